This design comes from an exercise in tuning for small area, a short achievable clock period and few clock cycles on the open sky130 flow, not from production work. Only simulation tests tie the RTL to the original design; equivalence was not proved. The runs stand in the order in which they began. Some may have run side by side, so a run need not build on the results above it, and the first need not be the original design. Some runs may be left out. An edit can pass the tests and still lose a function that they never use.

$ cat design/flow/constraint.sdc
create_clock -name core_clock -period 70.0 [get_ports {clk}]
set_input_delay 14.0000 -clock core_clock [delete_from_list [all_inputs] [get_ports {clk}]]
set_output_delay 14.0000 -clock core_clock [all_outputs]
set_load 0.01 [all_outputs]
$ cat design/flow/run.sh
#!/bin/bash
# synth_recipe.tcl (not shown) runs the flow's synth.tcl, then flattens the netlist and writes it again
# the make line also repeats each setting of config.mk as NAME=value (left out here)
make -C /OpenROAD-flow-scripts/flow DESIGN_CONFIG=/design/flow/config.mk WORK_HOME=/design/flow/orfs CLKGATE_MAP_FILE= SYNTH_SCRIPT=/design/flow/synth_recipe.tcl finish
$ cat design/flow/design.v
module ambi_rsh26 (
    input  wire [25:0] v,
    input  wire [7:0]  n,
    output reg  [25:0] y,
    output reg         st
);
    always @(*) begin
        y  = v;
        st = 1'b0;
        if (n[0]) begin st = st | y[0];      y = y >> 1;  end
        if (n[1]) begin st = st | |y[1:0];   y = y >> 2;  end
        if (n[2]) begin st = st | |y[3:0];   y = y >> 4;  end
        if (n[3]) begin st = st | |y[7:0];   y = y >> 8;  end
        if (n[4]) begin st = st | |y[15:0];  y = y >> 16; end
        if (n[7:5] != 3'd0) begin st = st | |y; y = 26'd0; end
    end
endmodule
module ambi_add_a (
    input  wire [31:0] a,
    input  wire [31:0] b,
    output wire        sx,         
    output wire        sz,         
    output wire [7:0]  ex,         
    output wire [27:0] s           
);
    wire        a_big = a[30:0] >= b[30:0];
    wire [31:0] x = a_big ? a : b;
    wire [31:0] z = a_big ? b : a;
    wire        xn = x[30:23] != 8'd0;
    wire        zn = z[30:23] != 8'd0;
    assign ex  = {x[30:24], x[23] | ~xn};
    wire [7:0]  ez  = {z[30:24], z[23] | ~zn};
    assign sx  = x[31];
    assign sz  = z[31];
    wire        sub = x[31] ^ z[31];
    wire [25:0] za;
    wire        zst;
    ambi_rsh26 u_rsh (.v({zn, z[22:0], 2'b00}), .n(ex - ez), .y(za), .st(zst));
    wire [28:0] xw = {1'b0, xn, x[22:0], 3'b000, 1'b1};
    wire [28:0] zw = {1'b0, za, zst, sub} ^ {{28{sub}}, 1'b0};
    wire [28:0] sum = xw + zw;
    assign s = sum[28:1];
endmodule
module ambi_add_b (
    input  wire        sx,
    input  wire        sz,
    input  wire [7:0]  ex,
    input  wire [27:0] s,
    output reg  [31:0] y
);
    wire [7:0]  em1 = ex - 8'd1;
    wire [26:0] mark = (em1 < 8'd27) ? (27'h4000000 >> em1) : 27'd0;
    wire [26:0] sv = s[26:0] | mark;
    reg  [4:0]  lz;
    integer i;
    always @(*) begin
        lz = 5'd0;
        for (i = 0; i < 27; i = i + 1)
            if (sv[i]) lz = 5'd26 - i[4:0];
    end
    reg [26:0] q;
    reg [7:0]  e;
    reg        inc;
    reg [30:0] mag;
    always @(*) begin
        if (s[27]) begin
            q = {s[27:2], s[1] | s[0]};
            e = ex + 8'd1;
        end else begin
            q = s[26:0] << lz;
            e = ex - {3'd0, lz};
        end
        inc = q[2] & (q[1] | q[0] | q[3]);
        mag = {(q[26] ? e : 8'd0), q[25:3]} + {30'd0, inc};
        if (s == 28'd0)
            y = {sx & sz, 31'd0};
        else
            y = {sx, mag};
    end
endmodule
module ambi_b2f (
    input  wire [7:0]  s,
    output wire [31:0] y
);
    reg [2:0] n;
    reg [7:0] m;
    always @(*) begin
        n = s[7] ? 3'd7 : s[6] ? 3'd6 : s[5] ? 3'd5 : s[4] ? 3'd4 :
            s[3] ? 3'd3 : s[2] ? 3'd2 : s[1] ? 3'd1 : 3'd0;
        m = s << (3'd7 - n);
    end
    assign y = (s == 8'd0) ? 32'd0 : {1'b0, 8'd127 + {5'd0, n}, m[6:0], 16'd0};
endmodule
module ambi_sub_b (
    input  wire        sx,
    input  wire [7:0]  ex,
    input  wire [27:0] s,
    output wire        dz,         
    output wire        ds,         
    output reg  [9:0]  de,         
    output reg  [22:0] df          
);
    assign dz = s == 28'd0;
    assign ds = sx;
    reg [26:0] q;
    reg [9:0]  e;
    reg        inc;
    reg [32:0] r;
    always @(*) begin
        q = s[26:0];
        e = {2'b00, ex};
        if (s[27]) begin
            q = {s[27:2], s[1] | s[0]};
            e = e + 10'd1;
        end else begin
            if (q[26:11] == 16'd0) begin q = q << 16; e = e - 10'd16; end
            if (q[26:19] == 8'd0)  begin q = q << 8;  e = e - 10'd8;  end
            if (q[26:23] == 4'd0)  begin q = q << 4;  e = e - 10'd4;  end
            if (q[26:25] == 2'd0)  begin q = q << 2;  e = e - 10'd2;  end
            if (q[26] == 1'b0)     begin q = q << 1;  e = e - 10'd1;  end
        end
        inc = q[2] & (q[1] | q[0] | q[3]);
        r   = {e, q[25:3]} + {32'd0, inc};
        de  = r[32:23];
        df  = r[22:0];
    end
endmodule
module ambi_mul_a (
    input  wire [31:0] a,
    input  wire        dz,
    input  wire        ds,
    input  wire [9:0]  de,
    input  wire [22:0] df,
    output wire        pz,         
    output wire        ps,         
    output reg  [9:0]  pe,         
    output reg  [24:0] pm,
    output reg         pst
);
    wire        an = a[30:23] != 8'd0;
    reg  [23:0] ma;
    reg  [9:0]  ea;
    always @(*) begin
        ma = {an, a[22:0]};
        ea = an ? {2'b00, a[30:23]} : 10'd1;
        if (ma[23:8] == 16'd0) begin ma = ma << 16; ea = ea - 10'd16; end
        if (ma[23:16] == 8'd0) begin ma = ma << 8;  ea = ea - 10'd8;  end
        if (ma[23:20] == 4'd0) begin ma = ma << 4;  ea = ea - 10'd4;  end
        if (ma[23:22] == 2'd0) begin ma = ma << 2;  ea = ea - 10'd2;  end
        if (ma[23] == 1'b0)    begin ma = ma << 1;  ea = ea - 10'd1;  end
    end
    assign pz = (a[30:0] == 31'd0) | dz;
    assign ps = a[31] ^ ds;
    wire [47:0] p = ma * {1'b1, df};
    always @(*) begin
        pe = ea + de - 10'd126;
        if (p[47]) begin
            pm  = p[47:23];
            pst = |p[22:0];
        end else begin
            pm  = p[46:22];
            pst = |p[21:0];
            pe  = pe - 10'd1;
        end
    end
endmodule
module ambi_mul_b (
    input  wire        pz,
    input  wire        ps,
    input  wire [9:0]  pe,
    input  wire [24:0] pm,
    input  wire        pst,
    output reg  [31:0] y
);
    reg  [9:0]  k;
    reg  [24:0] mv;
    reg         sv;
    reg         inc;
    reg  [31:0] mag;
    always @(*) begin
        k  = 10'd1 - pe;
        mv = pm;
        sv = pst;
        if (pe[9] || pe == 10'd0) begin
            if (k > 10'd25) begin
                sv = 1'b1;
                mv = 25'd0;
            end else begin
                if (k[0]) begin sv = sv | mv[0];     mv = mv >> 1;  end
                if (k[1]) begin sv = sv | |mv[1:0];  mv = mv >> 2;  end
                if (k[2]) begin sv = sv | |mv[3:0];  mv = mv >> 4;  end
                if (k[3]) begin sv = sv | |mv[7:0];  mv = mv >> 8;  end
                if (k[4]) begin sv = sv | |mv[15:0]; mv = mv >> 16; end
            end
        end
        inc = mv[0] & (sv | mv[1]);
        mag = {1'b0, (mv[24] ? pe[7:0] : 8'd0), mv[23:1]} + {31'd0, inc};
        y   = pz ? {ps, 31'd0} : {ps, mag[30:0]};
    end
endmodule
module ambi_i2f (
    input  wire [31:0] v,
    output reg  [31:0] y
);
    wire        sg  = v[31];
    wire [31:0] mag = sg ? (~v + 32'd1) : v;
    reg  [31:0] q;
    reg  [7:0]  e;
    reg         inc;
    reg  [30:0] r;
    always @(*) begin
        q = mag;
        e = 8'd158;
        if (q[31:16] == 16'd0) begin q = q << 16; e = e - 8'd16; end
        if (q[31:24] == 8'd0)  begin q = q << 8;  e = e - 8'd8;  end
        if (q[31:28] == 4'd0)  begin q = q << 4;  e = e - 8'd4;  end
        if (q[31:30] == 2'd0)  begin q = q << 2;  e = e - 8'd2;  end
        if (q[31] == 1'b0)     begin q = q << 1;  e = e - 8'd1;  end
        inc = q[7] & ((|q[6:0]) | q[8]);
        r   = {e, q[30:8]} + {30'd0, inc};
        y   = (mag == 32'd0) ? 32'd0 : {sg, r};
    end
endmodule
module ambi_shape_index (
    input  wire [31:0] t,
    output reg  [7:0]  idx
);
    wire [7:0] e = t[30:23];
    reg  [8:0] v;               
    reg  [8:0] w;
    always @(*) begin
        v = {1'b1, t[22:15]} >> (8'd134 - e);
        w = v + 9'd1;
        if (t[31] || e < 8'd126)
            idx = 8'd0;
        else if (t[30:0] > 31'h437F0000)
            idx = 8'd255;
        else
            idx = w[8:1];
    end
endmodule
module ambi_shape_scale (
    input  wire [7:0]  gv,
    input  wire [31:0] bright,    
    output wire [7:0]  o
);
    wire [7:0]  eb  = (bright[30:23] == 8'd0) ? 8'd1 : bright[30:23];
    wire [23:0] mb  = {bright[30:23] != 8'd0, bright[22:0]};
    wire [31:0] prd = gv * mb;
    wire [7:0]  s1  = 8'd149 - eb;           
    wire [9:0]  v   = (s1 > 8'd32) ? 10'd0 : (prd[31:22] >> (s1 - 8'd22));
    wire [9:0]  w   = v + 10'd1;
    assign o = w[8:1];
endmodule
module ambi_core (
    input  wire        clk,
    input  wire        rst,            
    input  wire        cmd_valid,
    output wire        cmd_ready,
    input  wire [3:0]  cmd_op,
    input  wire [7:0]  cmd_addr,
    input  wire [31:0] cmd_data,
    output wire        out_valid,
    input  wire        out_ready,
    output wire [7:0]  out_data,
    output wire        out_last,
    output reg         rsp_valid,
    output reg  [31:0] rsp_data
);
    localparam NCH = 24;
    localparam [31:0] ALPHA_INIT  = 32'h3F000000;    
    localparam [31:0] BRIGHT_INIT = 32'h3F800000;    
    localparam [31:0] F32_ONE     = 32'h3F800000;
    integer k;
    reg rst_q;
    always @(posedge clk) rst_q <= rst;
    reg  [7:0] lr [0:255];
    reg  [7:0] ph;
    reg        sweep;                   
    wire [7:0] ins_slot  = ph + 8'd1;
    wire [7:0] ins_entry = {ins_slot[0], ins_slot[7:1]};
    reg        rdy_r;
    reg        h_v, q_v;
    reg [3:0]  h_op, q_op;
    reg [7:0]  h_addr, q_addr;
    reg [31:0] h_data, q_data;
    assign cmd_ready = rdy_r;
    wire h_show   = h_op == 4'd0;
    wire h_smooth = h_op == 4'd1;
    wire h_bright = h_op == 4'd2;
    wire h_lut    = h_op == 4'd3;
    wire h_pix    = h_op == 4'd4;
    wire h_new    = h_op == 4'd5;
    wire h_frame  = h_op == 4'd6;
    wire h_clear  = h_op == 4'd7;
    wire h_read   = h_op == 4'd8;
    wire data_ok  = h_data[30:23] != 8'hFF;
    wire h_ch     = h_addr[7:5] == 3'd0 && h_addr[4:0] < NCH;    
    wire h_proc   = h_show | (h_bright & data_ok) | h_pix | h_frame;    
    wire h_xop    = h_proc | h_clear;                                   
    reg        proc_busy;       
    reg [4:0]  pc;              
    reg        smooth_m;        
    reg        xfer_pend;       
    reg        ov_r, ol_r;      
    reg [7:0]  od_r;
    wire frame_rd = proc_busy & smooth_m & (pc < NCH);     
    wire new_hz   = frame_rd & (h_addr[7:5] == 3'd0) & (h_addr[4:0] > pc);
    wire o_free   = !xfer_pend & (!ov_r | ol_r);            
    wire x_idle   = !xfer_pend & !ov_r;
    reg h_can;
    always @(*) begin
        if (sweep)          h_can = 1'b0;
        else if (h_new)     h_can = !new_hz;
        else if (h_lut)     h_can = !proc_busy & (ins_entry == h_addr);
        else if (h_smooth)  h_can = !proc_busy;
        else if (h_read)    h_can = !proc_busy & x_idle;
        else if (h_xop)     h_can = !proc_busy & o_free;
        else                h_can = 1'b1;
    end
    wire h_exec = h_v & h_can;
    wire h_free = !h_v | h_exec;
    wire push   = cmd_valid & rdy_r;
    always @(posedge clk) begin
        if (rdy_r) begin
            q_op   <= cmd_op;
            q_addr <= cmd_addr;
            q_data <= cmd_data;
        end
        if (h_free) begin
            h_op   <= q_v ? q_op   : cmd_op;
            h_addr <= q_v ? q_addr : cmd_addr;
            h_data <= q_v ? q_data : cmd_data;
        end
        if (rst | rst_q | sweep) begin
            h_v   <= 1'b0;
            q_v   <= 1'b0;
            rdy_r <= !rst & !rst_q & (ph == 8'd255);
        end else begin
            h_v   <= h_free ? (q_v | push) : 1'b1;
            q_v   <= h_free ? 1'b0 : (q_v | push);
            rdy_r <= h_free | (!q_v & !push);
        end
    end
    reg [31:0] alpha;
    reg [31:0] bright;
    reg [31:0] data_clamped;
    always @(*) begin
        if (h_data[31] && h_data[30:0] != 31'd0)
            data_clamped = 32'd0;
        else if (!h_data[31] && h_data[30:0] > F32_ONE[30:0])
            data_clamped = F32_ONE;
        else
            data_clamped = h_data;
    end
    always @(posedge clk) begin
        if (rst_q) begin
            alpha  <= ALPHA_INIT;
            bright <= BRIGHT_INIT;
        end else if (h_exec & data_ok) begin
            if (h_smooth) alpha  <= data_clamped;
            if (h_bright) bright <= data_clamped;
        end
    end
    reg [31:0] tm [0:NCH-1];      
    reg [7:0]  om [0:NCH-1];      
    reg [7:0]  sm [0:NCH-1];      
    wire [4:0]  t_ridx = proc_busy ? pc : h_addr[4:0];
    reg  [31:0] t_rd;
    reg  [7:0]  s_rd;
    always @(*) begin
        t_rd = 32'd0;
        s_rd = 8'd0;
        for (k = 0; k < NCH; k = k + 1) begin
            t_rd = t_rd | ({32{t_ridx == k}} & tm[k]);
            s_rd = s_rd | ({8{pc == k}} & sm[k]);
        end
    end
    reg  [4:0]  xptr;
    wire [4:0]  o_ridx = x_idle ? h_addr[4:0] : xptr;
    reg  [7:0]  o_rd;
    always @(*) begin
        o_rd = 8'd0;
        for (k = 0; k < NCH; k = k + 1)
            o_rd = o_rd | ({8{o_ridx == k}} & om[k]);
    end
    always @(posedge clk) begin
        if (rst_q)
            proc_busy <= 1'b0;
        else if (h_exec & h_proc) begin
            proc_busy <= 1'b1;
            pc        <= 5'd0;
            smooth_m  <= h_frame;
        end else if (proc_busy) begin
            pc <= pc + 5'd1;
            if (pc == NCH + 5)
                proc_busy <= 1'b0;
        end
    end
    wire [31:0] sf;
    ambi_b2f u_b2f (.s(s_rd), .y(sf));
    wire        a_sx, a_sz;
    wire [7:0]  a_ex;
    wire [27:0] a_s;
    ambi_add_a u_suba (.a(sf), .b({~t_rd[31], t_rd[30:0]}), .sx(a_sx), .sz(a_sz), .ex(a_ex), .s(a_s));
    reg         rb_sx;
    reg [7:0]   rb_ex;
    reg [27:0]  rb_s;
    reg [31:0]  rb_t;
    always @(posedge clk) begin
        rb_sx <= a_sx;
        rb_ex <= a_ex;
        rb_s  <= a_s;
        rb_t  <= t_rd;
    end
    wire        b_dz, b_ds;
    wire [9:0]  b_de;
    wire [22:0] b_df;
    ambi_sub_b u_subb (.sx(rb_sx), .ex(rb_ex), .s(rb_s), .dz(b_dz), .ds(b_ds), .de(b_de), .df(b_df));
    reg         rc_dz, rc_ds;
    reg [9:0]   rc_de;
    reg [22:0]  rc_df;
    reg [31:0]  rc_t;
    always @(posedge clk) begin
        rc_dz <= b_dz;
        rc_ds <= b_ds;
        rc_de <= b_de;
        rc_df <= b_df;
        rc_t  <= rb_t;
    end
    wire        c_pz, c_ps, c_pst;
    wire [9:0]  c_pe;
    wire [24:0] c_pm;
    ambi_mul_a u_mula (.a(alpha), .dz(rc_dz), .ds(rc_ds), .de(rc_de), .df(rc_df),
                       .pz(c_pz), .ps(c_ps), .pe(c_pe), .pm(c_pm), .pst(c_pst));
    reg         rd_pz, rd_ps, rd_pst;
    reg [9:0]   rd_pe;
    reg [24:0]  rd_pm;
    reg [31:0]  rd_t;
    always @(posedge clk) begin
        rd_pz  <= c_pz;
        rd_ps  <= c_ps;
        rd_pst <= c_pst;
        rd_pe  <= c_pe;
        rd_pm  <= c_pm;
        rd_t   <= rc_t;
    end
    wire [31:0] d_p;
    ambi_mul_b u_mulb (.pz(rd_pz), .ps(rd_ps), .pe(rd_pe), .pm(rd_pm), .pst(rd_pst), .y(d_p));
    reg [31:0]  re_p, re_t;
    always @(posedge clk) begin
        re_p <= smooth_m ? d_p : 32'h80000000;
        re_t <= rd_t;
    end
    wire        e_sx, e_sz;
    wire [7:0]  e_ex;
    wire [27:0] e_s;
    ambi_add_a u_adda (.a(re_t), .b(re_p), .sx(e_sx), .sz(e_sz), .ex(e_ex), .s(e_s));
    reg         rf_sx, rf_sz;
    reg [7:0]   rf_ex;
    reg [27:0]  rf_s;
    always @(posedge clk) begin
        rf_sx <= e_sx;
        rf_sz <= e_sz;
        rf_ex <= e_ex;
        rf_s  <= e_s;
    end
    wire [31:0] t_new;
    ambi_add_b u_addb (.sx(rf_sx), .sz(rf_sz), .ex(rf_ex), .s(rf_s), .y(t_new));
    wire [7:0] sh_idx;
    ambi_shape_index u_idx (.t(t_new), .idx(sh_idx));
    reg [7:0] rg_pos;               
    always @(posedge clk)
        rg_pos <= ins_slot - {sh_idx[6:0], sh_idx[7]};
    reg [7:0] l_rd;
    always @(*) begin
        l_rd = 8'd0;
        for (k = 0; k < 256; k = k + 1)
            l_rd = l_rd | ({8{rg_pos == k}} & lr[k]);
    end
    wire [7:0] shaped;
    ambi_shape_scale u_scale (.gv(l_rd), .bright(bright), .o(shaped));
    wire [31:0] pix_f;
    ambi_i2f u_pix (.v(h_data), .y(pix_f));
    wire        t_clr   = rst_q | (h_exec & h_clear);
    wire        t_wpix  = h_exec & h_pix & h_ch;
    wire [4:0]  t_widx  = t_wpix ? h_addr[4:0] : pc - 5'd5;
    wire        t_wen   = t_wpix | (proc_busy & smooth_m);
    wire [31:0] t_wd    = t_clr ? 32'd0 : (t_wpix ? pix_f : t_new);
    wire [4:0]  o_widx  = pc - 5'd6;
    wire        o_wen   = proc_busy;
    wire [7:0]  o_wd    = t_clr ? 8'd0 : shaped;
    wire        s_wen   = h_exec & h_new & h_ch;
    wire [7:0]  s_wd    = rst_q ? 8'd0 : h_data[7:0];
    genvar g;
    generate
        for (g = 0; g < NCH; g = g + 1) begin : g_ch
            always @(posedge clk) begin
                if (t_clr | (t_wen & (t_widx == g)))
                    tm[g] <= t_wd;
                if (t_clr | (o_wen & (o_widx == g)))
                    om[g] <= o_wd;
                if (rst_q | (s_wen & (h_addr[4:0] == g)))
                    sm[g] <= s_wd;
            end
        end
    endgenerate
    wire       l_wen   = h_exec & h_lut;
    wire [7:0] ins_val = sweep ? ins_entry : h_data[7:0];
    always @(posedge clk) begin
        if (rst_q) begin
            ph    <= 8'd0;
            sweep <= 1'b1;
        end else begin
            ph <= ph + 8'd1;
            if (ph == 8'd255)
                sweep <= 1'b0;
        end
        lr[0] <= (sweep | l_wen) ? ins_val : lr[255];
        for (k = 1; k < 256; k = k + 1)
            lr[k] <= lr[k-1];
    end
    reg [2:0]  gcnt;            
    assign out_valid = ov_r;
    assign out_data  = od_r;
    assign out_last  = ol_r;
    wire o0_ok = !proc_busy | (pc > 5'd6);         
    wire start = xfer_pend & !ov_r & (gcnt == 3'd0) & o0_ok;
    wire adv   = ov_r & out_ready;
    always @(posedge clk) begin
        if (rst | rst_q)
            ov_r <= 1'b0;
        else if (start)
            ov_r <= 1'b1;
        else if (adv & ol_r)
            ov_r <= 1'b0;
        if (start | (adv & !ol_r)) begin
            od_r <= o_rd;
            ol_r <= xptr == NCH - 1;
        end
        if (rst_q) begin
            xfer_pend <= 1'b0;
            xptr      <= 5'd0;
            gcnt      <= 3'd0;
        end else begin
            if (h_exec & h_xop)
                xfer_pend <= 1'b1;
            else if (start)
                xfer_pend <= 1'b0;
            if (adv & ol_r)
                xptr <= 5'd0;
            else if (start | adv)
                xptr <= xptr + 5'd1;
            if (adv & ol_r)
                gcnt <= 3'd7;
            else if (gcnt != 3'd0)
                gcnt <= gcnt - 3'd1;
        end
    end
    always @(posedge clk) begin
        if (rst | rst_q)
            rsp_valid <= 1'b0;
        else
            rsp_valid <= h_exec & h_read;
        if (h_exec & h_read) begin
            if (h_addr[7:5] == 3'd0)
                rsp_data <= t_rd;
            else if (h_addr[7:5] == 3'd1)
                rsp_data <= {24'd0, o_rd};
            else if (h_addr == 8'd64)
                rsp_data <= alpha;
            else if (h_addr == 8'd65)
                rsp_data <= bright;
            else
                rsp_data <= 32'd0;
        end
    end
endmodule
$ cat design/flow/config.mk
export PLATFORM = sky130hd
export DESIGN_NAME = ambi_core
export DESIGN_NICKNAME = ambi_core
export VERILOG_FILES = /design/flow/design.v
export SDC_FILE = /design/flow/constraint.sdc
export NUM_CORES = 8
export LEC_CHECK = 0
export CAP_MARGIN = 20
export CORE_MARGIN = 2
export CORE_UTILIZATION = 40
export SETUP_SLACK_MARGIN = 2
export SLEW_MARGIN = 20
==> results of run 1 <==
registers in the layout, summed over array words and instances, names as in the netlist, 10 cells and up:
signal / count
lr: 2048
tm: 768
om: 192
sm: 192
alpha: 32
bright: 32
h_data: 32
q_data: 32
rb_t: 32
rc_t: 32
rd_t: 32
re_p: 32
re_t: 32
rsp_data: 32
rb_s: 28
rf_s: 28
rd_pm: 25
rc_df: 23
rc_de: 10
rd_pe: 10
cell type report:
| type | instances | area, um^2 | share of cell area [%] |
|---|---|---|---|
| clock buffers | 508 | 10580 | 5.560 |
| repair buffers | 655 | 5241 | 2.754 |
| multi-input cells | 9469 | 74030 | 38.90 |
| diodes | 99 | 247.7 | 0.1302 |
| clock inverters | 169 | 1988 | 1.045 |
| inverters | 948 | 3558 | 1.870 |
| flip-flops and latches | 3740 | 87770 | 46.12 |
| well taps | 5497 | 6878 | 3.614 |
kinds of logic after synthesis:
kind of cell               synth area share (%)
and+or+nand+nor                           12.03
DFF                                       52.44
AOI/OAI and AO/OA                         15.36
buffers and inverters                     4.142
adders and majority gates                 10.41
muxes                                     3.602
xor gates and xnor gates                  2.014
cells in the mapped netlist, drive strengths merged (35+ instances only):
master / n
dfxtp: 2453
edfxtp: 1287
nand2: 1127
inv: 942
nor2: 843
a22oi: 717
clkbuf: 691
fa: 616
o21ai: 543
a21oi: 501
ha: 406
and2: 385
nand3: 352
mux2i: 313
xnor2: 281
nor3: 239
a22o: 200
o22ai: 193
nand4: 190
a32oi: 182
buf: 180
a221oi: 167
mux2: 155
nor4: 154
a21o: 115
a222oi: 113
xor2: 102
a211oi: 92
nor2b: 91
o211ai: 88
and3: 81
or3: 80
nand2b: 76
a31oi: 73
a32o: 64
mux4: 51
or4: 49
or2: 47
nor3b: 46
o21a: 43
o31ai: 41
a2111oi: 40
a221o: 38
o2111ai: 37
a211o: 35
stage by stage:
step	hold WS [ns]	cells	instance area, um^2	util [%]	worst slack, ns
floorplan	0.3096	15028	167300	-	54.69
detailed placement	0.3121	20307	177300	42.57	53.90
global placement	0.3105	20303	177200	42.54	53.90
CTS	0.2971	20984	189900	45.58	53.34
finish	0.3007	21085	190300	45.68	53.39
global route	0.3034	20992	190100	45.62	53.33
path summary, 6_finish.rpt:
check,startpoint,end,cells past startpoint
worst max-delay path,rdy_r,cmd_ready,2
worst min-delay path,rc_t[27],rd_t[27],0
worst max register to register,alpha[18],rd_pe[9],51
worst min register to register,rc_t[27],rd_t[27],0
per-layer routing:
metal | vias to the layer above | wire length (um) | global-route usage (%)
li1 | 55578 | - | -
met1 | 66907 | 282600 | 43.86
met2 | 10303 | 293600 | 46.51
met3 | 2434 | 96110 | 11.14
met4 | 48 | 52480 | 19.05
met5 | - | 417 | 0.06791
worst reg2reg max path, delay by kind of cell, from the launching register on:
kind,cells,cell delay (ns)
AO/OA/AOI/OAI,16,4.89
buffers and inverters,9,1.76
multiplexers,2,0.34
flip-flops,1,0.35
AND/OR/NAND/NOR,14,4.16
adder cells (fa/ha/maj),8,3.44
XOR/XNOR,2,0.21
==> parameters.txt, run 1 <==
Parameter                              Value

Global routing
  Via count of the first global-routing pass ... 125.7k
  Total routing usage reported by global routing ... 32.98%
  Remaining Overflow, GRT ... 0
  Pin count of the biggest net entering global routing ... 75
  Initial antenna violation count ... 82
  Wire length of the first global-routing pass ... 995300 um

Floorplanning
  Core region area ... 416600 um^2
  Number of ports placed on the die boundary ... 92
  Floorplan die height ... 650.8 um
  Number of core rows ... 237
  Die outline area ... 423500 um^2
  Horizontal die dimension ... 650.8 um
  Starting density of the core ... 40.16%

Synthesis
  Sequential fraction of the synthesis area ... 52.44%
  Post-synthesis register bit count ... 3740
  Post-synth top area share ... 29.35%
  Number of different library cells in the post-synthesis netlist ... 121
  Post-Synthesis Net Count ... 16.10k
  Avg Cell Area, Syn ... 11.13 um^2
  Most area-consuming cells after synthesis ... sky130_fd_sc_hd__dfxtp_1, sky130_fd_sc_hd__edfxtp_1, sky130_fd_sc_hd__fa_1
  Number of enable-type register cells in the synthesized netlist ... 1287
  Total of warnings raised by yosys ... 13
  Cell count after synthesis ... 15.03k
  Total standard cell area after synthesis ... 167300 um^2
  Leading register cell type out of synthesis ... sky130_fd_sc_hd__dfxtp_1
  Share of synthesized registers carrying an async set or reset ... 0%
  Yosys top cell by area ... sky130_fd_sc_hd__dfxtp_1

Clock network
  Post-CTS Hold Fix Bufs ... 0
  Total clock sinks ... 3740
  CTS clk-pin slew, worst paths ... 0.06 ns
  Clock network latency to the later pin of the worst-skew pair ... 1.03 ns
  H-tree Lvls ... 5
  Number of cells upsized or downsized after cts ... 0
  Setup repair bufs after CTS ... 0
  Number of buffers added by the clock tree synthesis step ... 374
  TritonCTS clock tree ... built
  Buffers from clock root to sink, at most ... 4
  Clock root buffer master ... sky130_fd_sc_hd__clkbuf_16

Placement
  Final HPWL from detailed placement ... 505400 um
  Gpl congestion ... 1.068
  Number of buffer cells added on primary ports ... 91

Worst setup path
  Worst path buffer plus inverter count ... 2
  Required time at the endpoint of the critical path ... 56.00 ns
  Max Fanout on Critical Path ... 46
  Type of the worst setup path ... reg2out
  Slowest-stage cell, CP ... sky130_fd_sc_hd__clkdlybuf4s50_1
  CP delay by family, top ... buffers and inverters
  Flop2flop setup slack ... 54.78 ns
  Cell-by-cell listing of the critical path ... buf_4, clkdlybuf4s50_1
  Startpoint types ... flop
  CP max stage delay ... 0.67 ns
  Data arrival, critical path ... 2.61 ns
  Crit. End Element ... primary output

Final layout
  Fillcell total ... 38.22k
  Highest-count cells in the layout ignoring fill and taps ... sky130_fd_sc_hd__dfxtp_1, sky130_fd_sc_hd__edfxtp_1, sky130_fd_sc_hd__nand2_1
  Most common cell after layout, fill and taps aside ... sky130_fd_sc_hd__dfxtp_1
  Fraction of layout instances using a drive strength above 1 ... 11.36%
  Nets ... 16.26k
  Synth-to-layout area growth ... 13.73%

Drt
  Total Routed Length ... 725200 um
  Number of design-rule violations left by the first detailed-router iteration ... 21.54k
  Drt via density ... 6.415
  Post-DR wirelength/cell ... 34.39 um
  DRC ... 0
  First drt pass iteration count ... 10
  Via count ... 135.3k
  Number of nets with antenna violations after detailed routing ... 0

Worst hold path
  Path category of the worst min-delay check ... reg2reg

Timing
  Maximum clock rate ... 0.06020 GHz
  Transition time at the pin with the least slew margin ... 1.431 ns
  Fin crit share ... 23.73%
  Final count of negative-setup-slack endpoints ... 0
  Final worst clock skew ... 0.1215 ns
  Final Hold Violating Endpoints ... 0
  Max-slew violations ... 0
  Remaining max-slew budget at the tightest pin ... 4.222%
  Clock period minus worst slack ... 16.61 ns
  Fin Setup TNS ... 0 ns
  Setup repair after global routing missed its margin ... no

Status
  Outcome ... no timing/DRC/antenna violations

Job
  MaxCap Viol Count ... 0
Testbench counts, summed over its fixed seeds: cycles 4,304.
Power of run 1 is not shown: the default activity estimate is doubtful for this run.
==> run 2: too many edits to list; what changed since run 1 <==
design/flow/design.v: 578 -> 2161 lines; modules unchanged: 8
  ambi_mul_a: edited, 39 -> 31 lines
  ambi_mul24: new, 1550 lines, shown in part
  ambi_core: edited, 324 -> 388 lines
  removed: ambi_i2f
==> module ambi_mul_a as of run 2 <==
module ambi_mul_a (
    input  wire        az,
    input  wire        as,
    input  wire [9:0]  ae,
    input  wire [22:0] af,
    input  wire        dz,
    input  wire        ds,
    input  wire [9:0]  de,
    input  wire [22:0] df,
    output wire        pz,         
    output wire        ps,         
    output reg  [9:0]  pe,         
    output reg  [24:0] pm,
    output reg         pst
);
    assign pz = az | dz;
    assign ps = as ^ ds;
    wire [47:0] p;
    ambi_mul24 u_m (.a({1'b1, af}), .b({1'b1, df}), .y(p));
    always @(*) begin
        pe = ae + de - 10'd126;
        if (p[47]) begin
            pm  = p[47:23];
            pst = |p[22:0];
        end else begin
            pm  = p[46:22];
            pst = |p[21:0];
            pe  = pe - 10'd1;
        end
    end
endmodule
==> module ambi_mul24 as of run 2, first 64 of 1550 lines <==
module ambi_mul24 (
    input  wire [23:0] a,
    input  wire [23:0] b,
    output wire [47:0] y
);
    wire w0 = a[0] & b[0];
    wire w1 = a[1] & b[0];
    wire w2 = a[2] & b[0];
    wire w3 = a[3] & b[0];
    wire w4 = a[4] & b[0];
    wire w5 = a[5] & b[0];
    wire w6 = a[6] & b[0];
    wire w7 = a[7] & b[0];
    wire w8 = a[8] & b[0];
    wire w9 = a[9] & b[0];
    wire w10 = a[10] & b[0];
    wire w11 = a[11] & b[0];
    wire w12 = a[12] & b[0];
    wire w13 = a[13] & b[0];
    wire w14 = a[14] & b[0];
    wire w15 = a[15] & b[0];
    wire w16 = a[16] & b[0];
    wire w17 = a[17] & b[0];
    wire w18 = a[18] & b[0];
    wire w19 = a[19] & b[0];
    wire w20 = a[20] & b[0];
    wire w21 = a[21] & b[0];
    wire w22 = a[22] & b[0];
    wire w23 = a[0] & b[1];
    wire w24 = a[1] & b[1];
    wire w25 = a[2] & b[1];
    wire w26 = a[3] & b[1];
    wire w27 = a[4] & b[1];
    wire w28 = a[5] & b[1];
    wire w29 = a[6] & b[1];
    wire w30 = a[7] & b[1];
    wire w31 = a[8] & b[1];
    wire w32 = a[9] & b[1];
    wire w33 = a[10] & b[1];
    wire w34 = a[11] & b[1];
    wire w35 = a[12] & b[1];
    wire w36 = a[13] & b[1];
    wire w37 = a[14] & b[1];
    wire w38 = a[15] & b[1];
    wire w39 = a[16] & b[1];
    wire w40 = a[17] & b[1];
    wire w41 = a[18] & b[1];
    wire w42 = a[19] & b[1];
    wire w43 = a[20] & b[1];
    wire w44 = a[21] & b[1];
    wire w45 = a[22] & b[1];
    wire w46 = a[0] & b[2];
    wire w47 = a[1] & b[2];
    wire w48 = a[2] & b[2];
    wire w49 = a[3] & b[2];
    wire w50 = a[4] & b[2];
    wire w51 = a[5] & b[2];
    wire w52 = a[6] & b[2];
    wire w53 = a[7] & b[2];
    wire w54 = a[8] & b[2];
    wire w55 = a[9] & b[2];
    wire w56 = a[10] & b[2];
    wire w57 = a[11] & b[2];
    wire w58 = a[12] & b[2];
==> module ambi_core as of run 2 <==
module ambi_core (
    input  wire        clk,
    input  wire        rst,            
    input  wire        cmd_valid,
    output wire        cmd_ready,
    input  wire [3:0]  cmd_op,
    input  wire [7:0]  cmd_addr,
    input  wire [31:0] cmd_data,
    output wire        out_valid,
    input  wire        out_ready,
    output wire [7:0]  out_data,
    output wire        out_last,
    output reg         rsp_valid,
    output reg  [31:0] rsp_data
);
    localparam NCH = 24;
    localparam [31:0] ALPHA_INIT  = 32'h3F000000;    
    localparam [31:0] BRIGHT_INIT = 32'h3F800000;    
    localparam [31:0] F32_ONE     = 32'h3F800000;
    integer k;
    reg rst_q;
    always @(posedge clk) rst_q <= rst;
    reg  [7:0] lr [0:255];
    reg  [7:0] ph;
    reg        sweep;                   
    wire [7:0] ins_slot  = ph + 8'd1;
    wire [7:0] ins_entry = {ins_slot[0], ins_slot[7:1]};
    reg        rdy_r;
    reg        rdy_port;            
    reg        h_v, q_v;
    reg [3:0]  h_op, q_op;
    reg [7:0]  h_addr, q_addr;
    reg [31:0] h_data, q_data;
    assign cmd_ready = rdy_port;
    wire h_show   = h_op == 4'd0;
    wire h_smooth = h_op == 4'd1;
    wire h_bright = h_op == 4'd2;
    wire h_lut    = h_op == 4'd3;
    wire h_pix    = h_op == 4'd4;
    wire h_new    = h_op == 4'd5;
    wire h_frame  = h_op == 4'd6;
    wire h_clear  = h_op == 4'd7;
    wire h_read   = h_op == 4'd8;
    wire data_ok  = h_data[30:23] != 8'hFF;
    wire h_ch     = h_addr[7:5] == 3'd0 && h_addr[4:0] < NCH;    
    wire h_proc   = h_show | (h_bright & data_ok) | h_pix | h_frame;    
    wire h_xop    = h_proc | h_clear;                                   
    reg        proc_busy;       
    reg [4:0]  rph;             
    reg        clear_m;         
    reg        px_put;          
    reg        smooth_m;        
    reg        xfer_pend;       
    reg        ov_r, ol_r;      
    reg [7:0]  od_r;
    reg        px_busy;         
    reg        px_abs;          
    reg        px_sg;           
    reg        px_zero;         
    reg [4:0]  px_cnt;          
    wire frame_rd = proc_busy & smooth_m & (rph < NCH);    
    wire new_hz   = frame_rd & (h_addr[7:5] == 3'd0) & (h_addr[4:0] > rph);
    wire at_0     = rph == 5'd31;                           
    wire o_free   = !xfer_pend & (!ov_r | ol_r);            
    wire x_idle   = !xfer_pend & !ov_r;
    reg h_can;
    always @(*) begin
        if (sweep)          h_can = 1'b0;
        else if (h_new)     h_can = !new_hz;
        else if (h_lut)     h_can = !proc_busy & (ins_entry == h_addr);
        else if (h_smooth)  h_can = !proc_busy & !an_busy;
        else if (h_read)    h_can = !proc_busy & x_idle & (!h_ch | (rph == h_addr[4:0]));
        else if (h_pix)     h_can = !proc_busy & o_free & at_0 & !an_busy & (px_put | !h_ch);
        else if (h_xop)     h_can = !proc_busy & o_free & at_0 & !an_busy;
        else                h_can = 1'b1;
    end
    wire h_exec = h_v & h_can;
    wire       px_step = h_v & h_pix & px_busy & (!px_abs | !h_data[31]);
    wire [31:0] px_neg = ~h_data + 32'd1;
    wire [31:0] px_next = !px_abs ? (h_data[31] ? px_neg : h_data) : {h_data[30:0], 1'b0};
    wire px_inj = h_v & h_pix & !px_busy & !px_put & h_ch & !proc_busy & (rph == h_addr[4:0]);
    always @(posedge clk) begin
        if (h_free)
            px_put <= 1'b0;
        else if (px_inj)
            px_put <= 1'b1;
    end
    always @(posedge clk) begin
        if (h_free) begin
            px_busy <= 1'b1;
            px_abs  <= 1'b0;
        end else if (h_v & h_pix & px_busy) begin
            if (!px_abs) begin
                px_abs  <= 1'b1;
                px_sg   <= h_data[31];
                px_zero <= h_data == 32'd0;
                px_cnt  <= 5'd0;
                if (h_data == 32'd0)
                    px_busy <= 1'b0;
            end else if (h_data[31])
                px_busy <= 1'b0;
            else
                px_cnt <= px_cnt + 5'd1;
        end
    end
    wire        px_inc = h_data[7] & ((|h_data[6:0]) | h_data[8]);
    wire [30:0] px_mag = {8'd158 - {3'd0, px_cnt}, h_data[30:8]} + {30'd0, px_inc};
    wire [31:0] pix_f  = px_zero ? 32'd0 : {px_sg, px_mag};
    wire h_free = !h_v | h_exec;
    wire push   = cmd_valid & rdy_r;
    always @(posedge clk) begin
        if (rdy_r) begin
            q_op   <= cmd_op;
            q_addr <= cmd_addr;
            q_data <= cmd_data;
        end
        if (h_free) begin
            h_op   <= q_v ? q_op   : cmd_op;
            h_addr <= q_v ? q_addr : cmd_addr;
            h_data <= q_v ? q_data : cmd_data;
        end else if (px_step)
            h_data <= px_next;
        if (rst | rst_q | sweep) begin
            h_v      <= 1'b0;
            q_v      <= 1'b0;
            rdy_r    <= !rst & !rst_q & (ph == 8'd255);
            rdy_port <= !rst & !rst_q & (ph == 8'd255);
        end else begin
            h_v      <= h_free ? (q_v | push) : 1'b1;
            q_v      <= h_free ? 1'b0 : (q_v | push);
            rdy_r    <= h_free | (!q_v & !push);
            rdy_port <= h_free | (!q_v & !(cmd_valid & rdy_port));
        end
    end
    reg [31:0] alpha;
    reg [31:0] bright;
    reg        an_z;            
    reg [9:0]  an_e;            
    reg [23:0] an_m;            
    wire       an_busy = !an_m[23] & !an_z;    
    reg [31:0] data_clamped;
    always @(*) begin
        if (h_data[31] && h_data[30:0] != 31'd0)
            data_clamped = 32'd0;
        else if (!h_data[31] && h_data[30:0] > F32_ONE[30:0])
            data_clamped = F32_ONE;
        else
            data_clamped = h_data;
    end
    wire dc_n = data_clamped[30:23] != 8'd0;
    always @(posedge clk) begin
        if (rst_q) begin
            alpha  <= ALPHA_INIT;
            bright <= BRIGHT_INIT;
            an_z   <= 1'b0;
            an_e   <= 10'd126;
            an_m   <= 24'h800000;
        end else if (h_exec & data_ok & h_smooth) begin
            alpha <= data_clamped;
            an_z  <= data_clamped[30:0] == 31'd0;
            an_e  <= dc_n ? {2'b00, data_clamped[30:23]} : 10'd1;
            an_m  <= {dc_n, data_clamped[22:0]};
        end else if (an_busy) begin
            an_e  <= an_e - 10'd1;
            an_m  <= {an_m[22:0], 1'b0};
        end
        if (!rst_q & h_exec & data_ok & h_bright)
            bright <= data_clamped;
    end
    reg [31:0] tr [0:31];         
    reg [7:0]  om [0:NCH-1];      
    reg [7:0]  sm [0:NCH-1];      
    wire [31:0] t_rd = tr[0];
    reg  [7:0]  s_rd;
    always @(*) begin
        s_rd = 8'd0;
        for (k = 0; k < NCH; k = k + 1)
            s_rd = s_rd | ({8{rph == k}} & sm[k]);
    end
    reg  [4:0]  xptr;
    wire [4:0]  o_ridx = x_idle ? h_addr[4:0] : xptr;
    reg  [7:0]  o_rd;
    always @(*) begin
        o_rd = 8'd0;
        for (k = 0; k < NCH; k = k + 1)
            o_rd = o_rd | ({8{o_ridx == k}} & om[k]);
    end
    always @(posedge clk) begin
        if (rst_q) begin
            proc_busy <= 1'b0;
            rph       <= 5'd0;
        end else begin
            rph <= rph + 5'd1;
            if (h_exec & h_xop) begin
                proc_busy <= 1'b1;
                smooth_m  <= h_frame;
                clear_m   <= h_clear;
            end else if (proc_busy & (rph == NCH + 5))
                proc_busy <= 1'b0;
        end
    end
    wire [31:0] sf;
    ambi_b2f u_b2f (.s(s_rd), .y(sf));
    wire        a_sx, a_sz;
    wire [7:0]  a_ex;
    wire [27:0] a_s;
    ambi_add_a u_suba (.a(sf), .b({~t_rd[31], t_rd[30:0]}), .sx(a_sx), .sz(a_sz), .ex(a_ex), .s(a_s));
    reg         rb_sx;
    reg [7:0]   rb_ex;
    reg [27:0]  rb_s;
    always @(posedge clk) begin
        rb_sx <= a_sx;
        rb_ex <= a_ex;
        rb_s  <= a_s;
    end
    wire        b_dz, b_ds;
    wire [9:0]  b_de;
    wire [22:0] b_df;
    ambi_sub_b u_subb (.sx(rb_sx), .ex(rb_ex), .s(rb_s), .dz(b_dz), .ds(b_ds), .de(b_de), .df(b_df));
    reg         rc_dz, rc_ds;
    reg [9:0]   rc_de;
    reg [22:0]  rc_df;
    always @(posedge clk) begin
        rc_dz <= b_dz;
        rc_ds <= b_ds;
        rc_de <= b_de;
        rc_df <= b_df;
    end
    wire        c_pz, c_ps, c_pst;
    wire [9:0]  c_pe;
    wire [24:0] c_pm;
    ambi_mul_a u_mula (.az(an_z), .as(alpha[31]), .ae(an_e), .af(an_m[22:0]),
                       .dz(rc_dz), .ds(rc_ds), .de(rc_de), .df(rc_df),
                       .pz(c_pz), .ps(c_ps), .pe(c_pe), .pm(c_pm), .pst(c_pst));
    reg         rd_pz, rd_ps, rd_pst;
    reg [9:0]   rd_pe;
    reg [24:0]  rd_pm;
    always @(posedge clk) begin
        rd_pz  <= c_pz;
        rd_ps  <= c_ps;
        rd_pst <= c_pst;
        rd_pe  <= c_pe;
        rd_pm  <= c_pm;
    end
    wire [31:0] d_p;
    ambi_mul_b u_mulb (.pz(rd_pz), .ps(rd_ps), .pe(rd_pe), .pm(rd_pm), .pst(rd_pst), .y(d_p));
    reg [31:0]  re_p;
    always @(posedge clk)
        re_p <= smooth_m ? d_p : 32'h80000000;
    wire        e_sx, e_sz;
    wire [7:0]  e_ex;
    wire [27:0] e_s;
    ambi_add_a u_adda (.a(tr[4]), .b(re_p), .sx(e_sx), .sz(e_sz), .ex(e_ex), .s(e_s));
    reg         rf_sx, rf_sz;
    reg [7:0]   rf_ex;
    reg [27:0]  rf_s;
    always @(posedge clk) begin
        rf_sx <= e_sx;
        rf_sz <= e_sz;
        rf_ex <= e_ex;
        rf_s  <= e_s;
    end
    wire [31:0] t_new;
    ambi_add_b u_addb (.sx(rf_sx), .sz(rf_sz), .ex(rf_ex), .s(rf_s), .y(t_new));
    wire [7:0] sh_idx;
    ambi_shape_index u_idx (.t(t_new), .idx(sh_idx));
    reg [7:0] rg_pos;               
    always @(posedge clk)
        rg_pos <= ins_slot - {sh_idx[6:0], sh_idx[7]};
    reg [7:0] l_rd;
    always @(*) begin
        l_rd = 8'd0;
        for (k = 0; k < 256; k = k + 1)
            l_rd = l_rd | ({8{rg_pos == k}} & lr[k]);
    end
    wire [7:0] shaped;
    ambi_shape_scale u_scale (.gv(l_rd), .bright(bright), .o(shaped));
    wire        t_zero  = sweep | (proc_busy & clear_m & (rph < NCH));
    wire        t_ins   = proc_busy & smooth_m & (rph >= 5'd5) & (rph <= NCH + 4);
    always @(posedge clk) begin
        tr[0] <= tr[31];
        tr[1] <= t_zero ? 32'd0 : (px_inj ? pix_f : tr[0]);
        for (k = 2; k < 6; k = k + 1)
            tr[k] <= tr[k-1];
        tr[6] <= t_ins ? t_new : tr[5];
        for (k = 7; k < 32; k = k + 1)
            tr[k] <= tr[k-1];
    end
    wire        o_clr   = rst_q | (h_exec & h_clear);
    wire [4:0]  o_widx  = rph - 5'd6;
    wire        o_wen   = proc_busy & !clear_m;
    wire [7:0]  o_wd    = o_clr ? 8'd0 : shaped;
    wire        s_wen   = h_exec & h_new & h_ch;
    wire [7:0]  s_wd    = rst_q ? 8'd0 : h_data[7:0];
    genvar g;
    generate
        for (g = 0; g < NCH; g = g + 1) begin : g_ch
            always @(posedge clk) begin
                if (o_clr | (o_wen & (o_widx == g)))
                    om[g] <= o_wd;
                if (rst_q | (s_wen & (h_addr[4:0] == g)))
                    sm[g] <= s_wd;
            end
        end
    endgenerate
    wire       l_wen   = h_exec & h_lut;
    wire [7:0] ins_val = sweep ? ins_entry : h_data[7:0];
    always @(posedge clk) begin
        if (rst_q) begin
            ph    <= 8'd0;
            sweep <= 1'b1;
        end else begin
            ph <= ph + 8'd1;
            if (ph == 8'd255)
                sweep <= 1'b0;
        end
        lr[0] <= (sweep | l_wen) ? ins_val : lr[255];
        for (k = 1; k < 256; k = k + 1)
            lr[k] <= lr[k-1];
    end
    reg [2:0]  gcnt;            
    reg        ov_port, ol_port;    
    assign out_valid = ov_port;
    assign out_data  = od_r;
    assign out_last  = ol_port;
    wire o_byp  = o_wen & (o_widx == xptr);
    wire o0_ok  = !proc_busy | clear_m | (rph > 5'd5);
    wire start = xfer_pend & !ov_r & (gcnt == 3'd0) & o0_ok;
    wire adv   = ov_r & out_ready;
    always @(posedge clk) begin
        if (rst | rst_q)
            ov_r <= 1'b0;
        else if (start)
            ov_r <= 1'b1;
        else if (adv & ol_r)
            ov_r <= 1'b0;
        if (rst | rst_q)
            ov_port <= 1'b0;
        else if (start)
            ov_port <= 1'b1;
        else if (ov_port & out_ready & ol_port)
            ov_port <= 1'b0;
        if (start | (adv & !ol_r)) begin
            od_r <= o_byp ? shaped : o_rd;
            ol_r <= xptr == NCH - 1;
        end
        if (start | (ov_port & out_ready & !ol_port))
            ol_port <= xptr == NCH - 1;
        if (rst_q) begin
            xfer_pend <= 1'b0;
            xptr      <= 5'd0;
            gcnt      <= 3'd0;
        end else begin
            if (h_exec & h_xop)
                xfer_pend <= 1'b1;
            else if (start)
                xfer_pend <= 1'b0;
            if (adv & ol_r)
                xptr <= 5'd0;
            else if (start | adv)
                xptr <= xptr + 5'd1;
            if (adv & ol_r)
                gcnt <= 3'd7;
            else if (gcnt != 3'd0)
                gcnt <= gcnt - 3'd1;
        end
    end
    always @(posedge clk) begin
        if (rst | rst_q)
            rsp_valid <= 1'b0;
        else
            rsp_valid <= h_exec & h_read;
        if (h_exec & h_read) begin
            if (h_ch)
                rsp_data <= t_rd;
            else if (h_addr[7:5] == 3'd0)
                rsp_data <= 32'd0;
            else if (h_addr[7:5] == 3'd1)
                rsp_data <= {24'd0, o_rd};
            else if (h_addr == 8'd64)
                rsp_data <= alpha;
            else if (h_addr == 8'd65)
                rsp_data <= bright;
            else
                rsp_data <= 32'd0;
        end
    end
endmodule
removed: design/flow/run.sh
==> design/flow/flow/run.sh (new file) <==
#!/bin/bash
# The standard layout, with a stronger buffer on every port than the
# default choice of buffer_ports.
set -euo pipefail
export BUFFER_PORTS_ARGS="-buffer_cell sky130_fd_sc_hd__buf_4"
bash standard.sh finish > standard_flow.log 2>&1
==> design/flow/standard.sh (new file) <==
#!/bin/bash
# synth_recipe.tcl (not shown) runs the flow's synth.tcl, then flattens the netlist and writes it again
# the make line also repeats each setting of config.mk as NAME=value (left out here)
make -C /OpenROAD-flow-scripts/flow DESIGN_CONFIG=/design/flow/config.mk WORK_HOME=/design/flow/orfs CLKGATE_MAP_FILE= SYNTH_SCRIPT=/design/flow/synth_recipe.tcl "${@:-finish}"
--- a/design/flow/config.mk
+++ b/design/flow/config.mk
@@ -6,7 +6,9 @@
 export NUM_CORES = 8
 export LEC_CHECK = 0
-export CAP_MARGIN = 20
+export CAP_MARGIN = 40
 export CORE_MARGIN = 2
 export CORE_UTILIZATION = 40
+export CTS_CLUSTER_DIAMETER = 80
+export CTS_CLUSTER_SIZE = 25
 export SETUP_SLACK_MARGIN = 2
-export SLEW_MARGIN = 20
+export SLEW_MARGIN = 40
==> run 2 against run 1 <==
Hold slack worse by 0.041 ns. Core utilization down 1.7 points. Sequential share of layout area up 3.5 points. Clock skew up 0.022 ns. Register-to-register slack better by 1.1 ns. Cell area down 11%. Largest cell class unchanged. Highest routed layer unchanged.
==> parameters.txt, run 2 <==
Parameter                              Value

Synthesis
  Leading register cell type out of synthesis ... sky130_fd_sc_hd__dfxtp_1
  Total standard cell area after synthesis ... 154600 um^2 (-7.6%)
  Share of synthesized registers carrying an async set or reset ... 0% (unchanged)
  Sequential fraction of the synthesis area ... 54.33% (+1.9 points)
  Number of different library cells in the post-synthesis netlist ... 121 (unchanged)
  Avg Cell Area, Syn ... 11.07 um^2 (-0.56%)
  Total of warnings raised by yosys ... 16 (+3)
  Post-synthesis register bit count ... 3917 (+4.7%)
  Cell count after synthesis ... 13.96k (-7.1%)
  Most area-consuming cells after synthesis ... sky130_fd_sc_hd__dfxtp_1, sky130_fd_sc_hd__edfxtp_1, sky130_fd_sc_hd__fa_1
  Count leader, synth ... sky130_fd_sc_hd__dfxtp_1
  Number of enable-type register cells in the synthesized netlist ... 555 (-57%)
  Most common library cells after synthesis ... sky130_fd_sc_hd__dfxtp_1, sky130_fd_sc_hd__inv_1, sky130_fd_sc_hd__nand2_1
  Post-synth top area share ... 43.54% (+14 points)
  Post-Synthesis Net Count ... 14.92k (-7.3%)
  Yosys top cell by area ... sky130_fd_sc_hd__dfxtp_1

Worst setup path
  Data arrival, critical path ... 1.55 ns (-1.06 ns)
  Cell-by-cell listing of the critical path ... buf_4
  Flop2flop setup slack ... 55.84 ns (+1.06 ns)
  Type of the worst setup path ... reg2out
  CP max stage delay ... 0.43 ns (-0.24 ns)
  Required time at the endpoint of the critical path ... 56.00 ns (about the same)
  Slowest-stage cell, CP ... sky130_fd_sc_hd__edfxtp_1
  Worst path buffer plus inverter count ... 1 (-1)
  Crit. End Element ... primary output
  CP delay by family, top ... flip-flops
  Startpoint types ... flop
  Max Fanout on Critical Path ... 3 (-93%)

Final layout
  Most common cell after layout, fill and taps aside ... sky130_fd_sc_hd__dfxtp_1
  Highest-count cells in the layout ignoring fill and taps ... sky130_fd_sc_hd__dfxtp_1, sky130_fd_sc_hd__inv_1, sky130_fd_sc_hd__nand2_1
  Nets ... 14.89k (-8.4%)
  Flip-flop count of the largest register, all copies and words added ... 2048 (unchanged)
  Fraction of layout instances using a drive strength above 1 ... 9.110% (-2.3 points)
  Largest reg by FF count ... lr
  Filler-free cell count of the finished design ... 19.12k (-9.3%)
  Largest registers ... lr: 2048 flops, tr: 1024 flops
  Final non-filler cell area ... 169200 um^2 (-11%)
  Utilization of the core after routing ... 43.93% (-1.7 points)
  Synth-to-layout area growth ... 9.454%

Timing
  Final Hold Violating Endpoints ... 0 (unchanged)
  Setup repair after global routing missed its margin ... no
  Final worst clock skew ... 0.1430 ns (+0.02153 ns)
  Fin Setup TNS ... 0 ns (unchanged)
  Clock period minus worst slack ... 15.55 ns (-1.063 ns)
  Transition time at the pin with the least slew margin ... 1.075 ns (-0.3559 ns)
  Max-slew violations ... 0 (unchanged)
  Maximum clock rate ... 0.06431 GHz (+6.8%)
  Final count of negative-setup-slack endpoints ... 0 (unchanged)
  Fin crit share ... 22.21% (-1.5 points)
  Remaining max-slew budget at the tightest pin ... 28.22% (+24 points)

Floorplanning
  Number of ports placed on the die boundary ... 92 (unchanged)
  Number of core rows ... 228 (-3.8%)
  Core region area ... 385100 um^2 (-7.6%)
  Floorplan die height ... 625.6 um (-3.9%)
  Horizontal die dimension ... 625.6 um (-3.9%)
  Starting density of the core ... 40.13% (about the same)
  Die outline area ... 391400 um^2 (-7.6%)

Global routing
  Via count of the first global-routing pass ... 109.6k (-13%)
  Wire length of the first global-routing pass ... 850100 um (-15%)
  Total routing usage reported by global routing ... 30.52% (-2.5 points)
  Initial antenna violation count ... 73 (-11%)
  Pin count of the biggest net entering global routing ... 74 (-1.3%)
  Remaining Overflow, GRT ... 0 (unchanged)

Drt
  Via count ... 116.9k (-14%)
  Number of nets with antenna violations after detailed routing ... 0 (unchanged)
  First drt pass iteration count ... 10 (unchanged)
  Post-DR wirelength/cell ... 31.92 um (-7.2%)
  DRC ... 0 (unchanged)
  Total Routed Length ... 610400 um (-16%)
  Number of design-rule violations left by the first detailed-router iteration ... 16.13k (-25%)
  Drt via density ... 6.113 (-4.7%)

Placement
  Gpl congestion ... 1.071 (+0.28%)
  Placed Cells ... 18.78k (-7.5%)
  Number of buffer cells added on primary ports ... 91 (unchanged)
  Area of placed instances ... 163100 um^2 (-8.1%)
  Final HPWL from detailed placement ... 434900 um (-14%)

Worst hold path
  Path category of the worst min-delay check ... reg2reg

Clock network
  TritonCTS clock tree ... built
  Buffers from clock root to sink, at most ... 4 (unchanged)
  Number of buffers added by the clock tree synthesis step ... 196 (-48%)
  Setup repair bufs after CTS ... 0 (unchanged)
  Clock network latency to the later pin of the worst-skew pair ... 0.99 ns (-0.04 ns)
  Clock root buffer master ... sky130_fd_sc_hd__clkbuf_16
  CTS clk-pin slew, worst paths ... 0.10 ns (+0.04 ns)
  Total clock sinks ... 3917 (+4.7%)
  Number of cells upsized or downsized after cts ... 0 (unchanged)
  H-tree Lvls ... 4 (-1)
  Post-CTS Hold Fix Bufs ... 0 (unchanged)

Job
  MaxCap Viol Count ... 0 (unchanged)

Status
  Outcome ... no timing/DRC/antenna violations
==> run 2: cell count changes after synthesis, sizes merged, moves of 41 or more <==
cell | before | now
dfxtp | 2453 | 3362
a22oi | 717 | 518
a21oi | 501 | 438
ha | 406 | 295
a32oi | 182 | 132
o21ai | 543 | 390
clkbuf | 691 | 646
and2 | 385 | 559
mux2i | 313 | 213
a221oi | 167 | 208
buf | 180 | 121
edfxtp | 1287 | 555
nand2 | 1127 | 916
o22ai | 193 | 147
==> run 2: layout make-up <==
type	instances	area (um^2)
antenna	68	170.2
inverter	982	3691
tap	5060	6331
clock buffer	232	5135
clock inverter	38	586.8
timing repair buffer	533	4140
fill	36153	215900
multi-input combinational	8294	65130
sequential	3917	84000
==> run 2: path summary, 6_finish.rpt <==
kind	endpoint	start	depth (start not counted)
max	out_last	ol_port	1
min	tr[29][3]	tr[28][3]	0
max reg2reg	rb_s[24]	rph[1]	51
min reg2reg	tr[29][3]	tr[28][3]	0
==> run 2: kinds of logic (layout without fill, tap and decap cells) <==
family                   count (synthesis)  in the layout  share of synthesized area, %
AO/OA/AOI/OAI                         2904           2904                         13.67
XOR/XNOR                               379            379                         2.156
adder cells (fa/ha/maj)                913            913                         10.39
buffers and inverters                 1749           1785                         4.341
flip-flops                            3917           3917                         54.33
multiplexers                           375            375                         2.880
other                                    1             69                      0.002426
AND/OR/NAND/NOR                       3722           3722                         12.23
==> run 2: per-stage QoR <==
step                      worst slack [ns]  hold slack (ns)
after floorplan                      54.86           0.3096
after global placement               54.50           0.3097
after detailed placement             54.78           0.3121
after CTS                            54.41           0.2795
after global routing                 54.40           0.2879
final                                54.45           0.2601
==> run 2: metal layers <==
layer  global-route usage [%]  vias to the layer above  part of all wire (%)
li1                         -                    49310                     -
met1                    39.09                    57449                    38
met2                    45.10                     7982                    42
met3                    9.315                     2126                    12
met4                    18.45                       36                   7.6
met5                   0.3334                        -                 0.086
==> run 2: worst reg2reg max path: cells and delay by family, from the launching register on <==
family	cells	cell delay, ns
AOI/OAI and AO/OA	21	5.86
xor gates and xnor gates	1	0.15
adders and majority gates	7	1.99
buffers and inverters	7	1.29
DFF	1	0.50
muxes	2	0.50
and+or+nand+nor	13	3.70
Testbench counts for the RTL of run 2, summed over its fixed seeds: cycles 4,419.
Power of run 2 is not shown: the default activity estimate is doubtful for this run.
==> run 3, diff against run 2 <==
==> design/flow/design.v (replaced) <==
module ambi_rsh26 (
    input  wire [25:0] v,
    input  wire [7:0]  n,
    output reg  [25:0] y,
    output reg         st
);
    always @(*) begin
        y  = v;
        st = 1'b0;
        if (n[0]) begin st = st | y[0];      y = y >> 1;  end
        if (n[1]) begin st = st | |y[1:0];   y = y >> 2;  end
        if (n[2]) begin st = st | |y[3:0];   y = y >> 4;  end
        if (n[3]) begin st = st | |y[7:0];   y = y >> 8;  end
        if (n[4]) begin st = st | |y[15:0];  y = y >> 16; end
        if (n[7:5] != 3'd0) begin st = st | |y; y = 26'd0; end
    end
endmodule
module ambi_add_a (
    input  wire [31:0] a,
    input  wire [31:0] b,
    output wire        sx,         
    output wire        sz,         
    output wire [7:0]  ex,         
    output wire [27:0] s           
);
    wire        a_big = a[30:0] >= b[30:0];
    wire [31:0] x = a_big ? a : b;
    wire [31:0] z = a_big ? b : a;
    wire        xn = x[30:23] != 8'd0;
    wire        zn = z[30:23] != 8'd0;
    assign ex  = {x[30:24], x[23] | ~xn};
    wire [7:0]  ez  = {z[30:24], z[23] | ~zn};
    assign sx  = x[31];
    assign sz  = z[31];
    wire        sub = x[31] ^ z[31];
    wire [25:0] za;
    wire        zst;
    ambi_rsh26 u_rsh (.v({zn, z[22:0], 2'b00}), .n(ex - ez), .y(za), .st(zst));
    wire [28:0] xw = {1'b0, xn, x[22:0], 3'b000, 1'b1};
    wire [28:0] zw = {1'b0, za, zst, sub} ^ {{28{sub}}, 1'b0};
    wire [28:0] sum = xw + zw;
    assign s = sum[28:1];
endmodule
module ambi_add_b (
    input  wire        sx,
    input  wire        sz,
    input  wire [7:0]  ex,
    input  wire [27:0] s,
    output reg  [31:0] y
);
    wire [7:0]  em1 = ex - 8'd1;
    wire [26:0] mark = (em1 < 8'd27) ? (27'h4000000 >> em1) : 27'd0;
    wire [26:0] sv = s[26:0] | mark;
    reg  [4:0]  lz;
    integer i;
    always @(*) begin
        lz = 5'd0;
        for (i = 0; i < 27; i = i + 1)
            if (sv[i]) lz = 5'd26 - i[4:0];
    end
    reg [26:0] q;
    reg [7:0]  e;
    reg        inc;
    reg [30:0] mag;
    always @(*) begin
        if (s[27]) begin
            q = {s[27:2], s[1] | s[0]};
            e = ex + 8'd1;
        end else begin
            q = s[26:0] << lz;
            e = ex - {3'd0, lz};
        end
        inc = q[2] & (q[1] | q[0] | q[3]);
        mag = {(q[26] ? e : 8'd0), q[25:3]} + {30'd0, inc};
        if (s == 28'd0)
            y = {sx & sz, 31'd0};
        else
            y = {sx, mag};
    end
endmodule
module ambi_b2f (
    input  wire [7:0]  s,
    output wire [31:0] y
);
    reg [2:0] n;
    reg [7:0] m;
    always @(*) begin
        n = s[7] ? 3'd7 : s[6] ? 3'd6 : s[5] ? 3'd5 : s[4] ? 3'd4 :
            s[3] ? 3'd3 : s[2] ? 3'd2 : s[1] ? 3'd1 : 3'd0;
        m = s << (3'd7 - n);
    end
    assign y = (s == 8'd0) ? 32'd0 : {1'b0, 8'd127 + {5'd0, n}, m[6:0], 16'd0};
endmodule
module ambi_sub_b (
    input  wire        sx,
    input  wire [7:0]  ex,
    input  wire [27:0] s,
    output wire        dz,         
    output wire        ds,         
    output reg  [9:0]  de,         
    output reg  [22:0] df          
);
    assign dz = s == 28'd0;
    assign ds = sx;
    reg [26:0] q;
    reg [9:0]  e;
    reg        inc;
    reg [32:0] r;
    always @(*) begin
        q = s[26:0];
        e = {2'b00, ex};
        if (s[27]) begin
            q = {s[27:2], s[1] | s[0]};
            e = e + 10'd1;
        end else begin
            if (q[26:11] == 16'd0) begin q = q << 16; e = e - 10'd16; end
            if (q[26:19] == 8'd0)  begin q = q << 8;  e = e - 10'd8;  end
            if (q[26:23] == 4'd0)  begin q = q << 4;  e = e - 10'd4;  end
            if (q[26:25] == 2'd0)  begin q = q << 2;  e = e - 10'd2;  end
            if (q[26] == 1'b0)     begin q = q << 1;  e = e - 10'd1;  end
        end
        inc = q[2] & (q[1] | q[0] | q[3]);
        r   = {e, q[25:3]} + {32'd0, inc};
        de  = r[32:23];
        df  = r[22:0];
    end
endmodule
module ambi_mul_a (
    input  wire        az,
    input  wire        as,
    input  wire [9:0]  ae,
    input  wire [22:0] af,
    input  wire        dz,
    input  wire        ds,
    input  wire [9:0]  de,
    input  wire [22:0] df,
    output wire        pz,         
    output wire        ps,         
    output reg  [9:0]  pe,         
    output reg  [24:0] pm,
    output reg         pst
);
    assign pz = az | dz;
    assign ps = as ^ ds;
    wire [24:0] ab = {1'b1, af, 1'b0};
    wire [11:0] b_one, b_two, b_neg;
    genvar i;
    generate
        for (i = 0; i < 12; i = i + 1) begin : g_booth
            wire [2:0] t = ab[2*i+2 -: 3];
            assign b_one[i] = t[1] ^ t[0];
            assign b_two[i] = (t == 3'b011) | (t == 3'b100);
            assign b_neg[i] = t[2];
        end
    endgenerate
    wire [49:0] pw;
    ambi_mul24 u_m (.a({1'b1, df}), .one(b_one), .two(b_two), .neg(b_neg), .y(pw));
    wire [47:0] p = pw[47:0];
    always @(*) begin
        pe = ae + de - 10'd126;
        if (p[47]) begin
            pm  = p[47:23];
            pst = |p[22:0];
        end else begin
            pm  = p[46:22];
            pst = |p[21:0];
            pe  = pe - 10'd1;
        end
    end
endmodule
module ambi_mul_b (
    input  wire        pz,
    input  wire        ps,
    input  wire [9:0]  pe,
    input  wire [24:0] pm,
    input  wire        pst,
    output reg  [31:0] y
);
    reg  [9:0]  k;
    reg  [24:0] mv;
    reg         sv;
    reg         inc;
    reg  [31:0] mag;
    always @(*) begin
        k  = 10'd1 - pe;
        mv = pm;
        sv = pst;
        if (pe[9] || pe == 10'd0) begin
            if (k > 10'd25) begin
                sv = 1'b1;
                mv = 25'd0;
            end else begin
                if (k[0]) begin sv = sv | mv[0];     mv = mv >> 1;  end
                if (k[1]) begin sv = sv | |mv[1:0];  mv = mv >> 2;  end
                if (k[2]) begin sv = sv | |mv[3:0];  mv = mv >> 4;  end
                if (k[3]) begin sv = sv | |mv[7:0];  mv = mv >> 8;  end
                if (k[4]) begin sv = sv | |mv[15:0]; mv = mv >> 16; end
            end
        end
        inc = mv[0] & (sv | mv[1]);
        mag = {1'b0, (mv[24] ? pe[7:0] : 8'd0), mv[23:1]} + {31'd0, inc};
        y   = pz ? {ps, 31'd0} : {ps, mag[30:0]};
    end
endmodule
module ambi_shape_index (
    input  wire [31:0] t,
    output reg  [7:0]  idx
);
    wire [7:0] e = t[30:23];
    reg  [8:0] v;               
    reg  [8:0] w;
    always @(*) begin
        v = {1'b1, t[22:15]} >> (8'd134 - e);
        w = v + 9'd1;
        if (t[31] || e < 8'd126)
            idx = 8'd0;
        else if (t[30:0] > 31'h437F0000)
            idx = 8'd255;
        else
            idx = w[8:1];
    end
endmodule
module ambi_shape_scale (
    input  wire [7:0]  gv,
    input  wire [31:0] bright,    
    output wire [7:0]  o
);
    wire [7:0]  eb  = (bright[30:23] == 8'd0) ? 8'd1 : bright[30:23];
    wire [23:0] mb  = {bright[30:23] != 8'd0, bright[22:0]};
    wire [31:0] prd = gv * mb;
    wire [7:0]  s1  = 8'd149 - eb;           
    wire [9:0]  v   = (s1 > 8'd32) ? 10'd0 : (prd[31:22] >> (s1 - 8'd22));
    wire [9:0]  w   = v + 10'd1;
    assign o = w[8:1];
endmodule
module ambi_mul24 (
    input  wire [23:0] a,
    input  wire [11:0] one,
    input  wire [11:0] two,
    input  wire [11:0] neg,
    output wire [49:0] y
);
    wire w0 = ((one[0] & a[0])) ^ neg[0];
    wire w1 = ((one[0] & a[1]) | (two[0] & a[0])) ^ neg[0];
    wire w2 = ((one[0] & a[2]) | (two[0] & a[1])) ^ neg[0];
    wire w3 = ((one[0] & a[3]) | (two[0] & a[2])) ^ neg[0];
    wire w4 = ((one[0] & a[4]) | (two[0] & a[3])) ^ neg[0];
    wire w5 = ((one[0] & a[5]) | (two[0] & a[4])) ^ neg[0];
    wire w6 = ((one[0] & a[6]) | (two[0] & a[5])) ^ neg[0];
    wire w7 = ((one[0] & a[7]) | (two[0] & a[6])) ^ neg[0];
    wire w8 = ((one[0] & a[8]) | (two[0] & a[7])) ^ neg[0];
    wire w9 = ((one[0] & a[9]) | (two[0] & a[8])) ^ neg[0];
    wire w10 = ((one[0] & a[10]) | (two[0] & a[9])) ^ neg[0];
    wire w11 = ((one[0] & a[11]) | (two[0] & a[10])) ^ neg[0];
    wire w12 = ((one[0] & a[12]) | (two[0] & a[11])) ^ neg[0];
    wire w13 = ((one[0] & a[13]) | (two[0] & a[12])) ^ neg[0];
    wire w14 = ((one[0] & a[14]) | (two[0] & a[13])) ^ neg[0];
    wire w15 = ((one[0] & a[15]) | (two[0] & a[14])) ^ neg[0];
    wire w16 = ((one[0] & a[16]) | (two[0] & a[15])) ^ neg[0];
    wire w17 = ((one[0] & a[17]) | (two[0] & a[16])) ^ neg[0];
    wire w18 = ((one[0] & a[18]) | (two[0] & a[17])) ^ neg[0];
    wire w19 = ((one[0] & a[19]) | (two[0] & a[18])) ^ neg[0];
    wire w20 = ((one[0] & a[20]) | (two[0] & a[19])) ^ neg[0];
    wire w21 = ((one[0] & a[21]) | (two[0] & a[20])) ^ neg[0];
    wire w22 = ((one[0] & a[22]) | (two[0] & a[21])) ^ neg[0];
    wire w23 = ((one[0] & a[23]) | (two[0] & a[22])) ^ neg[0];
    wire w24 = ((two[0] & a[23])) ^ neg[0];
    wire w25 = ~neg[0];
    wire w26 = ((one[1] & a[0])) ^ neg[1];
    wire w27 = ((one[1] & a[1]) | (two[1] & a[0])) ^ neg[1];
    wire w28 = ((one[1] & a[2]) | (two[1] & a[1])) ^ neg[1];
    wire w29 = ((one[1] & a[3]) | (two[1] & a[2])) ^ neg[1];
    wire w30 = ((one[1] & a[4]) | (two[1] & a[3])) ^ neg[1];
    wire w31 = ((one[1] & a[5]) | (two[1] & a[4])) ^ neg[1];
    wire w32 = ((one[1] & a[6]) | (two[1] & a[5])) ^ neg[1];
    wire w33 = ((one[1] & a[7]) | (two[1] & a[6])) ^ neg[1];
    wire w34 = ((one[1] & a[8]) | (two[1] & a[7])) ^ neg[1];
    wire w35 = ((one[1] & a[9]) | (two[1] & a[8])) ^ neg[1];
    wire w36 = ((one[1] & a[10]) | (two[1] & a[9])) ^ neg[1];
    wire w37 = ((one[1] & a[11]) | (two[1] & a[10])) ^ neg[1];
    wire w38 = ((one[1] & a[12]) | (two[1] & a[11])) ^ neg[1];
    wire w39 = ((one[1] & a[13]) | (two[1] & a[12])) ^ neg[1];
    wire w40 = ((one[1] & a[14]) | (two[1] & a[13])) ^ neg[1];
    wire w41 = ((one[1] & a[15]) | (two[1] & a[14])) ^ neg[1];
    wire w42 = ((one[1] & a[16]) | (two[1] & a[15])) ^ neg[1];
    wire w43 = ((one[1] & a[17]) | (two[1] & a[16])) ^ neg[1];
    wire w44 = ((one[1] & a[18]) | (two[1] & a[17])) ^ neg[1];
    wire w45 = ((one[1] & a[19]) | (two[1] & a[18])) ^ neg[1];
    wire w46 = ((one[1] & a[20]) | (two[1] & a[19])) ^ neg[1];
    wire w47 = ((one[1] & a[21]) | (two[1] & a[20])) ^ neg[1];
    wire w48 = ((one[1] & a[22]) | (two[1] & a[21])) ^ neg[1];
    wire w49 = ((one[1] & a[23]) | (two[1] & a[22])) ^ neg[1];
    wire w50 = ((two[1] & a[23])) ^ neg[1];
    wire w51 = ~neg[1];
    wire w52 = ((one[2] & a[0])) ^ neg[2];
    wire w53 = ((one[2] & a[1]) | (two[2] & a[0])) ^ neg[2];
    wire w54 = ((one[2] & a[2]) | (two[2] & a[1])) ^ neg[2];
    wire w55 = ((one[2] & a[3]) | (two[2] & a[2])) ^ neg[2];
    wire w56 = ((one[2] & a[4]) | (two[2] & a[3])) ^ neg[2];
    wire w57 = ((one[2] & a[5]) | (two[2] & a[4])) ^ neg[2];
    wire w58 = ((one[2] & a[6]) | (two[2] & a[5])) ^ neg[2];
    wire w59 = ((one[2] & a[7]) | (two[2] & a[6])) ^ neg[2];
    wire w60 = ((one[2] & a[8]) | (two[2] & a[7])) ^ neg[2];
    wire w61 = ((one[2] & a[9]) | (two[2] & a[8])) ^ neg[2];
    wire w62 = ((one[2] & a[10]) | (two[2] & a[9])) ^ neg[2];
    wire w63 = ((one[2] & a[11]) | (two[2] & a[10])) ^ neg[2];
    wire w64 = ((one[2] & a[12]) | (two[2] & a[11])) ^ neg[2];
    wire w65 = ((one[2] & a[13]) | (two[2] & a[12])) ^ neg[2];
    wire w66 = ((one[2] & a[14]) | (two[2] & a[13])) ^ neg[2];
    wire w67 = ((one[2] & a[15]) | (two[2] & a[14])) ^ neg[2];
    wire w68 = ((one[2] & a[16]) | (two[2] & a[15])) ^ neg[2];
    wire w69 = ((one[2] & a[17]) | (two[2] & a[16])) ^ neg[2];
    wire w70 = ((one[2] & a[18]) | (two[2] & a[17])) ^ neg[2];
    wire w71 = ((one[2] & a[19]) | (two[2] & a[18])) ^ neg[2];
    wire w72 = ((one[2] & a[20]) | (two[2] & a[19])) ^ neg[2];
    wire w73 = ((one[2] & a[21]) | (two[2] & a[20])) ^ neg[2];
    wire w74 = ((one[2] & a[22]) | (two[2] & a[21])) ^ neg[2];
    wire w75 = ((one[2] & a[23]) | (two[2] & a[22])) ^ neg[2];
    wire w76 = ((two[2] & a[23])) ^ neg[2];
    wire w77 = ~neg[2];
    wire w78 = ((one[3] & a[0])) ^ neg[3];
    wire w79 = ((one[3] & a[1]) | (two[3] & a[0])) ^ neg[3];
    wire w80 = ((one[3] & a[2]) | (two[3] & a[1])) ^ neg[3];
    wire w81 = ((one[3] & a[3]) | (two[3] & a[2])) ^ neg[3];
    wire w82 = ((one[3] & a[4]) | (two[3] & a[3])) ^ neg[3];
    wire w83 = ((one[3] & a[5]) | (two[3] & a[4])) ^ neg[3];
    wire w84 = ((one[3] & a[6]) | (two[3] & a[5])) ^ neg[3];
    wire w85 = ((one[3] & a[7]) | (two[3] & a[6])) ^ neg[3];
    wire w86 = ((one[3] & a[8]) | (two[3] & a[7])) ^ neg[3];
    wire w87 = ((one[3] & a[9]) | (two[3] & a[8])) ^ neg[3];
    wire w88 = ((one[3] & a[10]) | (two[3] & a[9])) ^ neg[3];
    wire w89 = ((one[3] & a[11]) | (two[3] & a[10])) ^ neg[3];
    wire w90 = ((one[3] & a[12]) | (two[3] & a[11])) ^ neg[3];
    wire w91 = ((one[3] & a[13]) | (two[3] & a[12])) ^ neg[3];
    wire w92 = ((one[3] & a[14]) | (two[3] & a[13])) ^ neg[3];
    wire w93 = ((one[3] & a[15]) | (two[3] & a[14])) ^ neg[3];
    wire w94 = ((one[3] & a[16]) | (two[3] & a[15])) ^ neg[3];
    wire w95 = ((one[3] & a[17]) | (two[3] & a[16])) ^ neg[3];
    wire w96 = ((one[3] & a[18]) | (two[3] & a[17])) ^ neg[3];
    wire w97 = ((one[3] & a[19]) | (two[3] & a[18])) ^ neg[3];
    wire w98 = ((one[3] & a[20]) | (two[3] & a[19])) ^ neg[3];
    wire w99 = ((one[3] & a[21]) | (two[3] & a[20])) ^ neg[3];
    wire w100 = ((one[3] & a[22]) | (two[3] & a[21])) ^ neg[3];
    wire w101 = ((one[3] & a[23]) | (two[3] & a[22])) ^ neg[3];
    wire w102 = ((two[3] & a[23])) ^ neg[3];
    wire w103 = ~neg[3];
    wire w104 = ((one[4] & a[0])) ^ neg[4];
    wire w105 = ((one[4] & a[1]) | (two[4] & a[0])) ^ neg[4];
    wire w106 = ((one[4] & a[2]) | (two[4] & a[1])) ^ neg[4];
    wire w107 = ((one[4] & a[3]) | (two[4] & a[2])) ^ neg[4];
    wire w108 = ((one[4] & a[4]) | (two[4] & a[3])) ^ neg[4];
    wire w109 = ((one[4] & a[5]) | (two[4] & a[4])) ^ neg[4];
    wire w110 = ((one[4] & a[6]) | (two[4] & a[5])) ^ neg[4];
    wire w111 = ((one[4] & a[7]) | (two[4] & a[6])) ^ neg[4];
    wire w112 = ((one[4] & a[8]) | (two[4] & a[7])) ^ neg[4];
    wire w113 = ((one[4] & a[9]) | (two[4] & a[8])) ^ neg[4];
    wire w114 = ((one[4] & a[10]) | (two[4] & a[9])) ^ neg[4];
    wire w115 = ((one[4] & a[11]) | (two[4] & a[10])) ^ neg[4];
    wire w116 = ((one[4] & a[12]) | (two[4] & a[11])) ^ neg[4];
    wire w117 = ((one[4] & a[13]) | (two[4] & a[12])) ^ neg[4];
    wire w118 = ((one[4] & a[14]) | (two[4] & a[13])) ^ neg[4];
    wire w119 = ((one[4] & a[15]) | (two[4] & a[14])) ^ neg[4];
    wire w120 = ((one[4] & a[16]) | (two[4] & a[15])) ^ neg[4];
    wire w121 = ((one[4] & a[17]) | (two[4] & a[16])) ^ neg[4];
    wire w122 = ((one[4] & a[18]) | (two[4] & a[17])) ^ neg[4];
    wire w123 = ((one[4] & a[19]) | (two[4] & a[18])) ^ neg[4];
    wire w124 = ((one[4] & a[20]) | (two[4] & a[19])) ^ neg[4];
    wire w125 = ((one[4] & a[21]) | (two[4] & a[20])) ^ neg[4];
    wire w126 = ((one[4] & a[22]) | (two[4] & a[21])) ^ neg[4];
    wire w127 = ((one[4] & a[23]) | (two[4] & a[22])) ^ neg[4];
    wire w128 = ((two[4] & a[23])) ^ neg[4];
    wire w129 = ~neg[4];
    wire w130 = ((one[5] & a[0])) ^ neg[5];
    wire w131 = ((one[5] & a[1]) | (two[5] & a[0])) ^ neg[5];
    wire w132 = ((one[5] & a[2]) | (two[5] & a[1])) ^ neg[5];
    wire w133 = ((one[5] & a[3]) | (two[5] & a[2])) ^ neg[5];
    wire w134 = ((one[5] & a[4]) | (two[5] & a[3])) ^ neg[5];
    wire w135 = ((one[5] & a[5]) | (two[5] & a[4])) ^ neg[5];
    wire w136 = ((one[5] & a[6]) | (two[5] & a[5])) ^ neg[5];
    wire w137 = ((one[5] & a[7]) | (two[5] & a[6])) ^ neg[5];
    wire w138 = ((one[5] & a[8]) | (two[5] & a[7])) ^ neg[5];
    wire w139 = ((one[5] & a[9]) | (two[5] & a[8])) ^ neg[5];
    wire w140 = ((one[5] & a[10]) | (two[5] & a[9])) ^ neg[5];
    wire w141 = ((one[5] & a[11]) | (two[5] & a[10])) ^ neg[5];
    wire w142 = ((one[5] & a[12]) | (two[5] & a[11])) ^ neg[5];
    wire w143 = ((one[5] & a[13]) | (two[5] & a[12])) ^ neg[5];
    wire w144 = ((one[5] & a[14]) | (two[5] & a[13])) ^ neg[5];
    wire w145 = ((one[5] & a[15]) | (two[5] & a[14])) ^ neg[5];
    wire w146 = ((one[5] & a[16]) | (two[5] & a[15])) ^ neg[5];
    wire w147 = ((one[5] & a[17]) | (two[5] & a[16])) ^ neg[5];
    wire w148 = ((one[5] & a[18]) | (two[5] & a[17])) ^ neg[5];
    wire w149 = ((one[5] & a[19]) | (two[5] & a[18])) ^ neg[5];
    wire w150 = ((one[5] & a[20]) | (two[5] & a[19])) ^ neg[5];
    wire w151 = ((one[5] & a[21]) | (two[5] & a[20])) ^ neg[5];
    wire w152 = ((one[5] & a[22]) | (two[5] & a[21])) ^ neg[5];
    wire w153 = ((one[5] & a[23]) | (two[5] & a[22])) ^ neg[5];
    wire w154 = ((two[5] & a[23])) ^ neg[5];
    wire w155 = ~neg[5];
    wire w156 = ((one[6] & a[0])) ^ neg[6];
    wire w157 = ((one[6] & a[1]) | (two[6] & a[0])) ^ neg[6];
    wire w158 = ((one[6] & a[2]) | (two[6] & a[1])) ^ neg[6];
    wire w159 = ((one[6] & a[3]) | (two[6] & a[2])) ^ neg[6];
    wire w160 = ((one[6] & a[4]) | (two[6] & a[3])) ^ neg[6];
    wire w161 = ((one[6] & a[5]) | (two[6] & a[4])) ^ neg[6];
    wire w162 = ((one[6] & a[6]) | (two[6] & a[5])) ^ neg[6];
    wire w163 = ((one[6] & a[7]) | (two[6] & a[6])) ^ neg[6];
    wire w164 = ((one[6] & a[8]) | (two[6] & a[7])) ^ neg[6];
    wire w165 = ((one[6] & a[9]) | (two[6] & a[8])) ^ neg[6];
    wire w166 = ((one[6] & a[10]) | (two[6] & a[9])) ^ neg[6];
    wire w167 = ((one[6] & a[11]) | (two[6] & a[10])) ^ neg[6];
    wire w168 = ((one[6] & a[12]) | (two[6] & a[11])) ^ neg[6];
    wire w169 = ((one[6] & a[13]) | (two[6] & a[12])) ^ neg[6];
    wire w170 = ((one[6] & a[14]) | (two[6] & a[13])) ^ neg[6];
    wire w171 = ((one[6] & a[15]) | (two[6] & a[14])) ^ neg[6];
    wire w172 = ((one[6] & a[16]) | (two[6] & a[15])) ^ neg[6];
    wire w173 = ((one[6] & a[17]) | (two[6] & a[16])) ^ neg[6];
    wire w174 = ((one[6] & a[18]) | (two[6] & a[17])) ^ neg[6];
    wire w175 = ((one[6] & a[19]) | (two[6] & a[18])) ^ neg[6];
    wire w176 = ((one[6] & a[20]) | (two[6] & a[19])) ^ neg[6];
    wire w177 = ((one[6] & a[21]) | (two[6] & a[20])) ^ neg[6];
    wire w178 = ((one[6] & a[22]) | (two[6] & a[21])) ^ neg[6];
    wire w179 = ((one[6] & a[23]) | (two[6] & a[22])) ^ neg[6];
    wire w180 = ((two[6] & a[23])) ^ neg[6];
    wire w181 = ~neg[6];
    wire w182 = ((one[7] & a[0])) ^ neg[7];
    wire w183 = ((one[7] & a[1]) | (two[7] & a[0])) ^ neg[7];
    wire w184 = ((one[7] & a[2]) | (two[7] & a[1])) ^ neg[7];
    wire w185 = ((one[7] & a[3]) | (two[7] & a[2])) ^ neg[7];
    wire w186 = ((one[7] & a[4]) | (two[7] & a[3])) ^ neg[7];
    wire w187 = ((one[7] & a[5]) | (two[7] & a[4])) ^ neg[7];
    wire w188 = ((one[7] & a[6]) | (two[7] & a[5])) ^ neg[7];
    wire w189 = ((one[7] & a[7]) | (two[7] & a[6])) ^ neg[7];
    wire w190 = ((one[7] & a[8]) | (two[7] & a[7])) ^ neg[7];
    wire w191 = ((one[7] & a[9]) | (two[7] & a[8])) ^ neg[7];
    wire w192 = ((one[7] & a[10]) | (two[7] & a[9])) ^ neg[7];
    wire w193 = ((one[7] & a[11]) | (two[7] & a[10])) ^ neg[7];
    wire w194 = ((one[7] & a[12]) | (two[7] & a[11])) ^ neg[7];
    wire w195 = ((one[7] & a[13]) | (two[7] & a[12])) ^ neg[7];
    wire w196 = ((one[7] & a[14]) | (two[7] & a[13])) ^ neg[7];
    wire w197 = ((one[7] & a[15]) | (two[7] & a[14])) ^ neg[7];
    wire w198 = ((one[7] & a[16]) | (two[7] & a[15])) ^ neg[7];
    wire w199 = ((one[7] & a[17]) | (two[7] & a[16])) ^ neg[7];
    wire w200 = ((one[7] & a[18]) | (two[7] & a[17])) ^ neg[7];
    wire w201 = ((one[7] & a[19]) | (two[7] & a[18])) ^ neg[7];
    wire w202 = ((one[7] & a[20]) | (two[7] & a[19])) ^ neg[7];
    wire w203 = ((one[7] & a[21]) | (two[7] & a[20])) ^ neg[7];
    wire w204 = ((one[7] & a[22]) | (two[7] & a[21])) ^ neg[7];
    wire w205 = ((one[7] & a[23]) | (two[7] & a[22])) ^ neg[7];
    wire w206 = ((two[7] & a[23])) ^ neg[7];
    wire w207 = ~neg[7];
    wire w208 = ((one[8] & a[0])) ^ neg[8];
    wire w209 = ((one[8] & a[1]) | (two[8] & a[0])) ^ neg[8];
    wire w210 = ((one[8] & a[2]) | (two[8] & a[1])) ^ neg[8];
    wire w211 = ((one[8] & a[3]) | (two[8] & a[2])) ^ neg[8];
    wire w212 = ((one[8] & a[4]) | (two[8] & a[3])) ^ neg[8];
    wire w213 = ((one[8] & a[5]) | (two[8] & a[4])) ^ neg[8];
    wire w214 = ((one[8] & a[6]) | (two[8] & a[5])) ^ neg[8];
    wire w215 = ((one[8] & a[7]) | (two[8] & a[6])) ^ neg[8];
    wire w216 = ((one[8] & a[8]) | (two[8] & a[7])) ^ neg[8];
    wire w217 = ((one[8] & a[9]) | (two[8] & a[8])) ^ neg[8];
    wire w218 = ((one[8] & a[10]) | (two[8] & a[9])) ^ neg[8];
    wire w219 = ((one[8] & a[11]) | (two[8] & a[10])) ^ neg[8];
    wire w220 = ((one[8] & a[12]) | (two[8] & a[11])) ^ neg[8];
    wire w221 = ((one[8] & a[13]) | (two[8] & a[12])) ^ neg[8];
    wire w222 = ((one[8] & a[14]) | (two[8] & a[13])) ^ neg[8];
    wire w223 = ((one[8] & a[15]) | (two[8] & a[14])) ^ neg[8];
    wire w224 = ((one[8] & a[16]) | (two[8] & a[15])) ^ neg[8];
    wire w225 = ((one[8] & a[17]) | (two[8] & a[16])) ^ neg[8];
    wire w226 = ((one[8] & a[18]) | (two[8] & a[17])) ^ neg[8];
    wire w227 = ((one[8] & a[19]) | (two[8] & a[18])) ^ neg[8];
    wire w228 = ((one[8] & a[20]) | (two[8] & a[19])) ^ neg[8];
    wire w229 = ((one[8] & a[21]) | (two[8] & a[20])) ^ neg[8];
    wire w230 = ((one[8] & a[22]) | (two[8] & a[21])) ^ neg[8];
    wire w231 = ((one[8] & a[23]) | (two[8] & a[22])) ^ neg[8];
    wire w232 = ((two[8] & a[23])) ^ neg[8];
    wire w233 = ~neg[8];
    wire w234 = ((one[9] & a[0])) ^ neg[9];
    wire w235 = ((one[9] & a[1]) | (two[9] & a[0])) ^ neg[9];
    wire w236 = ((one[9] & a[2]) | (two[9] & a[1])) ^ neg[9];
    wire w237 = ((one[9] & a[3]) | (two[9] & a[2])) ^ neg[9];
    wire w238 = ((one[9] & a[4]) | (two[9] & a[3])) ^ neg[9];
    wire w239 = ((one[9] & a[5]) | (two[9] & a[4])) ^ neg[9];
    wire w240 = ((one[9] & a[6]) | (two[9] & a[5])) ^ neg[9];
    wire w241 = ((one[9] & a[7]) | (two[9] & a[6])) ^ neg[9];
    wire w242 = ((one[9] & a[8]) | (two[9] & a[7])) ^ neg[9];
    wire w243 = ((one[9] & a[9]) | (two[9] & a[8])) ^ neg[9];
    wire w244 = ((one[9] & a[10]) | (two[9] & a[9])) ^ neg[9];
    wire w245 = ((one[9] & a[11]) | (two[9] & a[10])) ^ neg[9];
    wire w246 = ((one[9] & a[12]) | (two[9] & a[11])) ^ neg[9];
    wire w247 = ((one[9] & a[13]) | (two[9] & a[12])) ^ neg[9];
    wire w248 = ((one[9] & a[14]) | (two[9] & a[13])) ^ neg[9];
    wire w249 = ((one[9] & a[15]) | (two[9] & a[14])) ^ neg[9];
    wire w250 = ((one[9] & a[16]) | (two[9] & a[15])) ^ neg[9];
    wire w251 = ((one[9] & a[17]) | (two[9] & a[16])) ^ neg[9];
    wire w252 = ((one[9] & a[18]) | (two[9] & a[17])) ^ neg[9];
    wire w253 = ((one[9] & a[19]) | (two[9] & a[18])) ^ neg[9];
    wire w254 = ((one[9] & a[20]) | (two[9] & a[19])) ^ neg[9];
    wire w255 = ((one[9] & a[21]) | (two[9] & a[20])) ^ neg[9];
    wire w256 = ((one[9] & a[22]) | (two[9] & a[21])) ^ neg[9];
    wire w257 = ((one[9] & a[23]) | (two[9] & a[22])) ^ neg[9];
    wire w258 = ((two[9] & a[23])) ^ neg[9];
    wire w259 = ~neg[9];
    wire w260 = ((one[10] & a[0])) ^ neg[10];
    wire w261 = ((one[10] & a[1]) | (two[10] & a[0])) ^ neg[10];
    wire w262 = ((one[10] & a[2]) | (two[10] & a[1])) ^ neg[10];
    wire w263 = ((one[10] & a[3]) | (two[10] & a[2])) ^ neg[10];
    wire w264 = ((one[10] & a[4]) | (two[10] & a[3])) ^ neg[10];
    wire w265 = ((one[10] & a[5]) | (two[10] & a[4])) ^ neg[10];
    wire w266 = ((one[10] & a[6]) | (two[10] & a[5])) ^ neg[10];
    wire w267 = ((one[10] & a[7]) | (two[10] & a[6])) ^ neg[10];
    wire w268 = ((one[10] & a[8]) | (two[10] & a[7])) ^ neg[10];
    wire w269 = ((one[10] & a[9]) | (two[10] & a[8])) ^ neg[10];
    wire w270 = ((one[10] & a[10]) | (two[10] & a[9])) ^ neg[10];
    wire w271 = ((one[10] & a[11]) | (two[10] & a[10])) ^ neg[10];
    wire w272 = ((one[10] & a[12]) | (two[10] & a[11])) ^ neg[10];
    wire w273 = ((one[10] & a[13]) | (two[10] & a[12])) ^ neg[10];
    wire w274 = ((one[10] & a[14]) | (two[10] & a[13])) ^ neg[10];
    wire w275 = ((one[10] & a[15]) | (two[10] & a[14])) ^ neg[10];
    wire w276 = ((one[10] & a[16]) | (two[10] & a[15])) ^ neg[10];
    wire w277 = ((one[10] & a[17]) | (two[10] & a[16])) ^ neg[10];
    wire w278 = ((one[10] & a[18]) | (two[10] & a[17])) ^ neg[10];
    wire w279 = ((one[10] & a[19]) | (two[10] & a[18])) ^ neg[10];
    wire w280 = ((one[10] & a[20]) | (two[10] & a[19])) ^ neg[10];
    wire w281 = ((one[10] & a[21]) | (two[10] & a[20])) ^ neg[10];
    wire w282 = ((one[10] & a[22]) | (two[10] & a[21])) ^ neg[10];
    wire w283 = ((one[10] & a[23]) | (two[10] & a[22])) ^ neg[10];
    wire w284 = ((two[10] & a[23])) ^ neg[10];
    wire w285 = ~neg[10];
    wire w286 = ((one[11] & a[0])) ^ neg[11];
    wire w287 = ((one[11] & a[1]) | (two[11] & a[0])) ^ neg[11];
    wire w288 = ((one[11] & a[2]) | (two[11] & a[1])) ^ neg[11];
    wire w289 = ((one[11] & a[3]) | (two[11] & a[2])) ^ neg[11];
    wire w290 = ((one[11] & a[4]) | (two[11] & a[3])) ^ neg[11];
    wire w291 = ((one[11] & a[5]) | (two[11] & a[4])) ^ neg[11];
    wire w292 = ((one[11] & a[6]) | (two[11] & a[5])) ^ neg[11];
    wire w293 = ((one[11] & a[7]) | (two[11] & a[6])) ^ neg[11];
    wire w294 = ((one[11] & a[8]) | (two[11] & a[7])) ^ neg[11];
    wire w295 = ((one[11] & a[9]) | (two[11] & a[8])) ^ neg[11];
    wire w296 = ((one[11] & a[10]) | (two[11] & a[9])) ^ neg[11];
    wire w297 = ((one[11] & a[11]) | (two[11] & a[10])) ^ neg[11];
    wire w298 = ((one[11] & a[12]) | (two[11] & a[11])) ^ neg[11];
    wire w299 = ((one[11] & a[13]) | (two[11] & a[12])) ^ neg[11];
    wire w300 = ((one[11] & a[14]) | (two[11] & a[13])) ^ neg[11];
    wire w301 = ((one[11] & a[15]) | (two[11] & a[14])) ^ neg[11];
    wire w302 = ((one[11] & a[16]) | (two[11] & a[15])) ^ neg[11];
    wire w303 = ((one[11] & a[17]) | (two[11] & a[16])) ^ neg[11];
    wire w304 = ((one[11] & a[18]) | (two[11] & a[17])) ^ neg[11];
    wire w305 = ((one[11] & a[19]) | (two[11] & a[18])) ^ neg[11];
    wire w306 = ((one[11] & a[20]) | (two[11] & a[19])) ^ neg[11];
    wire w307 = ((one[11] & a[21]) | (two[11] & a[20])) ^ neg[11];
    wire w308 = ((one[11] & a[22]) | (two[11] & a[21])) ^ neg[11];
    wire w309 = ((one[11] & a[23]) | (two[11] & a[22])) ^ neg[11];
    wire w310 = ((two[11] & a[23])) ^ neg[11];
    wire w311 = ~neg[11];
    wire w312 = w25 ^ w49;
    wire w313 = w25 & w49;
    wire w314 = w50 ^ w74;
    wire w315 = w50 & w74;
    wire w316 = w16 ^ w40;
    wire w317 = w16 & w40;
    wire w318 = w17 ^ w41;
    wire w319 = w17 & w41;
    wire w320 = w18 ^ w42 ^ w66;
    wire w321 = (w18 & w42) | (w18 & w66) | (w42 & w66);
    wire w322 = w90 ^ w114;
    wire w323 = w90 & w114;
    wire w324 = w19 ^ w43 ^ w67;
    wire w325 = (w19 & w43) | (w19 & w67) | (w43 & w67);
    wire w326 = w91 ^ w115;
    wire w327 = w91 & w115;
    wire w328 = w20 ^ w44 ^ w68;
    wire w329 = (w20 & w44) | (w20 & w68) | (w44 & w68);
    wire w330 = w92 ^ w116 ^ w140;
    wire w331 = (w92 & w116) | (w92 & w140) | (w116 & w140);
    wire w332 = w164 ^ w188;
    wire w333 = w164 & w188;
    wire w334 = w21 ^ w45 ^ w69;
    wire w335 = (w21 & w45) | (w21 & w69) | (w45 & w69);
    wire w336 = w93 ^ w117 ^ w141;
    wire w337 = (w93 & w117) | (w93 & w141) | (w117 & w141);
    wire w338 = w165 ^ w189;
    wire w339 = w165 & w189;
    wire w340 = w22 ^ w46 ^ w70;
    wire w341 = (w22 & w46) | (w22 & w70) | (w46 & w70);
    wire w342 = w94 ^ w118 ^ w142;
    wire w343 = (w94 & w118) | (w94 & w142) | (w118 & w142);
    wire w344 = w166 ^ w190 ^ w214;
    wire w345 = (w166 & w190) | (w166 & w214) | (w190 & w214);
    wire w346 = w238 ^ w262;
    wire w347 = w238 & w262;
    wire w348 = w23 ^ w47 ^ w71;
    wire w349 = (w23 & w47) | (w23 & w71) | (w47 & w71);
    wire w350 = w95 ^ w119 ^ w143;
    wire w351 = (w95 & w119) | (w95 & w143) | (w119 & w143);
    wire w352 = w167 ^ w191 ^ w215;
    wire w353 = (w167 & w191) | (w167 & w215) | (w191 & w215);
    wire w354 = w239 ^ w263;
    wire w355 = w239 & w263;
    wire w356 = w24 ^ w48 ^ w72;
    wire w357 = (w24 & w48) | (w24 & w72) | (w48 & w72);
    wire w358 = w96 ^ w120 ^ w144;
    wire w359 = (w96 & w120) | (w96 & w144) | (w120 & w144);
    wire w360 = w168 ^ w192 ^ w216;
    wire w361 = (w168 & w192) | (w168 & w216) | (w192 & w216);
    wire w362 = w240 ^ w264 ^ w288;
    wire w363 = (w240 & w264) | (w240 & w288) | (w264 & w288);
    wire w364 = w312 ^ w73 ^ w97;
    wire w365 = (w312 & w73) | (w312 & w97) | (w73 & w97);
    wire w366 = w121 ^ w145 ^ w169;
    wire w367 = (w121 & w145) | (w121 & w169) | (w145 & w169);
    wire w368 = w193 ^ w217 ^ w241;
    wire w369 = (w193 & w217) | (w193 & w241) | (w217 & w241);
    wire w370 = w265 ^ w289 ^ a[1];
    wire w371 = (w265 & w289) | (w265 & a[1]) | (w289 & a[1]);
    wire w372 = w313 ^ w314 ^ w98;
    wire w373 = (w313 & w314) | (w313 & w98) | (w314 & w98);
    wire w374 = w122 ^ w146 ^ w170;
    wire w375 = (w122 & w146) | (w122 & w170) | (w146 & w170);
    wire w376 = w194 ^ w218 ^ w242;
    wire w377 = (w194 & w218) | (w194 & w242) | (w218 & w242);
    wire w378 = w266 ^ w290 ^ a[2];
    wire w379 = (w266 & w290) | (w266 & a[2]) | (w290 & a[2]);
    wire w380 = w315 ^ w51 ^ w75;
    wire w381 = (w315 & w51) | (w315 & w75) | (w51 & w75);
    wire w382 = w99 ^ w123 ^ w147;
    wire w383 = (w99 & w123) | (w99 & w147) | (w123 & w147);
    wire w384 = w171 ^ w195 ^ w219;
    wire w385 = (w171 & w195) | (w171 & w219) | (w195 & w219);
    wire w386 = w243 ^ w267 ^ w291;
    wire w387 = (w243 & w267) | (w243 & w291) | (w267 & w291);
    wire w388 = w76 ^ w100 ^ w124;
    wire w389 = (w76 & w100) | (w76 & w124) | (w100 & w124);
    wire w390 = w148 ^ w172 ^ w196;
    wire w391 = (w148 & w172) | (w148 & w196) | (w172 & w196);
    wire w392 = w220 ^ w244 ^ w268;
    wire w393 = (w220 & w244) | (w220 & w268) | (w244 & w268);
    wire w394 = w292 ^ a[4];
    wire w395 = w292 & a[4];
    wire w396 = w77 ^ w101 ^ w125;
    wire w397 = (w77 & w101) | (w77 & w125) | (w101 & w125);
    wire w398 = w149 ^ w173 ^ w197;
    wire w399 = (w149 & w173) | (w149 & w197) | (w173 & w197);
    wire w400 = w221 ^ w245 ^ w269;
    wire w401 = (w221 & w245) | (w221 & w269) | (w245 & w269);
    wire w402 = w102 ^ w126 ^ w150;
    wire w403 = (w102 & w126) | (w102 & w150) | (w126 & w150);
    wire w404 = w174 ^ w198 ^ w222;
    wire w405 = (w174 & w198) | (w174 & w222) | (w198 & w222);
    wire w406 = w246 ^ w270;
    wire w407 = w246 & w270;
    wire w408 = w103 ^ w127 ^ w151;
    wire w409 = (w103 & w127) | (w103 & w151) | (w127 & w151);
    wire w410 = w175 ^ w199 ^ w223;
    wire w411 = (w175 & w199) | (w175 & w223) | (w199 & w223);
    wire w412 = w128 ^ w152 ^ w176;
    wire w413 = (w128 & w152) | (w128 & w176) | (w152 & w176);
    wire w414 = w200 ^ w224;
    wire w415 = w200 & w224;
    wire w416 = w129 ^ w153 ^ w177;
    wire w417 = (w129 & w153) | (w129 & w177) | (w153 & w177);
    wire w418 = w154 ^ w178;
    wire w419 = w154 & w178;
    wire w420 = w10 ^ w34;
    wire w421 = w10 & w34;
    wire w422 = w11 ^ w35;
    wire w423 = w11 & w35;
    wire w424 = w12 ^ w36 ^ w60;
    wire w425 = (w12 & w36) | (w12 & w60) | (w36 & w60);
    wire w426 = w84 ^ w108;
    wire w427 = w84 & w108;
    wire w428 = w13 ^ w37 ^ w61;
    wire w429 = (w13 & w37) | (w13 & w61) | (w37 & w61);
    wire w430 = w85 ^ w109;
    wire w431 = w85 & w109;
    wire w432 = w14 ^ w38 ^ w62;
    wire w433 = (w14 & w38) | (w14 & w62) | (w38 & w62);
    wire w434 = w86 ^ w110 ^ w134;
    wire w435 = (w86 & w110) | (w86 & w134) | (w110 & w134);
    wire w436 = w158 ^ w182;
    wire w437 = w158 & w182;
    wire w438 = w15 ^ w39 ^ w63;
    wire w439 = (w15 & w39) | (w15 & w63) | (w39 & w63);
    wire w440 = w87 ^ w111 ^ w135;
    wire w441 = (w87 & w111) | (w87 & w135) | (w111 & w135);
    wire w442 = w159 ^ w183;
    wire w443 = w159 & w183;
    wire w444 = w316 ^ w64 ^ w88;
    wire w445 = (w316 & w64) | (w316 & w88) | (w64 & w88);
    wire w446 = w112 ^ w136 ^ w160;
    wire w447 = (w112 & w136) | (w112 & w160) | (w136 & w160);
    wire w448 = w184 ^ w208 ^ neg[8];
    wire w449 = (w184 & w208) | (w184 & neg[8]) | (w208 & neg[8]);
    wire w450 = w317 ^ w318 ^ w65;
    wire w451 = (w317 & w318) | (w317 & w65) | (w318 & w65);
    wire w452 = w89 ^ w113 ^ w137;
    wire w453 = (w89 & w113) | (w89 & w137) | (w113 & w137);
    wire w454 = w161 ^ w185 ^ w209;
    wire w455 = (w161 & w185) | (w161 & w209) | (w185 & w209);
    wire w456 = w319 ^ w320 ^ w322;
    wire w457 = (w319 & w320) | (w319 & w322) | (w320 & w322);
    wire w458 = w138 ^ w162 ^ w186;
    wire w459 = (w138 & w162) | (w138 & w186) | (w162 & w186);
    wire w460 = w210 ^ w234 ^ neg[9];
    wire w461 = (w210 & w234) | (w210 & neg[9]) | (w234 & neg[9]);
    wire w462 = w321 ^ w323 ^ w324;
    wire w463 = (w321 & w323) | (w321 & w324) | (w323 & w324);
    wire w464 = w326 ^ w139 ^ w163;
    wire w465 = (w326 & w139) | (w326 & w163) | (w139 & w163);
    wire w466 = w187 ^ w211 ^ w235;
    wire w467 = (w187 & w211) | (w187 & w235) | (w211 & w235);
    wire w468 = w325 ^ w327 ^ w328;
    wire w469 = (w325 & w327) | (w325 & w328) | (w327 & w328);
    wire w470 = w330 ^ w332 ^ w212;
    wire w471 = (w330 & w332) | (w330 & w212) | (w332 & w212);
    wire w472 = w236 ^ w260 ^ neg[10];
    wire w473 = (w236 & w260) | (w236 & neg[10]) | (w260 & neg[10]);
    wire w474 = w329 ^ w331 ^ w333;
    wire w475 = (w329 & w331) | (w329 & w333) | (w331 & w333);
    wire w476 = w334 ^ w336 ^ w338;
    wire w477 = (w334 & w336) | (w334 & w338) | (w336 & w338);
    wire w478 = w213 ^ w237 ^ w261;
    wire w479 = (w213 & w237) | (w213 & w261) | (w237 & w261);
    wire w480 = w335 ^ w337 ^ w339;
    wire w481 = (w335 & w337) | (w335 & w339) | (w337 & w339);
    wire w482 = w340 ^ w342 ^ w344;
    wire w483 = (w340 & w342) | (w340 & w344) | (w342 & w344);
    wire w484 = w346 ^ w286 ^ neg[11];
    wire w485 = (w346 & w286) | (w346 & neg[11]) | (w286 & neg[11]);
    wire w486 = w341 ^ w343 ^ w345;
    wire w487 = (w341 & w343) | (w341 & w345) | (w343 & w345);
    wire w488 = w347 ^ w348 ^ w350;
    wire w489 = (w347 & w348) | (w347 & w350) | (w348 & w350);
    wire w490 = w352 ^ w354 ^ w287;
    wire w491 = (w352 & w354) | (w352 & w287) | (w354 & w287);
    wire w492 = w349 ^ w351 ^ w353;
    wire w493 = (w349 & w351) | (w349 & w353) | (w351 & w353);
    wire w494 = w355 ^ w356 ^ w358;
    wire w495 = (w355 & w356) | (w355 & w358) | (w356 & w358);
    wire w496 = w360 ^ w362 ^ a[0];
    wire w497 = (w360 & w362) | (w360 & a[0]) | (w362 & a[0]);
    wire w498 = w357 ^ w359 ^ w361;
    wire w499 = (w357 & w359) | (w357 & w361) | (w359 & w361);
    wire w500 = w363 ^ w364 ^ w366;
    wire w501 = (w363 & w364) | (w363 & w366) | (w364 & w366);
    wire w502 = w368 ^ w370 ^ 1'b1;
    wire w503 = (w368 & w370) | (w368 & 1'b1) | (w370 & 1'b1);
    wire w504 = w365 ^ w367 ^ w369;
    wire w505 = (w365 & w367) | (w365 & w369) | (w367 & w369);
    wire w506 = w371 ^ w372 ^ w374;
    wire w507 = (w371 & w372) | (w371 & w374) | (w372 & w374);
    wire w508 = w376 ^ w378 ^ 1'b1;
    wire w509 = (w376 & w378) | (w376 & 1'b1) | (w378 & 1'b1);
    wire w510 = w373 ^ w375 ^ w377;
    wire w511 = (w373 & w375) | (w373 & w377) | (w375 & w377);
    wire w512 = w379 ^ w380 ^ w382;
    wire w513 = (w379 & w380) | (w379 & w382) | (w380 & w382);
    wire w514 = w384 ^ w386 ^ a[3];
    wire w515 = (w384 & w386) | (w384 & a[3]) | (w386 & a[3]);
    wire w516 = w381 ^ w383 ^ w385;
    wire w517 = (w381 & w383) | (w381 & w385) | (w383 & w385);
    wire w518 = w387 ^ w388 ^ w390;
    wire w519 = (w387 & w388) | (w387 & w390) | (w388 & w390);
    wire w520 = w392 ^ w394 ^ 1'b1;
    wire w521 = (w392 & w394) | (w392 & 1'b1) | (w394 & 1'b1);
    wire w522 = w389 ^ w391 ^ w393;
    wire w523 = (w389 & w391) | (w389 & w393) | (w391 & w393);
    wire w524 = w395 ^ w396 ^ w398;
    wire w525 = (w395 & w396) | (w395 & w398) | (w396 & w398);
    wire w526 = w400 ^ w293 ^ a[5];
    wire w527 = (w400 & w293) | (w400 & a[5]) | (w293 & a[5]);
    wire w528 = w397 ^ w399 ^ w401;
    wire w529 = (w397 & w399) | (w397 & w401) | (w399 & w401);
    wire w530 = w402 ^ w404 ^ w406;
    wire w531 = (w402 & w404) | (w402 & w406) | (w404 & w406);
    wire w532 = w294 ^ a[6] ^ 1'b1;
    wire w533 = (w294 & a[6]) | (w294 & 1'b1) | (a[6] & 1'b1);
    wire w534 = w403 ^ w405 ^ w407;
    wire w535 = (w403 & w405) | (w403 & w407) | (w405 & w407);
    wire w536 = w408 ^ w410 ^ w247;
    wire w537 = (w408 & w410) | (w408 & w247) | (w410 & w247);
    wire w538 = w271 ^ w295 ^ a[7];
    wire w539 = (w271 & w295) | (w271 & a[7]) | (w295 & a[7]);
    wire w540 = w409 ^ w411 ^ w412;
    wire w541 = (w409 & w411) | (w409 & w412) | (w411 & w412);
    wire w542 = w414 ^ w248 ^ w272;
    wire w543 = (w414 & w248) | (w414 & w272) | (w248 & w272);
    wire w544 = w296 ^ a[8] ^ 1'b1;
    wire w545 = (w296 & a[8]) | (w296 & 1'b1) | (a[8] & 1'b1);
    wire w546 = w413 ^ w415 ^ w416;
    wire w547 = (w413 & w415) | (w413 & w416) | (w415 & w416);
    wire w548 = w201 ^ w225 ^ w249;
    wire w549 = (w201 & w225) | (w201 & w249) | (w225 & w249);
    wire w550 = w273 ^ w297 ^ a[9];
    wire w551 = (w273 & w297) | (w273 & a[9]) | (w297 & a[9]);
    wire w552 = w417 ^ w418 ^ w202;
    wire w553 = (w417 & w418) | (w417 & w202) | (w418 & w202);
    wire w554 = w226 ^ w250 ^ w274;
    wire w555 = (w226 & w250) | (w226 & w274) | (w250 & w274);
    wire w556 = w298 ^ a[10] ^ 1'b1;
    wire w557 = (w298 & a[10]) | (w298 & 1'b1) | (a[10] & 1'b1);
    wire w558 = w419 ^ w155 ^ w179;
    wire w559 = (w419 & w155) | (w419 & w179) | (w155 & w179);
    wire w560 = w203 ^ w227 ^ w251;
    wire w561 = (w203 & w227) | (w203 & w251) | (w227 & w251);
    wire w562 = w275 ^ w299 ^ a[11];
    wire w563 = (w275 & w299) | (w275 & a[11]) | (w299 & a[11]);
    wire w564 = w180 ^ w204 ^ w228;
    wire w565 = (w180 & w204) | (w180 & w228) | (w204 & w228);
    wire w566 = w252 ^ w276 ^ w300;
    wire w567 = (w252 & w276) | (w252 & w300) | (w276 & w300);
    wire w568 = a[12] ^ 1'b1;
    wire w569 = a[12] & 1'b1;
    wire w570 = w181 ^ w205 ^ w229;
    wire w571 = (w181 & w205) | (w181 & w229) | (w205 & w229);
    wire w572 = w253 ^ w277 ^ w301;
    wire w573 = (w253 & w277) | (w253 & w301) | (w277 & w301);
    wire w574 = w206 ^ w230 ^ w254;
    wire w575 = (w206 & w230) | (w206 & w254) | (w230 & w254);
    wire w576 = w278 ^ w302;
    wire w577 = w278 & w302;
    wire w578 = w207 ^ w231 ^ w255;
    wire w579 = (w207 & w231) | (w207 & w255) | (w231 & w255);
    wire w580 = w232 ^ w256;
    wire w581 = w232 & w256;
    wire w582 = w6 ^ w30;
    wire w583 = w6 & w30;
    wire w584 = w7 ^ w31;
    wire w585 = w7 & w31;
    wire w586 = w8 ^ w32 ^ w56;
    wire w587 = (w8 & w32) | (w8 & w56) | (w32 & w56);
    wire w588 = w80 ^ w104;
    wire w589 = w80 & w104;
    wire w590 = w9 ^ w33 ^ w57;
    wire w591 = (w9 & w33) | (w9 & w57) | (w33 & w57);
    wire w592 = w81 ^ w105;
    wire w593 = w81 & w105;
    wire w594 = w420 ^ w58 ^ w82;
    wire w595 = (w420 & w58) | (w420 & w82) | (w58 & w82);
    wire w596 = w106 ^ w130 ^ neg[5];
    wire w597 = (w106 & w130) | (w106 & neg[5]) | (w130 & neg[5]);
    wire w598 = w421 ^ w422 ^ w59;
    wire w599 = (w421 & w422) | (w421 & w59) | (w422 & w59);
    wire w600 = w83 ^ w107 ^ w131;
    wire w601 = (w83 & w107) | (w83 & w131) | (w107 & w131);
    wire w602 = w423 ^ w424 ^ w426;
    wire w603 = (w423 & w424) | (w423 & w426) | (w424 & w426);
    wire w604 = w132 ^ w156 ^ neg[6];
    wire w605 = (w132 & w156) | (w132 & neg[6]) | (w156 & neg[6]);
    wire w606 = w425 ^ w427 ^ w428;
    wire w607 = (w425 & w427) | (w425 & w428) | (w427 & w428);
    wire w608 = w430 ^ w133 ^ w157;
    wire w609 = (w430 & w133) | (w430 & w157) | (w133 & w157);
    wire w610 = w429 ^ w431 ^ w432;
    wire w611 = (w429 & w431) | (w429 & w432) | (w431 & w432);
    wire w612 = w434 ^ w436 ^ neg[7];
    wire w613 = (w434 & w436) | (w434 & neg[7]) | (w436 & neg[7]);
    wire w614 = w433 ^ w435 ^ w437;
    wire w615 = (w433 & w435) | (w433 & w437) | (w435 & w437);
    wire w616 = w438 ^ w440 ^ w442;
    wire w617 = (w438 & w440) | (w438 & w442) | (w440 & w442);
    wire w618 = w439 ^ w441 ^ w443;
    wire w619 = (w439 & w441) | (w439 & w443) | (w441 & w443);
    wire w620 = w444 ^ w446 ^ w448;
    wire w621 = (w444 & w446) | (w444 & w448) | (w446 & w448);
    wire w622 = w445 ^ w447 ^ w449;
    wire w623 = (w445 & w447) | (w445 & w449) | (w447 & w449);
    wire w624 = w450 ^ w452 ^ w454;
    wire w625 = (w450 & w452) | (w450 & w454) | (w452 & w454);
    wire w626 = w451 ^ w453 ^ w455;
    wire w627 = (w451 & w453) | (w451 & w455) | (w453 & w455);
    wire w628 = w456 ^ w458 ^ w460;
    wire w629 = (w456 & w458) | (w456 & w460) | (w458 & w460);
    wire w630 = w457 ^ w459 ^ w461;
    wire w631 = (w457 & w459) | (w457 & w461) | (w459 & w461);
    wire w632 = w462 ^ w464 ^ w466;
    wire w633 = (w462 & w464) | (w462 & w466) | (w464 & w466);
    wire w634 = w463 ^ w465 ^ w467;
    wire w635 = (w463 & w465) | (w463 & w467) | (w465 & w467);
    wire w636 = w468 ^ w470 ^ w472;
    wire w637 = (w468 & w470) | (w468 & w472) | (w470 & w472);
    wire w638 = w469 ^ w471 ^ w473;
    wire w639 = (w469 & w471) | (w469 & w473) | (w471 & w473);
    wire w640 = w474 ^ w476 ^ w478;
    wire w641 = (w474 & w476) | (w474 & w478) | (w476 & w478);
    wire w642 = w475 ^ w477 ^ w479;
    wire w643 = (w475 & w477) | (w475 & w479) | (w477 & w479);
    wire w644 = w480 ^ w482 ^ w484;
    wire w645 = (w480 & w482) | (w480 & w484) | (w482 & w484);
    wire w646 = w481 ^ w483 ^ w485;
    wire w647 = (w481 & w483) | (w481 & w485) | (w483 & w485);
    wire w648 = w486 ^ w488 ^ w490;
    wire w649 = (w486 & w488) | (w486 & w490) | (w488 & w490);
    wire w650 = w487 ^ w489 ^ w491;
    wire w651 = (w487 & w489) | (w487 & w491) | (w489 & w491);
    wire w652 = w492 ^ w494 ^ w496;
    wire w653 = (w492 & w494) | (w492 & w496) | (w494 & w496);
    wire w654 = w493 ^ w495 ^ w497;
    wire w655 = (w493 & w495) | (w493 & w497) | (w495 & w497);
    wire w656 = w498 ^ w500 ^ w502;
    wire w657 = (w498 & w500) | (w498 & w502) | (w500 & w502);
    wire w658 = w499 ^ w501 ^ w503;
    wire w659 = (w499 & w501) | (w499 & w503) | (w501 & w503);
    wire w660 = w504 ^ w506 ^ w508;
    wire w661 = (w504 & w506) | (w504 & w508) | (w506 & w508);
    wire w662 = w505 ^ w507 ^ w509;
    wire w663 = (w505 & w507) | (w505 & w509) | (w507 & w509);
    wire w664 = w510 ^ w512 ^ w514;
    wire w665 = (w510 & w512) | (w510 & w514) | (w512 & w514);
    wire w666 = w511 ^ w513 ^ w515;
    wire w667 = (w511 & w513) | (w511 & w515) | (w513 & w515);
    wire w668 = w516 ^ w518 ^ w520;
    wire w669 = (w516 & w518) | (w516 & w520) | (w518 & w520);
    wire w670 = w517 ^ w519 ^ w521;
    wire w671 = (w517 & w519) | (w517 & w521) | (w519 & w521);
    wire w672 = w522 ^ w524 ^ w526;
    wire w673 = (w522 & w524) | (w522 & w526) | (w524 & w526);
    wire w674 = w523 ^ w525 ^ w527;
    wire w675 = (w523 & w525) | (w523 & w527) | (w525 & w527);
    wire w676 = w528 ^ w530 ^ w532;
    wire w677 = (w528 & w530) | (w528 & w532) | (w530 & w532);
    wire w678 = w529 ^ w531 ^ w533;
    wire w679 = (w529 & w531) | (w529 & w533) | (w531 & w533);
    wire w680 = w534 ^ w536 ^ w538;
    wire w681 = (w534 & w536) | (w534 & w538) | (w536 & w538);
    wire w682 = w535 ^ w537 ^ w539;
    wire w683 = (w535 & w537) | (w535 & w539) | (w537 & w539);
    wire w684 = w540 ^ w542 ^ w544;
    wire w685 = (w540 & w542) | (w540 & w544) | (w542 & w544);
    wire w686 = w541 ^ w543 ^ w545;
    wire w687 = (w541 & w543) | (w541 & w545) | (w543 & w545);
    wire w688 = w546 ^ w548 ^ w550;
    wire w689 = (w546 & w548) | (w546 & w550) | (w548 & w550);
    wire w690 = w547 ^ w549 ^ w551;
    wire w691 = (w547 & w549) | (w547 & w551) | (w549 & w551);
    wire w692 = w552 ^ w554 ^ w556;
    wire w693 = (w552 & w554) | (w552 & w556) | (w554 & w556);
    wire w694 = w553 ^ w555 ^ w557;
    wire w695 = (w553 & w555) | (w553 & w557) | (w555 & w557);
    wire w696 = w558 ^ w560 ^ w562;
    wire w697 = (w558 & w560) | (w558 & w562) | (w560 & w562);
    wire w698 = w559 ^ w561 ^ w563;
    wire w699 = (w559 & w561) | (w559 & w563) | (w561 & w563);
    wire w700 = w564 ^ w566 ^ w568;
    wire w701 = (w564 & w566) | (w564 & w568) | (w566 & w568);
    wire w702 = w565 ^ w567 ^ w569;
    wire w703 = (w565 & w567) | (w565 & w569) | (w567 & w569);
    wire w704 = w570 ^ w572 ^ a[13];
    wire w705 = (w570 & w572) | (w570 & a[13]) | (w572 & a[13]);
    wire w706 = w571 ^ w573 ^ w574;
    wire w707 = (w571 & w573) | (w571 & w574) | (w573 & w574);
    wire w708 = w576 ^ a[14] ^ 1'b1;
    wire w709 = (w576 & a[14]) | (w576 & 1'b1) | (a[14] & 1'b1);
    wire w710 = w575 ^ w577 ^ w578;
    wire w711 = (w575 & w577) | (w575 & w578) | (w577 & w578);
    wire w712 = w279 ^ w303 ^ a[15];
    wire w713 = (w279 & w303) | (w279 & a[15]) | (w303 & a[15]);
    wire w714 = w579 ^ w580 ^ w280;
    wire w715 = (w579 & w580) | (w579 & w280) | (w580 & w280);
    wire w716 = w304 ^ a[16] ^ 1'b1;
    wire w717 = (w304 & a[16]) | (w304 & 1'b1) | (a[16] & 1'b1);
    wire w718 = w581 ^ w233 ^ w257;
    wire w719 = (w581 & w233) | (w581 & w257) | (w233 & w257);
    wire w720 = w281 ^ w305 ^ a[17];
    wire w721 = (w281 & w305) | (w281 & a[17]) | (w305 & a[17]);
    wire w722 = w258 ^ w282 ^ w306;
    wire w723 = (w258 & w282) | (w258 & w306) | (w282 & w306);
    wire w724 = a[18] ^ 1'b1;
    wire w725 = a[18] & 1'b1;
    wire w726 = w259 ^ w283 ^ w307;
    wire w727 = (w259 & w283) | (w259 & w307) | (w283 & w307);
    wire w728 = w284 ^ w308;
    wire w729 = w284 & w308;
    wire w730 = w4 ^ w28;
    wire w731 = w4 & w28;
    wire w732 = w5 ^ w29;
    wire w733 = w5 & w29;
    wire w734 = w582 ^ w54 ^ w78;
    wire w735 = (w582 & w54) | (w582 & w78) | (w54 & w78);
    wire w736 = w583 ^ w584 ^ w55;
    wire w737 = (w583 & w584) | (w583 & w55) | (w584 & w55);
    wire w738 = w585 ^ w586 ^ w588;
    wire w739 = (w585 & w586) | (w585 & w588) | (w586 & w588);
    wire w740 = w587 ^ w589 ^ w590;
    wire w741 = (w587 & w589) | (w587 & w590) | (w589 & w590);
    wire w742 = w591 ^ w593 ^ w594;
    wire w743 = (w591 & w593) | (w591 & w594) | (w593 & w594);
    wire w744 = w595 ^ w597 ^ w598;
    wire w745 = (w595 & w597) | (w595 & w598) | (w597 & w598);
    wire w746 = w599 ^ w601 ^ w602;
    wire w747 = (w599 & w601) | (w599 & w602) | (w601 & w602);
    wire w748 = w603 ^ w605 ^ w606;
    wire w749 = (w603 & w605) | (w603 & w606) | (w605 & w606);
    wire w750 = w607 ^ w609 ^ w610;
    wire w751 = (w607 & w609) | (w607 & w610) | (w609 & w610);
    wire w752 = w611 ^ w613 ^ w614;
    wire w753 = (w611 & w613) | (w611 & w614) | (w613 & w614);
    wire w754 = w615 ^ w617 ^ w618;
    wire w755 = (w615 & w617) | (w615 & w618) | (w617 & w618);
    wire w756 = w619 ^ w621 ^ w622;
    wire w757 = (w619 & w621) | (w619 & w622) | (w621 & w622);
    wire w758 = w623 ^ w625 ^ w626;
    wire w759 = (w623 & w625) | (w623 & w626) | (w625 & w626);
    wire w760 = w627 ^ w629 ^ w630;
    wire w761 = (w627 & w629) | (w627 & w630) | (w629 & w630);
    wire w762 = w631 ^ w633 ^ w634;
    wire w763 = (w631 & w633) | (w631 & w634) | (w633 & w634);
    wire w764 = w635 ^ w637 ^ w638;
    wire w765 = (w635 & w637) | (w635 & w638) | (w637 & w638);
    wire w766 = w639 ^ w641 ^ w642;
    wire w767 = (w639 & w641) | (w639 & w642) | (w641 & w642);
    wire w768 = w643 ^ w645 ^ w646;
    wire w769 = (w643 & w645) | (w643 & w646) | (w645 & w646);
    wire w770 = w647 ^ w649 ^ w650;
    wire w771 = (w647 & w649) | (w647 & w650) | (w649 & w650);
    wire w772 = w651 ^ w653 ^ w654;
    wire w773 = (w651 & w653) | (w651 & w654) | (w653 & w654);
    wire w774 = w655 ^ w657 ^ w658;
    wire w775 = (w655 & w657) | (w655 & w658) | (w657 & w658);
    wire w776 = w659 ^ w661 ^ w662;
    wire w777 = (w659 & w661) | (w659 & w662) | (w661 & w662);
    wire w778 = w663 ^ w665 ^ w666;
    wire w779 = (w663 & w665) | (w663 & w666) | (w665 & w666);
    wire w780 = w667 ^ w669 ^ w670;
    wire w781 = (w667 & w669) | (w667 & w670) | (w669 & w670);
    wire w782 = w671 ^ w673 ^ w674;
    wire w783 = (w671 & w673) | (w671 & w674) | (w673 & w674);
    wire w784 = w675 ^ w677 ^ w678;
    wire w785 = (w675 & w677) | (w675 & w678) | (w677 & w678);
    wire w786 = w679 ^ w681 ^ w682;
    wire w787 = (w679 & w681) | (w679 & w682) | (w681 & w682);
    wire w788 = w683 ^ w685 ^ w686;
    wire w789 = (w683 & w685) | (w683 & w686) | (w685 & w686);
    wire w790 = w687 ^ w689 ^ w690;
    wire w791 = (w687 & w689) | (w687 & w690) | (w689 & w690);
    wire w792 = w691 ^ w693 ^ w694;
    wire w793 = (w691 & w693) | (w691 & w694) | (w693 & w694);
    wire w794 = w695 ^ w697 ^ w698;
    wire w795 = (w695 & w697) | (w695 & w698) | (w697 & w698);
    wire w796 = w699 ^ w701 ^ w702;
    wire w797 = (w699 & w701) | (w699 & w702) | (w701 & w702);
    wire w798 = w703 ^ w705 ^ w706;
    wire w799 = (w703 & w705) | (w703 & w706) | (w705 & w706);
    wire w800 = w707 ^ w709 ^ w710;
    wire w801 = (w707 & w709) | (w707 & w710) | (w709 & w710);
    wire w802 = w711 ^ w713 ^ w714;
    wire w803 = (w711 & w713) | (w711 & w714) | (w713 & w714);
    wire w804 = w715 ^ w717 ^ w718;
    wire w805 = (w715 & w717) | (w715 & w718) | (w717 & w718);
    wire w806 = w719 ^ w721 ^ w722;
    wire w807 = (w719 & w721) | (w719 & w722) | (w721 & w722);
    wire w808 = w723 ^ w725 ^ w726;
    wire w809 = (w723 & w725) | (w723 & w726) | (w725 & w726);
    wire w810 = w727 ^ w728 ^ a[20];
    wire w811 = (w727 & w728) | (w727 & a[20]) | (w728 & a[20]);
    wire w812 = w729 ^ w285 ^ w309;
    wire w813 = (w729 & w285) | (w729 & w309) | (w285 & w309);
    wire w814 = w310 ^ a[22];
    wire w815 = w310 & a[22];
    wire w816 = w2 ^ w26;
    wire w817 = w2 & w26;
    wire w818 = w3 ^ w27;
    wire w819 = w3 & w27;
    wire w820 = w730 ^ w52 ^ neg[2];
    wire w821 = (w730 & w52) | (w730 & neg[2]) | (w52 & neg[2]);
    wire w822 = w731 ^ w732 ^ w53;
    wire w823 = (w731 & w732) | (w731 & w53) | (w732 & w53);
    wire w824 = w733 ^ w734 ^ neg[3];
    wire w825 = (w733 & w734) | (w733 & neg[3]) | (w734 & neg[3]);
    wire w826 = w735 ^ w736 ^ w79;
    wire w827 = (w735 & w736) | (w735 & w79) | (w736 & w79);
    wire w828 = w737 ^ w738 ^ neg[4];
    wire w829 = (w737 & w738) | (w737 & neg[4]) | (w738 & neg[4]);
    wire w830 = w739 ^ w740 ^ w592;
    wire w831 = (w739 & w740) | (w739 & w592) | (w740 & w592);
    wire w832 = w741 ^ w742 ^ w596;
    wire w833 = (w741 & w742) | (w741 & w596) | (w742 & w596);
    wire w834 = w743 ^ w744 ^ w600;
    wire w835 = (w743 & w744) | (w743 & w600) | (w744 & w600);
    wire w836 = w745 ^ w746 ^ w604;
    wire w837 = (w745 & w746) | (w745 & w604) | (w746 & w604);
    wire w838 = w747 ^ w748 ^ w608;
    wire w839 = (w747 & w748) | (w747 & w608) | (w748 & w608);
    wire w840 = w749 ^ w750 ^ w612;
    wire w841 = (w749 & w750) | (w749 & w612) | (w750 & w612);
    wire w842 = w751 ^ w752 ^ w616;
    wire w843 = (w751 & w752) | (w751 & w616) | (w752 & w616);
    wire w844 = w753 ^ w754 ^ w620;
    wire w845 = (w753 & w754) | (w753 & w620) | (w754 & w620);
    wire w846 = w755 ^ w756 ^ w624;
    wire w847 = (w755 & w756) | (w755 & w624) | (w756 & w624);
    wire w848 = w757 ^ w758 ^ w628;
    wire w849 = (w757 & w758) | (w757 & w628) | (w758 & w628);
    wire w850 = w759 ^ w760 ^ w632;
    wire w851 = (w759 & w760) | (w759 & w632) | (w760 & w632);
    wire w852 = w761 ^ w762 ^ w636;
    wire w853 = (w761 & w762) | (w761 & w636) | (w762 & w636);
    wire w854 = w763 ^ w764 ^ w640;
    wire w855 = (w763 & w764) | (w763 & w640) | (w764 & w640);
    wire w856 = w765 ^ w766 ^ w644;
    wire w857 = (w765 & w766) | (w765 & w644) | (w766 & w644);
    wire w858 = w767 ^ w768 ^ w648;
    wire w859 = (w767 & w768) | (w767 & w648) | (w768 & w648);
    wire w860 = w769 ^ w770 ^ w652;
    wire w861 = (w769 & w770) | (w769 & w652) | (w770 & w652);
    wire w862 = w771 ^ w772 ^ w656;
    wire w863 = (w771 & w772) | (w771 & w656) | (w772 & w656);
    wire w864 = w773 ^ w774 ^ w660;
    wire w865 = (w773 & w774) | (w773 & w660) | (w774 & w660);
    wire w866 = w775 ^ w776 ^ w664;
    wire w867 = (w775 & w776) | (w775 & w664) | (w776 & w664);
    wire w868 = w777 ^ w778 ^ w668;
    wire w869 = (w777 & w778) | (w777 & w668) | (w778 & w668);
    wire w870 = w779 ^ w780 ^ w672;
    wire w871 = (w779 & w780) | (w779 & w672) | (w780 & w672);
    wire w872 = w781 ^ w782 ^ w676;
    wire w873 = (w781 & w782) | (w781 & w676) | (w782 & w676);
    wire w874 = w783 ^ w784 ^ w680;
    wire w875 = (w783 & w784) | (w783 & w680) | (w784 & w680);
    wire w876 = w785 ^ w786 ^ w684;
    wire w877 = (w785 & w786) | (w785 & w684) | (w786 & w684);
    wire w878 = w787 ^ w788 ^ w688;
    wire w879 = (w787 & w788) | (w787 & w688) | (w788 & w688);
    wire w880 = w789 ^ w790 ^ w692;
    wire w881 = (w789 & w790) | (w789 & w692) | (w790 & w692);
    wire w882 = w791 ^ w792 ^ w696;
    wire w883 = (w791 & w792) | (w791 & w696) | (w792 & w696);
    wire w884 = w793 ^ w794 ^ w700;
    wire w885 = (w793 & w794) | (w793 & w700) | (w794 & w700);
    wire w886 = w795 ^ w796 ^ w704;
    wire w887 = (w795 & w796) | (w795 & w704) | (w796 & w704);
    wire w888 = w797 ^ w798 ^ w708;
    wire w889 = (w797 & w798) | (w797 & w708) | (w798 & w708);
    wire w890 = w799 ^ w800 ^ w712;
    wire w891 = (w799 & w800) | (w799 & w712) | (w800 & w712);
    wire w892 = w801 ^ w802 ^ w716;
    wire w893 = (w801 & w802) | (w801 & w716) | (w802 & w716);
    wire w894 = w803 ^ w804 ^ w720;
    wire w895 = (w803 & w804) | (w803 & w720) | (w804 & w720);
    wire w896 = w805 ^ w806 ^ w724;
    wire w897 = (w805 & w806) | (w805 & w724) | (w806 & w724);
    wire w898 = w807 ^ w808 ^ a[19];
    wire w899 = (w807 & w808) | (w807 & a[19]) | (w808 & a[19]);
    wire w900 = w809 ^ w810 ^ 1'b1;
    wire w901 = (w809 & w810) | (w809 & 1'b1) | (w810 & 1'b1);
    wire w902 = w811 ^ w812 ^ a[21];
    wire w903 = (w811 & w812) | (w811 & a[21]) | (w812 & a[21]);
    wire w904 = w813 ^ w814 ^ 1'b1;
    wire w905 = (w813 & w814) | (w813 & 1'b1) | (w814 & 1'b1);
    wire w906 = w815 ^ w311 ^ a[23];
    wire w907 = (w815 & w311) | (w815 & a[23]) | (w311 & a[23]);
    wire [49:0] r0 = {1'b1, w907, w905, w903, w901, w899, w897, w895, w893, w891, w889, w887, w885, w883, w881, w879, w877, w875, w873, w871, w869, w867, w865, w863, w861, w859, w857, w855, w853, w851, w849, w847, w845, w843, w841, w839, w837, w835, w833, w831, w829, w827, w825, w823, w821, w819, w817, w816, w1, w0};
    wire [49:0] r1 = {1'b0, 1'b1, w906, w904, w902, w900, w898, w896, w894, w892, w890, w888, w886, w884, w882, w880, w878, w876, w874, w872, w870, w868, w866, w864, w862, w860, w858, w856, w854, w852, w850, w848, w846, w844, w842, w840, w838, w836, w834, w832, w830, w828, w826, w824, w822, w820, w818, neg[1], 1'b0, neg[0]};
    assign y = r0 + r1;
endmodule
module ambi_core (
    input  wire        clk,
    input  wire        rst,            
    input  wire        cmd_valid,
    output wire        cmd_ready,
    input  wire [3:0]  cmd_op,
    input  wire [7:0]  cmd_addr,
    input  wire [31:0] cmd_data,
    output wire        out_valid,
    input  wire        out_ready,
    output wire [7:0]  out_data,
    output wire        out_last,
    output reg         rsp_valid,
    output reg  [31:0] rsp_data
);
    localparam NCH = 24;
    localparam [31:0] ALPHA_INIT  = 32'h3F000000;    
    localparam [31:0] BRIGHT_INIT = 32'h3F800000;    
    localparam [31:0] F32_ONE     = 32'h3F800000;
    integer k;
    reg rst_q;
    always @(posedge clk) rst_q <= rst;
    reg  [7:0] lr [0:255];
    reg  [7:0] ph;
    reg        sweep;                   
    wire [7:0] ins_slot  = ph + 8'd1;
    wire [7:0] ins_entry = {ins_slot[0], ins_slot[7:1]};
    reg        rdy_r;
    reg        rdy_port;            
    reg        h_v;
    reg [3:0]  h_op;
    reg [7:0]  h_addr;
    reg [31:0] h_data;
    assign cmd_ready = rdy_port;
    wire h_show   = h_op == 4'd0;
    wire h_smooth = h_op == 4'd1;
    wire h_bright = h_op == 4'd2;
    wire h_lut    = h_op == 4'd3;
    wire h_pix    = h_op == 4'd4;
    wire h_new    = h_op == 4'd5;
    wire h_frame  = h_op == 4'd6;
    wire h_clear  = h_op == 4'd7;
    wire h_read   = h_op == 4'd8;
    wire data_ok  = h_data[30:23] != 8'hFF;
    wire h_ch     = h_addr[7:5] == 3'd0 && h_addr[4:0] < NCH;    
    wire h_proc   = h_show | (h_bright & data_ok) | h_pix | h_frame;    
    wire h_xop    = h_proc | h_clear;                                   
    reg        proc_busy;       
    reg [4:0]  rph;             
    reg        clear_m;         
    reg        px_put;          
    reg        smooth_m;        
    reg        xfer_pend;       
    reg        ov_r, ol_r;      
    reg [7:0]  od_r;
    reg        px_busy;         
    reg        px_abs;          
    reg        px_sg;           
    reg        px_zero;         
    reg [4:0]  px_cnt;          
    wire [4:0] rph5 = rph - 5'd5;
    wire new_at   = !h_ch | (h_addr[4:0] == rph - 5'd6);      
    wire at_0     = rph == 5'd31;                           
    wire o_free   = !xfer_pend & (!ov_r | ol_r);            
    wire x_idle   = !xfer_pend & !ov_r;
    reg h_can;
    always @(*) begin
        if (sweep)          h_can = 1'b0;
        else if (h_new)     h_can = new_at;
        else if (h_lut)     h_can = !proc_busy & (ins_entry == h_addr);
        else if (h_smooth)  h_can = !proc_busy & !an_busy;
        else if (h_read)    h_can = !proc_busy & x_idle & (!h_ch | (rph == h_addr[4:0]));
        else if (h_pix)     h_can = !proc_busy & o_free & at_0 & !an_busy & (px_put | !h_ch);
        else if (h_xop)     h_can = !proc_busy & o_free & at_0 & !an_busy;
        else                h_can = 1'b1;
    end
    wire h_exec = h_v & h_can;
    wire       px_step = h_v & h_pix & px_busy & (!px_abs | !h_data[31]);
    wire [31:0] px_neg = ~h_data + 32'd1;
    wire [31:0] px_next = !px_abs ? (h_data[31] ? px_neg : h_data) : {h_data[30:0], 1'b0};
    wire px_inj = h_v & h_pix & !px_busy & !px_put & h_ch & !proc_busy & (rph == h_addr[4:0]);
    always @(posedge clk) begin
        if (h_free)
            px_put <= 1'b0;
        else if (px_inj)
            px_put <= 1'b1;
    end
    always @(posedge clk) begin
        if (h_free) begin
            px_busy <= 1'b1;
            px_abs  <= 1'b0;
        end else if (h_v & h_pix & px_busy) begin
            if (!px_abs) begin
                px_abs  <= 1'b1;
                px_sg   <= h_data[31];
                px_zero <= h_data == 32'd0;
                px_cnt  <= 5'd0;
                if (h_data == 32'd0)
                    px_busy <= 1'b0;
            end else if (h_data[31])
                px_busy <= 1'b0;
            else
                px_cnt <= px_cnt + 5'd1;
        end
    end
    wire        px_inc = h_data[7] & ((|h_data[6:0]) | h_data[8]);
    wire [30:0] px_mag = {8'd158 - {3'd0, px_cnt}, h_data[30:8]} + {30'd0, px_inc};
    wire [31:0] pix_f  = px_zero ? 32'd0 : {px_sg, px_mag};
    wire h_free = !h_v | h_exec;
    wire x_new = cmd_op == 4'd5;
    wire x_nop = cmd_op[3] & (cmd_op[2:0] != 3'd0);
    wire x_at  = (cmd_addr[7:5] != 3'd0) | (cmd_addr[4:3] == 2'b11) | (cmd_addr[4:0] == rph5);
    wire x_can = x_nop | (x_new & x_at);
    wire h_soon = h_v & h_new & (h_addr[4:0] == rph5);
    always @(posedge clk) begin
        if (rdy_r) begin
            h_op   <= cmd_op;
            h_addr <= cmd_addr;
            h_data <= cmd_data;
        end else if (px_step)
            h_data <= px_next;
        if (rst | rst_q | sweep) begin
            h_v      <= 1'b0;
            rdy_r    <= !rst & !rst_q & (ph == 8'd255);
            rdy_port <= !rst & !rst_q & (ph == 8'd255);
        end else begin
            if (rdy_r)
                h_v <= cmd_valid;
            else if (h_exec)
                h_v <= 1'b0;
            rdy_r    <= rdy_r ? (!cmd_valid | x_can) : (h_free | h_soon);
            rdy_port <= rdy_port ? (!cmd_valid | x_can) : (h_free | h_soon);
        end
    end
    reg [31:0] alpha;
    reg [31:0] bright;
    reg        an_z;            
    reg [9:0]  an_e;            
    reg [23:0] an_m;            
    wire       an_busy = !an_m[23] & !an_z;    
    reg [31:0] data_clamped;
    always @(*) begin
        if (h_data[31] && h_data[30:0] != 31'd0)
            data_clamped = 32'd0;
        else if (!h_data[31] && h_data[30:0] > F32_ONE[30:0])
            data_clamped = F32_ONE;
        else
            data_clamped = h_data;
    end
    wire dc_n = data_clamped[30:23] != 8'd0;
    always @(posedge clk) begin
        if (rst_q) begin
            alpha  <= ALPHA_INIT;
            bright <= BRIGHT_INIT;
            an_z   <= 1'b0;
            an_e   <= 10'd126;
            an_m   <= 24'h800000;
        end else if (h_exec & data_ok & h_smooth) begin
            alpha <= data_clamped;
            an_z  <= data_clamped[30:0] == 31'd0;
            an_e  <= dc_n ? {2'b00, data_clamped[30:23]} : 10'd1;
            an_m  <= {dc_n, data_clamped[22:0]};
        end else if (an_busy) begin
            an_e  <= an_e - 10'd1;
            an_m  <= {an_m[22:0], 1'b0};
        end
        if (!rst_q & h_exec & data_ok & h_bright)
            bright <= data_clamped;
    end
    reg [31:0] tr [0:31];         
    reg [7:0]  om [0:NCH-1];      
    reg [7:0]  sr [0:31];         
    wire [31:0] t_rd = tr[0];
    wire [7:0]  s_rd = sr[0];
    reg  [4:0]  xptr;
    wire [4:0]  o_ridx = x_idle ? h_addr[4:0] : xptr;
    reg  [7:0]  o_rd;
    always @(*) begin
        o_rd = 8'd0;
        for (k = 0; k < NCH; k = k + 1)
            o_rd = o_rd | ({8{o_ridx == k}} & om[k]);
    end
    always @(posedge clk) begin
        if (rst_q) begin
            proc_busy <= 1'b0;
            rph       <= 5'd0;
        end else begin
            rph <= rph + 5'd1;
            if (h_exec & h_xop) begin
                proc_busy <= 1'b1;
                smooth_m  <= h_frame;
                clear_m   <= h_clear;
            end else if (proc_busy & (rph == NCH + 5))
                proc_busy <= 1'b0;
        end
    end
    wire [31:0] sf;
    ambi_b2f u_b2f (.s(s_rd), .y(sf));
    wire        a_sx, a_sz;
    wire [7:0]  a_ex;
    wire [27:0] a_s;
    ambi_add_a u_suba (.a(sf), .b({~t_rd[31], t_rd[30:0]}), .sx(a_sx), .sz(a_sz), .ex(a_ex), .s(a_s));
    reg         rb_sx;
    reg [7:0]   rb_ex;
    reg [27:0]  rb_s;
    always @(posedge clk) begin
        rb_sx <= a_sx;
        rb_ex <= a_ex;
        rb_s  <= a_s;
    end
    wire        b_dz, b_ds;
    wire [9:0]  b_de;
    wire [22:0] b_df;
    ambi_sub_b u_subb (.sx(rb_sx), .ex(rb_ex), .s(rb_s), .dz(b_dz), .ds(b_ds), .de(b_de), .df(b_df));
    reg         rc_dz, rc_ds;
    reg [9:0]   rc_de;
    reg [22:0]  rc_df;
    always @(posedge clk) begin
        rc_dz <= b_dz;
        rc_ds <= b_ds;
        rc_de <= b_de;
        rc_df <= b_df;
    end
    wire        c_pz, c_ps, c_pst;
    wire [9:0]  c_pe;
    wire [24:0] c_pm;
    ambi_mul_a u_mula (.az(an_z), .as(alpha[31]), .ae(an_e), .af(an_m[22:0]),
                       .dz(rc_dz), .ds(rc_ds), .de(rc_de), .df(rc_df),
                       .pz(c_pz), .ps(c_ps), .pe(c_pe), .pm(c_pm), .pst(c_pst));
    reg         rd_pz, rd_ps, rd_pst;
    reg [9:0]   rd_pe;
    reg [24:0]  rd_pm;
    always @(posedge clk) begin
        rd_pz  <= c_pz;
        rd_ps  <= c_ps;
        rd_pst <= c_pst;
        rd_pe  <= c_pe;
        rd_pm  <= c_pm;
    end
    wire [31:0] d_p;
    ambi_mul_b u_mulb (.pz(rd_pz), .ps(rd_ps), .pe(rd_pe), .pm(rd_pm), .pst(rd_pst), .y(d_p));
    reg [31:0]  re_p;
    always @(posedge clk)
        re_p <= smooth_m ? d_p : 32'h80000000;
    wire        e_sx, e_sz;
    wire [7:0]  e_ex;
    wire [27:0] e_s;
    ambi_add_a u_adda (.a(tr[4]), .b(re_p), .sx(e_sx), .sz(e_sz), .ex(e_ex), .s(e_s));
    reg         rf_sx, rf_sz;
    reg [7:0]   rf_ex;
    reg [27:0]  rf_s;
    always @(posedge clk) begin
        rf_sx <= e_sx;
        rf_sz <= e_sz;
        rf_ex <= e_ex;
        rf_s  <= e_s;
    end
    wire [31:0] t_new;
    ambi_add_b u_addb (.sx(rf_sx), .sz(rf_sz), .ex(rf_ex), .s(rf_s), .y(t_new));
    wire [7:0] sh_idx;
    ambi_shape_index u_idx (.t(t_new), .idx(sh_idx));
    reg [7:0] rg_pos;               
    always @(posedge clk)
        rg_pos <= ins_slot - {sh_idx[6:0], sh_idx[7]};
    reg [7:0] l_rd;
    always @(*) begin
        l_rd = 8'd0;
        for (k = 0; k < 256; k = k + 1)
            l_rd = l_rd | ({8{rg_pos == k}} & lr[k]);
    end
    wire [7:0] shaped;
    ambi_shape_scale u_scale (.gv(l_rd), .bright(bright), .o(shaped));
    wire        t_zero  = sweep | (proc_busy & clear_m & (rph < NCH));
    wire        t_ins   = proc_busy & smooth_m & (rph >= 5'd5) & (rph <= NCH + 4);
    always @(posedge clk) begin
        tr[0] <= tr[31];
        tr[1] <= t_zero ? 32'd0 : (px_inj ? pix_f : tr[0]);
        for (k = 2; k < 6; k = k + 1)
            tr[k] <= tr[k-1];
        tr[6] <= t_ins ? t_new : tr[5];
        for (k = 7; k < 32; k = k + 1)
            tr[k] <= tr[k-1];
    end
    wire        o_clr   = rst_q | (h_exec & h_clear);
    wire [4:0]  o_widx  = rph - 5'd6;
    wire        o_wen   = proc_busy & !clear_m;
    wire [7:0]  o_wd    = o_clr ? 8'd0 : shaped;
    wire        s_wen   = h_exec & h_new & h_ch;
    always @(posedge clk) begin
        sr[0] <= sr[31];
        for (k = 1; k < 32; k = k + 1)
            sr[k] <= sr[k-1];
        if (sweep)
            sr[7] <= 8'd0;
        else if (s_wen)
            sr[7] <= h_data[7:0];
    end
    genvar g;
    generate
        for (g = 0; g < NCH; g = g + 1) begin : g_ch
            always @(posedge clk) begin
                if (o_clr | (o_wen & (o_widx == g)))
                    om[g] <= o_wd;
            end
        end
    endgenerate
    wire       l_wen   = h_exec & h_lut;
    wire [7:0] ins_val = sweep ? ins_entry : h_data[7:0];
    always @(posedge clk) begin
        if (rst_q) begin
            ph    <= 8'd0;
            sweep <= 1'b1;
        end else begin
            ph <= ph + 8'd1;
            if (ph == 8'd255)
                sweep <= 1'b0;
        end
        lr[0] <= (sweep | l_wen) ? ins_val : lr[255];
        for (k = 1; k < 256; k = k + 1)
            lr[k] <= lr[k-1];
    end
    reg [2:0]  gcnt;            
    reg        ov_port, ol_port;    
    assign out_valid = ov_port;
    assign out_data  = od_r;
    assign out_last  = ol_port;
    wire o_byp  = o_wen & (o_widx == xptr);
    wire o0_ok  = !proc_busy | clear_m | (rph > 5'd5);
    wire start = xfer_pend & !ov_r & (gcnt == 3'd0) & o0_ok;
    wire adv   = ov_r & out_ready;
    always @(posedge clk) begin
        if (rst | rst_q)
            ov_r <= 1'b0;
        else if (start)
            ov_r <= 1'b1;
        else if (adv & ol_r)
            ov_r <= 1'b0;
        if (rst | rst_q)
            ov_port <= 1'b0;
        else if (start)
            ov_port <= 1'b1;
        else if (ov_port & out_ready & ol_port)
            ov_port <= 1'b0;
        if (start | (adv & !ol_r)) begin
            od_r <= o_byp ? shaped : o_rd;
            ol_r <= xptr == NCH - 1;
        end
        if (start | (ov_port & out_ready & !ol_port))
            ol_port <= xptr == NCH - 1;
        if (rst_q) begin
            xfer_pend <= 1'b0;
            xptr      <= 5'd0;
            gcnt      <= 3'd0;
        end else begin
            if (h_exec & h_xop)
                xfer_pend <= 1'b1;
            else if (start)
                xfer_pend <= 1'b0;
            if (adv & ol_r)
                xptr <= 5'd0;
            else if (start | adv)
                xptr <= xptr + 5'd1;
            if (adv & ol_r)
                gcnt <= 3'd7;
            else if (gcnt != 3'd0)
                gcnt <= gcnt - 3'd1;
        end
    end
    always @(posedge clk) begin
        if (rst | rst_q)
            rsp_valid <= 1'b0;
        else
            rsp_valid <= h_exec & h_read;
        if (h_ch)
            rsp_data <= t_rd;
        else if (h_addr[7:5] == 3'd1)
            rsp_data <= {24'd0, o_rd};
        else if (h_addr == 8'd64)
            rsp_data <= alpha;
        else if (h_addr == 8'd65)
            rsp_data <= bright;
        else
            rsp_data <= 32'd0;
    end
endmodule
==> run 3 against run 2 <==
Critical path depth stayed put. Area after synthesis shrank 4.5%. Flip-flop and latch count rose by 19. Highest routed layer unchanged. Clock skew grew 0.037 ns. Global-route usage is 0.53 points lower. Cell area down 4.6%. Via count down 4.1%. Non-clock buffer count shrank 47. Core utilization is 0.11 points lower. Synthesized cell count fell by 3.0%.
==> parameters.txt, run 3 <==
Parameter                              Value

Timing
  Worst Setup Slack, final ... 54.48 ns (+0.03290 ns)
  Final Hold Violating Endpoints ... 0 (unchanged)
  Fin crit share ... 22.17% (-0.047 points)
  Final worst clock skew ... 0.1797 ns (+0.03669 ns)
  Transition time at the pin with the least slew margin ... 0.9748 ns (-0.1007 ns)
  Clock period minus worst slack ... 15.52 ns (-0.03290 ns)
  Maximum clock rate ... 0.06445 GHz (+0.21%)
  Final count of negative-setup-slack endpoints ... 0 (unchanged)
  Max-slew violations ... 0 (unchanged)
  Remaining max-slew budget at the tightest pin ... 34.94% (+6.7 points)
  Setup repair after global routing missed its margin ... no
  Fin Setup TNS ... 0 ns (unchanged)

Clock network
  Number of cells upsized or downsized after cts ... 0 (unchanged)
  Total clock sinks ... 3936 (+0.49%)
  Buffers from clock root to sink, at most ... 4 (unchanged)
  Clock network latency to the later pin of the worst-skew pair ... 1.03 ns (+0.04 ns)
  Post-CTS Hold Fix Bufs ... 0 (unchanged)
  Number of buffers added by the clock tree synthesis step ... 195 (-0.51%)
  CTS clk-pin slew, worst paths ... 0.10 ns (about the same)
  Setup repair bufs after CTS ... 0 (unchanged)
  Clock root buffer master ... sky130_fd_sc_hd__clkbuf_16
  H-tree Lvls ... 4 (unchanged)
  TritonCTS clock tree ... built

Drt
  First drt pass iteration count ... 9 (-1)
  Number of design-rule violations left by the first detailed-router iteration ... 15.64k (-3.0%)
  Number of nets with antenna violations after detailed routing ... 0 (unchanged)
  DRC ... 0 (unchanged)
  Drt via density ... 6.076 (-0.60%)
  Total Routed Length ... 577900 um (-5.3%)
  Via count ... 112.1k (-4.1%)
  Post-DR wirelength/cell ... 31.32 um (-1.9%)

Worst setup path
  Worst path buffer plus inverter count ... 1 (unchanged)
  Data arrival, critical path ... 1.52 ns (-0.03 ns)
  Crit. End Element ... primary output
  Required time at the endpoint of the critical path ... 56.00 ns (about the same)
  Cell-by-cell listing of the critical path ... buf_4
  Startpoint types ... flop
  CP max stage delay ... 0.43 ns (about the same)
  Slowest-stage cell, CP ... sky130_fd_sc_hd__edfxtp_1
  Max Fanout on Critical Path ... 3 (unchanged)
  CP delay by family, top ... flip-flops
  Type of the worst setup path ... reg2out

Global routing
  Total routing usage reported by global routing ... 29.99% (-0.53 points)
  Via count of the first global-routing pass ... 105.0k (-4.2%)
  Remaining Overflow, GRT ... 0 (unchanged)
  Initial antenna violation count ... 62 (-15%)
  Wire length of the first global-routing pass ... 803500 um (-5.5%)
  Pin count of the biggest net entering global routing ... 73 (-1.4%)

Final layout
  Utilization of the core after routing ... 43.82% (-0.11 points)
  Synth-to-layout area growth ... 9.282%
  Fillcell total ... 34.61k (-4.3%)
  Filler-free cell count of the finished design ... 18.45k (-3.5%)
  Fraction of layout instances using a drive strength above 1 ... 8.790% (-0.32 points)
  Largest reg by FF count ... lr
  Most common cell after layout, fill and taps aside ... sky130_fd_sc_hd__dfxtp_1
  Largest registers ... lr: 2048 flops, tr: 1024 flops, sr: 256 flops
  Highest-count cells in the layout ignoring fill and taps ... sky130_fd_sc_hd__dfxtp_1, sky130_fd_sc_hd__nand2_1, sky130_fd_sc_hd__inv_1
  Flip-flop count of the largest register, all copies and words added ... 2048 (unchanged)
  Nets ... 14.22k (-4.4%)

Synthesis
  Number of different library cells in the post-synthesis netlist ... 123 (+1.7%)
  Count leader, synth ... sky130_fd_sc_hd__dfxtp_1
  Yosys top cell by area ... sky130_fd_sc_hd__dfxtp_1
  Most common library cells after synthesis ... sky130_fd_sc_hd__dfxtp_1, sky130_fd_sc_hd__nand2_1, sky130_fd_sc_hd__inv_1
  Leading register cell type out of synthesis ... sky130_fd_sc_hd__dfxtp_1
  Total of warnings raised by yosys ... 16 (unchanged)
  Post-synth top area share ... 49.47% (+5.9 points)
  Most area-consuming cells after synthesis ... sky130_fd_sc_hd__dfxtp_1, sky130_fd_sc_hd__edfxtp_1, sky130_fd_sc_hd__fa_1
  Share of synthesized registers carrying an async set or reset ... 0% (unchanged)
  Total standard cell area after synthesis ... 147700 um^2 (-4.5%)
  Cell count after synthesis ... 13.55k (-3.0%)
  Sequential fraction of the synthesis area ... 55.30% (+0.98 points)
  Post-Synthesis Net Count ... 14.30k (-4.1%)
  Number of enable-type register cells in the synthesized netlist ... 287 (-48%)
  Post-synthesis register bit count ... 3936 (+0.49%)
  Avg Cell Area, Syn ... 10.90 um^2 (-1.5%)

Floorplanning
  Core region area ... 368300 um^2 (-4.4%)
  Number of ports placed on the die boundary ... 92 (unchanged)
  Number of core rows ... 223 (-2.2%)
  Horizontal die dimension ... 611.6 um (-2.2%)
  Floorplan die height ... 611.6 um (-2.2%)
  Die outline area ... 374100 um^2 (-4.4%)
  Starting density of the core ... 40.10% (about the same)

Placement
  Final HPWL from detailed placement ... 417400 um (-4.0%)
  Placed Cells ... 18.10k (-3.6%)
  Number of buffer cells added on primary ports ... 91 (unchanged)
  Gpl congestion ... 1.067 (-0.35%)
  Post-Place Setup Slack ... 53.72 ns (-1.055 ns)

Status
  Outcome ... no timing/DRC/antenna violations

Job
  MaxCap Viol Count ... 0 (unchanged)

Worst hold path
  Path category of the worst min-delay check ... reg2reg
[run 3: changes by cell type in the layout (fill, tap and decap cells not counted), sizes merged, moves of 40 or more]
| cell | before | now |
|---|---|---|
| nand3 | 318 | 414 |
| nor2 | 847 | 717 |
| dfxtp | 3362 | 3649 |
| inv | 994 | 768 |
| edfxtp | 555 | 287 |
| xnor2 | 251 | 520 |
| a22oi | 518 | 715 |
| buf | 532 | 486 |
| mux2i | 213 | 276 |
| and2 | 559 | 202 |
| o21ai | 390 | 433 |
| a221oi | 208 | 157 |
| a21oi | 438 | 478 |
| fa | 618 | 376 |
[run 3: final timing paths]
kind	from	to	slack [ns]	cells after the start
worst min-delay path	lr[173][0]	lr[174][0]	0.18	0
worst max register to register	rf_ex[0]	rg_pos[7]	56.62	47
worst max-delay path	ol_port	out_last	54.48	1
worst min register to register	lr[173][0]	lr[174][0]	0.18	0
[run 3: kinds of logic after synthesis]
| kind of cell | after synthesis | share of synthesized area, % |
|---|---|---|
| multiplexers | 421 | 3.276 |
| other | 1 | 0.002539 |
| AND/OR/NAND/NOR | 3307 | 11.15 |
| adder cells (fa/ha/maj) | 713 | 7.947 |
| buffers and inverters | 1519 | 3.959 |
| flip-flops | 3936 | 55.30 |
| XOR/XNOR | 671 | 3.992 |
| AO/OA/AOI/OAI | 2977 | 14.37 |
[run 3: final cells by class]
cell class                 instances  area, um^2  area share, %
antenna                           74       185.2         0.1147
inverter                         756        2848          1.765
sequential                      3936       81700          50.62
tap                             4837        6052          3.750
clock inverter                    51       737.0         0.4566
multi-input combinational       8090       61080          37.85
timing repair buffer             486        3742          2.319
clock buffer                     219        5042          3.124
[run 3: per-layer routing]
layer | vias to the layer above | part of all wire [%] | wire [um] | global-route usage (%)
met5 | - | 0.039 | 226 | 0.2970
met4 | 30 | 7.7 | 44360 | 18.81
met3 | 2015 | 11 | 65030 | 8.617
met2 | 7256 | 42 | 244100 | 44.57
met1 | 54775 | 39 | 224100 | 38.26
li1 | 48026 | - | - | -
[run 3: per-stage QoR]
step                      hold WS (ns)  cell area, um^2
after floorplan                 0.3096           147700
after global placement          0.3095           154800
after detailed placement        0.3121           155300
after CTS                       0.2232           161100
after global routing            0.2417           161200
final                           0.1843           161400
Testbench counts for the RTL of run 3, summed over its fixed seeds: cycles 4,465.
Power of run 3 is not shown: the default activity estimate is doubtful for this run.
==> run 4, diff against run 3 <==
--- a/design/flow/design.v
+++ b/design/flow/design.v
@@ -1323,5 +1323,5 @@
     end
     reg [31:0] tr [0:31];         
-    reg [7:0]  om [0:NCH-1];      
+    reg [7:0]  orr [0:31];        
     reg [7:0]  sr [0:31];         
     wire [31:0] t_rd = tr[0];
@@ -1329,9 +1329,11 @@
     reg  [4:0]  xptr;
     wire [4:0]  o_ridx = x_idle ? h_addr[4:0] : xptr;
+    wire [4:0]  o_pos  = rph - o_ridx;
+    wire        o_in   = o_ridx < NCH;
     reg  [7:0]  o_rd;
     always @(*) begin
         o_rd = 8'd0;
-        for (k = 0; k < NCH; k = k + 1)
-            o_rd = o_rd | ({8{o_ridx == k}} & om[k]);
+        for (k = 0; k < 32; k = k + 1)
+            o_rd = o_rd | ({8{o_in & (o_pos == k)}} & orr[k]);
     end
     always @(posedge clk) begin
@@ -1436,8 +1438,16 @@
             tr[k] <= tr[k-1];
     end
-    wire        o_clr   = rst_q | (h_exec & h_clear);
     wire [4:0]  o_widx  = rph - 5'd6;
-    wire        o_wen   = proc_busy & !clear_m;
-    wire [7:0]  o_wd    = o_clr ? 8'd0 : shaped;
+    wire        o_wen   = proc_busy & (rph >= 5'd6);
+    wire [7:0]  o_wd    = clear_m ? 8'd0 : shaped;
+    always @(posedge clk) begin
+        orr[0] <= orr[31];
+        for (k = 1; k < 32; k = k + 1)
+            orr[k] <= orr[k-1];
+        if (sweep)
+            orr[7] <= 8'd0;
+        else if (o_wen)
+            orr[7] <= o_wd;
+    end
     wire        s_wen   = h_exec & h_new & h_ch;
     always @(posedge clk) begin
@@ -1450,13 +1460,4 @@
             sr[7] <= h_data[7:0];
     end
-    genvar g;
-    generate
-        for (g = 0; g < NCH; g = g + 1) begin : g_ch
-            always @(posedge clk) begin
-                if (o_clr | (o_wen & (o_widx == g)))
-                    om[g] <= o_wd;
-            end
-        end
-    endgenerate
     wire       l_wen   = h_exec & h_lut;
     wire [7:0] ins_val = sweep ? ins_entry : h_data[7:0];
@@ -1480,5 +1481,5 @@
     assign out_last  = ol_port;
     wire o_byp  = o_wen & (o_widx == xptr);
-    wire o0_ok  = !proc_busy | clear_m | (rph > 5'd5);
+    wire o0_ok  = !proc_busy | (rph > 5'd5);
     wire start = xfer_pend & !ov_r & (gcnt == 3'd0) & o0_ok;
     wire adv   = ov_r & out_ready;
@@ -1497,5 +1498,5 @@
             ov_port <= 1'b0;
         if (start | (adv & !ol_r)) begin
-            od_r <= o_byp ? shaped : o_rd;
+            od_r <= o_byp ? o_wd : o_rd;
             ol_r <= xptr == NCH - 1;
         end
--- a/design/flow/config.mk
+++ b/design/flow/config.mk
@@ -10,5 +10,5 @@
 export CORE_UTILIZATION = 40
 export CTS_CLUSTER_DIAMETER = 80
-export CTS_CLUSTER_SIZE = 25
+export CTS_CLUSTER_SIZE = 20
 export SETUP_SLACK_MARGIN = 2
 export SLEW_MARGIN = 40
==> run 4 against run 3 <==
Wire length is 4.8% higher. Area after synthesis is 0.13% lower. Global-route usage is 1.4 points higher. Clock skew is 0.0055 ns lower. Sequential share of layout area is 0.69 points lower. Cell count is 1.1% higher. Via count is 3.1% higher. Setup slack worse by 0.38 ns. First-iteration DRC count is 6.5% higher. Critical path depth is 11 higher. Hold slack better by 0.059 ns. Core utilization is 0.48 points higher. Critical endpoint is now rdy_r. Highest routed layer unchanged.
==> parameters.txt, run 4 <==
Parameter                              Value

Status
  Outcome ... no timing/DRC/antenna violations

Timing
  Fin Setup TNS ... 0 ns (unchanged)
  Maximum clock rate ... 0.06292 GHz (-2.4%)
  Final worst clock skew ... 0.1742 ns (-0.005474 ns)
  Fin crit share ... 22.71% (+0.54 points)
  Clock period minus worst slack ... 15.89 ns (+0.3784 ns)
  Final Hold Violating Endpoints ... 0 (unchanged)
  Transition time at the pin with the least slew margin ... 1.096 ns (+0.1208 ns)
  Remaining max-slew budget at the tightest pin ... 26.69% (-8.3 points)
  Final count of negative-setup-slack endpoints ... 0 (unchanged)
  Setup repair after global routing missed its margin ... no
  Max-slew violations ... 0 (unchanged)

Synthesis
  Most common library cells after synthesis ... sky130_fd_sc_hd__dfxtp_1, sky130_fd_sc_hd__nand2_1, sky130_fd_sc_hd__nor2_1
  Cell count after synthesis ... 13.73k (+1.3%)
  Leading register cell type out of synthesis ... sky130_fd_sc_hd__dfxtp_1
  XOR/XNOR share of the synthesized area ... 3.990% (about the same)
  Count leader, synth ... sky130_fd_sc_hd__dfxtp_1
  Post-synthesis adder-cell area fraction ... 7.988% (+0.041 points)
  Share of synthesized registers carrying an async set or reset ... 0% (unchanged)
  Multiplexer share of the synthesized area ... 2.883% (-0.39 points)
  Post-Synthesis Net Count ... 14.49k (+1.3%)
  Complex-gate fraction of the synthesized area ... 15.20% (+0.82 points)
  Avg Cell Area, Syn ... 10.75 um^2 (-1.4%)
  Total of warnings raised by yosys ... 16 (unchanged)
  Post-synthesis register bit count ... 4000 (+1.6%)
  Post-synth top area share ... 53.00% (+3.5 points)
  Sequential fraction of the synthesis area ... 54.94% (-0.36 points)
  Total standard cell area after synthesis ... 147500 um^2 (-0.13%)
  Most area-consuming cells after synthesis ... sky130_fd_sc_hd__dfxtp_1, sky130_fd_sc_hd__fa_1, sky130_fd_sc_hd__a22oi_1
  Largest family of logic cells by synthesized area ... compound AO/OA/AOI/OAI gates
  Number of enable-type register cells in the synthesized netlist ... 95 (-67%)
  Yosys top cell by area ... sky130_fd_sc_hd__dfxtp_1
  Number of different library cells in the post-synthesis netlist ... 119 (-3.3%)
  Post-synthesis share of cell area spent on and, or, nand and nor gates ... 11.10% (-0.046 points)

Worst hold path
  Path category of the worst min-delay check ... reg2reg

Final layout
  Fillcell total ... 34.54k (-0.22%)
  Most common cell after layout, fill and taps aside ... sky130_fd_sc_hd__dfxtp_1
  Highest-count cells in the layout ignoring fill and taps ... sky130_fd_sc_hd__dfxtp_1, sky130_fd_sc_hd__nand2_1, sky130_fd_sc_hd__a22oi_1
  Nets ... 14.47k (+1.7%)
  Flip-flop count of the largest register, all copies and words added ... 2048 (unchanged)
  Largest registers ... lr: 2048 flops, tr: 1024 flops
  Fraction of layout instances using a drive strength above 1 ... 9.233% (+0.44 points)
  Filler-free cell count of the finished design ... 18.65k (+1.1%)
  Synth-to-layout area growth ... 10.04%
  Largest reg by FF count ... lr

Drt
  Post-DR wirelength/cell ... 32.48 um (+3.7%)
  Number of design-rule violations left by the first detailed-router iteration ... 16.65k (+6.5%)
  DRC ... 0 (unchanged)
  First drt pass iteration count ... 7 (-2)
  Via count ... 115.6k (+3.1%)
  Total Routed Length ... 605800 um (+4.8%)
  Number of nets with antenna violations after detailed routing ... 0 (unchanged)
  Drt via density ... 6.199 (+2.0%)

Clock network
  Number of buffers added by the clock tree synthesis step ... 233 (+19%)
  Clock network latency to the later pin of the worst-skew pair ... 1.02 ns (about the same)
  Number of cells upsized or downsized after cts ... 0 (unchanged)
  Post-CTS Hold Fix Bufs ... 0 (unchanged)
  Clock root buffer master ... sky130_fd_sc_hd__clkbuf_16
  Setup repair bufs after CTS ... 0 (unchanged)
  CTS clk-pin slew, worst paths ... 0.08 ns (-0.02 ns)
  Total clock sinks ... 4000 (+1.6%)
  Buffers from clock root to sink, at most ... 4 (unchanged)
  TritonCTS clock tree ... built
  H-tree Lvls ... 4 (unchanged)

Placement
  Number of buffer cells added on primary ports ... 91 (unchanged)
  Placed Cells ... 18.28k (+1.0%)
  Gpl congestion ... 1.072 (+0.51%)
  Final HPWL from detailed placement ... 436900 um (+4.7%)

Worst setup path
  Type of the worst setup path ... in2reg
  Max Fanout on Critical Path ... 3 (unchanged)
  Slowest-stage cell, CP ... sky130_fd_sc_hd__o21ai_0
  Worst path buffer plus inverter count ... 1 (unchanged)
  Startpoint types ... primary input
  Data arrival, critical path ... 16.73 ns (+15.21 ns)
  Cell-by-cell listing of the critical path ... buf_4, xnor2_1, xor2_1, nor3_1, a31oi_1, o21ai_0, and3b_1, o21ai_0, nand3_1, a21oi_1, o21a_1, nor3_1
  CP max stage delay ... 0.72 ns (+0.29 ns)
  CP delay by family, top ... compound AO/OA/AOI/OAI gates
  Crit. End Element ... flop
  Required time at the endpoint of the critical path ... 70.84 ns (+14.84 ns)

Floorplanning
  Core region area ... 366400 um^2 (-0.52%)
  Starting density of the core ... 40.26% (+0.16 points)
  Floorplan die height ... 611.2 um (about the same)
  Die outline area ... 373600 um^2 (-0.13%)
  Number of core rows ... 222 (-0.45%)
  Number of ports placed on the die boundary ... 92 (unchanged)
  Horizontal die dimension ... 611.2 um (about the same)

Global routing
  Met3 track demand over resource in global routing ... 9.878% (+1.3 points)
  Pin count of the biggest net entering global routing ... 79 (+8.2%)
  Total routing usage reported by global routing ... 31.39% (+1.4 points)
  Via count of the first global-routing pass ... 106.4k (+1.3%)
  Global Route met1 Usage ... 41.36% (+3.1 points)
  Wire length of the first global-routing pass ... 834400 um (+3.8%)
  Initial antenna violation count ... 84 (+35%)
  Remaining Overflow, GRT ... 0 (unchanged)
  GRT Max-Usage Layer ... met2
  Met2 capacity usage during global routing ... 44.50% (-0.064 points)

Job
  MaxCap Viol Count ... 0 (unchanged)
run 4: path summary, 6_finish.rpt:
kind                             startpoint  slack, ns  cells past startpoint    endpoint
worst min-delay path             tr[27][30]       0.24                      0  tr[28][30]
worst max-delay path            cmd_addr[4]      54.11                     12       rdy_r
worst min register to register   tr[27][30]       0.24                      0  tr[28][30]
worst max register to register    rg_pos[3]      57.05                     40     od_r[7]
run 4: worst reg2reg max path: cells and delay by family (launching register included):
kind,cells,cell delay (ns)
flops,1,0.32
fa+ha+maj,6,2.40
xor+xnor,1,0.21
simple gates,10,3.63
compound gates,13,3.60
buf+inv,10,2.53
run 4: layer usage:
metal | wire [um] | vias to the layer above
met5 | 189 | -
met4 | 45950 | 30
met3 | 74780 | 2209
met2 | 244400 | 8294
met1 | 240500 | 56338
li1 | - | 48743
run 4: kinds of logic (layout without fill, tap and decap cells):
family,Yosys count,after routing
flops,4000,4000
fa+ha+maj,716,716
xor+xnor,668,668
buf+inv,1512,1542
compound gates,3139,3139
simple gates,3325,3325
other cells,1,81
mux,364,364
run 4: stage by stage:
step / hold slack [ns] / worst slack, ns / instance area (um^2) / util, %
3_5_place_dp: 0.3121 / 53.31 / 155500 / 42.44
3_3_place_gp: 0.3095 / 53.20 / 154900 / 42.29
4_1_cts: 0.2838 / 54.27 / 161900 / 44.20
6_report: 0.2437 / 54.11 / 162300 / 44.30
5_1_grt: 0.2999 / 54.18 / 162100 / 44.25
2_1_floorplan: 0.3096 / 54.58 / 147500 / -
run 4: layout make-up:
class	instances	area, um^2	area share, %
clock buffers	248	5928	3.653
well taps	4816	6026	3.713
repair buffers	516	4028	2.482
inverters	745	2796	1.723
flip-flops and latches	4000	81050	49.94
multi-input cells	8213	61760	38.05
diodes	80	200.2	0.1233
clock inverters	33	515.5	0.3176
Testbench counts for the RTL of run 4, summed over its fixed seeds: cycles 4,465.
Power of run 4 is not shown: the default activity estimate is doubtful for this run.
==> run 5, diff against run 4 <==
--- a/design/flow/config.mk
+++ b/design/flow/config.mk
@@ -8,7 +8,8 @@
 export CAP_MARGIN = 40
 export CORE_MARGIN = 2
-export CORE_UTILIZATION = 40
+export CORE_UTILIZATION = 55
 export CTS_CLUSTER_DIAMETER = 80
 export CTS_CLUSTER_SIZE = 20
+export PLACE_DENSITY = 0.65
 export SETUP_SLACK_MARGIN = 2
 export SLEW_MARGIN = 40
==> run 5 against run 4 <==
Clock skew is 0.011 ns lower. Non-clock buffer count increased by 18. Still clean on timing, DRC and antenna. Synthesized cell count unchanged. Area after synthesis is the same. Register-to-register slack worse by 0.49 ns. Flip-flop and latch count unchanged. Core utilization increased by 16 points. Setup slack better by 0.21 ns.
==> parameters.txt, run 5 <==
Parameter                              Value

Floorplanning
  Core region area ... 267400 um^2 (-27%)
  Horizontal die dimension ... 521.9 um (-15%)
  Number of core rows ... 190 (-14%)
  Number of ports placed on the die boundary ... 92 (unchanged)
  Starting density of the core ... 55.15% (+15 points)
  Floorplan die height ... 521.9 um (-15%)
  Die outline area ... 272300 um^2 (-27%)

Synthesis
  Share of synthesized registers carrying an async set or reset ... 0% (unchanged)
  Post-synth top area share ... 53.00% (unchanged)
  Sequential fraction of the synthesis area ... 54.94% (unchanged)
  Number of different library cells in the post-synthesis netlist ... 119 (unchanged)
  Total of warnings raised by yosys ... 16 (unchanged)
  Multiplexer share of the synthesized area ... 2.883% (unchanged)
  Total standard cell area after synthesis ... 147500 um^2 (unchanged)
  XOR/XNOR share of the synthesized area ... 3.990% (unchanged)
  Post-synthesis adder-cell area fraction ... 7.988% (unchanged)
  Largest family of logic cells by synthesized area ... compound AO/OA/AOI/OAI gates
  Yosys top cell by area ... sky130_fd_sc_hd__dfxtp_1
  Post-Synthesis Net Count ... 14.49k (unchanged)
  Leading register cell type out of synthesis ... sky130_fd_sc_hd__dfxtp_1
  Count leader, synth ... sky130_fd_sc_hd__dfxtp_1
  Most area-consuming cells after synthesis ... sky130_fd_sc_hd__dfxtp_1, sky130_fd_sc_hd__fa_1, sky130_fd_sc_hd__a22oi_1
  Complex-gate fraction of the synthesized area ... 15.20% (unchanged)
  Number of enable-type register cells in the synthesized netlist ... 95 (unchanged)
  Post-synthesis share of cell area spent on and, or, nand and nor gates ... 11.10% (unchanged)
  Cell count after synthesis ... 13.73k (unchanged)
  Avg Cell Area, Syn ... 10.75 um^2 (unchanged)
  Post-synthesis register bit count ... 4000 (unchanged)
  Most common library cells after synthesis ... sky130_fd_sc_hd__dfxtp_1, sky130_fd_sc_hd__nand2_1, sky130_fd_sc_hd__nor2_1

Worst hold path
  Path category of the worst min-delay check ... reg2reg
  Worst hold endpoint ... tr[2][19]
  Hold-critical path depth ... 0 (unchanged)
  Worst min-delay path startpoint ... tr[1][19]

Worst setup path
  Startpoint types ... flop
  Type of the worst setup path ... reg2out
  Worst reg2reg path endpoint ... od_r[7]
  Startpoint of the worst register-to-register path ... rg_pos[7]
  Slowest-stage cell, CP ... sky130_fd_sc_hd__dfxtp_1
  Register-to-Register Path Depth ... 38 (-5.0%)
  Worst path buffer plus inverter count ... 1 (unchanged)
  Flop2flop setup slack ... 56.56 ns (-0.49 ns)
  Cell-by-cell listing of the critical path ... buf_4
  Required time at the endpoint of the critical path ... 56.00 ns (-14.84 ns)
  CP delay by family, top ... flip-flops
  Crit. End Element ... primary output
  CP max stage delay ... 0.53 ns (-0.19 ns)
  Data arrival, critical path ... 1.69 ns (-15.04 ns)
  Max Fanout on Critical Path ... 3 (unchanged)

Global routing
  Total routing usage reported by global routing ... 46.55% (+15 points)
  Initial antenna violation count ... 91 (+8.3%)
  Wire length of the first global-routing pass ... 893300 um (+7.1%)
  Remaining Overflow, GRT ... 0 (unchanged)
  Pin count of the biggest net entering global routing ... 81 (+2.5%)
  Via count of the first global-routing pass ... 114.7k (+7.9%)

Drt
  Number of nets with antenna violations after detailed routing ... 0 (unchanged)
  Post-DR wirelength/cell ... 37.36 um (+15%)
  Routed length on met2 ... 273800 um (+12%)
  Total Routed Length ... 650400 um (+7.4%)
  Met3 layer wire length in the routed design ... 80550 um (+7.7%)
  Post-Route M1 WL ... 230100 um (-4.3%)
  DRC ... 0 (unchanged)
  Number of design-rule violations left by the first detailed-router iteration ... 18.66k (+12%)
  First drt pass iteration count ... 13 (+6)
  Via count ... 119.8k (+3.6%)
  Uppermost signal routing layer after detailed routing ... met5
  Drt via density ... 6.882 (+11%)

Timing
  Clock period minus worst slack ... 15.69 ns (-0.2065 ns)
  Final worst clock skew ... 0.1634 ns (-0.01080 ns)
  Max-slew violations ... 0 (unchanged)
  Fin crit share ... 22.41% (-0.29 points)
  Fin Setup TNS ... 0 ns (unchanged)
  Setup repair after global routing missed its margin ... no
  Maximum clock rate ... 0.06374 GHz (+1.3%)
  Final count of negative-setup-slack endpoints ... 0 (unchanged)
  Final Hold Violating Endpoints ... 0 (unchanged)
  Transition time at the pin with the least slew margin ... 1.016 ns (-0.07983 ns)
  Worst Setup Slack, final ... 54.31 ns (+0.2065 ns)
  Remaining max-slew budget at the tightest pin ... 31.66% (+5.0 points)

Clock network
  Post-CTS Hold Fix Bufs ... 0 (unchanged)
  TritonCTS clock tree ... built
  Number of cells upsized or downsized after cts ... 0 (unchanged)
  H-tree Lvls ... 4 (unchanged)
  Total clock sinks ... 4000 (unchanged)
  Clock network latency to the later pin of the worst-skew pair ... 1.04 ns (+0.02 ns)
  Clock root buffer master ... sky130_fd_sc_hd__clkbuf_16
  Setup repair bufs after CTS ... 0 (unchanged)
  Buffers from clock root to sink, at most ... 4 (unchanged)
  CTS clk-pin slew, worst paths ... 0.08 ns (about the same)
  Number of buffers added by the clock tree synthesis step ... 233 (unchanged)

Placement
  Area of placed instances ... 154000 um^2 (-0.93%)
  Gpl congestion ... 1.072 (about the same)
  Post-Place Setup Slack ... 54.16 ns (+0.8498 ns)
  Number of buffer cells added on primary ports ... 91 (unchanged)
  Final HPWL from detailed placement ... 467900 um (+7.1%)

Final layout
  Largest registers ... lr: 2048 flops, tr: 1024 flops
  Synth-to-layout area growth ... 9.179%
  Largest reg by FF count ... lr
  Flip-flop count of the largest register, all copies and words added ... 2048 (unchanged)
  Final non-filler cell area ... 161000 um^2 (-0.78%)
  Highest-count cells in the layout ignoring fill and taps ... sky130_fd_sc_hd__dfxtp_1, sky130_fd_sc_hd__nand2_1, sky130_fd_sc_hd__a22oi_1
  Nets ... 14.49k (+0.12%)
  Most common cell after layout, fill and taps aside ... sky130_fd_sc_hd__dfxtp_1
  Fraction of layout instances using a drive strength above 1 ... 9.470% (+0.24 points)

Status
  Outcome ... no timing/DRC/antenna violations

Job
  MaxCap Viol Count ... 0 (unchanged)
## run 5: how the worst max path moves through the flow
| stage | from | endpoint | slack [ns] | depth (start not counted) |
|---|---|---|---|---|
| CTS | rdy_port | cmd_ready | 54.27 | 1 |
| global placement | cmd_addr[4] | rdy_port | 53.94 | 12 |
| global route | rdy_port | cmd_ready | 54.30 | 1 |
| detailed placement | cmd_addr[4] | rdy_port | 54.16 | 12 |
| floorplan | cmd_addr[4] | rdy_port | 54.58 | 11 |
| finish | rdy_port | cmd_ready | 54.31 | 1 |
## run 5: through the flow
| stage | hold WS [ns] | util (%) | cells |
|---|---|---|---|
| 6_report | 0.2374 | 60.21 | 17409 |
| 5_1_grt | 0.2568 | 60.15 | 17340 |
| 4_1_cts | 0.2472 | 60.03 | 17323 |
| 3_5_place_dp | 0.3121 | 57.59 | 17035 |
| 3_3_place_gp | 0.3095 | 57.42 | 17025 |
| 2_1_floorplan | 0.3096 | - | 13725 |
## run 5: metal layers
layer  vias to the layer above  track usage [%]
met5                         -           0.3861
met1                     58128            55.07
met2                      9801            68.51
li1                      48794                -
met3                      3038            15.88
met4                        54            38.08
## run 5: kinds of logic after synthesis
kind of cell | after synthesis
other | 1
buffers and inverters | 1512
muxes | 364
and+or+nand+nor | 3325
adders and majority gates | 716
xor gates and xnor gates | 668
DFF | 4000
AOI/OAI and AO/OA | 3139
## run 5: layout make-up
| cell class | instances | area (um^2) |
|---|---|---|
| tap | 3552 | 4444 |
| inverter | 745 | 2796 |
| clock buffer | 252 | 5986 |
| multi-input combinational | 8213 | 61830 |
| fill | 21345 | 106400 |
| timing repair buffer | 534 | 4200 |
| antenna | 77 | 192.7 |
| sequential | 4000 | 81050 |
| clock inverter | 36 | 533.0 |
Power of run 5 is not shown: the default activity estimate is doubtful for this run.
==> run 6, diff against run 5 <==
--- a/design/flow/design.v
+++ b/design/flow/design.v
@@ -1182,8 +1182,8 @@
     reg        rdy_r;
     reg        rdy_port;            
-    reg        h_v;
-    reg [3:0]  h_op;
-    reg [7:0]  h_addr;
-    reg [31:0] h_data;
+    reg        h_v, q_v;
+    reg [3:0]  h_op, q_op;
+    reg [7:0]  h_addr, q_addr;
+    reg [31:0] h_data, q_data;
     assign cmd_ready = rdy_port;
     wire h_show   = h_op == 4'd0;
@@ -1262,27 +1262,27 @@
     wire [31:0] pix_f  = px_zero ? 32'd0 : {px_sg, px_mag};
     wire h_free = !h_v | h_exec;
-    wire x_new = cmd_op == 4'd5;
-    wire x_nop = cmd_op[3] & (cmd_op[2:0] != 3'd0);
-    wire x_at  = (cmd_addr[7:5] != 3'd0) | (cmd_addr[4:3] == 2'b11) | (cmd_addr[4:0] == rph5);
-    wire x_can = x_nop | (x_new & x_at);
-    wire h_soon = h_v & h_new & (h_addr[4:0] == rph5);
+    wire push   = cmd_valid & rdy_r;
     always @(posedge clk) begin
         if (rdy_r) begin
-            h_op   <= cmd_op;
-            h_addr <= cmd_addr;
-            h_data <= cmd_data;
+            q_op   <= cmd_op;
+            q_addr <= cmd_addr;
+            q_data <= cmd_data;
+        end
+        if (h_free) begin
+            h_op   <= q_v ? q_op   : cmd_op;
+            h_addr <= q_v ? q_addr : cmd_addr;
+            h_data <= q_v ? q_data : cmd_data;
         end else if (px_step)
             h_data <= px_next;
         if (rst | rst_q | sweep) begin
             h_v      <= 1'b0;
+            q_v      <= 1'b0;
             rdy_r    <= !rst & !rst_q & (ph == 8'd255);
             rdy_port <= !rst & !rst_q & (ph == 8'd255);
         end else begin
-            if (rdy_r)
-                h_v <= cmd_valid;
-            else if (h_exec)
-                h_v <= 1'b0;
-            rdy_r    <= rdy_r ? (!cmd_valid | x_can) : (h_free | h_soon);
-            rdy_port <= rdy_port ? (!cmd_valid | x_can) : (h_free | h_soon);
+            h_v      <= h_free ? (q_v | push) : 1'b1;
+            q_v      <= h_free ? 1'b0 : (q_v | push);
+            rdy_r    <= h_free | (!q_v & !push);
+            rdy_port <= h_free | (!q_v & !(cmd_valid & rdy_port));
         end
     end
--- a/design/flow/config.mk
+++ b/design/flow/config.mk
@@ -8,8 +8,7 @@
 export CAP_MARGIN = 40
 export CORE_MARGIN = 2
-export CORE_UTILIZATION = 55
+export CORE_UTILIZATION = 40
 export CTS_CLUSTER_DIAMETER = 80
 export CTS_CLUSTER_SIZE = 20
-export PLACE_DENSITY = 0.65
 export SETUP_SLACK_MARGIN = 2
 export SLEW_MARGIN = 40
==> run 6 against run 5 <==
Still clean on timing, DRC and antenna. Global-route usage shrank 14 points. Non-clock buffer count shrank 24. Synthesized cell count increased by 0.40%. Critical path type unchanged. Largest cell class unchanged.
==> parameters.txt, run 6 <==
Parameter                              Value

Status
  Outcome ... no timing/DRC/antenna violations

Placement
  Placed Cells ... 18.48k (+8.5%)
  Number of buffer cells added on primary ports ... 91 (unchanged)
  Post-Place Setup Slack ... 54.74 ns (+0.5833 ns)
  Gpl congestion ... 1.039 (-3.0%)
  Final HPWL from detailed placement ... 458200 um (-2.1%)

Final layout
  Filler-free cell count of the finished design ... 18.89k (+8.5%)
  Synth-to-layout area growth ... 10.32%
  Fraction of layout instances using a drive strength above 1 ... 9.140% (-0.33 points)
  Largest registers ... lr: 2048 flops, tr: 1024 flops
  Most common cell after layout, fill and taps aside ... sky130_fd_sc_hd__dfxtp_1
  Nets ... 14.54k (+0.33%)
  Highest-count cells in the layout ignoring fill and taps ... sky130_fd_sc_hd__dfxtp_1, sky130_fd_sc_hd__nand2_1, sky130_fd_sc_hd__a22oi_1
  Flip-flop count of the largest register, all copies and words added ... 2048 (unchanged)
  Largest reg by FF count ... lr

Synthesis
  Leading register cell type out of synthesis ... sky130_fd_sc_hd__dfxtp_1
  Total standard cell area after synthesis ... 148700 um^2 (+0.79%)
  Most common library cells after synthesis ... sky130_fd_sc_hd__dfxtp_1, sky130_fd_sc_hd__nand2_1, sky130_fd_sc_hd__nor2_1
  Total of warnings raised by yosys ... 16 (unchanged)
  Sequential fraction of the synthesis area ... 55.41% (+0.47 points)
  Number of enable-type register cells in the synthesized netlist ... 139 (+46%)
  Most area-consuming cells after synthesis ... sky130_fd_sc_hd__dfxtp_1, sky130_fd_sc_hd__fa_1, sky130_fd_sc_hd__a22oi_1
  Count leader, synth ... sky130_fd_sc_hd__dfxtp_1
  Cell count after synthesis ... 13.78k (+0.40%)
  Avg Cell Area, Syn ... 10.79 um^2 (+0.39%)
  Post-Synthesis Net Count ... 14.54k (+0.37%)
  Yosys top cell by area ... sky130_fd_sc_hd__dfxtp_1
  Share of synthesized registers carrying an async set or reset ... 0% (unchanged)
  Post-synth top area share ... 52.60% (-0.40 points)
  Post-synthesis register bit count ... 4045 (+1.1%)
  Number of different library cells in the post-synthesis netlist ... 110 (-7.6%)

Timing
  Fin crit share ... 22.29% (-0.12 points)
  Clock period minus worst slack ... 15.60 ns (-0.08630 ns)
  Transition time at the pin with the least slew margin ... 1.060 ns (+0.04437 ns)
  Worst Setup Slack, final ... 54.40 ns (+0.08630 ns)
  Final Hold Violating Endpoints ... 0 (unchanged)
  Max-slew violations ... 0 (unchanged)
  Final count of negative-setup-slack endpoints ... 0 (unchanged)
  Setup repair after global routing missed its margin ... no
  Final worst clock skew ... 0.1272 ns (-0.03619 ns)
  Remaining max-slew budget at the tightest pin ... 29.06% (-2.6 points)
  Fin Setup TNS ... 0 ns (unchanged)
  Maximum clock rate ... 0.06410 GHz (+0.55%)

Floorplanning
  Core region area ... 369400 um^2 (+38%)
  Number of ports placed on the die boundary ... 92 (unchanged)
  Number of core rows ... 223 (+17%)
  Die outline area ... 376500 um^2 (+38%)
  Horizontal die dimension ... 613.6 um (+18%)
  Starting density of the core ... 40.24% (-15 points)
  Floorplan die height ... 613.6 um (+18%)

Worst setup path
  Cell-by-cell listing of the critical path ... buf_4
  Levels on crit path ... 1 (unchanged)
  Type of the worst setup path ... reg2out
  Required time at the endpoint of the critical path ... 56.00 ns (about the same)
  Slowest-stage cell, CP ... sky130_fd_sc_hd__edfxtp_1
  Data arrival, critical path ... 1.60 ns (-0.09 ns)
  Startpoint types ... flop
  Worst path buffer plus inverter count ... 1 (unchanged)
  Crit. End Element ... primary output
  CP delay by family, top ... flip-flops
  CP max stage delay ... 0.43 ns (-0.10 ns)
  Max Fanout on Critical Path ... 3 (unchanged)
  Register-to-Register Path Depth ... 35 (-7.9%)

Clock network
  Post-CTS Hold Fix Bufs ... 0 (unchanged)
  CTS clk-pin slew, worst paths ... 0.09 ns (about the same)
  Setup repair bufs after CTS ... 0 (unchanged)
  TritonCTS clock tree ... built
  Buffers from clock root to sink, at most ... 4 (unchanged)
  Clock network latency to the later pin of the worst-skew pair ... 1.06 ns (+0.02 ns)
  Number of buffers added by the clock tree synthesis step ... 235 (+0.86%)
  H-tree Lvls ... 4 (unchanged)
  Clock root buffer master ... sky130_fd_sc_hd__clkbuf_16
  Total clock sinks ... 4045 (+1.1%)
  Number of cells upsized or downsized after cts ... 0 (unchanged)

Drt
  Total Routed Length ... 636800 um (-2.1%)
  DRC ... 0 (unchanged)
  First drt pass iteration count ... 9 (-4)
  Post-DR wirelength/cell ... 33.71 um (-9.8%)
  Drt via density ... 6.159 (-11%)
  Number of nets with antenna violations after detailed routing ... 0 (unchanged)
  Via count ... 116.3k (-2.9%)
  Number of design-rule violations left by the first detailed-router iteration ... 17.13k (-8.2%)

Global routing
  Via count of the first global-routing pass ... 107.7k (-6.1%)
  Remaining Overflow, GRT ... 0 (unchanged)
  Pin count of the biggest net entering global routing ... 77 (-4.9%)
  Wire length of the first global-routing pass ... 866800 um (-3.0%)
  Initial antenna violation count ... 90 (-1.1%)
  Total routing usage reported by global routing ... 32.80% (-14 points)

Worst hold path
  Hold-critical path depth ... 0 (unchanged)
  Path category of the worst min-delay check ... reg2reg

Job
  MaxCap Viol Count ... 0 (unchanged)
[run 6: logic make-up after synthesis]
| logic type | count (synthesis) | share of synthesized area, % |
|---|---|---|
| and+or+nand+nor | 3375 | 11.22 |
| AOI/OAI and AO/OA | 3128 | 14.88 |
| adders and majority gates | 714 | 7.910 |
| buffers and inverters | 1480 | 3.783 |
| other | 1 | 0.002523 |
| muxes | 385 | 2.930 |
| DFF | 4045 | 55.41 |
| xor gates and xnor gates | 652 | 3.865 |
[run 6: cell type report]
| class | instances | area, um^2 |
|---|---|---|
| clock inverter | 32 | 446.7 |
| clock buffer | 270 | 6178 |
| fill | 34876 | 205400 |
| timing repair buffer | 510 | 3964 |
| antenna | 101 | 252.7 |
| inverter | 729 | 2736 |
| tap | 4950 | 6193 |
| sequential | 4045 | 82390 |
| multi-input combinational | 8255 | 61830 |
[run 6: layer usage]
layer	vias to the layer above	track usage, %	part of all wire, %
met4	26	19.53	7.3
met1	57107	43.48	40
met3	2023	10.26	12
met2	8184	46.56	40
li1	49009	-	-
met5	-	0.2583	0.049
[run 6: worst paths after layout]
check / startpoint / endpoint / slack, ns
min reg2reg: lr[20][3] / lr[21][3] / 0.26
min: lr[20][3] / lr[21][3] / 0.26
max: ol_port / out_last / 54.40
max reg2reg: rg_pos[3] / od_r[6] / 56.53
[run 6: stage by stage]
stage | utilization, % | cell area, um^2 | hold WS, ns
4_1_cts | 44.28 | 163600 | 0.2965
3_5_place_dp | 42.49 | 157000 | 0.3121
5_1_grt | 44.34 | 163800 | 0.2841
2_1_floorplan | - | 148700 | 0.3096
3_3_place_gp | 42.35 | 156500 | 0.3096
6_report | 44.39 | 164000 | 0.2636
Testbench counts for the RTL of run 6, summed over its fixed seeds: cycles 4,451.
Power of run 6 is not shown: the default activity estimate is doubtful for this run.
==> run 7, diff against run 6 <==
--- a/design/flow/design.v
+++ b/design/flow/design.v
@@ -1181,10 +1181,10 @@
     wire [7:0] ins_entry = {ins_slot[0], ins_slot[7:1]};
     reg        rdy_r;
-    reg        rdy_port;            
-    reg        h_v, q_v;
-    reg [3:0]  h_op, q_op;
-    reg [7:0]  h_addr, q_addr;
-    reg [31:0] h_data, q_data;
-    assign cmd_ready = rdy_port;
+    reg        rdy_pn;              
+    reg        h_v;
+    reg [3:0]  h_op;
+    reg [7:0]  h_addr;
+    reg [31:0] h_data;
+    assign cmd_ready = ~rdy_pn;
     wire h_show   = h_op == 4'd0;
     wire h_smooth = h_op == 4'd1;
@@ -1262,27 +1262,27 @@
     wire [31:0] pix_f  = px_zero ? 32'd0 : {px_sg, px_mag};
     wire h_free = !h_v | h_exec;
-    wire push   = cmd_valid & rdy_r;
+    wire x_new = cmd_op == 4'd5;
+    wire x_nop = cmd_op[3] & (cmd_op[2:0] != 3'd0);
+    wire x_at  = (cmd_addr[7:5] != 3'd0) | (cmd_addr[4:3] == 2'b11) | (cmd_addr[4:0] == rph5);
+    wire x_can = x_nop | (x_new & x_at);
+    wire h_soon = h_v & h_new & (h_addr[4:0] == rph5);
     always @(posedge clk) begin
         if (rdy_r) begin
-            q_op   <= cmd_op;
-            q_addr <= cmd_addr;
-            q_data <= cmd_data;
-        end
-        if (h_free) begin
-            h_op   <= q_v ? q_op   : cmd_op;
-            h_addr <= q_v ? q_addr : cmd_addr;
-            h_data <= q_v ? q_data : cmd_data;
+            h_op   <= cmd_op;
+            h_addr <= cmd_addr;
+            h_data <= cmd_data;
         end else if (px_step)
             h_data <= px_next;
         if (rst | rst_q | sweep) begin
             h_v      <= 1'b0;
-            q_v      <= 1'b0;
             rdy_r    <= !rst & !rst_q & (ph == 8'd255);
-            rdy_port <= !rst & !rst_q & (ph == 8'd255);
+            rdy_pn   <= rst | rst_q | (ph != 8'd255);
         end else begin
-            h_v      <= h_free ? (q_v | push) : 1'b1;
-            q_v      <= h_free ? 1'b0 : (q_v | push);
-            rdy_r    <= h_free | (!q_v & !push);
-            rdy_port <= h_free | (!q_v & !(cmd_valid & rdy_port));
+            if (rdy_r)
+                h_v <= cmd_valid;
+            else if (h_exec)
+                h_v <= 1'b0;
+            rdy_r    <= rdy_r ? (!cmd_valid | x_can) : (h_free | h_soon);
+            rdy_pn   <= rdy_r ? (cmd_valid & !x_can) : !(h_free | h_soon);
         end
     end
@@ -1476,8 +1476,8 @@
     end
     reg [2:0]  gcnt;            
-    reg        ov_port, ol_port;    
-    assign out_valid = ov_port;
+    reg        ov_pn, ol_pn;        
+    assign out_valid = ~ov_pn;
     assign out_data  = od_r;
-    assign out_last  = ol_port;
+    assign out_last  = ~ol_pn;
     wire o_byp  = o_wen & (o_widx == xptr);
     wire o0_ok  = !proc_busy | (rph > 5'd5);
@@ -1492,15 +1492,15 @@
             ov_r <= 1'b0;
         if (rst | rst_q)
-            ov_port <= 1'b0;
+            ov_pn <= 1'b1;
         else if (start)
-            ov_port <= 1'b1;
-        else if (ov_port & out_ready & ol_port)
-            ov_port <= 1'b0;
+            ov_pn <= 1'b0;
+        else if (adv & ol_r)
+            ov_pn <= 1'b1;
         if (start | (adv & !ol_r)) begin
             od_r <= o_byp ? o_wd : o_rd;
             ol_r <= xptr == NCH - 1;
         end
-        if (start | (ov_port & out_ready & !ol_port))
-            ol_port <= xptr == NCH - 1;
+        if (start | (adv & !ol_r))
+            ol_pn <= xptr != NCH - 1;
         if (rst_q) begin
             xfer_pend <= 1'b0;
==> design/flow/flow/run.sh (replaced) <==
#!/bin/bash
# The standard layout, with a stronger buffer on every port than the
# default choice of buffer_ports, and timing repair aimed at a slack of
# 54.6 ns on the design's 70 ns clock.
set -euo pipefail
export BUFFER_PORTS_ARGS="-buffer_cell sky130_fd_sc_hd__buf_4"
export SETUP_SLACK_MARGIN=54.6
bash standard.sh finish > standard_flow.log 2>&1
--- a/design/flow/config.mk
+++ b/design/flow/config.mk
@@ -10,5 +10,4 @@
 export CORE_UTILIZATION = 40
 export CTS_CLUSTER_DIAMETER = 80
-export CTS_CLUSTER_SIZE = 20
-export SETUP_SLACK_MARGIN = 2
+export CTS_CLUSTER_SIZE = 22
 export SLEW_MARGIN = 40
==> run 7 against run 6 <==
Area after synthesis shrank 1.4%. Flip-flop and latch count shrank 45. Cell area shrank 1.4%. Largest cell class unchanged. Sequential share of layout area shrank 0.10 points. Cell count shrank 2.6%. Die area shrank 1.4%. Critical endpoint unchanged. Non-clock buffer count shrank 14. Maximum frequency grew 0.13%. Via count shrank 3.5%.
==> parameters.txt, run 7 <==
Parameter                              Value

Worst setup path
  Worst reg2reg path endpoint ... orr[7][7]
  Crit. End Element ... primary output
  Cell-by-cell listing of the critical path ... inv_1, buf_4
  Startpoint types ... flop
  Worst path buffer plus inverter count ... 2 (+1)
  Slowest-stage cell, CP ... sky130_fd_sc_hd__edfxtp_1
  Type of the worst setup path ... reg2out
  Worst Setup SP ... ol_pn
  Levels on crit path ... 2 (+1)
  Required time at the endpoint of the critical path ... 56.00 ns (about the same)
  Data arrival, critical path ... 1.58 ns (-0.02 ns)
  Register-to-Register Path Depth ... 45 (+29%)
  Startpoint of the worst register-to-register path ... rg_pos[0]
  Flop2flop setup slack ... 56.18 ns (-0.35 ns)
  CP max stage delay ... 0.37 ns (-0.06 ns)
  CP delay by family, top ... flip-flops
  Max Fanout on Critical Path ... 1 (-2)

Synthesis
  Most area-consuming cells after synthesis ... sky130_fd_sc_hd__dfxtp_1, sky130_fd_sc_hd__fa_1, sky130_fd_sc_hd__a22oi_1
  Yosys top cell by area ... sky130_fd_sc_hd__dfxtp_1
  Post-Synthesis Net Count ... 14.23k (-2.1%)
  Most common library cells after synthesis ... sky130_fd_sc_hd__dfxtp_1, sky130_fd_sc_hd__a22oi_1, sky130_fd_sc_hd__nand2_1
  Cell count after synthesis ... 13.47k (-2.2%)
  Sequential fraction of the synthesis area ... 55.29% (-0.12 points)
  Avg Cell Area, Syn ... 10.88 um^2 (+0.84%)
  Number of different library cells in the post-synthesis netlist ... 125 (+14%)
  Count leader, synth ... sky130_fd_sc_hd__dfxtp_1
  Post-synth top area share ... 53.34% (+0.74 points)
  Total of warnings raised by yosys ... 16 (unchanged)
  Total standard cell area after synthesis ... 146600 um^2 (-1.4%)
  Share of synthesized registers carrying an async set or reset ... 0% (unchanged)
  Leading register cell type out of synthesis ... sky130_fd_sc_hd__dfxtp_1
  Post-synthesis register bit count ... 4000 (-1.1%)
  Number of enable-type register cells in the synthesized netlist ... 95 (-32%)

Global routing
  Via count of the first global-routing pass ... 105.7k (-1.9%)
  Total routing usage reported by global routing ... 32.54% (-0.25 points)
  Wire length of the first global-routing pass ... 852700 um (-1.6%)
  Initial antenna violation count ... 97 (+7.8%)
  Remaining Overflow, GRT ... 0 (unchanged)
  Pin count of the biggest net entering global routing ... 70 (-9.1%)

Floorplanning
  Die outline area ... 371300 um^2 (-1.4%)
  Starting density of the core ... 40.13% (-0.11 points)
  Number of ports placed on the die boundary ... 92 (unchanged)
  Number of core rows ... 222 (-0.45%)
  Horizontal die dimension ... 609.3 um (-0.70%)
  Floorplan die height ... 609.3 um (-0.70%)
  Core region area ... 365300 um^2 (-1.1%)

Clock network
  Clock root buffer master ... sky130_fd_sc_hd__clkbuf_16
  H-tree Lvls ... 4 (unchanged)
  Total clock sinks ... 4000 (-1.1%)
  Number of buffers added by the clock tree synthesis step ... 224 (-4.7%)
  TritonCTS clock tree ... built
  Buffers from clock root to sink, at most ... 4 (unchanged)
  Post-CTS Hold Fix Bufs ... 0 (unchanged)
  CTS clk-pin slew, worst paths ... 0.10 ns (about the same)
  Clock network latency to the later pin of the worst-skew pair ... 1.03 ns (-0.03 ns)

Worst hold path
  Path category of the worst min-delay check ... reg2reg
  Worst min-delay path startpoint ... lr[18][0]
  Hold-critical path depth ... 0 (unchanged)
  Worst hold endpoint ... lr[19][0]

Timing
  Final count of negative-setup-slack endpoints ... 0 (unchanged)
  Maximum clock rate ... 0.06418 GHz (+0.13%)
  Final worst clock skew ... 0.1586 ns (+0.03136 ns)
  Remaining max-slew budget at the tightest pin ... 32.04% (+3.0 points)
  Transition time at the pin with the least slew margin ... 1.016 ns (-0.04445 ns)
  Fin crit share ... 22.26% (-0.029 points)
  Setup repair after global routing missed its margin ... yes
  Final Hold Violating Endpoints ... 0 (unchanged)
  Max-slew violations ... 0 (unchanged)
  Fin Setup TNS ... 0 ns (unchanged)
  Clock period minus worst slack ... 15.58 ns (-0.02010 ns)

Final layout
  Fillcell total ... 34.23k (-1.9%)
  Synth-to-layout area growth ... 10.34% (about the same)
  Highest-count cells in the layout ignoring fill and taps ... sky130_fd_sc_hd__dfxtp_1, sky130_fd_sc_hd__a22oi_1, sky130_fd_sc_hd__nand2_1
  Flip-flop count of the largest register, all copies and words added ... 2048 (unchanged)
  Most common cell after layout, fill and taps aside ... sky130_fd_sc_hd__dfxtp_1
  Largest reg by FF count ... lr
  Nets ... 14.22k (-2.2%)
  Fraction of layout instances using a drive strength above 1 ... 9.979% (+0.84 points)
  Largest registers ... lr: 2048 flops, tr: 1024 flops
  Filler-free cell count of the finished design ... 18.41k (-2.6%)

Placement
  Number of buffer cells added on primary ports ... 91 (unchanged)
  Gpl congestion ... 1.049 (+0.88%)
  Final HPWL from detailed placement ... 449000 um (-2.0%)
  Placed Cells ... 18.04k (-2.4%)

Drt
  First drt pass iteration count ... 10 (+1)
  Post-DR wirelength/cell ... 33.80 um (+0.26%)
  Via count ... 112.2k (-3.5%)
  Number of design-rule violations left by the first detailed-router iteration ... 16.07k (-6.2%)
  Number of nets with antenna violations after detailed routing ... 0 (unchanged)
  Total Routed Length ... 622000 um (-2.3%)
  DRC ... 0 (unchanged)
  Drt via density ... 6.097 (-1.0%)

Job
  MaxCap Viol Count ... 0 (unchanged)

Status
  Outcome ... no timing/DRC/antenna violations
[run 7: worst max path at each step]
stage	end	slack, ns
floorplan	rdy_pn	54.20
global placement	rdy_pn	53.38
detailed placement	rdy_pn	53.45
CTS	out_last	54.35
global route	out_last	54.34
finish	out_last	54.42
[run 7: final cells by class]
cell class / count / area [um^2] / share of cell area [%]
flip-flops and latches: 4000 / 81090 / 50.14
repair buffers: 496 / 4004 / 2.476
diodes: 71 / 177.7 / 0.1099
well taps: 4816 / 6026 / 3.726
inverters: 769 / 2887 / 1.785
clock buffers: 245 / 5839 / 3.611
multi-input cells: 7964 / 60940 / 37.68
clock inverters: 45 / 760.7 / 0.4704
[run 7: through the flow]
step	setup WS, ns	hold WS (ns)	util, %	area [um^2]
after floorplan	54.20	0.3096	-	146600
after global placement	53.38	0.3097	42.20	154100
after detailed placement	53.45	0.3121	42.33	154600
after CTS	54.35	0.2451	44.19	161400
after global routing	54.34	0.2481	44.23	161600
final	54.42	0.2175	44.28	161700
[run 7: kinds of logic after synthesis]
group                      synth area share [%]
other                                  0.002559
AOI/OAI and AO/OA                         14.93
muxes                                     3.228
xor gates and xnor gates                  4.087
buffers and inverters                     3.959
and+or+nand+nor                           10.48
adders and majority gates                 8.025
DFF                                       55.29
[run 7: what timing repair did]
| action | 4_1_cts | 5_1_grt |
|---|---|---|
| setup endpoints to repair | 44 | 45 |
| setup buffers | 0 | 0 |
| pin swaps | 0 | 6 |
| resized for setup | 63 | 15 |
[run 7: metal layers]
layer,global-route usage [%],share of wire (%),vias up
li1,-,-,47734
met1,40.66,38,54903
met2,47.96,42,7357
met3,9.213,11,2190
met4,23.80,8.9,42
met5,0,0.050,-
[run 7: worst reg2reg max path, delay by kind of cell, from the launching register on]
family	cells	cell delay (ns)
compound gates	17	4.52
xor+xnor	1	0.26
fa+ha+maj	6	2.27
buf+inv	8	1.90
flops	1	0.33
simple gates	13	4.44
Testbench counts for the RTL of run 7, summed over its fixed seeds: cycles 4,465.
Power of run 7 is not shown: the default activity estimate is doubtful for this run.
==> run 8, diff against run 7 <==
--- a/design/flow/config.mk
+++ b/design/flow/config.mk
@@ -6,4 +6,5 @@
 export NUM_CORES = 8
 export LEC_CHECK = 0
+export ABC_AREA = 1
 export CAP_MARGIN = 40
 export CORE_MARGIN = 2
==> run 8 against run 7 <==
Setup slack gained 0.028 ns. Sequential share of layout area grew 0.72 points. Critical path type unchanged. Area after synthesis shrank 1.9%. Hold slack gained 0.049 ns.
==> parameters.txt, run 8 <==
Parameter                              Value

Final layout
  Filler-free cell count of the finished design ... 20.10k (+9.2%)
  Largest registers ... lr: 2048 flops, tr: 1024 flops
  Flip-flop count of the largest register, all copies and words added ... 2048 (unchanged)
  Nets ... 15.94k (+12%)
  Synth-to-layout area growth ... 10.81%
  Most common cell after layout, fill and taps aside ... sky130_fd_sc_hd__dfxtp_1
  Largest reg by FF count ... lr
  Fraction of layout instances using a drive strength above 1 ... 7.553% (-2.4 points)
  Highest-count cells in the layout ignoring fill and taps ... sky130_fd_sc_hd__dfxtp_1, sky130_fd_sc_hd__nand2_1, sky130_fd_sc_hd__inv_1
  Fillcell total ... 34.29k (+0.18%)
  Final non-filler cell area ... 159400 um^2 (-1.4%)

Timing
  Fin crit share ... 22.22% (-0.040 points)
  Worst Setup Slack, final ... 54.45 ns (+0.02810 ns)
  Fin Setup TNS ... 0 ns (unchanged)
  Clock period minus worst slack ... 15.55 ns (-0.02810 ns)
  Remaining max-slew budget at the tightest pin ... 29.31% (-2.7 points)
  Final Hold Violating Endpoints ... 0 (unchanged)
  Final count of negative-setup-slack endpoints ... 0 (unchanged)
  Transition time at the pin with the least slew margin ... 1.051 ns (+0.03499 ns)
  Final worst clock skew ... 0.1628 ns (+0.004238 ns)
  Setup repair after global routing missed its margin ... yes
  Max-slew violations ... 0 (unchanged)
  Maximum clock rate ... 0.06429 GHz (+0.18%)

Drt
  Via count ... 109.3k (-2.6%)
  Number of nets with antenna violations after detailed routing ... 0 (unchanged)
  Post-DR wirelength/cell ... 28.12 um (-17%)
  Total Routed Length ... 565100 um (-9.2%)
  Number of design-rule violations left by the first detailed-router iteration ... 11.43k (-29%)
  DRC ... 0 (unchanged)
  Drt via density ... 5.440 (-11%)
  First drt pass iteration count ... 8 (-2)

Worst setup path
  Startpoint types ... flop
  Max Fanout on Critical Path ... 1 (unchanged)
  Register-to-Register Path Depth ... 45 (unchanged)
  Startpoint of the worst register-to-register path ... rg_pos[0]
  Worst Setup SP ... ol_pn
  Type of the worst setup path ... reg2out
  Crit. End Element ... primary output
  Flop2flop setup slack ... 58.01 ns (+1.83 ns)
  Worst reg2reg path endpoint ... od_r[6]
  Required time at the endpoint of the critical path ... 56.00 ns (about the same)
  Data arrival, critical path ... 1.55 ns (-0.03 ns)
  Worst setup path endpoint ... out_last

Synthesis
  Number of different library cells in the post-synthesis netlist ... 78 (-38%)
  Count leader, synth ... sky130_fd_sc_hd__dfxtp_1
  Total standard cell area after synthesis ... 143800 um^2 (-1.9%)
  Cell count after synthesis ... 14.90k (+11%)
  Share of synthesized registers carrying an async set or reset ... 0% (unchanged)
  Number of enable-type register cells in the synthesized netlist ... 95 (unchanged)
  Leading register cell type out of synthesis ... sky130_fd_sc_hd__dfxtp_1
  Total of warnings raised by yosys ... 16 (unchanged)
  Post-Synthesis Net Count ... 15.67k (+10%)
  Avg Cell Area, Syn ... 9.652 um^2 (-11%)
  Post-synth top area share ... 54.35% (+1.0 points)
  Post-synthesis register bit count ... 4000 (unchanged)
  Most area-consuming cells after synthesis ... sky130_fd_sc_hd__dfxtp_1, sky130_fd_sc_hd__nand2_1, sky130_fd_sc_hd__fa_1
  Sequential fraction of the synthesis area ... 56.33% (+1.0 points)
  Yosys top cell by area ... sky130_fd_sc_hd__dfxtp_1
  Most common library cells after synthesis ... sky130_fd_sc_hd__dfxtp_1, sky130_fd_sc_hd__nand2_1, sky130_fd_sc_hd__inv_1

Clock network
  CTS clk-pin slew, worst paths ... 0.09 ns (about the same)
  Number of buffers added by the clock tree synthesis step ... 219 (-2.2%)
  Total clock sinks ... 4000 (unchanged)
  Setup repair bufs after CTS ... 0 (unchanged)
  Clock root buffer master ... sky130_fd_sc_hd__clkbuf_16
  H-tree Lvls ... 4 (unchanged)
  Number of cells upsized or downsized after cts ... 61 (-3.2%)
  Buffers from clock root to sink, at most ... 4 (unchanged)
  Clock network latency to the later pin of the worst-skew pair ... 1.04 ns (about the same)
  TritonCTS clock tree ... built
  Post-CTS Hold Fix Bufs ... 0 (unchanged)

Job
  MaxCap Viol Count ... 0 (unchanged)

Floorplanning
  Core region area ... 358700 um^2 (-1.8%)
  Floorplan die height ... 603.7 um (-0.92%)
  Die outline area ... 364400 um^2 (-1.8%)
  Number of ports placed on the die boundary ... 92 (unchanged)
  Starting density of the core ... 40.11% (about the same)
  Number of core rows ... 220 (-0.90%)
  Horizontal die dimension ... 603.7 um (-0.92%)

Global routing
  Initial antenna violation count ... 70 (-28%)
  Pin count of the biggest net entering global routing ... 75 (+7.1%)
  Wire length of the first global-routing pass ... 779800 um (-8.6%)
  Remaining Overflow, GRT ... 0 (unchanged)
  Total routing usage reported by global routing ... 30.24% (-2.3 points)
  Via count of the first global-routing pass ... 102.6k (-2.9%)

Placement
  Gpl congestion ... 1.099 (+4.8%)
  Number of buffer cells added on primary ports ... 91 (unchanged)
  Area of placed instances ... 152600 um^2 (-1.3%)
  Post-Place Setup Slack ... 54.52 ns (+1.064 ns)
  Placed Cells ... 19.73k (+9.3%)
  Final HPWL from detailed placement ... 434900 um (-3.2%)

Worst hold path
  Path category of the worst min-delay check ... reg2reg

Status
  Outcome ... no timing/DRC/antenna violations
[run 8: cell families after synthesis]
group	count (synthesis)	synth area share, %
XOR/XNOR	568	3.464
buffers and inverters	2153	5.677
flip-flops	4000	56.33
adder cells (fa/ha/maj)	713	8.169
other	1	0.002607
AND/OR/NAND/NOR	4875	14.43
multiplexers	34	0.2392
AO/OA/AOI/OAI	2560	11.69
[run 8: metal layers]
metal  routed length (um)  global-route usage, %  vias to the layer above  share of wire, %
met2               250300                  47.66                     5060                44
met1               209600                  34.77                    52540                37
met4                61480                  27.13                       38                11
li1                     -                      -                    50055                 -
met3                43310                  6.263                     1652               7.7
met5                  504                      0                        -             0.089
[run 8: per-stage QoR]
stage,util (%),hold slack [ns]
after floorplan,-,0.3096
after global placement,42.41,0.3095
after detailed placement,42.55,0.3121
after CTS,44.34,0.2783
after global routing,44.42,0.2915
final,44.44,0.2667
[run 8: critical path, cell delays in order, from the launching register on]
cell                       delay (ns)
sky130_fd_sc_hd__edfxtp_1        0.39
sky130_fd_sc_hd__inv_2           0.07
sky130_fd_sc_hd__buf_6           0.09
[run 8: how the worst min path moves through the flow]
| stage | start | to | cells past startpoint |
|---|---|---|---|
| 6_report | tr[22][20] | tr[23][20] | 0 |
| 5_1_grt | tr[23][10] | tr[24][10] | 0 |
| 4_1_cts | lr[46][3] | lr[47][3] | 0 |
| 3_5_place_dp | sr[18][3] | sr[19][3] | 0 |
| 3_3_place_gp | tr[15][8] | tr[16][8] | 0 |
| 2_1_floorplan | rb_sx | rc_ds | 0 |
[run 8: area by class of cell]
cell class / instances / area [um^2] / share of cell area, %
Multi-Input combinational cell: 8751 / 55570 / 34.86
Timing Repair Buffer: 486 / 3840 / 2.409
Tap cell: 4773 / 5972 / 3.747
Inverter: 1720 / 6459 / 4.052
Clock inverter: 42 / 616.8 / 0.3870
Sequential cell: 4000 / 81070 / 50.86
Clock buffer: 240 / 5645 / 3.542
Antenna cell: 87 / 217.7 / 0.1366
Power of run 8 is not shown: the default activity estimate is doubtful for this run.
==> run 9, diff against run 8 <==
--- a/design/flow/design.v
+++ b/design/flow/design.v
@@ -1202,4 +1202,5 @@
     reg        proc_busy;       
     reg [4:0]  rph;             
+    reg        poff;            
     reg        clear_m;         
     reg        px_put;          
@@ -1213,7 +1214,13 @@
     reg        px_zero;         
     reg [4:0]  px_cnt;          
-    wire [4:0] rph5 = rph - 5'd5;
-    wire new_at   = !h_ch | (h_addr[4:0] == rph - 5'd6);      
-    wire at_0     = rph == 5'd31;                           
+    wire [4:0] q    = rph ^ {poff, 4'b0000};                
+    wire       fpass = proc_busy & smooth_m;                
+    wire al0      = !fpass | !poff;
+    wire al1      = !fpass | poff;
+    wire na0      = al0 & (h_addr[4:0] == rph - 5'd6);
+    wire na1      = al1 & (h_addr[4:0] == rph - 5'd22);
+    wire new_at   = !h_ch | na0 | na1;
+    wire at_0a    = rph == 5'd31;                           
+    wire at_0b    = rph == 5'd15;                           
     wire o_free   = !xfer_pend & (!ov_r | ol_r);            
     wire x_idle   = !xfer_pend & !ov_r;
@@ -1225,6 +1232,7 @@
         else if (h_smooth)  h_can = !proc_busy & !an_busy;
         else if (h_read)    h_can = !proc_busy & x_idle & (!h_ch | (rph == h_addr[4:0]));
-        else if (h_pix)     h_can = !proc_busy & o_free & at_0 & !an_busy & (px_put | !h_ch);
-        else if (h_xop)     h_can = !proc_busy & o_free & at_0 & !an_busy;
+        else if (h_pix)     h_can = !proc_busy & o_free & at_0a & !an_busy & (px_put | !h_ch);
+        else if (h_frame)   h_can = !proc_busy & o_free & (at_0a | at_0b) & !an_busy;
+        else if (h_xop)     h_can = !proc_busy & o_free & at_0a & !an_busy;
         else                h_can = 1'b1;
     end
@@ -1264,7 +1272,14 @@
     wire x_new = cmd_op == 4'd5;
     wire x_nop = cmd_op[3] & (cmd_op[2:0] != 3'd0);
-    wire x_at  = (cmd_addr[7:5] != 3'd0) | (cmd_addr[4:3] == 2'b11) | (cmd_addr[4:0] == rph5);
+    wire       fpass_n = (fpass & (q != NCH + 5)) | (h_exec & h_frame);
+    wire       poff_n  = (h_exec & h_xop) ? (h_frame & at_0b) : poff;
+    wire       al0_n   = !fpass_n | !poff_n;
+    wire       al1_n   = !fpass_n | poff_n;
+    wire [4:0] rph5    = rph - 5'd5;
+    wire [4:0] rph21   = rph - 5'd21;
+    wire x_at  = (cmd_addr[7:5] != 3'd0) | (cmd_addr[4:3] == 2'b11) |
+                 (al0_n & (cmd_addr[4:0] == rph5)) | (al1_n & (cmd_addr[4:0] == rph21));
     wire x_can = x_nop | (x_new & x_at);
-    wire h_soon = h_v & h_new & (h_addr[4:0] == rph5);
+    wire h_soon = h_v & h_new & ((al0_n & (h_addr[4:0] == rph5)) | (al1_n & (h_addr[4:0] == rph21)));
     always @(posedge clk) begin
         if (rdy_r) begin
@@ -1325,6 +1340,6 @@
     reg [7:0]  orr [0:31];        
     reg [7:0]  sr [0:31];         
-    wire [31:0] t_rd = tr[0];
-    wire [7:0]  s_rd = sr[0];
+    wire [31:0] t_rd = poff ? tr[16] : tr[0];
+    wire [7:0]  s_rd = poff ? sr[16] : sr[0];
     reg  [4:0]  xptr;
     wire [4:0]  o_ridx = x_idle ? h_addr[4:0] : xptr;
@@ -1341,4 +1356,5 @@
             proc_busy <= 1'b0;
             rph       <= 5'd0;
+            poff      <= 1'b0;
         end else begin
             rph <= rph + 5'd1;
@@ -1347,5 +1363,6 @@
                 smooth_m  <= h_frame;
                 clear_m   <= h_clear;
-            end else if (proc_busy & (rph == NCH + 5))
+                poff      <= h_frame & at_0b;
+            end else if (proc_busy & (q == NCH + 5))
                 proc_busy <= 1'b0;
         end
@@ -1402,5 +1419,5 @@
     wire [7:0]  e_ex;
     wire [27:0] e_s;
-    ambi_add_a u_adda (.a(tr[4]), .b(re_p), .sx(e_sx), .sz(e_sz), .ex(e_ex), .s(e_s));
+    ambi_add_a u_adda (.a(poff ? tr[20] : tr[4]), .b(re_p), .sx(e_sx), .sz(e_sz), .ex(e_ex), .s(e_s));
     reg         rf_sx, rf_sz;
     reg [7:0]   rf_ex;
@@ -1428,16 +1445,17 @@
     ambi_shape_scale u_scale (.gv(l_rd), .bright(bright), .o(shaped));
     wire        t_zero  = sweep | (proc_busy & clear_m & (rph < NCH));
-    wire        t_ins   = proc_busy & smooth_m & (rph >= 5'd5) & (rph <= NCH + 4);
+    wire        t_ins   = proc_busy & smooth_m & (q >= 5'd5) & (q <= NCH + 4);
     always @(posedge clk) begin
         tr[0] <= tr[31];
         tr[1] <= t_zero ? 32'd0 : (px_inj ? pix_f : tr[0]);
-        for (k = 2; k < 6; k = k + 1)
-            tr[k] <= tr[k-1];
-        tr[6] <= t_ins ? t_new : tr[5];
-        for (k = 7; k < 32; k = k + 1)
+        for (k = 2; k < 32; k = k + 1)
             tr[k] <= tr[k-1];
+        if (t_ins & !poff)
+            tr[6] <= t_new;
+        if (t_ins & poff)
+            tr[22] <= t_new;
     end
-    wire [4:0]  o_widx  = rph - 5'd6;
-    wire        o_wen   = proc_busy & (rph >= 5'd6);
+    wire [4:0]  o_widx  = q - 5'd6;
+    wire        o_wen   = proc_busy & (q >= 5'd6);
     wire [7:0]  o_wd    = clear_m ? 8'd0 : shaped;
     always @(posedge clk) begin
@@ -1447,6 +1465,8 @@
         if (sweep)
             orr[7] <= 8'd0;
-        else if (o_wen)
+        else if (o_wen & !poff)
             orr[7] <= o_wd;
+        if (o_wen & poff)
+            orr[23] <= o_wd;
     end
     wire        s_wen   = h_exec & h_new & h_ch;
@@ -1457,6 +1477,8 @@
         if (sweep)
             sr[7] <= 8'd0;
-        else if (s_wen)
+        else if (s_wen & na0)
             sr[7] <= h_data[7:0];
+        if (s_wen & na1)
+            sr[23] <= h_data[7:0];
     end
     wire       l_wen   = h_exec & h_lut;
@@ -1481,5 +1503,5 @@
     assign out_last  = ~ol_pn;
     wire o_byp  = o_wen & (o_widx == xptr);
-    wire o0_ok  = !proc_busy | (rph > 5'd5);
+    wire o0_ok  = !proc_busy | (q > 5'd5);
     wire start = xfer_pend & !ov_r & (gcnt == 3'd0) & o0_ok;
     wire adv   = ov_r & out_ready;
@@ -1491,16 +1513,10 @@
         else if (adv & ol_r)
             ov_r <= 1'b0;
-        if (rst | rst_q)
-            ov_pn <= 1'b1;
-        else if (start)
-            ov_pn <= 1'b0;
-        else if (adv & ol_r)
-            ov_pn <= 1'b1;
+        ov_pn <= rst | rst_q | !(start | (ov_r & !(adv & ol_r)));
         if (start | (adv & !ol_r)) begin
             od_r <= o_byp ? o_wd : o_rd;
             ol_r <= xptr == NCH - 1;
         end
-        if (start | (adv & !ol_r))
-            ol_pn <= xptr != NCH - 1;
+        ol_pn <= (start | (adv & !ol_r)) ? (xptr != NCH - 1) : !ol_r;
         if (rst_q) begin
             xfer_pend <= 1'b0;
@@ -1528,5 +1544,5 @@
             rsp_valid <= h_exec & h_read;
         if (h_ch)
-            rsp_data <= t_rd;
+            rsp_data <= tr[0];
         else if (h_addr[7:5] == 3'd1)
             rsp_data <= {24'd0, o_rd};
==> run 9 against run 8 <==
Die area increased by 0.91%. Hold slack better by 0.0082 ns. Flip-flop and latch count rose by 1. Wire length grew 7.8%. Non-clock buffer count up 41. Core utilization increased by 0.11 points. Critical endpoint is now out_data[7]. Setup slack got worse by 0.0078 ns. First-iteration DRC count increased by 4.5%. Global-route usage increased by 2.2 points. Register-to-register slack worse by 1.2 ns. Still clean. Clock skew down 0.069 ns.
==> parameters.txt, run 9 <==
Parameter                              Value

Synthesis
  Post-synthesis share of cell area spent on and, or, nand and nor gates ... 14.87% (+0.45 points)
  Multiplexer share of the synthesized area ... 0.5594% (+0.32 points)
  Total of warnings raised by yosys ... 12 (-4)
  Total standard cell area after synthesis ... 145200 um^2 (+0.92%)
  Most common library cells after synthesis ... sky130_fd_sc_hd__dfxtp_1, sky130_fd_sc_hd__nand2_1, sky130_fd_sc_hd__inv_1
  Post-synthesis register bit count ... 4001 (+0.025%)
  Leading register cell type out of synthesis ... sky130_fd_sc_hd__dfxtp_1
  Cell count after synthesis ... 15.06k (+1.0%)
  Post-synthesis adder-cell area fraction ... 8.103% (-0.066 points)
  Sequential fraction of the synthesis area ... 55.82% (-0.51 points)
  Post-synth top area share ... 53.88% (-0.47 points)
  Complex-gate fraction of the synthesized area ... 11.66% (-0.027 points)
  Most area-consuming cells after synthesis ... sky130_fd_sc_hd__dfxtp_1, sky130_fd_sc_hd__nand2_1, sky130_fd_sc_hd__fa_1
  Share of synthesized registers carrying an async set or reset ... 0% (unchanged)
  XOR/XNOR share of the synthesized area ... 3.480% (+0.017 points)
  Avg Cell Area, Syn ... 9.641 um^2 (-0.11%)
  Count leader, synth ... sky130_fd_sc_hd__dfxtp_1
  Yosys top cell by area ... sky130_fd_sc_hd__dfxtp_1
  Largest family of logic cells by synthesized area ... simple AND/OR/NAND/NOR gates
  Number of enable-type register cells in the synthesized netlist ... 94 (-1.1%)
  Number of different library cells in the post-synthesis netlist ... 80 (+2.6%)
  Post-Synthesis Net Count ... 15.82k (+0.98%)

Clock network
  CTS clk-pin slew, worst paths ... 0.09 ns (about the same)
  Buffers from clock root to sink, at most ... 4 (unchanged)
  Clock root buffer master ... sky130_fd_sc_hd__clkbuf_16
  Total clock sinks ... 4001 (+0.025%)
  TritonCTS clock tree ... built
  H-tree Lvls ... 4 (unchanged)
  Number of buffers added by the clock tree synthesis step ... 220 (+0.46%)
  Clock network latency to the later pin of the worst-skew pair ... 1.02 ns (-0.02 ns)

Drt
  Post-DR wirelength/cell ... 29.98 um (+6.6%)
  Number of nets with antenna violations after detailed routing ... 0 (unchanged)
  Total Routed Length ... 609000 um (+7.8%)
  Number of design-rule violations left by the first detailed-router iteration ... 11.95k (+4.5%)
  Drt via density ... 5.513 (+1.3%)
  DRC ... 0 (unchanged)
  First drt pass iteration count ... 8 (unchanged)
  Via count ... 112.0k (+2.4%)

Floorplanning
  Number of ports placed on the die boundary ... 92 (unchanged)
  Number of core rows ... 221 (+0.45%)
  Core region area ... 361700 um^2 (+0.84%)
  Die outline area ... 367800 um^2 (+0.91%)
  Floorplan die height ... 606.4 um (+0.46%)
  Starting density of the core ... 40.14% (about the same)
  Horizontal die dimension ... 606.4 um (+0.46%)

Worst setup path
  Data arrival, critical path ... 1.56 ns (about the same)
  Required time at the endpoint of the critical path ... 56.00 ns (about the same)
  Slowest-stage cell, CP ... sky130_fd_sc_hd__edfxtp_1
  Levels on crit path ... 1 (-1)
  CP max stage delay ... 0.41 ns (+0.02 ns)
  Register-to-Register Path Depth ... 61 (+36%)
  Cell-by-cell listing of the critical path ... buf_6
  Max Fanout on Critical Path ... 1 (unchanged)
  Startpoint types ... flop
  CP delay by family, top ... flip-flops
  Type of the worst setup path ... reg2out
  Crit. End Element ... primary output
  Worst path buffer plus inverter count ... 1 (-1)

Timing
  Worst Setup Slack, final ... 54.44 ns (-0.007800 ns)
  Max-slew violations ... 0 (unchanged)
  Final Hold Violating Endpoints ... 0 (unchanged)
  Clock period minus worst slack ... 15.56 ns (+0.007800 ns)
  Final count of negative-setup-slack endpoints ... 0 (unchanged)
  Fin Setup TNS ... 0 ns (unchanged)
  Setup repair after global routing missed its margin ... yes
  Final hold slack ... 0.2749 ns (+0.008223 ns)
  Fin crit share ... 22.23% (about the same)
  Maximum clock rate ... 0.06426 GHz (about the same)
  Transition time at the pin with the least slew margin ... 1.074 ns (+0.02340 ns)
  Final worst clock skew ... 0.09384 ns (-0.06896 ns)
  Remaining max-slew budget at the tightest pin ... 28.39% (-0.91 points)

Global routing
  Total routing usage reported by global routing ... 32.40% (+2.2 points)
  Initial antenna violation count ... 66 (-5.7%)
  Via count of the first global-routing pass ... 104.7k (+2.0%)
  Wire length of the first global-routing pass ... 830000 um (+6.4%)
  Remaining Overflow, GRT ... 0 (unchanged)
  Pin count of the biggest net entering global routing ... 83 (+11%)

Status
  Outcome ... no timing/DRC/antenna violations

Final layout
  Fraction of layout instances using a drive strength above 1 ... 8.793% (+1.2 points)
  Fillcell total ... 34.97k (+2.0%)
  Synth-to-layout area growth ... 11.00%
  Flip-flop count of the largest register, all copies and words added ... 2048 (unchanged)
  Filler-free cell count of the finished design ... 20.32k (+1.1%)
  Highest-count cells in the layout ignoring fill and taps ... sky130_fd_sc_hd__dfxtp_1, sky130_fd_sc_hd__nand2_1, sky130_fd_sc_hd__inv_1
  Largest reg by FF count ... lr
  Most common cell after layout, fill and taps aside ... sky130_fd_sc_hd__dfxtp_1
  Largest registers ... lr: 2048 flops, tr: 1024 flops
  Nets ... 16.13k (+1.2%)

Worst hold path
  Hold-critical path depth ... 0 (unchanged)
  Path category of the worst min-delay check ... reg2reg

Placement
  Gpl congestion ... 1.096 (-0.26%)
  Number of buffer cells added on primary ports ... 91 (unchanged)
  Placed Cells ... 19.93k (+1.0%)
  Final HPWL from detailed placement ... 469800 um (+8.0%)
  Post-Place Setup Slack ... 54.65 ns (+0.1292 ns)

Job
  MaxCap Viol Count ... 0 (unchanged)
-- run 9: final timing paths --
| path | endpoint | startpoint | slack [ns] |
|---|---|---|---|
| worst min register to register | sr[15][6] | sr[14][6] | 0.27 |
| worst min-delay path | sr[15][6] | sr[14][6] | 0.27 |
| worst max register to register | rb_s[26] | poff | 56.82 |
| worst max-delay path | out_data[7] | od_r[7] | 54.44 |
-- run 9: layer usage --
layer / GRT usage (%) / share of wire [%]
met5: 0.02613 / 0.030
met4: 26.58 / 9.7
met3: 6.121 / 8.0
met2: 50.36 / 44
met1: 39.17 / 38
-- run 9: timing repair --
item,CTS,global route
resized for setup,59,21
setup buffers,0,0
setup endpoints to repair,44,43
hold buffers,0,0
-- run 9: metrics by stage --
step,area (um^2),utilization (%)
floorplan,145200,-
global placement,153800,42.52
detailed placement,154200,42.64
CTS,160700,44.44
global route,161100,44.53
finish,161100,44.55
-- run 9: layout make-up --
type / instances / area [um^2] / area share, %
clock inverter: 47 / 653.1 / 0.4053
inverter: 1657 / 6222 / 3.861
tap: 4794 / 5998 / 3.722
sequential: 4001 / 81090 / 50.32
clock buffer: 238 / 5688 / 3.530
timing repair buffer: 527 / 4153 / 2.577
multi-input combinational: 8963 / 57120 / 35.44
antenna: 90 / 225.2 / 0.1398
-- run 9: cell families (layout without fill, tap and decap cells) --
group                    after synthesis  in the layout
AND/OR/NAND/NOR                     5005           5005
XOR/XNOR                             576            576
multiplexers                          80             80
adder cells (fa/ha/maj)              714            714
flip-flops                          4001           4001
AO/OA/AOI/OAI                       2587           2587
buffers and inverters               2093           2469
other                                  1             91
Testbench counts for the RTL of run 9, summed over its fixed seeds: cycles 4,385.
Power of run 9 is not shown: the default activity estimate is doubtful for this run.
==> run 10, diff against run 9 <==
--- a/design/flow/design.v
+++ b/design/flow/design.v
@@ -1202,5 +1202,6 @@
     reg        proc_busy;       
     reg [4:0]  rph;             
-    reg        poff;            
+    reg [1:0]  pm;              
+    reg [4:0]  pc;              
     reg        clear_m;         
     reg        px_put;          
@@ -1214,13 +1215,15 @@
     reg        px_zero;         
     reg [4:0]  px_cnt;          
-    wire [4:0] q    = rph ^ {poff, 4'b0000};                
     wire       fpass = proc_busy & smooth_m;                
-    wire al0      = !fpass | !poff;
-    wire al1      = !fpass | poff;
-    wire na0      = al0 & (h_addr[4:0] == rph - 5'd6);
-    wire na1      = al1 & (h_addr[4:0] == rph - 5'd22);
-    wire new_at   = !h_ch | na0 | na1;
-    wire at_0a    = rph == 5'd31;                           
-    wire at_0b    = rph == 5'd15;                           
+    wire [4:0] e0 = (rph >= 5'd6)  ? rph - 5'd6  : rph + 5'd18;
+    wire [4:0] e1 = (rph >= 5'd14) ? rph - 5'd14 : rph + 5'd10;
+    wire [4:0] e2 = (rph >= 5'd22) ? rph - 5'd22 : rph + 5'd2;
+    wire       fp_ok = pc >= 5'd6;
+    wire na0      = (!fpass | ((pm == 2'd0) & fp_ok)) & (h_addr[4:0] == e0);
+    wire na1      = (!fpass | ((pm == 2'd1) & fp_ok)) & (h_addr[4:0] == e1);
+    wire na2      = (!fpass | ((pm == 2'd2) & fp_ok)) & (h_addr[4:0] == e2);
+    wire new_at   = !h_ch | na0 | na1 | na2;
+    wire at_tap   = (rph == 5'd7) | (rph == 5'd15) | (rph == 5'd23);
+    wire [1:0] tap_n = (rph == 5'd7) ? 2'd1 : (rph == 5'd15) ? 2'd2 : 2'd0;
     wire o_free   = !xfer_pend & (!ov_r | ol_r);            
     wire x_idle   = !xfer_pend & !ov_r;
@@ -1232,7 +1235,6 @@
         else if (h_smooth)  h_can = !proc_busy & !an_busy;
         else if (h_read)    h_can = !proc_busy & x_idle & (!h_ch | (rph == h_addr[4:0]));
-        else if (h_pix)     h_can = !proc_busy & o_free & at_0a & !an_busy & (px_put | !h_ch);
-        else if (h_frame)   h_can = !proc_busy & o_free & (at_0a | at_0b) & !an_busy;
-        else if (h_xop)     h_can = !proc_busy & o_free & at_0a & !an_busy;
+        else if (h_pix)     h_can = !proc_busy & o_free & at_tap & !an_busy & (px_put | !h_ch);
+        else if (h_xop)     h_can = !proc_busy & o_free & at_tap & !an_busy;
         else                h_can = 1'b1;
     end
@@ -1272,14 +1274,19 @@
     wire x_new = cmd_op == 4'd5;
     wire x_nop = cmd_op[3] & (cmd_op[2:0] != 3'd0);
-    wire       fpass_n = (fpass & (q != NCH + 5)) | (h_exec & h_frame);
-    wire       poff_n  = (h_exec & h_xop) ? (h_frame & at_0b) : poff;
-    wire       al0_n   = !fpass_n | !poff_n;
-    wire       al1_n   = !fpass_n | poff_n;
-    wire [4:0] rph5    = rph - 5'd5;
-    wire [4:0] rph21   = rph - 5'd21;
+    wire       fpass_n = (fpass & (pc != NCH + 5)) | (h_exec & h_frame);
+    wire [1:0] pm_n    = (h_exec & h_xop) ? tap_n : pm;
+    wire       fp_ok_n = !(h_exec & h_xop) & (pc >= 5'd5);
+    wire       al0_n   = !fpass_n | ((pm_n == 2'd0) & fp_ok_n);
+    wire       al1_n   = !fpass_n | ((pm_n == 2'd1) & fp_ok_n);
+    wire       al2_n   = !fpass_n | ((pm_n == 2'd2) & fp_ok_n);
+    wire [4:0] f0 = (rph >= 5'd5)  ? rph - 5'd5  : rph + 5'd19;
+    wire [4:0] f1 = (rph >= 5'd13) ? rph - 5'd13 : rph + 5'd11;
+    wire [4:0] f2 = (rph >= 5'd21) ? rph - 5'd21 : rph + 5'd3;
     wire x_at  = (cmd_addr[7:5] != 3'd0) | (cmd_addr[4:3] == 2'b11) |
-                 (al0_n & (cmd_addr[4:0] == rph5)) | (al1_n & (cmd_addr[4:0] == rph21));
+                 (al0_n & (cmd_addr[4:0] == f0)) | (al1_n & (cmd_addr[4:0] == f1)) |
+                 (al2_n & (cmd_addr[4:0] == f2));
     wire x_can = x_nop | (x_new & x_at);
-    wire h_soon = h_v & h_new & ((al0_n & (h_addr[4:0] == rph5)) | (al1_n & (h_addr[4:0] == rph21)));
+    wire h_soon = h_v & h_new & ((al0_n & (h_addr[4:0] == f0)) | (al1_n & (h_addr[4:0] == f1)) |
+                                 (al2_n & (h_addr[4:0] == f2)));
     always @(posedge clk) begin
         if (rdy_r) begin
@@ -1337,17 +1344,17 @@
             bright <= data_clamped;
     end
-    reg [31:0] tr [0:31];         
-    reg [7:0]  orr [0:31];        
-    reg [7:0]  sr [0:31];         
-    wire [31:0] t_rd = poff ? tr[16] : tr[0];
-    wire [7:0]  s_rd = poff ? sr[16] : sr[0];
+    reg [31:0] tr [0:NCH-1];      
+    reg [7:0]  orr [0:NCH-1];     
+    reg [7:0]  sr [0:NCH-1];      
+    wire [31:0] t_rd = (pm == 2'd1) ? tr[8] : (pm == 2'd2) ? tr[16] : tr[0];
+    wire [7:0]  s_rd = (pm == 2'd1) ? sr[8] : (pm == 2'd2) ? sr[16] : sr[0];
     reg  [4:0]  xptr;
     wire [4:0]  o_ridx = x_idle ? h_addr[4:0] : xptr;
-    wire [4:0]  o_pos  = rph - o_ridx;
+    wire [4:0]  o_pos  = (rph >= o_ridx) ? rph - o_ridx : rph + 5'd24 - o_ridx;
     wire        o_in   = o_ridx < NCH;
     reg  [7:0]  o_rd;
     always @(*) begin
         o_rd = 8'd0;
-        for (k = 0; k < 32; k = k + 1)
+        for (k = 0; k < NCH; k = k + 1)
             o_rd = o_rd | ({8{o_in & (o_pos == k)}} & orr[k]);
     end
@@ -1356,14 +1363,18 @@
             proc_busy <= 1'b0;
             rph       <= 5'd0;
-            poff      <= 1'b0;
+            pm        <= 2'd0;
         end else begin
-            rph <= rph + 5'd1;
+            rph <= (rph == NCH - 1) ? 5'd0 : rph + 5'd1;
             if (h_exec & h_xop) begin
                 proc_busy <= 1'b1;
                 smooth_m  <= h_frame;
                 clear_m   <= h_clear;
-                poff      <= h_frame & at_0b;
-            end else if (proc_busy & (q == NCH + 5))
-                proc_busy <= 1'b0;
+                pm        <= tap_n;
+                pc        <= 5'd0;
+            end else if (proc_busy) begin
+                pc <= pc + 5'd1;
+                if (pc == NCH + 5)
+                    proc_busy <= 1'b0;
+            end
         end
     end
@@ -1419,5 +1430,6 @@
     wire [7:0]  e_ex;
     wire [27:0] e_s;
-    ambi_add_a u_adda (.a(poff ? tr[20] : tr[4]), .b(re_p), .sx(e_sx), .sz(e_sz), .ex(e_ex), .s(e_s));
+    wire [31:0] e_t = (pm == 2'd1) ? tr[12] : (pm == 2'd2) ? tr[20] : tr[4];
+    ambi_add_a u_adda (.a(e_t), .b(re_p), .sx(e_sx), .sz(e_sz), .ex(e_ex), .s(e_s));
     reg         rf_sx, rf_sz;
     reg [7:0]   rf_ex;
@@ -1444,34 +1456,38 @@
     wire [7:0] shaped;
     ambi_shape_scale u_scale (.gv(l_rd), .bright(bright), .o(shaped));
-    wire        t_zero  = sweep | (proc_busy & clear_m & (rph < NCH));
-    wire        t_ins   = proc_busy & smooth_m & (q >= 5'd5) & (q <= NCH + 4);
+    wire        t_zero  = sweep | (proc_busy & clear_m);
+    wire        t_ins   = proc_busy & smooth_m & (pc >= 5'd5) & (pc <= NCH + 4);
     always @(posedge clk) begin
-        tr[0] <= tr[31];
+        tr[0] <= tr[NCH-1];
         tr[1] <= t_zero ? 32'd0 : (px_inj ? pix_f : tr[0]);
-        for (k = 2; k < 32; k = k + 1)
+        for (k = 2; k < NCH; k = k + 1)
             tr[k] <= tr[k-1];
-        if (t_ins & !poff)
+        if (t_ins & (pm == 2'd0))
             tr[6] <= t_new;
-        if (t_ins & poff)
+        if (t_ins & (pm == 2'd1))
+            tr[14] <= t_new;
+        if (t_ins & (pm == 2'd2))
             tr[22] <= t_new;
     end
-    wire [4:0]  o_widx  = q - 5'd6;
-    wire        o_wen   = proc_busy & (q >= 5'd6);
+    wire [4:0]  o_widx  = pc - 5'd6;
+    wire        o_wen   = proc_busy & (pc >= 5'd6);
     wire [7:0]  o_wd    = clear_m ? 8'd0 : shaped;
     always @(posedge clk) begin
-        orr[0] <= orr[31];
-        for (k = 1; k < 32; k = k + 1)
+        orr[0] <= orr[NCH-1];
+        for (k = 1; k < NCH; k = k + 1)
             orr[k] <= orr[k-1];
         if (sweep)
             orr[7] <= 8'd0;
-        else if (o_wen & !poff)
+        else if (o_wen & (pm == 2'd0))
             orr[7] <= o_wd;
-        if (o_wen & poff)
+        if (o_wen & (pm == 2'd1))
+            orr[15] <= o_wd;
+        if (o_wen & (pm == 2'd2))
             orr[23] <= o_wd;
     end
     wire        s_wen   = h_exec & h_new & h_ch;
     always @(posedge clk) begin
-        sr[0] <= sr[31];
-        for (k = 1; k < 32; k = k + 1)
+        sr[0] <= sr[NCH-1];
+        for (k = 1; k < NCH; k = k + 1)
             sr[k] <= sr[k-1];
         if (sweep)
@@ -1480,4 +1496,6 @@
             sr[7] <= h_data[7:0];
         if (s_wen & na1)
+            sr[15] <= h_data[7:0];
+        if (s_wen & na2)
             sr[23] <= h_data[7:0];
     end
@@ -1503,5 +1521,5 @@
     assign out_last  = ~ol_pn;
     wire o_byp  = o_wen & (o_widx == xptr);
-    wire o0_ok  = !proc_busy | (q > 5'd5);
+    wire o0_ok  = !proc_busy | (pc > 5'd5);
     wire start = xfer_pend & !ov_r & (gcnt == 3'd0) & o0_ok;
     wire adv   = ov_r & out_ready;
==> run 10 against run 9 <==
First-iteration DRC count up 0.78%. Register-to-register slack better by 0.45 ns. Cell area shrank 5.2%. Cell count decreased by 2.1%. Hold slack got worse by 0.036 ns. Maximum frequency up 0.26%. Global-route usage is 5.2 points lower. Count of clock-buffer cells in the layout shrank 27. Flip-flop and latch count down 378.
==> parameters.txt, run 10 <==
Parameter                              Value

Final layout
  Highest-count cells in the layout ignoring fill and taps ... sky130_fd_sc_hd__dfxtp_1, sky130_fd_sc_hd__nand2_1, sky130_fd_sc_hd__inv_1
  Nets ... 16.03k (-0.63%)
  Utilization of the core after routing ... 44.10% (-0.45 points)
  Final non-filler cell area ... 152700 um^2 (-5.2%)
  Fillcell total ... 33.49k (-4.2%)
  Fraction of layout instances using a drive strength above 1 ... 6.627% (-2.2 points)
  Largest reg by FF count ... lr
  Largest registers ... lr: 2048 flops, tr: 768 flops
  Most common cell after layout, fill and taps aside ... sky130_fd_sc_hd__dfxtp_1
  Flip-flop count of the largest register, all copies and words added ... 2048 (unchanged)
  Synth-to-layout area growth ... 9.670%

Timing
  Transition time at the pin with the least slew margin ... 0.9983 ns (-0.07585 ns)
  Final worst clock skew ... 0.1537 ns (+0.05982 ns)
  Maximum clock rate ... 0.06443 GHz (+0.26%)
  Clock period minus worst slack ... 15.52 ns (-0.04100 ns)
  Final Hold Violating Endpoints ... 0 (unchanged)
  Max-slew violations ... 0 (unchanged)
  Fin crit share ... 22.17% (-0.059 points)
  Remaining max-slew budget at the tightest pin ... 33.45% (+5.1 points)
  Fin Setup TNS ... 0 ns (unchanged)
  Final count of negative-setup-slack endpoints ... 0 (unchanged)
  Setup repair after global routing missed its margin ... yes

Worst setup path
  Cell-by-cell listing of the critical path ... buf_6
  Crit. End Element ... primary output
  Required time at the endpoint of the critical path ... 56.00 ns (about the same)
  Startpoint types ... flop
  Startpoint of the worst register-to-register path ... rg_pos[1]
  CP max stage delay ... 0.42 ns (about the same)
  Worst reg2reg path endpoint ... od_r[5]
  CP delay by family, top ... flip-flops
  Register-to-Register Path Depth ... 51 (-16%)
  Flop2flop setup slack ... 57.27 ns (+0.45 ns)
  Slowest-stage cell, CP ... sky130_fd_sc_hd__edfxtp_1
  Max Fanout on Critical Path ... 1 (unchanged)
  Data arrival, critical path ... 1.52 ns (-0.04 ns)
  Worst path buffer plus inverter count ... 1 (unchanged)
  Type of the worst setup path ... reg2out

Status
  Outcome ... no timing/DRC/antenna violations

Floorplanning
  Number of core rows ... 216 (-2.3%)
  Starting density of the core ... 40.21% (+0.076 points)
  Floorplan die height ... 594.0 um (-2.1%)
  Number of ports placed on the die boundary ... 92 (unchanged)
  Core region area ... 346200 um^2 (-4.3%)
  Horizontal die dimension ... 594.0 um (-2.1%)
  Die outline area ... 352800 um^2 (-4.1%)

Global routing
  Wire length of the first global-routing pass ... 708600 um (-15%)
  Remaining Overflow, GRT ... 0 (unchanged)
  Total routing usage reported by global routing ... 27.18% (-5.2 points)
  Initial antenna violation count ... 38 (-42%)
  Pin count of the biggest net entering global routing ... 81 (-2.4%)
  Via count of the first global-routing pass ... 101.6k (-3.0%)

Synthesis
  Total standard cell area after synthesis ... 139200 um^2 (-4.1%)
  XOR/XNOR share of the synthesized area ... 3.578% (+0.098 points)
  Post-synth top area share ... 50.67% (-3.2 points)
  Yosys top cell by area ... sky130_fd_sc_hd__dfxtp_1
  Most area-consuming cells after synthesis ... sky130_fd_sc_hd__dfxtp_1, sky130_fd_sc_hd__nand2_1, sky130_fd_sc_hd__fa_1
  Avg Cell Area, Syn ... 9.221 um^2 (-4.4%)
  Share of synthesized registers carrying an async set or reset ... 0% (unchanged)
  Number of enable-type register cells in the synthesized netlist ... 99 (+5.3%)
  Post-synthesis register bit count ... 3623 (-9.4%)
  Most common library cells after synthesis ... sky130_fd_sc_hd__dfxtp_1, sky130_fd_sc_hd__nand2_1, sky130_fd_sc_hd__inv_1
  Sequential fraction of the synthesis area ... 52.81% (-3.0 points)
  Leading register cell type out of synthesis ... sky130_fd_sc_hd__dfxtp_1
  Largest family of logic cells by synthesized area ... simple AND/OR/NAND/NOR gates
  Cell count after synthesis ... 15.10k (+0.27%)
  Multiplexer share of the synthesized area ... 0.1600% (-0.40 points)
  Post-synthesis adder-cell area fraction ... 8.610% (+0.51 points)
  Total of warnings raised by yosys ... 12 (unchanged)
  Post-synthesis share of cell area spent on and, or, nand and nor gates ... 15.54% (+0.67 points)
  Count leader, synth ... sky130_fd_sc_hd__dfxtp_1
  Number of different library cells in the post-synthesis netlist ... 82 (+2.5%)
  Complex-gate fraction of the synthesized area ... 13.16% (+1.5 points)
  Post-Synthesis Net Count ... 15.88k (+0.36%)

Worst hold path
  Worst hold endpoint ... lr[25][3]
  Worst min-delay path startpoint ... lr[24][3]
  Path category of the worst min-delay check ... reg2reg
  Hold-critical path depth ... 0 (unchanged)

Clock network
  Clock root buffer master ... sky130_fd_sc_hd__clkbuf_16
  Buffers from clock root to sink, at most ... 4 (unchanged)
  Total clock sinks ... 3623 (-9.4%)
  Clock network latency to the later pin of the worst-skew pair ... 0.98 ns (-0.04 ns)
  CTS clk-pin slew, worst paths ... 0.09 ns (about the same)
  Setup repair bufs after CTS ... 0 (unchanged)
  Number of buffers added by the clock tree synthesis step ... 199 (-9.5%)
  TritonCTS clock tree ... built
  H-tree Lvls ... 4 (unchanged)

Drt
  Total Routed Length ... 496100 um (-19%)
  DRC ... 0 (unchanged)
  Number of nets with antenna violations after detailed routing ... 0 (unchanged)
  Number of design-rule violations left by the first detailed-router iteration ... 12.04k (+0.78%)
  First drt pass iteration count ... 6 (-2)
  Via count ... 108.9k (-2.8%)
  Post-DR wirelength/cell ... 24.93 um (-17%)
  Drt via density ... 5.472 (-0.75%)

Placement
  Gpl congestion ... 1.065 (-2.8%)
  Number of buffer cells added on primary ports ... 91 (unchanged)
  Final HPWL from detailed placement ... 382000 um (-19%)
  Area of placed instances ... 146700 um^2 (-4.9%)

Job
  MaxCap Viol Count ... 0 (unchanged)
-- run 10: how the worst max path moves through the flow --
stage | from | end | slack [ns] | depth (start not counted)
2_1_floorplan | cmd_addr[1] | rdy_pn | 54.60 | 14
3_3_place_gp | cmd_addr[1] | rdy_pn | 53.99 | 15
3_5_place_dp | cmd_addr[1] | rdy_pn | 54.05 | 15
4_1_cts | od_r[5] | out_data[5] | 54.43 | 1
5_1_grt | od_r[3] | out_data[3] | 54.43 | 1
6_report | od_r[3] | out_data[3] | 54.48 | 1
-- run 10: routing by layer --
metal	vias up	wire [um]	GRT usage, %
met5	-	235	0.1082
met2	4810	203900	39.55
met1	52586	219100	38.14
li1	50486	-	-
met4	22	24590	11.56
met3	968	48340	6.655
-- run 10: final cells by class --
cell class	count	area, um^2	area share, %
Clock buffer	211	5119	3.352
Timing Repair Buffer	413	3312	2.169
Inverter	1799	6758	4.426
Antenna cell	18	45.04	0.02950
Tap cell	4578	5728	3.752
Clock inverter	38	529.3	0.3466
Sequential cell	3623	73570	48.18
Multi-Input combinational cell	9217	57620	37.74
-- run 10: stage by stage --
| stage | hold WS (ns) | cells | setup WS [ns] |
|---|---|---|---|
| 6_report | 0.2392 | 19897 | 54.48 |
| 5_1_grt | 0.2615 | 19880 | 54.43 |
| 4_1_cts | 0.2424 | 19876 | 54.43 |
| 3_5_place_dp | 0.3121 | 19627 | 54.05 |
| 3_3_place_gp | 0.3095 | 19617 | 53.99 |
| 2_1_floorplan | 0.3096 | 15098 | 54.60 |
-- run 10: repair_timing --
item | 4_1_cts | 5_1_grt
pin swaps | 0 | 0
hold buffers | 0 | 0
endpoints found under the setup margin | 44 | 25
resized for setup | 72 | 7
-- run 10: kinds of logic after synthesis --
logic type,count (synthesis)
and+or+nand+nor,5084
DFF,3623
AOI/OAI and AO/OA,2813
buffers and inverters,2258
adders and majority gates,730
xor gates and xnor gates,567
muxes,22
other,1
Testbench counts for the RTL of run 10, summed over its fixed seeds: cycles 4,337.
Power of run 10 is not shown: the default activity estimate is doubtful for this run.
==> run 11, diff against run 10 <==
--- a/design/flow/config.mk
+++ b/design/flow/config.mk
@@ -11,4 +11,4 @@
 export CORE_UTILIZATION = 40
 export CTS_CLUSTER_DIAMETER = 80
-export CTS_CLUSTER_SIZE = 22
+export CTS_CLUSTER_SIZE = 25
 export SLEW_MARGIN = 40
==> run 11 against run 10 <==
Die area unchanged. Core utilization shrank 0.065 points. Count of clock-buffer cells in the layout down 16. Cell area shrank 0.15%. Cell count barely moved. Setup slack improved by 0.0084 ns. Global-route usage about the same. Critical path depth unchanged. Synthesized cell count is the same. Sequential share of layout area rose by 0.072 points. Via count barely moved. Flip-flop and latch count unchanged.
==> parameters.txt, run 11 <==
Parameter                              Value

Final layout
  Final non-filler cell area ... 152500 um^2 (-0.15%)
  Fraction of layout instances using a drive strength above 1 ... 6.585% (-0.042 points)
  Synth-to-layout area growth ... 9.508%
  Flip-flop count of the largest register, all copies and words added ... 2048 (unchanged)
  Most common cell after layout, fill and taps aside ... sky130_fd_sc_hd__dfxtp_1
  Nets ... 16.02k (-0.10%)
  Largest registers ... lr: 2048 flops, tr: 768 flops
  Highest-count cells in the layout ignoring fill and taps ... sky130_fd_sc_hd__dfxtp_1, sky130_fd_sc_hd__nand2_1, sky130_fd_sc_hd__inv_1
  Fillcell total ... 33.53k (+0.12%)
  Utilization of the core after routing ... 44.04% (-0.065 points)
  Filler-free cell count of the finished design ... 19.89k (-0.040%)
  Largest reg by FF count ... lr

Floorplanning
  Starting density of the core ... 40.21% (unchanged)
  Die outline area ... 352800 um^2 (unchanged)
  Floorplan die height ... 594.0 um (unchanged)
  Number of core rows ... 216 (unchanged)
  Horizontal die dimension ... 594.0 um (unchanged)
  Core region area ... 346200 um^2 (unchanged)
  Number of ports placed on the die boundary ... 92 (unchanged)

Synthesis
  Leading register cell type out of synthesis ... sky130_fd_sc_hd__dfxtp_1
  Count leader, synth ... sky130_fd_sc_hd__dfxtp_1
  Avg Cell Area, Syn ... 9.221 um^2 (unchanged)
  Most common library cells after synthesis ... sky130_fd_sc_hd__dfxtp_1, sky130_fd_sc_hd__nand2_1, sky130_fd_sc_hd__inv_1
  Number of different library cells in the post-synthesis netlist ... 82 (unchanged)
  Yosys top cell by area ... sky130_fd_sc_hd__dfxtp_1
  Post-synth top area share ... 50.67% (unchanged)
  Number of enable-type register cells in the synthesized netlist ... 99 (unchanged)
  Total of warnings raised by yosys ... 12 (unchanged)
  Cell count after synthesis ... 15.10k (unchanged)
  Total standard cell area after synthesis ... 139200 um^2 (unchanged)
  Post-synthesis register bit count ... 3623 (unchanged)
  Most area-consuming cells after synthesis ... sky130_fd_sc_hd__dfxtp_1, sky130_fd_sc_hd__nand2_1, sky130_fd_sc_hd__fa_1
  Share of synthesized registers carrying an async set or reset ... 0% (unchanged)
  Post-Synthesis Net Count ... 15.88k (unchanged)
  Sequential fraction of the synthesis area ... 52.81% (unchanged)

Worst setup path
  Register-to-Register Path Depth ... 53 (+3.9%)
  Flop2flop setup slack ... 57.41 ns (+0.14 ns)
  CP max stage delay ... 0.42 ns (about the same)
  Data arrival, critical path ... 1.51 ns (about the same)
  Worst reg2reg path endpoint ... od_r[7]
  Startpoint types ... flop
  Slowest-stage cell, CP ... sky130_fd_sc_hd__edfxtp_1
  Crit. End Element ... primary output
  Worst path buffer plus inverter count ... 1 (unchanged)
  Startpoint of the worst register-to-register path ... rg_pos[1]
  Max Fanout on Critical Path ... 1 (unchanged)
  CP delay by family, top ... flip-flops
  Cell-by-cell listing of the critical path ... buf_6
  Required time at the endpoint of the critical path ... 56.00 ns (about the same)
  Type of the worst setup path ... reg2out

Worst hold path
  Worst hold endpoint ... lr[75][3]
  Hold-critical path depth ... 0 (unchanged)
  Worst min-delay path startpoint ... lr[74][3]
  Path category of the worst min-delay check ... reg2reg

Drt
  DRC ... 0 (unchanged)
  Drt via density ... 5.477 (about the same)
  Total Routed Length ... 495800 um (about the same)
  Post-DR wirelength/cell ... 24.93 um (about the same)
  Number of nets with antenna violations after detailed routing ... 0 (unchanged)
  Number of design-rule violations left by the first detailed-router iteration ... 11.74k (-2.5%)
  Via count ... 108.9k (+0.048%)
  First drt pass iteration count ... 9 (+3)

Timing
  Final Hold Violating Endpoints ... 0 (unchanged)
  Final count of negative-setup-slack endpoints ... 0 (unchanged)
  Fin crit share ... 22.16% (about the same)
  Transition time at the pin with the least slew margin ... 1.055 ns (+0.05695 ns)
  Maximum clock rate ... 0.06447 GHz (about the same)
  Max-slew violations ... 0 (unchanged)
  Fin Setup TNS ... 0 ns (unchanged)
  Setup repair after global routing missed its margin ... yes
  Final worst clock skew ... 0.1348 ns (-0.01888 ns)
  Remaining max-slew budget at the tightest pin ... 29.22% (-4.2 points)
  Clock period minus worst slack ... 15.51 ns (-0.008400 ns)

Global routing
  Total routing usage reported by global routing ... 27.16% (about the same)
  Initial antenna violation count ... 52 (+37%)
  Pin count of the biggest net entering global routing ... 81 (unchanged)
  Via count of the first global-routing pass ... 101.4k (-0.25%)
  Wire length of the first global-routing pass ... 708000 um (about the same)
  Remaining Overflow, GRT ... 0 (unchanged)

Clock network
  Number of buffers added by the clock tree synthesis step ... 183 (-8.0%)
  Total clock sinks ... 3623 (unchanged)
  Post-CTS Hold Fix Bufs ... 0 (unchanged)
  Clock root buffer master ... sky130_fd_sc_hd__clkbuf_16
  H-tree Lvls ... 4 (unchanged)
  Setup repair bufs after CTS ... 0 (unchanged)
  Clock network latency to the later pin of the worst-skew pair ... 0.95 ns (-0.03 ns)
  CTS clk-pin slew, worst paths ... 0.10 ns (about the same)
  Buffers from clock root to sink, at most ... 4 (unchanged)
  TritonCTS clock tree ... built

Placement
  Number of buffer cells added on primary ports ... 91 (unchanged)
  Placed Cells ... 19.63k (unchanged)
  Area of placed instances ... 146700 um^2 (unchanged)
  Gpl congestion ... 1.065 (unchanged)
  Final HPWL from detailed placement ... 382000 um (unchanged)

Status
  Outcome ... no timing/DRC/antenna violations

Job
  MaxCap Viol Count ... 0 (unchanged)
[run 11: cell counts after synthesis]
No cell type changed its count.
[run 11: worst max path at each step]
stage                           start           to  slack, ns  cells past startpoint
after floorplan           cmd_addr[1]       rdy_pn      54.60                     14
after detailed placement  cmd_addr[1]       rdy_pn      54.05                     15
after global placement    cmd_addr[1]       rdy_pn      53.99                     15
after CTS                     od_r[5]  out_data[5]      54.43                      1
after global routing          od_r[3]  out_data[3]      54.44                      1
final                         od_r[3]  out_data[3]      54.49                      1
[run 11: logic make-up (layout without fill, tap and decap cells)]
logic type | count (synthesis) | after routing | synth area share [%]
compound gates | 2813 | 2813 | 13.16
buf+inv | 2258 | 2452 | 6.145
xor+xnor | 567 | 567 | 3.578
simple gates | 5084 | 5084 | 15.54
other cells | 1 | 20 | 0.002694
fa+ha+maj | 730 | 730 | 8.610
flops | 3623 | 3623 | 52.81
mux | 22 | 22 | 0.1600
[run 11: per-stage QoR]
step | worst slack [ns] | hold slack [ns]
final | 54.49 | 0.2306
after global routing | 54.44 | 0.2745
after CTS | 54.43 | 0.2552
after detailed placement | 54.05 | 0.3121
after global placement | 53.99 | 0.3095
after floorplan | 54.60 | 0.3096
[run 11: repair_timing]
action / 4_1_cts / 5_1_grt
pin swaps: 0 / 0
setup endpoints to repair: 44 / 36
gates resized for setup: 72 / 8
[run 11: layer usage]
metal | vias to the layer above | track usage [%] | share of wire (%)
met5 | - | 0.1217 | 0.078
met4 | 32 | 11.38 | 5.0
met3 | 1018 | 6.753 | 9.6
met2 | 4820 | 39.48 | 41
met1 | 52586 | 38.14 | 44
li1 | 50468 | - | -
[run 11: cell type report]
cell class              count  area [um^2]  area share [%]
flip-flops and latches   3623        73570           48.26
clock buffers             195         4742           3.110
multi-input cells        9217        57620           37.79
inverters                1799         6758           4.433
clock inverters            45        684.4          0.4489
diodes                     19        47.55         0.03119
repair buffers            413         3312           2.172
well taps                4578         5728           3.757
Power of run 11 is not shown: the default activity estimate is doubtful for this run.
==> run 12, diff against run 11 <==
--- a/design/flow/design.v
+++ b/design/flow/design.v
@@ -1,2 +1,17 @@
+module ambi_inc #(parameter W = 32) (
+    input  wire [W-1:0] a,
+    input  wire         c,
+    output wire [W-1:0] y
+);
+    wire [W:0] cc;
+    assign cc[0] = c;
+    genvar i;
+    generate
+        for (i = 0; i < W; i = i + 1) begin : g_bit
+            assign y[i]    = a[i] ^ cc[i];
+            assign cc[i+1] = a[i] & cc[i];
+        end
+    endgenerate
+endmodule
 module ambi_rsh26 (
     input  wire [25:0] v,
@@ -106,5 +121,6 @@
     reg [9:0]  e;
     reg        inc;
-    reg [32:0] r;
+    wire [32:0] r;
+    ambi_inc #(.W(33)) u_inc (.a({e, q[25:3]}), .c(inc), .y(r));
     always @(*) begin
         q = s[26:0];
@@ -121,5 +137,4 @@
         end
         inc = q[2] & (q[1] | q[0] | q[3]);
-        r   = {e, q[25:3]} + {32'd0, inc};
         de  = r[32:23];
         df  = r[22:0];
@@ -181,5 +196,6 @@
     reg         sv;
     reg         inc;
-    reg  [31:0] mag;
+    wire [30:0] mag;
+    ambi_inc #(.W(31)) u_inc (.a({(mv[24] ? pe[7:0] : 8'd0), mv[23:1]}), .c(inc), .y(mag));
     always @(*) begin
         k  = 10'd1 - pe;
@@ -199,5 +215,4 @@
         end
         inc = mv[0] & (sv | mv[1]);
-        mag = {1'b0, (mv[24] ? pe[7:0] : 8'd0), mv[23:1]} + {31'd0, inc};
         y   = pz ? {ps, 31'd0} : {ps, mag[30:0]};
     end
@@ -228,5 +243,6 @@
     wire [7:0]  eb  = (bright[30:23] == 8'd0) ? 8'd1 : bright[30:23];
     wire [23:0] mb  = {bright[30:23] != 8'd0, bright[22:0]};
-    wire [31:0] prd = gv * mb;
+    wire [31:0] prd;
+    ambi_mul8 u_m (.a(mb), .b(gv), .y(prd));
     wire [7:0]  s1  = 8'd149 - eb;           
     wire [9:0]  v   = (s1 > 8'd32) ? 10'd0 : (prd[31:22] >> (s1 - 8'd22));
@@ -1153,4 +1169,316 @@
     assign y = r0 + r1;
 endmodule
+module ambi_mul8 (
+    input  wire [23:0] a,
+    input  wire [7:0] b,
+    output wire [31:0] y
+);
+    wire w0 = b[0] ^ 1'b0;
+    wire w1 = (b[1] & ~b[0] & ~1'b0) | (~b[1] & b[0] & 1'b0);
+    wire w2 = ((w0 & a[0])) ^ b[1];
+    wire w3 = ((w0 & a[1]) | (w1 & a[0])) ^ b[1];
+    wire w4 = ((w0 & a[2]) | (w1 & a[1])) ^ b[1];
+    wire w5 = ((w0 & a[3]) | (w1 & a[2])) ^ b[1];
+    wire w6 = ((w0 & a[4]) | (w1 & a[3])) ^ b[1];
+    wire w7 = ((w0 & a[5]) | (w1 & a[4])) ^ b[1];
+    wire w8 = ((w0 & a[6]) | (w1 & a[5])) ^ b[1];
+    wire w9 = ((w0 & a[7]) | (w1 & a[6])) ^ b[1];
+    wire w10 = ((w0 & a[8]) | (w1 & a[7])) ^ b[1];
+    wire w11 = ((w0 & a[9]) | (w1 & a[8])) ^ b[1];
+    wire w12 = ((w0 & a[10]) | (w1 & a[9])) ^ b[1];
+    wire w13 = ((w0 & a[11]) | (w1 & a[10])) ^ b[1];
+    wire w14 = ((w0 & a[12]) | (w1 & a[11])) ^ b[1];
+    wire w15 = ((w0 & a[13]) | (w1 & a[12])) ^ b[1];
+    wire w16 = ((w0 & a[14]) | (w1 & a[13])) ^ b[1];
+    wire w17 = ((w0 & a[15]) | (w1 & a[14])) ^ b[1];
+    wire w18 = ((w0 & a[16]) | (w1 & a[15])) ^ b[1];
+    wire w19 = ((w0 & a[17]) | (w1 & a[16])) ^ b[1];
+    wire w20 = ((w0 & a[18]) | (w1 & a[17])) ^ b[1];
+    wire w21 = ((w0 & a[19]) | (w1 & a[18])) ^ b[1];
+    wire w22 = ((w0 & a[20]) | (w1 & a[19])) ^ b[1];
+    wire w23 = ((w0 & a[21]) | (w1 & a[20])) ^ b[1];
+    wire w24 = ((w0 & a[22]) | (w1 & a[21])) ^ b[1];
+    wire w25 = ((w0 & a[23]) | (w1 & a[22])) ^ b[1];
+    wire w26 = ((w1 & a[23])) ^ b[1];
+    wire w27 = ~b[1];
+    wire w28 = b[2] ^ b[1];
+    wire w29 = (b[3] & ~b[2] & ~b[1]) | (~b[3] & b[2] & b[1]);
+    wire w30 = ((w28 & a[0])) ^ b[3];
+    wire w31 = ((w28 & a[1]) | (w29 & a[0])) ^ b[3];
+    wire w32 = ((w28 & a[2]) | (w29 & a[1])) ^ b[3];
+    wire w33 = ((w28 & a[3]) | (w29 & a[2])) ^ b[3];
+    wire w34 = ((w28 & a[4]) | (w29 & a[3])) ^ b[3];
+    wire w35 = ((w28 & a[5]) | (w29 & a[4])) ^ b[3];
+    wire w36 = ((w28 & a[6]) | (w29 & a[5])) ^ b[3];
+    wire w37 = ((w28 & a[7]) | (w29 & a[6])) ^ b[3];
+    wire w38 = ((w28 & a[8]) | (w29 & a[7])) ^ b[3];
+    wire w39 = ((w28 & a[9]) | (w29 & a[8])) ^ b[3];
+    wire w40 = ((w28 & a[10]) | (w29 & a[9])) ^ b[3];
+    wire w41 = ((w28 & a[11]) | (w29 & a[10])) ^ b[3];
+    wire w42 = ((w28 & a[12]) | (w29 & a[11])) ^ b[3];
+    wire w43 = ((w28 & a[13]) | (w29 & a[12])) ^ b[3];
+    wire w44 = ((w28 & a[14]) | (w29 & a[13])) ^ b[3];
+    wire w45 = ((w28 & a[15]) | (w29 & a[14])) ^ b[3];
+    wire w46 = ((w28 & a[16]) | (w29 & a[15])) ^ b[3];
+    wire w47 = ((w28 & a[17]) | (w29 & a[16])) ^ b[3];
+    wire w48 = ((w28 & a[18]) | (w29 & a[17])) ^ b[3];
+    wire w49 = ((w28 & a[19]) | (w29 & a[18])) ^ b[3];
+    wire w50 = ((w28 & a[20]) | (w29 & a[19])) ^ b[3];
+    wire w51 = ((w28 & a[21]) | (w29 & a[20])) ^ b[3];
+    wire w52 = ((w28 & a[22]) | (w29 & a[21])) ^ b[3];
+    wire w53 = ((w28 & a[23]) | (w29 & a[22])) ^ b[3];
+    wire w54 = ((w29 & a[23])) ^ b[3];
+    wire w55 = ~b[3];
+    wire w56 = b[4] ^ b[3];
+    wire w57 = (b[5] & ~b[4] & ~b[3]) | (~b[5] & b[4] & b[3]);
+    wire w58 = ((w56 & a[0])) ^ b[5];
+    wire w59 = ((w56 & a[1]) | (w57 & a[0])) ^ b[5];
+    wire w60 = ((w56 & a[2]) | (w57 & a[1])) ^ b[5];
+    wire w61 = ((w56 & a[3]) | (w57 & a[2])) ^ b[5];
+    wire w62 = ((w56 & a[4]) | (w57 & a[3])) ^ b[5];
+    wire w63 = ((w56 & a[5]) | (w57 & a[4])) ^ b[5];
+    wire w64 = ((w56 & a[6]) | (w57 & a[5])) ^ b[5];
+    wire w65 = ((w56 & a[7]) | (w57 & a[6])) ^ b[5];
+    wire w66 = ((w56 & a[8]) | (w57 & a[7])) ^ b[5];
+    wire w67 = ((w56 & a[9]) | (w57 & a[8])) ^ b[5];
+    wire w68 = ((w56 & a[10]) | (w57 & a[9])) ^ b[5];
+    wire w69 = ((w56 & a[11]) | (w57 & a[10])) ^ b[5];
+    wire w70 = ((w56 & a[12]) | (w57 & a[11])) ^ b[5];
+    wire w71 = ((w56 & a[13]) | (w57 & a[12])) ^ b[5];
+    wire w72 = ((w56 & a[14]) | (w57 & a[13])) ^ b[5];
+    wire w73 = ((w56 & a[15]) | (w57 & a[14])) ^ b[5];
+    wire w74 = ((w56 & a[16]) | (w57 & a[15])) ^ b[5];
+    wire w75 = ((w56 & a[17]) | (w57 & a[16])) ^ b[5];
+    wire w76 = ((w56 & a[18]) | (w57 & a[17])) ^ b[5];
+    wire w77 = ((w56 & a[19]) | (w57 & a[18])) ^ b[5];
+    wire w78 = ((w56 & a[20]) | (w57 & a[19])) ^ b[5];
+    wire w79 = ((w56 & a[21]) | (w57 & a[20])) ^ b[5];
+    wire w80 = ((w56 & a[22]) | (w57 & a[21])) ^ b[5];
+    wire w81 = ((w56 & a[23]) | (w57 & a[22])) ^ b[5];
+    wire w82 = ((w57 & a[23])) ^ b[5];
+    wire w83 = ~b[5];
+    wire w84 = b[6] ^ b[5];
+    wire w85 = (b[7] & ~b[6] & ~b[5]) | (~b[7] & b[6] & b[5]);
+    wire w86 = ((w84 & a[0])) ^ b[7];
+    wire w87 = ((w84 & a[1]) | (w85 & a[0])) ^ b[7];
+    wire w88 = ((w84 & a[2]) | (w85 & a[1])) ^ b[7];
+    wire w89 = ((w84 & a[3]) | (w85 & a[2])) ^ b[7];
+    wire w90 = ((w84 & a[4]) | (w85 & a[3])) ^ b[7];
+    wire w91 = ((w84 & a[5]) | (w85 & a[4])) ^ b[7];
+    wire w92 = ((w84 & a[6]) | (w85 & a[5])) ^ b[7];
+    wire w93 = ((w84 & a[7]) | (w85 & a[6])) ^ b[7];
+    wire w94 = ((w84 & a[8]) | (w85 & a[7])) ^ b[7];
+    wire w95 = ((w84 & a[9]) | (w85 & a[8])) ^ b[7];
+    wire w96 = ((w84 & a[10]) | (w85 & a[9])) ^ b[7];
+    wire w97 = ((w84 & a[11]) | (w85 & a[10])) ^ b[7];
+    wire w98 = ((w84 & a[12]) | (w85 & a[11])) ^ b[7];
+    wire w99 = ((w84 & a[13]) | (w85 & a[12])) ^ b[7];
+    wire w100 = ((w84 & a[14]) | (w85 & a[13])) ^ b[7];
+    wire w101 = ((w84 & a[15]) | (w85 & a[14])) ^ b[7];
+    wire w102 = ((w84 & a[16]) | (w85 & a[15])) ^ b[7];
+    wire w103 = ((w84 & a[17]) | (w85 & a[16])) ^ b[7];
+    wire w104 = ((w84 & a[18]) | (w85 & a[17])) ^ b[7];
+    wire w105 = ((w84 & a[19]) | (w85 & a[18])) ^ b[7];
+    wire w106 = ((w84 & a[20]) | (w85 & a[19])) ^ b[7];
+    wire w107 = ((w84 & a[21]) | (w85 & a[20])) ^ b[7];
+    wire w108 = ((w84 & a[22]) | (w85 & a[21])) ^ b[7];
+    wire w109 = ((w84 & a[23]) | (w85 & a[22])) ^ b[7];
+    wire w110 = ((w85 & a[23])) ^ b[7];
+    wire w111 = ~b[7];
+    wire w112 = 1'b0 ^ b[7];
+    wire w113 = (1'b0 & ~1'b0 & ~b[7]) | (~1'b0 & 1'b0 & b[7]);
+    wire w114 = (w112 & a[0]);
+    wire w115 = (w112 & a[1]) | (w113 & a[0]);
+    wire w116 = (w112 & a[2]) | (w113 & a[1]);
+    wire w117 = (w112 & a[3]) | (w113 & a[2]);
+    wire w118 = (w112 & a[4]) | (w113 & a[3]);
+    wire w119 = (w112 & a[5]) | (w113 & a[4]);
+    wire w120 = (w112 & a[6]) | (w113 & a[5]);
+    wire w121 = (w112 & a[7]) | (w113 & a[6]);
+    wire w122 = (w112 & a[8]) | (w113 & a[7]);
+    wire w123 = (w112 & a[9]) | (w113 & a[8]);
+    wire w124 = (w112 & a[10]) | (w113 & a[9]);
+    wire w125 = (w112 & a[11]) | (w113 & a[10]);
+    wire w126 = (w112 & a[12]) | (w113 & a[11]);
+    wire w127 = (w112 & a[13]) | (w113 & a[12]);
+    wire w128 = (w112 & a[14]) | (w113 & a[13]);
+    wire w129 = (w112 & a[15]) | (w113 & a[14]);
+    wire w130 = (w112 & a[16]) | (w113 & a[15]);
+    wire w131 = (w112 & a[17]) | (w113 & a[16]);
+    wire w132 = (w112 & a[18]) | (w113 & a[17]);
+    wire w133 = (w112 & a[19]) | (w113 & a[18]);
+    wire w134 = (w112 & a[20]) | (w113 & a[19]);
+    wire w135 = (w112 & a[21]) | (w113 & a[20]);
+    wire w136 = (w112 & a[22]) | (w113 & a[21]);
+    wire w137 = (w112 & a[23]) | (w113 & a[22]);
+    wire w138 = (w113 & a[23]);
+    wire w139 = w8 ^ w34;
+    wire w140 = w8 & w34;
+    wire w141 = w9 ^ w35;
+    wire w142 = w9 & w35;
+    wire w143 = w10 ^ w36 ^ w62;
+    wire w144 = (w10 & w36) | (w10 & w62) | (w36 & w62);
+    wire w145 = w11 ^ w37 ^ w63;
+    wire w146 = (w11 & w37) | (w11 & w63) | (w37 & w63);
+    wire w147 = w12 ^ w38 ^ w64;
+    wire w148 = (w12 & w38) | (w12 & w64) | (w38 & w64);
+    wire w149 = w13 ^ w39 ^ w65;
+    wire w150 = (w13 & w39) | (w13 & w65) | (w39 & w65);
+    wire w151 = w14 ^ w40 ^ w66;
+    wire w152 = (w14 & w40) | (w14 & w66) | (w40 & w66);
+    wire w153 = w15 ^ w41 ^ w67;
+    wire w154 = (w15 & w41) | (w15 & w67) | (w41 & w67);
+    wire w155 = w16 ^ w42 ^ w68;
+    wire w156 = (w16 & w42) | (w16 & w68) | (w42 & w68);
+    wire w157 = w17 ^ w43 ^ w69;
+    wire w158 = (w17 & w43) | (w17 & w69) | (w43 & w69);
+    wire w159 = w18 ^ w44 ^ w70;
+    wire w160 = (w18 & w44) | (w18 & w70) | (w44 & w70);
+    wire w161 = w19 ^ w45 ^ w71;
+    wire w162 = (w19 & w45) | (w19 & w71) | (w45 & w71);
+    wire w163 = w20 ^ w46 ^ w72;
+    wire w164 = (w20 & w46) | (w20 & w72) | (w46 & w72);
+    wire w165 = w21 ^ w47 ^ w73;
+    wire w166 = (w21 & w47) | (w21 & w73) | (w47 & w73);
+    wire w167 = w22 ^ w48 ^ w74;
+    wire w168 = (w22 & w48) | (w22 & w74) | (w48 & w74);
+    wire w169 = w23 ^ w49 ^ w75;
+    wire w170 = (w23 & w49) | (w23 & w75) | (w49 & w75);
+    wire w171 = w24 ^ w50 ^ w76;
+    wire w172 = (w24 & w50) | (w24 & w76) | (w50 & w76);
+    wire w173 = w25 ^ w51 ^ w77;
+    wire w174 = (w25 & w51) | (w25 & w77) | (w51 & w77);
+    wire w175 = w26 ^ w52 ^ w78;
+    wire w176 = (w26 & w52) | (w26 & w78) | (w52 & w78);
+    wire w177 = w27 ^ w53 ^ w79;
+    wire w178 = (w27 & w53) | (w27 & w79) | (w53 & w79);
+    wire w179 = w105 ^ w131;
+    wire w180 = w105 & w131;
+    wire w181 = w54 ^ w80 ^ w106;
+    wire w182 = (w54 & w80) | (w54 & w106) | (w80 & w106);
+    wire w183 = w132 ^ 1'b1;
+    wire w184 = w132 & 1'b1;
+    wire w185 = w55 ^ w81 ^ w107;
+    wire w186 = (w55 & w81) | (w55 & w107) | (w81 & w107);
+    wire w187 = w82 ^ w108;
+    wire w188 = w82 & w108;
+    wire w189 = w6 ^ w32;
+    wire w190 = w6 & w32;
+    wire w191 = w7 ^ w33;
+    wire w192 = w7 & w33;
+    wire w193 = w139 ^ w60 ^ w86;
+    wire w194 = (w139 & w60) | (w139 & w86) | (w60 & w86);
+    wire w195 = w140 ^ w141 ^ w61;
+    wire w196 = (w140 & w141) | (w140 & w61) | (w141 & w61);
+    wire w197 = w142 ^ w143 ^ w88;
+    wire w198 = (w142 & w143) | (w142 & w88) | (w143 & w88);
+    wire w199 = w144 ^ w145 ^ w89;
+    wire w200 = (w144 & w145) | (w144 & w89) | (w145 & w89);
+    wire w201 = w146 ^ w147 ^ w90;
+    wire w202 = (w146 & w147) | (w146 & w90) | (w147 & w90);
+    wire w203 = w148 ^ w149 ^ w91;
+    wire w204 = (w148 & w149) | (w148 & w91) | (w149 & w91);
+    wire w205 = w150 ^ w151 ^ w92;
+    wire w206 = (w150 & w151) | (w150 & w92) | (w151 & w92);
+    wire w207 = w152 ^ w153 ^ w93;
+    wire w208 = (w152 & w153) | (w152 & w93) | (w153 & w93);
+    wire w209 = w154 ^ w155 ^ w94;
+    wire w210 = (w154 & w155) | (w154 & w94) | (w155 & w94);
+    wire w211 = w156 ^ w157 ^ w95;
+    wire w212 = (w156 & w157) | (w156 & w95) | (w157 & w95);
+    wire w213 = w158 ^ w159 ^ w96;
+    wire w214 = (w158 & w159) | (w158 & w96) | (w159 & w96);
+    wire w215 = w160 ^ w161 ^ w97;
+    wire w216 = (w160 & w161) | (w160 & w97) | (w161 & w97);
+    wire w217 = w162 ^ w163 ^ w98;
+    wire w218 = (w162 & w163) | (w162 & w98) | (w163 & w98);
+    wire w219 = w164 ^ w165 ^ w99;
+    wire w220 = (w164 & w165) | (w164 & w99) | (w165 & w99);
+    wire w221 = w166 ^ w167 ^ w100;
+    wire w222 = (w166 & w167) | (w166 & w100) | (w167 & w100);
+    wire w223 = w168 ^ w169 ^ w101;
+    wire w224 = (w168 & w169) | (w168 & w101) | (w169 & w101);
+    wire w225 = w170 ^ w171 ^ w102;
+    wire w226 = (w170 & w171) | (w170 & w102) | (w171 & w102);
+    wire w227 = w172 ^ w173 ^ w103;
+    wire w228 = (w172 & w173) | (w172 & w103) | (w173 & w103);
+    wire w229 = w174 ^ w175 ^ w104;
+    wire w230 = (w174 & w175) | (w174 & w104) | (w175 & w104);
+    wire w231 = w176 ^ w177 ^ w179;
+    wire w232 = (w176 & w177) | (w176 & w179) | (w177 & w179);
+    wire w233 = w178 ^ w180 ^ w181;
+    wire w234 = (w178 & w180) | (w178 & w181) | (w180 & w181);
+    wire w235 = w182 ^ w184 ^ w185;
+    wire w236 = (w182 & w184) | (w182 & w185) | (w184 & w185);
+    wire w237 = w186 ^ w187 ^ w134;
+    wire w238 = (w186 & w187) | (w186 & w134) | (w187 & w134);
+    wire w239 = w188 ^ w83 ^ w109;
+    wire w240 = (w188 & w83) | (w188 & w109) | (w83 & w109);
+    wire w241 = w110 ^ w136;
+    wire w242 = w110 & w136;
+    wire w243 = w4 ^ w30;
+    wire w244 = w4 & w30;
+    wire w245 = w5 ^ w31;
+    wire w246 = w5 & w31;
+    wire w247 = w189 ^ w58 ^ b[5];
+    wire w248 = (w189 & w58) | (w189 & b[5]) | (w58 & b[5]);
+    wire w249 = w190 ^ w191 ^ w59;
+    wire w250 = (w190 & w191) | (w190 & w59) | (w191 & w59);
+    wire w251 = w192 ^ w193 ^ b[7];
+    wire w252 = (w192 & w193) | (w192 & b[7]) | (w193 & b[7]);
+    wire w253 = w194 ^ w195 ^ w87;
+    wire w254 = (w194 & w195) | (w194 & w87) | (w195 & w87);
+    wire w255 = w196 ^ w197 ^ w114;
+    wire w256 = (w196 & w197) | (w196 & w114) | (w197 & w114);
+    wire w257 = w198 ^ w199 ^ w115;
+    wire w258 = (w198 & w199) | (w198 & w115) | (w199 & w115);
+    wire w259 = w200 ^ w201 ^ w116;
+    wire w260 = (w200 & w201) | (w200 & w116) | (w201 & w116);
+    wire w261 = w202 ^ w203 ^ w117;
+    wire w262 = (w202 & w203) | (w202 & w117) | (w203 & w117);
+    wire w263 = w204 ^ w205 ^ w118;
+    wire w264 = (w204 & w205) | (w204 & w118) | (w205 & w118);
+    wire w265 = w206 ^ w207 ^ w119;
+    wire w266 = (w206 & w207) | (w206 & w119) | (w207 & w119);
+    wire w267 = w208 ^ w209 ^ w120;
+    wire w268 = (w208 & w209) | (w208 & w120) | (w209 & w120);
+    wire w269 = w210 ^ w211 ^ w121;
+    wire w270 = (w210 & w211) | (w210 & w121) | (w211 & w121);
+    wire w271 = w212 ^ w213 ^ w122;
+    wire w272 = (w212 & w213) | (w212 & w122) | (w213 & w122);
+    wire w273 = w214 ^ w215 ^ w123;
+    wire w274 = (w214 & w215) | (w214 & w123) | (w215 & w123);
+    wire w275 = w216 ^ w217 ^ w124;
+    wire w276 = (w216 & w217) | (w216 & w124) | (w217 & w124);
+    wire w277 = w218 ^ w219 ^ w125;
+    wire w278 = (w218 & w219) | (w218 & w125) | (w219 & w125);
+    wire w279 = w220 ^ w221 ^ w126;
+    wire w280 = (w220 & w221) | (w220 & w126) | (w221 & w126);
+    wire w281 = w222 ^ w223 ^ w127;
+    wire w282 = (w222 & w223) | (w222 & w127) | (w223 & w127);
+    wire w283 = w224 ^ w225 ^ w128;
+    wire w284 = (w224 & w225) | (w224 & w128) | (w225 & w128);
+    wire w285 = w226 ^ w227 ^ w129;
+    wire w286 = (w226 & w227) | (w226 & w129) | (w227 & w129);
+    wire w287 = w228 ^ w229 ^ w130;
+    wire w288 = (w228 & w229) | (w228 & w130) | (w229 & w130);
+    wire w289 = w230 ^ w231 ^ 1'b1;
+    wire w290 = (w230 & w231) | (w230 & 1'b1) | (w231 & 1'b1);
+    wire w291 = w232 ^ w233 ^ w183;
+    wire w292 = (w232 & w233) | (w232 & w183) | (w233 & w183);
+    wire w293 = w234 ^ w235 ^ w133;
+    wire w294 = (w234 & w235) | (w234 & w133) | (w235 & w133);
+    wire w295 = w236 ^ w237 ^ 1'b1;
+    wire w296 = (w236 & w237) | (w236 & 1'b1) | (w237 & 1'b1);
+    wire w297 = w238 ^ w239 ^ w135;
+    wire w298 = (w238 & w239) | (w238 & w135) | (w239 & w135);
+    wire w299 = w240 ^ w241 ^ 1'b1;
+    wire w300 = (w240 & w241) | (w240 & 1'b1) | (w241 & 1'b1);
+    wire w301 = w242 ^ w111 ^ w137;
+    wire w302 = (w242 & w111) | (w242 & w137) | (w111 & w137);
+    wire [31:0] r0 = {w300, w298, w296, w294, w292, w290, w288, w286, w284, w282, w280, w278, w276, w274, w272, w270, w268, w266, w264, w262, w260, w258, w256, w254, w252, w250, w248, w246, w244, w243, w3, w2};
+    wire [31:0] r1 = {w301, w299, w297, w295, w293, w291, w289, w287, w285, w283, w281, w279, w277, w275, w273, w271, w269, w267, w265, w263, w261, w259, w257, w255, w253, w251, w249, w247, w245, b[3], 1'b0, b[1]};
+    assign y = r0 + r1;
+endmodule
 module ambi_core (
     input  wire        clk,
@@ -1241,5 +1569,6 @@
     wire h_exec = h_v & h_can;
     wire       px_step = h_v & h_pix & px_busy & (!px_abs | !h_data[31]);
-    wire [31:0] px_neg = ~h_data + 32'd1;
+    wire [31:0] px_neg;
+    ambi_inc #(.W(32)) u_pxneg (.a(~h_data), .c(1'b1), .y(px_neg));
     wire [31:0] px_next = !px_abs ? (h_data[31] ? px_neg : h_data) : {h_data[30:0], 1'b0};
     wire px_inj = h_v & h_pix & !px_busy & !px_put & h_ch & !proc_busy & (rph == h_addr[4:0]);
@@ -1269,5 +1598,6 @@
     end
     wire        px_inc = h_data[7] & ((|h_data[6:0]) | h_data[8]);
-    wire [30:0] px_mag = {8'd158 - {3'd0, px_cnt}, h_data[30:8]} + {30'd0, px_inc};
+    wire [30:0] px_mag;
+    ambi_inc #(.W(31)) u_pxmag (.a({8'd158 - {3'd0, px_cnt}, h_data[30:8]}), .c(px_inc), .y(px_mag));
     wire [31:0] pix_f  = px_zero ? 32'd0 : {px_sg, px_mag};
     wire h_free = !h_v | h_exec;
==> run 12 against run 11 <==
Global-route usage up 4.3 points. Wire length up 14%. Setup slack worse by 0.020 ns. Non-clock buffer count up 103. Cell count up 0.60%. Clock skew down 0.0060 ns. Critical endpoint is now out_valid.
==> parameters.txt, run 12 <==
Parameter                              Value

Status
  Outcome ... no timing/DRC/antenna violations

Timing
  Clock period minus worst slack ... 15.53 ns (+0.01970 ns)
  Fin Setup TNS ... 0 ns (unchanged)
  Final Hold Violating Endpoints ... 0 (unchanged)
  Final count of negative-setup-slack endpoints ... 0 (unchanged)
  Transition time at the pin with the least slew margin ... 1.035 ns (-0.01996 ns)
  Maximum clock rate ... 0.06439 GHz (-0.13%)
  Setup repair after global routing missed its margin ... yes
  Max-slew violations ... 0 (unchanged)
  Fin crit share ... 22.19% (+0.028 points)
  Final worst clock skew ... 0.1288 ns (-0.006007 ns)
  Remaining max-slew budget at the tightest pin ... 30.98% (+1.8 points)

Placement
  Final HPWL from detailed placement ... 438500 um (+15%)
  Gpl congestion ... 1.074 (+0.81%)
  Number of buffer cells added on primary ports ... 91 (unchanged)

Floorplanning
  Number of core rows ... 215 (-0.46%)
  Die outline area ... 349800 um^2 (-0.86%)
  Core region area ... 343300 um^2 (-0.85%)
  Floorplan die height ... 591.4 um (-0.43%)
  Horizontal die dimension ... 591.4 um (-0.43%)
  Number of ports placed on the die boundary ... 92 (unchanged)
  Starting density of the core ... 40.21% (about the same)

Final layout
  Nets ... 16.16k (+0.89%)
  Most common cell after layout, fill and taps aside ... sky130_fd_sc_hd__dfxtp_1
  Highest-count cells in the layout ignoring fill and taps ... sky130_fd_sc_hd__dfxtp_1, sky130_fd_sc_hd__nand2_1, sky130_fd_sc_hd__inv_1
  Fraction of layout instances using a drive strength above 1 ... 7.610% (+1.0 points)
  Largest reg by FF count ... lr
  Flip-flop count of the largest register, all copies and words added ... 2048 (unchanged)
  Synth-to-layout area growth ... 10.67%
  Largest registers ... lr: 2048 flops, tr: 768 flops

Synthesis
  Yosys top cell by area ... sky130_fd_sc_hd__dfxtp_1
  Post-Synthesis Net Count ... 15.93k (+0.33%)
  Total standard cell area after synthesis ... 138000 um^2 (-0.86%)
  XOR/XNOR share of the synthesized area ... 4.022% (+0.44 points)
  Post-synthesis register bit count ... 3623 (unchanged)
  Post-synthesis share of cell area spent on and, or, nand and nor gates ... 17.28% (+1.7 points)
  Complex-gate fraction of the synthesized area ... 10.93% (-2.2 points)
  Largest family of logic cells by synthesized area ... simple AND/OR/NAND/NOR gates
  Post-synthesis adder-cell area fraction ... 8.685% (+0.075 points)
  Count leader, synth ... sky130_fd_sc_hd__dfxtp_1
  Multiplexer share of the synthesized area ... 0.2411% (+0.081 points)
  Most area-consuming cells after synthesis ... sky130_fd_sc_hd__dfxtp_1, sky130_fd_sc_hd__nand2_1, sky130_fd_sc_hd__fa_1
  Share of synthesized registers carrying an async set or reset ... 0% (unchanged)
  Avg Cell Area, Syn ... 9.134 um^2 (-0.95%)
  Sequential fraction of the synthesis area ... 53.27% (+0.46 points)
  Number of enable-type register cells in the synthesized netlist ... 99 (unchanged)
  Leading register cell type out of synthesis ... sky130_fd_sc_hd__dfxtp_1
  Post-synth top area share ... 51.11% (+0.44 points)
  Number of different library cells in the post-synthesis netlist ... 79 (-3.7%)
  Total of warnings raised by yosys ... 12 (unchanged)
  Most common library cells after synthesis ... sky130_fd_sc_hd__dfxtp_1, sky130_fd_sc_hd__nand2_1, sky130_fd_sc_hd__inv_1
  Cell count after synthesis ... 15.11k (+0.086%)

Worst hold path
  Path category of the worst min-delay check ... reg2reg
  Hold-critical path depth ... 0 (unchanged)

Clock network
  Clock network latency to the later pin of the worst-skew pair ... 1.00 ns (+0.05 ns)
  Number of buffers added by the clock tree synthesis step ... 188 (+2.7%)
  Clock root buffer master ... sky130_fd_sc_hd__clkbuf_16
  Buffers from clock root to sink, at most ... 4 (unchanged)
  Total clock sinks ... 3623 (unchanged)
  CTS clk-pin slew, worst paths ... 0.10 ns (about the same)
  H-tree Lvls ... 4 (unchanged)
  TritonCTS clock tree ... built

Worst setup path
  Type of the worst setup path ... reg2out
  Startpoint types ... flop
  Data arrival, critical path ... 1.53 ns (+0.02 ns)
  Max Fanout on Critical Path ... 1 (unchanged)
  Required time at the endpoint of the critical path ... 56.00 ns (about the same)
  Crit. End Element ... primary output
  Register-to-Register Path Depth ... 60 (+13%)

Global routing
  Wire length of the first global-routing pass ... 781600 um (+10%)
  Total routing usage reported by global routing ... 31.43% (+4.3 points)
  Pin count of the biggest net entering global routing ... 79 (-2.5%)
  Via count of the first global-routing pass ... 103.5k (+2.1%)
  Initial antenna violation count ... 60 (+15%)
  Remaining Overflow, GRT ... 0 (unchanged)

Job
  MaxCap Viol Count ... 0 (unchanged)

Drt
  Drt via density ... 5.526 (+0.89%)
  Number of design-rule violations left by the first detailed-router iteration ... 11.93k (+1.6%)
  DRC ... 0 (unchanged)
  Post-DR wirelength/cell ... 28.20 um (+13%)
  Number of nets with antenna violations after detailed routing ... 0 (unchanged)
  First drt pass iteration count ... 7 (-2)
  Via count ... 110.6k (+1.5%)
  Total Routed Length ... 564300 um (+14%)
## run 12: timing repair
action | in CTS | in global routing
cloned | 0 | 0
endpoints found under the hold margin | 0 | 0
pin swaps | 1 | 5
setup endpoints to repair | 46 | 38
gates resized for setup | 76 | 27
hold buffers | 0 | 0
setup buffers | 0 | 0
## run 12: layout make-up
| class | instances | area, um^2 |
|---|---|---|
| inverter | 1549 | 5827 |
| sequential | 3623 | 73580 |
| tap | 4557 | 5702 |
| fill | 33704 | 190500 |
| clock inverter | 52 | 864.6 |
| antenna | 38 | 95.09 |
| timing repair buffer | 516 | 4084 |
| multi-input combinational | 9463 | 57700 |
| clock buffer | 210 | 4901 |
## run 12: final timing paths
kind / from / to / slack, ns
worst max-delay path: ov_pn / out_valid / 54.47
worst min-delay path: tr[2][5] / tr[3][5] / 0.24
worst max register to register: pm[1] / rb_s[26] / 56.41
worst min register to register: tr[2][5] / tr[3][5] / 0.24
## run 12: cells by family (layout without fill, tap and decap cells)
logic type      after synthesis  in the layout
simple gates               5610           5610
flops                      3623           3623
compound gates             2417           2417
buf+inv                    2025           2327
fa+ha+maj                   769            769
xor+xnor                    633            633
mux                          33             33
other cells                   1             39
## run 12: worst max-delay path: stages, from the launching register on
cell	delay, ns
sky130_fd_sc_hd__dfxtp_4	0.41
sky130_fd_sc_hd__inv_2	0.04
sky130_fd_sc_hd__buf_6	0.11
## run 12: layer usage
metal  GRT usage [%]  up-vias  wire [um]
met1           39.33    53480     222900
met4           20.95       22      45470
met3           5.948     1378      47190
met2           49.43     5122     248600
met5               0        -        145
li1                -    50554          -
## run 12: metrics by stage
stage / hold slack (ns) / std cells / util, % / cell area (um^2) / setup slack (ns)
after floorplan: 0.3096 / 15111 / - / 138000 / 54.54
after global placement: 0.3097 / 19697 / 42.53 / 146000 / 52.86
after detailed placement: 0.3121 / 19705 / 42.68 / 146500 / 53.37
after CTS: 0.2423 / 19967 / 44.42 / 152500 / 54.39
after global routing: 0.2395 / 19973 / 44.48 / 152700 / 54.40
final: 0.2446 / 20008 / 44.50 / 152800 / 54.47
Testbench counts for the RTL of run 12, summed over its fixed seeds: cycles 4,337.
Power of run 12 is not shown: the default activity estimate is doubtful for this run.
==> run 13, diff against run 12 <==
--- a/design/flow/design.v
+++ b/design/flow/design.v
@@ -14,4 +14,23 @@
     endgenerate
 endmodule
+module ambi_incs #(parameter W = 32) (
+    input  wire [W-1:0] a,
+    input  wire         c,
+    output wire [W-1:0] y
+);
+    wire [W:0] cc;
+    assign cc[0] = c;
+    genvar i;
+    generate
+        for (i = 0; i < W; i = i + 1) begin : g_bit
+            assign y[i] = a[i] ^ cc[i];
+            if (i % 8 == 7) begin : g_skip
+                assign cc[i+1] = c & (&a[i:0]);
+            end else begin : g_rip
+                assign cc[i+1] = a[i] & cc[i];
+            end
+        end
+    endgenerate
+endmodule
 module ambi_rsh26 (
     input  wire [25:0] v,
@@ -77,5 +96,6 @@
     reg [7:0]  e;
     reg        inc;
-    reg [30:0] mag;
+    wire [30:0] mag;
+    ambi_incs #(.W(31)) u_inc (.a({(q[26] ? e : 8'd0), q[25:3]}), .c(inc), .y(mag));
     always @(*) begin
         if (s[27]) begin
@@ -87,5 +107,4 @@
         end
         inc = q[2] & (q[1] | q[0] | q[3]);
-        mag = {(q[26] ? e : 8'd0), q[25:3]} + {30'd0, inc};
         if (s == 28'd0)
             y = {sx & sz, 31'd0};
==> run 13 against run 12 <==
Core utilization fell by 0.10 points. Register-to-register slack improved by 1.0 ns. Highest routed layer unchanged. Critical path depth did not move. First-iteration DRC count rose by 40%. Sequential share of layout area rose by 0.14 points. Count of clock-buffer cells in the layout fell by 1. Maximum frequency fell by 0.24%. Wire length rose by 11%. Via count rose by 3.9%.
==> parameters.txt, run 13 <==
Parameter                              Value

Floorplanning
  Core region area ... 343000 um^2 (about the same)
  Starting density of the core ... 40.19% (about the same)
  Floorplan die height ... 591.0 um (about the same)
  Number of core rows ... 215 (unchanged)
  Horizontal die dimension ... 591.0 um (about the same)
  Die outline area ... 349300 um^2 (-0.13%)
  Number of ports placed on the die boundary ... 92 (unchanged)

Timing
  Clock period minus worst slack ... 15.57 ns (+0.03680 ns)
  Max-slew violations ... 0 (unchanged)
  Final count of negative-setup-slack endpoints ... 0 (unchanged)
  Remaining max-slew budget at the tightest pin ... 29.31% (-1.7 points)
  Fin crit share ... 22.24% (+0.053 points)
  Final Hold Violating Endpoints ... 0 (unchanged)
  Transition time at the pin with the least slew margin ... 1.056 ns (+0.02118 ns)
  Final worst clock skew ... 0.1518 ns (+0.02306 ns)
  Fin Setup TNS ... 0 ns (unchanged)
  Maximum clock rate ... 0.06423 GHz (-0.24%)
  Setup repair after global routing missed its margin ... yes

Synthesis
  Leading register cell type out of synthesis ... sky130_fd_sc_hd__dfxtp_1
  Post-Synthesis Net Count ... 15.73k (-1.2%)
  Most common library cells after synthesis ... sky130_fd_sc_hd__dfxtp_1, sky130_fd_sc_hd__nand2_1, sky130_fd_sc_hd__inv_1
  Yosys top cell by area ... sky130_fd_sc_hd__dfxtp_1
  Total standard cell area after synthesis ... 137800 um^2 (-0.13%)
  Avg Cell Area, Syn ... 9.258 um^2 (+1.4%)
  Sequential fraction of the synthesis area ... 53.34% (+0.070 points)
  Number of different library cells in the post-synthesis netlist ... 82 (+3.8%)
  Number of enable-type register cells in the synthesized netlist ... 99 (unchanged)
  Most area-consuming cells after synthesis ... sky130_fd_sc_hd__dfxtp_1, sky130_fd_sc_hd__nand2_1, sky130_fd_sc_hd__fa_1
  Total of warnings raised by yosys ... 12 (unchanged)
  Count leader, synth ... sky130_fd_sc_hd__dfxtp_1
  Share of synthesized registers carrying an async set or reset ... 0% (unchanged)
  Cell count after synthesis ... 14.89k (-1.5%)
  Post-synth top area share ... 51.18% (+0.067 points)
  Post-synthesis register bit count ... 3623 (unchanged)

Global routing
  Remaining Overflow, GRT ... 0 (unchanged)
  Wire length of the first global-routing pass ... 843200 um (+7.9%)
  Total routing usage reported by global routing ... 34.78% (+3.4 points)
  Initial antenna violation count ... 113 (+88%)
  Pin count of the biggest net entering global routing ... 78 (-1.3%)
  Via count of the first global-routing pass ... 105.1k (+1.5%)

Final layout
  Largest reg by FF count ... lr
  Filler-free cell count of the finished design ... 19.82k (-0.93%)
  Flip-flop count of the largest register, all copies and words added ... 2048 (unchanged)
  Largest registers ... lr: 2048 flops, tr: 768 flops
  Most common cell after layout, fill and taps aside ... sky130_fd_sc_hd__dfxtp_1
  Nets ... 15.97k (-1.2%)
  Highest-count cells in the layout ignoring fill and taps ... sky130_fd_sc_hd__dfxtp_1, sky130_fd_sc_hd__nand2_1, sky130_fd_sc_hd__inv_1
  Fraction of layout instances using a drive strength above 1 ... 8.048% (+0.44 points)
  Synth-to-layout area growth ... 10.48%

Worst setup path
  Crit. End Element ... primary output
  Max Fanout on Critical Path ... 1 (unchanged)
  Data arrival, critical path ... 1.57 ns (+0.04 ns)
  Startpoint types ... flop
  Worst path buffer plus inverter count ... 2 (unchanged)
  Flop2flop setup slack ... 57.42 ns (+1.01 ns)
  Cell-by-cell listing of the critical path ... inv_2, buf_6
  Required time at the endpoint of the critical path ... 56.00 ns (about the same)
  CP delay by family, top ... flip-flops
  Slowest-stage cell, CP ... sky130_fd_sc_hd__dfxtp_4
  CP max stage delay ... 0.42 ns (about the same)
  Type of the worst setup path ... reg2out

Drt
  Total Routed Length ... 625300 um (+11%)
  First drt pass iteration count ... 8 (+1)
  Via count ... 114.9k (+3.9%)
  Drt via density ... 5.798 (+4.9%)
  DRC ... 0 (unchanged)
  Number of design-rule violations left by the first detailed-router iteration ... 16.74k (+40%)
  Number of nets with antenna violations after detailed routing ... 0 (unchanged)
  Post-DR wirelength/cell ... 31.55 um (+12%)

Placement
  Number of buffer cells added on primary ports ... 91 (unchanged)
  Final HPWL from detailed placement ... 485800 um (+11%)
  Gpl congestion ... 1.087 (+1.3%)
  Placed Cells ... 19.50k (-1.1%)

Clock network
  H-tree Lvls ... 4 (unchanged)
  Post-CTS Hold Fix Bufs ... 0 (unchanged)
  Number of buffers added by the clock tree synthesis step ... 184 (-2.1%)
  TritonCTS clock tree ... built
  CTS clk-pin slew, worst paths ... 0.10 ns (about the same)
  Clock network latency to the later pin of the worst-skew pair ... 1.01 ns (about the same)
  Total clock sinks ... 3623 (unchanged)
  Buffers from clock root to sink, at most ... 4 (unchanged)
  Clock root buffer master ... sky130_fd_sc_hd__clkbuf_16

Status
  Outcome ... no timing/DRC/antenna violations

Job
  MaxCap Viol Count ... 0 (unchanged)

Worst hold path
  Path category of the worst min-delay check ... reg2reg
run 13: final cells by class:
cell class / count / area (um^2)
Fill cell: 33577 / 190700
Tap cell: 4557 / 5702
Inverter: 1589 / 5972
Timing Repair Buffer: 521 / 4194
Sequential cell: 3623 / 73570
Multi-Input combinational cell: 9206 / 57120
Clock buffer: 209 / 4772
Clock inverter: 48 / 777.0
Antenna cell: 68 / 170.2
run 13: what timing repair did:
| item | in CTS | in global routing |
|---|---|---|
| endpoints found under the setup margin | 45 | 46 |
| pin swaps | 5 | 1 |
| setup buffers | 0 | 0 |
| gates resized for setup | 77 | 9 |
run 13: path summary, 6_finish.rpt:
check | start | endpoint | cells after the start
hold reg to reg | orr[2][5] | orr[3][5] | 0
setup / recovery | ol_pn | out_last | 2
setup reg to reg | pm[1] | rb_s[24] | 56
hold / removal | orr[2][5] | orr[3][5] | 0
run 13: cell families after synthesis:
family	Yosys count	share of synthesized area (%)
compound gates	2536	11.64
xor+xnor	611	3.893
fa+ha+maj	795	8.932
buf+inv	2059	5.857
flops	3623	53.34
mux	33	0.2415
other cells	1	0.002721
simple gates	5230	16.10
run 13: metrics by stage:
| step | area, um^2 | util (%) | setup WS [ns] | hold WS [ns] |
|---|---|---|---|---|
| 2_1_floorplan | 137900 | - | 54.32 | 0.3096 |
| 3_3_place_gp | 145800 | 42.51 | 53.46 | 0.3095 |
| 3_5_place_dp | 146300 | 42.65 | 53.49 | 0.3121 |
| 4_1_cts | 152000 | 44.33 | 54.40 | 0.2840 |
| 5_1_grt | 152100 | 44.36 | 54.38 | 0.2888 |
| 6_report | 152300 | 44.40 | 54.43 | 0.2559 |
run 13: worst reg2reg max path, delay by kind of cell, from the launching register on:
family | cells | cell delay [ns]
compound gates | 14 | 3.12
xor+xnor | 1 | 0.16
fa+ha+maj | 5 | 1.87
buf+inv | 11 | 2.12
flops | 1 | 0.45
simple gates | 25 | 4.70
run 13: routing by layer:
metal / vias up / wire length (um) / part of all wire [%] / track usage, %
met4: 44 / 38980 / 6.2 / 17.96
met3: 1490 / 84430 / 14 / 12.82
met2: 7359 / 243100 / 39 / 47.72
met1: 56082 / 258400 / 41 / 47.37
li1: 49945 / - / - / -
met5: - / 336 / 0.054 / 0
Testbench counts for the RTL of run 13, summed over its fixed seeds: cycles 4,337.
Power of run 13 is not shown: the default activity estimate is doubtful for this run.
==> run 14, diff against run 13 <==
==> design/flow/flow/run.sh (replaced) <==
#!/bin/bash
# The standard layout with three changes:
#  - synthesis maps with flow/abc_area.script, an area-first ABC script
#    (map -a, then buffering and sizing), in place of ORFS's abc_area.script;
#    everything else in synthesis, registers included, is the standard one
#  - a stronger buffer (buf_4) on every port than buffer_ports picks by itself
#  - timing repair aimed at a slack of 54.6 ns on the design's 70 ns clock
set -euo pipefail
export BUFFER_PORTS_ARGS="-buffer_cell sky130_fd_sc_hd__buf_4"
export SETUP_SLACK_MARGIN=54.6
rm -rf scripts_abc
cp -r "$FLOW_HOME/scripts" scripts_abc
cp flow/abc_area.script scripts_abc/abc_area.script
sed "s#\"\${@:-finish}\"#SCRIPTS_DIR=$PWD/scripts_abc \"\${@:-finish}\"#" standard.sh > standard_abc.sh
bash standard_abc.sh synth > synth_flow.log 2>&1
bash standard.sh finish > standard_flow.log 2>&1
==> design/flow/flow/abc_area.script (new file) <==
strash
dch
map -a
topo
stime -c
buffer -c
upsize -c
dnsize -c
==> run 14 against run 13 <==
Count of clock-buffer cells in the layout decreased by 7. Cell area decreased by 1.4%. Core utilization increased by 0.12 points. Die area decreased by 1.6%. Setup slack improved by 0.12 ns. Flip-flop and latch count unchanged. Global-route usage decreased by 2.9 points. Synthesized cell count decreased by 5.3%. Critical path depth decreased by 1. First-iteration DRC count decreased by 14%.
==> parameters.txt, run 14 <==
Parameter                              Value

Status
  Outcome ... no timing/DRC/antenna violations

Synthesis
  Most area-consuming cells after synthesis ... sky130_fd_sc_hd__dfxtp_1, sky130_fd_sc_hd__nand2_1, sky130_fd_sc_hd__fa_1
  Number of enable-type register cells in the synthesized netlist ... 99 (unchanged)
  Count leader, synth ... sky130_fd_sc_hd__dfxtp_1
  Post-synthesis register bit count ... 3623 (unchanged)
  Number of different library cells in the post-synthesis netlist ... 83 (+1.2%)
  Yosys top cell by area ... sky130_fd_sc_hd__dfxtp_1
  Cell count after synthesis ... 14.10k (-5.3%)
  Total standard cell area after synthesis ... 135600 um^2 (-1.6%)
  Share of synthesized registers carrying an async set or reset ... 0% (unchanged)
  Total of warnings raised by yosys ... 12 (unchanged)
  Post-Synthesis Net Count ... 14.94k (-5.0%)
  Post-synth top area share ... 52.03% (+0.85 points)
  Avg Cell Area, Syn ... 9.616 um^2 (+3.9%)
  Leading register cell type out of synthesis ... sky130_fd_sc_hd__dfxtp_1
  Sequential fraction of the synthesis area ... 54.22% (+0.88 points)
  Most common library cells after synthesis ... sky130_fd_sc_hd__dfxtp_1, sky130_fd_sc_hd__nand2_1, sky130_fd_sc_hd__inv_1

Final layout
  Nets ... 15.19k (-4.9%)
  Fraction of layout instances using a drive strength above 1 ... 8.094% (+0.046 points)
  Fillcell total ... 32.47k (-3.3%)
  Highest-count cells in the layout ignoring fill and taps ... sky130_fd_sc_hd__dfxtp_1, sky130_fd_sc_hd__nand2_1, sky130_fd_sc_hd__inv_1
  Most common cell after layout, fill and taps aside ... sky130_fd_sc_hd__dfxtp_1
  Largest reg by FF count ... lr
  Flip-flop count of the largest register, all copies and words added ... 2048 (unchanged)
  Synth-to-layout area growth ... 10.69%
  Largest registers ... lr: 2048 flops, tr: 768 flops

Drt
  Number of design-rule violations left by the first detailed-router iteration ... 14.38k (-14%)
  Uppermost signal routing layer after detailed routing ... met5
  Met3 layer wire length in the routed design ... 67190 um (-20%)
  Routed length on met2 ... 223400 um (-8.1%)
  Post-DR wirelength/cell ... 29.67 um (-6.0%)
  Via count ... 108.3k (-5.8%)
  Post-Route M1 WL ... 246000 um (-4.8%)
  Total Routed Length ... 562700 um (-10%)
  First drt pass iteration count ... 8 (unchanged)
  DRC ... 0 (unchanged)
  Number of nets with antenna violations after detailed routing ... 0 (unchanged)
  Drt via density ... 5.708 (-1.5%)

Timing
  Clock period minus worst slack ... 15.45 ns (-0.1174 ns)
  Transition time at the pin with the least slew margin ... 0.9734 ns (-0.08303 ns)
  Max-slew violations ... 0 (unchanged)
  Fin Setup TNS ... 0 ns (unchanged)
  Setup repair after global routing missed its margin ... yes
  Maximum clock rate ... 0.06472 GHz (+0.76%)
  Final Hold Violating Endpoints ... 0 (unchanged)
  Fin crit share ... 22.07% (-0.17 points)
  Remaining max-slew budget at the tightest pin ... 34.61% (+5.3 points)
  Final worst clock skew ... 0.07793 ns (-0.07390 ns)
  Worst Setup Slack, final ... 54.55 ns (+0.1174 ns)
  Final count of negative-setup-slack endpoints ... 0 (unchanged)

Clock network
  TritonCTS clock tree ... built
  Post-CTS Hold Fix Bufs ... 0 (unchanged)
  Total clock sinks ... 3623 (unchanged)
  Number of buffers added by the clock tree synthesis step ... 181 (-1.6%)
  CTS clk-pin slew, worst paths ... 0.10 ns (about the same)
  Setup repair bufs after CTS ... 0 (unchanged)
  Clock network latency to the later pin of the worst-skew pair ... 0.97 ns (-0.04 ns)
  Clock root buffer master ... sky130_fd_sc_hd__clkbuf_16
  H-tree Lvls ... 4 (unchanged)
  Buffers from clock root to sink, at most ... 4 (unchanged)

Job
  MaxCap Viol Count ... 0 (unchanged)

Floorplanning
  Number of core rows ... 213 (-0.93%)
  Number of ports placed on the die boundary ... 92 (unchanged)
  Core region area ... 337100 um^2 (-1.7%)
  Horizontal die dimension ... 586.2 um (-0.81%)
  Die outline area ... 343700 um^2 (-1.6%)
  Starting density of the core ... 40.22% (about the same)
  Floorplan die height ... 586.2 um (-0.81%)

Worst setup path
  Slowest-stage cell, CP ... sky130_fd_sc_hd__edfxtp_1
  Cell-by-cell listing of the critical path ... buf_6
  CP max stage delay ... 0.41 ns (about the same)
  Data arrival, critical path ... 1.45 ns (-0.12 ns)
  Startpoint types ... flop
  Crit. End Element ... primary output
  Required time at the endpoint of the critical path ... 56.00 ns (about the same)
  Type of the worst setup path ... reg2out
  CP delay by family, top ... flip-flops
  Worst path buffer plus inverter count ... 1 (-1)
  Max Fanout on Critical Path ... 1 (unchanged)

Global routing
  Via count of the first global-routing pass ... 100.0k (-4.8%)
  Total routing usage reported by global routing ... 31.92% (-2.9 points)
  Wire length of the first global-routing pass ... 774300 um (-8.2%)
  Initial antenna violation count ... 78 (-31%)
  Pin count of the biggest net entering global routing ... 104 (+33%)
  Remaining Overflow, GRT ... 0 (unchanged)

Worst hold path
  Path category of the worst min-delay check ... reg2reg

Placement
  Post-Place Setup Slack ... 54.25 ns (+0.7620 ns)
  Gpl congestion ... 1.101 (+1.2%)
  Number of buffer cells added on primary ports ... 91 (unchanged)
  Final HPWL from detailed placement ... 441100 um (-9.2%)
-- run 14: cell types whose count changed in the layout (fill, tap and decap cells not counted), moves of 150 or more --
| cell | previous run | this run |
|---|---|---|
| sky130_fd_sc_hd__nand2_1 | 3134 | 1734 |
| sky130_fd_sc_hd__nand4_1 | 439 | 289 |
| sky130_fd_sc_hd__nor2_1 | 754 | 1113 |
| sky130_fd_sc_hd__a22o_1 | 281 | 22 |
| sky130_fd_sc_hd__a21oi_1 | 391 | 640 |
| sky130_fd_sc_hd__a22oi_1 | 42 | 839 |
-- run 14: cells by family after synthesis --
| group | Yosys count | synth area share (%) |
|---|---|---|
| buffers and inverters | 1939 | 5.419 |
| xor gates and xnor gates | 607 | 3.937 |
| and+or+nand+nor | 3975 | 12.47 |
| AOI/OAI and AO/OA | 3145 | 14.75 |
| muxes | 16 | 0.1181 |
| adders and majority gates | 795 | 9.080 |
| DFF | 3623 | 54.22 |
| other | 1 | 0.002766 |
-- run 14: cell type report --
class / count / area, um^2 / area share [%]
Tap cell: 4515 / 5649 / 3.764
Clock inverter: 44 / 680.7 / 0.4535
Antenna cell: 44 / 110.1 / 0.07336
Sequential cell: 3623 / 73550 / 49.00
Inverter: 1472 / 5542 / 3.692
Multi-Input combinational cell: 8539 / 55730 / 37.13
Timing Repair Buffer: 526 / 4131 / 2.753
Clock buffer: 202 / 4693 / 3.127
-- run 14: per-layer routing --
| layer | track usage [%] | vias up |
|---|---|---|
| met1 | 45.18 | 52832 |
| li1 | - | 48415 |
| met2 | 44.63 | 5831 |
| met3 | 10.42 | 1127 |
| met5 | 0.1821 | - |
| met4 | 12.26 | 48 |
-- run 14: stage by stage --
| stage | std cells | hold slack [ns] | area (um^2) | utilization [%] |
|---|---|---|---|---|
| 5_1_grt | 18930 | 0.2904 | 150000 | 44.49 |
| 3_5_place_dp | 18665 | 0.3121 | 144300 | 42.80 |
| 3_3_place_gp | 18651 | 0.3095 | 143700 | 42.63 |
| 4_1_cts | 18911 | 0.2902 | 149800 | 44.44 |
| 2_1_floorplan | 14101 | 0.3096 | 135600 | - |
| 6_report | 18965 | 0.2856 | 150100 | 44.52 |
-- run 14: path summary, 6_finish.rpt --
kind | start | endpoint | slack (ns) | depth (start not counted)
worst min-delay path | lr[81][2] | lr[82][2] | 0.29 | 0
worst max-delay path | od_r[5] | out_data[5] | 54.55 | 1
worst min register to register | lr[81][2] | lr[82][2] | 0.29 | 0
worst max register to register | rg_pos[0] | od_r[7] | 56.18 | 62
-- run 14: what timing repair did --
item,CTS,global route
endpoints found under the setup margin,36,26
resized for setup,54,4
pin swaps,0,0
Power of run 14 is not shown: the default activity estimate is doubtful for this run.
==> run 15, diff against run 14 <==
--- a/design/flow/flow/run.sh
+++ b/design/flow/flow/run.sh
@@ -2,5 +2,5 @@
 # The standard layout with three changes:
 #  - synthesis maps with flow/abc_area.script, an area-first ABC script
-#    (map -a, then buffering and sizing), in place of ORFS's abc_area.script;
+#    (map -a, then buffering and sizing, three times over), in place of ORFS's abc_area.script;
 #    everything else in synthesis, registers included, is the standard one
 #  - a stronger buffer (buf_4) on every port than buffer_ports picks by itself
==> design/flow/flow/abc_area.script (replaced) <==
strash
dch
map -a
topo
stime -c
buffer -c
upsize -c
dnsize -c
strash
dch
map -a
topo
stime -c
buffer -c
upsize -c
dnsize -c
strash
dch
map -a
topo
stime -c
buffer -c
upsize -c
dnsize -c
==> run 15 against run 14 <==
Still clean. Count of clock-buffer cells in the layout is the same. Critical path depth is the same. Setup slack lost 0.10 ns. Sequential share of layout area grew 0.61 points.
==> parameters.txt, run 15 <==
Parameter                              Value

Status
  Outcome ... no timing/DRC/antenna violations

Worst setup path
  Cell-by-cell listing of the critical path ... buf_6
  Crit. End Element ... primary output
  Required time at the endpoint of the critical path ... 56.00 ns (about the same)
  CP delay by family, top ... flip-flops
  Type of the worst setup path ... reg2out
  Data arrival, critical path ... 1.55 ns (+0.10 ns)
  Slowest-stage cell, CP ... sky130_fd_sc_hd__edfxtp_1
  Worst path buffer plus inverter count ... 1 (unchanged)
  Startpoint types ... flop
  Max Fanout on Critical Path ... 1 (unchanged)
  CP max stage delay ... 0.42 ns (about the same)

Clock network
  Total clock sinks ... 3623 (unchanged)
  Buffers from clock root to sink, at most ... 4 (unchanged)
  Number of buffers added by the clock tree synthesis step ... 184 (+1.7%)
  Clock network latency to the later pin of the worst-skew pair ... 1.05 ns (+0.08 ns)
  TritonCTS clock tree ... built
  Clock root buffer master ... sky130_fd_sc_hd__clkbuf_16
  Post-CTS Hold Fix Bufs ... 0 (unchanged)
  H-tree Lvls ... 4 (unchanged)
  CTS clk-pin slew, worst paths ... 0.10 ns (about the same)
  Setup repair bufs after CTS ... 0 (unchanged)

Timing
  Fin crit share ... 22.22% (+0.14 points)
  Maximum clock rate ... 0.06430 GHz (-0.64%)
  Fin Setup TNS ... 0 ns (unchanged)
  Final Hold Violating Endpoints ... 0 (unchanged)
  Clock period minus worst slack ... 15.55 ns (+0.1003 ns)
  Final count of negative-setup-slack endpoints ... 0 (unchanged)
  Worst Setup Slack, final ... 54.45 ns (-0.1003 ns)
  Max-slew violations ... 0 (unchanged)
  Remaining max-slew budget at the tightest pin ... 28.89% (-5.7 points)
  Setup repair after global routing missed its margin ... yes
  Transition time at the pin with the least slew margin ... 1.067 ns (+0.09321 ns)
  Final worst clock skew ... 0.1625 ns (+0.08453 ns)

Placement
  Final HPWL from detailed placement ... 442900 um (+0.40%)
  Gpl congestion ... 1.127 (+2.4%)
  Number of buffer cells added on primary ports ... 91 (unchanged)
  Post-Place Setup Slack ... 54.23 ns (-0.01230 ns)

Floorplanning
  Die outline area ... 339900 um^2 (-1.1%)
  Starting density of the core ... 40.21% (about the same)
  Floorplan die height ... 583.0 um (-0.55%)
  Horizontal die dimension ... 583.0 um (-0.55%)
  Number of ports placed on the die boundary ... 92 (unchanged)
  Core region area ... 333400 um^2 (-1.1%)
  Number of core rows ... 212 (-0.47%)

Drt
  Via count ... 106.8k (-1.3%)
  First drt pass iteration count ... 7 (-1)
  Number of design-rule violations left by the first detailed-router iteration ... 13.54k (-5.8%)
  Total Routed Length ... 590700 um (+5.0%)
  Drt via density ... 5.810 (+1.8%)
  Post-DR wirelength/cell ... 32.12 um (+8.3%)
  DRC ... 0 (unchanged)
  Number of nets with antenna violations after detailed routing ... 0 (unchanged)

Synthesis
  Yosys top cell by area ... sky130_fd_sc_hd__dfxtp_1
  Count leader, synth ... sky130_fd_sc_hd__dfxtp_1
  Total standard cell area after synthesis ... 134100 um^2 (-1.1%)
  Cell count after synthesis ... 13.57k (-3.8%)
  Sequential fraction of the synthesis area ... 54.83% (+0.61 points)
  Number of enable-type register cells in the synthesized netlist ... 99 (unchanged)
  Leading register cell type out of synthesis ... sky130_fd_sc_hd__dfxtp_1
  Post-synth top area share ... 52.61% (+0.59 points)
  Post-Synthesis Net Count ... 14.41k (-3.6%)
  Most common library cells after synthesis ... sky130_fd_sc_hd__dfxtp_1, sky130_fd_sc_hd__nand2_1, sky130_fd_sc_hd__inv_1
  Share of synthesized registers carrying an async set or reset ... 0% (unchanged)
  Post-synthesis register bit count ... 3623 (unchanged)
  Avg Cell Area, Syn ... 9.881 um^2 (+2.8%)
  Most area-consuming cells after synthesis ... sky130_fd_sc_hd__dfxtp_1, sky130_fd_sc_hd__a22oi_1, sky130_fd_sc_hd__fa_1
  Number of different library cells in the post-synthesis netlist ... 88 (+6.0%)
  Total of warnings raised by yosys ... 12 (unchanged)

Final layout
  Largest registers ... lr: 2048 flops, tr: 768 flops
  Fraction of layout instances using a drive strength above 1 ... 8.620% (+0.53 points)
  Synth-to-layout area growth ... 10.57%
  Highest-count cells in the layout ignoring fill and taps ... sky130_fd_sc_hd__dfxtp_1, sky130_fd_sc_hd__nand2_1, sky130_fd_sc_hd__inv_1
  Largest reg by FF count ... lr
  Most common cell after layout, fill and taps aside ... sky130_fd_sc_hd__dfxtp_1
  Nets ... 14.67k (-3.4%)
  Flip-flop count of the largest register, all copies and words added ... 2048 (unchanged)

Global routing
  Wire length of the first global-routing pass ... 804400 um (+3.9%)
  Pin count of the biggest net entering global routing ... 122 (+17%)
  GRT Max-Usage Layer ... met2
  Global Route met1 Usage ... 40.20% (-5.0 points)
  Initial antenna violation count ... 107 (+37%)
  Total routing usage reported by global routing ... 34.13% (+2.2 points)
  Met2 capacity usage during global routing ... 51.95% (+7.3 points)
  Via count of the first global-routing pass ... 98.43k (-1.6%)
  Remaining Overflow, GRT ... 0 (unchanged)
  Met3 track demand over resource in global routing ... 10.20% (-0.22 points)

Worst hold path
  Path category of the worst min-delay check ... reg2reg

Job
  MaxCap Viol Count ... 0 (unchanged)
## run 15: final timing paths
path	from	endpoint	slack, ns	cells past startpoint
setup reg to reg	pm[1]	rb_s[26]	56.33	69
hold / removal	sr[21][4]	sr[22][4]	0.20	0
setup / recovery	od_r[6]	out_data[6]	54.45	1
hold reg to reg	sr[21][4]	sr[22][4]	0.20	0
## run 15: layout make-up
cell class | count | area (um^2)
Antenna cell | 114 | 285.3
Clock buffer | 202 | 4777
Clock inverter | 48 | 732.0
Fill cell | 31762 | 185200
Inverter | 1412 | 5361
Multi-Input combinational cell | 8088 | 54010
Sequential cell | 3623 | 73560
Tap cell | 4387 | 5489
Timing Repair Buffer | 514 | 4053
## run 15: timing repair
item,in CTS,in global routing
gates resized for setup,40,18
hold endpoints to repair,0,0
setup endpoints to repair,33,32
## run 15: cell families (layout without fill, tap and decap cells)
logic type,Yosys count,after routing,synth area share [%]
AO/OA/AOI/OAI,3183,3183,15.25
AND/OR/NAND/NOR,3503,3503,11.25
other,1,115,0.002797
XOR/XNOR,574,574,3.749
adder cells (fa/ha/maj),795,795,9.182
flip-flops,3623,3623,54.83
buffers and inverters,1859,2176,5.491
multiplexers,32,32,0.2398
## run 15: stage by stage
step                hold WS [ns]  std cells  instance area (um^2)  util (%)
CTS                       0.2145      18258                147600     44.28
detailed placement        0.3121      18008                142000     42.59
global route              0.2113      18294                148000     44.40
floorplan                 0.3096      13570                134100         -
global placement          0.3097      17992                141500     42.45
finish                    0.1999      18388                148300     44.47
## run 15: metal layers
layer	vias up	share of wire, %
met3	1860	10
li1	46950	-
met1	51627	37
met2	6370	44
met5	-	0.031
met4	26	9.5
Power of run 15 is not shown: the default activity estimate is doubtful for this run.
==> run 16, diff against run 15 <==
--- a/design/flow/flow/run.sh
+++ b/design/flow/flow/run.sh
@@ -2,5 +2,7 @@
 # The standard layout with three changes:
 #  - synthesis maps with flow/abc_area.script, an area-first ABC script
-#    (map -a, then buffering and sizing, three times over), in place of ORFS's abc_area.script;
+#    (map -a, then buffering and sizing, three times over), in place of
+#    ORFS's abc_area.script, and lowers adders with Yosys's own carry
+#    lookahead instead of ORFS's Kogge-Stone map (SYNTH_OPERATIONS_ARGS set);
 #    everything else in synthesis, registers included, is the standard one
 #  - a stronger buffer (buf_4) on every port than buffer_ports picks by itself
@@ -13,4 +15,4 @@
 cp flow/abc_area.script scripts_abc/abc_area.script
 sed "s#\"\${@:-finish}\"#SCRIPTS_DIR=$PWD/scripts_abc \"\${@:-finish}\"#" standard.sh > standard_abc.sh
-bash standard_abc.sh synth > synth_flow.log 2>&1
+SYNTH_OPERATIONS_ARGS="-noshare" bash standard_abc.sh synth > synth_flow.log 2>&1
 bash standard.sh finish > standard_flow.log 2>&1
==> run 16 against run 15 <==
Register-to-register slack worse by 0.64 ns. Clock skew is 0.067 ns lower. Flip-flop and latch count stayed put. Largest cell class unchanged. First-iteration DRC count is 19% higher. Sequential share of layout area is 0.13 points higher. Via count is 0.95% higher. Critical path depth stayed put. Hold slack better by 0.075 ns. Critical path type unchanged. Synthesized cell count is 3.6% lower. Count of clock-buffer cells in the layout is 8 lower. Global-route usage is 2.3 points higher.
==> parameters.txt, run 16 <==
Parameter                              Value

Synthesis
  Cell count after synthesis ... 13.08k (-3.6%)
  Share of synthesized registers carrying an async set or reset ... 0% (unchanged)
  Count leader, synth ... sky130_fd_sc_hd__dfxtp_1
  Most area-consuming cells after synthesis ... sky130_fd_sc_hd__dfxtp_1, sky130_fd_sc_hd__fa_1, sky130_fd_sc_hd__a22oi_1
  Leading register cell type out of synthesis ... sky130_fd_sc_hd__dfxtp_1
  Post-synthesis register bit count ... 3623 (unchanged)
  Number of different library cells in the post-synthesis netlist ... 81 (-8.0%)
  Number of enable-type register cells in the synthesized netlist ... 99 (unchanged)
  Yosys top cell by area ... sky130_fd_sc_hd__dfxtp_1
  Total standard cell area after synthesis ... 132800 um^2 (-0.98%)
  Avg Cell Area, Syn ... 10.15 um^2 (+2.8%)
  Total of warnings raised by yosys ... 12 (unchanged)
  Post-Synthesis Net Count ... 14.04k (-2.6%)
  Post-synth top area share ... 53.13% (+0.52 points)
  Most common library cells after synthesis ... sky130_fd_sc_hd__dfxtp_1, sky130_fd_sc_hd__nand2_1, sky130_fd_sc_hd__nor2_1
  Sequential fraction of the synthesis area ... 55.37% (+0.54 points)

Clock network
  Number of buffers added by the clock tree synthesis step ... 183 (-0.54%)
  CTS clk-pin slew, worst paths ... 0.10 ns (about the same)
  Clock root buffer master ... sky130_fd_sc_hd__clkbuf_16
  Clock network latency to the later pin of the worst-skew pair ... 1.00 ns (-0.05 ns)
  Total clock sinks ... 3623 (unchanged)
  H-tree Lvls ... 4 (unchanged)
  Setup repair bufs after CTS ... 0 (unchanged)
  TritonCTS clock tree ... built
  Number of cells upsized or downsized after cts ... 71 (+78%)
  Buffers from clock root to sink, at most ... 4 (unchanged)
  Post-CTS Hold Fix Bufs ... 0 (unchanged)

Final layout
  Highest-count cells in the layout ignoring fill and taps ... sky130_fd_sc_hd__dfxtp_1, sky130_fd_sc_hd__nand2_1, sky130_fd_sc_hd__inv_1
  Largest reg by FF count ... lr
  Most common cell after layout, fill and taps aside ... sky130_fd_sc_hd__dfxtp_1
  Fraction of layout instances using a drive strength above 1 ... 8.879% (+0.26 points)
  Nets ... 14.35k (-2.2%)
  Flip-flop count of the largest register, all copies and words added ... 2048 (unchanged)
  Largest registers ... lr: 2048 flops, tr: 768 flops
  Synth-to-layout area growth ... 11.40%

Drt
  Drt via density ... 6.025 (+3.7%)
  Total Routed Length ... 632900 um (+7.1%)
  Met3 layer wire length in the routed design ... 81700 um (+38%)
  First drt pass iteration count ... 7 (unchanged)
  Number of design-rule violations left by the first detailed-router iteration ... 16.06k (+19%)
  Post-Route M1 WL ... 252300 um (+17%)
  Uppermost signal routing layer after detailed routing ... met5
  Routed length on met2 ... 248800 um (-3.7%)
  Post-DR wirelength/cell ... 35.36 um (+10%)
  Via count ... 107.8k (+0.95%)
  Number of nets with antenna violations after detailed routing ... 0 (unchanged)
  DRC ... 0 (unchanged)

Timing
  Fin crit share ... 22.11% (-0.10 points)
  Remaining max-slew budget at the tightest pin ... 27.23% (-1.7 points)
  Fin Setup TNS ... 0 ns (unchanged)
  Final Hold Violating Endpoints ... 0 (unchanged)
  Transition time at the pin with the least slew margin ... 1.088 ns (+0.02092 ns)
  Max-slew violations ... 0 (unchanged)
  Final worst clock skew ... 0.09570 ns (-0.06676 ns)
  Final count of negative-setup-slack endpoints ... 0 (unchanged)
  Maximum clock rate ... 0.06460 GHz (+0.47%)
  Clock period minus worst slack ... 15.48 ns (-0.07220 ns)
  Setup repair after global routing missed its margin ... yes

Floorplanning
  Die outline area ... 336600 um^2 (-0.97%)
  Horizontal die dimension ... 580.1 um (-0.49%)
  Floorplan die height ... 580.1 um (-0.49%)
  Number of core rows ... 211 (-0.47%)
  Number of ports placed on the die boundary ... 92 (unchanged)
  Starting density of the core ... 40.20% (about the same)
  Core region area ... 330300 um^2 (-0.95%)

Worst hold path
  Path category of the worst min-delay check ... reg2reg
  Worst min-delay path startpoint ... lr[98][6]

Global routing
  Remaining Overflow, GRT ... 0 (unchanged)
  Pin count of the biggest net entering global routing ... 116 (-4.9%)
  Via count of the first global-routing pass ... 97.82k (-0.63%)
  Total routing usage reported by global routing ... 36.46% (+2.3 points)
  Wire length of the first global-routing pass ... 841800 um (+4.7%)
  Initial antenna violation count ... 127 (+19%)

Worst setup path
  Data arrival, critical path ... 1.48 ns (-0.07 ns)
  Required time at the endpoint of the critical path ... 56.00 ns (about the same)
  Max Fanout on Critical Path ... 1 (unchanged)
  Worst Setup SP ... od_r[1]
  Crit. End Element ... primary output
  CP delay by family, top ... flip-flops
  Type of the worst setup path ... reg2out
  Worst path buffer plus inverter count ... 1 (unchanged)
  Startpoint of the worst register-to-register path ... rg_pos[7]
  CP max stage delay ... 0.41 ns (about the same)
  Cell-by-cell listing of the critical path ... buf_6
  Slowest-stage cell, CP ... sky130_fd_sc_hd__edfxtp_1
  Startpoint types ... flop

Job
  MaxCap Viol Count ... 0 (unchanged)

Placement
  Number of buffer cells added on primary ports ... 91 (unchanged)
  Gpl congestion ... 1.121 (-0.51%)
  Final HPWL from detailed placement ... 483700 um (+9.2%)

Status
  Outcome ... no timing/DRC/antenna violations
## run 16: cell count changes in the layout (fill, tap and decap cells not counted), moves of 28 or more
cell and delta:
sky130_fd_sc_hd__a22oi_1 +68, sky130_fd_sc_hd__fa_1 +62, sky130_fd_sc_hd__ha_1 +57, sky130_fd_sc_hd__nand3_1 -32, sky130_fd_sc_hd__buf_4 +34, sky130_fd_sc_hd__a221oi_1 -55, sky130_fd_sc_hd__o21ai_0 -77, sky130_fd_sc_hd__inv_1 -188
sky130_fd_sc_hd__diode_2 -28, sky130_fd_sc_hd__xor2_1 -61, sky130_fd_sc_hd__o22ai_1 -29, sky130_fd_sc_hd__nor2_1 -55, sky130_fd_sc_hd__nand2_1 -121
## run 16: layer usage
layer | global-route usage (%) | up-vias
li1 | - | 45637
met1 | 47.75 | 52621
met2 | 50.16 | 7507
met3 | 13.53 | 2024
met4 | 23.12 | 54
met5 | 0.8079 | -
## run 16: layout make-up
type / count / area [um^2]
fillers: 31525 / 182400
inverters: 1181 / 4434
well taps: 4366 / 5463
clock inverters: 55 / 773.2
multi-input cells: 7829 / 54100
clock buffers: 194 / 4692
repair buffers: 566 / 4666
diodes: 86 / 215.2
flip-flops and latches: 3623 / 73570
## run 16: final timing paths
path | cells after the start | slack, ns | end
max | 1 | 54.52 | out_data[1]
min | 0 | 0.28 | lr[99][6]
max reg2reg | 49 | 55.69 | od_r[6]
min reg2reg | 0 | 0.28 | lr[99][6]
## run 16: logic make-up (layout without fill, tap and decap cells)
kind of cell,Yosys count,in the layout,share of synthesized area [%]
DFF,3623,3623,55.37
and+or+nand+nor,3291,3291,10.55
AOI/OAI and AO/OA,3050,3050,14.89
buffers and inverters,1623,1996,4.625
adders and majority gates,917,917,10.77
xor gates and xnor gates,539,539,3.555
muxes,31,31,0.2346
other,1,87,0.002824
## run 16: through the flow
| step | std cells | setup slack (ns) | util [%] | cell area (um^2) | hold slack, ns |
|---|---|---|---|---|---|
| global placement | 17535 | 54.01 | 42.71 | 141100 | 0.3096 |
| CTS | 17804 | 54.46 | 44.62 | 147400 | 0.2970 |
| detailed placement | 17555 | 54.10 | 42.91 | 141700 | 0.3121 |
| finish | 17900 | 54.52 | 44.79 | 147900 | 0.2753 |
| floorplan | 13075 | 54.82 | - | 132800 | 0.3096 |
| global route | 17828 | 54.47 | 44.73 | 147700 | 0.2876 |
Power of run 16 is not shown: the default activity estimate is doubtful for this run.
==> run 17, diff against run 16 <==
--- a/design/flow/flow/run.sh
+++ b/design/flow/flow/run.sh
@@ -4,5 +4,6 @@
 #    (map -a, then buffering and sizing, three times over), in place of
 #    ORFS's abc_area.script, and lowers adders with Yosys's own carry
-#    lookahead instead of ORFS's Kogge-Stone map (SYNTH_OPERATIONS_ARGS set);
+#    lookahead instead of ORFS's Kogge-Stone map (SYNTH_OPERATIONS_ARGS set),
+#    and leaves full and half adders to ABC (ADDER_MAP_FILE empty);
 #    everything else in synthesis, registers included, is the standard one
 #  - a stronger buffer (buf_4) on every port than buffer_ports picks by itself
@@ -15,4 +16,4 @@
 cp flow/abc_area.script scripts_abc/abc_area.script
 sed "s#\"\${@:-finish}\"#SCRIPTS_DIR=$PWD/scripts_abc \"\${@:-finish}\"#" standard.sh > standard_abc.sh
-SYNTH_OPERATIONS_ARGS="-noshare" bash standard_abc.sh synth > synth_flow.log 2>&1
+ADDER_MAP_FILE= SYNTH_OPERATIONS_ARGS="-noshare" bash standard_abc.sh synth > synth_flow.log 2>&1
 bash standard.sh finish > standard_flow.log 2>&1
==> run 17 against run 16 <==
Still clean on timing, DRC and antenna. Clock skew down 0.0020 ns. Wire length up 2.2%. Non-clock buffer count up 19. Die area down 0.20%. Critical path depth unchanged. First-iteration DRC count up 10%. Cell count up 11%. Largest cell class unchanged.
==> parameters.txt, run 17 <==
Parameter                              Value

Final layout
  Fraction of layout instances using a drive strength above 1 ... 10.48% (+1.6 points)
  Largest registers ... lr: 2048 flops, tr: 768 flops
  Flip-flop count of the largest register, all copies and words added ... 2048 (unchanged)
  Synth-to-layout area growth ... 11.76%
  Highest-count cells in the layout ignoring fill and taps ... sky130_fd_sc_hd__dfxtp_1, sky130_fd_sc_hd__nand2_1, sky130_fd_sc_hd__nor2_1
  Nets ... 15.28k (+6.5%)
  Largest reg by FF count ... lr
  Footprint of the multi-input gates ... 53600 um^2 (-0.93%)
  Fillcell total ... 31.91k (+1.2%)
  Most common cell after layout, fill and taps aside ... sky130_fd_sc_hd__dfxtp_1
  Area taken by flip-flops and latches ... 73560 um^2 (about the same)

Worst setup path
  Worst path buffer plus inverter count ... 1 (unchanged)
  Startpoint types ... flop
  Max Fanout on Critical Path ... 1 (unchanged)
  CP max stage delay ... 0.41 ns (about the same)
  CP delay by family, top ... flip-flops
  Startpoint of the worst register-to-register path ... rg_pos[5]
  Flop2flop setup slack ... 54.91 ns (-0.78 ns)
  Crit. End Element ... primary output
  Type of the worst setup path ... reg2out
  Worst Setup SP ... od_r[7]
  Cell-by-cell listing of the critical path ... buf_6
  Worst setup path endpoint ... out_data[7]
  Slowest-stage cell, CP ... sky130_fd_sc_hd__edfxtp_1
  Worst reg2reg path endpoint ... od_r[6]
  Data arrival, critical path ... 1.45 ns (-0.03 ns)
  Register-to-Register Path Depth ... 77 (+57%)
  Required time at the endpoint of the critical path ... 56.00 ns (about the same)
  Levels on crit path ... 1 (unchanged)

Synthesis
  Sequential fraction of the synthesis area ... 55.48% (+0.11 points)
  Yosys top cell by area ... sky130_fd_sc_hd__dfxtp_1
  Cell count after synthesis ... 14.89k (+14%)
  Number of enable-type register cells in the synthesized netlist ... 99 (unchanged)
  Most area-consuming cells after synthesis ... sky130_fd_sc_hd__dfxtp_1, sky130_fd_sc_hd__nand2_1, sky130_fd_sc_hd__a22oi_1
  Most common library cells after synthesis ... sky130_fd_sc_hd__dfxtp_1, sky130_fd_sc_hd__nand2_1, sky130_fd_sc_hd__nor2_1
  Total standard cell area after synthesis ... 132500 um^2 (-0.20%)
  Post-synth top area share ... 53.24% (+0.11 points)
  Post-synthesis register bit count ... 3623 (unchanged)
  Number of different library cells in the post-synthesis netlist ... 94 (+16%)
  Share of synthesized registers carrying an async set or reset ... 0% (unchanged)
  Leading register cell type out of synthesis ... sky130_fd_sc_hd__dfxtp_1
  Post-Synthesis Net Count ... 14.94k (+6.4%)
  Count leader, synth ... sky130_fd_sc_hd__dfxtp_1
  Total of warnings raised by yosys ... 12 (unchanged)
  Avg Cell Area, Syn ... 8.899 um^2 (-12%)

Timing
  Maximum clock rate ... 0.06471 GHz (+0.16%)
  Final worst clock skew ... 0.09368 ns (-0.002020 ns)
  Setup repair after global routing missed its margin ... yes
  Remaining max-slew budget at the tightest pin ... 29.31% (+2.1 points)
  Fin crit share ... 22.08% (-0.036 points)
  Transition time at the pin with the least slew margin ... 1.059 ns (-0.02856 ns)
  Clock period minus worst slack ... 15.45 ns (-0.02520 ns)
  Max-slew violations ... 0 (unchanged)
  Final Hold Violating Endpoints ... 0 (unchanged)
  Fin Setup TNS ... 0 ns (unchanged)
  Final count of negative-setup-slack endpoints ... 0 (unchanged)

Global routing
  Pin count of the biggest net entering global routing ... 94 (-19%)
  Initial antenna violation count ... 138 (+8.7%)
  Wire length of the first global-routing pass ... 853600 um (+1.4%)
  Via count of the first global-routing pass ... 100.2k (+2.4%)
  Total routing usage reported by global routing ... 37.20% (+0.74 points)
  Remaining Overflow, GRT ... 0 (unchanged)

Clock network
  Clock network latency to the later pin of the worst-skew pair ... 0.97 ns (-0.03 ns)
  CTS clk-pin slew, worst paths ... 0.10 ns (about the same)
  Clock root buffer master ... sky130_fd_sc_hd__clkbuf_16
  Total clock sinks ... 3623 (unchanged)
  TritonCTS clock tree ... built
  Buffers from clock root to sink, at most ... 4 (unchanged)
  Number of buffers added by the clock tree synthesis step ... 185 (+1.1%)
  Post-CTS Hold Fix Bufs ... 0 (unchanged)
  H-tree Lvls ... 4 (unchanged)

Drt
  Number of design-rule violations left by the first detailed-router iteration ... 17.70k (+10%)
  Total Routed Length ... 647100 um (+2.2%)
  Post-Route M1 WL ... 276600 um (+9.6%)
  Routed length on met2 ... 243000 um (-2.3%)
  DRC ... 0 (unchanged)
  Drt via density ... 5.884 (-2.3%)
  First drt pass iteration count ... 10 (+3)
  Uppermost signal routing layer after detailed routing ... met5
  Post-DR wirelength/cell ... 32.63 um (-7.7%)
  Met3 layer wire length in the routed design ... 94840 um (+16%)
  Via count ... 116.7k (+8.2%)
  Number of nets with antenna violations after detailed routing ... 0 (unchanged)

Placement
  Final HPWL from detailed placement ... 499700 um (+3.3%)
  Number of buffer cells added on primary ports ... 91 (unchanged)
  Gpl congestion ... 1.176 (+4.9%)

Floorplanning
  Die outline area ... 335900 um^2 (-0.20%)
  Floorplan die height ... 579.6 um (about the same)
  Horizontal die dimension ... 579.6 um (about the same)
  Number of ports placed on the die boundary ... 92 (unchanged)
  Core region area ... 330000 um^2 (about the same)
  Number of core rows ... 211 (unchanged)
  Starting density of the core ... 40.15% (-0.048 points)

Job
  MaxCap Viol Count ... 0 (unchanged)

Status
  Outcome ... no timing/DRC/antenna violations

Worst hold path
  Path category of the worst min-delay check ... reg2reg
[run 17: cell count changes in the layout (fill, tap and decap cells not counted), sizes merged, moves of 80 or more]
| cell | previous run | this run |
|---|---|---|
| nand3 | 210 | 290 |
| o21ai | 659 | 810 |
| fa | 377 | 0 |
| ha | 539 | 0 |
| nor2 | 1192 | 1559 |
| nand2 | 1315 | 2665 |
| or2 | 38 | 291 |
| xor2 | 476 | 725 |
| xnor2 | 63 | 191 |
[run 17: how the worst min path moves through the flow]
| stage | start | endpoint | slack [ns] | cells past startpoint |
|---|---|---|---|---|
| global placement | sr[7][3] | sr[8][3] | 0.31 | 0 |
| CTS | tr[19][23] | tr[20][23] | 0.29 | 0 |
| global route | tr[19][23] | tr[20][23] | 0.29 | 0 |
| floorplan | rb_sx | rc_ds | 0.31 | 0 |
| detailed placement | tr[6][19] | tr[7][19] | 0.31 | 0 |
| finish | lr[59][7] | lr[60][7] | 0.28 | 0 |
[run 17: final cells by class]
cell class | count | share of cell area, %
Antenna cell | 164 | 0.2771
Sequential cell | 3623 | 49.67
Multi-Input combinational cell | 9592 | 36.19
Clock buffer | 201 | 3.208
Tap cell | 4366 | 3.689
Inverter | 1242 | 3.165
Timing Repair Buffer | 585 | 3.231
Clock inverter | 56 | 0.5644
[run 17: per-layer routing]
| metal | up-vias | GRT usage [%] |
|---|---|---|
| li1 | 51146 | - |
| met1 | 56181 | 50.61 |
| met2 | 7769 | 48.83 |
| met3 | 1506 | 18.58 |
| met4 | 80 | 15.35 |
| met5 | - | 1.985 |
[run 17: logic make-up (layout without fill, tap and decap cells)]
kind of cell | count (synthesis) | after routing | share of synthesized area, %
fa+ha+maj | 7 | 7 | 0.05949
other cells | 2 | 166 | 0.005667
compound gates | 3235 | 3235 | 15.85
xor+xnor | 916 | 916 | 6.054
simple gates | 5396 | 5396 | 17.28
buf+inv | 1675 | 2084 | 4.998
flops | 3623 | 3623 | 55.48
mux | 36 | 36 | 0.2719
[run 17: per-stage QoR]
| stage | worst slack (ns) | hold WS, ns | std cells | area (um^2) | util (%) |
|---|---|---|---|---|---|
| after global routing | 54.51 | 0.2872 | 19729 | 147800 | 44.80 |
| final | 54.55 | 0.2785 | 19829 | 148100 | 44.88 |
| after CTS | 54.51 | 0.2923 | 19650 | 147500 | 44.69 |
| after global placement | 54.33 | 0.3096 | 19364 | 141000 | 42.73 |
| after detailed placement | 54.39 | 0.3121 | 19393 | 141700 | 42.94 |
| after floorplan | 54.78 | 0.3096 | 14890 | 132500 | - |
[run 17: repair_timing]
action / CTS / global route
setup buffers: 0 / 1
resized for setup: 65 / 13
setup endpoints to repair: 42 / 50
pin swaps: 0 / 1
endpoints found under the hold margin: 0 / 0
Power of run 17 is not shown: the default activity estimate is doubtful for this run.
==> run 18, diff against run 17 <==
--- a/design/flow/design.v
+++ b/design/flow/design.v
@@ -1563,8 +1563,8 @@
     reg [4:0]  px_cnt;          
     wire       fpass = proc_busy & smooth_m;                
-    wire [4:0] e0 = (rph >= 5'd6)  ? rph - 5'd6  : rph + 5'd18;
-    wire [4:0] e1 = (rph >= 5'd14) ? rph - 5'd14 : rph + 5'd10;
-    wire [4:0] e2 = (rph >= 5'd22) ? rph - 5'd22 : rph + 5'd2;
-    wire       fp_ok = pc >= 5'd6;
+    wire [4:0] e0 = (rph >= 5'd7)  ? rph - 5'd7  : rph + 5'd17;
+    wire [4:0] e1 = (rph >= 5'd15) ? rph - 5'd15 : rph + 5'd9;
+    wire [4:0] e2 = (rph >= 5'd23) ? rph - 5'd23 : rph + 5'd1;
+    wire       fp_ok = pc >= 5'd7;
     wire na0      = (!fpass | ((pm == 2'd0) & fp_ok)) & (h_addr[4:0] == e0);
     wire na1      = (!fpass | ((pm == 2'd1) & fp_ok)) & (h_addr[4:0] == e1);
@@ -1625,11 +1625,11 @@
     wire       fpass_n = (fpass & (pc != NCH + 5)) | (h_exec & h_frame);
     wire [1:0] pm_n    = (h_exec & h_xop) ? tap_n : pm;
-    wire       fp_ok_n = !(h_exec & h_xop) & (pc >= 5'd5);
+    wire       fp_ok_n = !(h_exec & h_xop) & (pc >= 5'd6);
     wire       al0_n   = !fpass_n | ((pm_n == 2'd0) & fp_ok_n);
     wire       al1_n   = !fpass_n | ((pm_n == 2'd1) & fp_ok_n);
     wire       al2_n   = !fpass_n | ((pm_n == 2'd2) & fp_ok_n);
-    wire [4:0] f0 = (rph >= 5'd5)  ? rph - 5'd5  : rph + 5'd19;
-    wire [4:0] f1 = (rph >= 5'd13) ? rph - 5'd13 : rph + 5'd11;
-    wire [4:0] f2 = (rph >= 5'd21) ? rph - 5'd21 : rph + 5'd3;
+    wire [4:0] f0 = (rph >= 5'd6)  ? rph - 5'd6  : rph + 5'd18;
+    wire [4:0] f1 = (rph >= 5'd14) ? rph - 5'd14 : rph + 5'd10;
+    wire [4:0] f2 = (rph >= 5'd22) ? rph - 5'd22 : rph + 5'd2;
     wire x_at  = (cmd_addr[7:5] != 3'd0) | (cmd_addr[4:3] == 2'b11) |
                  (al0_n & (cmd_addr[4:0] == f0)) | (al1_n & (cmd_addr[4:0] == f1)) |
@@ -1841,11 +1841,11 @@
             sr[k] <= sr[k-1];
         if (sweep)
-            sr[7] <= 8'd0;
+            sr[8] <= 8'd0;
         else if (s_wen & na0)
-            sr[7] <= h_data[7:0];
+            sr[8] <= h_data[7:0];
         if (s_wen & na1)
-            sr[15] <= h_data[7:0];
+            sr[16] <= h_data[7:0];
         if (s_wen & na2)
-            sr[23] <= h_data[7:0];
+            sr[0] <= h_data[7:0];
     end
     wire       l_wen   = h_exec & h_lut;
--- a/design/flow/flow/run.sh
+++ b/design/flow/flow/run.sh
@@ -4,6 +4,5 @@
 #    (map -a, then buffering and sizing, three times over), in place of
 #    ORFS's abc_area.script, and lowers adders with Yosys's own carry
-#    lookahead instead of ORFS's Kogge-Stone map (SYNTH_OPERATIONS_ARGS set),
-#    and leaves full and half adders to ABC (ADDER_MAP_FILE empty);
+#    lookahead instead of ORFS's Kogge-Stone map (SYNTH_OPERATIONS_ARGS set);
 #    everything else in synthesis, registers included, is the standard one
 #  - a stronger buffer (buf_4) on every port than buffer_ports picks by itself
@@ -16,4 +15,4 @@
 cp flow/abc_area.script scripts_abc/abc_area.script
 sed "s#\"\${@:-finish}\"#SCRIPTS_DIR=$PWD/scripts_abc \"\${@:-finish}\"#" standard.sh > standard_abc.sh
-ADDER_MAP_FILE= SYNTH_OPERATIONS_ARGS="-noshare" bash standard_abc.sh synth > synth_flow.log 2>&1
+SYNTH_OPERATIONS_ARGS="-noshare" bash standard_abc.sh synth > synth_flow.log 2>&1
 bash standard.sh finish > standard_flow.log 2>&1
==> run 18 against run 17 <==
Non-clock buffer count is 38 higher. Flip-flop and latch count is the same. Clock skew grew 0.015 ns. Via count is 7.1% lower. Critical path depth is the same. Synthesized cell count shrank 12%. Area after synthesis is 0.33% higher. Critical path type unchanged. Cell area rose by 0.37%. Core utilization is 0.093 points higher. Critical endpoint unchanged. Still clean.
==> parameters.txt, run 18 <==
Parameter                              Value

Job
  MaxCap Viol Count ... 0 (unchanged)

Synthesis
  Post-synth top area share ... 53.06% (-0.18 points)
  Count leader, synth ... sky130_fd_sc_hd__dfxtp_1
  Number of enable-type register cells in the synthesized netlist ... 99 (unchanged)
  Cell count after synthesis ... 13.13k (-12%)
  Avg Cell Area, Syn ... 10.13 um^2 (+14%)
  Yosys top cell by area ... sky130_fd_sc_hd__dfxtp_1
  Total standard cell area after synthesis ... 133000 um^2 (+0.33%)
  Total of warnings raised by yosys ... 12 (unchanged)
  Post-synthesis register bit count ... 3623 (unchanged)
  Leading register cell type out of synthesis ... sky130_fd_sc_hd__dfxtp_1
  Post-Synthesis Net Count ... 14.09k (-5.7%)
  Sequential fraction of the synthesis area ... 55.30% (-0.18 points)
  Most common library cells after synthesis ... sky130_fd_sc_hd__dfxtp_1, sky130_fd_sc_hd__nand2_1, sky130_fd_sc_hd__inv_1
  Number of different library cells in the post-synthesis netlist ... 78 (-17%)
  Share of synthesized registers carrying an async set or reset ... 0% (unchanged)
  Most area-consuming cells after synthesis ... sky130_fd_sc_hd__dfxtp_1, sky130_fd_sc_hd__fa_1, sky130_fd_sc_hd__ha_1

Drt
  DRC ... 0 (unchanged)
  Total Routed Length ... 663900 um (+2.6%)
  Drt via density ... 6.011 (+2.1%)
  Post-DR wirelength/cell ... 36.81 um (+13%)
  First drt pass iteration count ... 8 (-2)
  Number of nets with antenna violations after detailed routing ... 0 (unchanged)
  Via count ... 108.4k (-7.1%)
  Number of design-rule violations left by the first detailed-router iteration ... 16.08k (-9.1%)

Placement
  Gpl congestion ... 1.145 (-2.6%)
  Number of buffer cells added on primary ports ... 91 (unchanged)
  Final HPWL from detailed placement ... 516500 um (+3.4%)

Final layout
  Fraction of layout instances using a drive strength above 1 ... 9.324% (-1.2 points)
  Largest registers ... lr: 2048 flops, tr: 768 flops
  Synth-to-layout area growth ... 11.80% (about the same)
  Nets ... 14.44k (-5.5%)
  Highest-count cells in the layout ignoring fill and taps ... sky130_fd_sc_hd__dfxtp_1, sky130_fd_sc_hd__nand2_1, sky130_fd_sc_hd__inv_1
  Largest reg by FF count ... lr
  Most common cell after layout, fill and taps aside ... sky130_fd_sc_hd__dfxtp_1
  Flip-flop count of the largest register, all copies and words added ... 2048 (unchanged)

Worst setup path
  Data arrival, critical path ... 1.55 ns (+0.10 ns)
  Required time at the endpoint of the critical path ... 56.00 ns (about the same)
  Slowest-stage cell, CP ... sky130_fd_sc_hd__edfxtp_1
  Startpoint types ... flop
  Crit. End Element ... primary output
  Worst path buffer plus inverter count ... 1 (unchanged)
  CP max stage delay ... 0.44 ns (+0.03 ns)
  Type of the worst setup path ... reg2out
  Max Fanout on Critical Path ... 1 (unchanged)
  Cell-by-cell listing of the critical path ... buf_6
  CP delay by family, top ... flip-flops

Timing
  Final count of negative-setup-slack endpoints ... 0 (unchanged)
  Maximum clock rate ... 0.06432 GHz (-0.61%)
  Fin crit share ... 22.21% (+0.14 points)
  Final worst clock skew ... 0.1088 ns (+0.01516 ns)
  Setup repair after global routing missed its margin ... yes
  Final Hold Violating Endpoints ... 0 (unchanged)
  Remaining max-slew budget at the tightest pin ... 27.89% (-1.4 points)
  Transition time at the pin with the least slew margin ... 1.078 ns (+0.01873 ns)
  Max-slew violations ... 0 (unchanged)
  Fin Setup TNS ... 0 ns (unchanged)
  Clock period minus worst slack ... 15.55 ns (+0.09460 ns)

Global routing
  Pin count of the biggest net entering global routing ... 130 (+38%)
  Remaining Overflow, GRT ... 0 (unchanged)
  Via count of the first global-routing pass ... 97.81k (-2.3%)
  Wire length of the first global-routing pass ... 875400 um (+2.5%)
  Total routing usage reported by global routing ... 38.24% (+1.0 points)
  Initial antenna violation count ... 119 (-14%)

Clock network
  H-tree Lvls ... 4 (unchanged)
  CTS clk-pin slew, worst paths ... 0.10 ns (about the same)
  Clock root buffer master ... sky130_fd_sc_hd__clkbuf_16
  Buffers from clock root to sink, at most ... 4 (unchanged)
  Setup repair bufs after CTS ... 0 (unchanged)
  Clock network latency to the later pin of the worst-skew pair ... 1.01 ns (+0.04 ns)
  Total clock sinks ... 3623 (unchanged)
  Number of buffers added by the clock tree synthesis step ... 186 (+0.54%)
  TritonCTS clock tree ... built

Floorplanning
  Die outline area ... 337000 um^2 (+0.33%)
  Starting density of the core ... 40.22% (+0.069 points)
  Number of core rows ... 211 (unchanged)
  Number of ports placed on the die boundary ... 92 (unchanged)
  Core region area ... 330500 um^2 (+0.16%)
  Horizontal die dimension ... 580.5 um (+0.16%)
  Floorplan die height ... 580.5 um (+0.16%)

Worst hold path
  Path category of the worst min-delay check ... reg2reg

Status
  Outcome ... no timing/DRC/antenna violations
==> run 18: path summary, 6_finish.rpt <==
check                endpoint  slack (ns)  cells past startpoint      start
setup / recovery  out_data[7]       54.45                      1    od_r[7]
hold / removal      sr[13][4]        0.25                      0  sr[12][4]
setup reg to reg      od_r[6]       55.40                     56  rg_pos[2]
hold reg to reg     sr[13][4]        0.25                      0  sr[12][4]
==> run 18: cells by family after synthesis <==
logic type	after synthesis	share of synthesized area [%]
AOI/OAI and AO/OA	2982	14.64
xor gates and xnor gates	541	3.564
adders and majority gates	913	10.72
buffers and inverters	1667	4.747
DFF	3623	55.30
muxes	35	0.2645
other	1	0.002821
and+or+nand+nor	3366	10.76
==> run 18: stage by stage <==
stage / instances / util [%] / setup WS, ns / instance area, um^2 / hold slack (ns)
2_1_floorplan: 13128 / - / 54.84 / 133000 / 0.3096
3_3_place_gp: 17642 / 42.94 / 54.40 / 141900 / 0.3095
3_5_place_dp: 17656 / 43.06 / 54.46 / 142300 / 0.3121
4_1_cts: 17916 / 44.82 / 54.40 / 148100 / 0.2771
5_1_grt: 17950 / 44.90 / 54.39 / 148400 / 0.2959
6_report: 18037 / 44.97 / 54.45 / 148600 / 0.2512
==> run 18: timing repair <==
action                                 in CTS  in global routing
setup endpoints to repair                  40                 43
endpoints found under the hold margin       0                  0
resized for setup                          72                  3
hold buffers                                0                  0
==> run 18: layout make-up <==
class	count	area [um^2]
clock buffers	203	4853
fillers	31635	181900
diodes	115	287.8
clock inverters	57	792.0
well taps	4366	5463
repair buffers	623	4966
flip-flops and latches	3623	73570
inverters	1212	4554
multi-input cells	7838	54150
==> run 18: layer usage <==
metal | part of all wire [%] | up-vias | GRT usage (%)
li1 | - | 45922 | -
met1 | 42 | 53376 | 52.49
met2 | 38 | 7357 | 50.84
met3 | 12 | 1711 | 13.89
met4 | 7.0 | 50 | 22.28
met5 | 0.13 | - | 0.8221
Testbench counts for the RTL of run 18, summed over its fixed seeds: cycles 4,329.
Power of run 18 is not shown: the default activity estimate is doubtful for this run.
==> run 19, diff against run 18 <==
--- a/design/flow/flow/run.sh
+++ b/design/flow/flow/run.sh
@@ -2,5 +2,5 @@
 # The standard layout with three changes:
 #  - synthesis maps with flow/abc_area.script, an area-first ABC script
-#    (map -a, then buffering and sizing, three times over), in place of
+#    (rewriting, then map -a with buffering and sizing, three times over), in place of
 #    ORFS's abc_area.script, and lowers adders with Yosys's own carry
 #    lookahead instead of ORFS's Kogge-Stone map (SYNTH_OPERATIONS_ARGS set);
--- a/design/flow/flow/abc_area.script
+++ b/design/flow/flow/abc_area.script
@@ -1,2 +1,13 @@
+strash
+balance
+rewrite
+refactor
+balance
+rewrite
+rewrite -z
+balance
+refactor -z
+rewrite -z
+balance
 strash
 dch
==> run 19 against run 18 <==
Via count is 1.9% lower. Global-route usage shrank 3.2 points. Wire length decreased by 8.8%. First-iteration DRC count grew 1.3%. Clock skew grew 0.021 ns. Critical path depth grew 1. Die area down 0.37%. Count of clock-buffer cells in the layout up 11. Flip-flop and latch count did not move. Cell count fell by 1.1%. Hold slack gained 0.026 ns. Critical endpoint is now cmd_ready. Highest routed layer unchanged.
==> parameters.txt, run 19 <==
Parameter                              Value

Drt
  Drt via density ... 5.962 (-0.81%)
  Post-DR wirelength/cell ... 33.92 um (-7.8%)
  First drt pass iteration count ... 8 (unchanged)
  Number of design-rule violations left by the first detailed-router iteration ... 16.29k (+1.3%)
  DRC ... 0 (unchanged)
  Total Routed Length ... 605200 um (-8.8%)
  Number of nets with antenna violations after detailed routing ... 0 (unchanged)
  Via count ... 106.4k (-1.9%)

Floorplanning
  Floorplan die height ... 579.5 um (-0.18%)
  Starting density of the core ... 40.14% (-0.085 points)
  Horizontal die dimension ... 579.5 um (-0.18%)
  Number of ports placed on the die boundary ... 92 (unchanged)
  Number of core rows ... 211 (unchanged)
  Core region area ... 330000 um^2 (-0.16%)
  Die outline area ... 335800 um^2 (-0.37%)

Worst setup path
  Max Fanout on Critical Path ... 1 (unchanged)
  CP max stage delay ... 0.45 ns (about the same)
  Crit. End Element ... primary output
  Required time at the endpoint of the critical path ... 56.00 ns (about the same)
  Startpoint types ... flop
  Type of the worst setup path ... reg2out
  Cell-by-cell listing of the critical path ... inv_2, buf_6
  Worst path buffer plus inverter count ... 2 (+1)
  Slowest-stage cell, CP ... sky130_fd_sc_hd__dfxtp_4
  Data arrival, critical path ... 1.57 ns (+0.02 ns)
  CP delay by family, top ... flip-flops

Timing
  Clock period minus worst slack ... 15.58 ns (+0.02660 ns)
  Fin Setup TNS ... 0 ns (unchanged)
  Final count of negative-setup-slack endpoints ... 0 (unchanged)
  Fin crit share ... 22.25% (+0.038 points)
  Final worst clock skew ... 0.1297 ns (+0.02089 ns)
  Remaining max-slew budget at the tightest pin ... 29.41% (+1.5 points)
  Final Hold Violating Endpoints ... 0 (unchanged)
  Transition time at the pin with the least slew margin ... 1.058 ns (-0.02005 ns)
  Max-slew violations ... 0 (unchanged)
  Maximum clock rate ... 0.06421 GHz (-0.17%)
  Setup repair after global routing missed its margin ... yes

Synthesis
  Total of warnings raised by yosys ... 12 (unchanged)
  Number of enable-type register cells in the synthesized netlist ... 99 (unchanged)
  Cell count after synthesis ... 13.00k (-0.98%)
  Most common library cells after synthesis ... sky130_fd_sc_hd__dfxtp_1, sky130_fd_sc_hd__nand2_1, sky130_fd_sc_hd__inv_1
  Leading register cell type out of synthesis ... sky130_fd_sc_hd__dfxtp_1
  Post-synth top area share ... 53.26% (+0.20 points)
  Post-Synthesis Net Count ... 13.96k (-0.91%)
  Avg Cell Area, Syn ... 10.19 um^2 (+0.61%)
  Total standard cell area after synthesis ... 132500 um^2 (-0.37%)
  Post-synthesis register bit count ... 3623 (unchanged)
  Number of different library cells in the post-synthesis netlist ... 82 (+5.1%)
  Sequential fraction of the synthesis area ... 55.51% (+0.21 points)
  Count leader, synth ... sky130_fd_sc_hd__dfxtp_1
  Most area-consuming cells after synthesis ... sky130_fd_sc_hd__dfxtp_1, sky130_fd_sc_hd__a22oi_1, sky130_fd_sc_hd__fa_1
  Yosys top cell by area ... sky130_fd_sc_hd__dfxtp_1
  Share of synthesized registers carrying an async set or reset ... 0% (unchanged)

Global routing
  Pin count of the biggest net entering global routing ... 120 (-7.7%)
  Remaining Overflow, GRT ... 0 (unchanged)
  Via count of the first global-routing pass ... 95.75k (-2.1%)
  Initial antenna violation count ... 84 (-29%)
  Wire length of the first global-routing pass ... 808100 um (-7.7%)
  Total routing usage reported by global routing ... 35.08% (-3.2 points)

Final layout
  Fillcell total ... 31.51k (-0.41%)
  Footprint of the multi-input gates ... 53710 um^2 (-0.82%)
  Filler-free cell count of the finished design ... 17.84k (-1.1%)
  Flip-flop count of the largest register, all copies and words added ... 2048 (unchanged)
  Area taken by flip-flops and latches ... 73550 um^2 (about the same)
  Most common cell after layout, fill and taps aside ... sky130_fd_sc_hd__dfxtp_1
  Synth-to-layout area growth ... 11.42%
  Nets ... 14.28k (-1.1%)
  Highest-count cells in the layout ignoring fill and taps ... sky130_fd_sc_hd__dfxtp_1, sky130_fd_sc_hd__nand2_1, sky130_fd_sc_hd__inv_1
  Largest reg by FF count ... lr
  Fraction of layout instances using a drive strength above 1 ... 8.967% (-0.36 points)
  Largest registers ... lr: 2048 flops, tr: 768 flops

Clock network
  Setup repair bufs after CTS ... 0 (unchanged)
  Number of buffers added by the clock tree synthesis step ... 185 (-0.54%)
  TritonCTS clock tree ... built
  Post-CTS Hold Fix Bufs ... 0 (unchanged)
  H-tree Lvls ... 4 (unchanged)
  CTS clk-pin slew, worst paths ... 0.10 ns (about the same)
  Clock root buffer master ... sky130_fd_sc_hd__clkbuf_16
  Total clock sinks ... 3623 (unchanged)
  Clock network latency to the later pin of the worst-skew pair ... 1.01 ns (about the same)
  Buffers from clock root to sink, at most ... 4 (unchanged)

Job
  MaxCap Viol Count ... 0 (unchanged)

Placement
  Placed Cells ... 17.48k (-1.0%)
  Number of buffer cells added on primary ports ... 91 (unchanged)
  Gpl congestion ... 1.136 (-0.78%)
  Final HPWL from detailed placement ... 465400 um (-9.9%)

Status
  Outcome ... no timing/DRC/antenna violations

Worst hold path
  Path category of the worst min-delay check ... reg2reg
run 19: changes by cell type after synthesis, moves of 21 or more:
cell | previous run | this run
sky130_fd_sc_hd__xor2_1 | 489 | 451
sky130_fd_sc_hd__nand2_1 | 1451 | 1304
sky130_fd_sc_hd__a22o_1 | 30 | 1
sky130_fd_sc_hd__clkinv_1 | 43 | 22
sky130_fd_sc_hd__buf_1 | 73 | 52
sky130_fd_sc_hd__o22ai_1 | 418 | 450
sky130_fd_sc_hd__inv_1 | 1136 | 1176
sky130_fd_sc_hd__o21ai_0 | 650 | 705
sky130_fd_sc_hd__a32o_1 | 91 | 49
sky130_fd_sc_hd__a221oi_1 | 187 | 97
sky130_fd_sc_hd__a21oi_1 | 519 | 410
sky130_fd_sc_hd__a22oi_1 | 758 | 1060
run 19: worst paths after layout:
path | startpoint | endpoint | slack, ns | cells past startpoint
max | rdy_pn | cmd_ready | 54.43 | 2
min | lr[105][6] | lr[106][6] | 0.28 | 0
max reg2reg | rg_pos[4] | od_r[7] | 55.85 | 52
min reg2reg | lr[105][6] | lr[106][6] | 0.28 | 0
run 19: through the flow:
step	setup slack (ns)	util [%]	hold slack, ns	area, um^2
after floorplan	54.96	-	0.3096	132500
after global placement	52.58	42.71	0.3096	140900
after detailed placement	54.24	42.83	0.3121	141300
after CTS	54.38	44.56	0.2807	147000
after global routing	54.38	44.67	0.2895	147400
final	54.43	44.72	0.2770	147600
run 19: layout make-up:
type,count,area share [%]
flip-flops and latches,3623,49.84
multi-input cells,7722,36.39
well taps,4366,3.701
clock buffers,214,3.304
inverters,1223,3.117
repair buffers,564,3.005
clock inverters,48,0.5095
diodes,80,0.1356
run 19: kinds of logic after synthesis:
group	after synthesis	share of synthesized area, %
flops	3623	55.51
xor+xnor	503	3.326
other cells	1	0.002831
mux	30	0.2267
buf+inv	1655	4.732
fa+ha+maj	912	10.75
compound gates	3075	15.14
simple gates	3201	10.32
run 19: metal layers:
layer  GRT usage [%]  vias to the layer above  wire length [um]
met4           16.43                       36             33920
met2           47.05                     7254            232800
li1                -                    45470                 -
met3           15.00                     1485             85490
met5          0.9784                        -              1013
met1           47.93                    52123            252000
run 19: timing repair:
action                     CTS  global route
hold endpoints to repair     0             0
pin swaps                    0             0
gates resized for setup     25            11
setup endpoints to repair   18            19
Power of run 19 is not shown: the default activity estimate is doubtful for this run.
==> run 20, diff against run 19 <==
--- a/design/flow/design.v
+++ b/design/flow/design.v
@@ -1556,5 +1556,6 @@
     reg        xfer_pend;       
     reg        ov_r, ol_r;      
-    reg [7:0]  od_r;
+    reg [7:0]  od_r;            
+    reg [7:0]  od_n;            
     reg        px_busy;         
     reg        px_abs;          
@@ -1882,7 +1883,8 @@
         ov_pn <= rst | rst_q | !(start | (ov_r & !(adv & ol_r)));
         if (start | (adv & !ol_r)) begin
-            od_r <= o_byp ? o_wd : o_rd;
+            od_n <= ~(o_byp ? o_wd : o_rd);
             ol_r <= xptr == NCH - 1;
         end
+        od_r  <= (start | (adv & !ol_r)) ? (o_byp ? o_wd : o_rd) : ~od_n;
         ol_pn <= (start | (adv & !ol_r)) ? (xptr != NCH - 1) : !ol_r;
         if (rst_q) begin
==> run 20 against run 19 <==
Critical path depth stayed put. Area after synthesis hardly changed. Global-route usage is 4.3 points higher. Critical path type unchanged. Still clean.
==> parameters.txt, run 20 <==
Parameter                              Value

Status
  Outcome ... no timing/DRC/antenna violations

Floorplanning
  Die outline area ... 336000 um^2 (about the same)
  Number of ports placed on the die boundary ... 92 (unchanged)
  Horizontal die dimension ... 579.7 um (about the same)
  Floorplan die height ... 579.7 um (about the same)
  Number of core rows ... 211 (unchanged)
  Starting density of the core ... 40.17% (about the same)
  Core region area ... 330000 um^2 (unchanged)

Global routing
  Total routing usage reported by global routing ... 39.35% (+4.3 points)
  Initial antenna violation count ... 157 (+87%)
  Remaining Overflow, GRT ... 0 (unchanged)
  Via count of the first global-routing pass ... 97.78k (+2.1%)
  Pin count of the biggest net entering global routing ... 123 (+2.5%)
  Wire length of the first global-routing pass ... 894800 um (+11%)

Timing
  Fin Setup TNS ... 0 ns (unchanged)
  Clock period minus worst slack ... 15.41 ns (-0.1660 ns)
  Maximum clock rate ... 0.06490 GHz (+1.1%)
  Final count of negative-setup-slack endpoints ... 0 (unchanged)
  Final Hold Violating Endpoints ... 0 (unchanged)
  Setup repair after global routing missed its margin ... yes
  Transition time at the pin with the least slew margin ... 1.083 ns (+0.02512 ns)
  Fin crit share ... 22.01% (-0.24 points)
  Remaining max-slew budget at the tightest pin ... 27.64% (-1.8 points)
  Max-slew violations ... 0 (unchanged)
  Final worst clock skew ... 0.06165 ns (-0.06808 ns)

Placement
  Number of buffer cells added on primary ports ... 91 (unchanged)
  Gpl congestion ... 1.109 (-2.4%)
  Final HPWL from detailed placement ... 519400 um (+12%)

Final layout
  Highest-count cells in the layout ignoring fill and taps ... sky130_fd_sc_hd__dfxtp_1, sky130_fd_sc_hd__nand2_1, sky130_fd_sc_hd__inv_1
  Largest reg by FF count ... lr
  Flip-flop count of the largest register, all copies and words added ... 2048 (unchanged)
  Synth-to-layout area growth ... 11.78%
  Nets ... 14.25k (-0.21%)
  Fraction of layout instances using a drive strength above 1 ... 8.773% (-0.19 points)
  Most common cell after layout, fill and taps aside ... sky130_fd_sc_hd__dfxtp_1
  Largest registers ... lr: 2048 flops, tr: 768 flops

Synthesis
  Cell count after synthesis ... 12.98k (-0.12%)
  Avg Cell Area, Syn ... 10.21 um^2 (+0.19%)
  Number of different library cells in the post-synthesis netlist ... 81 (-1.2%)
  Most common library cells after synthesis ... sky130_fd_sc_hd__dfxtp_1, sky130_fd_sc_hd__nand2_1, sky130_fd_sc_hd__nor2_1
  Post-Synthesis Net Count ... 13.94k (-0.11%)
  Share of synthesized registers carrying an async set or reset ... 0% (unchanged)
  Post-synth top area share ... 53.34% (+0.084 points)
  Post-synthesis register bit count ... 3631 (+0.22%)
  Total standard cell area after synthesis ... 132500 um^2 (about the same)
  Count leader, synth ... sky130_fd_sc_hd__dfxtp_1
  Leading register cell type out of synthesis ... sky130_fd_sc_hd__dfxtp_1
  Number of enable-type register cells in the synthesized netlist ... 99 (unchanged)
  Total of warnings raised by yosys ... 12 (unchanged)
  Most area-consuming cells after synthesis ... sky130_fd_sc_hd__dfxtp_1, sky130_fd_sc_hd__a22oi_1, sky130_fd_sc_hd__fa_1
  Sequential fraction of the synthesis area ... 55.59% (+0.082 points)
  Yosys top cell by area ... sky130_fd_sc_hd__dfxtp_1

Clock network
  Clock root buffer master ... sky130_fd_sc_hd__clkbuf_16
  CTS clk-pin slew, worst paths ... 0.09 ns (about the same)
  H-tree Lvls ... 4 (unchanged)
  Total clock sinks ... 3631 (+0.22%)
  Post-CTS Hold Fix Bufs ... 0 (unchanged)
  TritonCTS clock tree ... built
  Clock network latency to the later pin of the worst-skew pair ... 0.95 ns (-0.06 ns)
  Buffers from clock root to sink, at most ... 4 (unchanged)
  Number of buffers added by the clock tree synthesis step ... 187 (+1.1%)

Drt
  First drt pass iteration count ... 9 (+1)
  Total Routed Length ... 683400 um (+13%)
  Via count ... 109.3k (+2.7%)
  Drt via density ... 6.099 (+2.3%)
  DRC ... 0 (unchanged)
  Number of design-rule violations left by the first detailed-router iteration ... 17.63k (+8.2%)
  Number of nets with antenna violations after detailed routing ... 0 (unchanged)
  Post-DR wirelength/cell ... 38.15 um (+12%)

Worst setup path
  Worst path buffer plus inverter count ... 2 (unchanged)
  Required time at the endpoint of the critical path ... 56.00 ns (about the same)
  Crit. End Element ... primary output
  Cell-by-cell listing of the critical path ... inv_2, buf_6
  Type of the worst setup path ... reg2out
  CP max stage delay ... 0.35 ns (-0.10 ns)
  Slowest-stage cell, CP ... sky130_fd_sc_hd__dfxtp_2
  Data arrival, critical path ... 1.41 ns (-0.16 ns)
  Max Fanout on Critical Path ... 1 (unchanged)
  Startpoint types ... flop
  CP delay by family, top ... flip-flops

Job
  MaxCap Viol Count ... 0 (unchanged)

Worst hold path
  Path category of the worst min-delay check ... reg2reg
## run 20: cell types whose count changed after synthesis, sizes merged, moves of 11 or more
cell / change
nand2: -94
a21oi: +82
nor2: +70
inv: -41
nand4: +39
o21ai: -39
a221oi: -38
a22oi: +35
nand3: -16
a32o: -15
or2: -13
a31oi: -11
## run 20: repair_timing
action                                  in CTS  in global routing
setup buffers                                0                  0
pin swaps                                    0                  2
endpoints found under the setup margin      39                 32
gates resized for setup                     75                 16
## run 20: final cells by class
type / instances / area, um^2
inverters: 1190 / 4504
well taps: 4366 / 5463
diodes: 176 / 440.4
repair buffers: 550 / 4551
fillers: 31535 / 181800
flip-flops and latches: 3631 / 73740
clock inverters: 65 / 962.2
clock buffers: 205 / 4838
multi-input cells: 7729 / 53670
## run 20: stage by stage
stage	hold WS (ns)	instances	setup slack [ns]	util [%]	area (um^2)
3_3_place_gp	0.3096	17443	53.78	42.69	140900
5_1_grt	0.3082	17762	54.52	44.78	147800
6_report	0.3106	17912	54.59	44.90	148200
4_1_cts	0.3043	17731	54.53	44.70	147500
3_5_place_dp	0.3121	17461	53.84	42.88	141500
2_1_floorplan	0.3096	12984	54.73	-	132600
## run 20: layer usage
layer / part of all wire [%] / routed length [um] / track usage, % / vias to the layer above
li1: - / - / - / 45553
met1: 42 / 285600 / 53.37 / 53776
met2: 39 / 264300 / 52.74 / 8020
met3: 13 / 89840 / 15.81 / 1837
met4: 6.2 / 42130 / 20.69 / 64
met5: 0.21 / 1462 / 3.203 / -
## run 20: final timing paths
kind,startpoint,endpoint,slack (ns),cells after the start
hold reg to reg,tr[3][2],tr[4][2],0.31,0
setup / recovery,rdy_pn,cmd_ready,54.59,2
hold / removal,tr[3][2],tr[4][2],0.31,0
setup reg to reg,rg_pos[2],od_n[6],55.05,56
## run 20: worst reg2reg max path, delay by kind of cell (launching register included)
kind | cells | cell delay [ns]
adders and majority gates | 6 | 2.14
buffers and inverters | 12 | 2.62
AOI/OAI and AO/OA | 17 | 4.33
DFF | 1 | 0.34
and+or+nand+nor | 19 | 4.86
xor gates and xnor gates | 2 | 0.38
## run 20: kinds of logic (layout without fill, tap and decap cells)
kind of cell / count (synthesis) / in the layout / share of synthesized area [%]
AOI/OAI and AO/OA: 3094 / 3094 / 15.10
xor gates and xnor gates: 503 / 503 / 3.324
adders and majority gates: 912 / 912 / 10.74
buffers and inverters: 1624 / 2010 / 4.675
DFF: 3631 / 3631 / 55.59
muxes: 35 / 35 / 0.2643
other: 1 / 177 / 0.002829
and+or+nand+nor: 3184 / 3184 / 10.30
Testbench counts for the RTL of run 20, summed over its fixed seeds: cycles 4,329.
Power of run 20 is not shown: the default activity estimate is doubtful for this run.

re-timing with driven ports:
In the flow no input, the clock included, has a driving cell. The finished layouts below were timed again as built, in two steps.
Step 1, drivers: a clkbuf_16 drives clk and a buf_2 each remaining input, both assumed.
Step 2, shift: input delay + t, output delay - t, t = (earliest + latest rising clock arrival at the registers) / 2. This alone moves slack from input paths to output paths.
Three values: no drivers, after step 1, after step 2; two values: the first two.
run | t (ns) | setup slack, ns | clock arrival spread, ns | slew at the worst register clock pin (ns)
run 1 | 1.069 | 53.388 / 53.282 / 53.782 | 0.124 / 0.124 | 0.07 / 0.07
run 2 | 1.028 | 54.451 / 54.341 / 54.821 | 0.150 / 0.149 | 0.11 / 0.11
run 3 | 1.056 | 54.484 / 54.375 / 53.671 | 0.210 / 0.211 | 0.11 / 0.11
run 4 | 1.048 | 54.106 / 54.191 / 53.143 | 0.190 / 0.189 | 0.10 / 0.10
run 5 | 1.058 | 54.312 / 54.210 / 54.113 | 0.167 / 0.166 | 0.09 / 0.09
run 6 | 1.095 | 54.398 / 54.290 / 54.868 | 0.143 / 0.143 | 0.10 / 0.10
run 7 | 1.071 | 54.419 / 54.309 / 53.706 | 0.210 / 0.211 | 0.11 / 0.11
run 8 | 1.062 | 54.447 / 54.344 / 54.508 | 0.168 / 0.168 | 0.10 / 0.10
run 9 | 1.073 | 54.439 / 54.331 / 54.633 | 0.107 / 0.108 | 0.10 / 0.10
run 10 | 1.010 | 54.480 / 54.374 / 54.085 | 0.165 / 0.165 | 0.10 / 0.10
run 11 | 1.004 | 54.488 / 54.380 / 54.096 | 0.156 / 0.156 | 0.11 / 0.11
run 12 | 1.051 | 54.469 / 54.362 / 53.590 | 0.160 / 0.161 | 0.11 / 0.11
run 13 | 1.050 | 54.432 / 54.320 / 53.564 | 0.168 / 0.168 | 0.11 / 0.11
run 14 | 1.034 | 54.549 / 54.436 / 54.289 | 0.089 / 0.089 | 0.11 / 0.11
run 15 | 1.062 | 54.449 / 54.350 / 54.242 | 0.171 / 0.171 | 0.11 / 0.11
run 16 | 1.086 | 54.521 / 54.399 / 54.103 | 0.123 / 0.123 | 0.11 / 0.11
run 17 | 1.022 | 54.546 / 54.444 / 54.351 | 0.116 / 0.117 | 0.12 / 0.12
run 18 | 1.060 | 54.452 / 54.352 / 54.438 | 0.115 / 0.114 | 0.11 / 0.11
run 19 | 1.047 | 54.425 / 54.319 / 54.292 | 0.140 / 0.139 | 0.11 / 0.11
run 20 | 1.041 | 54.591 / 54.472 / 54.013 | 0.080 / 0.080 | 0.11 / 0.11
After both steps setup and hold are still met in every run listed. The setup slack of run 4, which loses most, moves by +0.085 ns with the drivers and by -0.963 ns with both steps.
